This design comes from an exercise in tuning for a short achievable clock period on the open sky130 flow, not from production work. RTL that was checked went through simulation tests only; none was proved equivalent to the original. Runs are listed by start time; runs that overlapped did not see each other's results, and the first one shown may already differ from the original design. Not every run is shown, and edits may drop behaviour that the tests do not exercise. Only the layout flow was run in run 2; the RTL was not checked for function there. No activity file was given, so power comes from the tool's default toggle rates.

File: flow/design.v
module viking_core (
    input  wire        clk,
    input  wire        rst,           
    input  wire [31:0] budget,        
    output wire        mem_req,
    output wire        mem_we,
    output wire [14:0] mem_addr,
    output wire [23:0] mem_wdata,
    input  wire [23:0] mem_rdata,
    input  wire        mem_ready,
    output wire        done,
    output wire [23:0] reg_a,
    output wire [23:0] reg_b,
    output wire [14:0] reg_x1,
    output wire [14:0] reg_x2,
    output wire [14:0] reg_x3,
    output wire [14:0] reg_pc,
    output wire        flag_overflow,
    output wire        flag_halted,
    output wire [63:0] cost_cycles,
    output reg         diag_valid,
    output reg  [5:0]  diag_op,
    output reg  [14:0] diag_fa
);
    localparam [5:0] OP_HLT = 6'o00, OP_XEC = 6'o02, OP_STB = 6'o03, OP_STA = 6'o05,
                     OP_ADD = 6'o10, OP_SUB = 6'o11, OP_SKG = 6'o12, OP_SKN = 6'o13,
                     OP_ANA = 6'o15, OP_ORA = 6'o16, OP_ERA = 6'o17,
                     OP_LDB = 6'o23, OP_LDA = 6'o24, OP_JSL = 6'o27,
                     OP_MPY = 6'o34, OP_DIV = 6'o35, OP_ARS = 6'o40, OP_ALS = 6'o41,
                     OP_TAB = 6'o55, OP_LDX = 6'o56, OP_IAB = 6'o57, OP_SIX = 6'o66,
                     OP_JPL = 6'o70, OP_JZE = 6'o71, OP_JMI = 6'o72, OP_JNZ = 6'o73,
                     OP_JMP = 6'o74, OP_NOP = 6'o77;
    localparam [3:0] XEC_DEPTH_LIMIT = 4'd8;    
    localparam [2:0] S_FETCH = 3'd0, S_IND = 3'd1, S_MEM = 3'd2,
                     S_DIV = 3'd4, S_DONE = 3'd5;
    localparam [2:0] E_ADD = 3'd0, E_SUB = 3'd1, E_MPY = 3'd2, E_ARS = 3'd3,
                     E_ALS = 3'd4, E_TAB = 3'd5, E_IAB = 3'd6;
    localparam integer DIV_STEPS = 2;            
    localparam integer DIV_CYC   = 12 / DIV_STEPS;
    reg [23:0] A, B;
    reg [14:0] X1, X2, X3, PC;
    reg        overflow, halted;
    reg [63:0] cycles;     
    reg [6:0]  cost_q;     
    reg [33:0] rem;        
    reg        unb;        
    reg [2:0]  state;
    reg [14:0] addr_q;     
    reg [5:0]  ir_op;
    reg [1:0]  ir_x;
    reg [14:0] fa;
    reg [3:0]  depth;
    reg        e_valid;
    reg [2:0]  e_op;
    reg [23:0] e_m;        
    reg [4:0]  e_n;        
    reg [2:0]  dv_cnt;
    reg [22:0] dv_d;       
    reg [24:0] dv_d3;      
    reg [22:0] dv_r;       
    reg [23:0] dv_lo;      
    reg        dv_sign;
    wire in_f = (state == S_FETCH);
    wire in_i = (state == S_IND);
    wire in_m = (state == S_MEM);
    wire [23:0] m = mem_rdata;
    function [14:0] xsel(input [1:0] s, input [14:0] x1, input [14:0] x2, input [14:0] x3);
        xsel = (s == 2'd1) ? x1 : (s == 2'd2) ? x2 : (s == 2'd3) ? x3 : 15'd0;
    endfunction
    wire [33:0] left     = rem - {27'd0, cost_q};
    wire        left_neg = left[33];
    wire        left_sml = (left[33:8] == 26'd0);
    wire [8:0]  left_m5  = {1'b0, left[7:0]} - 9'd5;
    wire stop5  = !unb && (left_neg || (left_sml && (left[7:0] <= 8'd5)));
    wire stop6  = !unb && (left_neg || (left_sml && (left[7:0] <= 8'd6)));
    wire stop10 = !unb && (left_neg || (left_sml && (left[7:0] <= 8'd10)));
    wire stop28 = !unb && (left_neg || (left_sml && (left[7:0] <= 8'd28)));
    wire stop44 = !unb && (left_neg || (left_sml && (left[7:0] <= 8'd44)));
    wire sh_neg = !unb && (left_neg || (left_sml && left_m5[8]));
    wire sh_chk = !unb && !left_neg && left_sml && !left_m5[8] && (left_m5[7:5] == 3'd0);
    wire [5:0]  f_op = m[23:18];
    wire        f_i  = m[17];
    wire [1:0]  f_xs = m[16:15];
    wire [14:0] ea_s1 = m[14:0] + X1;
    wire [14:0] ea_s2 = m[14:0] + X2;
    wire [14:0] ea_s3 = m[14:0] + X3;
    wire [14:0] ea0   = (f_xs == 2'd1) ? ea_s1 : (f_xs == 2'd2) ? ea_s2 :
                        (f_xs == 2'd3) ? ea_s3 : m[14:0];
    wire [4:0]  f_n   = ea0[4:0];
    wire f_rd  = (f_op == OP_LDA) || (f_op == OP_LDB) || (f_op == OP_ADD) || (f_op == OP_SUB) ||
                 (f_op == OP_ANA) || (f_op == OP_ORA) || (f_op == OP_ERA) || (f_op == OP_MPY) ||
                 (f_op == OP_DIV) || (f_op == OP_SKG) || (f_op == OP_SKN) ||
                 ((f_op == OP_LDX) && (f_xs != 2'd0));
    wire f_wr  = (f_op == OP_STA) || (f_op == OP_STB) || (f_op == OP_JSL) || (f_op == OP_SIX);
    wire f_cj  = (f_op == OP_JPL) || (f_op == OP_JZE) || (f_op == OP_JMI) || (f_op == OP_JNZ);
    wire f_jmp = (f_op == OP_JMP);
    wire f_xec = (f_op == OP_XEC);
    wire f_sh  = (f_op == OP_ARS) || (f_op == OP_ALS);
    wire f_hlt = (f_op == OP_HLT);
    wire f_e   = (f_op == OP_TAB) || (f_op == OP_IAB);
    wire f_nop = (f_op == OP_NOP) || (f_op == OP_LDX);            
    wire f_mem = f_rd || f_wr;
    wire f_ea  = f_mem || f_cj || f_jmp || f_xec || f_sh;
    wire f_bad = !(f_ea || f_hlt || f_e || f_nop);
    wire a_zero = (A[22:0] == 23'd0);
    wire c_jpl  = !A[23] && !a_zero;
    function cj_taken(input [5:0] o, input jpl, input zero, input neg);
        cj_taken = ((o == OP_JPL) && jpl) || ((o == OP_JZE) && zero) ||
                   ((o == OP_JMI) && neg) || ((o == OP_JNZ) && !zero);
    endfunction
    wire xec_lim = (depth == XEC_DEPTH_LIMIT);
    wire e_wa   = e_valid && (e_op != E_TAB);
    wire hazard = !f_i && f_cj && e_wa;
    wire f_go_ind = f_i && f_ea;
    wire f_go_mem = !f_i && f_mem;
    wire f_xec_go = !f_i && f_xec && !xec_lim;
    wire f_taken  = !f_i && (f_jmp || cj_taken(f_op, c_jpl, a_zero, A[23]) || (f_xec && !xec_lim));
    wire f_halt   = f_hlt || f_bad || (!f_i && f_xec && xec_lim);
    wire f_stop   = f_sh ? (sh_neg || (sh_chk && (left_m5[4:0] <= f_n))) : f_cj ? stop6 : (f_op == OP_IAB) ? stop10 : stop5;
    wire [14:0] pc_inc = PC + 15'd1;
    wire [5:0]  op   = ir_op;
    wire [14:0] ptr  = m[14:0];
    wire i_mem = (op == OP_LDA) || (op == OP_LDB) || (op == OP_ADD) || (op == OP_SUB) ||
                 (op == OP_ANA) || (op == OP_ORA) || (op == OP_ERA) || (op == OP_MPY) ||
                 (op == OP_DIV) || (op == OP_SKG) || (op == OP_SKN) || (op == OP_LDX) ||
                 (op == OP_STA) || (op == OP_STB) || (op == OP_JSL) || (op == OP_SIX);
    wire i_sh  = (op == OP_ARS) || (op == OP_ALS);
    wire i_cj  = (op == OP_JPL) || (op == OP_JZE) || (op == OP_JMI) || (op == OP_JNZ);
    wire i_xec = (op == OP_XEC);
    wire i_taken = (op == OP_JMP) || cj_taken(op, c_jpl, a_zero, A[23]);
    wire i_stop  = i_sh ? (sh_neg || (sh_chk && (left_m5[4:0] <= ptr[4:0]))) : i_cj ? stop6 : stop5;
    wire a_ge_m = (A[22:0] >= m[22:0]);
    wire a_gt_m = (A[22:0] > m[22:0]);
    wire m_zero = (m[22:0] == 23'd0);
    wire a_neg  = A[23] && !a_zero;
    wire m_neg  = m[23] && !m_zero;
    reg  skg_gt;
    always @(*) begin
        if (!a_neg && m_neg)       skg_gt = 1'b1;
        else if (a_neg && !m_neg)  skg_gt = 1'b0;
        else if (!a_neg)           skg_gt = a_gt_m;
        else                       skg_gt = !a_ge_m;
    end
    wire skip = ((op == OP_SKG) && skg_gt) || ((op == OP_SKN) && (A != m));
    reg [6:0] d_mem;
    reg       stop_mem;
    always @(*) begin
        case (op)
            OP_LDX:  begin d_mem = 7'd5;  stop_mem = stop5;  end
            OP_DIV:  begin d_mem = 7'd44; stop_mem = stop44; end
            OP_MPY:  begin d_mem = 7'd28; stop_mem = stop28; end
            default: begin d_mem = 7'd10; stop_mem = stop10; end
        endcase
    end
    wire        e_msgn   = (e_op == E_SUB) ? ~e_m[23] : e_m[23];
    wire [23:0] sum_same = {1'b0, A[22:0]} + {1'b0, e_m[22:0]};
    wire [23:0] dif_am   = {1'b0, A[22:0]} - {1'b0, e_m[22:0]};
    wire [22:0] dif_ma   = e_m[22:0] - A[22:0];
    wire        e_age    = !dif_am[23];
    wire [22:0] diff_mag = e_age ? dif_am[22:0] : dif_ma;
    reg  [23:0] add_res;
    reg         add_ovf;
    always @(*) begin
        if (A[23] == e_msgn) begin
            add_ovf = sum_same[23];
            add_res = {(A[23] && (sum_same != 24'd0)), sum_same[22:0]};
        end else begin
            add_ovf = 1'b0;
            if (diff_mag == 23'd0)
                add_res = 24'd0;
            else
                add_res = {(e_age ? A[23] : e_msgn), diff_mag};
        end
    end
    wire [45:0] prod;
    mul23 u_mul (.a(e_m[22:0]), .b(B[22:0]), .p(prod));
    wire        p_sgn  = (B[23] ^ e_m[23]) && (B[22:0] != 23'd0) && (e_m[22:0] != 23'd0);
    wire [22:0] ars_m  = A[22:0] >> e_n;
    wire [22:0] als_m  = A[22:0] << e_n;
    reg [22:0] dn_r;
    reg [23:0] dn_q;
    reg [24:0] rr;
    reg [25:0] t1, t2, t3;
    integer k;
    always @(*) begin
        dn_r = dv_r;
        dn_q = dv_lo;
        for (k = 0; k < DIV_STEPS; k = k + 1) begin
            rr = {dn_r, dn_q[23:22]};
            t1 = {1'b0, rr} - {3'b000, dv_d};
            t2 = {1'b0, rr} - {2'b00, dv_d, 1'b0};
            t3 = {1'b0, rr} - {1'b0, dv_d3};
            if (!t3[25]) begin
                dn_r = t3[22:0]; dn_q = {dn_q[21:0], 2'd3};
            end else if (!t2[25]) begin
                dn_r = t2[22:0]; dn_q = {dn_q[21:0], 2'd2};
            end else if (!t1[25]) begin
                dn_r = t1[22:0]; dn_q = {dn_q[21:0], 2'd1};
            end else begin
                dn_r = rr[22:0]; dn_q = {dn_q[21:0], 2'd0};
            end
        end
    end
    reg [23:0] wdata;
    always @(*) begin
        case (op)
            OP_STA:  wdata = A;
            OP_STB:  wdata = B;
            OP_JSL:  wdata = {9'd0, PC};
            default: wdata = {9'd0, xsel(ir_x, X1, X2, X3)};
        endcase
    end
    wire op_wr = (op == OP_STA) || (op == OP_STB) || (op == OP_JSL) || (op == OP_SIX);
    assign mem_req   = in_f || in_i || in_m;
    assign mem_we    = in_m && op_wr;
    assign mem_addr  = addr_q;
    assign mem_wdata = wdata;
    assign done      = (state == S_DONE) && !e_valid;
    always @(posedge clk) begin
        diag_valid <= 1'b0;
        if (rst) begin
            A        <= 24'd0;
            B        <= 24'd0;
            X1       <= 15'd0;
            X2       <= 15'd0;
            X3       <= 15'd0;
            PC       <= 15'd0;
            addr_q   <= 15'd0;
            overflow <= 1'b0;
            halted   <= 1'b0;
            cycles   <= 64'd0;
            cost_q   <= 7'd0;
            rem      <= {2'b00, budget};
            unb      <= (budget == 32'd0);
            state    <= S_FETCH;
            depth    <= 4'd0;
            e_valid  <= 1'b0;
            diag_op  <= 6'd0;
            diag_fa  <= 15'd0;
        end else begin
            cycles  <= cycles + {57'd0, cost_q};
            rem     <= left;
            cost_q  <= 7'd0;
            e_valid <= 1'b0;
            if (e_valid) begin
                case (e_op)
                    E_ADD, E_SUB: begin
                        A <= add_res;
                        if (add_ovf) overflow <= 1'b1;
                    end
                    E_MPY: begin
                        A <= {p_sgn, prod[45:23]};
                        B <= {p_sgn, prod[22:0]};
                    end
                    E_ARS: A <= {A[23], ars_m};
                    E_ALS: A <= {A[23], als_m};
                    E_TAB: B <= A;
                    default: begin A <= B; B <= A; end    
                endcase
            end
            case (state)
                S_FETCH: if (mem_ready && !hazard) begin
                    ir_op <= f_op;
                    ir_x  <= f_xs;
                    fa    <= PC;
                    e_n   <= f_n;
                    addr_q <= (f_go_ind || f_go_mem || f_taken) ? ea0 : pc_inc;
                    PC     <= f_taken ? ea0 : f_hlt ? PC : pc_inc;
                    if (f_go_ind) begin
                        state <= S_IND;
                    end else if (f_go_mem) begin
                        state <= S_MEM;
                    end else if (f_xec_go) begin
                        cost_q <= 7'd5;
                        depth  <= depth + 4'd1;
                    end else begin
                        depth  <= 4'd0;
                        cost_q <= f_sh ? (7'd5 + {2'd0, f_n}) : f_cj ? 7'd6 :
                                  (f_op == OP_IAB) ? 7'd10 : 7'd5;
                        if (f_halt) halted <= 1'b1;
                        state  <= (f_halt || f_stop) ? S_DONE : S_FETCH;
                        if (f_bad || f_xec) begin
                            diag_valid <= 1'b1;
                            diag_op    <= f_op;
                            diag_fa    <= PC;
                        end
                        if (f_sh || f_e) e_valid <= 1'b1;
                        e_op <= (f_op == OP_ARS) ? E_ARS : (f_op == OP_ALS) ? E_ALS :
                                (f_op == OP_TAB) ? E_TAB : E_IAB;
                    end
                end
                S_IND: if (mem_ready) begin
                    e_n <= ptr[4:0];
                    if (i_mem) begin
                        addr_q <= ptr;
                        state  <= S_MEM;
                    end else if (i_xec && !xec_lim) begin
                        cost_q <= 7'd5;
                        PC     <= ptr;
                        addr_q <= ptr;
                        depth  <= depth + 4'd1;
                        state  <= S_FETCH;
                    end else begin
                        depth  <= 4'd0;
                        cost_q <= i_sh ? (7'd5 + {2'd0, ptr[4:0]}) : i_cj ? 7'd6 : 7'd5;
                        PC     <= i_taken ? ptr : PC;
                        addr_q <= i_taken ? ptr : PC;
                        if (i_xec) begin
                            halted     <= 1'b1;
                            diag_valid <= 1'b1;
                            diag_op    <= OP_XEC;
                            diag_fa    <= fa;
                        end
                        state  <= (i_xec || i_stop) ? S_DONE : S_FETCH;
                        if (i_sh) e_valid <= 1'b1;
                        e_op <= (op == OP_ARS) ? E_ARS : E_ALS;
                    end
                end
                S_MEM: if (mem_ready) begin
                    e_m <= m;
                    case (op)
                        OP_LDA: A <= m;
                        OP_LDB: B <= m;
                        OP_ANA: A <= A & m;
                        OP_ORA: A <= A | m;
                        OP_ERA: A <= A ^ m;
                        OP_LDX: case (ir_x)
                                    2'd1: X1 <= m[14:0];
                                    2'd2: X2 <= m[14:0];
                                    2'd3: X3 <= m[14:0];
                                    default: ;
                                endcase
                        default: ;
                    endcase
                    if (op == OP_ADD || op == OP_SUB || op == OP_MPY) e_valid <= 1'b1;
                    e_op <= (op == OP_ADD) ? E_ADD : (op == OP_SUB) ? E_SUB : E_MPY;
                    if (op == OP_DIV && !a_ge_m) begin
                        dv_d    <= m[22:0];
                        dv_d3   <= {2'b00, m[22:0]} + {1'b0, m[22:0], 1'b0};
                        dv_r    <= {1'b0, A[22:1]};
                        dv_lo   <= {A[0], B[22:0]};
                        dv_sign <= A[23] ^ m[23];
                        dv_cnt  <= 3'd0;
                        state   <= S_DIV;
                    end else begin
                        if (op == OP_DIV) overflow <= 1'b1;
                        depth  <= 4'd0;
                        cost_q <= d_mem;
                        PC     <= (op == OP_JSL) ? addr_q + 15'd1 : (skip ? pc_inc : PC);
                        addr_q <= (op == OP_JSL) ? addr_q + 15'd1 : (skip ? pc_inc : PC);
                        state  <= stop_mem ? S_DONE : S_FETCH;
                    end
                end
                S_DIV: begin
                    dv_r   <= dn_r;
                    dv_lo  <= dn_q;
                    dv_cnt <= dv_cnt + 3'd1;
                    if (dv_cnt == DIV_CYC - 1) begin
                        B <= {dv_sign && (dn_q[22:0] != 23'd0), dn_q[22:0]};
                        A <= {A[23] && (dn_r != 23'd0), dn_r};
                        depth  <= 4'd0;
                        cost_q <= 7'd44;
                        addr_q <= PC;
                        state  <= stop44 ? S_DONE : S_FETCH;
                    end
                end
                default: ;    
            endcase
        end
    end
    assign reg_a         = A;
    assign reg_b         = B;
    assign reg_x1        = X1;
    assign reg_x2        = X2;
    assign reg_x3        = X3;
    assign reg_pc        = PC;
    assign flag_overflow = overflow;
    assign flag_halted   = halted;
    assign cost_cycles   = cycles + {57'd0, cost_q};
endmodule
module mul23 (input wire [22:0] a, input wire [22:0] b, output wire [45:0] p);
    wire [24:0] bb = {2'b00, b[22:0]};    
    wire neg0 = bb[1] & ~(bb[0] & 1'b0);
    wire one0 = bb[0] ^ 1'b0;
    wire two0 = (bb[1] & ~bb[0] & ~1'b0) | (~bb[1] & bb[0] & 1'b0);
    wire [23:0] pp0;
    assign pp0[0] = ((one0 & a[0]) | (two0 & 1'b0)) ^ neg0;
    assign pp0[1] = ((one0 & a[1]) | (two0 & a[0])) ^ neg0;
    assign pp0[2] = ((one0 & a[2]) | (two0 & a[1])) ^ neg0;
    assign pp0[3] = ((one0 & a[3]) | (two0 & a[2])) ^ neg0;
    assign pp0[4] = ((one0 & a[4]) | (two0 & a[3])) ^ neg0;
    assign pp0[5] = ((one0 & a[5]) | (two0 & a[4])) ^ neg0;
    assign pp0[6] = ((one0 & a[6]) | (two0 & a[5])) ^ neg0;
    assign pp0[7] = ((one0 & a[7]) | (two0 & a[6])) ^ neg0;
    assign pp0[8] = ((one0 & a[8]) | (two0 & a[7])) ^ neg0;
    assign pp0[9] = ((one0 & a[9]) | (two0 & a[8])) ^ neg0;
    assign pp0[10] = ((one0 & a[10]) | (two0 & a[9])) ^ neg0;
    assign pp0[11] = ((one0 & a[11]) | (two0 & a[10])) ^ neg0;
    assign pp0[12] = ((one0 & a[12]) | (two0 & a[11])) ^ neg0;
    assign pp0[13] = ((one0 & a[13]) | (two0 & a[12])) ^ neg0;
    assign pp0[14] = ((one0 & a[14]) | (two0 & a[13])) ^ neg0;
    assign pp0[15] = ((one0 & a[15]) | (two0 & a[14])) ^ neg0;
    assign pp0[16] = ((one0 & a[16]) | (two0 & a[15])) ^ neg0;
    assign pp0[17] = ((one0 & a[17]) | (two0 & a[16])) ^ neg0;
    assign pp0[18] = ((one0 & a[18]) | (two0 & a[17])) ^ neg0;
    assign pp0[19] = ((one0 & a[19]) | (two0 & a[18])) ^ neg0;
    assign pp0[20] = ((one0 & a[20]) | (two0 & a[19])) ^ neg0;
    assign pp0[21] = ((one0 & a[21]) | (two0 & a[20])) ^ neg0;
    assign pp0[22] = ((one0 & a[22]) | (two0 & a[21])) ^ neg0;
    assign pp0[23] = ((one0 & 1'b0) | (two0 & a[22])) ^ neg0;
    wire neg1 = bb[3] & ~(bb[2] & bb[1]);
    wire one1 = bb[2] ^ bb[1];
    wire two1 = (bb[3] & ~bb[2] & ~bb[1]) | (~bb[3] & bb[2] & bb[1]);
    wire [23:0] pp1;
    assign pp1[0] = ((one1 & a[0]) | (two1 & 1'b0)) ^ neg1;
    assign pp1[1] = ((one1 & a[1]) | (two1 & a[0])) ^ neg1;
    assign pp1[2] = ((one1 & a[2]) | (two1 & a[1])) ^ neg1;
    assign pp1[3] = ((one1 & a[3]) | (two1 & a[2])) ^ neg1;
    assign pp1[4] = ((one1 & a[4]) | (two1 & a[3])) ^ neg1;
    assign pp1[5] = ((one1 & a[5]) | (two1 & a[4])) ^ neg1;
    assign pp1[6] = ((one1 & a[6]) | (two1 & a[5])) ^ neg1;
    assign pp1[7] = ((one1 & a[7]) | (two1 & a[6])) ^ neg1;
    assign pp1[8] = ((one1 & a[8]) | (two1 & a[7])) ^ neg1;
    assign pp1[9] = ((one1 & a[9]) | (two1 & a[8])) ^ neg1;
    assign pp1[10] = ((one1 & a[10]) | (two1 & a[9])) ^ neg1;
    assign pp1[11] = ((one1 & a[11]) | (two1 & a[10])) ^ neg1;
    assign pp1[12] = ((one1 & a[12]) | (two1 & a[11])) ^ neg1;
    assign pp1[13] = ((one1 & a[13]) | (two1 & a[12])) ^ neg1;
    assign pp1[14] = ((one1 & a[14]) | (two1 & a[13])) ^ neg1;
    assign pp1[15] = ((one1 & a[15]) | (two1 & a[14])) ^ neg1;
    assign pp1[16] = ((one1 & a[16]) | (two1 & a[15])) ^ neg1;
    assign pp1[17] = ((one1 & a[17]) | (two1 & a[16])) ^ neg1;
    assign pp1[18] = ((one1 & a[18]) | (two1 & a[17])) ^ neg1;
    assign pp1[19] = ((one1 & a[19]) | (two1 & a[18])) ^ neg1;
    assign pp1[20] = ((one1 & a[20]) | (two1 & a[19])) ^ neg1;
    assign pp1[21] = ((one1 & a[21]) | (two1 & a[20])) ^ neg1;
    assign pp1[22] = ((one1 & a[22]) | (two1 & a[21])) ^ neg1;
    assign pp1[23] = ((one1 & 1'b0) | (two1 & a[22])) ^ neg1;
    wire neg2 = bb[5] & ~(bb[4] & bb[3]);
    wire one2 = bb[4] ^ bb[3];
    wire two2 = (bb[5] & ~bb[4] & ~bb[3]) | (~bb[5] & bb[4] & bb[3]);
    wire [23:0] pp2;
    assign pp2[0] = ((one2 & a[0]) | (two2 & 1'b0)) ^ neg2;
    assign pp2[1] = ((one2 & a[1]) | (two2 & a[0])) ^ neg2;
    assign pp2[2] = ((one2 & a[2]) | (two2 & a[1])) ^ neg2;
    assign pp2[3] = ((one2 & a[3]) | (two2 & a[2])) ^ neg2;
    assign pp2[4] = ((one2 & a[4]) | (two2 & a[3])) ^ neg2;
    assign pp2[5] = ((one2 & a[5]) | (two2 & a[4])) ^ neg2;
    assign pp2[6] = ((one2 & a[6]) | (two2 & a[5])) ^ neg2;
    assign pp2[7] = ((one2 & a[7]) | (two2 & a[6])) ^ neg2;
    assign pp2[8] = ((one2 & a[8]) | (two2 & a[7])) ^ neg2;
    assign pp2[9] = ((one2 & a[9]) | (two2 & a[8])) ^ neg2;
    assign pp2[10] = ((one2 & a[10]) | (two2 & a[9])) ^ neg2;
    assign pp2[11] = ((one2 & a[11]) | (two2 & a[10])) ^ neg2;
    assign pp2[12] = ((one2 & a[12]) | (two2 & a[11])) ^ neg2;
    assign pp2[13] = ((one2 & a[13]) | (two2 & a[12])) ^ neg2;
    assign pp2[14] = ((one2 & a[14]) | (two2 & a[13])) ^ neg2;
    assign pp2[15] = ((one2 & a[15]) | (two2 & a[14])) ^ neg2;
    assign pp2[16] = ((one2 & a[16]) | (two2 & a[15])) ^ neg2;
    assign pp2[17] = ((one2 & a[17]) | (two2 & a[16])) ^ neg2;
    assign pp2[18] = ((one2 & a[18]) | (two2 & a[17])) ^ neg2;
    assign pp2[19] = ((one2 & a[19]) | (two2 & a[18])) ^ neg2;
    assign pp2[20] = ((one2 & a[20]) | (two2 & a[19])) ^ neg2;
    assign pp2[21] = ((one2 & a[21]) | (two2 & a[20])) ^ neg2;
    assign pp2[22] = ((one2 & a[22]) | (two2 & a[21])) ^ neg2;
    assign pp2[23] = ((one2 & 1'b0) | (two2 & a[22])) ^ neg2;
    wire neg3 = bb[7] & ~(bb[6] & bb[5]);
    wire one3 = bb[6] ^ bb[5];
    wire two3 = (bb[7] & ~bb[6] & ~bb[5]) | (~bb[7] & bb[6] & bb[5]);
    wire [23:0] pp3;
    assign pp3[0] = ((one3 & a[0]) | (two3 & 1'b0)) ^ neg3;
    assign pp3[1] = ((one3 & a[1]) | (two3 & a[0])) ^ neg3;
    assign pp3[2] = ((one3 & a[2]) | (two3 & a[1])) ^ neg3;
    assign pp3[3] = ((one3 & a[3]) | (two3 & a[2])) ^ neg3;
    assign pp3[4] = ((one3 & a[4]) | (two3 & a[3])) ^ neg3;
    assign pp3[5] = ((one3 & a[5]) | (two3 & a[4])) ^ neg3;
    assign pp3[6] = ((one3 & a[6]) | (two3 & a[5])) ^ neg3;
    assign pp3[7] = ((one3 & a[7]) | (two3 & a[6])) ^ neg3;
    assign pp3[8] = ((one3 & a[8]) | (two3 & a[7])) ^ neg3;
    assign pp3[9] = ((one3 & a[9]) | (two3 & a[8])) ^ neg3;
    assign pp3[10] = ((one3 & a[10]) | (two3 & a[9])) ^ neg3;
    assign pp3[11] = ((one3 & a[11]) | (two3 & a[10])) ^ neg3;
    assign pp3[12] = ((one3 & a[12]) | (two3 & a[11])) ^ neg3;
    assign pp3[13] = ((one3 & a[13]) | (two3 & a[12])) ^ neg3;
    assign pp3[14] = ((one3 & a[14]) | (two3 & a[13])) ^ neg3;
    assign pp3[15] = ((one3 & a[15]) | (two3 & a[14])) ^ neg3;
    assign pp3[16] = ((one3 & a[16]) | (two3 & a[15])) ^ neg3;
    assign pp3[17] = ((one3 & a[17]) | (two3 & a[16])) ^ neg3;
    assign pp3[18] = ((one3 & a[18]) | (two3 & a[17])) ^ neg3;
    assign pp3[19] = ((one3 & a[19]) | (two3 & a[18])) ^ neg3;
    assign pp3[20] = ((one3 & a[20]) | (two3 & a[19])) ^ neg3;
    assign pp3[21] = ((one3 & a[21]) | (two3 & a[20])) ^ neg3;
    assign pp3[22] = ((one3 & a[22]) | (two3 & a[21])) ^ neg3;
    assign pp3[23] = ((one3 & 1'b0) | (two3 & a[22])) ^ neg3;
    wire neg4 = bb[9] & ~(bb[8] & bb[7]);
    wire one4 = bb[8] ^ bb[7];
    wire two4 = (bb[9] & ~bb[8] & ~bb[7]) | (~bb[9] & bb[8] & bb[7]);
    wire [23:0] pp4;
    assign pp4[0] = ((one4 & a[0]) | (two4 & 1'b0)) ^ neg4;
    assign pp4[1] = ((one4 & a[1]) | (two4 & a[0])) ^ neg4;
    assign pp4[2] = ((one4 & a[2]) | (two4 & a[1])) ^ neg4;
    assign pp4[3] = ((one4 & a[3]) | (two4 & a[2])) ^ neg4;
    assign pp4[4] = ((one4 & a[4]) | (two4 & a[3])) ^ neg4;
    assign pp4[5] = ((one4 & a[5]) | (two4 & a[4])) ^ neg4;
    assign pp4[6] = ((one4 & a[6]) | (two4 & a[5])) ^ neg4;
    assign pp4[7] = ((one4 & a[7]) | (two4 & a[6])) ^ neg4;
    assign pp4[8] = ((one4 & a[8]) | (two4 & a[7])) ^ neg4;
    assign pp4[9] = ((one4 & a[9]) | (two4 & a[8])) ^ neg4;
    assign pp4[10] = ((one4 & a[10]) | (two4 & a[9])) ^ neg4;
    assign pp4[11] = ((one4 & a[11]) | (two4 & a[10])) ^ neg4;
    assign pp4[12] = ((one4 & a[12]) | (two4 & a[11])) ^ neg4;
    assign pp4[13] = ((one4 & a[13]) | (two4 & a[12])) ^ neg4;
    assign pp4[14] = ((one4 & a[14]) | (two4 & a[13])) ^ neg4;
    assign pp4[15] = ((one4 & a[15]) | (two4 & a[14])) ^ neg4;
    assign pp4[16] = ((one4 & a[16]) | (two4 & a[15])) ^ neg4;
    assign pp4[17] = ((one4 & a[17]) | (two4 & a[16])) ^ neg4;
    assign pp4[18] = ((one4 & a[18]) | (two4 & a[17])) ^ neg4;
    assign pp4[19] = ((one4 & a[19]) | (two4 & a[18])) ^ neg4;
    assign pp4[20] = ((one4 & a[20]) | (two4 & a[19])) ^ neg4;
    assign pp4[21] = ((one4 & a[21]) | (two4 & a[20])) ^ neg4;
    assign pp4[22] = ((one4 & a[22]) | (two4 & a[21])) ^ neg4;
    assign pp4[23] = ((one4 & 1'b0) | (two4 & a[22])) ^ neg4;
    wire neg5 = bb[11] & ~(bb[10] & bb[9]);
    wire one5 = bb[10] ^ bb[9];
    wire two5 = (bb[11] & ~bb[10] & ~bb[9]) | (~bb[11] & bb[10] & bb[9]);
    wire [23:0] pp5;
    assign pp5[0] = ((one5 & a[0]) | (two5 & 1'b0)) ^ neg5;
    assign pp5[1] = ((one5 & a[1]) | (two5 & a[0])) ^ neg5;
    assign pp5[2] = ((one5 & a[2]) | (two5 & a[1])) ^ neg5;
    assign pp5[3] = ((one5 & a[3]) | (two5 & a[2])) ^ neg5;
    assign pp5[4] = ((one5 & a[4]) | (two5 & a[3])) ^ neg5;
    assign pp5[5] = ((one5 & a[5]) | (two5 & a[4])) ^ neg5;
    assign pp5[6] = ((one5 & a[6]) | (two5 & a[5])) ^ neg5;
    assign pp5[7] = ((one5 & a[7]) | (two5 & a[6])) ^ neg5;
    assign pp5[8] = ((one5 & a[8]) | (two5 & a[7])) ^ neg5;
    assign pp5[9] = ((one5 & a[9]) | (two5 & a[8])) ^ neg5;
    assign pp5[10] = ((one5 & a[10]) | (two5 & a[9])) ^ neg5;
    assign pp5[11] = ((one5 & a[11]) | (two5 & a[10])) ^ neg5;
    assign pp5[12] = ((one5 & a[12]) | (two5 & a[11])) ^ neg5;
    assign pp5[13] = ((one5 & a[13]) | (two5 & a[12])) ^ neg5;
    assign pp5[14] = ((one5 & a[14]) | (two5 & a[13])) ^ neg5;
    assign pp5[15] = ((one5 & a[15]) | (two5 & a[14])) ^ neg5;
    assign pp5[16] = ((one5 & a[16]) | (two5 & a[15])) ^ neg5;
    assign pp5[17] = ((one5 & a[17]) | (two5 & a[16])) ^ neg5;
    assign pp5[18] = ((one5 & a[18]) | (two5 & a[17])) ^ neg5;
    assign pp5[19] = ((one5 & a[19]) | (two5 & a[18])) ^ neg5;
    assign pp5[20] = ((one5 & a[20]) | (two5 & a[19])) ^ neg5;
    assign pp5[21] = ((one5 & a[21]) | (two5 & a[20])) ^ neg5;
    assign pp5[22] = ((one5 & a[22]) | (two5 & a[21])) ^ neg5;
    assign pp5[23] = ((one5 & 1'b0) | (two5 & a[22])) ^ neg5;
    wire neg6 = bb[13] & ~(bb[12] & bb[11]);
    wire one6 = bb[12] ^ bb[11];
    wire two6 = (bb[13] & ~bb[12] & ~bb[11]) | (~bb[13] & bb[12] & bb[11]);
    wire [23:0] pp6;
    assign pp6[0] = ((one6 & a[0]) | (two6 & 1'b0)) ^ neg6;
    assign pp6[1] = ((one6 & a[1]) | (two6 & a[0])) ^ neg6;
    assign pp6[2] = ((one6 & a[2]) | (two6 & a[1])) ^ neg6;
    assign pp6[3] = ((one6 & a[3]) | (two6 & a[2])) ^ neg6;
    assign pp6[4] = ((one6 & a[4]) | (two6 & a[3])) ^ neg6;
    assign pp6[5] = ((one6 & a[5]) | (two6 & a[4])) ^ neg6;
    assign pp6[6] = ((one6 & a[6]) | (two6 & a[5])) ^ neg6;
    assign pp6[7] = ((one6 & a[7]) | (two6 & a[6])) ^ neg6;
    assign pp6[8] = ((one6 & a[8]) | (two6 & a[7])) ^ neg6;
    assign pp6[9] = ((one6 & a[9]) | (two6 & a[8])) ^ neg6;
    assign pp6[10] = ((one6 & a[10]) | (two6 & a[9])) ^ neg6;
    assign pp6[11] = ((one6 & a[11]) | (two6 & a[10])) ^ neg6;
    assign pp6[12] = ((one6 & a[12]) | (two6 & a[11])) ^ neg6;
    assign pp6[13] = ((one6 & a[13]) | (two6 & a[12])) ^ neg6;
    assign pp6[14] = ((one6 & a[14]) | (two6 & a[13])) ^ neg6;
    assign pp6[15] = ((one6 & a[15]) | (two6 & a[14])) ^ neg6;
    assign pp6[16] = ((one6 & a[16]) | (two6 & a[15])) ^ neg6;
    assign pp6[17] = ((one6 & a[17]) | (two6 & a[16])) ^ neg6;
    assign pp6[18] = ((one6 & a[18]) | (two6 & a[17])) ^ neg6;
    assign pp6[19] = ((one6 & a[19]) | (two6 & a[18])) ^ neg6;
    assign pp6[20] = ((one6 & a[20]) | (two6 & a[19])) ^ neg6;
    assign pp6[21] = ((one6 & a[21]) | (two6 & a[20])) ^ neg6;
    assign pp6[22] = ((one6 & a[22]) | (two6 & a[21])) ^ neg6;
    assign pp6[23] = ((one6 & 1'b0) | (two6 & a[22])) ^ neg6;
    wire neg7 = bb[15] & ~(bb[14] & bb[13]);
    wire one7 = bb[14] ^ bb[13];
    wire two7 = (bb[15] & ~bb[14] & ~bb[13]) | (~bb[15] & bb[14] & bb[13]);
    wire [23:0] pp7;
    assign pp7[0] = ((one7 & a[0]) | (two7 & 1'b0)) ^ neg7;
    assign pp7[1] = ((one7 & a[1]) | (two7 & a[0])) ^ neg7;
    assign pp7[2] = ((one7 & a[2]) | (two7 & a[1])) ^ neg7;
    assign pp7[3] = ((one7 & a[3]) | (two7 & a[2])) ^ neg7;
    assign pp7[4] = ((one7 & a[4]) | (two7 & a[3])) ^ neg7;
    assign pp7[5] = ((one7 & a[5]) | (two7 & a[4])) ^ neg7;
    assign pp7[6] = ((one7 & a[6]) | (two7 & a[5])) ^ neg7;
    assign pp7[7] = ((one7 & a[7]) | (two7 & a[6])) ^ neg7;
    assign pp7[8] = ((one7 & a[8]) | (two7 & a[7])) ^ neg7;
    assign pp7[9] = ((one7 & a[9]) | (two7 & a[8])) ^ neg7;
    assign pp7[10] = ((one7 & a[10]) | (two7 & a[9])) ^ neg7;
    assign pp7[11] = ((one7 & a[11]) | (two7 & a[10])) ^ neg7;
    assign pp7[12] = ((one7 & a[12]) | (two7 & a[11])) ^ neg7;
    assign pp7[13] = ((one7 & a[13]) | (two7 & a[12])) ^ neg7;
    assign pp7[14] = ((one7 & a[14]) | (two7 & a[13])) ^ neg7;
    assign pp7[15] = ((one7 & a[15]) | (two7 & a[14])) ^ neg7;
    assign pp7[16] = ((one7 & a[16]) | (two7 & a[15])) ^ neg7;
    assign pp7[17] = ((one7 & a[17]) | (two7 & a[16])) ^ neg7;
    assign pp7[18] = ((one7 & a[18]) | (two7 & a[17])) ^ neg7;
    assign pp7[19] = ((one7 & a[19]) | (two7 & a[18])) ^ neg7;
    assign pp7[20] = ((one7 & a[20]) | (two7 & a[19])) ^ neg7;
    assign pp7[21] = ((one7 & a[21]) | (two7 & a[20])) ^ neg7;
    assign pp7[22] = ((one7 & a[22]) | (two7 & a[21])) ^ neg7;
    assign pp7[23] = ((one7 & 1'b0) | (two7 & a[22])) ^ neg7;
    wire neg8 = bb[17] & ~(bb[16] & bb[15]);
    wire one8 = bb[16] ^ bb[15];
    wire two8 = (bb[17] & ~bb[16] & ~bb[15]) | (~bb[17] & bb[16] & bb[15]);
    wire [23:0] pp8;
    assign pp8[0] = ((one8 & a[0]) | (two8 & 1'b0)) ^ neg8;
    assign pp8[1] = ((one8 & a[1]) | (two8 & a[0])) ^ neg8;
    assign pp8[2] = ((one8 & a[2]) | (two8 & a[1])) ^ neg8;
    assign pp8[3] = ((one8 & a[3]) | (two8 & a[2])) ^ neg8;
    assign pp8[4] = ((one8 & a[4]) | (two8 & a[3])) ^ neg8;
    assign pp8[5] = ((one8 & a[5]) | (two8 & a[4])) ^ neg8;
    assign pp8[6] = ((one8 & a[6]) | (two8 & a[5])) ^ neg8;
    assign pp8[7] = ((one8 & a[7]) | (two8 & a[6])) ^ neg8;
    assign pp8[8] = ((one8 & a[8]) | (two8 & a[7])) ^ neg8;
    assign pp8[9] = ((one8 & a[9]) | (two8 & a[8])) ^ neg8;
    assign pp8[10] = ((one8 & a[10]) | (two8 & a[9])) ^ neg8;
    assign pp8[11] = ((one8 & a[11]) | (two8 & a[10])) ^ neg8;
    assign pp8[12] = ((one8 & a[12]) | (two8 & a[11])) ^ neg8;
    assign pp8[13] = ((one8 & a[13]) | (two8 & a[12])) ^ neg8;
    assign pp8[14] = ((one8 & a[14]) | (two8 & a[13])) ^ neg8;
    assign pp8[15] = ((one8 & a[15]) | (two8 & a[14])) ^ neg8;
    assign pp8[16] = ((one8 & a[16]) | (two8 & a[15])) ^ neg8;
    assign pp8[17] = ((one8 & a[17]) | (two8 & a[16])) ^ neg8;
    assign pp8[18] = ((one8 & a[18]) | (two8 & a[17])) ^ neg8;
    assign pp8[19] = ((one8 & a[19]) | (two8 & a[18])) ^ neg8;
    assign pp8[20] = ((one8 & a[20]) | (two8 & a[19])) ^ neg8;
    assign pp8[21] = ((one8 & a[21]) | (two8 & a[20])) ^ neg8;
    assign pp8[22] = ((one8 & a[22]) | (two8 & a[21])) ^ neg8;
    assign pp8[23] = ((one8 & 1'b0) | (two8 & a[22])) ^ neg8;
    wire neg9 = bb[19] & ~(bb[18] & bb[17]);
    wire one9 = bb[18] ^ bb[17];
    wire two9 = (bb[19] & ~bb[18] & ~bb[17]) | (~bb[19] & bb[18] & bb[17]);
    wire [23:0] pp9;
    assign pp9[0] = ((one9 & a[0]) | (two9 & 1'b0)) ^ neg9;
    assign pp9[1] = ((one9 & a[1]) | (two9 & a[0])) ^ neg9;
    assign pp9[2] = ((one9 & a[2]) | (two9 & a[1])) ^ neg9;
    assign pp9[3] = ((one9 & a[3]) | (two9 & a[2])) ^ neg9;
    assign pp9[4] = ((one9 & a[4]) | (two9 & a[3])) ^ neg9;
    assign pp9[5] = ((one9 & a[5]) | (two9 & a[4])) ^ neg9;
    assign pp9[6] = ((one9 & a[6]) | (two9 & a[5])) ^ neg9;
    assign pp9[7] = ((one9 & a[7]) | (two9 & a[6])) ^ neg9;
    assign pp9[8] = ((one9 & a[8]) | (two9 & a[7])) ^ neg9;
    assign pp9[9] = ((one9 & a[9]) | (two9 & a[8])) ^ neg9;
    assign pp9[10] = ((one9 & a[10]) | (two9 & a[9])) ^ neg9;
    assign pp9[11] = ((one9 & a[11]) | (two9 & a[10])) ^ neg9;
    assign pp9[12] = ((one9 & a[12]) | (two9 & a[11])) ^ neg9;
    assign pp9[13] = ((one9 & a[13]) | (two9 & a[12])) ^ neg9;
    assign pp9[14] = ((one9 & a[14]) | (two9 & a[13])) ^ neg9;
    assign pp9[15] = ((one9 & a[15]) | (two9 & a[14])) ^ neg9;
    assign pp9[16] = ((one9 & a[16]) | (two9 & a[15])) ^ neg9;
    assign pp9[17] = ((one9 & a[17]) | (two9 & a[16])) ^ neg9;
    assign pp9[18] = ((one9 & a[18]) | (two9 & a[17])) ^ neg9;
    assign pp9[19] = ((one9 & a[19]) | (two9 & a[18])) ^ neg9;
    assign pp9[20] = ((one9 & a[20]) | (two9 & a[19])) ^ neg9;
    assign pp9[21] = ((one9 & a[21]) | (two9 & a[20])) ^ neg9;
    assign pp9[22] = ((one9 & a[22]) | (two9 & a[21])) ^ neg9;
    assign pp9[23] = ((one9 & 1'b0) | (two9 & a[22])) ^ neg9;
    wire neg10 = bb[21] & ~(bb[20] & bb[19]);
    wire one10 = bb[20] ^ bb[19];
    wire two10 = (bb[21] & ~bb[20] & ~bb[19]) | (~bb[21] & bb[20] & bb[19]);
    wire [23:0] pp10;
    assign pp10[0] = ((one10 & a[0]) | (two10 & 1'b0)) ^ neg10;
    assign pp10[1] = ((one10 & a[1]) | (two10 & a[0])) ^ neg10;
    assign pp10[2] = ((one10 & a[2]) | (two10 & a[1])) ^ neg10;
    assign pp10[3] = ((one10 & a[3]) | (two10 & a[2])) ^ neg10;
    assign pp10[4] = ((one10 & a[4]) | (two10 & a[3])) ^ neg10;
    assign pp10[5] = ((one10 & a[5]) | (two10 & a[4])) ^ neg10;
    assign pp10[6] = ((one10 & a[6]) | (two10 & a[5])) ^ neg10;
    assign pp10[7] = ((one10 & a[7]) | (two10 & a[6])) ^ neg10;
    assign pp10[8] = ((one10 & a[8]) | (two10 & a[7])) ^ neg10;
    assign pp10[9] = ((one10 & a[9]) | (two10 & a[8])) ^ neg10;
    assign pp10[10] = ((one10 & a[10]) | (two10 & a[9])) ^ neg10;
    assign pp10[11] = ((one10 & a[11]) | (two10 & a[10])) ^ neg10;
    assign pp10[12] = ((one10 & a[12]) | (two10 & a[11])) ^ neg10;
    assign pp10[13] = ((one10 & a[13]) | (two10 & a[12])) ^ neg10;
    assign pp10[14] = ((one10 & a[14]) | (two10 & a[13])) ^ neg10;
    assign pp10[15] = ((one10 & a[15]) | (two10 & a[14])) ^ neg10;
    assign pp10[16] = ((one10 & a[16]) | (two10 & a[15])) ^ neg10;
    assign pp10[17] = ((one10 & a[17]) | (two10 & a[16])) ^ neg10;
    assign pp10[18] = ((one10 & a[18]) | (two10 & a[17])) ^ neg10;
    assign pp10[19] = ((one10 & a[19]) | (two10 & a[18])) ^ neg10;
    assign pp10[20] = ((one10 & a[20]) | (two10 & a[19])) ^ neg10;
    assign pp10[21] = ((one10 & a[21]) | (two10 & a[20])) ^ neg10;
    assign pp10[22] = ((one10 & a[22]) | (two10 & a[21])) ^ neg10;
    assign pp10[23] = ((one10 & 1'b0) | (two10 & a[22])) ^ neg10;
    wire neg11 = bb[23] & ~(bb[22] & bb[21]);
    wire one11 = bb[22] ^ bb[21];
    wire two11 = (bb[23] & ~bb[22] & ~bb[21]) | (~bb[23] & bb[22] & bb[21]);
    wire [23:0] pp11;
    assign pp11[0] = ((one11 & a[0]) | (two11 & 1'b0)) ^ neg11;
    assign pp11[1] = ((one11 & a[1]) | (two11 & a[0])) ^ neg11;
    assign pp11[2] = ((one11 & a[2]) | (two11 & a[1])) ^ neg11;
    assign pp11[3] = ((one11 & a[3]) | (two11 & a[2])) ^ neg11;
    assign pp11[4] = ((one11 & a[4]) | (two11 & a[3])) ^ neg11;
    assign pp11[5] = ((one11 & a[5]) | (two11 & a[4])) ^ neg11;
    assign pp11[6] = ((one11 & a[6]) | (two11 & a[5])) ^ neg11;
    assign pp11[7] = ((one11 & a[7]) | (two11 & a[6])) ^ neg11;
    assign pp11[8] = ((one11 & a[8]) | (two11 & a[7])) ^ neg11;
    assign pp11[9] = ((one11 & a[9]) | (two11 & a[8])) ^ neg11;
    assign pp11[10] = ((one11 & a[10]) | (two11 & a[9])) ^ neg11;
    assign pp11[11] = ((one11 & a[11]) | (two11 & a[10])) ^ neg11;
    assign pp11[12] = ((one11 & a[12]) | (two11 & a[11])) ^ neg11;
    assign pp11[13] = ((one11 & a[13]) | (two11 & a[12])) ^ neg11;
    assign pp11[14] = ((one11 & a[14]) | (two11 & a[13])) ^ neg11;
    assign pp11[15] = ((one11 & a[15]) | (two11 & a[14])) ^ neg11;
    assign pp11[16] = ((one11 & a[16]) | (two11 & a[15])) ^ neg11;
    assign pp11[17] = ((one11 & a[17]) | (two11 & a[16])) ^ neg11;
    assign pp11[18] = ((one11 & a[18]) | (two11 & a[17])) ^ neg11;
    assign pp11[19] = ((one11 & a[19]) | (two11 & a[18])) ^ neg11;
    assign pp11[20] = ((one11 & a[20]) | (two11 & a[19])) ^ neg11;
    assign pp11[21] = ((one11 & a[21]) | (two11 & a[20])) ^ neg11;
    assign pp11[22] = ((one11 & a[22]) | (two11 & a[21])) ^ neg11;
    assign pp11[23] = ((one11 & 1'b0) | (two11 & a[22])) ^ neg11;
    wire s1 = pp0[16] ^ pp1[14];
    wire c2 = pp0[16] & pp1[14];
    wire s3 = pp0[17] ^ pp1[15];
    wire c4 = pp0[17] & pp1[15];
    wire s5 = pp0[18] ^ pp1[16] ^ pp2[14];
    wire c6 = (pp0[18] & pp1[16]) | (pp0[18] & pp2[14]) | (pp1[16] & pp2[14]);
    wire s7 = pp3[12] ^ pp4[10];
    wire c8 = pp3[12] & pp4[10];
    wire s9 = pp0[19] ^ pp1[17] ^ pp2[15];
    wire c10 = (pp0[19] & pp1[17]) | (pp0[19] & pp2[15]) | (pp1[17] & pp2[15]);
    wire s11 = pp3[13] ^ pp4[11];
    wire c12 = pp3[13] & pp4[11];
    wire s13 = pp0[20] ^ pp1[18] ^ pp2[16];
    wire c14 = (pp0[20] & pp1[18]) | (pp0[20] & pp2[16]) | (pp1[18] & pp2[16]);
    wire s15 = pp3[14] ^ pp4[12] ^ pp5[10];
    wire c16 = (pp3[14] & pp4[12]) | (pp3[14] & pp5[10]) | (pp4[12] & pp5[10]);
    wire s17 = pp6[8] ^ pp7[6];
    wire c18 = pp6[8] & pp7[6];
    wire s19 = pp0[21] ^ pp1[19] ^ pp2[17];
    wire c20 = (pp0[21] & pp1[19]) | (pp0[21] & pp2[17]) | (pp1[19] & pp2[17]);
    wire s21 = pp3[15] ^ pp4[13] ^ pp5[11];
    wire c22 = (pp3[15] & pp4[13]) | (pp3[15] & pp5[11]) | (pp4[13] & pp5[11]);
    wire s23 = pp6[9] ^ pp7[7];
    wire c24 = pp6[9] & pp7[7];
    wire s25 = pp0[22] ^ pp1[20] ^ pp2[18];
    wire c26 = (pp0[22] & pp1[20]) | (pp0[22] & pp2[18]) | (pp1[20] & pp2[18]);
    wire s27 = pp3[16] ^ pp4[14] ^ pp5[12];
    wire c28 = (pp3[16] & pp4[14]) | (pp3[16] & pp5[12]) | (pp4[14] & pp5[12]);
    wire s29 = pp6[10] ^ pp7[8] ^ pp8[6];
    wire c30 = (pp6[10] & pp7[8]) | (pp6[10] & pp8[6]) | (pp7[8] & pp8[6]);
    wire s31 = pp9[4] ^ pp10[2];
    wire c32 = pp9[4] & pp10[2];
    wire s33 = pp0[23] ^ pp1[21] ^ pp2[19];
    wire c34 = (pp0[23] & pp1[21]) | (pp0[23] & pp2[19]) | (pp1[21] & pp2[19]);
    wire s35 = pp3[17] ^ pp4[15] ^ pp5[13];
    wire c36 = (pp3[17] & pp4[15]) | (pp3[17] & pp5[13]) | (pp4[15] & pp5[13]);
    wire s37 = pp6[11] ^ pp7[9] ^ pp8[7];
    wire c38 = (pp6[11] & pp7[9]) | (pp6[11] & pp8[7]) | (pp7[9] & pp8[7]);
    wire s39 = pp9[5] ^ pp10[3];
    wire c40 = pp9[5] & pp10[3];
    wire s41 = ~neg0 ^ pp1[22] ^ pp2[20];
    wire c42 = (~neg0 & pp1[22]) | (~neg0 & pp2[20]) | (pp1[22] & pp2[20]);
    wire s43 = pp3[18] ^ pp4[16] ^ pp5[14];
    wire c44 = (pp3[18] & pp4[16]) | (pp3[18] & pp5[14]) | (pp4[16] & pp5[14]);
    wire s45 = pp6[12] ^ pp7[10] ^ pp8[8];
    wire c46 = (pp6[12] & pp7[10]) | (pp6[12] & pp8[8]) | (pp7[10] & pp8[8]);
    wire s47 = pp9[6] ^ pp10[4] ^ pp11[2];
    wire c48 = (pp9[6] & pp10[4]) | (pp9[6] & pp11[2]) | (pp10[4] & pp11[2]);
    wire s49 = pp1[23] ^ pp2[21] ^ pp3[19];
    wire c50 = (pp1[23] & pp2[21]) | (pp1[23] & pp3[19]) | (pp2[21] & pp3[19]);
    wire s51 = pp4[17] ^ pp5[15] ^ pp6[13];
    wire c52 = (pp4[17] & pp5[15]) | (pp4[17] & pp6[13]) | (pp5[15] & pp6[13]);
    wire s53 = pp7[11] ^ pp8[9] ^ pp9[7];
    wire c54 = (pp7[11] & pp8[9]) | (pp7[11] & pp9[7]) | (pp8[9] & pp9[7]);
    wire s55 = pp10[5] ^ pp11[3];
    wire c56 = pp10[5] & pp11[3];
    wire s57 = ~neg1 ^ pp2[22] ^ pp3[20];
    wire c58 = (~neg1 & pp2[22]) | (~neg1 & pp3[20]) | (pp2[22] & pp3[20]);
    wire s59 = pp4[18] ^ pp5[16] ^ pp6[14];
    wire c60 = (pp4[18] & pp5[16]) | (pp4[18] & pp6[14]) | (pp5[16] & pp6[14]);
    wire s61 = pp7[12] ^ pp8[10] ^ pp9[8];
    wire c62 = (pp7[12] & pp8[10]) | (pp7[12] & pp9[8]) | (pp8[10] & pp9[8]);
    wire s63 = pp2[23] ^ pp3[21] ^ pp4[19];
    wire c64 = (pp2[23] & pp3[21]) | (pp2[23] & pp4[19]) | (pp3[21] & pp4[19]);
    wire s65 = pp5[17] ^ pp6[15] ^ pp7[13];
    wire c66 = (pp5[17] & pp6[15]) | (pp5[17] & pp7[13]) | (pp6[15] & pp7[13]);
    wire s67 = pp8[11] ^ pp9[9];
    wire c68 = pp8[11] & pp9[9];
    wire s69 = ~neg2 ^ pp3[22] ^ pp4[20];
    wire c70 = (~neg2 & pp3[22]) | (~neg2 & pp4[20]) | (pp3[22] & pp4[20]);
    wire s71 = pp5[18] ^ pp6[16] ^ pp7[14];
    wire c72 = (pp5[18] & pp6[16]) | (pp5[18] & pp7[14]) | (pp6[16] & pp7[14]);
    wire s73 = pp3[23] ^ pp4[21] ^ pp5[19];
    wire c74 = (pp3[23] & pp4[21]) | (pp3[23] & pp5[19]) | (pp4[21] & pp5[19]);
    wire s75 = pp6[17] ^ pp7[15];
    wire c76 = pp6[17] & pp7[15];
    wire s77 = ~neg3 ^ pp4[22] ^ pp5[20];
    wire c78 = (~neg3 & pp4[22]) | (~neg3 & pp5[20]) | (pp4[22] & pp5[20]);
    wire s79 = pp4[23] ^ pp5[21];
    wire c80 = pp4[23] & pp5[21];
    wire s81 = pp0[10] ^ pp1[8];
    wire c82 = pp0[10] & pp1[8];
    wire s83 = pp0[11] ^ pp1[9];
    wire c84 = pp0[11] & pp1[9];
    wire s85 = pp0[12] ^ pp1[10] ^ pp2[8];
    wire c86 = (pp0[12] & pp1[10]) | (pp0[12] & pp2[8]) | (pp1[10] & pp2[8]);
    wire s87 = pp3[6] ^ pp4[4];
    wire c88 = pp3[6] & pp4[4];
    wire s89 = pp0[13] ^ pp1[11] ^ pp2[9];
    wire c90 = (pp0[13] & pp1[11]) | (pp0[13] & pp2[9]) | (pp1[11] & pp2[9]);
    wire s91 = pp3[7] ^ pp4[5];
    wire c92 = pp3[7] & pp4[5];
    wire s93 = pp0[14] ^ pp1[12] ^ pp2[10];
    wire c94 = (pp0[14] & pp1[12]) | (pp0[14] & pp2[10]) | (pp1[12] & pp2[10]);
    wire s95 = pp3[8] ^ pp4[6] ^ pp5[4];
    wire c96 = (pp3[8] & pp4[6]) | (pp3[8] & pp5[4]) | (pp4[6] & pp5[4]);
    wire s97 = pp6[2] ^ pp7[0];
    wire c98 = pp6[2] & pp7[0];
    wire s99 = pp0[15] ^ pp1[13] ^ pp2[11];
    wire c100 = (pp0[15] & pp1[13]) | (pp0[15] & pp2[11]) | (pp1[13] & pp2[11]);
    wire s101 = pp3[9] ^ pp4[7] ^ pp5[5];
    wire c102 = (pp3[9] & pp4[7]) | (pp3[9] & pp5[5]) | (pp4[7] & pp5[5]);
    wire s103 = pp6[3] ^ pp7[1];
    wire c104 = pp6[3] & pp7[1];
    wire s105 = pp2[12] ^ pp3[10] ^ pp4[8];
    wire c106 = (pp2[12] & pp3[10]) | (pp2[12] & pp4[8]) | (pp3[10] & pp4[8]);
    wire s107 = pp5[6] ^ pp6[4] ^ pp7[2];
    wire c108 = (pp5[6] & pp6[4]) | (pp5[6] & pp7[2]) | (pp6[4] & pp7[2]);
    wire s109 = pp8[0] ^ neg8 ^ s1;
    wire c110 = (pp8[0] & neg8) | (pp8[0] & s1) | (neg8 & s1);
    wire s111 = pp2[13] ^ pp3[11] ^ pp4[9];
    wire c112 = (pp2[13] & pp3[11]) | (pp2[13] & pp4[9]) | (pp3[11] & pp4[9]);
    wire s113 = pp5[7] ^ pp6[5] ^ pp7[3];
    wire c114 = (pp5[7] & pp6[5]) | (pp5[7] & pp7[3]) | (pp6[5] & pp7[3]);
    wire s115 = pp8[1] ^ s3 ^ c2;
    wire c116 = (pp8[1] & s3) | (pp8[1] & c2) | (s3 & c2);
    wire s117 = pp5[8] ^ pp6[6] ^ pp7[4];
    wire c118 = (pp5[8] & pp6[6]) | (pp5[8] & pp7[4]) | (pp6[6] & pp7[4]);
    wire s119 = pp8[2] ^ pp9[0] ^ neg9;
    wire c120 = (pp8[2] & pp9[0]) | (pp8[2] & neg9) | (pp9[0] & neg9);
    wire s121 = s5 ^ s7 ^ c4;
    wire c122 = (s5 & s7) | (s5 & c4) | (s7 & c4);
    wire s123 = pp5[9] ^ pp6[7] ^ pp7[5];
    wire c124 = (pp5[9] & pp6[7]) | (pp5[9] & pp7[5]) | (pp6[7] & pp7[5]);
    wire s125 = pp8[3] ^ pp9[1] ^ s9;
    wire c126 = (pp8[3] & pp9[1]) | (pp8[3] & s9) | (pp9[1] & s9);
    wire s127 = s11 ^ c6 ^ c8;
    wire c128 = (s11 & c6) | (s11 & c8) | (c6 & c8);
    wire s129 = pp8[4] ^ pp9[2] ^ pp10[0];
    wire c130 = (pp8[4] & pp9[2]) | (pp8[4] & pp10[0]) | (pp9[2] & pp10[0]);
    wire s131 = neg10 ^ s13 ^ s15;
    wire c132 = (neg10 & s13) | (neg10 & s15) | (s13 & s15);
    wire s133 = s17 ^ c10 ^ c12;
    wire c134 = (s17 & c10) | (s17 & c12) | (c10 & c12);
    wire s135 = pp8[5] ^ pp9[3] ^ pp10[1];
    wire c136 = (pp8[5] & pp9[3]) | (pp8[5] & pp10[1]) | (pp9[3] & pp10[1]);
    wire s137 = s19 ^ s21 ^ s23;
    wire c138 = (s19 & s21) | (s19 & s23) | (s21 & s23);
    wire s139 = c14 ^ c16 ^ c18;
    wire c140 = (c14 & c16) | (c14 & c18) | (c16 & c18);
    wire s141 = pp11[0] ^ neg11 ^ s25;
    wire c142 = (pp11[0] & neg11) | (pp11[0] & s25) | (neg11 & s25);
    wire s143 = s27 ^ s29 ^ s31;
    wire c144 = (s27 & s29) | (s27 & s31) | (s29 & s31);
    wire s145 = c20 ^ c22 ^ c24;
    wire c146 = (c20 & c22) | (c20 & c24) | (c22 & c24);
    wire s147 = pp11[1] ^ s33 ^ s35;
    wire c148 = (pp11[1] & s33) | (pp11[1] & s35) | (s33 & s35);
    wire s149 = s37 ^ s39 ^ c26;
    wire c150 = (s37 & s39) | (s37 & c26) | (s39 & c26);
    wire s151 = c28 ^ c30 ^ c32;
    wire c152 = (c28 & c30) | (c28 & c32) | (c30 & c32);
    wire s153 = 1'b1 ^ s41 ^ s43;
    wire c154 = (1'b1 & s41) | (1'b1 & s43) | (s41 & s43);
    wire s155 = s45 ^ s47 ^ c34;
    wire c156 = (s45 & s47) | (s45 & c34) | (s47 & c34);
    wire s157 = c36 ^ c38 ^ c40;
    wire c158 = (c36 & c38) | (c36 & c40) | (c38 & c40);
    wire s159 = 1'b1 ^ s49 ^ s51;
    wire c160 = (1'b1 & s49) | (1'b1 & s51) | (s49 & s51);
    wire s161 = s53 ^ s55 ^ c42;
    wire c162 = (s53 & s55) | (s53 & c42) | (s55 & c42);
    wire s163 = c44 ^ c46 ^ c48;
    wire c164 = (c44 & c46) | (c44 & c48) | (c46 & c48);
    wire s165 = pp10[6] ^ pp11[4] ^ s57;
    wire c166 = (pp10[6] & pp11[4]) | (pp10[6] & s57) | (pp11[4] & s57);
    wire s167 = s59 ^ s61 ^ c50;
    wire c168 = (s59 & s61) | (s59 & c50) | (s61 & c50);
    wire s169 = c52 ^ c54 ^ c56;
    wire c170 = (c52 & c54) | (c52 & c56) | (c54 & c56);
    wire s171 = pp10[7] ^ pp11[5] ^ 1'b1;
    wire c172 = (pp10[7] & pp11[5]) | (pp10[7] & 1'b1) | (pp11[5] & 1'b1);
    wire s173 = s63 ^ s65 ^ s67;
    wire c174 = (s63 & s65) | (s63 & s67) | (s65 & s67);
    wire s175 = c58 ^ c60 ^ c62;
    wire c176 = (c58 & c60) | (c58 & c62) | (c60 & c62);
    wire s177 = pp8[12] ^ pp9[10] ^ pp10[8];
    wire c178 = (pp8[12] & pp9[10]) | (pp8[12] & pp10[8]) | (pp9[10] & pp10[8]);
    wire s179 = pp11[6] ^ s69 ^ s71;
    wire c180 = (pp11[6] & s69) | (pp11[6] & s71) | (s69 & s71);
    wire s181 = c64 ^ c66 ^ c68;
    wire c182 = (c64 & c66) | (c64 & c68) | (c66 & c68);
    wire s183 = pp8[13] ^ pp9[11] ^ pp10[9];
    wire c184 = (pp8[13] & pp9[11]) | (pp8[13] & pp10[9]) | (pp9[11] & pp10[9]);
    wire s185 = pp11[7] ^ 1'b1 ^ s73;
    wire c186 = (pp11[7] & 1'b1) | (pp11[7] & s73) | (1'b1 & s73);
    wire s187 = s75 ^ c70 ^ c72;
    wire c188 = (s75 & c70) | (s75 & c72) | (c70 & c72);
    wire s189 = pp6[18] ^ pp7[16] ^ pp8[14];
    wire c190 = (pp6[18] & pp7[16]) | (pp6[18] & pp8[14]) | (pp7[16] & pp8[14]);
    wire s191 = pp9[12] ^ pp10[10] ^ pp11[8];
    wire c192 = (pp9[12] & pp10[10]) | (pp9[12] & pp11[8]) | (pp10[10] & pp11[8]);
    wire s193 = s77 ^ c74 ^ c76;
    wire c194 = (s77 & c74) | (s77 & c76) | (c74 & c76);
    wire s195 = pp6[19] ^ pp7[17] ^ pp8[15];
    wire c196 = (pp6[19] & pp7[17]) | (pp6[19] & pp8[15]) | (pp7[17] & pp8[15]);
    wire s197 = pp9[13] ^ pp10[11] ^ pp11[9];
    wire c198 = (pp9[13] & pp10[11]) | (pp9[13] & pp11[9]) | (pp10[11] & pp11[9]);
    wire s199 = 1'b1 ^ s79 ^ c78;
    wire c200 = (1'b1 & s79) | (1'b1 & c78) | (s79 & c78);
    wire s201 = ~neg4 ^ pp5[22] ^ pp6[20];
    wire c202 = (~neg4 & pp5[22]) | (~neg4 & pp6[20]) | (pp5[22] & pp6[20]);
    wire s203 = pp7[18] ^ pp8[16] ^ pp9[14];
    wire c204 = (pp7[18] & pp8[16]) | (pp7[18] & pp9[14]) | (pp8[16] & pp9[14]);
    wire s205 = pp10[12] ^ pp11[10] ^ c80;
    wire c206 = (pp10[12] & pp11[10]) | (pp10[12] & c80) | (pp11[10] & c80);
    wire s207 = pp5[23] ^ pp6[21] ^ pp7[19];
    wire c208 = (pp5[23] & pp6[21]) | (pp5[23] & pp7[19]) | (pp6[21] & pp7[19]);
    wire s209 = pp8[17] ^ pp9[15] ^ pp10[13];
    wire c210 = (pp8[17] & pp9[15]) | (pp8[17] & pp10[13]) | (pp9[15] & pp10[13]);
    wire s211 = pp11[11] ^ 1'b1;
    wire c212 = pp11[11] & 1'b1;
    wire s213 = ~neg5 ^ pp6[22] ^ pp7[20];
    wire c214 = (~neg5 & pp6[22]) | (~neg5 & pp7[20]) | (pp6[22] & pp7[20]);
    wire s215 = pp8[18] ^ pp9[16] ^ pp10[14];
    wire c216 = (pp8[18] & pp9[16]) | (pp8[18] & pp10[14]) | (pp9[16] & pp10[14]);
    wire s217 = pp6[23] ^ pp7[21] ^ pp8[19];
    wire c218 = (pp6[23] & pp7[21]) | (pp6[23] & pp8[19]) | (pp7[21] & pp8[19]);
    wire s219 = pp9[17] ^ pp10[15];
    wire c220 = pp9[17] & pp10[15];
    wire s221 = ~neg6 ^ pp7[22] ^ pp8[20];
    wire c222 = (~neg6 & pp7[22]) | (~neg6 & pp8[20]) | (pp7[22] & pp8[20]);
    wire s223 = pp7[23] ^ pp8[21];
    wire c224 = pp7[23] & pp8[21];
    wire s225 = pp0[6] ^ pp1[4];
    wire c226 = pp0[6] & pp1[4];
    wire s227 = pp0[7] ^ pp1[5];
    wire c228 = pp0[7] & pp1[5];
    wire s229 = pp0[8] ^ pp1[6] ^ pp2[4];
    wire c230 = (pp0[8] & pp1[6]) | (pp0[8] & pp2[4]) | (pp1[6] & pp2[4]);
    wire s231 = pp3[2] ^ pp4[0];
    wire c232 = pp3[2] & pp4[0];
    wire s233 = pp0[9] ^ pp1[7] ^ pp2[5];
    wire c234 = (pp0[9] & pp1[7]) | (pp0[9] & pp2[5]) | (pp1[7] & pp2[5]);
    wire s235 = pp3[3] ^ pp4[1];
    wire c236 = pp3[3] & pp4[1];
    wire s237 = pp2[6] ^ pp3[4] ^ pp4[2];
    wire c238 = (pp2[6] & pp3[4]) | (pp2[6] & pp4[2]) | (pp3[4] & pp4[2]);
    wire s239 = pp5[0] ^ neg5 ^ s81;
    wire c240 = (pp5[0] & neg5) | (pp5[0] & s81) | (neg5 & s81);
    wire s241 = pp2[7] ^ pp3[5] ^ pp4[3];
    wire c242 = (pp2[7] & pp3[5]) | (pp2[7] & pp4[3]) | (pp3[5] & pp4[3]);
    wire s243 = pp5[1] ^ s83 ^ c82;
    wire c244 = (pp5[1] & s83) | (pp5[1] & c82) | (s83 & c82);
    wire s245 = pp5[2] ^ pp6[0] ^ neg6;
    wire c246 = (pp5[2] & pp6[0]) | (pp5[2] & neg6) | (pp6[0] & neg6);
    wire s247 = s85 ^ s87 ^ c84;
    wire c248 = (s85 & s87) | (s85 & c84) | (s87 & c84);
    wire s249 = pp5[3] ^ pp6[1] ^ s89;
    wire c250 = (pp5[3] & pp6[1]) | (pp5[3] & s89) | (pp6[1] & s89);
    wire s251 = s91 ^ c86 ^ c88;
    wire c252 = (s91 & c86) | (s91 & c88) | (c86 & c88);
    wire s253 = neg7 ^ s93 ^ s95;
    wire c254 = (neg7 & s93) | (neg7 & s95) | (s93 & s95);
    wire s255 = s97 ^ c90 ^ c92;
    wire c256 = (s97 & c90) | (s97 & c92) | (c90 & c92);
    wire s257 = s99 ^ s101 ^ s103;
    wire c258 = (s99 & s101) | (s99 & s103) | (s101 & s103);
    wire s259 = c94 ^ c96 ^ c98;
    wire c260 = (c94 & c96) | (c94 & c98) | (c96 & c98);
    wire s261 = s105 ^ s107 ^ s109;
    wire c262 = (s105 & s107) | (s105 & s109) | (s107 & s109);
    wire s263 = c100 ^ c102 ^ c104;
    wire c264 = (c100 & c102) | (c100 & c104) | (c102 & c104);
    wire s265 = s111 ^ s113 ^ s115;
    wire c266 = (s111 & s113) | (s111 & s115) | (s113 & s115);
    wire s267 = c106 ^ c108 ^ c110;
    wire c268 = (c106 & c108) | (c106 & c110) | (c108 & c110);
    wire s269 = s117 ^ s119 ^ s121;
    wire c270 = (s117 & s119) | (s117 & s121) | (s119 & s121);
    wire s271 = c112 ^ c114 ^ c116;
    wire c272 = (c112 & c114) | (c112 & c116) | (c114 & c116);
    wire s273 = s123 ^ s125 ^ s127;
    wire c274 = (s123 & s125) | (s123 & s127) | (s125 & s127);
    wire s275 = c118 ^ c120 ^ c122;
    wire c276 = (c118 & c120) | (c118 & c122) | (c120 & c122);
    wire s277 = s129 ^ s131 ^ s133;
    wire c278 = (s129 & s131) | (s129 & s133) | (s131 & s133);
    wire s279 = c124 ^ c126 ^ c128;
    wire c280 = (c124 & c126) | (c124 & c128) | (c126 & c128);
    wire s281 = s135 ^ s137 ^ s139;
    wire c282 = (s135 & s137) | (s135 & s139) | (s137 & s139);
    wire s283 = c130 ^ c132 ^ c134;
    wire c284 = (c130 & c132) | (c130 & c134) | (c132 & c134);
    wire s285 = s141 ^ s143 ^ s145;
    wire c286 = (s141 & s143) | (s141 & s145) | (s143 & s145);
    wire s287 = c136 ^ c138 ^ c140;
    wire c288 = (c136 & c138) | (c136 & c140) | (c138 & c140);
    wire s289 = s147 ^ s149 ^ s151;
    wire c290 = (s147 & s149) | (s147 & s151) | (s149 & s151);
    wire s291 = c142 ^ c144 ^ c146;
    wire c292 = (c142 & c144) | (c142 & c146) | (c144 & c146);
    wire s293 = s153 ^ s155 ^ s157;
    wire c294 = (s153 & s155) | (s153 & s157) | (s155 & s157);
    wire s295 = c148 ^ c150 ^ c152;
    wire c296 = (c148 & c150) | (c148 & c152) | (c150 & c152);
    wire s297 = s159 ^ s161 ^ s163;
    wire c298 = (s159 & s161) | (s159 & s163) | (s161 & s163);
    wire s299 = c154 ^ c156 ^ c158;
    wire c300 = (c154 & c156) | (c154 & c158) | (c156 & c158);
    wire s301 = s165 ^ s167 ^ s169;
    wire c302 = (s165 & s167) | (s165 & s169) | (s167 & s169);
    wire s303 = c160 ^ c162 ^ c164;
    wire c304 = (c160 & c162) | (c160 & c164) | (c162 & c164);
    wire s305 = s171 ^ s173 ^ s175;
    wire c306 = (s171 & s173) | (s171 & s175) | (s173 & s175);
    wire s307 = c166 ^ c168 ^ c170;
    wire c308 = (c166 & c168) | (c166 & c170) | (c168 & c170);
    wire s309 = s177 ^ s179 ^ s181;
    wire c310 = (s177 & s179) | (s177 & s181) | (s179 & s181);
    wire s311 = c172 ^ c174 ^ c176;
    wire c312 = (c172 & c174) | (c172 & c176) | (c174 & c176);
    wire s313 = s183 ^ s185 ^ s187;
    wire c314 = (s183 & s185) | (s183 & s187) | (s185 & s187);
    wire s315 = c178 ^ c180 ^ c182;
    wire c316 = (c178 & c180) | (c178 & c182) | (c180 & c182);
    wire s317 = s189 ^ s191 ^ s193;
    wire c318 = (s189 & s191) | (s189 & s193) | (s191 & s193);
    wire s319 = c184 ^ c186 ^ c188;
    wire c320 = (c184 & c186) | (c184 & c188) | (c186 & c188);
    wire s321 = s195 ^ s197 ^ s199;
    wire c322 = (s195 & s197) | (s195 & s199) | (s197 & s199);
    wire s323 = c190 ^ c192 ^ c194;
    wire c324 = (c190 & c192) | (c190 & c194) | (c192 & c194);
    wire s325 = s201 ^ s203 ^ s205;
    wire c326 = (s201 & s203) | (s201 & s205) | (s203 & s205);
    wire s327 = c196 ^ c198 ^ c200;
    wire c328 = (c196 & c198) | (c196 & c200) | (c198 & c200);
    wire s329 = s207 ^ s209 ^ s211;
    wire c330 = (s207 & s209) | (s207 & s211) | (s209 & s211);
    wire s331 = c202 ^ c204 ^ c206;
    wire c332 = (c202 & c204) | (c202 & c206) | (c204 & c206);
    wire s333 = pp11[12] ^ s213 ^ s215;
    wire c334 = (pp11[12] & s213) | (pp11[12] & s215) | (s213 & s215);
    wire s335 = c208 ^ c210 ^ c212;
    wire c336 = (c208 & c210) | (c208 & c212) | (c210 & c212);
    wire s337 = pp11[13] ^ 1'b1 ^ s217;
    wire c338 = (pp11[13] & 1'b1) | (pp11[13] & s217) | (1'b1 & s217);
    wire s339 = s219 ^ c214 ^ c216;
    wire c340 = (s219 & c214) | (s219 & c216) | (c214 & c216);
    wire s341 = pp9[18] ^ pp10[16] ^ pp11[14];
    wire c342 = (pp9[18] & pp10[16]) | (pp9[18] & pp11[14]) | (pp10[16] & pp11[14]);
    wire s343 = s221 ^ c218 ^ c220;
    wire c344 = (s221 & c218) | (s221 & c220) | (c218 & c220);
    wire s345 = pp9[19] ^ pp10[17] ^ pp11[15];
    wire c346 = (pp9[19] & pp10[17]) | (pp9[19] & pp11[15]) | (pp10[17] & pp11[15]);
    wire s347 = 1'b1 ^ s223 ^ c222;
    wire c348 = (1'b1 & s223) | (1'b1 & c222) | (s223 & c222);
    wire s349 = ~neg7 ^ pp8[22] ^ pp9[20];
    wire c350 = (~neg7 & pp8[22]) | (~neg7 & pp9[20]) | (pp8[22] & pp9[20]);
    wire s351 = pp10[18] ^ pp11[16] ^ c224;
    wire c352 = (pp10[18] & pp11[16]) | (pp10[18] & c224) | (pp11[16] & c224);
    wire s353 = pp8[23] ^ pp9[21] ^ pp10[19];
    wire c354 = (pp8[23] & pp9[21]) | (pp8[23] & pp10[19]) | (pp9[21] & pp10[19]);
    wire s355 = pp11[17] ^ 1'b1;
    wire c356 = pp11[17] & 1'b1;
    wire s357 = ~neg8 ^ pp9[22] ^ pp10[20];
    wire c358 = (~neg8 & pp9[22]) | (~neg8 & pp10[20]) | (pp9[22] & pp10[20]);
    wire s359 = pp9[23] ^ pp10[21];
    wire c360 = pp9[23] & pp10[21];
    wire s361 = pp0[4] ^ pp1[2];
    wire c362 = pp0[4] & pp1[2];
    wire s363 = pp0[5] ^ pp1[3];
    wire c364 = pp0[5] & pp1[3];
    wire s365 = pp2[2] ^ pp3[0] ^ neg3;
    wire c366 = (pp2[2] & pp3[0]) | (pp2[2] & neg3) | (pp3[0] & neg3);
    wire s367 = pp2[3] ^ pp3[1] ^ s227;
    wire c368 = (pp2[3] & pp3[1]) | (pp2[3] & s227) | (pp3[1] & s227);
    wire s369 = neg4 ^ s229 ^ s231;
    wire c370 = (neg4 & s229) | (neg4 & s231) | (s229 & s231);
    wire s371 = s233 ^ s235 ^ c230;
    wire c372 = (s233 & s235) | (s233 & c230) | (s235 & c230);
    wire s373 = s237 ^ s239 ^ c234;
    wire c374 = (s237 & s239) | (s237 & c234) | (s239 & c234);
    wire s375 = s241 ^ s243 ^ c238;
    wire c376 = (s241 & s243) | (s241 & c238) | (s243 & c238);
    wire s377 = s245 ^ s247 ^ c242;
    wire c378 = (s245 & s247) | (s245 & c242) | (s247 & c242);
    wire s379 = s249 ^ s251 ^ c246;
    wire c380 = (s249 & s251) | (s249 & c246) | (s251 & c246);
    wire s381 = s253 ^ s255 ^ c250;
    wire c382 = (s253 & s255) | (s253 & c250) | (s255 & c250);
    wire s383 = s257 ^ s259 ^ c254;
    wire c384 = (s257 & s259) | (s257 & c254) | (s259 & c254);
    wire s385 = s261 ^ s263 ^ c258;
    wire c386 = (s261 & s263) | (s261 & c258) | (s263 & c258);
    wire s387 = s265 ^ s267 ^ c262;
    wire c388 = (s265 & s267) | (s265 & c262) | (s267 & c262);
    wire s389 = s269 ^ s271 ^ c266;
    wire c390 = (s269 & s271) | (s269 & c266) | (s271 & c266);
    wire s391 = s273 ^ s275 ^ c270;
    wire c392 = (s273 & s275) | (s273 & c270) | (s275 & c270);
    wire s393 = s277 ^ s279 ^ c274;
    wire c394 = (s277 & s279) | (s277 & c274) | (s279 & c274);
    wire s395 = s281 ^ s283 ^ c278;
    wire c396 = (s281 & s283) | (s281 & c278) | (s283 & c278);
    wire s397 = s285 ^ s287 ^ c282;
    wire c398 = (s285 & s287) | (s285 & c282) | (s287 & c282);
    wire s399 = s289 ^ s291 ^ c286;
    wire c400 = (s289 & s291) | (s289 & c286) | (s291 & c286);
    wire s401 = s293 ^ s295 ^ c290;
    wire c402 = (s293 & s295) | (s293 & c290) | (s295 & c290);
    wire s403 = s297 ^ s299 ^ c294;
    wire c404 = (s297 & s299) | (s297 & c294) | (s299 & c294);
    wire s405 = s301 ^ s303 ^ c298;
    wire c406 = (s301 & s303) | (s301 & c298) | (s303 & c298);
    wire s407 = s305 ^ s307 ^ c302;
    wire c408 = (s305 & s307) | (s305 & c302) | (s307 & c302);
    wire s409 = s309 ^ s311 ^ c306;
    wire c410 = (s309 & s311) | (s309 & c306) | (s311 & c306);
    wire s411 = s313 ^ s315 ^ c310;
    wire c412 = (s313 & s315) | (s313 & c310) | (s315 & c310);
    wire s413 = s317 ^ s319 ^ c314;
    wire c414 = (s317 & s319) | (s317 & c314) | (s319 & c314);
    wire s415 = s321 ^ s323 ^ c318;
    wire c416 = (s321 & s323) | (s321 & c318) | (s323 & c318);
    wire s417 = s325 ^ s327 ^ c322;
    wire c418 = (s325 & s327) | (s325 & c322) | (s327 & c322);
    wire s419 = s329 ^ s331 ^ c326;
    wire c420 = (s329 & s331) | (s329 & c326) | (s331 & c326);
    wire s421 = s333 ^ s335 ^ c330;
    wire c422 = (s333 & s335) | (s333 & c330) | (s335 & c330);
    wire s423 = s337 ^ s339 ^ c334;
    wire c424 = (s337 & s339) | (s337 & c334) | (s339 & c334);
    wire s425 = s341 ^ s343 ^ c338;
    wire c426 = (s341 & s343) | (s341 & c338) | (s343 & c338);
    wire s427 = s345 ^ s347 ^ c342;
    wire c428 = (s345 & s347) | (s345 & c342) | (s347 & c342);
    wire s429 = s349 ^ s351 ^ c346;
    wire c430 = (s349 & s351) | (s349 & c346) | (s351 & c346);
    wire s431 = s353 ^ s355 ^ c350;
    wire c432 = (s353 & s355) | (s353 & c350) | (s355 & c350);
    wire s433 = pp11[18] ^ s357 ^ c354;
    wire c434 = (pp11[18] & s357) | (pp11[18] & c354) | (s357 & c354);
    wire s435 = pp11[19] ^ 1'b1 ^ s359;
    wire c436 = (pp11[19] & 1'b1) | (pp11[19] & s359) | (1'b1 & s359);
    wire s437 = ~neg9 ^ pp10[22] ^ pp11[20];
    wire c438 = (~neg9 & pp10[22]) | (~neg9 & pp11[20]) | (pp10[22] & pp11[20]);
    wire s439 = pp10[23] ^ pp11[21];
    wire c440 = pp10[23] & pp11[21];
    wire s441 = pp0[2] ^ pp1[0];
    wire c442 = pp0[2] & pp1[0];
    wire s443 = pp0[3] ^ pp1[1];
    wire c444 = pp0[3] & pp1[1];
    wire s445 = pp2[0] ^ neg2 ^ s361;
    wire c446 = (pp2[0] & neg2) | (pp2[0] & s361) | (neg2 & s361);
    wire s447 = pp2[1] ^ s363 ^ c362;
    wire c448 = (pp2[1] & s363) | (pp2[1] & c362) | (s363 & c362);
    wire s449 = s225 ^ s365 ^ c364;
    wire c450 = (s225 & s365) | (s225 & c364) | (s365 & c364);
    wire s451 = c226 ^ s367 ^ c366;
    wire c452 = (c226 & s367) | (c226 & c366) | (s367 & c366);
    wire s453 = c228 ^ s369 ^ c368;
    wire c454 = (c228 & s369) | (c228 & c368) | (s369 & c368);
    wire s455 = c232 ^ s371 ^ c370;
    wire c456 = (c232 & s371) | (c232 & c370) | (s371 & c370);
    wire s457 = c236 ^ s373 ^ c372;
    wire c458 = (c236 & s373) | (c236 & c372) | (s373 & c372);
    wire s459 = c240 ^ s375 ^ c374;
    wire c460 = (c240 & s375) | (c240 & c374) | (s375 & c374);
    wire s461 = c244 ^ s377 ^ c376;
    wire c462 = (c244 & s377) | (c244 & c376) | (s377 & c376);
    wire s463 = c248 ^ s379 ^ c378;
    wire c464 = (c248 & s379) | (c248 & c378) | (s379 & c378);
    wire s465 = c252 ^ s381 ^ c380;
    wire c466 = (c252 & s381) | (c252 & c380) | (s381 & c380);
    wire s467 = c256 ^ s383 ^ c382;
    wire c468 = (c256 & s383) | (c256 & c382) | (s383 & c382);
    wire s469 = c260 ^ s385 ^ c384;
    wire c470 = (c260 & s385) | (c260 & c384) | (s385 & c384);
    wire s471 = c264 ^ s387 ^ c386;
    wire c472 = (c264 & s387) | (c264 & c386) | (s387 & c386);
    wire s473 = c268 ^ s389 ^ c388;
    wire c474 = (c268 & s389) | (c268 & c388) | (s389 & c388);
    wire s475 = c272 ^ s391 ^ c390;
    wire c476 = (c272 & s391) | (c272 & c390) | (s391 & c390);
    wire s477 = c276 ^ s393 ^ c392;
    wire c478 = (c276 & s393) | (c276 & c392) | (s393 & c392);
    wire s479 = c280 ^ s395 ^ c394;
    wire c480 = (c280 & s395) | (c280 & c394) | (s395 & c394);
    wire s481 = c284 ^ s397 ^ c396;
    wire c482 = (c284 & s397) | (c284 & c396) | (s397 & c396);
    wire s483 = c288 ^ s399 ^ c398;
    wire c484 = (c288 & s399) | (c288 & c398) | (s399 & c398);
    wire s485 = c292 ^ s401 ^ c400;
    wire c486 = (c292 & s401) | (c292 & c400) | (s401 & c400);
    wire s487 = c296 ^ s403 ^ c402;
    wire c488 = (c296 & s403) | (c296 & c402) | (s403 & c402);
    wire s489 = c300 ^ s405 ^ c404;
    wire c490 = (c300 & s405) | (c300 & c404) | (s405 & c404);
    wire s491 = c304 ^ s407 ^ c406;
    wire c492 = (c304 & s407) | (c304 & c406) | (s407 & c406);
    wire s493 = c308 ^ s409 ^ c408;
    wire c494 = (c308 & s409) | (c308 & c408) | (s409 & c408);
    wire s495 = c312 ^ s411 ^ c410;
    wire c496 = (c312 & s411) | (c312 & c410) | (s411 & c410);
    wire s497 = c316 ^ s413 ^ c412;
    wire c498 = (c316 & s413) | (c316 & c412) | (s413 & c412);
    wire s499 = c320 ^ s415 ^ c414;
    wire c500 = (c320 & s415) | (c320 & c414) | (s415 & c414);
    wire s501 = c324 ^ s417 ^ c416;
    wire c502 = (c324 & s417) | (c324 & c416) | (s417 & c416);
    wire s503 = c328 ^ s419 ^ c418;
    wire c504 = (c328 & s419) | (c328 & c418) | (s419 & c418);
    wire s505 = c332 ^ s421 ^ c420;
    wire c506 = (c332 & s421) | (c332 & c420) | (s421 & c420);
    wire s507 = c336 ^ s423 ^ c422;
    wire c508 = (c336 & s423) | (c336 & c422) | (s423 & c422);
    wire s509 = c340 ^ s425 ^ c424;
    wire c510 = (c340 & s425) | (c340 & c424) | (s425 & c424);
    wire s511 = c344 ^ s427 ^ c426;
    wire c512 = (c344 & s427) | (c344 & c426) | (s427 & c426);
    wire s513 = c348 ^ s429 ^ c428;
    wire c514 = (c348 & s429) | (c348 & c428) | (s429 & c428);
    wire s515 = c352 ^ s431 ^ c430;
    wire c516 = (c352 & s431) | (c352 & c430) | (s431 & c430);
    wire s517 = c356 ^ s433 ^ c432;
    wire c518 = (c356 & s433) | (c356 & c432) | (s433 & c432);
    wire s519 = c358 ^ s435 ^ c434;
    wire c520 = (c358 & s435) | (c358 & c434) | (s435 & c434);
    wire s521 = c360 ^ s437 ^ c436;
    wire c522 = (c360 & s437) | (c360 & c436) | (s437 & c436);
    wire s523 = 1'b1 ^ s439 ^ c438;
    wire c524 = (1'b1 & s439) | (1'b1 & c438) | (s439 & c438);
    wire s525 = ~neg10 ^ pp11[22] ^ c440;
    wire c526 = (~neg10 & pp11[22]) | (~neg10 & c440) | (pp11[22] & c440);
    wire s527 = pp11[23] ^ 1'b1;
    wire c528 = pp11[23] & 1'b1;
    wire [45:0] ra = {s527, s525, s523, s521, s519, s517, s515, s513, s511, s509, s507, s505, s503, s501, s499, s497, s495, s493, s491, s489, s487, s485, s483, s481, s479, s477, s475, s473, s471, s469, s467, s465, s463, s461, s459, s457, s455, s453, s451, s449, s447, s445, s443, neg1, pp0[1], pp0[0]};
    wire [45:0] rb = {c526, c524, c522, c520, c518, c516, c514, c512, c510, c508, c506, c504, c502, c500, c498, c496, c494, c492, c490, c488, c486, c484, c482, c480, c478, c476, c474, c472, c470, c468, c466, c464, c462, c460, c458, c456, c454, c452, c450, c448, c446, c444, c442, s441, 1'b0, neg0};
    assign p = ra + rb;
endmodule
File: flow/run.sh
#!/bin/bash
# synth_recipe.tcl (not shown) runs the flow's synth.tcl, then flattens the netlist and writes it again
# the make line also repeats each setting of config.mk as NAME=value (left out here)
make -C /OpenROAD-flow-scripts/flow DESIGN_CONFIG=/design/flow/config.mk WORK_HOME=/design/flow/orfs CLKGATE_MAP_FILE= SYNTH_SCRIPT=/design/flow/synth_recipe.tcl finish
File: flow/config.mk
export PLATFORM = sky130hd
export DESIGN_NAME = viking_core
export DESIGN_NICKNAME = viking_core
export VERILOG_FILES = /design/flow/design.v
export SDC_FILE = /design/flow/constraint.sdc
export NUM_CORES = 4
export LEC_CHECK = 0
export ABC_CLOCK_PERIOD_IN_PS = 5000
export CAP_MARGIN = 20
export CORE_MARGIN = 2
export CORE_UTILIZATION = 40
export PLACE_DENSITY = 0.6
export SETUP_SLACK_MARGIN = 5
export SLEW_MARGIN = 20
File: flow/constraint.sdc
create_clock -name core_clock -period 12.0 [get_ports {clk}]
set_input_delay 2.4000 -clock core_clock [delete_from_list [all_inputs] [get_ports {clk}]]
set_output_delay 2.4000 -clock core_clock [all_outputs]
set_load 0.01 [all_outputs]
==> flow_summary.html, run 1 <==
<table>
<tr><th>Metric</th><th>Value</th></tr>
<tr><th colspan="2">Finish</th></tr>
<tr><td>Final standard cell utilization of the core</td><td>47.4%</td></tr>
<tr><td>Area taken by flip-flops and latches</td><td>0.00988 mm²</td></tr>
<tr><td>Share of post-route cells with drive strength above 1</td><td>10.8%</td></tr>
<tr><td>Final Net Count</td><td>7905</td></tr>
<tr><td>Filler cell count</td><td>13231</td></tr>
<tr><td>Syn-to-layout area delta</td><td>18.0%</td></tr>
<tr><td>Total area of multi-input combinational cells</td><td>0.0422 mm²</td></tr>
<tr><th colspan="2">Floorplanning</th></tr>
<tr><td>Die Area</td><td>0.139 mm²</td></tr>
<tr><td>Area inside the core boundary</td><td>0.135 mm²</td></tr>
<tr><td>Initial cell density of the core</td><td>40.2%</td></tr>
<tr><td>Die span in x</td><td>372 µm</td></tr>
<tr><td>Top-level port count</td><td>297</td></tr>
<tr><td>Vertical die dimension</td><td>372 µm</td></tr>
<tr><td>Row cnt</td><td>135</td></tr>
<tr><th colspan="2">Power and ir drop</th></tr>
<tr><td>Switching power as a share of total power</td><td>52.5%</td></tr>
<tr><td>Clk network pwr share</td><td>13.4%</td></tr>
<tr><td>Leakage</td><td>25.9 nW</td></tr>
<tr><td>Cell internal power dissipation</td><td>6.01 mW</td></tr>
<tr><td>Maximum ir drop on the vdd rail</td><td>330 µV</td></tr>
<tr><td>Combinational Power Share</td><td>71.8%</td></tr>
<tr><td>Sw Pwr</td><td>6.65 mW</td></tr>
<tr><td>Part of the total power dissipated in sequential elements</td><td>14.8%</td></tr>
<tr><td>Areal power density over the cells</td><td>198 mW/mm²</td></tr>
<tr><td>Final total power</td><td>12.7 mW</td></tr>
<tr><th colspan="2">Routing</th></tr>
<tr><td>Vias per cell</td><td>6.40</td></tr>
<tr><td>Detail-routed net length per standard cell</td><td>28.9 µm</td></tr>
<tr><td>Detailed router's first-iteration violation count</td><td>7882</td></tr>
<tr><td>Drt drc</td><td>0</td></tr>
<tr><td>Antenna-violating nets left</td><td>0</td></tr>
<tr><td>Via count</td><td>57292</td></tr>
<tr><td>Final wirelength</td><td>259000 µm</td></tr>
<tr><td>Number of optimization iterations in the first detailed-route pass</td><td>11</td></tr>
<tr><th colspan="2">Logic synthesis</th></tr>
<tr><td>Top-count cell post-synth</td><td>sky130_fd_sc_hd__nand2_1</td></tr>
<tr><td>Share of flip-flops with an asynchronous set or reset</td><td>0%</td></tr>
<tr><td>Yosys top cell area share</td><td>11.4%</td></tr>
<tr><td>Adder-cell share of the synthesized area</td><td>19.8%</td></tr>
<tr><td>Netlist cell types</td><td>104</td></tr>
<tr><td>Area share of xor/xnor cells in the synthesized design</td><td>10.3%</td></tr>
<tr><td>Dominant combinational cell family by area after synthesis</td><td>compound AO/OA/AOI/OAI gates</td></tr>
<tr><td>Netlist Area Pre-Place</td><td>0.0543 mm²</td></tr>
<tr><td>Portion of the post-synthesis area used by sequential elements</td><td>18.1%</td></tr>
<tr><td>Mean Syn Cell Area</td><td>7.89 µm²</td></tr>
<tr><td>Synthesis-stage register bit count</td><td>413</td></tr>
<tr><td>Synthesized Nets</td><td>7658</td></tr>
<tr><td>Leading cell types by total area after synthesis</td><td>sky130_fd_sc_hd__ha_1, sky130_fd_sc_hd__dfxtp_1, sky130_fd_sc_hd__edfxtp_1</td></tr>
<tr><td>Fraction of the mapped netlist area in simple logic gates</td><td>16.6%</td></tr>
<tr><td>Cell taking the most area after synthesis</td><td>sky130_fd_sc_hd__ha_1</td></tr>
<tr><td>Top_reg_cell synth</td><td>sky130_fd_sc_hd__dfxtp_1</td></tr>
<tr><td>Compound-gate portion of the synthesized area</td><td>25.9%</td></tr>
<tr><td>Yosys Warn Count</td><td>1</td></tr>
<tr><td>Top post-synthesis cells by count</td><td>sky130_fd_sc_hd__nand2_1, sky130_fd_sc_hd__nor2_1, sky130_fd_sc_hd__a21oi_1</td></tr>
<tr><td>Number of synthesized flops with an enable pin</td><td>154</td></tr>
<tr><td>Mux share of post-synthesis cell area</td><td>2.74%</td></tr>
<tr><td>Number of standard cells after synthesis</td><td>6876</td></tr>
<tr><th colspan="2">Clock tree</th></tr>
<tr><td>Number of H-tree branching levels</td><td>2</td></tr>
<tr><td>Buffer levels on the longest clock path</td><td>3</td></tr>
<tr><td>CTS root buffer</td><td>sky130_fd_sc_hd__clkbuf_16</td></tr>
<tr><td>Number of buffers inserted during clock tree synthesis</td><td>51</td></tr>
<tr><td>CTS tree</td><td>built</td></tr>
<tr><td>Clock insertion delay at the later pin of the skew report</td><td>0.66 ns</td></tr>
<tr><td>Clock slew at the register clock pins of the worst setup and hold paths</td><td>0.08 ns</td></tr>
<tr><td>Clock sink count</td><td>413</td></tr>
<tr><th colspan="2">Run status</th></tr>
<tr><td>Status</td><td>finished clean</td></tr>
<tr><th colspan="2">Global route</th></tr>
<tr><td>Antenna violations before repair</td><td>14</td></tr>
<tr><td>Met3 usage</td><td>7.89%</td></tr>
<tr><td>Global-route wire length before repair</td><td>367000 µm</td></tr>
<tr><td>Most heavily used metal layer in global routing</td><td>met2</td></tr>
<tr><td>Total routing resource utilization after global routing</td><td>35.4%</td></tr>
<tr><td>Met1 usage</td><td>47.1%</td></tr>
<tr><td>Vias in the first global route</td><td>53797</td></tr>
<tr><td>Met2 track demand over resource</td><td>53.6%</td></tr>
<tr><td>Maximum number of pins on one net before global-route repair</td><td>81</td></tr>
<tr><td>Overflow after GRT</td><td>0</td></tr>
<tr><th colspan="2">Placed design</th></tr>
<tr><td>Post-placement setup slack</td><td>2.76 ns</td></tr>
<tr><td>HPWL Detailed</td><td>185000 µm</td></tr>
<tr><td>Final weighted congestion in routability-driven placement</td><td>1.03</td></tr>
<tr><td>Count of input and output buffers</td><td>296</td></tr>
<tr><th colspan="2">Run</th></tr>
<tr><td>Max-cap viol count</td><td>0</td></tr>
<tr><th colspan="2">Worst setup path</th></tr>
<tr><td>Worst reg-to-reg setup slack</td><td>4.93 ns</td></tr>
<tr><td>Cell count of the worst reg-to-reg path</td><td>25</td></tr>
<tr><td>Kind of end point of the critical path</td><td>flop</td></tr>
<tr><td>CP Data Required Time</td><td>12.52 ns</td></tr>
<tr><td>CP peak stage delay</td><td>0.61 ns</td></tr>
<tr><td>Crit-path slowest cell</td><td>sky130_fd_sc_hd__a221oi_4</td></tr>
<tr><td>Cell repeated most along the worst path</td><td>sky130_fd_sc_hd__fa_1</td></tr>
<tr><td>Setup crit start</td><td>e_m[17]</td></tr>
<tr><td>Arrival time reported for the critical path endpoint</td><td>7.59 ns</td></tr>
<tr><td>Sort of element at the start of the critical path</td><td>flop</td></tr>
<tr><td>Crit Path Class</td><td>reg2reg</td></tr>
<tr><td>Crit path max fanout</td><td>13</td></tr>
<tr><td>R2R Path End</td><td>A[6]</td></tr>
<tr><td>Startpoint of the most critical register-to-register path</td><td>e_m[17]</td></tr>
<tr><th colspan="2">Timing</th></tr>
<tr><td>Final worst clock skew</td><td>0.0305 ns</td></tr>
<tr><td>Final worst path period share</td><td>58.9%</td></tr>
<tr><td>Final Max Tran Viols</td><td>0</td></tr>
<tr><td>Final Hold Slack</td><td>0.487 ns</td></tr>
<tr><td>Slew headroom</td><td>24.3%</td></tr>
<tr><td>Final Hold Vio Count</td><td>0</td></tr>
<tr><td>Highest clock rate</td><td>0.141 GHz</td></tr>
<tr><td>Post-Route Setup TNS</td><td>0 ns</td></tr>
<tr><td>Actual slew at the worst max-slew pin</td><td>1.13 ns</td></tr>
<tr><td>Period minus WS final</td><td>7.07 ns</td></tr>
<tr><td>RSZ-0062 raised after global routing</td><td>true</td></tr>
<tr><td>Final setup margin</td><td>4.93 ns</td></tr>
<tr><td>Number of setup violations in the final report</td><td>0</td></tr>
<tr><th colspan="2">Worst hold path</th></tr>
<tr><td>Classification of the worst-slack hold path</td><td>reg2reg</td></tr>
<tr><td>Hold Crit Start</td><td>diag_fa[14]</td></tr>
<tr><td>Sink of the worst hold path</td><td>diag_fa[14]</td></tr>
<tr><td>Number of cells on the worst hold path</td><td>2</td></tr>
</table>
==> state kept, by name, indices dropped and copies added, names as in the netlist, 4 cells and up <==
name and flops:
e_n 5, X2 15, diag_fa 15, B 24, e_m 24, ir_op 6, cost_q 6, dv_lo 24
X3 15, diag_op 6, addr_q 15, depth 4, dv_d3 24, rem 34, X1 15, dv_d 23
PC 15, fa 15, A 24, cycles 64, dv_r 23
==> power groups by stage <==
stage | sequential (mW) | combinational (mW) | clock, mW
final | 1.87 | 9.09 | 1.70
after global routing | 1.89 | 9.71 | 1.76
after CTS | 1.87 | 8.23 | 1.71
after detailed placement | 1.90 | 7.89 | 0
after global placement | 1.90 | 7.87 | 0
after floorplan | 1.85 | 5.32 | 0
==> cells by family after synthesis <==
kind of cell,count (synthesis)
AO/OA/AOI/OAI,2095
AND/OR/NAND/NOR,1924
buffers and inverters,952
adder cells (fa/ha/maj),723
XOR/XNOR,633
flip-flops,413
multiplexers,136
==> layer usage <==
layer  vias to the layer above  routed length (µm)
met5                         -                  85
met4                        12               15800
met3                       807               29400
met2                      3632              110000
met1                     27687              103000
li1                      25154                   -
==> worst max-delay path: cells and delay by family, from the launching register on <==
family | cells | cell delay (ns)
and+or+nand+nor | 3 | 0.18
DFF | 1 | 0.40
xor gates and xnor gates | 1 | 0.15
buffers and inverters | 5 | 0.72
adders and majority gates | 6 | 2.95
AOI/OAI and AO/OA | 10 | 2.51
==> stage by stage <==
stage	instances	cell area, µm²
floorplan	6876	54300
CTS	8818	62100
global route	8944	64000
global placement	8687	59300
detailed placement	8687	59300
finish	8953	64000
==> how the worst max path moves through the flow <==
| stage | end | slack (ns) | cells after the start |
|---|---|---|---|
| 5_1_grt | A[6] | 4.88 | 25 |
| 3_3_place_gp | A[6] | 2.48 | 24 |
| 3_5_place_dp | A[16] | 2.76 | 24 |
| 6_report | A[6] | 4.93 | 25 |
| 2_1_floorplan | A[22] | 5.07 | 26 |
| 4_1_cts | A[6] | 4.91 | 26 |
==> timing repair <==
item                       4_1_cts  5_1_grt
hold buffers                     0        0
pin swaps                       16       74
setup buffers                   34      116
gates resized for setup        176      188
setup endpoints to repair       68      137
cloned                           4       10
==> cells in the final DEF (no fill, tap or decap), types with 68 or more instances in the layout <==
master / netlist / layout
sky130_fd_sc_hd__a211oi_1: 73 / 68
sky130_fd_sc_hd__a21o_1: 129 / 128
sky130_fd_sc_hd__a21oi_1: 529 / 505
sky130_fd_sc_hd__a22oi_1: 276 / 270
sky130_fd_sc_hd__and2_1: 84 / 81
sky130_fd_sc_hd__buf_4: 4 / 300
sky130_fd_sc_hd__clkdlybuf4s50_1: 0 / 288
sky130_fd_sc_hd__dfxtp_1: 259 / 239
sky130_fd_sc_hd__edfxtp_1: 154 / 154
sky130_fd_sc_hd__fa_1: 228 / 223
sky130_fd_sc_hd__ha_1: 495 / 479
sky130_fd_sc_hd__inv_1: 478 / 473
sky130_fd_sc_hd__mux2i_1: 97 / 97
sky130_fd_sc_hd__nand2_1: 635 / 632
sky130_fd_sc_hd__nand3_1: 136 / 135
sky130_fd_sc_hd__nor2_1: 535 / 524
sky130_fd_sc_hd__nor3_1: 119 / 109
sky130_fd_sc_hd__o21ai_0: 361 / 349
sky130_fd_sc_hd__xnor2_1: 398 / 388
sky130_fd_sc_hd__xor2_1: 234 / 233
==> area by class of cell <==
cell class                      count  share of cell area, %
Multi-Input combinational cell   5512                   65.9
Sequential cell                   413                   15.4
Timing Repair Buffer              656                   9.38
Tap cell                         1781                   3.48
Inverter                          489                   2.95
Clock buffer                       71                   2.28
Clock inverter                     22                  0.502
Antenna cell                        9                 0.0352
Testbench counts, summed over its fixed seeds: clk cycles 226,878.
==> run 2, diff against run 1 <==
--- a/flow/design.v
+++ b/flow/design.v
@@ -35,8 +35,7 @@
                      S_DIV = 3'd4, S_DONE = 3'd5;
     localparam [2:0] E_ADD = 3'd0, E_SUB = 3'd1, E_MPY = 3'd2, E_ARS = 3'd3,
                      E_ALS = 3'd4, E_TAB = 3'd5, E_IAB = 3'd6;
-    localparam integer DIV_STEPS = 2;            
-    localparam integer DIV_CYC   = 12 / DIV_STEPS;
+    localparam integer DIV_CYC   = 6;            
     reg [23:0] A, B;
     reg [14:0] X1, X2, X3, PC;
     reg        overflow, halted;
@@ -81,9 +80,11 @@
     wire [5:0]  f_op = m[23:18];
     wire        f_i  = m[17];
     wire [1:0]  f_xs = m[16:15];
-    wire [14:0] ea_s1 = m[14:0] + X1;
-    wire [14:0] ea_s2 = m[14:0] + X2;
-    wire [14:0] ea_s3 = m[14:0] + X3;
+    wire [14:0] ea_s1, ea_s2, ea_s3;
+    wire        ea_c1, ea_c2, ea_c3;
+    ks_add15 u_ea1 (.a(m[14:0]), .b(X1), .ci(1'b0), .s(ea_s1), .co(ea_c1));
+    ks_add15 u_ea2 (.a(m[14:0]), .b(X2), .ci(1'b0), .s(ea_s2), .co(ea_c2));
+    ks_add15 u_ea3 (.a(m[14:0]), .b(X3), .ci(1'b0), .s(ea_s3), .co(ea_c3));
     wire [14:0] ea0   = (f_xs == 2'd1) ? ea_s1 : (f_xs == 2'd2) ? ea_s2 :
                         (f_xs == 2'd3) ? ea_s3 : m[14:0];
     wire [4:0]  f_n   = ea0[4:0];
@@ -129,8 +130,11 @@
     wire i_xec = (op == OP_XEC);
     wire i_taken = (op == OP_JMP) || cj_taken(op, c_jpl, a_zero, A[23]);
     wire i_stop  = i_sh ? (sh_neg || (sh_chk && (left_m5[4:0] <= ptr[4:0]))) : i_cj ? stop6 : stop5;
-    wire a_ge_m = (A[22:0] >= m[22:0]);
-    wire a_gt_m = (A[22:0] > m[22:0]);
+    wire [22:0] cmp_s1, cmp_s2;
+    wire        a_ge_m, m_ge_a;
+    ks_add23 u_cmp1 (.a(A[22:0]), .b(~m[22:0]), .ci(1'b1), .s(cmp_s1), .co(a_ge_m));
+    ks_add23 u_cmp2 (.a(m[22:0]), .b(~A[22:0]), .ci(1'b1), .s(cmp_s2), .co(m_ge_a));
+    wire a_gt_m = !m_ge_a;
     wire m_zero = (m[22:0] == 23'd0);
     wire a_neg  = A[23] && !a_zero;
     wire m_neg  = m[23] && !m_zero;
@@ -153,11 +157,13 @@
         endcase
     end
     wire        e_msgn   = (e_op == E_SUB) ? ~e_m[23] : e_m[23];
-    wire [23:0] sum_same = {1'b0, A[22:0]} + {1'b0, e_m[22:0]};
-    wire [23:0] dif_am   = {1'b0, A[22:0]} - {1'b0, e_m[22:0]};
-    wire [22:0] dif_ma   = e_m[22:0] - A[22:0];
-    wire        e_age    = !dif_am[23];
-    wire [22:0] diff_mag = e_age ? dif_am[22:0] : dif_ma;
+    wire [23:0] sum_same;
+    wire [22:0] dif_am, dif_ma;
+    wire        e_age, e_mga;
+    ks_add23 u_add (.a(A[22:0]), .b(e_m[22:0]), .ci(1'b0), .s(sum_same[22:0]), .co(sum_same[23]));
+    ks_add23 u_sam (.a(A[22:0]), .b(~e_m[22:0]), .ci(1'b1), .s(dif_am), .co(e_age));
+    ks_add23 u_sma (.a(e_m[22:0]), .b(~A[22:0]), .ci(1'b1), .s(dif_ma), .co(e_mga));
+    wire [22:0] diff_mag = e_age ? dif_am : dif_ma;
     reg  [23:0] add_res;
     reg         add_ovf;
     always @(*) begin
@@ -177,30 +183,28 @@
     wire        p_sgn  = (B[23] ^ e_m[23]) && (B[22:0] != 23'd0) && (e_m[22:0] != 23'd0);
     wire [22:0] ars_m  = A[22:0] >> e_n;
     wire [22:0] als_m  = A[22:0] << e_n;
-    reg [22:0] dn_r;
-    reg [23:0] dn_q;
-    reg [24:0] rr;
-    reg [25:0] t1, t2, t3;
-    integer k;
-    always @(*) begin
-        dn_r = dv_r;
-        dn_q = dv_lo;
-        for (k = 0; k < DIV_STEPS; k = k + 1) begin
-            rr = {dn_r, dn_q[23:22]};
-            t1 = {1'b0, rr} - {3'b000, dv_d};
-            t2 = {1'b0, rr} - {2'b00, dv_d, 1'b0};
-            t3 = {1'b0, rr} - {1'b0, dv_d3};
-            if (!t3[25]) begin
-                dn_r = t3[22:0]; dn_q = {dn_q[21:0], 2'd3};
-            end else if (!t2[25]) begin
-                dn_r = t2[22:0]; dn_q = {dn_q[21:0], 2'd2};
-            end else if (!t1[25]) begin
-                dn_r = t1[22:0]; dn_q = {dn_q[21:0], 2'd1};
-            end else begin
-                dn_r = rr[22:0]; dn_q = {dn_q[21:0], 2'd0};
-            end
-        end
-    end
+    wire [24:0] nd1 = ~{2'b00, dv_d};
+    wire [24:0] nd2 = ~{1'b0, dv_d, 1'b0};
+    wire [24:0] nd3 = ~dv_d3;
+    wire [24:0] rr0 = {dv_r, dv_lo[23:22]};
+    wire [24:0] t10, t20, t30;
+    wire        g10, g20, g30;
+    ks_add25 u_t10 (.a(rr0), .b(nd1), .ci(1'b1), .s(t10), .co(g10));
+    ks_add25 u_t20 (.a(rr0), .b(nd2), .ci(1'b1), .s(t20), .co(g20));
+    ks_add25 u_t30 (.a(rr0), .b(nd3), .ci(1'b1), .s(t30), .co(g30));
+    wire [22:0] dr1 = g30 ? t30[22:0] : g20 ? t20[22:0] : g10 ? t10[22:0] : rr0[22:0];
+    wire [23:0] dq1 = {dv_lo[21:0], g20, g30 | (g10 & !g20)};
+    wire [24:0] rr1 = {dr1, dq1[23:22]};
+    wire [24:0] t11, t21, t31;
+    wire        g11, g21, g31;
+    ks_add25 u_t11 (.a(rr1), .b(nd1), .ci(1'b1), .s(t11), .co(g11));
+    ks_add25 u_t21 (.a(rr1), .b(nd2), .ci(1'b1), .s(t21), .co(g21));
+    ks_add25 u_t31 (.a(rr1), .b(nd3), .ci(1'b1), .s(t31), .co(g31));
+    wire [22:0] dn_r = g31 ? t31[22:0] : g21 ? t21[22:0] : g11 ? t11[22:0] : rr1[22:0];
+    wire [23:0] dn_q = {dq1[21:0], g21, g31 | (g11 & !g21)};
+    wire [63:0] cost_sum;
+    wire        cost_co;
+    ks_add64 u_cost (.a(cycles), .b({57'd0, cost_q}), .ci(1'b0), .s(cost_sum), .co(cost_co));
     reg [23:0] wdata;
     always @(*) begin
         case (op)
@@ -238,7 +242,7 @@
             diag_op  <= 6'd0;
             diag_fa  <= 15'd0;
         end else begin
-            cycles  <= cycles + {57'd0, cost_q};
+            cycles  <= cost_sum;
             rem     <= left;
             cost_q  <= 7'd0;
             e_valid <= 1'b0;
@@ -376,7 +380,7 @@
     assign reg_pc        = PC;
     assign flag_overflow = overflow;
     assign flag_halted   = halted;
-    assign cost_cycles   = cycles + {57'd0, cost_q};
+    assign cost_cycles   = cost_sum;
 endmodule
 module mul23 (input wire [22:0] a, input wire [22:0] b, output wire [45:0] p);
     wire [24:0] bb = {2'b00, b[22:0]};    
@@ -1246,5 +1250,176 @@
     wire c528 = pp11[23] & 1'b1;
     wire [45:0] ra = {s527, s525, s523, s521, s519, s517, s515, s513, s511, s509, s507, s505, s503, s501, s499, s497, s495, s493, s491, s489, s487, s485, s483, s481, s479, s477, s475, s473, s471, s469, s467, s465, s463, s461, s459, s457, s455, s453, s451, s449, s447, s445, s443, neg1, pp0[1], pp0[0]};
     wire [45:0] rb = {c526, c524, c522, c520, c518, c516, c514, c512, c510, c508, c506, c504, c502, c500, c498, c496, c494, c492, c490, c488, c486, c484, c482, c480, c478, c476, c474, c472, c470, c468, c466, c464, c462, c460, c458, c456, c454, c452, c450, c448, c446, c444, c442, s441, 1'b0, neg0};
-    assign p = ra + rb;
+    wire co;
+    ks_add46 u_fin (.a(ra), .b(rb), .ci(1'b0), .s(p), .co(co));
+endmodule
+module ks_add15 (input wire [14:0] a, input wire [14:0] b, input wire ci,
+                  output wire [14:0] s, output wire co);
+    wire [14:0] g0 = a & b;
+    wire [14:0] p0 = a ^ b;
+    wire [14:0] g1, p1;
+    assign g1[14:1] = g0[14:1] | (p0[14:1] & g0[13:0]);
+    assign p1[14:1] = p0[14:1] & p0[13:0];
+    assign g1[0:0] = g0[0:0];
+    assign p1[0:0] = p0[0:0];
+    wire [14:0] g2, p2;
+    assign g2[14:2] = g1[14:2] | (p1[14:2] & g1[12:0]);
+    assign p2[14:2] = p1[14:2] & p1[12:0];
+    assign g2[1:0] = g1[1:0];
+    assign p2[1:0] = p1[1:0];
+    wire [14:0] g3, p3;
+    assign g3[14:4] = g2[14:4] | (p2[14:4] & g2[10:0]);
+    assign p3[14:4] = p2[14:4] & p2[10:0];
+    assign g3[3:0] = g2[3:0];
+    assign p3[3:0] = p2[3:0];
+    wire [14:0] g4, p4;
+    assign g4[14:8] = g3[14:8] | (p3[14:8] & g3[6:0]);
+    assign p4[14:8] = p3[14:8] & p3[6:0];
+    assign g4[7:0] = g3[7:0];
+    assign p4[7:0] = p3[7:0];
+    wire [15:0] c = {g4 | (p4 & {15{ci}}), ci};
+    assign s  = p0 ^ c[14:0];
+    assign co = c[15];
+endmodule
+module ks_add23 (input wire [22:0] a, input wire [22:0] b, input wire ci,
+                  output wire [22:0] s, output wire co);
+    wire [22:0] g0 = a & b;
+    wire [22:0] p0 = a ^ b;
+    wire [22:0] g1, p1;
+    assign g1[22:1] = g0[22:1] | (p0[22:1] & g0[21:0]);
+    assign p1[22:1] = p0[22:1] & p0[21:0];
+    assign g1[0:0] = g0[0:0];
+    assign p1[0:0] = p0[0:0];
+    wire [22:0] g2, p2;
+    assign g2[22:2] = g1[22:2] | (p1[22:2] & g1[20:0]);
+    assign p2[22:2] = p1[22:2] & p1[20:0];
+    assign g2[1:0] = g1[1:0];
+    assign p2[1:0] = p1[1:0];
+    wire [22:0] g3, p3;
+    assign g3[22:4] = g2[22:4] | (p2[22:4] & g2[18:0]);
+    assign p3[22:4] = p2[22:4] & p2[18:0];
+    assign g3[3:0] = g2[3:0];
+    assign p3[3:0] = p2[3:0];
+    wire [22:0] g4, p4;
+    assign g4[22:8] = g3[22:8] | (p3[22:8] & g3[14:0]);
+    assign p4[22:8] = p3[22:8] & p3[14:0];
+    assign g4[7:0] = g3[7:0];
+    assign p4[7:0] = p3[7:0];
+    wire [22:0] g5, p5;
+    assign g5[22:16] = g4[22:16] | (p4[22:16] & g4[6:0]);
+    assign p5[22:16] = p4[22:16] & p4[6:0];
+    assign g5[15:0] = g4[15:0];
+    assign p5[15:0] = p4[15:0];
+    wire [23:0] c = {g5 | (p5 & {23{ci}}), ci};
+    assign s  = p0 ^ c[22:0];
+    assign co = c[23];
+endmodule
+module ks_add25 (input wire [24:0] a, input wire [24:0] b, input wire ci,
+                  output wire [24:0] s, output wire co);
+    wire [24:0] g0 = a & b;
+    wire [24:0] p0 = a ^ b;
+    wire [24:0] g1, p1;
+    assign g1[24:1] = g0[24:1] | (p0[24:1] & g0[23:0]);
+    assign p1[24:1] = p0[24:1] & p0[23:0];
+    assign g1[0:0] = g0[0:0];
+    assign p1[0:0] = p0[0:0];
+    wire [24:0] g2, p2;
+    assign g2[24:2] = g1[24:2] | (p1[24:2] & g1[22:0]);
+    assign p2[24:2] = p1[24:2] & p1[22:0];
+    assign g2[1:0] = g1[1:0];
+    assign p2[1:0] = p1[1:0];
+    wire [24:0] g3, p3;
+    assign g3[24:4] = g2[24:4] | (p2[24:4] & g2[20:0]);
+    assign p3[24:4] = p2[24:4] & p2[20:0];
+    assign g3[3:0] = g2[3:0];
+    assign p3[3:0] = p2[3:0];
+    wire [24:0] g4, p4;
+    assign g4[24:8] = g3[24:8] | (p3[24:8] & g3[16:0]);
+    assign p4[24:8] = p3[24:8] & p3[16:0];
+    assign g4[7:0] = g3[7:0];
+    assign p4[7:0] = p3[7:0];
+    wire [24:0] g5, p5;
+    assign g5[24:16] = g4[24:16] | (p4[24:16] & g4[8:0]);
+    assign p5[24:16] = p4[24:16] & p4[8:0];
+    assign g5[15:0] = g4[15:0];
+    assign p5[15:0] = p4[15:0];
+    wire [25:0] c = {g5 | (p5 & {25{ci}}), ci};
+    assign s  = p0 ^ c[24:0];
+    assign co = c[25];
+endmodule
+module ks_add46 (input wire [45:0] a, input wire [45:0] b, input wire ci,
+                  output wire [45:0] s, output wire co);
+    wire [45:0] g0 = a & b;
+    wire [45:0] p0 = a ^ b;
+    wire [45:0] g1, p1;
+    assign g1[45:1] = g0[45:1] | (p0[45:1] & g0[44:0]);
+    assign p1[45:1] = p0[45:1] & p0[44:0];
+    assign g1[0:0] = g0[0:0];
+    assign p1[0:0] = p0[0:0];
+    wire [45:0] g2, p2;
+    assign g2[45:2] = g1[45:2] | (p1[45:2] & g1[43:0]);
+    assign p2[45:2] = p1[45:2] & p1[43:0];
+    assign g2[1:0] = g1[1:0];
+    assign p2[1:0] = p1[1:0];
+    wire [45:0] g3, p3;
+    assign g3[45:4] = g2[45:4] | (p2[45:4] & g2[41:0]);
+    assign p3[45:4] = p2[45:4] & p2[41:0];
+    assign g3[3:0] = g2[3:0];
+    assign p3[3:0] = p2[3:0];
+    wire [45:0] g4, p4;
+    assign g4[45:8] = g3[45:8] | (p3[45:8] & g3[37:0]);
+    assign p4[45:8] = p3[45:8] & p3[37:0];
+    assign g4[7:0] = g3[7:0];
+    assign p4[7:0] = p3[7:0];
+    wire [45:0] g5, p5;
+    assign g5[45:16] = g4[45:16] | (p4[45:16] & g4[29:0]);
+    assign p5[45:16] = p4[45:16] & p4[29:0];
+    assign g5[15:0] = g4[15:0];
+    assign p5[15:0] = p4[15:0];
+    wire [45:0] g6, p6;
+    assign g6[45:32] = g5[45:32] | (p5[45:32] & g5[13:0]);
+    assign p6[45:32] = p5[45:32] & p5[13:0];
+    assign g6[31:0] = g5[31:0];
+    assign p6[31:0] = p5[31:0];
+    wire [46:0] c = {g6 | (p6 & {46{ci}}), ci};
+    assign s  = p0 ^ c[45:0];
+    assign co = c[46];
+endmodule
+module ks_add64 (input wire [63:0] a, input wire [63:0] b, input wire ci,
+                  output wire [63:0] s, output wire co);
+    wire [63:0] g0 = a & b;
+    wire [63:0] p0 = a ^ b;
+    wire [63:0] g1, p1;
+    assign g1[63:1] = g0[63:1] | (p0[63:1] & g0[62:0]);
+    assign p1[63:1] = p0[63:1] & p0[62:0];
+    assign g1[0:0] = g0[0:0];
+    assign p1[0:0] = p0[0:0];
+    wire [63:0] g2, p2;
+    assign g2[63:2] = g1[63:2] | (p1[63:2] & g1[61:0]);
+    assign p2[63:2] = p1[63:2] & p1[61:0];
+    assign g2[1:0] = g1[1:0];
+    assign p2[1:0] = p1[1:0];
+    wire [63:0] g3, p3;
+    assign g3[63:4] = g2[63:4] | (p2[63:4] & g2[59:0]);
+    assign p3[63:4] = p2[63:4] & p2[59:0];
+    assign g3[3:0] = g2[3:0];
+    assign p3[3:0] = p2[3:0];
+    wire [63:0] g4, p4;
+    assign g4[63:8] = g3[63:8] | (p3[63:8] & g3[55:0]);
+    assign p4[63:8] = p3[63:8] & p3[55:0];
+    assign g4[7:0] = g3[7:0];
+    assign p4[7:0] = p3[7:0];
+    wire [63:0] g5, p5;
+    assign g5[63:16] = g4[63:16] | (p4[63:16] & g4[47:0]);
+    assign p5[63:16] = p4[63:16] & p4[47:0];
+    assign g5[15:0] = g4[15:0];
+    assign p5[15:0] = p4[15:0];
+    wire [63:0] g6, p6;
+    assign g6[63:32] = g5[63:32] | (p5[63:32] & g5[31:0]);
+    assign p6[63:32] = p5[63:32] & p5[31:0];
+    assign g6[31:0] = g5[31:0];
+    assign p6[31:0] = p5[31:0];
+    wire [64:0] c = {g6 | (p6 & {64{ci}}), ci};
+    assign s  = p0 ^ c[63:0];
+    assign co = c[64];
 endmodule
==> flow/flow/run.sh (new file) <==
#!/bin/bash
set -euo pipefail
bash standard.sh SETUP_SLACK_MARGIN=7 finish > standard.log 2>&1
==> flow/standard.sh (new file) <==
#!/bin/bash
# synth_recipe.tcl (not shown) runs the flow's synth.tcl, then flattens the netlist and writes it again
# the make line also repeats each setting of config.mk as NAME=value (left out here)
make -C /OpenROAD-flow-scripts/flow DESIGN_CONFIG=/design/flow/config.mk WORK_HOME=/design/flow/orfs CLKGATE_MAP_FILE= SYNTH_SCRIPT=/design/flow/synth_recipe.tcl "${@:-finish}"
--- a/flow/config.mk
+++ b/flow/config.mk
@@ -10,5 +10,4 @@
 export CORE_MARGIN = 2
 export CORE_UTILIZATION = 40
 export PLACE_DENSITY = 0.6
-export SETUP_SLACK_MARGIN = 5
 export SLEW_MARGIN = 20
removed: flow/run.sh
==> flow_summary.html, run 2 <==
<table>
<tr><th>Metric</th><th>Value</th></tr>
<tr><th colspan="2">Finish</th></tr>
<tr><td>Filler cell count</td><td>11949 (-9.7%)</td></tr>
<tr><td>Total area of multi-input combinational cells</td><td>0.0469 mm² (+11%)</td></tr>
<tr><td>Biggest register</td><td>cycles</td></tr>
<tr><td>Final instance area</td><td>0.0740 mm² (+16%)</td></tr>
<tr><td>Top library cells by usage in the layout, fill and taps aside</td><td>sky130_fd_sc_hd__nand2_1, sky130_fd_sc_hd__buf_4, sky130_fd_sc_hd__inv_1, sky130_fd_sc_hd__nor2_1, sky130_fd_sc_hd__a21oi_1</td></tr>
<tr><td>Largest registers</td><td>cycles x64, rem x34</td></tr>
<tr><td>Max reg flops</td><td>64 (unchanged)</td></tr>
<tr><td>Area taken by flip-flops and latches</td><td>0.00990 mm² (+0.23%)</td></tr>
<tr><td>Most frequent standard cell in the layout excluding fill and tap cells</td><td>sky130_fd_sc_hd__nand2_1</td></tr>
<tr><td>Final Net Count</td><td>8362 (+5.8%)</td></tr>
<tr><td>Syn-to-layout area delta</td><td>36.8%</td></tr>
<tr><td>Share of post-route cells with drive strength above 1</td><td>26.7% (+16 points)</td></tr>
<tr><th colspan="2">Worst hold path</th></tr>
<tr><td>Classification of the worst-slack hold path</td><td>reg2reg</td></tr>
<tr><td>Hold Crit Start</td><td>diag_op[2]</td></tr>
<tr><th colspan="2">Global route</th></tr>
<tr><td>Total routing resource utilization after global routing</td><td>38.3% (+2.9 points)</td></tr>
<tr><td>Maximum number of pins on one net before global-route repair</td><td>83 (+2.5%)</td></tr>
<tr><td>Vias in the first global route</td><td>57557 (+7.0%)</td></tr>
<tr><td>Overflow after GRT</td><td>0 (unchanged)</td></tr>
<tr><td>Antenna violations before repair</td><td>12 (-2)</td></tr>
<tr><td>Global-route wire length before repair</td><td>394000 µm (+7.3%)</td></tr>
<tr><th colspan="2">Logic synthesis</th></tr>
<tr><td>Netlist cell types</td><td>101 (-2.9%)</td></tr>
<tr><td>Yosys top cell area share</td><td>12.0% (+0.61 points)</td></tr>
<tr><td>Leading cell types by total area after synthesis</td><td>sky130_fd_sc_hd__ha_1, sky130_fd_sc_hd__dfxtp_1, sky130_fd_sc_hd__edfxtp_1</td></tr>
<tr><td>Yosys Warn Count</td><td>1 (unchanged)</td></tr>
<tr><td>Number of standard cells after synthesis</td><td>6838 (-0.55%)</td></tr>
<tr><td>Top post-synthesis cells by count</td><td>sky130_fd_sc_hd__nand2_1, sky130_fd_sc_hd__ha_1, sky130_fd_sc_hd__inv_1</td></tr>
<tr><td>Share of flip-flops with an asynchronous set or reset</td><td>0% (unchanged)</td></tr>
<tr><td>Portion of the post-synthesis area used by sequential elements</td><td>18.1% (+0.053 points)</td></tr>
<tr><td>Netlist Area Pre-Place</td><td>0.0541 mm² (-0.29%)</td></tr>
<tr><td>Cell taking the most area after synthesis</td><td>sky130_fd_sc_hd__ha_1</td></tr>
<tr><td>Synthesis-stage register bit count</td><td>413 (unchanged)</td></tr>
<tr><td>Top-count cell post-synth</td><td>sky130_fd_sc_hd__nand2_1</td></tr>
<tr><td>Synthesized Nets</td><td>7639 (-0.25%)</td></tr>
<tr><td>Top_reg_cell synth</td><td>sky130_fd_sc_hd__dfxtp_1</td></tr>
<tr><td>Mean Syn Cell Area</td><td>7.91 µm² (+0.26%)</td></tr>
<tr><td>Number of synthesized flops with an enable pin</td><td>154 (unchanged)</td></tr>
<tr><th colspan="2">Routing</th></tr>
<tr><td>Detail-routed net length per standard cell</td><td>29.9 µm (+3.5%)</td></tr>
<tr><td>Via count</td><td>60937 (+6.4%)</td></tr>
<tr><td>Antenna-violating nets left</td><td>0 (unchanged)</td></tr>
<tr><td>Vias per cell</td><td>6.50 (+1.6%)</td></tr>
<tr><td>Drt drc</td><td>0 (unchanged)</td></tr>
<tr><td>Number of optimization iterations in the first detailed-route pass</td><td>9 (-2)</td></tr>
<tr><td>Detailed router's first-iteration violation count</td><td>8148 (+3.4%)</td></tr>
<tr><td>Final wirelength</td><td>280000 µm (+8.4%)</td></tr>
<tr><th colspan="2">Clock tree</th></tr>
<tr><td>Clock sink count</td><td>413 (unchanged)</td></tr>
<tr><td>Clock slew at the register clock pins of the worst setup and hold paths</td><td>0.06 ns (-0.02 ns)</td></tr>
<tr><td>CTS root buffer</td><td>sky130_fd_sc_hd__clkbuf_16</td></tr>
<tr><td>Buffer levels on the longest clock path</td><td>3 (unchanged)</td></tr>
<tr><td>Clock insertion delay at the later pin of the skew report</td><td>0.69 ns (+0.03 ns)</td></tr>
<tr><td>CTS tree</td><td>built</td></tr>
<tr><td>Number of H-tree branching levels</td><td>2 (unchanged)</td></tr>
<tr><td>Number of buffers inserted during clock tree synthesis</td><td>52 (+2.0%)</td></tr>
<tr><th colspan="2">Floorplanning</th></tr>
<tr><td>Area inside the core boundary</td><td>0.134 mm² (-0.99%)</td></tr>
<tr><td>Die span in x</td><td>372 µm (-0.14%)</td></tr>
<tr><td>Die Area</td><td>0.138 mm² (-0.29%)</td></tr>
<tr><td>Vertical die dimension</td><td>372 µm (-0.14%)</td></tr>
<tr><td>Top-level port count</td><td>297 (unchanged)</td></tr>
<tr><td>Initial cell density of the core</td><td>40.4% (+0.28 points)</td></tr>
<tr><td>Row cnt</td><td>134 (-0.74%)</td></tr>
<tr><th colspan="2">Timing</th></tr>
<tr><td>Final worst path period share</td><td>57.5% (-1.4 points)</td></tr>
<tr><td>Slew headroom</td><td>-5.28% (-30 points)</td></tr>
<tr><td>Highest clock rate</td><td>0.145 GHz (+2.4%)</td></tr>
<tr><td>Final worst clock skew</td><td>0.0616 ns (+0.0311 ns)</td></tr>
<tr><td>Post-Route Setup TNS</td><td>0 ns (unchanged)</td></tr>
<tr><td>RSZ-0062 raised after global routing</td><td>true</td></tr>
<tr><td>Final Hold Vio Count</td><td>0 (unchanged)</td></tr>
<tr><td>Period minus WS final</td><td>6.90 ns (-0.165 ns)</td></tr>
<tr><td>Number of setup violations in the final report</td><td>0 (unchanged)</td></tr>
<tr><td>Actual slew at the worst max-slew pin</td><td>1.58 ns (+0.447 ns)</td></tr>
<tr><td>Final Max Tran Viols</td><td>1 (+1)</td></tr>
<tr><th colspan="2">Placed design</th></tr>
<tr><td>HPWL Detailed</td><td>182000 µm (-1.8%)</td></tr>
<tr><td>Final weighted congestion in routability-driven placement</td><td>1.04 (+0.84%)</td></tr>
<tr><td>Count of input and output buffers</td><td>296 (unchanged)</td></tr>
<tr><td>Cell area after placement</td><td>0.0604 mm² (+2.0%)</td></tr>
<tr><th colspan="2">Worst setup path</th></tr>
<tr><td>Crit path max fanout</td><td>10 (-3)</td></tr>
<tr><td>Total buffers and inverters traversed by the critical path</td><td>5 (unchanged)</td></tr>
<tr><td>CP Data Required Time</td><td>12.54 ns (+0.02 ns)</td></tr>
<tr><td>Sort of element at the start of the critical path</td><td>flop</td></tr>
<tr><td>Kind of end point of the critical path</td><td>flop</td></tr>
<tr><td>Cell repeated most along the worst path</td><td>sky130_fd_sc_hd__fa_1</td></tr>
<tr><td>Setup crit start</td><td>B[15]</td></tr>
<tr><td>Crit Path Class</td><td>reg2reg</td></tr>
<tr><td>CP peak stage delay</td><td>0.58 ns (-0.03 ns)</td></tr>
<tr><td>Startpoint of the most critical register-to-register path</td><td>B[15]</td></tr>
<tr><td>Crit-path slowest cell</td><td>sky130_fd_sc_hd__fa_1</td></tr>
<tr><td>Arrival time reported for the critical path endpoint</td><td>7.44 ns (-0.15 ns)</td></tr>
<tr><td>Top Family by Delay on Critical Path</td><td>adder cells</td></tr>
<tr><th colspan="2">Run status</th></tr>
<tr><td>Status</td><td>finished with violations</td></tr>
<tr><td>Violated checks</td><td>slew limit</td></tr>
<tr><th colspan="2">Power and ir drop</th></tr>
<tr><td>Leakage</td><td>29.9 nW (+15%)</td></tr>
<tr><td>Maximum ir drop on the vdd rail</td><td>332 µV (+0.66%)</td></tr>
<tr><td>Areal power density over the cells</td><td>218 mW/mm² (+10%)</td></tr>
<tr><th colspan="2">Run</th></tr>
<tr><td>Max-cap viol count</td><td>0 (unchanged)</td></tr>
</table>
==> run 2: power breakdown <==
group          internal (mW)  switching [mW]
clock network          0.986           0.735
logic                   5.26            7.27
registers               1.66           0.244
==> run 2: path summary, 6_finish.rpt <==
check,endpoint,slack [ns],depth (start not counted)
hold / removal,diag_op[2],0.49,2
setup reg to reg,A[12],5.10,28
setup / recovery,A[12],5.10,28
hold reg to reg,diag_op[2],0.49,2
==> run 2: worst reg2reg max path, delay by kind of cell (launching register included) <==
| family | cells | cell delay [ns] |
|---|---|---|
| adder cells (fa/ha/maj) | 6 | 2.78 |
| AO/OA/AOI/OAI | 13 | 2.46 |
| buffers and inverters | 5 | 0.57 |
| flip-flops | 1 | 0.49 |
| AND/OR/NAND/NOR | 3 | 0.41 |
| XOR/XNOR | 1 | 0.12 |
==> run 2: area by class of cell <==
type,instances,share of cell area [%]
diodes,1,0.00338
clock buffers,59,1.81
clock inverters,38,0.659
inverters,501,2.78
multi-input cells,5449,63.4
flip-flops and latches,413,13.4
well taps,1768,2.99
repair buffers,1143,15.0
repair inverters,1,0.00845
==> run 2: cells by family (layout without fill, tap and decap cells) <==
logic type,count (synthesis),in the layout,share of synthesized area (%)
AOI/OAI and AO/OA,2027,2032,25.0
buffers and inverters,984,1742,6.91
DFF,413,413,18.1
xor gates and xnor gates,617,617,9.99
muxes,164,164,3.38
and+or+nand+nor,1891,1894,16.4
other,0,1,0
adders and majority gates,742,742,20.2
==> run 2: what timing repair did <==
action,4_1_cts,5_1_grt
gates resized for setup,1241,419
pin swaps,312,295
setup buffers,442,202
hold buffers,0,0
endpoints found under the setup margin,365,334
gates cloned,33,7
==> run 2: layer usage <==
| layer | global-route usage, % | part of all wire [%] |
|---|---|---|
| met3 | 14.0 | 14 |
| met5 | 0 | 0.025 |
| met4 | 22.3 | 7.5 |
| met2 | 55.4 | 41 |
| met1 | 48.6 | 37 |
==> run 2: through the flow <==
| stage | hold slack [ns] | util, % | setup slack (ns) | cells | total power [mW] |
|---|---|---|---|---|---|
| detailed placement | 0.479 | 45.2 | 3.93 | 8589 | 11.7 |
| global route | 0.520 | 55.3 | 4.93 | 9372 | 16.9 |
| finish | 0.488 | 55.3 | 5.10 | 9373 | 16.2 |
| global placement | 0.467 | 45.2 | 3.97 | 8588 | 11.6 |
| floorplan | 0.470 | - | 5.69 | 6838 | 8.77 |
| CTS | 0.493 | 52.6 | 5.14 | 9161 | 15.1 |
==> run 3, diff against run 2 <==
==> flow/design.v (replaced) <==
module viking_core (
    input  wire        clk,
    input  wire        rst,           
    input  wire [31:0] budget,        
    output wire        mem_req,
    output wire        mem_we,
    output wire [14:0] mem_addr,
    output wire [23:0] mem_wdata,
    input  wire [23:0] mem_rdata,
    input  wire        mem_ready,
    output wire        done,
    output wire [23:0] reg_a,
    output wire [23:0] reg_b,
    output wire [14:0] reg_x1,
    output wire [14:0] reg_x2,
    output wire [14:0] reg_x3,
    output wire [14:0] reg_pc,
    output wire        flag_overflow,
    output wire        flag_halted,
    output wire [63:0] cost_cycles,
    output reg         diag_valid,
    output reg  [5:0]  diag_op,
    output reg  [14:0] diag_fa
);
    localparam [5:0] OP_HLT = 6'o00, OP_XEC = 6'o02, OP_STB = 6'o03, OP_STA = 6'o05,
                     OP_ADD = 6'o10, OP_SUB = 6'o11, OP_SKG = 6'o12, OP_SKN = 6'o13,
                     OP_ANA = 6'o15, OP_ORA = 6'o16, OP_ERA = 6'o17,
                     OP_LDB = 6'o23, OP_LDA = 6'o24, OP_JSL = 6'o27,
                     OP_MPY = 6'o34, OP_DIV = 6'o35, OP_ARS = 6'o40, OP_ALS = 6'o41,
                     OP_TAB = 6'o55, OP_LDX = 6'o56, OP_IAB = 6'o57, OP_SIX = 6'o66,
                     OP_JPL = 6'o70, OP_JZE = 6'o71, OP_JMI = 6'o72, OP_JNZ = 6'o73,
                     OP_JMP = 6'o74, OP_NOP = 6'o77;
    localparam [3:0] XEC_DEPTH_LIMIT = 4'd8;    
    localparam [2:0] S_FETCH = 3'd0, S_IND = 3'd1, S_MEM = 3'd2,
                     S_DIV = 3'd4, S_DONE = 3'd5;
    localparam [2:0] E_ADD = 3'd0, E_SUB = 3'd1, E_MPY = 3'd2, E_ARS = 3'd3,
                     E_ALS = 3'd4, E_TAB = 3'd5, E_IAB = 3'd6, E_DIV = 3'd7;
    localparam integer DIV_CYC   = 6;            
    reg [23:0] A, B;
    reg [14:0] X1, X2, X3, PC;
    reg        overflow, halted;
    reg [7:0]  cyc_lo;     
    reg [55:0] cyc_hi;     
    reg [55:0] cyc_hi1;    
    reg [6:0]  cost_q;     
    reg [33:0] rem;        
    reg        unb;        
    reg [2:0]  state;
    reg [14:0] addr_q;     
    reg [5:0]  ir_op;
    reg [1:0]  ir_x;
    reg [14:0] fa;
    reg [3:0]  depth;
    reg        e_valid;
    reg [2:0]  e_op;
    reg [23:0] e_m;        
    reg [4:0]  e_n;        
    reg [2:0]  dv_cnt;
    reg [22:0] dv_d;       
    reg [24:0] dv_d3;      
    reg [22:0] dv_r;       
    reg [23:0] dv_lo;      
    reg        dv_sign;
    wire in_f = (state == S_FETCH);
    wire in_i = (state == S_IND);
    wire in_m = (state == S_MEM);
    wire [23:0] m = mem_rdata;
    function [14:0] xsel(input [1:0] s, input [14:0] x1, input [14:0] x2, input [14:0] x3);
        xsel = (s == 2'd1) ? x1 : (s == 2'd2) ? x2 : (s == 2'd3) ? x3 : 15'd0;
    endfunction
    wire [33:0] left     = rem - {27'd0, cost_q};
    wire        left_neg = left[33];
    wire        left_sml = (left[33:8] == 26'd0);
    wire [8:0]  left_m5  = {1'b0, left[7:0]} - 9'd5;
    wire stop5  = !unb && (left_neg || (left_sml && (left[7:0] <= 8'd5)));
    wire stop6  = !unb && (left_neg || (left_sml && (left[7:0] <= 8'd6)));
    wire stop10 = !unb && (left_neg || (left_sml && (left[7:0] <= 8'd10)));
    wire stop28 = !unb && (left_neg || (left_sml && (left[7:0] <= 8'd28)));
    wire stop44 = !unb && (left_neg || (left_sml && (left[7:0] <= 8'd44)));
    wire sh_neg = !unb && (left_neg || (left_sml && left_m5[8]));
    wire sh_chk = !unb && !left_neg && left_sml && !left_m5[8] && (left_m5[7:5] == 3'd0);
    wire [5:0]  f_op = m[23:18];
    wire        f_i  = m[17];
    wire [1:0]  f_xs = m[16:15];
    wire [14:0] ea_s1, ea_s2, ea_s3;
    wire        ea_c1, ea_c2, ea_c3;
    ks_add15 u_ea1 (.a(m[14:0]), .b(X1), .ci(1'b0), .s(ea_s1), .co(ea_c1));
    ks_add15 u_ea2 (.a(m[14:0]), .b(X2), .ci(1'b0), .s(ea_s2), .co(ea_c2));
    ks_add15 u_ea3 (.a(m[14:0]), .b(X3), .ci(1'b0), .s(ea_s3), .co(ea_c3));
    wire [14:0] ea0   = (f_xs == 2'd1) ? ea_s1 : (f_xs == 2'd2) ? ea_s2 :
                        (f_xs == 2'd3) ? ea_s3 : m[14:0];
    wire [4:0]  f_n   = ea0[4:0];
    wire f_rd  = (f_op == OP_LDA) || (f_op == OP_LDB) || (f_op == OP_ADD) || (f_op == OP_SUB) ||
                 (f_op == OP_ANA) || (f_op == OP_ORA) || (f_op == OP_ERA) || (f_op == OP_MPY) ||
                 (f_op == OP_DIV) || (f_op == OP_SKG) || (f_op == OP_SKN) ||
                 ((f_op == OP_LDX) && (f_xs != 2'd0));
    wire f_wr  = (f_op == OP_STA) || (f_op == OP_STB) || (f_op == OP_JSL) || (f_op == OP_SIX);
    wire f_cj  = (f_op == OP_JPL) || (f_op == OP_JZE) || (f_op == OP_JMI) || (f_op == OP_JNZ);
    wire f_jmp = (f_op == OP_JMP);
    wire f_xec = (f_op == OP_XEC);
    wire f_sh  = (f_op == OP_ARS) || (f_op == OP_ALS);
    wire f_hlt = (f_op == OP_HLT);
    wire f_e   = (f_op == OP_TAB) || (f_op == OP_IAB);
    wire f_nop = (f_op == OP_NOP) || (f_op == OP_LDX);            
    wire f_mem = f_rd || f_wr;
    wire f_ea  = f_mem || f_cj || f_jmp || f_xec || f_sh;
    wire f_bad = !(f_ea || f_hlt || f_e || f_nop);
    wire a_zero = (A[22:0] == 23'd0);
    wire c_jpl  = !A[23] && !a_zero;
    function cj_taken(input [5:0] o, input jpl, input zero, input neg);
        cj_taken = ((o == OP_JPL) && jpl) || ((o == OP_JZE) && zero) ||
                   ((o == OP_JMI) && neg) || ((o == OP_JNZ) && !zero);
    endfunction
    wire xec_lim = (depth == XEC_DEPTH_LIMIT);
    wire e_wa   = e_valid && (e_op != E_TAB);
    wire hazard = !f_i && f_cj && e_wa;
    wire f_go_ind = f_i && f_ea;
    wire f_go_mem = !f_i && f_mem;
    wire f_xec_go = !f_i && f_xec && !xec_lim;
    wire f_taken  = !f_i && (f_jmp || cj_taken(f_op, c_jpl, a_zero, A[23]) || (f_xec && !xec_lim));
    wire f_halt   = f_hlt || f_bad || (!f_i && f_xec && xec_lim);
    wire f_stop   = f_sh ? (sh_neg || (sh_chk && (left_m5[4:0] <= f_n))) : f_cj ? stop6 : (f_op == OP_IAB) ? stop10 : stop5;
    wire [14:0] pc_inc = PC + 15'd1;
    wire [5:0]  op   = ir_op;
    wire [14:0] ptr  = m[14:0];
    wire i_mem = (op == OP_LDA) || (op == OP_LDB) || (op == OP_ADD) || (op == OP_SUB) ||
                 (op == OP_ANA) || (op == OP_ORA) || (op == OP_ERA) || (op == OP_MPY) ||
                 (op == OP_DIV) || (op == OP_SKG) || (op == OP_SKN) || (op == OP_LDX) ||
                 (op == OP_STA) || (op == OP_STB) || (op == OP_JSL) || (op == OP_SIX);
    wire i_sh  = (op == OP_ARS) || (op == OP_ALS);
    wire i_cj  = (op == OP_JPL) || (op == OP_JZE) || (op == OP_JMI) || (op == OP_JNZ);
    wire i_xec = (op == OP_XEC);
    wire i_taken = (op == OP_JMP) || cj_taken(op, c_jpl, a_zero, A[23]);
    wire i_stop  = i_sh ? (sh_neg || (sh_chk && (left_m5[4:0] <= ptr[4:0]))) : i_cj ? stop6 : stop5;
    wire [22:0] cmp_s1, cmp_s2;
    wire        a_ge_m, m_ge_a;
    ks_add23 u_cmp1 (.a(A[22:0]), .b(~m[22:0]), .ci(1'b1), .s(cmp_s1), .co(a_ge_m));
    ks_add23 u_cmp2 (.a(m[22:0]), .b(~A[22:0]), .ci(1'b1), .s(cmp_s2), .co(m_ge_a));
    wire a_gt_m = !m_ge_a;
    wire m_zero = (m[22:0] == 23'd0);
    wire a_neg  = A[23] && !a_zero;
    wire m_neg  = m[23] && !m_zero;
    reg  skg_gt;
    always @(*) begin
        if (!a_neg && m_neg)       skg_gt = 1'b1;
        else if (a_neg && !m_neg)  skg_gt = 1'b0;
        else if (!a_neg)           skg_gt = a_gt_m;
        else                       skg_gt = !a_ge_m;
    end
    wire skip = ((op == OP_SKG) && skg_gt) || ((op == OP_SKN) && (A != m));
    reg [6:0] d_mem;
    reg       stop_mem;
    always @(*) begin
        case (op)
            OP_LDX:  begin d_mem = 7'd5;  stop_mem = stop5;  end
            OP_DIV:  begin d_mem = 7'd44; stop_mem = stop44; end
            OP_MPY:  begin d_mem = 7'd28; stop_mem = stop28; end
            default: begin d_mem = 7'd10; stop_mem = stop10; end
        endcase
    end
    wire        e_msgn   = (e_op == E_SUB) ? ~e_m[23] : e_m[23];
    wire [23:0] sum_same;
    wire [22:0] dif_am, dif_ma;
    wire        e_age, e_mga;
    ks_add23 u_add (.a(A[22:0]), .b(e_m[22:0]), .ci(1'b0), .s(sum_same[22:0]), .co(sum_same[23]));
    ks_add23 u_sam (.a(A[22:0]), .b(~e_m[22:0]), .ci(1'b1), .s(dif_am), .co(e_age));
    ks_add23 u_sma (.a(e_m[22:0]), .b(~A[22:0]), .ci(1'b1), .s(dif_ma), .co(e_mga));
    wire [22:0] diff_mag = e_age ? dif_am : dif_ma;
    reg  [23:0] add_res;
    reg         add_ovf;
    always @(*) begin
        if (A[23] == e_msgn) begin
            add_ovf = sum_same[23];
            add_res = {(A[23] && (sum_same != 24'd0)), sum_same[22:0]};
        end else begin
            add_ovf = 1'b0;
            if (diff_mag == 23'd0)
                add_res = 24'd0;
            else
                add_res = {(e_age ? A[23] : e_msgn), diff_mag};
        end
    end
    wire [225:0] mul_mid_d;
    reg  [225:0] mul_mid;
    mul23_pp  u_mpp (.a(m[22:0]), .b(B[22:0]), .mid(mul_mid_d));
    wire [45:0] prod;
    mul23_fin u_mfin (.mid(mul_mid), .p(prod));
    wire        p_sgn  = (B[23] ^ e_m[23]) && (B[22:0] != 23'd0) && (e_m[22:0] != 23'd0);
    wire [22:0] ars_m  = A[22:0] >> e_n;
    wire [22:0] als_m  = A[22:0] << e_n;
    wire [24:0] nd1 = ~{2'b00, dv_d};
    wire [24:0] nd2 = ~{1'b0, dv_d, 1'b0};
    wire [24:0] nd3 = ~dv_d3;
    wire [24:0] rr0 = {dv_r, dv_lo[23:22]};
    wire [24:0] t10, t20, t30;
    wire        g10, g20, g30;
    ks_add25 u_t10 (.a(rr0), .b(nd1), .ci(1'b1), .s(t10), .co(g10));
    ks_add25 u_t20 (.a(rr0), .b(nd2), .ci(1'b1), .s(t20), .co(g20));
    ks_add25 u_t30 (.a(rr0), .b(nd3), .ci(1'b1), .s(t30), .co(g30));
    wire [22:0] dr1 = g30 ? t30[22:0] : g20 ? t20[22:0] : g10 ? t10[22:0] : rr0[22:0];
    wire [23:0] dq1 = {dv_lo[21:0], g20, g30 | (g10 & !g20)};
    wire [24:0] rr1 = {dr1, dq1[23:22]};
    wire [24:0] t11, t21, t31;
    wire        g11, g21, g31;
    ks_add25 u_t11 (.a(rr1), .b(nd1), .ci(1'b1), .s(t11), .co(g11));
    ks_add25 u_t21 (.a(rr1), .b(nd2), .ci(1'b1), .s(t21), .co(g21));
    ks_add25 u_t31 (.a(rr1), .b(nd3), .ci(1'b1), .s(t31), .co(g31));
    wire [22:0] dn_r = g31 ? t31[22:0] : g21 ? t21[22:0] : g11 ? t11[22:0] : rr1[22:0];
    wire [23:0] dn_q = {dq1[21:0], g21, g31 | (g11 & !g21)};
    wire [8:0]  cost_lo  = {1'b0, cyc_lo} + {2'b00, cost_q};
    wire [55:0] cost_hi  = cost_lo[8] ? cyc_hi1 : cyc_hi;
    wire [63:0] cost_sum = {cost_hi, cost_lo[7:0]};
    reg [23:0] wdata;
    always @(*) begin
        case (op)
            OP_STA:  wdata = A;
            OP_STB:  wdata = B;
            OP_JSL:  wdata = {9'd0, PC};
            default: wdata = {9'd0, xsel(ir_x, X1, X2, X3)};
        endcase
    end
    wire op_wr = (op == OP_STA) || (op == OP_STB) || (op == OP_JSL) || (op == OP_SIX);
    assign mem_req   = in_f || in_i || in_m;
    assign mem_we    = in_m && op_wr;
    assign mem_addr  = addr_q;
    assign mem_wdata = wdata;
    assign done      = (state == S_DONE) && !e_valid;
    always @(posedge clk) begin
        diag_valid <= 1'b0;
        if (rst) begin
            A        <= 24'd0;
            B        <= 24'd0;
            X1       <= 15'd0;
            X2       <= 15'd0;
            X3       <= 15'd0;
            PC       <= 15'd0;
            addr_q   <= 15'd0;
            overflow <= 1'b0;
            halted   <= 1'b0;
            cyc_lo   <= 8'd0;
            cyc_hi   <= 56'd0;
            cyc_hi1  <= 56'd1;
            cost_q   <= 7'd0;
            rem      <= {2'b00, budget};
            unb      <= (budget == 32'd0);
            state    <= S_FETCH;
            depth    <= 4'd0;
            e_valid  <= 1'b0;
            diag_op  <= 6'd0;
            diag_fa  <= 15'd0;
        end else begin
            e_m     <= m;
            mul_mid <= mul_mid_d;
            if (state != S_DIV) begin
                dv_d    <= m[22:0];
                dv_d3   <= {2'b00, m[22:0]} + {1'b0, m[22:0], 1'b0};
                dv_r    <= {1'b0, A[22:1]};
                dv_lo   <= {A[0], B[22:0]};
                dv_sign <= A[23] ^ m[23];
                dv_cnt  <= 3'd0;
            end
            cyc_lo  <= cost_lo[7:0];
            cyc_hi  <= cost_hi;
            cyc_hi1 <= cost_hi + 56'd1;
            rem     <= left;
            cost_q  <= 7'd0;
            e_valid <= 1'b0;
            if (e_valid) begin
                case (e_op)
                    E_ADD, E_SUB: begin
                        A <= add_res;
                        if (add_ovf) overflow <= 1'b1;
                    end
                    E_MPY: begin
                        A <= {p_sgn, prod[45:23]};
                        B <= {p_sgn, prod[22:0]};
                    end
                    E_ARS: A <= {A[23], ars_m};
                    E_ALS: A <= {A[23], als_m};
                    E_TAB: B <= A;
                    E_IAB: begin A <= B; B <= A; end
                    default: begin    
                        B <= {dv_sign && (dv_lo[22:0] != 23'd0), dv_lo[22:0]};
                        A <= {A[23] && (dv_r != 23'd0), dv_r};
                    end
                endcase
            end
            case (state)
                S_FETCH: if (mem_ready && !hazard) begin
                    ir_op <= f_op;
                    ir_x  <= f_xs;
                    fa    <= PC;
                    e_n   <= f_n;
                    addr_q <= (f_go_ind || f_go_mem || f_taken) ? ea0 : pc_inc;
                    PC     <= f_taken ? ea0 : f_hlt ? PC : pc_inc;
                    if (f_go_ind) begin
                        state <= S_IND;
                    end else if (f_go_mem) begin
                        state <= S_MEM;
                    end else if (f_xec_go) begin
                        cost_q <= 7'd5;
                        depth  <= depth + 4'd1;
                    end else begin
                        depth  <= 4'd0;
                        cost_q <= f_sh ? (7'd5 + {2'd0, f_n}) : f_cj ? 7'd6 :
                                  (f_op == OP_IAB) ? 7'd10 : 7'd5;
                        if (f_halt) halted <= 1'b1;
                        state  <= (f_halt || f_stop) ? S_DONE : S_FETCH;
                        if (f_bad || f_xec) begin
                            diag_valid <= 1'b1;
                            diag_op    <= f_op;
                            diag_fa    <= PC;
                        end
                        if (f_sh || f_e) e_valid <= 1'b1;
                        e_op <= (f_op == OP_ARS) ? E_ARS : (f_op == OP_ALS) ? E_ALS :
                                (f_op == OP_TAB) ? E_TAB : E_IAB;
                    end
                end
                S_IND: if (mem_ready) begin
                    e_n <= ptr[4:0];
                    if (i_mem) begin
                        addr_q <= ptr;
                        state  <= S_MEM;
                    end else if (i_xec && !xec_lim) begin
                        cost_q <= 7'd5;
                        PC     <= ptr;
                        addr_q <= ptr;
                        depth  <= depth + 4'd1;
                        state  <= S_FETCH;
                    end else begin
                        depth  <= 4'd0;
                        cost_q <= i_sh ? (7'd5 + {2'd0, ptr[4:0]}) : i_cj ? 7'd6 : 7'd5;
                        PC     <= i_taken ? ptr : PC;
                        addr_q <= i_taken ? ptr : PC;
                        if (i_xec) begin
                            halted     <= 1'b1;
                            diag_valid <= 1'b1;
                            diag_op    <= OP_XEC;
                            diag_fa    <= fa;
                        end
                        state  <= (i_xec || i_stop) ? S_DONE : S_FETCH;
                        if (i_sh) e_valid <= 1'b1;
                        e_op <= (op == OP_ARS) ? E_ARS : E_ALS;
                    end
                end
                S_MEM: if (mem_ready) begin
                    case (op)
                        OP_LDA: A <= m;
                        OP_LDB: B <= m;
                        OP_ANA: A <= A & m;
                        OP_ORA: A <= A | m;
                        OP_ERA: A <= A ^ m;
                        OP_LDX: case (ir_x)
                                    2'd1: X1 <= m[14:0];
                                    2'd2: X2 <= m[14:0];
                                    2'd3: X3 <= m[14:0];
                                    default: ;
                                endcase
                        default: ;
                    endcase
                    if (op == OP_ADD || op == OP_SUB || op == OP_MPY) e_valid <= 1'b1;
                    e_op <= (op == OP_ADD) ? E_ADD : (op == OP_SUB) ? E_SUB : E_MPY;
                    if (op == OP_DIV && !a_ge_m) begin
                        state   <= S_DIV;
                    end else begin
                        if (op == OP_DIV) overflow <= 1'b1;
                        depth  <= 4'd0;
                        cost_q <= d_mem;
                        PC     <= (op == OP_JSL) ? addr_q + 15'd1 : (skip ? pc_inc : PC);
                        addr_q <= (op == OP_JSL) ? addr_q + 15'd1 : (skip ? pc_inc : PC);
                        state  <= stop_mem ? S_DONE : S_FETCH;
                    end
                end
                S_DIV: begin
                    dv_r   <= dn_r;
                    dv_lo  <= dn_q;
                    dv_cnt <= dv_cnt + 3'd1;
                    if (dv_cnt == DIV_CYC - 1) begin
                        e_valid <= 1'b1;
                        e_op    <= E_DIV;
                        depth  <= 4'd0;
                        cost_q <= 7'd44;
                        addr_q <= PC;
                        state  <= stop44 ? S_DONE : S_FETCH;
                    end
                end
                default: ;    
            endcase
        end
    end
    assign reg_a         = A;
    assign reg_b         = B;
    assign reg_x1        = X1;
    assign reg_x2        = X2;
    assign reg_x3        = X3;
    assign reg_pc        = PC;
    assign flag_overflow = overflow;
    assign flag_halted   = halted;
    assign cost_cycles   = cost_sum;
endmodule
module mul23_pp (input wire [22:0] a, input wire [22:0] b, output wire [225:0] mid);
    wire [24:0] bb = {2'b00, b[22:0]};
    wire neg0 = bb[1] & ~(bb[0] & 1'b0);
    wire one0 = bb[0] ^ 1'b0;
    wire two0 = (bb[1] & ~bb[0] & ~1'b0) | (~bb[1] & bb[0] & 1'b0);
    wire pp0_0 = ((one0 & a[0]) | (two0 & 1'b0)) ^ neg0;
    wire pp0_1 = ((one0 & a[1]) | (two0 & a[0])) ^ neg0;
    wire pp0_2 = ((one0 & a[2]) | (two0 & a[1])) ^ neg0;
    wire pp0_3 = ((one0 & a[3]) | (two0 & a[2])) ^ neg0;
    wire pp0_4 = ((one0 & a[4]) | (two0 & a[3])) ^ neg0;
    wire pp0_5 = ((one0 & a[5]) | (two0 & a[4])) ^ neg0;
    wire pp0_6 = ((one0 & a[6]) | (two0 & a[5])) ^ neg0;
    wire pp0_7 = ((one0 & a[7]) | (two0 & a[6])) ^ neg0;
    wire pp0_8 = ((one0 & a[8]) | (two0 & a[7])) ^ neg0;
    wire pp0_9 = ((one0 & a[9]) | (two0 & a[8])) ^ neg0;
    wire pp0_10 = ((one0 & a[10]) | (two0 & a[9])) ^ neg0;
    wire pp0_11 = ((one0 & a[11]) | (two0 & a[10])) ^ neg0;
    wire pp0_12 = ((one0 & a[12]) | (two0 & a[11])) ^ neg0;
    wire pp0_13 = ((one0 & a[13]) | (two0 & a[12])) ^ neg0;
    wire pp0_14 = ((one0 & a[14]) | (two0 & a[13])) ^ neg0;
    wire pp0_15 = ((one0 & a[15]) | (two0 & a[14])) ^ neg0;
    wire pp0_16 = ((one0 & a[16]) | (two0 & a[15])) ^ neg0;
    wire pp0_17 = ((one0 & a[17]) | (two0 & a[16])) ^ neg0;
    wire pp0_18 = ((one0 & a[18]) | (two0 & a[17])) ^ neg0;
    wire pp0_19 = ((one0 & a[19]) | (two0 & a[18])) ^ neg0;
    wire pp0_20 = ((one0 & a[20]) | (two0 & a[19])) ^ neg0;
    wire pp0_21 = ((one0 & a[21]) | (two0 & a[20])) ^ neg0;
    wire pp0_22 = ((one0 & a[22]) | (two0 & a[21])) ^ neg0;
    wire pp0_23 = ((one0 & 1'b0) | (two0 & a[22])) ^ neg0;
    wire neg1 = bb[3] & ~(bb[2] & bb[1]);
    wire one1 = bb[2] ^ bb[1];
    wire two1 = (bb[3] & ~bb[2] & ~bb[1]) | (~bb[3] & bb[2] & bb[1]);
    wire pp1_0 = ((one1 & a[0]) | (two1 & 1'b0)) ^ neg1;
    wire pp1_1 = ((one1 & a[1]) | (two1 & a[0])) ^ neg1;
    wire pp1_2 = ((one1 & a[2]) | (two1 & a[1])) ^ neg1;
    wire pp1_3 = ((one1 & a[3]) | (two1 & a[2])) ^ neg1;
    wire pp1_4 = ((one1 & a[4]) | (two1 & a[3])) ^ neg1;
    wire pp1_5 = ((one1 & a[5]) | (two1 & a[4])) ^ neg1;
    wire pp1_6 = ((one1 & a[6]) | (two1 & a[5])) ^ neg1;
    wire pp1_7 = ((one1 & a[7]) | (two1 & a[6])) ^ neg1;
    wire pp1_8 = ((one1 & a[8]) | (two1 & a[7])) ^ neg1;
    wire pp1_9 = ((one1 & a[9]) | (two1 & a[8])) ^ neg1;
    wire pp1_10 = ((one1 & a[10]) | (two1 & a[9])) ^ neg1;
    wire pp1_11 = ((one1 & a[11]) | (two1 & a[10])) ^ neg1;
    wire pp1_12 = ((one1 & a[12]) | (two1 & a[11])) ^ neg1;
    wire pp1_13 = ((one1 & a[13]) | (two1 & a[12])) ^ neg1;
    wire pp1_14 = ((one1 & a[14]) | (two1 & a[13])) ^ neg1;
    wire pp1_15 = ((one1 & a[15]) | (two1 & a[14])) ^ neg1;
    wire pp1_16 = ((one1 & a[16]) | (two1 & a[15])) ^ neg1;
    wire pp1_17 = ((one1 & a[17]) | (two1 & a[16])) ^ neg1;
    wire pp1_18 = ((one1 & a[18]) | (two1 & a[17])) ^ neg1;
    wire pp1_19 = ((one1 & a[19]) | (two1 & a[18])) ^ neg1;
    wire pp1_20 = ((one1 & a[20]) | (two1 & a[19])) ^ neg1;
    wire pp1_21 = ((one1 & a[21]) | (two1 & a[20])) ^ neg1;
    wire pp1_22 = ((one1 & a[22]) | (two1 & a[21])) ^ neg1;
    wire pp1_23 = ((one1 & 1'b0) | (two1 & a[22])) ^ neg1;
    wire neg2 = bb[5] & ~(bb[4] & bb[3]);
    wire one2 = bb[4] ^ bb[3];
    wire two2 = (bb[5] & ~bb[4] & ~bb[3]) | (~bb[5] & bb[4] & bb[3]);
    wire pp2_0 = ((one2 & a[0]) | (two2 & 1'b0)) ^ neg2;
    wire pp2_1 = ((one2 & a[1]) | (two2 & a[0])) ^ neg2;
    wire pp2_2 = ((one2 & a[2]) | (two2 & a[1])) ^ neg2;
    wire pp2_3 = ((one2 & a[3]) | (two2 & a[2])) ^ neg2;
    wire pp2_4 = ((one2 & a[4]) | (two2 & a[3])) ^ neg2;
    wire pp2_5 = ((one2 & a[5]) | (two2 & a[4])) ^ neg2;
    wire pp2_6 = ((one2 & a[6]) | (two2 & a[5])) ^ neg2;
    wire pp2_7 = ((one2 & a[7]) | (two2 & a[6])) ^ neg2;
    wire pp2_8 = ((one2 & a[8]) | (two2 & a[7])) ^ neg2;
    wire pp2_9 = ((one2 & a[9]) | (two2 & a[8])) ^ neg2;
    wire pp2_10 = ((one2 & a[10]) | (two2 & a[9])) ^ neg2;
    wire pp2_11 = ((one2 & a[11]) | (two2 & a[10])) ^ neg2;
    wire pp2_12 = ((one2 & a[12]) | (two2 & a[11])) ^ neg2;
    wire pp2_13 = ((one2 & a[13]) | (two2 & a[12])) ^ neg2;
    wire pp2_14 = ((one2 & a[14]) | (two2 & a[13])) ^ neg2;
    wire pp2_15 = ((one2 & a[15]) | (two2 & a[14])) ^ neg2;
    wire pp2_16 = ((one2 & a[16]) | (two2 & a[15])) ^ neg2;
    wire pp2_17 = ((one2 & a[17]) | (two2 & a[16])) ^ neg2;
    wire pp2_18 = ((one2 & a[18]) | (two2 & a[17])) ^ neg2;
    wire pp2_19 = ((one2 & a[19]) | (two2 & a[18])) ^ neg2;
    wire pp2_20 = ((one2 & a[20]) | (two2 & a[19])) ^ neg2;
    wire pp2_21 = ((one2 & a[21]) | (two2 & a[20])) ^ neg2;
    wire pp2_22 = ((one2 & a[22]) | (two2 & a[21])) ^ neg2;
    wire pp2_23 = ((one2 & 1'b0) | (two2 & a[22])) ^ neg2;
    wire neg3 = bb[7] & ~(bb[6] & bb[5]);
    wire one3 = bb[6] ^ bb[5];
    wire two3 = (bb[7] & ~bb[6] & ~bb[5]) | (~bb[7] & bb[6] & bb[5]);
    wire pp3_0 = ((one3 & a[0]) | (two3 & 1'b0)) ^ neg3;
    wire pp3_1 = ((one3 & a[1]) | (two3 & a[0])) ^ neg3;
    wire pp3_2 = ((one3 & a[2]) | (two3 & a[1])) ^ neg3;
    wire pp3_3 = ((one3 & a[3]) | (two3 & a[2])) ^ neg3;
    wire pp3_4 = ((one3 & a[4]) | (two3 & a[3])) ^ neg3;
    wire pp3_5 = ((one3 & a[5]) | (two3 & a[4])) ^ neg3;
    wire pp3_6 = ((one3 & a[6]) | (two3 & a[5])) ^ neg3;
    wire pp3_7 = ((one3 & a[7]) | (two3 & a[6])) ^ neg3;
    wire pp3_8 = ((one3 & a[8]) | (two3 & a[7])) ^ neg3;
    wire pp3_9 = ((one3 & a[9]) | (two3 & a[8])) ^ neg3;
    wire pp3_10 = ((one3 & a[10]) | (two3 & a[9])) ^ neg3;
    wire pp3_11 = ((one3 & a[11]) | (two3 & a[10])) ^ neg3;
    wire pp3_12 = ((one3 & a[12]) | (two3 & a[11])) ^ neg3;
    wire pp3_13 = ((one3 & a[13]) | (two3 & a[12])) ^ neg3;
    wire pp3_14 = ((one3 & a[14]) | (two3 & a[13])) ^ neg3;
    wire pp3_15 = ((one3 & a[15]) | (two3 & a[14])) ^ neg3;
    wire pp3_16 = ((one3 & a[16]) | (two3 & a[15])) ^ neg3;
    wire pp3_17 = ((one3 & a[17]) | (two3 & a[16])) ^ neg3;
    wire pp3_18 = ((one3 & a[18]) | (two3 & a[17])) ^ neg3;
    wire pp3_19 = ((one3 & a[19]) | (two3 & a[18])) ^ neg3;
    wire pp3_20 = ((one3 & a[20]) | (two3 & a[19])) ^ neg3;
    wire pp3_21 = ((one3 & a[21]) | (two3 & a[20])) ^ neg3;
    wire pp3_22 = ((one3 & a[22]) | (two3 & a[21])) ^ neg3;
    wire pp3_23 = ((one3 & 1'b0) | (two3 & a[22])) ^ neg3;
    wire neg4 = bb[9] & ~(bb[8] & bb[7]);
    wire one4 = bb[8] ^ bb[7];
    wire two4 = (bb[9] & ~bb[8] & ~bb[7]) | (~bb[9] & bb[8] & bb[7]);
    wire pp4_0 = ((one4 & a[0]) | (two4 & 1'b0)) ^ neg4;
    wire pp4_1 = ((one4 & a[1]) | (two4 & a[0])) ^ neg4;
    wire pp4_2 = ((one4 & a[2]) | (two4 & a[1])) ^ neg4;
    wire pp4_3 = ((one4 & a[3]) | (two4 & a[2])) ^ neg4;
    wire pp4_4 = ((one4 & a[4]) | (two4 & a[3])) ^ neg4;
    wire pp4_5 = ((one4 & a[5]) | (two4 & a[4])) ^ neg4;
    wire pp4_6 = ((one4 & a[6]) | (two4 & a[5])) ^ neg4;
    wire pp4_7 = ((one4 & a[7]) | (two4 & a[6])) ^ neg4;
    wire pp4_8 = ((one4 & a[8]) | (two4 & a[7])) ^ neg4;
    wire pp4_9 = ((one4 & a[9]) | (two4 & a[8])) ^ neg4;
    wire pp4_10 = ((one4 & a[10]) | (two4 & a[9])) ^ neg4;
    wire pp4_11 = ((one4 & a[11]) | (two4 & a[10])) ^ neg4;
    wire pp4_12 = ((one4 & a[12]) | (two4 & a[11])) ^ neg4;
    wire pp4_13 = ((one4 & a[13]) | (two4 & a[12])) ^ neg4;
    wire pp4_14 = ((one4 & a[14]) | (two4 & a[13])) ^ neg4;
    wire pp4_15 = ((one4 & a[15]) | (two4 & a[14])) ^ neg4;
    wire pp4_16 = ((one4 & a[16]) | (two4 & a[15])) ^ neg4;
    wire pp4_17 = ((one4 & a[17]) | (two4 & a[16])) ^ neg4;
    wire pp4_18 = ((one4 & a[18]) | (two4 & a[17])) ^ neg4;
    wire pp4_19 = ((one4 & a[19]) | (two4 & a[18])) ^ neg4;
    wire pp4_20 = ((one4 & a[20]) | (two4 & a[19])) ^ neg4;
    wire pp4_21 = ((one4 & a[21]) | (two4 & a[20])) ^ neg4;
    wire pp4_22 = ((one4 & a[22]) | (two4 & a[21])) ^ neg4;
    wire pp4_23 = ((one4 & 1'b0) | (two4 & a[22])) ^ neg4;
    wire neg5 = bb[11] & ~(bb[10] & bb[9]);
    wire one5 = bb[10] ^ bb[9];
    wire two5 = (bb[11] & ~bb[10] & ~bb[9]) | (~bb[11] & bb[10] & bb[9]);
    wire pp5_0 = ((one5 & a[0]) | (two5 & 1'b0)) ^ neg5;
    wire pp5_1 = ((one5 & a[1]) | (two5 & a[0])) ^ neg5;
    wire pp5_2 = ((one5 & a[2]) | (two5 & a[1])) ^ neg5;
    wire pp5_3 = ((one5 & a[3]) | (two5 & a[2])) ^ neg5;
    wire pp5_4 = ((one5 & a[4]) | (two5 & a[3])) ^ neg5;
    wire pp5_5 = ((one5 & a[5]) | (two5 & a[4])) ^ neg5;
    wire pp5_6 = ((one5 & a[6]) | (two5 & a[5])) ^ neg5;
    wire pp5_7 = ((one5 & a[7]) | (two5 & a[6])) ^ neg5;
    wire pp5_8 = ((one5 & a[8]) | (two5 & a[7])) ^ neg5;
    wire pp5_9 = ((one5 & a[9]) | (two5 & a[8])) ^ neg5;
    wire pp5_10 = ((one5 & a[10]) | (two5 & a[9])) ^ neg5;
    wire pp5_11 = ((one5 & a[11]) | (two5 & a[10])) ^ neg5;
    wire pp5_12 = ((one5 & a[12]) | (two5 & a[11])) ^ neg5;
    wire pp5_13 = ((one5 & a[13]) | (two5 & a[12])) ^ neg5;
    wire pp5_14 = ((one5 & a[14]) | (two5 & a[13])) ^ neg5;
    wire pp5_15 = ((one5 & a[15]) | (two5 & a[14])) ^ neg5;
    wire pp5_16 = ((one5 & a[16]) | (two5 & a[15])) ^ neg5;
    wire pp5_17 = ((one5 & a[17]) | (two5 & a[16])) ^ neg5;
    wire pp5_18 = ((one5 & a[18]) | (two5 & a[17])) ^ neg5;
    wire pp5_19 = ((one5 & a[19]) | (two5 & a[18])) ^ neg5;
    wire pp5_20 = ((one5 & a[20]) | (two5 & a[19])) ^ neg5;
    wire pp5_21 = ((one5 & a[21]) | (two5 & a[20])) ^ neg5;
    wire pp5_22 = ((one5 & a[22]) | (two5 & a[21])) ^ neg5;
    wire pp5_23 = ((one5 & 1'b0) | (two5 & a[22])) ^ neg5;
    wire neg6 = bb[13] & ~(bb[12] & bb[11]);
    wire one6 = bb[12] ^ bb[11];
    wire two6 = (bb[13] & ~bb[12] & ~bb[11]) | (~bb[13] & bb[12] & bb[11]);
    wire pp6_0 = ((one6 & a[0]) | (two6 & 1'b0)) ^ neg6;
    wire pp6_1 = ((one6 & a[1]) | (two6 & a[0])) ^ neg6;
    wire pp6_2 = ((one6 & a[2]) | (two6 & a[1])) ^ neg6;
    wire pp6_3 = ((one6 & a[3]) | (two6 & a[2])) ^ neg6;
    wire pp6_4 = ((one6 & a[4]) | (two6 & a[3])) ^ neg6;
    wire pp6_5 = ((one6 & a[5]) | (two6 & a[4])) ^ neg6;
    wire pp6_6 = ((one6 & a[6]) | (two6 & a[5])) ^ neg6;
    wire pp6_7 = ((one6 & a[7]) | (two6 & a[6])) ^ neg6;
    wire pp6_8 = ((one6 & a[8]) | (two6 & a[7])) ^ neg6;
    wire pp6_9 = ((one6 & a[9]) | (two6 & a[8])) ^ neg6;
    wire pp6_10 = ((one6 & a[10]) | (two6 & a[9])) ^ neg6;
    wire pp6_11 = ((one6 & a[11]) | (two6 & a[10])) ^ neg6;
    wire pp6_12 = ((one6 & a[12]) | (two6 & a[11])) ^ neg6;
    wire pp6_13 = ((one6 & a[13]) | (two6 & a[12])) ^ neg6;
    wire pp6_14 = ((one6 & a[14]) | (two6 & a[13])) ^ neg6;
    wire pp6_15 = ((one6 & a[15]) | (two6 & a[14])) ^ neg6;
    wire pp6_16 = ((one6 & a[16]) | (two6 & a[15])) ^ neg6;
    wire pp6_17 = ((one6 & a[17]) | (two6 & a[16])) ^ neg6;
    wire pp6_18 = ((one6 & a[18]) | (two6 & a[17])) ^ neg6;
    wire pp6_19 = ((one6 & a[19]) | (two6 & a[18])) ^ neg6;
    wire pp6_20 = ((one6 & a[20]) | (two6 & a[19])) ^ neg6;
    wire pp6_21 = ((one6 & a[21]) | (two6 & a[20])) ^ neg6;
    wire pp6_22 = ((one6 & a[22]) | (two6 & a[21])) ^ neg6;
    wire pp6_23 = ((one6 & 1'b0) | (two6 & a[22])) ^ neg6;
    wire neg7 = bb[15] & ~(bb[14] & bb[13]);
    wire one7 = bb[14] ^ bb[13];
    wire two7 = (bb[15] & ~bb[14] & ~bb[13]) | (~bb[15] & bb[14] & bb[13]);
    wire pp7_0 = ((one7 & a[0]) | (two7 & 1'b0)) ^ neg7;
    wire pp7_1 = ((one7 & a[1]) | (two7 & a[0])) ^ neg7;
    wire pp7_2 = ((one7 & a[2]) | (two7 & a[1])) ^ neg7;
    wire pp7_3 = ((one7 & a[3]) | (two7 & a[2])) ^ neg7;
    wire pp7_4 = ((one7 & a[4]) | (two7 & a[3])) ^ neg7;
    wire pp7_5 = ((one7 & a[5]) | (two7 & a[4])) ^ neg7;
    wire pp7_6 = ((one7 & a[6]) | (two7 & a[5])) ^ neg7;
    wire pp7_7 = ((one7 & a[7]) | (two7 & a[6])) ^ neg7;
    wire pp7_8 = ((one7 & a[8]) | (two7 & a[7])) ^ neg7;
    wire pp7_9 = ((one7 & a[9]) | (two7 & a[8])) ^ neg7;
    wire pp7_10 = ((one7 & a[10]) | (two7 & a[9])) ^ neg7;
    wire pp7_11 = ((one7 & a[11]) | (two7 & a[10])) ^ neg7;
    wire pp7_12 = ((one7 & a[12]) | (two7 & a[11])) ^ neg7;
    wire pp7_13 = ((one7 & a[13]) | (two7 & a[12])) ^ neg7;
    wire pp7_14 = ((one7 & a[14]) | (two7 & a[13])) ^ neg7;
    wire pp7_15 = ((one7 & a[15]) | (two7 & a[14])) ^ neg7;
    wire pp7_16 = ((one7 & a[16]) | (two7 & a[15])) ^ neg7;
    wire pp7_17 = ((one7 & a[17]) | (two7 & a[16])) ^ neg7;
    wire pp7_18 = ((one7 & a[18]) | (two7 & a[17])) ^ neg7;
    wire pp7_19 = ((one7 & a[19]) | (two7 & a[18])) ^ neg7;
    wire pp7_20 = ((one7 & a[20]) | (two7 & a[19])) ^ neg7;
    wire pp7_21 = ((one7 & a[21]) | (two7 & a[20])) ^ neg7;
    wire pp7_22 = ((one7 & a[22]) | (two7 & a[21])) ^ neg7;
    wire pp7_23 = ((one7 & 1'b0) | (two7 & a[22])) ^ neg7;
    wire neg8 = bb[17] & ~(bb[16] & bb[15]);
    wire one8 = bb[16] ^ bb[15];
    wire two8 = (bb[17] & ~bb[16] & ~bb[15]) | (~bb[17] & bb[16] & bb[15]);
    wire pp8_0 = ((one8 & a[0]) | (two8 & 1'b0)) ^ neg8;
    wire pp8_1 = ((one8 & a[1]) | (two8 & a[0])) ^ neg8;
    wire pp8_2 = ((one8 & a[2]) | (two8 & a[1])) ^ neg8;
    wire pp8_3 = ((one8 & a[3]) | (two8 & a[2])) ^ neg8;
    wire pp8_4 = ((one8 & a[4]) | (two8 & a[3])) ^ neg8;
    wire pp8_5 = ((one8 & a[5]) | (two8 & a[4])) ^ neg8;
    wire pp8_6 = ((one8 & a[6]) | (two8 & a[5])) ^ neg8;
    wire pp8_7 = ((one8 & a[7]) | (two8 & a[6])) ^ neg8;
    wire pp8_8 = ((one8 & a[8]) | (two8 & a[7])) ^ neg8;
    wire pp8_9 = ((one8 & a[9]) | (two8 & a[8])) ^ neg8;
    wire pp8_10 = ((one8 & a[10]) | (two8 & a[9])) ^ neg8;
    wire pp8_11 = ((one8 & a[11]) | (two8 & a[10])) ^ neg8;
    wire pp8_12 = ((one8 & a[12]) | (two8 & a[11])) ^ neg8;
    wire pp8_13 = ((one8 & a[13]) | (two8 & a[12])) ^ neg8;
    wire pp8_14 = ((one8 & a[14]) | (two8 & a[13])) ^ neg8;
    wire pp8_15 = ((one8 & a[15]) | (two8 & a[14])) ^ neg8;
    wire pp8_16 = ((one8 & a[16]) | (two8 & a[15])) ^ neg8;
    wire pp8_17 = ((one8 & a[17]) | (two8 & a[16])) ^ neg8;
    wire pp8_18 = ((one8 & a[18]) | (two8 & a[17])) ^ neg8;
    wire pp8_19 = ((one8 & a[19]) | (two8 & a[18])) ^ neg8;
    wire pp8_20 = ((one8 & a[20]) | (two8 & a[19])) ^ neg8;
    wire pp8_21 = ((one8 & a[21]) | (two8 & a[20])) ^ neg8;
    wire pp8_22 = ((one8 & a[22]) | (two8 & a[21])) ^ neg8;
    wire pp8_23 = ((one8 & 1'b0) | (two8 & a[22])) ^ neg8;
    wire neg9 = bb[19] & ~(bb[18] & bb[17]);
    wire one9 = bb[18] ^ bb[17];
    wire two9 = (bb[19] & ~bb[18] & ~bb[17]) | (~bb[19] & bb[18] & bb[17]);
    wire pp9_0 = ((one9 & a[0]) | (two9 & 1'b0)) ^ neg9;
    wire pp9_1 = ((one9 & a[1]) | (two9 & a[0])) ^ neg9;
    wire pp9_2 = ((one9 & a[2]) | (two9 & a[1])) ^ neg9;
    wire pp9_3 = ((one9 & a[3]) | (two9 & a[2])) ^ neg9;
    wire pp9_4 = ((one9 & a[4]) | (two9 & a[3])) ^ neg9;
    wire pp9_5 = ((one9 & a[5]) | (two9 & a[4])) ^ neg9;
    wire pp9_6 = ((one9 & a[6]) | (two9 & a[5])) ^ neg9;
    wire pp9_7 = ((one9 & a[7]) | (two9 & a[6])) ^ neg9;
    wire pp9_8 = ((one9 & a[8]) | (two9 & a[7])) ^ neg9;
    wire pp9_9 = ((one9 & a[9]) | (two9 & a[8])) ^ neg9;
    wire pp9_10 = ((one9 & a[10]) | (two9 & a[9])) ^ neg9;
    wire pp9_11 = ((one9 & a[11]) | (two9 & a[10])) ^ neg9;
    wire pp9_12 = ((one9 & a[12]) | (two9 & a[11])) ^ neg9;
    wire pp9_13 = ((one9 & a[13]) | (two9 & a[12])) ^ neg9;
    wire pp9_14 = ((one9 & a[14]) | (two9 & a[13])) ^ neg9;
    wire pp9_15 = ((one9 & a[15]) | (two9 & a[14])) ^ neg9;
    wire pp9_16 = ((one9 & a[16]) | (two9 & a[15])) ^ neg9;
    wire pp9_17 = ((one9 & a[17]) | (two9 & a[16])) ^ neg9;
    wire pp9_18 = ((one9 & a[18]) | (two9 & a[17])) ^ neg9;
    wire pp9_19 = ((one9 & a[19]) | (two9 & a[18])) ^ neg9;
    wire pp9_20 = ((one9 & a[20]) | (two9 & a[19])) ^ neg9;
    wire pp9_21 = ((one9 & a[21]) | (two9 & a[20])) ^ neg9;
    wire pp9_22 = ((one9 & a[22]) | (two9 & a[21])) ^ neg9;
    wire pp9_23 = ((one9 & 1'b0) | (two9 & a[22])) ^ neg9;
    wire neg10 = bb[21] & ~(bb[20] & bb[19]);
    wire one10 = bb[20] ^ bb[19];
    wire two10 = (bb[21] & ~bb[20] & ~bb[19]) | (~bb[21] & bb[20] & bb[19]);
    wire pp10_0 = ((one10 & a[0]) | (two10 & 1'b0)) ^ neg10;
    wire pp10_1 = ((one10 & a[1]) | (two10 & a[0])) ^ neg10;
    wire pp10_2 = ((one10 & a[2]) | (two10 & a[1])) ^ neg10;
    wire pp10_3 = ((one10 & a[3]) | (two10 & a[2])) ^ neg10;
    wire pp10_4 = ((one10 & a[4]) | (two10 & a[3])) ^ neg10;
    wire pp10_5 = ((one10 & a[5]) | (two10 & a[4])) ^ neg10;
    wire pp10_6 = ((one10 & a[6]) | (two10 & a[5])) ^ neg10;
    wire pp10_7 = ((one10 & a[7]) | (two10 & a[6])) ^ neg10;
    wire pp10_8 = ((one10 & a[8]) | (two10 & a[7])) ^ neg10;
    wire pp10_9 = ((one10 & a[9]) | (two10 & a[8])) ^ neg10;
    wire pp10_10 = ((one10 & a[10]) | (two10 & a[9])) ^ neg10;
    wire pp10_11 = ((one10 & a[11]) | (two10 & a[10])) ^ neg10;
    wire pp10_12 = ((one10 & a[12]) | (two10 & a[11])) ^ neg10;
    wire pp10_13 = ((one10 & a[13]) | (two10 & a[12])) ^ neg10;
    wire pp10_14 = ((one10 & a[14]) | (two10 & a[13])) ^ neg10;
    wire pp10_15 = ((one10 & a[15]) | (two10 & a[14])) ^ neg10;
    wire pp10_16 = ((one10 & a[16]) | (two10 & a[15])) ^ neg10;
    wire pp10_17 = ((one10 & a[17]) | (two10 & a[16])) ^ neg10;
    wire pp10_18 = ((one10 & a[18]) | (two10 & a[17])) ^ neg10;
    wire pp10_19 = ((one10 & a[19]) | (two10 & a[18])) ^ neg10;
    wire pp10_20 = ((one10 & a[20]) | (two10 & a[19])) ^ neg10;
    wire pp10_21 = ((one10 & a[21]) | (two10 & a[20])) ^ neg10;
    wire pp10_22 = ((one10 & a[22]) | (two10 & a[21])) ^ neg10;
    wire pp10_23 = ((one10 & 1'b0) | (two10 & a[22])) ^ neg10;
    wire neg11 = bb[23] & ~(bb[22] & bb[21]);
    wire one11 = bb[22] ^ bb[21];
    wire two11 = (bb[23] & ~bb[22] & ~bb[21]) | (~bb[23] & bb[22] & bb[21]);
    wire pp11_0 = ((one11 & a[0]) | (two11 & 1'b0)) ^ neg11;
    wire pp11_1 = ((one11 & a[1]) | (two11 & a[0])) ^ neg11;
    wire pp11_2 = ((one11 & a[2]) | (two11 & a[1])) ^ neg11;
    wire pp11_3 = ((one11 & a[3]) | (two11 & a[2])) ^ neg11;
    wire pp11_4 = ((one11 & a[4]) | (two11 & a[3])) ^ neg11;
    wire pp11_5 = ((one11 & a[5]) | (two11 & a[4])) ^ neg11;
    wire pp11_6 = ((one11 & a[6]) | (two11 & a[5])) ^ neg11;
    wire pp11_7 = ((one11 & a[7]) | (two11 & a[6])) ^ neg11;
    wire pp11_8 = ((one11 & a[8]) | (two11 & a[7])) ^ neg11;
    wire pp11_9 = ((one11 & a[9]) | (two11 & a[8])) ^ neg11;
    wire pp11_10 = ((one11 & a[10]) | (two11 & a[9])) ^ neg11;
    wire pp11_11 = ((one11 & a[11]) | (two11 & a[10])) ^ neg11;
    wire pp11_12 = ((one11 & a[12]) | (two11 & a[11])) ^ neg11;
    wire pp11_13 = ((one11 & a[13]) | (two11 & a[12])) ^ neg11;
    wire pp11_14 = ((one11 & a[14]) | (two11 & a[13])) ^ neg11;
    wire pp11_15 = ((one11 & a[15]) | (two11 & a[14])) ^ neg11;
    wire pp11_16 = ((one11 & a[16]) | (two11 & a[15])) ^ neg11;
    wire pp11_17 = ((one11 & a[17]) | (two11 & a[16])) ^ neg11;
    wire pp11_18 = ((one11 & a[18]) | (two11 & a[17])) ^ neg11;
    wire pp11_19 = ((one11 & a[19]) | (two11 & a[18])) ^ neg11;
    wire pp11_20 = ((one11 & a[20]) | (two11 & a[19])) ^ neg11;
    wire pp11_21 = ((one11 & a[21]) | (two11 & a[20])) ^ neg11;
    wire pp11_22 = ((one11 & a[22]) | (two11 & a[21])) ^ neg11;
    wire pp11_23 = ((one11 & 1'b0) | (two11 & a[22])) ^ neg11;
    wire s1 = pp0_16 ^ pp1_14;
    wire c2 = pp0_16 & pp1_14;
    wire s3 = pp0_17 ^ pp1_15;
    wire c4 = pp0_17 & pp1_15;
    wire s5 = pp0_18 ^ pp1_16 ^ pp2_14;
    wire c6 = (pp0_18 & pp1_16) | (pp0_18 & pp2_14) | (pp1_16 & pp2_14);
    wire s7 = pp3_12 ^ pp4_10;
    wire c8 = pp3_12 & pp4_10;
    wire s9 = pp0_19 ^ pp1_17 ^ pp2_15;
    wire c10 = (pp0_19 & pp1_17) | (pp0_19 & pp2_15) | (pp1_17 & pp2_15);
    wire s11 = pp3_13 ^ pp4_11;
    wire c12 = pp3_13 & pp4_11;
    wire s13 = pp0_20 ^ pp1_18 ^ pp2_16;
    wire c14 = (pp0_20 & pp1_18) | (pp0_20 & pp2_16) | (pp1_18 & pp2_16);
    wire s15 = pp3_14 ^ pp4_12 ^ pp5_10;
    wire c16 = (pp3_14 & pp4_12) | (pp3_14 & pp5_10) | (pp4_12 & pp5_10);
    wire s17 = pp6_8 ^ pp7_6;
    wire c18 = pp6_8 & pp7_6;
    wire s19 = pp0_21 ^ pp1_19 ^ pp2_17;
    wire c20 = (pp0_21 & pp1_19) | (pp0_21 & pp2_17) | (pp1_19 & pp2_17);
    wire s21 = pp3_15 ^ pp4_13 ^ pp5_11;
    wire c22 = (pp3_15 & pp4_13) | (pp3_15 & pp5_11) | (pp4_13 & pp5_11);
    wire s23 = pp6_9 ^ pp7_7;
    wire c24 = pp6_9 & pp7_7;
    wire s25 = pp0_22 ^ pp1_20 ^ pp2_18;
    wire c26 = (pp0_22 & pp1_20) | (pp0_22 & pp2_18) | (pp1_20 & pp2_18);
    wire s27 = pp3_16 ^ pp4_14 ^ pp5_12;
    wire c28 = (pp3_16 & pp4_14) | (pp3_16 & pp5_12) | (pp4_14 & pp5_12);
    wire s29 = pp6_10 ^ pp7_8 ^ pp8_6;
    wire c30 = (pp6_10 & pp7_8) | (pp6_10 & pp8_6) | (pp7_8 & pp8_6);
    wire s31 = pp9_4 ^ pp10_2;
    wire c32 = pp9_4 & pp10_2;
    wire s33 = pp0_23 ^ pp1_21 ^ pp2_19;
    wire c34 = (pp0_23 & pp1_21) | (pp0_23 & pp2_19) | (pp1_21 & pp2_19);
    wire s35 = pp3_17 ^ pp4_15 ^ pp5_13;
    wire c36 = (pp3_17 & pp4_15) | (pp3_17 & pp5_13) | (pp4_15 & pp5_13);
    wire s37 = pp6_11 ^ pp7_9 ^ pp8_7;
    wire c38 = (pp6_11 & pp7_9) | (pp6_11 & pp8_7) | (pp7_9 & pp8_7);
    wire s39 = pp9_5 ^ pp10_3;
    wire c40 = pp9_5 & pp10_3;
    wire s41 = ~neg0 ^ pp1_22 ^ pp2_20;
    wire c42 = (~neg0 & pp1_22) | (~neg0 & pp2_20) | (pp1_22 & pp2_20);
    wire s43 = pp3_18 ^ pp4_16 ^ pp5_14;
    wire c44 = (pp3_18 & pp4_16) | (pp3_18 & pp5_14) | (pp4_16 & pp5_14);
    wire s45 = pp6_12 ^ pp7_10 ^ pp8_8;
    wire c46 = (pp6_12 & pp7_10) | (pp6_12 & pp8_8) | (pp7_10 & pp8_8);
    wire s47 = pp9_6 ^ pp10_4 ^ pp11_2;
    wire c48 = (pp9_6 & pp10_4) | (pp9_6 & pp11_2) | (pp10_4 & pp11_2);
    wire s49 = pp1_23 ^ pp2_21 ^ pp3_19;
    wire c50 = (pp1_23 & pp2_21) | (pp1_23 & pp3_19) | (pp2_21 & pp3_19);
    wire s51 = pp4_17 ^ pp5_15 ^ pp6_13;
    wire c52 = (pp4_17 & pp5_15) | (pp4_17 & pp6_13) | (pp5_15 & pp6_13);
    wire s53 = pp7_11 ^ pp8_9 ^ pp9_7;
    wire c54 = (pp7_11 & pp8_9) | (pp7_11 & pp9_7) | (pp8_9 & pp9_7);
    wire s55 = pp10_5 ^ pp11_3;
    wire c56 = pp10_5 & pp11_3;
    wire s57 = ~neg1 ^ pp2_22 ^ pp3_20;
    wire c58 = (~neg1 & pp2_22) | (~neg1 & pp3_20) | (pp2_22 & pp3_20);
    wire s59 = pp4_18 ^ pp5_16 ^ pp6_14;
    wire c60 = (pp4_18 & pp5_16) | (pp4_18 & pp6_14) | (pp5_16 & pp6_14);
    wire s61 = pp7_12 ^ pp8_10 ^ pp9_8;
    wire c62 = (pp7_12 & pp8_10) | (pp7_12 & pp9_8) | (pp8_10 & pp9_8);
    wire s63 = pp2_23 ^ pp3_21 ^ pp4_19;
    wire c64 = (pp2_23 & pp3_21) | (pp2_23 & pp4_19) | (pp3_21 & pp4_19);
    wire s65 = pp5_17 ^ pp6_15 ^ pp7_13;
    wire c66 = (pp5_17 & pp6_15) | (pp5_17 & pp7_13) | (pp6_15 & pp7_13);
    wire s67 = pp8_11 ^ pp9_9;
    wire c68 = pp8_11 & pp9_9;
    wire s69 = ~neg2 ^ pp3_22 ^ pp4_20;
    wire c70 = (~neg2 & pp3_22) | (~neg2 & pp4_20) | (pp3_22 & pp4_20);
    wire s71 = pp5_18 ^ pp6_16 ^ pp7_14;
    wire c72 = (pp5_18 & pp6_16) | (pp5_18 & pp7_14) | (pp6_16 & pp7_14);
    wire s73 = pp3_23 ^ pp4_21 ^ pp5_19;
    wire c74 = (pp3_23 & pp4_21) | (pp3_23 & pp5_19) | (pp4_21 & pp5_19);
    wire s75 = pp6_17 ^ pp7_15;
    wire c76 = pp6_17 & pp7_15;
    wire s77 = ~neg3 ^ pp4_22 ^ pp5_20;
    wire c78 = (~neg3 & pp4_22) | (~neg3 & pp5_20) | (pp4_22 & pp5_20);
    wire s79 = pp4_23 ^ pp5_21;
    wire c80 = pp4_23 & pp5_21;
    wire s81 = pp0_10 ^ pp1_8;
    wire c82 = pp0_10 & pp1_8;
    wire s83 = pp0_11 ^ pp1_9;
    wire c84 = pp0_11 & pp1_9;
    wire s85 = pp0_12 ^ pp1_10 ^ pp2_8;
    wire c86 = (pp0_12 & pp1_10) | (pp0_12 & pp2_8) | (pp1_10 & pp2_8);
    wire s87 = pp3_6 ^ pp4_4;
    wire c88 = pp3_6 & pp4_4;
    wire s89 = pp0_13 ^ pp1_11 ^ pp2_9;
    wire c90 = (pp0_13 & pp1_11) | (pp0_13 & pp2_9) | (pp1_11 & pp2_9);
    wire s91 = pp3_7 ^ pp4_5;
    wire c92 = pp3_7 & pp4_5;
    wire s93 = pp0_14 ^ pp1_12 ^ pp2_10;
    wire c94 = (pp0_14 & pp1_12) | (pp0_14 & pp2_10) | (pp1_12 & pp2_10);
    wire s95 = pp3_8 ^ pp4_6 ^ pp5_4;
    wire c96 = (pp3_8 & pp4_6) | (pp3_8 & pp5_4) | (pp4_6 & pp5_4);
    wire s97 = pp6_2 ^ pp7_0;
    wire c98 = pp6_2 & pp7_0;
    wire s99 = pp0_15 ^ pp1_13 ^ pp2_11;
    wire c100 = (pp0_15 & pp1_13) | (pp0_15 & pp2_11) | (pp1_13 & pp2_11);
    wire s101 = pp3_9 ^ pp4_7 ^ pp5_5;
    wire c102 = (pp3_9 & pp4_7) | (pp3_9 & pp5_5) | (pp4_7 & pp5_5);
    wire s103 = pp6_3 ^ pp7_1;
    wire c104 = pp6_3 & pp7_1;
    wire s105 = pp2_12 ^ pp3_10 ^ pp4_8;
    wire c106 = (pp2_12 & pp3_10) | (pp2_12 & pp4_8) | (pp3_10 & pp4_8);
    wire s107 = pp5_6 ^ pp6_4 ^ pp7_2;
    wire c108 = (pp5_6 & pp6_4) | (pp5_6 & pp7_2) | (pp6_4 & pp7_2);
    wire s109 = pp8_0 ^ neg8 ^ s1;
    wire c110 = (pp8_0 & neg8) | (pp8_0 & s1) | (neg8 & s1);
    wire s111 = pp2_13 ^ pp3_11 ^ pp4_9;
    wire c112 = (pp2_13 & pp3_11) | (pp2_13 & pp4_9) | (pp3_11 & pp4_9);
    wire s113 = pp5_7 ^ pp6_5 ^ pp7_3;
    wire c114 = (pp5_7 & pp6_5) | (pp5_7 & pp7_3) | (pp6_5 & pp7_3);
    wire s115 = pp8_1 ^ s3 ^ c2;
    wire c116 = (pp8_1 & s3) | (pp8_1 & c2) | (s3 & c2);
    wire s117 = pp5_8 ^ pp6_6 ^ pp7_4;
    wire c118 = (pp5_8 & pp6_6) | (pp5_8 & pp7_4) | (pp6_6 & pp7_4);
    wire s119 = pp8_2 ^ pp9_0 ^ neg9;
    wire c120 = (pp8_2 & pp9_0) | (pp8_2 & neg9) | (pp9_0 & neg9);
    wire s121 = s5 ^ s7 ^ c4;
    wire c122 = (s5 & s7) | (s5 & c4) | (s7 & c4);
    wire s123 = pp5_9 ^ pp6_7 ^ pp7_5;
    wire c124 = (pp5_9 & pp6_7) | (pp5_9 & pp7_5) | (pp6_7 & pp7_5);
    wire s125 = pp8_3 ^ pp9_1 ^ s9;
    wire c126 = (pp8_3 & pp9_1) | (pp8_3 & s9) | (pp9_1 & s9);
    wire s127 = s11 ^ c6 ^ c8;
    wire c128 = (s11 & c6) | (s11 & c8) | (c6 & c8);
    wire s129 = pp8_4 ^ pp9_2 ^ pp10_0;
    wire c130 = (pp8_4 & pp9_2) | (pp8_4 & pp10_0) | (pp9_2 & pp10_0);
    wire s131 = neg10 ^ s13 ^ s15;
    wire c132 = (neg10 & s13) | (neg10 & s15) | (s13 & s15);
    wire s133 = s17 ^ c10 ^ c12;
    wire c134 = (s17 & c10) | (s17 & c12) | (c10 & c12);
    wire s135 = pp8_5 ^ pp9_3 ^ pp10_1;
    wire c136 = (pp8_5 & pp9_3) | (pp8_5 & pp10_1) | (pp9_3 & pp10_1);
    wire s137 = s19 ^ s21 ^ s23;
    wire c138 = (s19 & s21) | (s19 & s23) | (s21 & s23);
    wire s139 = c14 ^ c16 ^ c18;
    wire c140 = (c14 & c16) | (c14 & c18) | (c16 & c18);
    wire s141 = pp11_0 ^ neg11 ^ s25;
    wire c142 = (pp11_0 & neg11) | (pp11_0 & s25) | (neg11 & s25);
    wire s143 = s27 ^ s29 ^ s31;
    wire c144 = (s27 & s29) | (s27 & s31) | (s29 & s31);
    wire s145 = c20 ^ c22 ^ c24;
    wire c146 = (c20 & c22) | (c20 & c24) | (c22 & c24);
    wire s147 = pp11_1 ^ s33 ^ s35;
    wire c148 = (pp11_1 & s33) | (pp11_1 & s35) | (s33 & s35);
    wire s149 = s37 ^ s39 ^ c26;
    wire c150 = (s37 & s39) | (s37 & c26) | (s39 & c26);
    wire s151 = c28 ^ c30 ^ c32;
    wire c152 = (c28 & c30) | (c28 & c32) | (c30 & c32);
    wire s153 = 1'b1 ^ s41 ^ s43;
    wire c154 = (1'b1 & s41) | (1'b1 & s43) | (s41 & s43);
    wire s155 = s45 ^ s47 ^ c34;
    wire c156 = (s45 & s47) | (s45 & c34) | (s47 & c34);
    wire s157 = c36 ^ c38 ^ c40;
    wire c158 = (c36 & c38) | (c36 & c40) | (c38 & c40);
    wire s159 = 1'b1 ^ s49 ^ s51;
    wire c160 = (1'b1 & s49) | (1'b1 & s51) | (s49 & s51);
    wire s161 = s53 ^ s55 ^ c42;
    wire c162 = (s53 & s55) | (s53 & c42) | (s55 & c42);
    wire s163 = c44 ^ c46 ^ c48;
    wire c164 = (c44 & c46) | (c44 & c48) | (c46 & c48);
    wire s165 = pp10_6 ^ pp11_4 ^ s57;
    wire c166 = (pp10_6 & pp11_4) | (pp10_6 & s57) | (pp11_4 & s57);
    wire s167 = s59 ^ s61 ^ c50;
    wire c168 = (s59 & s61) | (s59 & c50) | (s61 & c50);
    wire s169 = c52 ^ c54 ^ c56;
    wire c170 = (c52 & c54) | (c52 & c56) | (c54 & c56);
    wire s171 = pp10_7 ^ pp11_5 ^ 1'b1;
    wire c172 = (pp10_7 & pp11_5) | (pp10_7 & 1'b1) | (pp11_5 & 1'b1);
    wire s173 = s63 ^ s65 ^ s67;
    wire c174 = (s63 & s65) | (s63 & s67) | (s65 & s67);
    wire s175 = c58 ^ c60 ^ c62;
    wire c176 = (c58 & c60) | (c58 & c62) | (c60 & c62);
    wire s177 = pp8_12 ^ pp9_10 ^ pp10_8;
    wire c178 = (pp8_12 & pp9_10) | (pp8_12 & pp10_8) | (pp9_10 & pp10_8);
    wire s179 = pp11_6 ^ s69 ^ s71;
    wire c180 = (pp11_6 & s69) | (pp11_6 & s71) | (s69 & s71);
    wire s181 = c64 ^ c66 ^ c68;
    wire c182 = (c64 & c66) | (c64 & c68) | (c66 & c68);
    wire s183 = pp8_13 ^ pp9_11 ^ pp10_9;
    wire c184 = (pp8_13 & pp9_11) | (pp8_13 & pp10_9) | (pp9_11 & pp10_9);
    wire s185 = pp11_7 ^ 1'b1 ^ s73;
    wire c186 = (pp11_7 & 1'b1) | (pp11_7 & s73) | (1'b1 & s73);
    wire s187 = s75 ^ c70 ^ c72;
    wire c188 = (s75 & c70) | (s75 & c72) | (c70 & c72);
    wire s189 = pp6_18 ^ pp7_16 ^ pp8_14;
    wire c190 = (pp6_18 & pp7_16) | (pp6_18 & pp8_14) | (pp7_16 & pp8_14);
    wire s191 = pp9_12 ^ pp10_10 ^ pp11_8;
    wire c192 = (pp9_12 & pp10_10) | (pp9_12 & pp11_8) | (pp10_10 & pp11_8);
    wire s193 = s77 ^ c74 ^ c76;
    wire c194 = (s77 & c74) | (s77 & c76) | (c74 & c76);
    wire s195 = pp6_19 ^ pp7_17 ^ pp8_15;
    wire c196 = (pp6_19 & pp7_17) | (pp6_19 & pp8_15) | (pp7_17 & pp8_15);
    wire s197 = pp9_13 ^ pp10_11 ^ pp11_9;
    wire c198 = (pp9_13 & pp10_11) | (pp9_13 & pp11_9) | (pp10_11 & pp11_9);
    wire s199 = 1'b1 ^ s79 ^ c78;
    wire c200 = (1'b1 & s79) | (1'b1 & c78) | (s79 & c78);
    wire s201 = ~neg4 ^ pp5_22 ^ pp6_20;
    wire c202 = (~neg4 & pp5_22) | (~neg4 & pp6_20) | (pp5_22 & pp6_20);
    wire s203 = pp7_18 ^ pp8_16 ^ pp9_14;
    wire c204 = (pp7_18 & pp8_16) | (pp7_18 & pp9_14) | (pp8_16 & pp9_14);
    wire s205 = pp10_12 ^ pp11_10 ^ c80;
    wire c206 = (pp10_12 & pp11_10) | (pp10_12 & c80) | (pp11_10 & c80);
    wire s207 = pp5_23 ^ pp6_21 ^ pp7_19;
    wire c208 = (pp5_23 & pp6_21) | (pp5_23 & pp7_19) | (pp6_21 & pp7_19);
    wire s209 = pp8_17 ^ pp9_15 ^ pp10_13;
    wire c210 = (pp8_17 & pp9_15) | (pp8_17 & pp10_13) | (pp9_15 & pp10_13);
    wire s211 = pp11_11 ^ 1'b1;
    wire c212 = pp11_11 & 1'b1;
    wire s213 = ~neg5 ^ pp6_22 ^ pp7_20;
    wire c214 = (~neg5 & pp6_22) | (~neg5 & pp7_20) | (pp6_22 & pp7_20);
    wire s215 = pp8_18 ^ pp9_16 ^ pp10_14;
    wire c216 = (pp8_18 & pp9_16) | (pp8_18 & pp10_14) | (pp9_16 & pp10_14);
    wire s217 = pp6_23 ^ pp7_21 ^ pp8_19;
    wire c218 = (pp6_23 & pp7_21) | (pp6_23 & pp8_19) | (pp7_21 & pp8_19);
    wire s219 = pp9_17 ^ pp10_15;
    wire c220 = pp9_17 & pp10_15;
    wire s221 = ~neg6 ^ pp7_22 ^ pp8_20;
    wire c222 = (~neg6 & pp7_22) | (~neg6 & pp8_20) | (pp7_22 & pp8_20);
    wire s223 = pp7_23 ^ pp8_21;
    wire c224 = pp7_23 & pp8_21;
    assign mid = {pp11_23, pp11_22, ~neg10, pp11_21, pp10_23, pp11_20, pp10_22, ~neg9, pp11_19, pp10_21, pp9_23, pp11_18, pp10_20, pp9_22, ~neg8, pp11_17, pp10_19, pp9_21, pp8_23, c224, pp11_16, pp10_18, pp9_20, pp8_22, ~neg7, c222, s223, pp11_15, pp10_17, pp9_19, c220, c218, s221, pp11_14, pp10_16, pp9_18, c216, c214, s219, s217, pp11_13, c212, c210, c208, s215, s213, pp11_12, c206, c204, c202, s211, s209, s207, c200, c198, c196, s205, s203, s201, c194, c192, c190, s199, s197, s195, c188, c186, c184, s193, s191, s189, c182, c180, c178, s187, s185, s183, c176, c174, c172, s181, s179, s177, c170, c168, c166, s175, s173, s171, c164, c162, c160, s169, s167, s165, c158, c156, c154, s163, s161, s159, c152, c150, c148, s157, s155, s153, c146, c144, c142, s151, s149, s147, c140, c138, c136, s145, s143, s141, c134, c132, c130, s139, s137, s135, c128, c126, c124, s133, s131, s129, c122, c120, c118, s127, s125, s123, c116, c114, c112, s121, s119, s117, c110, c108, c106, s115, s113, s111, c104, c102, c100, s109, s107, s105, c98, c96, c94, s103, s101, s99, c92, c90, s97, s95, s93, neg7, c88, c86, s91, s89, pp6_1, pp5_3, c84, s87, s85, neg6, pp6_0, pp5_2, c82, s83, pp5_1, pp4_3, pp3_5, pp2_7, s81, neg5, pp5_0, pp4_2, pp3_4, pp2_6, pp4_1, pp3_3, pp2_5, pp1_7, pp0_9, neg4, pp4_0, pp3_2, pp2_4, pp1_6, pp0_8, pp3_1, pp2_3, pp1_5, pp0_7, neg3, pp3_0, pp2_2, pp1_4, pp0_6, pp2_1, pp1_3, pp0_5, neg2, pp2_0, pp1_2, pp0_4, pp1_1, pp0_3, neg1, pp1_0, pp0_2, pp0_1, neg0, pp0_0};
endmodule
module mul23_fin (input wire [225:0] mid, output wire [45:0] p);
    wire m0 = mid[0];
    wire m1 = mid[1];
    wire m2 = mid[2];
    wire m3 = mid[3];
    wire m4 = mid[4];
    wire m5 = mid[5];
    wire m6 = mid[6];
    wire m7 = mid[7];
    wire m8 = mid[8];
    wire m9 = mid[9];
    wire m10 = mid[10];
    wire m11 = mid[11];
    wire m12 = mid[12];
    wire m13 = mid[13];
    wire m14 = mid[14];
    wire m15 = mid[15];
    wire m16 = mid[16];
    wire m17 = mid[17];
    wire m18 = mid[18];
    wire m19 = mid[19];
    wire m20 = mid[20];
    wire m21 = mid[21];
    wire m22 = mid[22];
    wire m23 = mid[23];
    wire m24 = mid[24];
    wire m25 = mid[25];
    wire m26 = mid[26];
    wire m27 = mid[27];
    wire m28 = mid[28];
    wire m29 = mid[29];
    wire m30 = mid[30];
    wire m31 = mid[31];
    wire m32 = mid[32];
    wire m33 = mid[33];
    wire m34 = mid[34];
    wire m35 = mid[35];
    wire m36 = mid[36];
    wire m37 = mid[37];
    wire m38 = mid[38];
    wire m39 = mid[39];
    wire m40 = mid[40];
    wire m41 = mid[41];
    wire m42 = mid[42];
    wire m43 = mid[43];
    wire m44 = mid[44];
    wire m45 = mid[45];
    wire m46 = mid[46];
    wire m47 = mid[47];
    wire m48 = mid[48];
    wire m49 = mid[49];
    wire m50 = mid[50];
    wire m51 = mid[51];
    wire m52 = mid[52];
    wire m53 = mid[53];
    wire m54 = mid[54];
    wire m55 = mid[55];
    wire m56 = mid[56];
    wire m57 = mid[57];
    wire m58 = mid[58];
    wire m59 = mid[59];
    wire m60 = mid[60];
    wire m61 = mid[61];
    wire m62 = mid[62];
    wire m63 = mid[63];
    wire m64 = mid[64];
    wire m65 = mid[65];
    wire m66 = mid[66];
    wire m67 = mid[67];
    wire m68 = mid[68];
    wire m69 = mid[69];
    wire m70 = mid[70];
    wire m71 = mid[71];
    wire m72 = mid[72];
    wire m73 = mid[73];
    wire m74 = mid[74];
    wire m75 = mid[75];
    wire m76 = mid[76];
    wire m77 = mid[77];
    wire m78 = mid[78];
    wire m79 = mid[79];
    wire m80 = mid[80];
    wire m81 = mid[81];
    wire m82 = mid[82];
    wire m83 = mid[83];
    wire m84 = mid[84];
    wire m85 = mid[85];
    wire m86 = mid[86];
    wire m87 = mid[87];
    wire m88 = mid[88];
    wire m89 = mid[89];
    wire m90 = mid[90];
    wire m91 = mid[91];
    wire m92 = mid[92];
    wire m93 = mid[93];
    wire m94 = mid[94];
    wire m95 = mid[95];
    wire m96 = mid[96];
    wire m97 = mid[97];
    wire m98 = mid[98];
    wire m99 = mid[99];
    wire m100 = mid[100];
    wire m101 = mid[101];
    wire m102 = mid[102];
    wire m103 = mid[103];
    wire m104 = mid[104];
    wire m105 = mid[105];
    wire m106 = mid[106];
    wire m107 = mid[107];
    wire m108 = mid[108];
    wire m109 = mid[109];
    wire m110 = mid[110];
    wire m111 = mid[111];
    wire m112 = mid[112];
    wire m113 = mid[113];
    wire m114 = mid[114];
    wire m115 = mid[115];
    wire m116 = mid[116];
    wire m117 = mid[117];
    wire m118 = mid[118];
    wire m119 = mid[119];
    wire m120 = mid[120];
    wire m121 = mid[121];
    wire m122 = mid[122];
    wire m123 = mid[123];
    wire m124 = mid[124];
    wire m125 = mid[125];
    wire m126 = mid[126];
    wire m127 = mid[127];
    wire m128 = mid[128];
    wire m129 = mid[129];
    wire m130 = mid[130];
    wire m131 = mid[131];
    wire m132 = mid[132];
    wire m133 = mid[133];
    wire m134 = mid[134];
    wire m135 = mid[135];
    wire m136 = mid[136];
    wire m137 = mid[137];
    wire m138 = mid[138];
    wire m139 = mid[139];
    wire m140 = mid[140];
    wire m141 = mid[141];
    wire m142 = mid[142];
    wire m143 = mid[143];
    wire m144 = mid[144];
    wire m145 = mid[145];
    wire m146 = mid[146];
    wire m147 = mid[147];
    wire m148 = mid[148];
    wire m149 = mid[149];
    wire m150 = mid[150];
    wire m151 = mid[151];
    wire m152 = mid[152];
    wire m153 = mid[153];
    wire m154 = mid[154];
    wire m155 = mid[155];
    wire m156 = mid[156];
    wire m157 = mid[157];
    wire m158 = mid[158];
    wire m159 = mid[159];
    wire m160 = mid[160];
    wire m161 = mid[161];
    wire m162 = mid[162];
    wire m163 = mid[163];
    wire m164 = mid[164];
    wire m165 = mid[165];
    wire m166 = mid[166];
    wire m167 = mid[167];
    wire m168 = mid[168];
    wire m169 = mid[169];
    wire m170 = mid[170];
    wire m171 = mid[171];
    wire m172 = mid[172];
    wire m173 = mid[173];
    wire m174 = mid[174];
    wire m175 = mid[175];
    wire m176 = mid[176];
    wire m177 = mid[177];
    wire m178 = mid[178];
    wire m179 = mid[179];
    wire m180 = mid[180];
    wire m181 = mid[181];
    wire m182 = mid[182];
    wire m183 = mid[183];
    wire m184 = mid[184];
    wire m185 = mid[185];
    wire m186 = mid[186];
    wire m187 = mid[187];
    wire m188 = mid[188];
    wire m189 = mid[189];
    wire m190 = mid[190];
    wire m191 = mid[191];
    wire m192 = mid[192];
    wire m193 = mid[193];
    wire m194 = mid[194];
    wire m195 = mid[195];
    wire m196 = mid[196];
    wire m197 = mid[197];
    wire m198 = mid[198];
    wire m199 = mid[199];
    wire m200 = mid[200];
    wire m201 = mid[201];
    wire m202 = mid[202];
    wire m203 = mid[203];
    wire m204 = mid[204];
    wire m205 = mid[205];
    wire m206 = mid[206];
    wire m207 = mid[207];
    wire m208 = mid[208];
    wire m209 = mid[209];
    wire m210 = mid[210];
    wire m211 = mid[211];
    wire m212 = mid[212];
    wire m213 = mid[213];
    wire m214 = mid[214];
    wire m215 = mid[215];
    wire m216 = mid[216];
    wire m217 = mid[217];
    wire m218 = mid[218];
    wire m219 = mid[219];
    wire m220 = mid[220];
    wire m221 = mid[221];
    wire m222 = mid[222];
    wire m223 = mid[223];
    wire m224 = mid[224];
    wire m225 = mid[225];
    wire s225 = m15 ^ m16;
    wire c226 = m15 & m16;
    wire s227 = m20 ^ m21;
    wire c228 = m20 & m21;
    wire s229 = m24 ^ m25 ^ m26;
    wire c230 = (m24 & m25) | (m24 & m26) | (m25 & m26);
    wire s231 = m27 ^ m28;
    wire c232 = m27 & m28;
    wire s233 = m30 ^ m31 ^ m32;
    wire c234 = (m30 & m31) | (m30 & m32) | (m31 & m32);
    wire s235 = m33 ^ m34;
    wire c236 = m33 & m34;
    wire s237 = m35 ^ m36 ^ m37;
    wire c238 = (m35 & m36) | (m35 & m37) | (m36 & m37);
    wire s239 = m38 ^ m39 ^ m40;
    wire c240 = (m38 & m39) | (m38 & m40) | (m39 & m40);
    wire s241 = m41 ^ m42 ^ m43;
    wire c242 = (m41 & m42) | (m41 & m43) | (m42 & m43);
    wire s243 = m44 ^ m45 ^ m46;
    wire c244 = (m44 & m45) | (m44 & m46) | (m45 & m46);
    wire s245 = m47 ^ m48 ^ m49;
    wire c246 = (m47 & m48) | (m47 & m49) | (m48 & m49);
    wire s247 = m50 ^ m51 ^ m52;
    wire c248 = (m50 & m51) | (m50 & m52) | (m51 & m52);
    wire s249 = m53 ^ m54 ^ m55;
    wire c250 = (m53 & m54) | (m53 & m55) | (m54 & m55);
    wire s251 = m56 ^ m57 ^ m58;
    wire c252 = (m56 & m57) | (m56 & m58) | (m57 & m58);
    wire s253 = m59 ^ m60 ^ m61;
    wire c254 = (m59 & m60) | (m59 & m61) | (m60 & m61);
    wire s255 = m62 ^ m63 ^ m64;
    wire c256 = (m62 & m63) | (m62 & m64) | (m63 & m64);
    wire s257 = m65 ^ m66 ^ m67;
    wire c258 = (m65 & m66) | (m65 & m67) | (m66 & m67);
    wire s259 = m68 ^ m69 ^ m70;
    wire c260 = (m68 & m69) | (m68 & m70) | (m69 & m70);
    wire s261 = m71 ^ m72 ^ m73;
    wire c262 = (m71 & m72) | (m71 & m73) | (m72 & m73);
    wire s263 = m74 ^ m75 ^ m76;
    wire c264 = (m74 & m75) | (m74 & m76) | (m75 & m76);
    wire s265 = m77 ^ m78 ^ m79;
    wire c266 = (m77 & m78) | (m77 & m79) | (m78 & m79);
    wire s267 = m80 ^ m81 ^ m82;
    wire c268 = (m80 & m81) | (m80 & m82) | (m81 & m82);
    wire s269 = m83 ^ m84 ^ m85;
    wire c270 = (m83 & m84) | (m83 & m85) | (m84 & m85);
    wire s271 = m86 ^ m87 ^ m88;
    wire c272 = (m86 & m87) | (m86 & m88) | (m87 & m88);
    wire s273 = m89 ^ m90 ^ m91;
    wire c274 = (m89 & m90) | (m89 & m91) | (m90 & m91);
    wire s275 = m92 ^ m93 ^ m94;
    wire c276 = (m92 & m93) | (m92 & m94) | (m93 & m94);
    wire s277 = m95 ^ m96 ^ m97;
    wire c278 = (m95 & m96) | (m95 & m97) | (m96 & m97);
    wire s279 = m98 ^ m99 ^ m100;
    wire c280 = (m98 & m99) | (m98 & m100) | (m99 & m100);
    wire s281 = m101 ^ m102 ^ m103;
    wire c282 = (m101 & m102) | (m101 & m103) | (m102 & m103);
    wire s283 = m104 ^ m105 ^ m106;
    wire c284 = (m104 & m105) | (m104 & m106) | (m105 & m106);
    wire s285 = m107 ^ m108 ^ m109;
    wire c286 = (m107 & m108) | (m107 & m109) | (m108 & m109);
    wire s287 = m110 ^ m111 ^ m112;
    wire c288 = (m110 & m111) | (m110 & m112) | (m111 & m112);
    wire s289 = m113 ^ m114 ^ m115;
    wire c290 = (m113 & m114) | (m113 & m115) | (m114 & m115);
    wire s291 = m116 ^ m117 ^ m118;
    wire c292 = (m116 & m117) | (m116 & m118) | (m117 & m118);
    wire s293 = m119 ^ m120 ^ m121;
    wire c294 = (m119 & m120) | (m119 & m121) | (m120 & m121);
    wire s295 = m122 ^ m123 ^ m124;
    wire c296 = (m122 & m123) | (m122 & m124) | (m123 & m124);
    wire s297 = m125 ^ m126 ^ m127;
    wire c298 = (m125 & m126) | (m125 & m127) | (m126 & m127);
    wire s299 = m128 ^ m129 ^ m130;
    wire c300 = (m128 & m129) | (m128 & m130) | (m129 & m130);
    wire s301 = m131 ^ m132 ^ m133;
    wire c302 = (m131 & m132) | (m131 & m133) | (m132 & m133);
    wire s303 = m134 ^ m135 ^ m136;
    wire c304 = (m134 & m135) | (m134 & m136) | (m135 & m136);
    wire s305 = m137 ^ m138 ^ m139;
    wire c306 = (m137 & m138) | (m137 & m139) | (m138 & m139);
    wire s307 = m140 ^ m141 ^ m142;
    wire c308 = (m140 & m141) | (m140 & m142) | (m141 & m142);
    wire s309 = m143 ^ m144 ^ m145;
    wire c310 = (m143 & m144) | (m143 & m145) | (m144 & m145);
    wire s311 = m146 ^ m147 ^ m148;
    wire c312 = (m146 & m147) | (m146 & m148) | (m147 & m148);
    wire s313 = m149 ^ m150 ^ m151;
    wire c314 = (m149 & m150) | (m149 & m151) | (m150 & m151);
    wire s315 = m152 ^ m153 ^ m154;
    wire c316 = (m152 & m153) | (m152 & m154) | (m153 & m154);
    wire s317 = m155 ^ m156 ^ m157;
    wire c318 = (m155 & m156) | (m155 & m157) | (m156 & m157);
    wire s319 = m158 ^ m159 ^ m160;
    wire c320 = (m158 & m159) | (m158 & m160) | (m159 & m160);
    wire s321 = m161 ^ m162 ^ m163;
    wire c322 = (m161 & m162) | (m161 & m163) | (m162 & m163);
    wire s323 = m164 ^ m165 ^ m166;
    wire c324 = (m164 & m165) | (m164 & m166) | (m165 & m166);
    wire s325 = m167 ^ m168 ^ m169;
    wire c326 = (m167 & m168) | (m167 & m169) | (m168 & m169);
    wire s327 = m170 ^ m171 ^ m172;
    wire c328 = (m170 & m171) | (m170 & m172) | (m171 & m172);
    wire s329 = m173 ^ m174 ^ m175;
    wire c330 = (m173 & m174) | (m173 & m175) | (m174 & m175);
    wire s331 = m176 ^ m177 ^ m178;
    wire c332 = (m176 & m177) | (m176 & m178) | (m177 & m178);
    wire s333 = m179 ^ m180 ^ m181;
    wire c334 = (m179 & m180) | (m179 & m181) | (m180 & m181);
    wire s335 = m182 ^ m183 ^ m184;
    wire c336 = (m182 & m183) | (m182 & m184) | (m183 & m184);
    wire s337 = m185 ^ m186 ^ m187;
    wire c338 = (m185 & m186) | (m185 & m187) | (m186 & m187);
    wire s339 = m188 ^ m189 ^ 1'b1;
    wire c340 = (m188 & m189) | (m188 & 1'b1) | (m189 & 1'b1);
    wire s341 = m190 ^ m191 ^ m192;
    wire c342 = (m190 & m191) | (m190 & m192) | (m191 & m192);
    wire s343 = m193 ^ m194 ^ m195;
    wire c344 = (m193 & m194) | (m193 & m195) | (m194 & m195);
    wire s345 = m196 ^ m197 ^ m198;
    wire c346 = (m196 & m197) | (m196 & m198) | (m197 & m198);
    wire s347 = m199 ^ m200 ^ 1'b1;
    wire c348 = (m199 & m200) | (m199 & 1'b1) | (m200 & 1'b1);
    wire s349 = m201 ^ m202 ^ m203;
    wire c350 = (m201 & m202) | (m201 & m203) | (m202 & m203);
    wire s351 = m204 ^ m205 ^ m206;
    wire c352 = (m204 & m205) | (m204 & m206) | (m205 & m206);
    wire s353 = m207 ^ m208 ^ m209;
    wire c354 = (m207 & m208) | (m207 & m209) | (m208 & m209);
    wire s355 = m210 ^ 1'b1;
    wire c356 = m210 & 1'b1;
    wire s357 = m211 ^ m212 ^ m213;
    wire c358 = (m211 & m212) | (m211 & m213) | (m212 & m213);
    wire s359 = m215 ^ m216;
    wire c360 = m215 & m216;
    wire s361 = m8 ^ m9;
    wire c362 = m8 & m9;
    wire s363 = m12 ^ m13;
    wire c364 = m12 & m13;
    wire s365 = m17 ^ m18 ^ m19;
    wire c366 = (m17 & m18) | (m17 & m19) | (m18 & m19);
    wire s367 = m22 ^ m23 ^ s227;
    wire c368 = (m22 & m23) | (m22 & s227) | (m23 & s227);
    wire s369 = m29 ^ s229 ^ s231;
    wire c370 = (m29 & s229) | (m29 & s231) | (s229 & s231);
    wire s371 = s233 ^ s235 ^ c230;
    wire c372 = (s233 & s235) | (s233 & c230) | (s235 & c230);
    wire s373 = s237 ^ s239 ^ c234;
    wire c374 = (s237 & s239) | (s237 & c234) | (s239 & c234);
    wire s375 = s241 ^ s243 ^ c238;
    wire c376 = (s241 & s243) | (s241 & c238) | (s243 & c238);
    wire s377 = s245 ^ s247 ^ c242;
    wire c378 = (s245 & s247) | (s245 & c242) | (s247 & c242);
    wire s379 = s249 ^ s251 ^ c246;
    wire c380 = (s249 & s251) | (s249 & c246) | (s251 & c246);
    wire s381 = s253 ^ s255 ^ c250;
    wire c382 = (s253 & s255) | (s253 & c250) | (s255 & c250);
    wire s383 = s257 ^ s259 ^ c254;
    wire c384 = (s257 & s259) | (s257 & c254) | (s259 & c254);
    wire s385 = s261 ^ s263 ^ c258;
    wire c386 = (s261 & s263) | (s261 & c258) | (s263 & c258);
    wire s387 = s265 ^ s267 ^ c262;
    wire c388 = (s265 & s267) | (s265 & c262) | (s267 & c262);
    wire s389 = s269 ^ s271 ^ c266;
    wire c390 = (s269 & s271) | (s269 & c266) | (s271 & c266);
    wire s391 = s273 ^ s275 ^ c270;
    wire c392 = (s273 & s275) | (s273 & c270) | (s275 & c270);
    wire s393 = s277 ^ s279 ^ c274;
    wire c394 = (s277 & s279) | (s277 & c274) | (s279 & c274);
    wire s395 = s281 ^ s283 ^ c278;
    wire c396 = (s281 & s283) | (s281 & c278) | (s283 & c278);
    wire s397 = s285 ^ s287 ^ c282;
    wire c398 = (s285 & s287) | (s285 & c282) | (s287 & c282);
    wire s399 = s289 ^ s291 ^ c286;
    wire c400 = (s289 & s291) | (s289 & c286) | (s291 & c286);
    wire s401 = s293 ^ s295 ^ c290;
    wire c402 = (s293 & s295) | (s293 & c290) | (s295 & c290);
    wire s403 = s297 ^ s299 ^ c294;
    wire c404 = (s297 & s299) | (s297 & c294) | (s299 & c294);
    wire s405 = s301 ^ s303 ^ c298;
    wire c406 = (s301 & s303) | (s301 & c298) | (s303 & c298);
    wire s407 = s305 ^ s307 ^ c302;
    wire c408 = (s305 & s307) | (s305 & c302) | (s307 & c302);
    wire s409 = s309 ^ s311 ^ c306;
    wire c410 = (s309 & s311) | (s309 & c306) | (s311 & c306);
    wire s411 = s313 ^ s315 ^ c310;
    wire c412 = (s313 & s315) | (s313 & c310) | (s315 & c310);
    wire s413 = s317 ^ s319 ^ c314;
    wire c414 = (s317 & s319) | (s317 & c314) | (s319 & c314);
    wire s415 = s321 ^ s323 ^ c318;
    wire c416 = (s321 & s323) | (s321 & c318) | (s323 & c318);
    wire s417 = s325 ^ s327 ^ c322;
    wire c418 = (s325 & s327) | (s325 & c322) | (s327 & c322);
    wire s419 = s329 ^ s331 ^ c326;
    wire c420 = (s329 & s331) | (s329 & c326) | (s331 & c326);
    wire s421 = s333 ^ s335 ^ c330;
    wire c422 = (s333 & s335) | (s333 & c330) | (s335 & c330);
    wire s423 = s337 ^ s339 ^ c334;
    wire c424 = (s337 & s339) | (s337 & c334) | (s339 & c334);
    wire s425 = s341 ^ s343 ^ c338;
    wire c426 = (s341 & s343) | (s341 & c338) | (s343 & c338);
    wire s427 = s345 ^ s347 ^ c342;
    wire c428 = (s345 & s347) | (s345 & c342) | (s347 & c342);
    wire s429 = s349 ^ s351 ^ c346;
    wire c430 = (s349 & s351) | (s349 & c346) | (s351 & c346);
    wire s431 = s353 ^ s355 ^ c350;
    wire c432 = (s353 & s355) | (s353 & c350) | (s355 & c350);
    wire s433 = m214 ^ s357 ^ c354;
    wire c434 = (m214 & s357) | (m214 & c354) | (s357 & c354);
    wire s435 = m217 ^ 1'b1 ^ s359;
    wire c436 = (m217 & 1'b1) | (m217 & s359) | (1'b1 & s359);
    wire s437 = m218 ^ m219 ^ m220;
    wire c438 = (m218 & m219) | (m218 & m220) | (m219 & m220);
    wire s439 = m221 ^ m222;
    wire c440 = m221 & m222;
    wire s441 = m3 ^ m4;
    wire c442 = m3 & m4;
    wire s443 = m6 ^ m7;
    wire c444 = m6 & m7;
    wire s445 = m10 ^ m11 ^ s361;
    wire c446 = (m10 & m11) | (m10 & s361) | (m11 & s361);
    wire s447 = m14 ^ s363 ^ c362;
    wire c448 = (m14 & s363) | (m14 & c362) | (s363 & c362);
    wire s449 = s225 ^ s365 ^ c364;
    wire c450 = (s225 & s365) | (s225 & c364) | (s365 & c364);
    wire s451 = c226 ^ s367 ^ c366;
    wire c452 = (c226 & s367) | (c226 & c366) | (s367 & c366);
    wire s453 = c228 ^ s369 ^ c368;
    wire c454 = (c228 & s369) | (c228 & c368) | (s369 & c368);
    wire s455 = c232 ^ s371 ^ c370;
    wire c456 = (c232 & s371) | (c232 & c370) | (s371 & c370);
    wire s457 = c236 ^ s373 ^ c372;
    wire c458 = (c236 & s373) | (c236 & c372) | (s373 & c372);
    wire s459 = c240 ^ s375 ^ c374;
    wire c460 = (c240 & s375) | (c240 & c374) | (s375 & c374);
    wire s461 = c244 ^ s377 ^ c376;
    wire c462 = (c244 & s377) | (c244 & c376) | (s377 & c376);
    wire s463 = c248 ^ s379 ^ c378;
    wire c464 = (c248 & s379) | (c248 & c378) | (s379 & c378);
    wire s465 = c252 ^ s381 ^ c380;
    wire c466 = (c252 & s381) | (c252 & c380) | (s381 & c380);
    wire s467 = c256 ^ s383 ^ c382;
    wire c468 = (c256 & s383) | (c256 & c382) | (s383 & c382);
    wire s469 = c260 ^ s385 ^ c384;
    wire c470 = (c260 & s385) | (c260 & c384) | (s385 & c384);
    wire s471 = c264 ^ s387 ^ c386;
    wire c472 = (c264 & s387) | (c264 & c386) | (s387 & c386);
    wire s473 = c268 ^ s389 ^ c388;
    wire c474 = (c268 & s389) | (c268 & c388) | (s389 & c388);
    wire s475 = c272 ^ s391 ^ c390;
    wire c476 = (c272 & s391) | (c272 & c390) | (s391 & c390);
    wire s477 = c276 ^ s393 ^ c392;
    wire c478 = (c276 & s393) | (c276 & c392) | (s393 & c392);
    wire s479 = c280 ^ s395 ^ c394;
    wire c480 = (c280 & s395) | (c280 & c394) | (s395 & c394);
    wire s481 = c284 ^ s397 ^ c396;
    wire c482 = (c284 & s397) | (c284 & c396) | (s397 & c396);
    wire s483 = c288 ^ s399 ^ c398;
    wire c484 = (c288 & s399) | (c288 & c398) | (s399 & c398);
    wire s485 = c292 ^ s401 ^ c400;
    wire c486 = (c292 & s401) | (c292 & c400) | (s401 & c400);
    wire s487 = c296 ^ s403 ^ c402;
    wire c488 = (c296 & s403) | (c296 & c402) | (s403 & c402);
    wire s489 = c300 ^ s405 ^ c404;
    wire c490 = (c300 & s405) | (c300 & c404) | (s405 & c404);
    wire s491 = c304 ^ s407 ^ c406;
    wire c492 = (c304 & s407) | (c304 & c406) | (s407 & c406);
    wire s493 = c308 ^ s409 ^ c408;
    wire c494 = (c308 & s409) | (c308 & c408) | (s409 & c408);
    wire s495 = c312 ^ s411 ^ c410;
    wire c496 = (c312 & s411) | (c312 & c410) | (s411 & c410);
    wire s497 = c316 ^ s413 ^ c412;
    wire c498 = (c316 & s413) | (c316 & c412) | (s413 & c412);
    wire s499 = c320 ^ s415 ^ c414;
    wire c500 = (c320 & s415) | (c320 & c414) | (s415 & c414);
    wire s501 = c324 ^ s417 ^ c416;
    wire c502 = (c324 & s417) | (c324 & c416) | (s417 & c416);
    wire s503 = c328 ^ s419 ^ c418;
    wire c504 = (c328 & s419) | (c328 & c418) | (s419 & c418);
    wire s505 = c332 ^ s421 ^ c420;
    wire c506 = (c332 & s421) | (c332 & c420) | (s421 & c420);
    wire s507 = c336 ^ s423 ^ c422;
    wire c508 = (c336 & s423) | (c336 & c422) | (s423 & c422);
    wire s509 = c340 ^ s425 ^ c424;
    wire c510 = (c340 & s425) | (c340 & c424) | (s425 & c424);
    wire s511 = c344 ^ s427 ^ c426;
    wire c512 = (c344 & s427) | (c344 & c426) | (s427 & c426);
    wire s513 = c348 ^ s429 ^ c428;
    wire c514 = (c348 & s429) | (c348 & c428) | (s429 & c428);
    wire s515 = c352 ^ s431 ^ c430;
    wire c516 = (c352 & s431) | (c352 & c430) | (s431 & c430);
    wire s517 = c356 ^ s433 ^ c432;
    wire c518 = (c356 & s433) | (c356 & c432) | (s433 & c432);
    wire s519 = c358 ^ s435 ^ c434;
    wire c520 = (c358 & s435) | (c358 & c434) | (s435 & c434);
    wire s521 = c360 ^ s437 ^ c436;
    wire c522 = (c360 & s437) | (c360 & c436) | (s437 & c436);
    wire s523 = 1'b1 ^ s439 ^ c438;
    wire c524 = (1'b1 & s439) | (1'b1 & c438) | (s439 & c438);
    wire s525 = m223 ^ m224 ^ c440;
    wire c526 = (m223 & m224) | (m223 & c440) | (m224 & c440);
    wire s527 = m225 ^ 1'b1;
    wire c528 = m225 & 1'b1;
    wire [45:0] ra = {s527, s525, s523, s521, s519, s517, s515, s513, s511, s509, s507, s505, s503, s501, s499, s497, s495, s493, s491, s489, s487, s485, s483, s481, s479, s477, s475, s473, s471, s469, s467, s465, s463, s461, s459, s457, s455, s453, s451, s449, s447, s445, s443, m5, m2, m0};
    wire [45:0] rb = {c526, c524, c522, c520, c518, c516, c514, c512, c510, c508, c506, c504, c502, c500, c498, c496, c494, c492, c490, c488, c486, c484, c482, c480, c478, c476, c474, c472, c470, c468, c466, c464, c462, c460, c458, c456, c454, c452, c450, c448, c446, c444, c442, s441, 1'b0, m1};
    wire co;
    ks_add46 u_fin (.a(ra), .b(rb), .ci(1'b0), .s(p), .co(co));
endmodule
module ks_add15 (input wire [14:0] a, input wire [14:0] b, input wire ci,
                  output wire [14:0] s, output wire co);
    wire [14:0] g0 = a & b;
    wire [14:0] p0 = a ^ b;
    wire [14:0] g1, p1;
    assign g1[14:1] = g0[14:1] | (p0[14:1] & g0[13:0]);
    assign p1[14:1] = p0[14:1] & p0[13:0];
    assign g1[0:0] = g0[0:0];
    assign p1[0:0] = p0[0:0];
    wire [14:0] g2, p2;
    assign g2[14:2] = g1[14:2] | (p1[14:2] & g1[12:0]);
    assign p2[14:2] = p1[14:2] & p1[12:0];
    assign g2[1:0] = g1[1:0];
    assign p2[1:0] = p1[1:0];
    wire [14:0] g3, p3;
    assign g3[14:4] = g2[14:4] | (p2[14:4] & g2[10:0]);
    assign p3[14:4] = p2[14:4] & p2[10:0];
    assign g3[3:0] = g2[3:0];
    assign p3[3:0] = p2[3:0];
    wire [14:0] g4, p4;
    assign g4[14:8] = g3[14:8] | (p3[14:8] & g3[6:0]);
    assign p4[14:8] = p3[14:8] & p3[6:0];
    assign g4[7:0] = g3[7:0];
    assign p4[7:0] = p3[7:0];
    wire [15:0] c = {g4 | (p4 & {15{ci}}), ci};
    assign s  = p0 ^ c[14:0];
    assign co = c[15];
endmodule
module ks_add23 (input wire [22:0] a, input wire [22:0] b, input wire ci,
                  output wire [22:0] s, output wire co);
    wire [22:0] g0 = a & b;
    wire [22:0] p0 = a ^ b;
    wire [22:0] g1, p1;
    assign g1[22:1] = g0[22:1] | (p0[22:1] & g0[21:0]);
    assign p1[22:1] = p0[22:1] & p0[21:0];
    assign g1[0:0] = g0[0:0];
    assign p1[0:0] = p0[0:0];
    wire [22:0] g2, p2;
    assign g2[22:2] = g1[22:2] | (p1[22:2] & g1[20:0]);
    assign p2[22:2] = p1[22:2] & p1[20:0];
    assign g2[1:0] = g1[1:0];
    assign p2[1:0] = p1[1:0];
    wire [22:0] g3, p3;
    assign g3[22:4] = g2[22:4] | (p2[22:4] & g2[18:0]);
    assign p3[22:4] = p2[22:4] & p2[18:0];
    assign g3[3:0] = g2[3:0];
    assign p3[3:0] = p2[3:0];
    wire [22:0] g4, p4;
    assign g4[22:8] = g3[22:8] | (p3[22:8] & g3[14:0]);
    assign p4[22:8] = p3[22:8] & p3[14:0];
    assign g4[7:0] = g3[7:0];
    assign p4[7:0] = p3[7:0];
    wire [22:0] g5, p5;
    assign g5[22:16] = g4[22:16] | (p4[22:16] & g4[6:0]);
    assign p5[22:16] = p4[22:16] & p4[6:0];
    assign g5[15:0] = g4[15:0];
    assign p5[15:0] = p4[15:0];
    wire [23:0] c = {g5 | (p5 & {23{ci}}), ci};
    assign s  = p0 ^ c[22:0];
    assign co = c[23];
endmodule
module ks_add25 (input wire [24:0] a, input wire [24:0] b, input wire ci,
                  output wire [24:0] s, output wire co);
    wire [24:0] g0 = a & b;
    wire [24:0] p0 = a ^ b;
    wire [24:0] g1, p1;
    assign g1[24:1] = g0[24:1] | (p0[24:1] & g0[23:0]);
    assign p1[24:1] = p0[24:1] & p0[23:0];
    assign g1[0:0] = g0[0:0];
    assign p1[0:0] = p0[0:0];
    wire [24:0] g2, p2;
    assign g2[24:2] = g1[24:2] | (p1[24:2] & g1[22:0]);
    assign p2[24:2] = p1[24:2] & p1[22:0];
    assign g2[1:0] = g1[1:0];
    assign p2[1:0] = p1[1:0];
    wire [24:0] g3, p3;
    assign g3[24:4] = g2[24:4] | (p2[24:4] & g2[20:0]);
    assign p3[24:4] = p2[24:4] & p2[20:0];
    assign g3[3:0] = g2[3:0];
    assign p3[3:0] = p2[3:0];
    wire [24:0] g4, p4;
    assign g4[24:8] = g3[24:8] | (p3[24:8] & g3[16:0]);
    assign p4[24:8] = p3[24:8] & p3[16:0];
    assign g4[7:0] = g3[7:0];
    assign p4[7:0] = p3[7:0];
    wire [24:0] g5, p5;
    assign g5[24:16] = g4[24:16] | (p4[24:16] & g4[8:0]);
    assign p5[24:16] = p4[24:16] & p4[8:0];
    assign g5[15:0] = g4[15:0];
    assign p5[15:0] = p4[15:0];
    wire [25:0] c = {g5 | (p5 & {25{ci}}), ci};
    assign s  = p0 ^ c[24:0];
    assign co = c[25];
endmodule
module ks_add46 (input wire [45:0] a, input wire [45:0] b, input wire ci,
                  output wire [45:0] s, output wire co);
    wire [45:0] g0 = a & b;
    wire [45:0] p0 = a ^ b;
    wire [45:0] g1, p1;
    assign g1[45:1] = g0[45:1] | (p0[45:1] & g0[44:0]);
    assign p1[45:1] = p0[45:1] & p0[44:0];
    assign g1[0:0] = g0[0:0];
    assign p1[0:0] = p0[0:0];
    wire [45:0] g2, p2;
    assign g2[45:2] = g1[45:2] | (p1[45:2] & g1[43:0]);
    assign p2[45:2] = p1[45:2] & p1[43:0];
    assign g2[1:0] = g1[1:0];
    assign p2[1:0] = p1[1:0];
    wire [45:0] g3, p3;
    assign g3[45:4] = g2[45:4] | (p2[45:4] & g2[41:0]);
    assign p3[45:4] = p2[45:4] & p2[41:0];
    assign g3[3:0] = g2[3:0];
    assign p3[3:0] = p2[3:0];
    wire [45:0] g4, p4;
    assign g4[45:8] = g3[45:8] | (p3[45:8] & g3[37:0]);
    assign p4[45:8] = p3[45:8] & p3[37:0];
    assign g4[7:0] = g3[7:0];
    assign p4[7:0] = p3[7:0];
    wire [45:0] g5, p5;
    assign g5[45:16] = g4[45:16] | (p4[45:16] & g4[29:0]);
    assign p5[45:16] = p4[45:16] & p4[29:0];
    assign g5[15:0] = g4[15:0];
    assign p5[15:0] = p4[15:0];
    wire [45:0] g6, p6;
    assign g6[45:32] = g5[45:32] | (p5[45:32] & g5[13:0]);
    assign p6[45:32] = p5[45:32] & p5[13:0];
    assign g6[31:0] = g5[31:0];
    assign p6[31:0] = p5[31:0];
    wire [46:0] c = {g6 | (p6 & {46{ci}}), ci};
    assign s  = p0 ^ c[45:0];
    assign co = c[46];
endmodule
==> flow/flow/run.sh (replaced) <==
#!/bin/bash
set -euo pipefail
bash standard.sh SETUP_SLACK_MARGIN=8 finish > standard.log 2>&1
==> flow/config.mk (replaced) <==
export PLATFORM = sky130hd
export DESIGN_NAME = viking_core
export DESIGN_NICKNAME = viking_core
export VERILOG_FILES = /design/flow/design.v
export SDC_FILE = /design/flow/constraint.sdc
export NUM_CORES = 4
export LEC_CHECK = 0
export ABC_CLOCK_PERIOD_IN_PS = 4000
export CAP_MARGIN = 25
export CORE_MARGIN = 2
export CORE_UTILIZATION = 40
export PLACE_DENSITY = 0.6
export SLEW_MARGIN = 35
==> flow_summary.html, run 3 <==
<table>
<tr><th>Metric</th><th>Value</th></tr>
<tr><th colspan="2">Run status</th></tr>
<tr><td>Status</td><td>finished clean</td></tr>
<tr><th colspan="2">Clock tree</th></tr>
<tr><td>Number of H-tree branching levels</td><td>3 (+1)</td></tr>
<tr><td>Clock insertion delay at the later pin of the skew report</td><td>0.76 ns (+0.07 ns)</td></tr>
<tr><td>CTS root buffer</td><td>sky130_fd_sc_hd__clkbuf_16</td></tr>
<tr><td>Clock sink count</td><td>695 (+68%)</td></tr>
<tr><td>CTS tree</td><td>built</td></tr>
<tr><td>Clock slew at the register clock pins of the worst setup and hold paths</td><td>0.06 ns (about the same)</td></tr>
<tr><td>Buffer levels on the longest clock path</td><td>3 (unchanged)</td></tr>
<tr><td>Number of buffers inserted during clock tree synthesis</td><td>89 (+71%)</td></tr>
<tr><th colspan="2">Worst setup path</th></tr>
<tr><td>Sort of element at the start of the critical path</td><td>flop</td></tr>
<tr><td>Arrival time reported for the critical path endpoint</td><td>7.12 ns (-0.32 ns)</td></tr>
<tr><td>Kind of end point of the critical path</td><td>flop</td></tr>
<tr><td>Crit path max fanout</td><td>4 (-6)</td></tr>
<tr><td>Crit Path Class</td><td>reg2reg</td></tr>
<tr><td>Cell count of the worst reg-to-reg path</td><td>29 (+3.6%)</td></tr>
<tr><td>Crit-path slowest cell</td><td>sky130_fd_sc_hd__edfxtp_1</td></tr>
<tr><td>Worst reg-to-reg setup slack</td><td>5.38 ns (+0.28 ns)</td></tr>
<tr><td>Setup crit start</td><td>dv_r[0]</td></tr>
<tr><td>CP peak stage delay</td><td>0.48 ns (-0.10 ns)</td></tr>
<tr><td>CP Data Required Time</td><td>12.49 ns (-0.05 ns)</td></tr>
<tr><td>Cell repeated most along the worst path</td><td>sky130_fd_sc_hd__buf_6</td></tr>
<tr><td>Startpoint of the most critical register-to-register path</td><td>dv_r[0]</td></tr>
<tr><th colspan="2">Logic synthesis</th></tr>
<tr><td>Top_reg_cell synth</td><td>sky130_fd_sc_hd__edfxtp_1</td></tr>
<tr><td>Top post-synthesis cells by count</td><td>sky130_fd_sc_hd__nand2_1, sky130_fd_sc_hd__nor2_1, sky130_fd_sc_hd__inv_1</td></tr>
<tr><td>Number of standard cells after synthesis</td><td>7469 (+9.2%)</td></tr>
<tr><td>Synthesis-stage register bit count</td><td>695 (+68%)</td></tr>
<tr><td>Leading cell types by total area after synthesis</td><td>sky130_fd_sc_hd__edfxtp_1, sky130_fd_sc_hd__ha_1, sky130_fd_sc_hd__dfxtp_1</td></tr>
<tr><td>Cell taking the most area after synthesis</td><td>sky130_fd_sc_hd__edfxtp_1</td></tr>
<tr><td>Number of synthesized flops with an enable pin</td><td>380 (+150%)</td></tr>
<tr><td>Share of flip-flops with an asynchronous set or reset</td><td>0% (unchanged)</td></tr>
<tr><td>Synthesized Nets</td><td>8275 (+8.3%)</td></tr>
<tr><td>Netlist Area Pre-Place</td><td>0.0634 mm² (+17%)</td></tr>
<tr><td>Portion of the post-synthesis area used by sequential elements</td><td>27.9% (+9.8 points)</td></tr>
<tr><td>Netlist cell types</td><td>110 (+8.9%)</td></tr>
<tr><td>Yosys Warn Count</td><td>1 (unchanged)</td></tr>
<tr><td>Mean Syn Cell Area</td><td>8.49 µm² (+7.3%)</td></tr>
<tr><td>Yosys top cell area share</td><td>18.0% (+6.0 points)</td></tr>
<tr><td>Top-count cell post-synth</td><td>sky130_fd_sc_hd__nand2_1</td></tr>
<tr><th colspan="2">Global route</th></tr>
<tr><td>Global-route wire length before repair</td><td>434000 µm (+10%)</td></tr>
<tr><td>Maximum number of pins on one net before global-route repair</td><td>123 (+48%)</td></tr>
<tr><td>Antenna violations before repair</td><td>33 (+21)</td></tr>
<tr><td>Total routing resource utilization after global routing</td><td>36.1% (-2.1 points)</td></tr>
<tr><td>Overflow after GRT</td><td>0 (unchanged)</td></tr>
<tr><td>Vias in the first global route</td><td>62415 (+8.4%)</td></tr>
<tr><th colspan="2">Finish</th></tr>
<tr><td>Area taken by flip-flops and latches</td><td>0.0179 mm² (+81%)</td></tr>
<tr><td>Biggest register</td><td>mul_mid</td></tr>
<tr><td>Largest registers</td><td>mul_mid x226, cyc_hi1 x56, cyc_hi x56</td></tr>
<tr><td>Post-route non-filler standard cell count</td><td>10480 (+12%)</td></tr>
<tr><td>Final Net Count</td><td>9127 (+9.1%)</td></tr>
<tr><td>Final instance area</td><td>0.0864 mm² (+17%)</td></tr>
<tr><td>Total area of multi-input combinational cells</td><td>0.0473 mm² (+0.71%)</td></tr>
<tr><td>Filler cell count</td><td>13989 (+17%)</td></tr>
<tr><td>Max reg flops</td><td>226 (+250%)</td></tr>
<tr><td>Syn-to-layout area delta</td><td>36.3%</td></tr>
<tr><td>Most frequent standard cell in the layout excluding fill and tap cells</td><td>sky130_fd_sc_hd__nand2_1</td></tr>
<tr><td>Share of post-route cells with drive strength above 1</td><td>26.8% (+0.059 points)</td></tr>
<tr><td>Top library cells by usage in the layout, fill and taps aside</td><td>sky130_fd_sc_hd__nand2_1, sky130_fd_sc_hd__buf_4, sky130_fd_sc_hd__nor2_1, sky130_fd_sc_hd__inv_1, sky130_fd_sc_hd__ha_1</td></tr>
<tr><th colspan="2">Routing</th></tr>
<tr><td>Via count</td><td>66341 (+8.9%)</td></tr>
<tr><td>Detail-routed net length per standard cell</td><td>29.9 µm (about the same)</td></tr>
<tr><td>Detailed router's first-iteration violation count</td><td>8998 (+10%)</td></tr>
<tr><td>Antenna-violating nets left</td><td>0 (unchanged)</td></tr>
<tr><td>Vias per cell</td><td>6.33 (-2.6%)</td></tr>
<tr><td>Number of optimization iterations in the first detailed-route pass</td><td>12 (+3)</td></tr>
<tr><td>Drt drc</td><td>0 (unchanged)</td></tr>
<tr><td>Final wirelength</td><td>313000 µm (+12%)</td></tr>
<tr><th colspan="2">Timing</th></tr>
<tr><td>RSZ-0062 raised after global routing</td><td>true</td></tr>
<tr><td>Final worst path period share</td><td>55.2% (-2.3 points)</td></tr>
<tr><td>Actual slew at the worst max-slew pin</td><td>1.06 ns (-0.523 ns)</td></tr>
<tr><td>Final worst clock skew</td><td>0.0786 ns (+0.0170 ns)</td></tr>
<tr><td>Number of setup violations in the final report</td><td>0 (unchanged)</td></tr>
<tr><td>Slew headroom</td><td>28.9% (+34 points)</td></tr>
<tr><td>Post-Route Setup TNS</td><td>0 ns (unchanged)</td></tr>
<tr><td>Highest clock rate</td><td>0.151 GHz (+4.2%)</td></tr>
<tr><td>Final Max Tran Viols</td><td>0 (-1)</td></tr>
<tr><td>Period minus WS final</td><td>6.62 ns (-0.279 ns)</td></tr>
<tr><td>Final Hold Vio Count</td><td>0 (unchanged)</td></tr>
<tr><th colspan="2">Placed design</th></tr>
<tr><td>Cell area after placement</td><td>0.0693 mm² (+15%)</td></tr>
<tr><td>Final weighted congestion in routability-driven placement</td><td>1.00 (-3.3%)</td></tr>
<tr><td>HPWL Detailed</td><td>194000 µm (+6.5%)</td></tr>
<tr><td>Number of cells in the design after placement</td><td>9525 (+11%)</td></tr>
<tr><td>Count of input and output buffers</td><td>296 (unchanged)</td></tr>
<tr><th colspan="2">Worst hold path</th></tr>
<tr><td>Number of cells on the worst hold path</td><td>2 (unchanged)</td></tr>
<tr><td>Hold Crit Start</td><td>X3[10]</td></tr>
<tr><td>Classification of the worst-slack hold path</td><td>reg2reg</td></tr>
<tr><th colspan="2">Floorplanning</th></tr>
<tr><td>Die span in x</td><td>402 µm (+8.2%)</td></tr>
<tr><td>Die Area</td><td>0.162 mm² (+17%)</td></tr>
<tr><td>Initial cell density of the core</td><td>40.2% (-0.27 points)</td></tr>
<tr><td>Row cnt</td><td>146 (+9.0%)</td></tr>
<tr><td>Vertical die dimension</td><td>402 µm (+8.2%)</td></tr>
<tr><td>Area inside the core boundary</td><td>0.158 mm² (+18%)</td></tr>
<tr><td>Top-level port count</td><td>297 (unchanged)</td></tr>
<tr><th colspan="2">Power and ir drop</th></tr>
<tr><td>Maximum ir drop on the vdd rail</td><td>274 µV (-18%)</td></tr>
<tr><td>Leakage</td><td>35.8 nW (+20%)</td></tr>
<tr><td>Final total power</td><td>19.3 mW (+19%)</td></tr>
<tr><td>Areal power density over the cells</td><td>223 mW/mm² (+2.2%)</td></tr>
<tr><th colspan="2">Run</th></tr>
<tr><td>Max-cap viol count</td><td>0 (unchanged)</td></tr>
</table>
[run 3: cell count changes after synthesis, moves of 29 or more]
| cell | previous run | this run |
|---|---|---|
| sky130_fd_sc_hd__edfxtp_1 | 154 | 380 |
| sky130_fd_sc_hd__nor2_1 | 476 | 604 |
| sky130_fd_sc_hd__mux2i_1 | 106 | 150 |
| sky130_fd_sc_hd__and2_1 | 101 | 53 |
| sky130_fd_sc_hd__inv_1 | 494 | 583 |
| sky130_fd_sc_hd__nand2_1 | 640 | 696 |
| sky130_fd_sc_hd__dfxtp_1 | 259 | 315 |
| sky130_fd_sc_hd__a21o_1 | 111 | 82 |
| sky130_fd_sc_hd__nor3_1 | 120 | 162 |
| sky130_fd_sc_hd__o21ai_0 | 368 | 461 |
| sky130_fd_sc_hd__a221oi_1 | 85 | 55 |
| sky130_fd_sc_hd__xor2_1 | 209 | 167 |
| sky130_fd_sc_hd__o211ai_1 | 61 | 93 |
[run 3: through the flow]
stage / setup WS, ns / util (%) / hold slack (ns)
CTS: 5.30 / 52.1 / 0.496
finish: 5.38 / 54.7 / 0.488
detailed placement: 3.94 / 43.9 / 0.490
global placement: 3.93 / 43.8 / 0.469
global route: 5.21 / 54.7 / 0.521
floorplan: 5.90 / - / 0.455
[run 3: power by group]
group          switching (mW)  internal, mW
clock                    1.26          1.56
combinational            7.65          5.66
sequential              0.289          2.85
[run 3: final timing paths]
check,endpoint
worst max-delay path,dv_r[4]
worst max register to register,dv_r[4]
worst min register to register,X3[10]
worst min-delay path,X3[10]
[run 3: cells by family (layout without fill, tap and decap cells)]
| logic type | Yosys count | in the layout | share of synthesized area [%] |
|---|---|---|---|
| mux | 200 | 200 | 3.39 |
| fa+ha+maj | 748 | 748 | 17.5 |
| flops | 695 | 695 | 27.9 |
| simple gates | 2092 | 2094 | 15.3 |
| other cells | 0 | 15 | 0 |
| buf+inv | 1084 | 2005 | 6.52 |
| xor+xnor | 603 | 603 | 8.33 |
| compound gates | 2047 | 2048 | 21.1 |
[run 3: repair_timing]
| item | 4_1_cts | 5_1_grt |
|---|---|---|
| endpoints found under the setup margin | 729 | 468 |
| gates resized for setup | 1852 | 530 |
| gates cloned | 32 | 7 |
| setup buffers | 536 | 202 |
| hold buffers | 0 | 0 |
| pin swaps | 327 | 340 |
[run 3: metal layers]
| metal | part of all wire, % | track usage [%] | vias up | routed length, µm |
|---|---|---|---|---|
| met5 | 0.056 | 0.178 | - | 177 |
| met4 | 7.8 | 22.1 | 22 | 24400 |
| met3 | 13 | 11.7 | 1271 | 41000 |
| met2 | 42 | 53.4 | 4576 | 131000 |
| met1 | 37 | 45.6 | 32161 | 117000 |
| li1 | - | - | 28311 | - |
[run 3: cell type report]
cell class / instances / area share, %
diodes: 15 / 0.0434
clock buffers: 119 / 2.92
clock inverters: 44 / 0.539
inverters: 590 / 2.74
multi-input cells: 5693 / 54.7
flip-flops and latches: 695 / 20.7
well taps: 2072 / 3.00
repair buffers: 1252 / 15.3
[run 3: critical path, delay by kind of cell, from the launching register on]
kind                     cells  cell delay (ns)
AO/OA/AOI/OAI               19             4.01
AND/OR/NAND/NOR              4             0.69
buffers and inverters        4             0.64
adder cells (fa/ha/maj)      2             0.52
flip-flops                   1             0.48
Testbench counts for the RTL of run 3, summed over its fixed seeds: clk cycles 227,146.
==> run 4, diff against run 3 <==
==> flow/run.sh (new file) <==
#!/bin/bash
# synth_recipe.tcl (not shown) runs the flow's synth.tcl, then flattens the netlist and writes it again
# the make line also repeats each setting of config.mk as NAME=value (left out here)
make -C /OpenROAD-flow-scripts/flow DESIGN_CONFIG=/design/flow/config.mk WORK_HOME=/design/flow/orfs CLKGATE_MAP_FILE= SYNTH_SCRIPT=/design/flow/synth_recipe.tcl finish
--- a/flow/config.mk
+++ b/flow/config.mk
@@ -6,8 +6,9 @@
 export NUM_CORES = 4
 export LEC_CHECK = 0
 export ABC_CLOCK_PERIOD_IN_PS = 4000
-export CAP_MARGIN = 25
+export CAP_MARGIN = 20
 export CORE_MARGIN = 2
 export CORE_UTILIZATION = 40
 export PLACE_DENSITY = 0.6
-export SLEW_MARGIN = 35
+export SETUP_SLACK_MARGIN = 5
+export SLEW_MARGIN = 30
removed: flow/flow/run.sh
removed: flow/standard.sh
==> flow_summary.html, run 4 <==
<table>
<tr><th>Metric</th><th>Value</th></tr>
<tr><th colspan="2">Finish</th></tr>
<tr><td>Final standard cell utilization of the core</td><td>45.8% (-9.0 points)</td></tr>
<tr><td>Syn-to-layout area delta</td><td>13.9%</td></tr>
<tr><td>Biggest register</td><td>mul_mid</td></tr>
<tr><td>Final Net Count</td><td>8388 (-8.1%)</td></tr>
<tr><td>Top library cells by usage in the layout, fill and taps aside</td><td>sky130_fd_sc_hd__nand2_1, sky130_fd_sc_hd__nor2_1, sky130_fd_sc_hd__inv_1, sky130_fd_sc_hd__ha_1, sky130_fd_sc_hd__a21oi_1</td></tr>
<tr><td>Most frequent standard cell in the layout excluding fill and tap cells</td><td>sky130_fd_sc_hd__nand2_1</td></tr>
<tr><td>Post-route non-filler standard cell count</td><td>9731 (-7.1%)</td></tr>
<tr><td>Final instance area</td><td>0.0722 mm² (-16%)</td></tr>
<tr><td>Largest registers</td><td>mul_mid x226, cyc_hi1 x56, cyc_hi x56</td></tr>
<tr><td>Filler cell count</td><td>15496 (+11%)</td></tr>
<tr><td>Max reg flops</td><td>226 (unchanged)</td></tr>
<tr><td>Share of post-route cells with drive strength above 1</td><td>7.58% (-19 points)</td></tr>
<tr><th colspan="2">Floorplanning</th></tr>
<tr><td>Vertical die dimension</td><td>402 µm (unchanged)</td></tr>
<tr><td>Die span in x</td><td>402 µm (unchanged)</td></tr>
<tr><td>Top-level port count</td><td>297 (unchanged)</td></tr>
<tr><td>Initial cell density of the core</td><td>40.2% (unchanged)</td></tr>
<tr><td>Area inside the core boundary</td><td>0.158 mm² (unchanged)</td></tr>
<tr><td>Die Area</td><td>0.162 mm² (unchanged)</td></tr>
<tr><td>Row cnt</td><td>146 (unchanged)</td></tr>
<tr><th colspan="2">Placed design</th></tr>
<tr><td>Final weighted congestion in routability-driven placement</td><td>1.00 (-0.19%)</td></tr>
<tr><td>Cell area after placement</td><td>0.0685 mm² (-1.1%)</td></tr>
<tr><td>Number of cells in the design after placement</td><td>9529 (+0.042%)</td></tr>
<tr><td>Count of input and output buffers</td><td>296 (unchanged)</td></tr>
<tr><td>HPWL Detailed</td><td>198000 µm (+2.0%)</td></tr>
<tr><td>Post-placement setup slack</td><td>3.48 ns (-0.457 ns)</td></tr>
<tr><th colspan="2">Worst hold path</th></tr>
<tr><td>Classification of the worst-slack hold path</td><td>reg2reg</td></tr>
<tr><td>Hold Crit Start</td><td>diag_fa[14]</td></tr>
<tr><td>Sink of the worst hold path</td><td>diag_fa[14]</td></tr>
<tr><td>Number of cells on the worst hold path</td><td>2 (unchanged)</td></tr>
<tr><th colspan="2">Routing</th></tr>
<tr><td>Antenna-violating nets left</td><td>0 (unchanged)</td></tr>
<tr><td>Drt drc</td><td>0 (unchanged)</td></tr>
<tr><td>Vias per cell</td><td>6.24 (-1.4%)</td></tr>
<tr><td>Via count</td><td>60724 (-8.5%)</td></tr>
<tr><td>Number of optimization iterations in the first detailed-route pass</td><td>12 (unchanged)</td></tr>
<tr><td>Final wirelength</td><td>277000 µm (-12%)</td></tr>
<tr><td>Detailed router's first-iteration violation count</td><td>7757 (-14%)</td></tr>
<tr><td>Detail-routed net length per standard cell</td><td>28.5 µm (-4.8%)</td></tr>
<tr><th colspan="2">Timing</th></tr>
<tr><td>Final Hold Slack</td><td>0.485 ns (-0.00219 ns)</td></tr>
<tr><td>Final Hold Vio Count</td><td>0 (unchanged)</td></tr>
<tr><td>Period minus WS final</td><td>6.79 ns (+0.169 ns)</td></tr>
<tr><td>Highest clock rate</td><td>0.147 GHz (-2.5%)</td></tr>
<tr><td>Final setup margin</td><td>5.21 ns (-0.169 ns)</td></tr>
<tr><td>RSZ-0062 raised after global routing</td><td>false</td></tr>
<tr><td>Post-Route Setup TNS</td><td>0 ns (unchanged)</td></tr>
<tr><td>Actual slew at the worst max-slew pin</td><td>1.11 ns (+0.0569 ns)</td></tr>
<tr><td>Slew headroom</td><td>25.7% (-3.2 points)</td></tr>
<tr><td>Final worst path period share</td><td>56.6% (+1.4 points)</td></tr>
<tr><td>Final worst clock skew</td><td>0.0662 ns (-0.0124 ns)</td></tr>
<tr><td>Number of setup violations in the final report</td><td>0 (unchanged)</td></tr>
<tr><td>Final Max Tran Viols</td><td>0 (unchanged)</td></tr>
<tr><th colspan="2">Logic synthesis</th></tr>
<tr><td>Top_reg_cell synth</td><td>sky130_fd_sc_hd__edfxtp_1</td></tr>
<tr><td>Portion of the post-synthesis area used by sequential elements</td><td>27.9% (unchanged)</td></tr>
<tr><td>Yosys top cell area share</td><td>18.0% (unchanged)</td></tr>
<tr><td>Netlist cell types</td><td>110 (unchanged)</td></tr>
<tr><td>Leading cell types by total area after synthesis</td><td>sky130_fd_sc_hd__edfxtp_1, sky130_fd_sc_hd__ha_1, sky130_fd_sc_hd__dfxtp_1</td></tr>
<tr><td>Adder-cell share of the synthesized area</td><td>17.5% (unchanged)</td></tr>
<tr><td>Dominant combinational cell family by area after synthesis</td><td>compound AO/OA/AOI/OAI gates</td></tr>
<tr><td>Number of standard cells after synthesis</td><td>7469 (unchanged)</td></tr>
<tr><td>Cell taking the most area after synthesis</td><td>sky130_fd_sc_hd__edfxtp_1</td></tr>
<tr><td>Share of flip-flops with an asynchronous set or reset</td><td>0% (unchanged)</td></tr>
<tr><td>Fraction of the mapped netlist area in simple logic gates</td><td>15.3% (unchanged)</td></tr>
<tr><td>Mean Syn Cell Area</td><td>8.49 µm² (unchanged)</td></tr>
<tr><td>Yosys Warn Count</td><td>1 (unchanged)</td></tr>
<tr><td>Top post-synthesis cells by count</td><td>sky130_fd_sc_hd__nand2_1, sky130_fd_sc_hd__nor2_1, sky130_fd_sc_hd__inv_1</td></tr>
<tr><td>Area share of xor/xnor cells in the synthesized design</td><td>8.33% (unchanged)</td></tr>
<tr><td>Mux share of post-synthesis cell area</td><td>3.39% (unchanged)</td></tr>
<tr><td>Synthesis-stage register bit count</td><td>695 (unchanged)</td></tr>
<tr><td>Synthesized Nets</td><td>8275 (unchanged)</td></tr>
<tr><td>Netlist Area Pre-Place</td><td>0.0634 mm² (unchanged)</td></tr>
<tr><td>Number of synthesized flops with an enable pin</td><td>380 (unchanged)</td></tr>
<tr><td>Compound-gate portion of the synthesized area</td><td>21.1% (unchanged)</td></tr>
<tr><td>Top-count cell post-synth</td><td>sky130_fd_sc_hd__nand2_1</td></tr>
<tr><th colspan="2">Clock tree</th></tr>
<tr><td>Number of buffers inserted during clock tree synthesis</td><td>89 (unchanged)</td></tr>
<tr><td>Number of H-tree branching levels</td><td>3 (unchanged)</td></tr>
<tr><td>Clock insertion delay at the later pin of the skew report</td><td>0.76 ns (about the same)</td></tr>
<tr><td>Buffer levels on the longest clock path</td><td>3 (unchanged)</td></tr>
<tr><td>Clock slew at the register clock pins of the worst setup and hold paths</td><td>0.06 ns (about the same)</td></tr>
<tr><td>CTS tree</td><td>built</td></tr>
<tr><td>Clock sink count</td><td>695 (unchanged)</td></tr>
<tr><td>CTS root buffer</td><td>sky130_fd_sc_hd__clkbuf_16</td></tr>
<tr><th colspan="2">Worst setup path</th></tr>
<tr><td>R2R Path End</td><td>dv_r[12]</td></tr>
<tr><td>Kind of end point of the critical path</td><td>flop</td></tr>
<tr><td>Crit path max fanout</td><td>40 (+36)</td></tr>
<tr><td>Crit Path Class</td><td>reg2reg</td></tr>
<tr><td>Worst reg-to-reg setup slack</td><td>5.21 ns (-0.17 ns)</td></tr>
<tr><td>Cell count of the worst reg-to-reg path</td><td>26 (-10%)</td></tr>
<tr><td>Sort of element at the start of the critical path</td><td>flop</td></tr>
<tr><td>CP Data Required Time</td><td>12.47 ns (-0.02 ns)</td></tr>
<tr><td>Arrival time reported for the critical path endpoint</td><td>7.26 ns (+0.14 ns)</td></tr>
<tr><td>Startpoint of the most critical register-to-register path</td><td>dv_r[3]</td></tr>
<tr><th colspan="2">Global route</th></tr>
<tr><td>Maximum number of pins on one net before global-route repair</td><td>157 (+28%)</td></tr>
<tr><td>Total routing resource utilization after global routing</td><td>33.1% (-3.0 points)</td></tr>
<tr><td>Overflow after GRT</td><td>0 (unchanged)</td></tr>
<tr><td>Global-route wire length before repair</td><td>400000 µm (-7.9%)</td></tr>
<tr><td>Antenna violations before repair</td><td>8 (-76%)</td></tr>
<tr><td>Vias in the first global route</td><td>57964 (-7.1%)</td></tr>
<tr><th colspan="2">Run status</th></tr>
<tr><td>Status</td><td>finished clean</td></tr>
<tr><th colspan="2">Power and ir drop</th></tr>
<tr><td>Final total power</td><td>15.9 mW (-17%)</td></tr>
<tr><td>Leakage</td><td>29.4 nW (-18%)</td></tr>
<tr><td>Areal power density over the cells</td><td>220 mW/mm² (-1.1%)</td></tr>
<tr><td>Maximum ir drop on the vdd rail</td><td>212 µV (-23%)</td></tr>
<tr><th colspan="2">Run</th></tr>
<tr><td>Max-cap viol count</td><td>0 (unchanged)</td></tr>
</table>
## run 4: final cells by class
type                       instances  area, µm²  share of cell area, %
tap                             2072       2590                   3.59
sequential                       695      17700                   24.5
clock buffer                     125       2560                   3.54
clock inverter                    40        494                  0.684
inverter                         590       2220                   3.08
multi-input combinational       5690      42000                   58.1
antenna                            3       7.51                 0.0104
timing repair buffer             516       4650                   6.43
## run 4: what timing repair did
action                                  CTS  global route
endpoints found under the setup margin   27            56
gates cloned                              0             1
pin swaps                                11            15
resized for setup                        45            46
hold buffers                              0             0
setup buffers                            18            15
## run 4: cells by family after synthesis
logic type | after synthesis
mux | 200
simple gates | 2092
buf+inv | 1084
xor+xnor | 603
flops | 695
fa+ha+maj | 748
compound gates | 2047
## run 4: metal layers
layer | routed length [µm] | share of wire [%] | vias to the layer above | track usage [%]
li1 | - | - | 26754 | -
met1 | 112000 | 40 | 29475 | 44.4
met2 | 116000 | 42 | 3698 | 48.8
met3 | 32700 | 12 | 789 | 8.93
met4 | 16200 | 5.8 | 8 | 16.6
met5 | 54 | 0.020 | - | 0
## run 4: worst max-delay path by stage
stage | start | endpoint | depth (start not counted)
3_5_place_dp | dv_d[0] | dv_r[19] | 26
3_3_place_gp | dv_r[0] | dv_r[11] | 25
6_report | dv_r[3] | dv_r[12] | 26
4_1_cts | dv_r[0] | dv_r[19] | 29
5_1_grt | dv_d[0] | dv_r[12] | 27
2_1_floorplan | dv_d[0] | dv_r[4] | 30
## run 4: power breakdown
group / switching, mW / total [mW] / internal (mW)
Sequential: 0.313 / 3.16 / 2.85
Clock: 1.22 / 2.81 / 1.60
Combinational: 6.16 / 9.95 / 3.80
Total: 7.69 / 15.9 / 8.24
## run 4: worst max-delay path, cell delays in order (launching register included)
cell and delay, ns:
sky130_fd_sc_hd__edfxtp_1 0.53, sky130_fd_sc_hd__ha_1 0.39, sky130_fd_sc_hd__a21oi_1 0.14, sky130_fd_sc_hd__nand2_1 0.19
sky130_fd_sc_hd__o2111ai_4 0.36, sky130_fd_sc_hd__a31oi_4 0.17, sky130_fd_sc_hd__o2111ai_4 0.25, sky130_fd_sc_hd__a21boi_2 0.11
sky130_fd_sc_hd__a21oi_2 0.21, sky130_fd_sc_hd__buf_12 0.24, sky130_fd_sc_hd__nor2_1 0.08, sky130_fd_sc_hd__a211oi_1 0.23
sky130_fd_sc_hd__a211oi_1 0.08, sky130_fd_sc_hd__a31o_2 0.28, sky130_fd_sc_hd__ha_1 0.23, sky130_fd_sc_hd__or3_1 0.35
sky130_fd_sc_hd__o311a_4 0.42, sky130_fd_sc_hd__a21o_1 0.20, sky130_fd_sc_hd__a2bb2oi_1 0.17, sky130_fd_sc_hd__and2_1 0.20
sky130_fd_sc_hd__o21a_1 0.20, sky130_fd_sc_hd__o21a_1 0.21, sky130_fd_sc_hd__o31a_1 0.27, sky130_fd_sc_hd__or3_4 0.40
sky130_fd_sc_hd__nor3_4 0.31, sky130_fd_sc_hd__buf_6 0.19, sky130_fd_sc_hd__a221oi_1 0.08
==> run 5, diff against run 4 <==
--- a/flow/design.v
+++ b/flow/design.v
@@ -31,11 +31,9 @@
                      OP_JPL = 6'o70, OP_JZE = 6'o71, OP_JMI = 6'o72, OP_JNZ = 6'o73,
                      OP_JMP = 6'o74, OP_NOP = 6'o77;
     localparam [3:0] XEC_DEPTH_LIMIT = 4'd8;    
-    localparam [2:0] S_FETCH = 3'd0, S_IND = 3'd1, S_MEM = 3'd2,
-                     S_DIV = 3'd4, S_DONE = 3'd5;
-    localparam [2:0] E_ADD = 3'd0, E_SUB = 3'd1, E_MPY = 3'd2, E_ARS = 3'd3,
-                     E_ALS = 3'd4, E_TAB = 3'd5, E_IAB = 3'd6, E_DIV = 3'd7;
-    localparam integer DIV_CYC   = 6;            
+    localparam [1:0] S_RUN = 2'd0, S_DIV = 2'd1, S_DONE = 2'd2;
+    localparam [2:0] E_ADD = 3'd0, E_SUB = 3'd1, E_MPY = 3'd2, E_DIV = 3'd7;
+    localparam integer DIV_CYC = 6;              
     reg [23:0] A, B;
     reg [14:0] X1, X2, X3, PC;
     reg        overflow, halted;
@@ -45,25 +43,22 @@
     reg [6:0]  cost_q;     
     reg [33:0] rem;        
     reg        unb;        
-    reg [2:0]  state;
-    reg [14:0] addr_q;     
-    reg [5:0]  ir_op;
-    reg [1:0]  ir_x;
-    reg [14:0] fa;
+    reg [1:0]  state;
+    reg        pv;         
+    reg        pi;         
+    reg [23:0] ir;
+    reg [14:0] ea_q;       
+    reg [14:0] fa;         
     reg [3:0]  depth;
     reg        e_valid;
     reg [2:0]  e_op;
     reg [23:0] e_m;        
-    reg [4:0]  e_n;        
     reg [2:0]  dv_cnt;
     reg [22:0] dv_d;       
-    reg [24:0] dv_d3;      
+    reg [26:0] dm3, dm5, dm6, dm7, dm9, dm10, dm11, dm12, dm13, dm14, dm15;   
     reg [22:0] dv_r;       
-    reg [23:0] dv_lo;      
+    reg [22:0] dv_lo;      
     reg        dv_sign;
-    wire in_f = (state == S_FETCH);
-    wire in_i = (state == S_IND);
-    wire in_m = (state == S_MEM);
     wire [23:0] m = mem_rdata;
     function [14:0] xsel(input [1:0] s, input [14:0] x1, input [14:0] x2, input [14:0] x3);
         xsel = (s == 2'd1) ? x1 : (s == 2'd2) ? x2 : (s == 2'd3) ? x3 : 15'd0;
@@ -79,59 +74,52 @@
     wire stop44 = !unb && (left_neg || (left_sml && (left[7:0] <= 8'd44)));
     wire sh_neg = !unb && (left_neg || (left_sml && left_m5[8]));
     wire sh_chk = !unb && !left_neg && left_sml && !left_m5[8] && (left_m5[7:5] == 3'd0);
-    wire [5:0]  f_op = m[23:18];
-    wire        f_i  = m[17];
-    wire [1:0]  f_xs = m[16:15];
+    wire [5:0] op = ir[23:18];
+    wire       ii = ir[17];
+    wire [1:0] xs = ir[16:15];
+    wire c_rd  = (op == OP_LDA) || (op == OP_LDB) || (op == OP_ADD) || (op == OP_SUB) ||
+                 (op == OP_ANA) || (op == OP_ORA) || (op == OP_ERA) || (op == OP_MPY) ||
+                 (op == OP_DIV) || (op == OP_SKG) || (op == OP_SKN) ||
+                 ((op == OP_LDX) && (xs != 2'd0));
+    wire c_wr  = (op == OP_STA) || (op == OP_STB) || (op == OP_JSL) || (op == OP_SIX);
+    wire c_cj  = (op == OP_JPL) || (op == OP_JZE) || (op == OP_JMI) || (op == OP_JNZ);
+    wire c_jmp = (op == OP_JMP);
+    wire c_xec = (op == OP_XEC);
+    wire c_sh  = (op == OP_ARS) || (op == OP_ALS);
+    wire c_hlt = (op == OP_HLT);
+    wire c_nop = (op == OP_NOP) || (op == OP_LDX) || (op == OP_TAB) || (op == OP_IAB);
+    wire c_mem = c_rd || c_wr;
+    wire c_ea  = c_mem || c_cj || c_jmp || c_xec || c_sh;
+    wire c_bad = !(c_ea || c_hlt || c_nop);
+    wire a_zero = (A[22:0] == 23'd0);
+    wire cj_t   = ((op == OP_JPL) && !A[23] && !a_zero) || ((op == OP_JZE) && a_zero) ||
+                  ((op == OP_JMI) && A[23]) || ((op == OP_JNZ) && !a_zero);
+    wire xec_lim = (depth == XEC_DEPTH_LIMIT);
+    wire in_run  = (state == S_RUN);
+    wire k_ind   = in_run && pv && !pi && ii && c_ea;         
+    wire k_mem   = in_run && pv && !k_ind && c_mem;           
+    wire k_exe   = in_run && pv && !k_ind && !c_mem;          
+    wire k_fetch = in_run && !k_ind && !k_mem;                
+    wire taken   = pv && (c_jmp || cj_t || (c_xec && !xec_lim));
+    wire xec_go  = c_xec && !xec_lim;
+    wire halt_x  = c_hlt || c_bad || (c_xec && xec_lim);
+    wire use_ea  = pv && (k_ind || k_mem || taken);
+    wire [14:0] fetch_addr = taken ? ea_q : PC;
+    wire [14:0] pc_inc  = PC + 15'd1;
+    wire [14:0] ea_inc  = ea_q + 15'd1;
+    wire [4:0] sh_n   = ea_q[4:0];
+    wire [6:0] d_exe  = c_sh ? (7'd5 + {2'd0, sh_n}) : c_cj ? 7'd6 :
+                        (op == OP_IAB) ? 7'd10 : 7'd5;
+    wire stop_exe = halt_x || (c_sh ? (sh_neg || (sh_chk && (left_m5[4:0] <= sh_n))) :
+                               c_cj ? stop6 : (op == OP_IAB) ? stop10 : stop5);
+    wire end_exe  = k_exe && !xec_go && stop_exe;             
     wire [14:0] ea_s1, ea_s2, ea_s3;
     wire        ea_c1, ea_c2, ea_c3;
     ks_add15 u_ea1 (.a(m[14:0]), .b(X1), .ci(1'b0), .s(ea_s1), .co(ea_c1));
     ks_add15 u_ea2 (.a(m[14:0]), .b(X2), .ci(1'b0), .s(ea_s2), .co(ea_c2));
     ks_add15 u_ea3 (.a(m[14:0]), .b(X3), .ci(1'b0), .s(ea_s3), .co(ea_c3));
-    wire [14:0] ea0   = (f_xs == 2'd1) ? ea_s1 : (f_xs == 2'd2) ? ea_s2 :
-                        (f_xs == 2'd3) ? ea_s3 : m[14:0];
-    wire [4:0]  f_n   = ea0[4:0];
-    wire f_rd  = (f_op == OP_LDA) || (f_op == OP_LDB) || (f_op == OP_ADD) || (f_op == OP_SUB) ||
-                 (f_op == OP_ANA) || (f_op == OP_ORA) || (f_op == OP_ERA) || (f_op == OP_MPY) ||
-                 (f_op == OP_DIV) || (f_op == OP_SKG) || (f_op == OP_SKN) ||
-                 ((f_op == OP_LDX) && (f_xs != 2'd0));
-    wire f_wr  = (f_op == OP_STA) || (f_op == OP_STB) || (f_op == OP_JSL) || (f_op == OP_SIX);
-    wire f_cj  = (f_op == OP_JPL) || (f_op == OP_JZE) || (f_op == OP_JMI) || (f_op == OP_JNZ);
-    wire f_jmp = (f_op == OP_JMP);
-    wire f_xec = (f_op == OP_XEC);
-    wire f_sh  = (f_op == OP_ARS) || (f_op == OP_ALS);
-    wire f_hlt = (f_op == OP_HLT);
-    wire f_e   = (f_op == OP_TAB) || (f_op == OP_IAB);
-    wire f_nop = (f_op == OP_NOP) || (f_op == OP_LDX);            
-    wire f_mem = f_rd || f_wr;
-    wire f_ea  = f_mem || f_cj || f_jmp || f_xec || f_sh;
-    wire f_bad = !(f_ea || f_hlt || f_e || f_nop);
-    wire a_zero = (A[22:0] == 23'd0);
-    wire c_jpl  = !A[23] && !a_zero;
-    function cj_taken(input [5:0] o, input jpl, input zero, input neg);
-        cj_taken = ((o == OP_JPL) && jpl) || ((o == OP_JZE) && zero) ||
-                   ((o == OP_JMI) && neg) || ((o == OP_JNZ) && !zero);
-    endfunction
-    wire xec_lim = (depth == XEC_DEPTH_LIMIT);
-    wire e_wa   = e_valid && (e_op != E_TAB);
-    wire hazard = !f_i && f_cj && e_wa;
-    wire f_go_ind = f_i && f_ea;
-    wire f_go_mem = !f_i && f_mem;
-    wire f_xec_go = !f_i && f_xec && !xec_lim;
-    wire f_taken  = !f_i && (f_jmp || cj_taken(f_op, c_jpl, a_zero, A[23]) || (f_xec && !xec_lim));
-    wire f_halt   = f_hlt || f_bad || (!f_i && f_xec && xec_lim);
-    wire f_stop   = f_sh ? (sh_neg || (sh_chk && (left_m5[4:0] <= f_n))) : f_cj ? stop6 : (f_op == OP_IAB) ? stop10 : stop5;
-    wire [14:0] pc_inc = PC + 15'd1;
-    wire [5:0]  op   = ir_op;
-    wire [14:0] ptr  = m[14:0];
-    wire i_mem = (op == OP_LDA) || (op == OP_LDB) || (op == OP_ADD) || (op == OP_SUB) ||
-                 (op == OP_ANA) || (op == OP_ORA) || (op == OP_ERA) || (op == OP_MPY) ||
-                 (op == OP_DIV) || (op == OP_SKG) || (op == OP_SKN) || (op == OP_LDX) ||
-                 (op == OP_STA) || (op == OP_STB) || (op == OP_JSL) || (op == OP_SIX);
-    wire i_sh  = (op == OP_ARS) || (op == OP_ALS);
-    wire i_cj  = (op == OP_JPL) || (op == OP_JZE) || (op == OP_JMI) || (op == OP_JNZ);
-    wire i_xec = (op == OP_XEC);
-    wire i_taken = (op == OP_JMP) || cj_taken(op, c_jpl, a_zero, A[23]);
-    wire i_stop  = i_sh ? (sh_neg || (sh_chk && (left_m5[4:0] <= ptr[4:0]))) : i_cj ? stop6 : stop5;
+    wire [14:0] ea0 = (m[16:15] == 2'd1) ? ea_s1 : (m[16:15] == 2'd2) ? ea_s2 :
+                      (m[16:15] == 2'd3) ? ea_s3 : m[14:0];
     wire [22:0] cmp_s1, cmp_s2;
     wire        a_ge_m, m_ge_a;
     ks_add23 u_cmp1 (.a(A[22:0]), .b(~m[22:0]), .ci(1'b1), .s(cmp_s1), .co(a_ge_m));
@@ -186,27 +174,38 @@
     wire [45:0] prod;
     mul23_fin u_mfin (.mid(mul_mid), .p(prod));
     wire        p_sgn  = (B[23] ^ e_m[23]) && (B[22:0] != 23'd0) && (e_m[22:0] != 23'd0);
-    wire [22:0] ars_m  = A[22:0] >> e_n;
-    wire [22:0] als_m  = A[22:0] << e_n;
-    wire [24:0] nd1 = ~{2'b00, dv_d};
-    wire [24:0] nd2 = ~{1'b0, dv_d, 1'b0};
-    wire [24:0] nd3 = ~dv_d3;
-    wire [24:0] rr0 = {dv_r, dv_lo[23:22]};
-    wire [24:0] t10, t20, t30;
-    wire        g10, g20, g30;
-    ks_add25 u_t10 (.a(rr0), .b(nd1), .ci(1'b1), .s(t10), .co(g10));
-    ks_add25 u_t20 (.a(rr0), .b(nd2), .ci(1'b1), .s(t20), .co(g20));
-    ks_add25 u_t30 (.a(rr0), .b(nd3), .ci(1'b1), .s(t30), .co(g30));
-    wire [22:0] dr1 = g30 ? t30[22:0] : g20 ? t20[22:0] : g10 ? t10[22:0] : rr0[22:0];
-    wire [23:0] dq1 = {dv_lo[21:0], g20, g30 | (g10 & !g20)};
-    wire [24:0] rr1 = {dr1, dq1[23:22]};
-    wire [24:0] t11, t21, t31;
-    wire        g11, g21, g31;
-    ks_add25 u_t11 (.a(rr1), .b(nd1), .ci(1'b1), .s(t11), .co(g11));
-    ks_add25 u_t21 (.a(rr1), .b(nd2), .ci(1'b1), .s(t21), .co(g21));
-    ks_add25 u_t31 (.a(rr1), .b(nd3), .ci(1'b1), .s(t31), .co(g31));
-    wire [22:0] dn_r = g31 ? t31[22:0] : g21 ? t21[22:0] : g11 ? t11[22:0] : rr1[22:0];
-    wire [23:0] dn_q = {dq1[21:0], g21, g31 | (g11 & !g21)};
+    wire [22:0] ars_m  = A[22:0] >> sh_n;
+    wire [22:0] als_m  = A[22:0] << sh_n;
+    wire [26:0] d1 = {4'd0, dv_d};
+    wire [26:0] d2 = {3'd0, dv_d, 1'b0};
+    wire [26:0] d4 = {2'd0, dv_d, 2'b0};
+    wire [26:0] d8 = {1'd0, dv_d, 3'b0};
+    wire [26:0] d16 = {dv_d, 4'b0};
+    wire [26:0] m3_d, m5_d, m6_d, m7_d;
+    wire [26:0] m9_d, m10_d, m11_d, m12_d, m13_d, m14_d, m15_d;
+    wire [10:0] dco;
+    wire [26:0] s11 = d8 ^ d2 ^ d1;
+    wire [26:0] c11 = (d8 & d2) | (d8 & d1) | (d2 & d1);
+    wire [26:0] s13 = d8 ^ d4 ^ d1;
+    wire [26:0] c13 = (d8 & d4) | (d8 & d1) | (d4 & d1);
+    ks_add27 u_m3  (.a(d2), .b(d1), .ci(1'b0), .s(m3_d), .co(dco[0]));
+    ks_add27 u_m5  (.a(d4), .b(d1), .ci(1'b0), .s(m5_d), .co(dco[1]));
+    ks_add27 u_m6  (.a(d4), .b(d2), .ci(1'b0), .s(m6_d), .co(dco[2]));
+    ks_add27 u_m7  (.a(d8), .b(~d1), .ci(1'b1), .s(m7_d), .co(dco[3]));
+    ks_add27 u_m9  (.a(d8), .b(d1), .ci(1'b0), .s(m9_d), .co(dco[4]));
+    ks_add27 u_m10 (.a(d8), .b(d2), .ci(1'b0), .s(m10_d), .co(dco[5]));
+    ks_add27 u_m11 (.a(s11), .b({c11[25:0], 1'b0}), .ci(1'b0), .s(m11_d), .co(dco[6]));
+    ks_add27 u_m12 (.a(d8), .b(d4), .ci(1'b0), .s(m12_d), .co(dco[7]));
+    ks_add27 u_m13 (.a(s13), .b({c13[25:0], 1'b0}), .ci(1'b0), .s(m13_d), .co(dco[8]));
+    ks_add27 u_m14 (.a(d16), .b(~d2), .ci(1'b1), .s(m14_d), .co(dco[9]));
+    ks_add27 u_m15 (.a(d16), .b(~d1), .ci(1'b1), .s(m15_d), .co(dco[10]));
+    wire [22:0] r8, r16;
+    wire [2:0]  q8;
+    wire [3:0]  q16;
+    div_r8  u_d8  (.rr({dv_r, dv_lo[22:20]}), .d(dv_d), .r(r8), .q(q8));
+    div_r16 u_d16 (.rr({dv_r, dv_lo[22:19]}), .d1(d1), .d2(d2), .d3(dm3), .d4(d4), .d5(dm5),
+                   .d6(dm6), .d7(dm7), .d8(d8), .d9(dm9), .d10(dm10), .d11(dm11), .d12(dm12),
+                   .d13(dm13), .d14(dm14), .d15(dm15), .r(r16), .q(q16));
     wire [8:0]  cost_lo  = {1'b0, cyc_lo} + {2'b00, cost_q};
     wire [55:0] cost_hi  = cost_lo[8] ? cyc_hi1 : cyc_hi;
     wire [63:0] cost_sum = {cost_hi, cost_lo[7:0]};
@@ -216,15 +215,15 @@
             OP_STA:  wdata = A;
             OP_STB:  wdata = B;
             OP_JSL:  wdata = {9'd0, PC};
-            default: wdata = {9'd0, xsel(ir_x, X1, X2, X3)};
+            default: wdata = {9'd0, xsel(xs, X1, X2, X3)};
         endcase
     end
-    wire op_wr = (op == OP_STA) || (op == OP_STB) || (op == OP_JSL) || (op == OP_SIX);
-    assign mem_req   = in_f || in_i || in_m;
-    assign mem_we    = in_m && op_wr;
-    assign mem_addr  = addr_q;
+    assign mem_req   = in_run;
+    assign mem_we    = k_mem && c_wr;
+    assign mem_addr  = use_ea ? ea_q : PC;
     assign mem_wdata = wdata;
     assign done      = (state == S_DONE) && !e_valid;
+    wire hold = !mem_ready && !end_exe;
     always @(posedge clk) begin
         diag_valid <= 1'b0;
         if (rst) begin
@@ -234,7 +233,6 @@
             X2       <= 15'd0;
             X3       <= 15'd0;
             PC       <= 15'd0;
-            addr_q   <= 15'd0;
             overflow <= 1'b0;
             halted   <= 1'b0;
             cyc_lo   <= 8'd0;
@@ -243,7 +241,9 @@
             cost_q   <= 7'd0;
             rem      <= {2'b00, budget};
             unb      <= (budget == 32'd0);
-            state    <= S_FETCH;
+            state    <= S_RUN;
+            pv       <= 1'b0;
+            pi       <= 1'b0;
             depth    <= 4'd0;
             e_valid  <= 1'b0;
             diag_op  <= 6'd0;
@@ -253,9 +253,8 @@
             mul_mid <= mul_mid_d;
             if (state != S_DIV) begin
                 dv_d    <= m[22:0];
-                dv_d3   <= {2'b00, m[22:0]} + {1'b0, m[22:0], 1'b0};
-                dv_r    <= {1'b0, A[22:1]};
-                dv_lo   <= {A[0], B[22:0]};
+                dv_r    <= A[22:0];
+                dv_lo   <= B[22:0];
                 dv_sign <= A[23] ^ m[23];
                 dv_cnt  <= 3'd0;
             end
@@ -275,82 +274,47 @@
                         A <= {p_sgn, prod[45:23]};
                         B <= {p_sgn, prod[22:0]};
                     end
-                    E_ARS: A <= {A[23], ars_m};
-                    E_ALS: A <= {A[23], als_m};
-                    E_TAB: B <= A;
-                    E_IAB: begin A <= B; B <= A; end
                     default: begin    
                         B <= {dv_sign && (dv_lo[22:0] != 23'd0), dv_lo[22:0]};
                         A <= {A[23] && (dv_r != 23'd0), dv_r};
                     end
                 endcase
             end
-            case (state)
-                S_FETCH: if (mem_ready && !hazard) begin
-                    ir_op <= f_op;
-                    ir_x  <= f_xs;
-                    fa    <= PC;
-                    e_n   <= f_n;
-                    addr_q <= (f_go_ind || f_go_mem || f_taken) ? ea0 : pc_inc;
-                    PC     <= f_taken ? ea0 : f_hlt ? PC : pc_inc;
-                    if (f_go_ind) begin
-                        state <= S_IND;
-                    end else if (f_go_mem) begin
-                        state <= S_MEM;
-                    end else if (f_xec_go) begin
+            if (in_run && !hold) begin
+                if (k_exe) begin
+                    if (xec_go) begin
                         cost_q <= 7'd5;
                         depth  <= depth + 4'd1;
                     end else begin
                         depth  <= 4'd0;
-                        cost_q <= f_sh ? (7'd5 + {2'd0, f_n}) : f_cj ? 7'd6 :
-                                  (f_op == OP_IAB) ? 7'd10 : 7'd5;
-                        if (f_halt) halted <= 1'b1;
-                        state  <= (f_halt || f_stop) ? S_DONE : S_FETCH;
-                        if (f_bad || f_xec) begin
+                        cost_q <= d_exe;
+                        if (halt_x) halted <= 1'b1;
+                        if (c_bad || c_xec) begin
                             diag_valid <= 1'b1;
-                            diag_op    <= f_op;
-                            diag_fa    <= PC;
-                        end
-                        if (f_sh || f_e) e_valid <= 1'b1;
-                        e_op <= (f_op == OP_ARS) ? E_ARS : (f_op == OP_ALS) ? E_ALS :
-                                (f_op == OP_TAB) ? E_TAB : E_IAB;
-                    end
-                end
-                S_IND: if (mem_ready) begin
-                    e_n <= ptr[4:0];
-                    if (i_mem) begin
-                        addr_q <= ptr;
-                        state  <= S_MEM;
-                    end else if (i_xec && !xec_lim) begin
-                        cost_q <= 7'd5;
-                        PC     <= ptr;
-                        addr_q <= ptr;
-                        depth  <= depth + 4'd1;
-                        state  <= S_FETCH;
-                    end else begin
-                        depth  <= 4'd0;
-                        cost_q <= i_sh ? (7'd5 + {2'd0, ptr[4:0]}) : i_cj ? 7'd6 : 7'd5;
-                        PC     <= i_taken ? ptr : PC;
-                        addr_q <= i_taken ? ptr : PC;
-                        if (i_xec) begin
-                            halted     <= 1'b1;
-                            diag_valid <= 1'b1;
-                            diag_op    <= OP_XEC;
+                            diag_op    <= op;
                             diag_fa    <= fa;
                         end
-                        state  <= (i_xec || i_stop) ? S_DONE : S_FETCH;
-                        if (i_sh) e_valid <= 1'b1;
-                        e_op <= (op == OP_ARS) ? E_ARS : E_ALS;
+                        case (op)
+                            OP_ARS: A <= {A[23], ars_m};
+                            OP_ALS: A <= {A[23], als_m};
+                            OP_TAB: B <= A;
+                            OP_IAB: begin A <= B; B <= A; end
+                            default: ;
+                        endcase
                     end
                 end
-                S_MEM: if (mem_ready) begin
+                if (k_ind) begin
+                    ea_q <= m[14:0];
+                    pi   <= 1'b1;
+                end else if (k_mem) begin
+                    pv <= 1'b0;
                     case (op)
                         OP_LDA: A <= m;
                         OP_LDB: B <= m;
                         OP_ANA: A <= A & m;
                         OP_ORA: A <= A | m;
                         OP_ERA: A <= A ^ m;
-                        OP_LDX: case (ir_x)
+                        OP_LDX: case (xs)
                                     2'd1: X1 <= m[14:0];
                                     2'd2: X2 <= m[14:0];
                                     2'd3: X3 <= m[14:0];
@@ -360,32 +324,57 @@
                     endcase
                     if (op == OP_ADD || op == OP_SUB || op == OP_MPY) e_valid <= 1'b1;
                     e_op <= (op == OP_ADD) ? E_ADD : (op == OP_SUB) ? E_SUB : E_MPY;
+                    if (op == OP_JSL) PC <= ea_inc;
+                    else if (skip)    PC <= pc_inc;
                     if (op == OP_DIV && !a_ge_m) begin
-                        state   <= S_DIV;
+                        state <= S_DIV;
                     end else begin
                         if (op == OP_DIV) overflow <= 1'b1;
                         depth  <= 4'd0;
                         cost_q <= d_mem;
-                        PC     <= (op == OP_JSL) ? addr_q + 15'd1 : (skip ? pc_inc : PC);
-                        addr_q <= (op == OP_JSL) ? addr_q + 15'd1 : (skip ? pc_inc : PC);
-                        state  <= stop_mem ? S_DONE : S_FETCH;
+                        if (stop_mem) state <= S_DONE;
                     end
+                end else if (end_exe) begin
+                    pv    <= 1'b0;
+                    PC    <= c_hlt ? fa : fetch_addr;
+                    state <= S_DONE;
+                end else begin
+                    ir   <= m;
+                    ea_q <= ea0;
+                    fa   <= fetch_addr;
+                    PC   <= taken ? ea_inc : pc_inc;
+                    pv   <= 1'b1;
+                    pi   <= 1'b0;
                 end
-                S_DIV: begin
-                    dv_r   <= dn_r;
-                    dv_lo  <= dn_q;
-                    dv_cnt <= dv_cnt + 3'd1;
-                    if (dv_cnt == DIV_CYC - 1) begin
-                        e_valid <= 1'b1;
-                        e_op    <= E_DIV;
-                        depth  <= 4'd0;
-                        cost_q <= 7'd44;
-                        addr_q <= PC;
-                        state  <= stop44 ? S_DONE : S_FETCH;
-                    end
+            end
+            if (state == S_DIV) begin
+                if (dv_cnt == 3'd0) begin
+                    dv_r  <= r8;
+                    dv_lo <= {dv_lo[19:0], q8};
+                    dm3   <= m3_d;
+                    dm5   <= m5_d;
+                    dm6   <= m6_d;
+                    dm7   <= m7_d;
+                    dm9   <= m9_d;
+                    dm10  <= m10_d;
+                    dm11  <= m11_d;
+                    dm12  <= m12_d;
+                    dm13  <= m13_d;
+                    dm14  <= m14_d;
+                    dm15  <= m15_d;
+                end else begin
+                    dv_r  <= r16;
+                    dv_lo <= {dv_lo[18:0], q16};
                 end
-                default: ;    
-            endcase
+                dv_cnt <= dv_cnt + 3'd1;
+                if (dv_cnt == DIV_CYC - 1) begin
+                    e_valid <= 1'b1;
+                    e_op    <= E_DIV;
+                    depth   <= 4'd0;
+                    cost_q  <= 7'd44;
+                    state   <= stop44 ? S_DONE : S_RUN;
+                end
+            end
         end
     end
     assign reg_a         = A;
@@ -1486,30 +1475,167 @@
     wire co;
     ks_add46 u_fin (.a(ra), .b(rb), .ci(1'b0), .s(p), .co(co));
 endmodule
+module div_r8 (input wire [25:0] rr, input wire [22:0] d,
+                output wire [22:0] r, output wire [2:0] q);
+    wire [27:0] x = {2'b00, rr};
+    wire [27:0] e0 = {5'd0, d};
+    wire [27:0] e1 = {4'd0, d, 1'd0};
+    wire [27:0] e2 = {3'd0, d, 2'd0};
+    wire [27:0] e3 = {2'd0, d, 3'd0};
+    wire [27:0] t1;
+    wire c1;
+    ks_add28 u_t1 (.a(x), .b(~e0), .ci(1'b1), .s(t1), .co(c1));
+    wire g1 = !t1[27];
+    wire [27:0] t2;
+    wire c2;
+    ks_add28 u_t2 (.a(x), .b(~e1), .ci(1'b1), .s(t2), .co(c2));
+    wire g2 = !t2[27];
+    wire [27:0] t3;
+    wire c3;
+    wire [27:0] cs3 = x ^ ~e1 ^ ~e0;
+    wire [27:0] cc3 = (x & ~e1) | (x & ~e0) | (~e1 & ~e0);
+    ks_add28 u_t3 (.a(cs3), .b({cc3[26:0], 1'b1}), .ci(1'b1), .s(t3), .co(c3));
+    wire g3 = !t3[27];
+    wire [27:0] t4;
+    wire c4;
+    ks_add28 u_t4 (.a(x), .b(~e2), .ci(1'b1), .s(t4), .co(c4));
+    wire g4 = !t4[27];
+    wire [27:0] t5;
+    wire c5;
+    wire [27:0] cs5 = x ^ ~e2 ^ ~e0;
+    wire [27:0] cc5 = (x & ~e2) | (x & ~e0) | (~e2 & ~e0);
+    ks_add28 u_t5 (.a(cs5), .b({cc5[26:0], 1'b1}), .ci(1'b1), .s(t5), .co(c5));
+    wire g5 = !t5[27];
+    wire [27:0] t6;
+    wire c6;
+    wire [27:0] cs6 = x ^ ~e2 ^ ~e1;
+    wire [27:0] cc6 = (x & ~e2) | (x & ~e1) | (~e2 & ~e1);
+    ks_add28 u_t6 (.a(cs6), .b({cc6[26:0], 1'b1}), .ci(1'b1), .s(t6), .co(c6));
+    wire g6 = !t6[27];
+    wire [27:0] t7;
+    wire c7;
+    wire [27:0] cs7 = x ^ ~e3 ^ e0;
+    wire [27:0] cc7 = (x & ~e3) | (x & e0) | (~e3 & e0);
+    ks_add28 u_t7 (.a(cs7), .b({cc7[26:0], 1'b0}), .ci(1'b1), .s(t7), .co(c7));
+    wire g7 = !t7[27];
+    wire g8 = 1'b0;
+    wire s0 = !g1;
+    wire s1 = g1 & !g2;
+    wire s2 = g2 & !g3;
+    wire s3 = g3 & !g4;
+    wire s4 = g4 & !g5;
+    wire s5 = g5 & !g6;
+    wire s6 = g6 & !g7;
+    wire s7 = g7 & !g8;
+    assign r = ({23{s0}} & rr[22:0])
+             | ({23{s1}} & t1[22:0])
+             | ({23{s2}} & t2[22:0])
+             | ({23{s3}} & t3[22:0])
+             | ({23{s4}} & t4[22:0])
+             | ({23{s5}} & t5[22:0])
+             | ({23{s6}} & t6[22:0])
+             | ({23{s7}} & t7[22:0]);
+    assign q[0] = s1 | s3 | s5 | s7;
+    assign q[1] = s2 | s3 | s6 | s7;
+    assign q[2] = s4 | s5 | s6 | s7;
+endmodule
+module div_r16 (input wire [26:0] rr, input wire [26:0] d1, input wire [26:0] d2, input wire [26:0] d3, input wire [26:0] d4, input wire [26:0] d5, input wire [26:0] d6, input wire [26:0] d7, input wire [26:0] d8, input wire [26:0] d9, input wire [26:0] d10, input wire [26:0] d11, input wire [26:0] d12, input wire [26:0] d13, input wire [26:0] d14, input wire [26:0] d15,
+                output wire [22:0] r, output wire [3:0] q);
+    wire [26:0] t1;
+    wire g1;
+    ks_add27 u_t1 (.a(rr), .b(~d1), .ci(1'b1), .s(t1), .co(g1));
+    wire [26:0] t2;
+    wire g2;
+    ks_add27 u_t2 (.a(rr), .b(~d2), .ci(1'b1), .s(t2), .co(g2));
+    wire [26:0] t3;
+    wire g3;
+    ks_add27 u_t3 (.a(rr), .b(~d3), .ci(1'b1), .s(t3), .co(g3));
+    wire [26:0] t4;
+    wire g4;
+    ks_add27 u_t4 (.a(rr), .b(~d4), .ci(1'b1), .s(t4), .co(g4));
+    wire [26:0] t5;
+    wire g5;
+    ks_add27 u_t5 (.a(rr), .b(~d5), .ci(1'b1), .s(t5), .co(g5));
+    wire [26:0] t6;
+    wire g6;
+    ks_add27 u_t6 (.a(rr), .b(~d6), .ci(1'b1), .s(t6), .co(g6));
+    wire [26:0] t7;
+    wire g7;
+    ks_add27 u_t7 (.a(rr), .b(~d7), .ci(1'b1), .s(t7), .co(g7));
+    wire [26:0] t8;
+    wire g8;
+    ks_add27 u_t8 (.a(rr), .b(~d8), .ci(1'b1), .s(t8), .co(g8));
+    wire [26:0] t9;
+    wire g9;
+    ks_add27 u_t9 (.a(rr), .b(~d9), .ci(1'b1), .s(t9), .co(g9));
+    wire [26:0] t10;
+    wire g10;
+    ks_add27 u_t10 (.a(rr), .b(~d10), .ci(1'b1), .s(t10), .co(g10));
+    wire [26:0] t11;
+    wire g11;
+    ks_add27 u_t11 (.a(rr), .b(~d11), .ci(1'b1), .s(t11), .co(g11));
+    wire [26:0] t12;
+    wire g12;
+    ks_add27 u_t12 (.a(rr), .b(~d12), .ci(1'b1), .s(t12), .co(g12));
+    wire [26:0] t13;
+    wire g13;
+    ks_add27 u_t13 (.a(rr), .b(~d13), .ci(1'b1), .s(t13), .co(g13));
+    wire [26:0] t14;
+    wire g14;
+    ks_add27 u_t14 (.a(rr), .b(~d14), .ci(1'b1), .s(t14), .co(g14));
+    wire [26:0] t15;
+    wire g15;
+    ks_add27 u_t15 (.a(rr), .b(~d15), .ci(1'b1), .s(t15), .co(g15));
+    wire g16 = 1'b0;
+    wire s0 = !g1;
+    wire s1 = g1 & !g2;
+    wire s2 = g2 & !g3;
+    wire s3 = g3 & !g4;
+    wire s4 = g4 & !g5;
+    wire s5 = g5 & !g6;
+    wire s6 = g6 & !g7;
+    wire s7 = g7 & !g8;
+    wire s8 = g8 & !g9;
+    wire s9 = g9 & !g10;
+    wire s10 = g10 & !g11;
+    wire s11 = g11 & !g12;
+    wire s12 = g12 & !g13;
+    wire s13 = g13 & !g14;
+    wire s14 = g14 & !g15;
+    wire s15 = g15 & !g16;
+    assign r = ({23{s0}} & rr[22:0])
+             | ({23{s1}} & t1[22:0])
+             | ({23{s2}} & t2[22:0])
+             | ({23{s3}} & t3[22:0])
+             | ({23{s4}} & t4[22:0])
+             | ({23{s5}} & t5[22:0])
+             | ({23{s6}} & t6[22:0])
+             | ({23{s7}} & t7[22:0])
+             | ({23{s8}} & t8[22:0])
+             | ({23{s9}} & t9[22:0])
+             | ({23{s10}} & t10[22:0])
+             | ({23{s11}} & t11[22:0])
+             | ({23{s12}} & t12[22:0])
+             | ({23{s13}} & t13[22:0])
+             | ({23{s14}} & t14[22:0])
+             | ({23{s15}} & t15[22:0]);
+    assign q[0] = s1 | s3 | s5 | s7 | s9 | s11 | s13 | s15;
+    assign q[1] = s2 | s3 | s6 | s7 | s10 | s11 | s14 | s15;
+    assign q[2] = s4 | s5 | s6 | s7 | s12 | s13 | s14 | s15;
+    assign q[3] = s8 | s9 | s10 | s11 | s12 | s13 | s14 | s15;
+endmodule
 module ks_add15 (input wire [14:0] a, input wire [14:0] b, input wire ci,
                   output wire [14:0] s, output wire co);
     wire [14:0] g0 = a & b;
     wire [14:0] p0 = a ^ b;
-    wire [14:0] g1, p1;
-    assign g1[14:1] = g0[14:1] | (p0[14:1] & g0[13:0]);
-    assign p1[14:1] = p0[14:1] & p0[13:0];
-    assign g1[0:0] = g0[0:0];
-    assign p1[0:0] = p0[0:0];
-    wire [14:0] g2, p2;
-    assign g2[14:2] = g1[14:2] | (p1[14:2] & g1[12:0]);
-    assign p2[14:2] = p1[14:2] & p1[12:0];
-    assign g2[1:0] = g1[1:0];
-    assign p2[1:0] = p1[1:0];
-    wire [14:0] g3, p3;
-    assign g3[14:4] = g2[14:4] | (p2[14:4] & g2[10:0]);
-    assign p3[14:4] = p2[14:4] & p2[10:0];
-    assign g3[3:0] = g2[3:0];
-    assign p3[3:0] = p2[3:0];
-    wire [14:0] g4, p4;
-    assign g4[14:8] = g3[14:8] | (p3[14:8] & g3[6:0]);
-    assign p4[14:8] = p3[14:8] & p3[6:0];
-    assign g4[7:0] = g3[7:0];
-    assign p4[7:0] = p3[7:0];
+    wire [14:0] g1 = {g0[14:1] | (p0[14:1] & g0[13:0]), g0[0:0]};
+    wire [14:0] p1 = {p0[14:1] & p0[13:0], p0[0:0]};
+    wire [14:0] g2 = {g1[14:2] | (p1[14:2] & g1[12:0]), g1[1:0]};
+    wire [14:0] p2 = {p1[14:2] & p1[12:0], p1[1:0]};
+    wire [14:0] g3 = {g2[14:4] | (p2[14:4] & g2[10:0]), g2[3:0]};
+    wire [14:0] p3 = {p2[14:4] & p2[10:0], p2[3:0]};
+    wire [14:0] g4 = {g3[14:8] | (p3[14:8] & g3[6:0]), g3[7:0]};
+    wire [14:0] p4 = {p3[14:8] & p3[6:0], p3[7:0]};
     wire [15:0] c = {g4 | (p4 & {15{ci}}), ci};
     assign s  = p0 ^ c[14:0];
     assign co = c[15];
@@ -1518,102 +1644,72 @@
                   output wire [22:0] s, output wire co);
     wire [22:0] g0 = a & b;
     wire [22:0] p0 = a ^ b;
-    wire [22:0] g1, p1;
-    assign g1[22:1] = g0[22:1] | (p0[22:1] & g0[21:0]);
-    assign p1[22:1] = p0[22:1] & p0[21:0];
-    assign g1[0:0] = g0[0:0];
-    assign p1[0:0] = p0[0:0];
-    wire [22:0] g2, p2;
-    assign g2[22:2] = g1[22:2] | (p1[22:2] & g1[20:0]);
-    assign p2[22:2] = p1[22:2] & p1[20:0];
-    assign g2[1:0] = g1[1:0];
-    assign p2[1:0] = p1[1:0];
-    wire [22:0] g3, p3;
-    assign g3[22:4] = g2[22:4] | (p2[22:4] & g2[18:0]);
-    assign p3[22:4] = p2[22:4] & p2[18:0];
-    assign g3[3:0] = g2[3:0];
-    assign p3[3:0] = p2[3:0];
-    wire [22:0] g4, p4;
-    assign g4[22:8] = g3[22:8] | (p3[22:8] & g3[14:0]);
-    assign p4[22:8] = p3[22:8] & p3[14:0];
-    assign g4[7:0] = g3[7:0];
-    assign p4[7:0] = p3[7:0];
-    wire [22:0] g5, p5;
-    assign g5[22:16] = g4[22:16] | (p4[22:16] & g4[6:0]);
-    assign p5[22:16] = p4[22:16] & p4[6:0];
-    assign g5[15:0] = g4[15:0];
-    assign p5[15:0] = p4[15:0];
+    wire [22:0] g1 = {g0[22:1] | (p0[22:1] & g0[21:0]), g0[0:0]};
+    wire [22:0] p1 = {p0[22:1] & p0[21:0], p0[0:0]};
+    wire [22:0] g2 = {g1[22:2] | (p1[22:2] & g1[20:0]), g1[1:0]};
+    wire [22:0] p2 = {p1[22:2] & p1[20:0], p1[1:0]};
+    wire [22:0] g3 = {g2[22:4] | (p2[22:4] & g2[18:0]), g2[3:0]};
+    wire [22:0] p3 = {p2[22:4] & p2[18:0], p2[3:0]};
+    wire [22:0] g4 = {g3[22:8] | (p3[22:8] & g3[14:0]), g3[7:0]};
+    wire [22:0] p4 = {p3[22:8] & p3[14:0], p3[7:0]};
+    wire [22:0] g5 = {g4[22:16] | (p4[22:16] & g4[6:0]), g4[15:0]};
+    wire [22:0] p5 = {p4[22:16] & p4[6:0], p4[15:0]};
     wire [23:0] c = {g5 | (p5 & {23{ci}}), ci};
     assign s  = p0 ^ c[22:0];
     assign co = c[23];
 endmodule
-module ks_add25 (input wire [24:0] a, input wire [24:0] b, input wire ci,
-                  output wire [24:0] s, output wire co);
-    wire [24:0] g0 = a & b;
-    wire [24:0] p0 = a ^ b;
-    wire [24:0] g1, p1;
-    assign g1[24:1] = g0[24:1] | (p0[24:1] & g0[23:0]);
-    assign p1[24:1] = p0[24:1] & p0[23:0];
-    assign g1[0:0] = g0[0:0];
-    assign p1[0:0] = p0[0:0];
-    wire [24:0] g2, p2;
-    assign g2[24:2] = g1[24:2] | (p1[24:2] & g1[22:0]);
-    assign p2[24:2] = p1[24:2] & p1[22:0];
-    assign g2[1:0] = g1[1:0];
-    assign p2[1:0] = p1[1:0];
-    wire [24:0] g3, p3;
-    assign g3[24:4] = g2[24:4] | (p2[24:4] & g2[20:0]);
-    assign p3[24:4] = p2[24:4] & p2[20:0];
-    assign g3[3:0] = g2[3:0];
-    assign p3[3:0] = p2[3:0];
-    wire [24:0] g4, p4;
-    assign g4[24:8] = g3[24:8] | (p3[24:8] & g3[16:0]);
-    assign p4[24:8] = p3[24:8] & p3[16:0];
-    assign g4[7:0] = g3[7:0];
-    assign p4[7:0] = p3[7:0];
-    wire [24:0] g5, p5;
-    assign g5[24:16] = g4[24:16] | (p4[24:16] & g4[8:0]);
-    assign p5[24:16] = p4[24:16] & p4[8:0];
-    assign g5[15:0] = g4[15:0];
-    assign p5[15:0] = p4[15:0];
-    wire [25:0] c = {g5 | (p5 & {25{ci}}), ci};
-    assign s  = p0 ^ c[24:0];
-    assign co = c[25];
+module ks_add27 (input wire [26:0] a, input wire [26:0] b, input wire ci,
+                  output wire [26:0] s, output wire co);
+    wire [26:0] g0 = a & b;
+    wire [26:0] p0 = a ^ b;
+    wire [26:0] g1 = {g0[26:1] | (p0[26:1] & g0[25:0]), g0[0:0]};
+    wire [26:0] p1 = {p0[26:1] & p0[25:0], p0[0:0]};
+    wire [26:0] g2 = {g1[26:2] | (p1[26:2] & g1[24:0]), g1[1:0]};
+    wire [26:0] p2 = {p1[26:2] & p1[24:0], p1[1:0]};
+    wire [26:0] g3 = {g2[26:4] | (p2[26:4] & g2[22:0]), g2[3:0]};
+    wire [26:0] p3 = {p2[26:4] & p2[22:0], p2[3:0]};
+    wire [26:0] g4 = {g3[26:8] | (p3[26:8] & g3[18:0]), g3[7:0]};
+    wire [26:0] p4 = {p3[26:8] & p3[18:0], p3[7:0]};
+    wire [26:0] g5 = {g4[26:16] | (p4[26:16] & g4[10:0]), g4[15:0]};
+    wire [26:0] p5 = {p4[26:16] & p4[10:0], p4[15:0]};
+    wire [27:0] c = {g5 | (p5 & {27{ci}}), ci};
+    assign s  = p0 ^ c[26:0];
+    assign co = c[27];
+endmodule
+module ks_add28 (input wire [27:0] a, input wire [27:0] b, input wire ci,
+                  output wire [27:0] s, output wire co);
+    wire [27:0] g0 = a & b;
+    wire [27:0] p0 = a ^ b;
+    wire [27:0] g1 = {g0[27:1] | (p0[27:1] & g0[26:0]), g0[0:0]};
+    wire [27:0] p1 = {p0[27:1] & p0[26:0], p0[0:0]};
+    wire [27:0] g2 = {g1[27:2] | (p1[27:2] & g1[25:0]), g1[1:0]};
+    wire [27:0] p2 = {p1[27:2] & p1[25:0], p1[1:0]};
+    wire [27:0] g3 = {g2[27:4] | (p2[27:4] & g2[23:0]), g2[3:0]};
+    wire [27:0] p3 = {p2[27:4] & p2[23:0], p2[3:0]};
+    wire [27:0] g4 = {g3[27:8] | (p3[27:8] & g3[19:0]), g3[7:0]};
+    wire [27:0] p4 = {p3[27:8] & p3[19:0], p3[7:0]};
+    wire [27:0] g5 = {g4[27:16] | (p4[27:16] & g4[11:0]), g4[15:0]};
+    wire [27:0] p5 = {p4[27:16] & p4[11:0], p4[15:0]};
+    wire [28:0] c = {g5 | (p5 & {28{ci}}), ci};
+    assign s  = p0 ^ c[27:0];
+    assign co = c[28];
 endmodule
 module ks_add46 (input wire [45:0] a, input wire [45:0] b, input wire ci,
                   output wire [45:0] s, output wire co);
     wire [45:0] g0 = a & b;
     wire [45:0] p0 = a ^ b;
-    wire [45:0] g1, p1;
-    assign g1[45:1] = g0[45:1] | (p0[45:1] & g0[44:0]);
-    assign p1[45:1] = p0[45:1] & p0[44:0];
-    assign g1[0:0] = g0[0:0];
-    assign p1[0:0] = p0[0:0];
-    wire [45:0] g2, p2;
-    assign g2[45:2] = g1[45:2] | (p1[45:2] & g1[43:0]);
-    assign p2[45:2] = p1[45:2] & p1[43:0];
-    assign g2[1:0] = g1[1:0];
-    assign p2[1:0] = p1[1:0];
-    wire [45:0] g3, p3;
-    assign g3[45:4] = g2[45:4] | (p2[45:4] & g2[41:0]);
-    assign p3[45:4] = p2[45:4] & p2[41:0];
-    assign g3[3:0] = g2[3:0];
-    assign p3[3:0] = p2[3:0];
-    wire [45:0] g4, p4;
-    assign g4[45:8] = g3[45:8] | (p3[45:8] & g3[37:0]);
-    assign p4[45:8] = p3[45:8] & p3[37:0];
-    assign g4[7:0] = g3[7:0];
-    assign p4[7:0] = p3[7:0];
-    wire [45:0] g5, p5;
-    assign g5[45:16] = g4[45:16] | (p4[45:16] & g4[29:0]);
-    assign p5[45:16] = p4[45:16] & p4[29:0];
-    assign g5[15:0] = g4[15:0];
-    assign p5[15:0] = p4[15:0];
-    wire [45:0] g6, p6;
-    assign g6[45:32] = g5[45:32] | (p5[45:32] & g5[13:0]);
-    assign p6[45:32] = p5[45:32] & p5[13:0];
-    assign g6[31:0] = g5[31:0];
-    assign p6[31:0] = p5[31:0];
+    wire [45:0] g1 = {g0[45:1] | (p0[45:1] & g0[44:0]), g0[0:0]};
+    wire [45:0] p1 = {p0[45:1] & p0[44:0], p0[0:0]};
+    wire [45:0] g2 = {g1[45:2] | (p1[45:2] & g1[43:0]), g1[1:0]};
+    wire [45:0] p2 = {p1[45:2] & p1[43:0], p1[1:0]};
+    wire [45:0] g3 = {g2[45:4] | (p2[45:4] & g2[41:0]), g2[3:0]};
+    wire [45:0] p3 = {p2[45:4] & p2[41:0], p2[3:0]};
+    wire [45:0] g4 = {g3[45:8] | (p3[45:8] & g3[37:0]), g3[7:0]};
+    wire [45:0] p4 = {p3[45:8] & p3[37:0], p3[7:0]};
+    wire [45:0] g5 = {g4[45:16] | (p4[45:16] & g4[29:0]), g4[15:0]};
+    wire [45:0] p5 = {p4[45:16] & p4[29:0], p4[15:0]};
+    wire [45:0] g6 = {g5[45:32] | (p5[45:32] & g5[13:0]), g5[31:0]};
+    wire [45:0] p6 = {p5[45:32] & p5[13:0], p5[31:0]};
     wire [46:0] c = {g6 | (p6 & {46{ci}}), ci};
     assign s  = p0 ^ c[45:0];
     assign co = c[46];
==> flow/flow/run.sh (new file) <==
#!/bin/bash
set -euo pipefail
bash standard.sh SETUP_SLACK_MARGIN=8 finish > standard.log 2>&1
==> flow/standard.sh (new file) <==
#!/bin/bash
# synth_recipe.tcl (not shown) runs the flow's synth.tcl, then flattens the netlist and writes it again
# the make line also repeats each setting of config.mk as NAME=value (left out here)
make -C /OpenROAD-flow-scripts/flow DESIGN_CONFIG=/design/flow/config.mk WORK_HOME=/design/flow/orfs CLKGATE_MAP_FILE= SYNTH_SCRIPT=/design/flow/synth_recipe.tcl "${@:-finish}"
--- a/flow/config.mk
+++ b/flow/config.mk
@@ -6,9 +6,8 @@
 export NUM_CORES = 4
 export LEC_CHECK = 0
 export ABC_CLOCK_PERIOD_IN_PS = 4000
-export CAP_MARGIN = 20
+export CAP_MARGIN = 25
 export CORE_MARGIN = 2
 export CORE_UTILIZATION = 40
 export PLACE_DENSITY = 0.6
-export SETUP_SLACK_MARGIN = 5
-export SLEW_MARGIN = 30
+export SLEW_MARGIN = 35
removed: flow/run.sh
==> flow_summary.html, run 5 <==
<table>
<tr><th>Metric</th><th>Value</th></tr>
<tr><th colspan="2">Worst setup path</th></tr>
<tr><td>Sort of element at the start of the critical path</td><td>flop</td></tr>
<tr><td>Setup crit start</td><td>cost_q[0]</td></tr>
<tr><td>Cell count of the worst reg-to-reg path</td><td>20 (-23%)</td></tr>
<tr><td>R2R Path End</td><td>A[21]</td></tr>
<tr><td>Arrival time reported for the critical path endpoint</td><td>3.69 ns (-3.57 ns)</td></tr>
<tr><td>Crit path max fanout</td><td>7 (-83%)</td></tr>
<tr><td>Kind of end point of the critical path</td><td>output pin</td></tr>
<tr><td>Startpoint of the most critical register-to-register path</td><td>mul_mid[82]</td></tr>
<tr><td>Worst reg-to-reg setup slack</td><td>6.84 ns (+1.63 ns)</td></tr>
<tr><td>Crit Path Class</td><td>reg2out</td></tr>
<tr><td>CP Data Required Time</td><td>9.60 ns (-2.87 ns)</td></tr>
<tr><th colspan="2">Floorplanning</th></tr>
<tr><td>Area inside the core boundary</td><td>0.222 mm² (+41%)</td></tr>
<tr><td>Die Area</td><td>0.227 mm² (+41%)</td></tr>
<tr><td>Initial cell density of the core</td><td>40.2% (+0.043 points)</td></tr>
<tr><td>Die span in x</td><td>477 µm (+19%)</td></tr>
<tr><td>Vertical die dimension</td><td>477 µm (+19%)</td></tr>
<tr><td>Row cnt</td><td>173 (+18%)</td></tr>
<tr><td>Top-level port count</td><td>297 (unchanged)</td></tr>
<tr><th colspan="2">Power and ir drop</th></tr>
<tr><td>Areal power density over the cells</td><td>117 mW/mm² (-47%)</td></tr>
<tr><td>Final total power</td><td>14.0 mW (-12%)</td></tr>
<tr><td>Switching power as a share of total power</td><td>41.7% (-6.6 points)</td></tr>
<tr><td>Part of the total power dissipated in sequential elements</td><td>24.4% (+4.6 points)</td></tr>
<tr><td>Combinational Power Share</td><td>49.9% (-13 points)</td></tr>
<tr><td>Leakage</td><td>50.3 nW (+71%)</td></tr>
<tr><td>Maximum ir drop on the vdd rail</td><td>132 µV (-38%)</td></tr>
<tr><td>Clk network pwr share</td><td>25.7% (+8.0 points)</td></tr>
<tr><td>Sw Pwr</td><td>5.81 mW (-24%)</td></tr>
<tr><td>Cell internal power dissipation</td><td>8.14 mW (-1.2%)</td></tr>
<tr><th colspan="2">Timing</th></tr>
<tr><td>Final worst clock skew</td><td>0.0902 ns (+0.0239 ns)</td></tr>
<tr><td>RSZ-0062 raised after global routing</td><td>true</td></tr>
<tr><td>Final setup margin</td><td>5.91 ns (+0.699 ns)</td></tr>
<tr><td>Final worst path period share</td><td>50.8% (-5.8 points)</td></tr>
<tr><td>Final Hold Vio Count</td><td>0 (unchanged)</td></tr>
<tr><td>Number of setup violations in the final report</td><td>0 (unchanged)</td></tr>
<tr><td>Slew headroom</td><td>32.1% (+6.4 points)</td></tr>
<tr><td>Final Hold Slack</td><td>0.446 ns (-0.0394 ns)</td></tr>
<tr><td>Highest clock rate</td><td>0.164 GHz (+11%)</td></tr>
<tr><td>Period minus WS final</td><td>6.09 ns (-0.699 ns)</td></tr>
<tr><td>Post-Route Setup TNS</td><td>0 ns (unchanged)</td></tr>
<tr><td>Final Max Tran Viols</td><td>0 (unchanged)</td></tr>
<tr><td>Actual slew at the worst max-slew pin</td><td>1.02 ns (-0.0975 ns)</td></tr>
<tr><th colspan="2">Global route</th></tr>
<tr><td>Global-route wire length before repair</td><td>622000 µm (+56%)</td></tr>
<tr><td>Maximum number of pins on one net before global-route repair</td><td>141 (-10%)</td></tr>
<tr><td>Vias in the first global route</td><td>87174 (+50%)</td></tr>
<tr><td>Antenna violations before repair</td><td>21 (+13)</td></tr>
<tr><td>Total routing resource utilization after global routing</td><td>36.9% (+3.8 points)</td></tr>
<tr><td>Overflow after GRT</td><td>0 (unchanged)</td></tr>
<tr><th colspan="2">Logic synthesis</th></tr>
<tr><td>Mean Syn Cell Area</td><td>8.76 µm² (+3.2%)</td></tr>
<tr><td>Yosys top cell area share</td><td>18.1% (+0.074 points)</td></tr>
<tr><td>Yosys Warn Count</td><td>1 (unchanged)</td></tr>
<tr><td>Netlist Area Pre-Place</td><td>0.0894 mm² (+41%)</td></tr>
<tr><td>Cell taking the most area after synthesis</td><td>sky130_fd_sc_hd__edfxtp_1</td></tr>
<tr><td>Synthesis-stage register bit count</td><td>839 (+21%)</td></tr>
<tr><td>Top_reg_cell synth</td><td>sky130_fd_sc_hd__edfxtp_1</td></tr>
<tr><td>Share of flip-flops with an asynchronous set or reset</td><td>0% (unchanged)</td></tr>
<tr><td>Number of standard cells after synthesis</td><td>10206 (+37%)</td></tr>
<tr><td>Synthesized Nets</td><td>11639 (+41%)</td></tr>
<tr><td>Netlist cell types</td><td>95 (-14%)</td></tr>
<tr><td>Leading cell types by total area after synthesis</td><td>sky130_fd_sc_hd__edfxtp_1, sky130_fd_sc_hd__ha_1, sky130_fd_sc_hd__fa_1</td></tr>
<tr><td>Top post-synthesis cells by count</td><td>sky130_fd_sc_hd__ha_1, sky130_fd_sc_hd__inv_1, sky130_fd_sc_hd__nand2_1</td></tr>
<tr><td>Number of synthesized flops with an enable pin</td><td>538 (+42%)</td></tr>
<tr><td>Top-count cell post-synth</td><td>sky130_fd_sc_hd__ha_1</td></tr>
<tr><td>Portion of the post-synthesis area used by sequential elements</td><td>24.8% (-3.1 points)</td></tr>
<tr><th colspan="2">Finish</th></tr>
<tr><td>Top library cells by usage in the layout, fill and taps aside</td><td>sky130_fd_sc_hd__ha_1, sky130_fd_sc_hd__buf_4, sky130_fd_sc_hd__inv_1, sky130_fd_sc_hd__nor2_1, sky130_fd_sc_hd__nand2_1</td></tr>
<tr><td>Filler cell count</td><td>19686 (+27%)</td></tr>
<tr><td>Syn-to-layout area delta</td><td>33.7%</td></tr>
<tr><td>Max reg flops</td><td>226 (unchanged)</td></tr>
<tr><td>Largest registers</td><td>mul_mid x226, cyc_hi1 x56, cyc_hi x56</td></tr>
<tr><td>Biggest register</td><td>mul_mid</td></tr>
<tr><td>Area taken by flip-flops and latches</td><td>0.0224 mm² (+27%)</td></tr>
<tr><td>Most frequent standard cell in the layout excluding fill and tap cells</td><td>sky130_fd_sc_hd__ha_1</td></tr>
<tr><td>Final Net Count</td><td>12835 (+53%)</td></tr>
<tr><td>Share of post-route cells with drive strength above 1</td><td>26.1% (+19 points)</td></tr>
<tr><td>Total area of multi-input combinational cells</td><td>0.0697 mm² (+66%)</td></tr>
<tr><td>Final instance area</td><td>0.120 mm² (+65%)</td></tr>
<tr><th colspan="2">Routing</th></tr>
<tr><td>Detailed router's first-iteration violation count</td><td>12358 (+59%)</td></tr>
<tr><td>Vias per cell</td><td>6.33 (+1.5%)</td></tr>
<tr><td>Antenna-violating nets left</td><td>0 (unchanged)</td></tr>
<tr><td>Final wirelength</td><td>444000 µm (+60%)</td></tr>
<tr><td>Detail-routed net length per standard cell</td><td>30.6 µm (+7.6%)</td></tr>
<tr><td>Via count</td><td>91771 (+51%)</td></tr>
<tr><td>Drt drc</td><td>0 (unchanged)</td></tr>
<tr><td>Number of optimization iterations in the first detailed-route pass</td><td>8 (-4)</td></tr>
<tr><th colspan="2">Clock tree</th></tr>
<tr><td>Number of buffers inserted during clock tree synthesis</td><td>111 (+25%)</td></tr>
<tr><td>Number of H-tree branching levels</td><td>3 (unchanged)</td></tr>
<tr><td>Clock slew at the register clock pins of the worst setup and hold paths</td><td>0.06 ns (about the same)</td></tr>
<tr><td>Clock sink count</td><td>839 (+21%)</td></tr>
<tr><td>CTS root buffer</td><td>sky130_fd_sc_hd__clkbuf_16</td></tr>
<tr><td>Clock insertion delay at the later pin of the skew report</td><td>0.82 ns (+0.06 ns)</td></tr>
<tr><td>Buffer levels on the longest clock path</td><td>3 (unchanged)</td></tr>
<tr><td>Post-CTS Hold Buffers</td><td>0 (unchanged)</td></tr>
<tr><td>CTS tree</td><td>built</td></tr>
<tr><th colspan="2">Placed design</th></tr>
<tr><td>Post-placement setup slack</td><td>5.27 ns (+1.79 ns)</td></tr>
<tr><td>Cell area after placement</td><td>0.0974 mm² (+42%)</td></tr>
<tr><td>Count of input and output buffers</td><td>296 (unchanged)</td></tr>
<tr><td>Final weighted congestion in routability-driven placement</td><td>1.01 (+1.2%)</td></tr>
<tr><td>HPWL Detailed</td><td>293000 µm (+48%)</td></tr>
<tr><th colspan="2">Run</th></tr>
<tr><td>Max-cap viol count</td><td>0 (unchanged)</td></tr>
<tr><th colspan="2">Worst hold path</th></tr>
<tr><td>Number of cells on the worst hold path</td><td>2 (unchanged)</td></tr>
<tr><td>Classification of the worst-slack hold path</td><td>reg2reg</td></tr>
<tr><td>Sink of the worst hold path</td><td>halted</td></tr>
<tr><td>Hold Crit Start</td><td>halted</td></tr>
<tr><th colspan="2">Run status</th></tr>
<tr><td>Status</td><td>finished clean</td></tr>
</table>
==> run 5: cell types whose count changed after synthesis, moves of 47 or more <==
| cell | delta |
|---|---|
| sky130_fd_sc_hd__o21a_1 | +47 |
| sky130_fd_sc_hd__a21o_1 | +124 |
| sky130_fd_sc_hd__nand2_1 | +70 |
| sky130_fd_sc_hd__ha_1 | +495 |
| sky130_fd_sc_hd__xnor2_1 | +228 |
| sky130_fd_sc_hd__inv_1 | +326 |
| sky130_fd_sc_hd__a21oi_1 | +135 |
| sky130_fd_sc_hd__nand3_1 | +79 |
| sky130_fd_sc_hd__edfxtp_1 | +158 |
| sky130_fd_sc_hd__nor2b_1 | +49 |
| sky130_fd_sc_hd__xor2_1 | +121 |
| sky130_fd_sc_hd__nor2_1 | +124 |
| sky130_fd_sc_hd__fa_1 | +132 |
| sky130_fd_sc_hd__a22oi_1 | +78 |
==> run 5: worst max-delay path by stage <==
stage | end | slack [ns] | depth (start not counted)
2_1_floorplan | dm11[10] | 6.22 | 4
3_3_place_gp | dv_lo[1] | 4.74 | 13
3_5_place_dp | dv_lo[1] | 5.27 | 14
4_1_cts | mem_addr[13] | 6.03 | 15
5_1_grt | cost_cycles[10] | 5.82 | 16
6_report | cost_cycles[10] | 5.91 | 16
==> run 5: layout make-up <==
class	count	share of cell area, %
diodes	20	0.0419
clock buffers	150	2.56
clock inverters	61	0.599
inverters	919	3.02
multi-input cells	7967	58.3
flip-flops and latches	839	18.8
well taps	2975	3.11
repair buffers	1564	13.5
==> run 5: logic make-up after synthesis <==
group,after synthesis,synth area share (%)
AOI/OAI and AO/OA,2782,20.9
and+or+nand+nor,2590,13.7
buffers and inverters,1416,6.04
adders and majority gates,1375,22.3
xor gates and xnor gates,953,9.34
DFF,839,24.8
muxes,251,3.02
==> run 5: routing by layer <==
layer | vias up | routed length [µm] | GRT usage (%)
met4 | 4 | 27600 | 18.8
met5 | - | 32 | 0
li1 | 39208 | - | -
met2 | 6181 | 182000 | 52.9
met3 | 1299 | 56700 | 9.98
met1 | 45079 | 178000 | 50.5
==> run 5: power by group through the flow <==
stage | sequential, mW | clock, mW | combinational [mW]
final | 3.40 | 3.58 | 6.97
after global routing | 3.40 | 3.70 | 7.30
after CTS | 3.39 | 3.58 | 6.25
after detailed placement | 3.48 | 0 | 4.85
after global placement | 3.48 | 0 | 4.80
after floorplan | 3.44 | 0 | 3.22
==> run 5: repair_timing <==
item                                     CTS  global route
endpoints found under the setup margin   844           531
cloned                                    50             6
pin swaps                                489           384
setup buffers                            707           245
gates resized for setup                 2352           593
endpoints found under the hold margin      0             0
==> run 5: through the flow <==
stage                     std cells  util, %
after global routing          14485     53.8
after floorplan               10206        -
after global placement        13246     43.7
final                         14495     53.8
after CTS                     14221     51.6
after detailed placement      13253     43.8
==> run 5: critical path: stages (launching register included) <==
cell                       delay (ns)
sky130_fd_sc_hd__dfxtp_4         0.36
sky130_fd_sc_hd__ha_4            0.14
sky130_fd_sc_hd__inv_2           0.04
sky130_fd_sc_hd__fa_2            0.36
sky130_fd_sc_hd__nor2b_2         0.18
sky130_fd_sc_hd__o21ai_2         0.09
sky130_fd_sc_hd__a21boi_2        0.17
sky130_fd_sc_hd__o21ai_2         0.10
sky130_fd_sc_hd__a21oi_4         0.24
sky130_fd_sc_hd__buf_12          0.16
sky130_fd_sc_hd__buf_16          0.13
sky130_fd_sc_hd__buf_12          0.11
sky130_fd_sc_hd__buf_16          0.14
sky130_fd_sc_hd__buf_12          0.12
sky130_fd_sc_hd__mux2i_4         0.31
sky130_fd_sc_hd__inv_2           0.09
sky130_fd_sc_hd__buf_6           0.13
Testbench counts for the RTL of run 5, summed over its fixed seeds: clk cycles 224,044.
==> run 6, diff against run 5 <==
--- a/flow/design.v
+++ b/flow/design.v
@@ -33,7 +33,7 @@
     localparam [3:0] XEC_DEPTH_LIMIT = 4'd8;    
     localparam [1:0] S_RUN = 2'd0, S_DIV = 2'd1, S_DONE = 2'd2;
     localparam [2:0] E_ADD = 3'd0, E_SUB = 3'd1, E_MPY = 3'd2, E_DIV = 3'd7;
-    localparam integer DIV_CYC = 6;              
+    localparam integer DIV_CYC = 5;              
     reg [23:0] A, B;
     reg [14:0] X1, X2, X3, PC;
     reg        overflow, halted;
@@ -55,7 +55,7 @@
     reg [23:0] e_m;        
     reg [2:0]  dv_cnt;
     reg [22:0] dv_d;       
-    reg [26:0] dm3, dm5, dm6, dm7, dm9, dm10, dm11, dm12, dm13, dm14, dm15;   
+    reg [27:0] dm3, dm5, dm6, dm7, dm9, dm10, dm11, dm12, dm13, dm14, dm15, dm17, dm18, dm19, dm20, dm21, dm22, dm23, dm24, dm25, dm26, dm27, dm28, dm29, dm30, dm31;   
     reg [22:0] dv_r;       
     reg [22:0] dv_lo;      
     reg        dv_sign;
@@ -176,36 +176,44 @@
     wire        p_sgn  = (B[23] ^ e_m[23]) && (B[22:0] != 23'd0) && (e_m[22:0] != 23'd0);
     wire [22:0] ars_m  = A[22:0] >> sh_n;
     wire [22:0] als_m  = A[22:0] << sh_n;
-    wire [26:0] d1 = {4'd0, dv_d};
-    wire [26:0] d2 = {3'd0, dv_d, 1'b0};
-    wire [26:0] d4 = {2'd0, dv_d, 2'b0};
-    wire [26:0] d8 = {1'd0, dv_d, 3'b0};
-    wire [26:0] d16 = {dv_d, 4'b0};
-    wire [26:0] m3_d, m5_d, m6_d, m7_d;
-    wire [26:0] m9_d, m10_d, m11_d, m12_d, m13_d, m14_d, m15_d;
-    wire [10:0] dco;
-    wire [26:0] s11 = d8 ^ d2 ^ d1;
-    wire [26:0] c11 = (d8 & d2) | (d8 & d1) | (d2 & d1);
-    wire [26:0] s13 = d8 ^ d4 ^ d1;
-    wire [26:0] c13 = (d8 & d4) | (d8 & d1) | (d4 & d1);
-    ks_add27 u_m3  (.a(d2), .b(d1), .ci(1'b0), .s(m3_d), .co(dco[0]));
-    ks_add27 u_m5  (.a(d4), .b(d1), .ci(1'b0), .s(m5_d), .co(dco[1]));
-    ks_add27 u_m6  (.a(d4), .b(d2), .ci(1'b0), .s(m6_d), .co(dco[2]));
-    ks_add27 u_m7  (.a(d8), .b(~d1), .ci(1'b1), .s(m7_d), .co(dco[3]));
-    ks_add27 u_m9  (.a(d8), .b(d1), .ci(1'b0), .s(m9_d), .co(dco[4]));
-    ks_add27 u_m10 (.a(d8), .b(d2), .ci(1'b0), .s(m10_d), .co(dco[5]));
-    ks_add27 u_m11 (.a(s11), .b({c11[25:0], 1'b0}), .ci(1'b0), .s(m11_d), .co(dco[6]));
-    ks_add27 u_m12 (.a(d8), .b(d4), .ci(1'b0), .s(m12_d), .co(dco[7]));
-    ks_add27 u_m13 (.a(s13), .b({c13[25:0], 1'b0}), .ci(1'b0), .s(m13_d), .co(dco[8]));
-    ks_add27 u_m14 (.a(d16), .b(~d2), .ci(1'b1), .s(m14_d), .co(dco[9]));
-    ks_add27 u_m15 (.a(d16), .b(~d1), .ci(1'b1), .s(m15_d), .co(dco[10]));
-    wire [22:0] r8, r16;
+    wire [27:0] d1  = {5'd0, dv_d};
+    wire [27:0] d2  = {4'd0, dv_d, 1'b0};
+    wire [27:0] d4  = {3'd0, dv_d, 2'b0};
+    wire [27:0] d8  = {2'd0, dv_d, 3'b0};
+    wire [27:0] d16 = {1'd0, dv_d, 4'b0};
+    wire [27:0] m3_d;
+    wire [27:0] m5_d;
+    wire [27:0] m6_d;
+    wire [27:0] m7_d;
+    wire [27:0] m9_d;
+    wire [27:0] m10_d;
+    wire [27:0] m11_d;
+    wire [27:0] m12_d;
+    wire [27:0] m13_d;
+    wire [27:0] m14_d;
+    wire [27:0] m15_d;
+    wire [27:0] m17_d;
+    wire [27:0] m18_d;
+    wire [27:0] m19_d;
+    wire [27:0] m20_d;
+    wire [27:0] m21_d;
+    wire [27:0] m22_d;
+    wire [27:0] m23_d;
+    wire [27:0] m24_d;
+    wire [27:0] m25_d;
+    wire [27:0] m26_d;
+    wire [27:0] m27_d;
+    wire [27:0] m28_d;
+    wire [27:0] m29_d;
+    wire [27:0] m30_d;
+    wire [27:0] m31_d;
+    div_mults u_dm (.d(dv_d), .m3(m3_d), .m5(m5_d), .m6(m6_d), .m7(m7_d), .m9(m9_d), .m10(m10_d), .m11(m11_d), .m12(m12_d), .m13(m13_d), .m14(m14_d), .m15(m15_d), .m17(m17_d), .m18(m18_d), .m19(m19_d), .m20(m20_d), .m21(m21_d), .m22(m22_d), .m23(m23_d), .m24(m24_d), .m25(m25_d), .m26(m26_d), .m27(m27_d), .m28(m28_d), .m29(m29_d), .m30(m30_d), .m31(m31_d));
+    wire [22:0] r8, r32;
     wire [2:0]  q8;
-    wire [3:0]  q16;
+    wire [4:0]  q32;
     div_r8  u_d8  (.rr({dv_r, dv_lo[22:20]}), .d(dv_d), .r(r8), .q(q8));
-    div_r16 u_d16 (.rr({dv_r, dv_lo[22:19]}), .d1(d1), .d2(d2), .d3(dm3), .d4(d4), .d5(dm5),
-                   .d6(dm6), .d7(dm7), .d8(d8), .d9(dm9), .d10(dm10), .d11(dm11), .d12(dm12),
-                   .d13(dm13), .d14(dm14), .d15(dm15), .r(r16), .q(q16));
+    div_r32 u_d32 (.rr({dv_r, dv_lo[22:18]}), .d1(d1), .d2(d2), .d3(dm3), .d4(d4), .d5(dm5), .d6(dm6), .d7(dm7), .d8(d8), .d9(dm9), .d10(dm10), .d11(dm11), .d12(dm12), .d13(dm13), .d14(dm14), .d15(dm15), .d16(d16), .d17(dm17), .d18(dm18), .d19(dm19), .d20(dm20), .d21(dm21), .d22(dm22), .d23(dm23), .d24(dm24), .d25(dm25), .d26(dm26), .d27(dm27), .d28(dm28), .d29(dm29), .d30(dm30), .d31(dm31),
+                   .r(r32), .q(q32));
     wire [8:0]  cost_lo  = {1'b0, cyc_lo} + {2'b00, cost_q};
     wire [55:0] cost_hi  = cost_lo[8] ? cyc_hi1 : cyc_hi;
     wire [63:0] cost_sum = {cost_hi, cost_lo[7:0]};
@@ -351,20 +359,35 @@
                 if (dv_cnt == 3'd0) begin
                     dv_r  <= r8;
                     dv_lo <= {dv_lo[19:0], q8};
-                    dm3   <= m3_d;
-                    dm5   <= m5_d;
-                    dm6   <= m6_d;
-                    dm7   <= m7_d;
-                    dm9   <= m9_d;
-                    dm10  <= m10_d;
-                    dm11  <= m11_d;
-                    dm12  <= m12_d;
-                    dm13  <= m13_d;
-                    dm14  <= m14_d;
-                    dm15  <= m15_d;
+                    dm3 <= m3_d;
+                    dm5 <= m5_d;
+                    dm6 <= m6_d;
+                    dm7 <= m7_d;
+                    dm9 <= m9_d;
+                    dm10 <= m10_d;
+                    dm11 <= m11_d;
+                    dm12 <= m12_d;
+                    dm13 <= m13_d;
+                    dm14 <= m14_d;
+                    dm15 <= m15_d;
+                    dm17 <= m17_d;
+                    dm18 <= m18_d;
+                    dm19 <= m19_d;
+                    dm20 <= m20_d;
+                    dm21 <= m21_d;
+                    dm22 <= m22_d;
+                    dm23 <= m23_d;
+                    dm24 <= m24_d;
+                    dm25 <= m25_d;
+                    dm26 <= m26_d;
+                    dm27 <= m27_d;
+                    dm28 <= m28_d;
+                    dm29 <= m29_d;
+                    dm30 <= m30_d;
+                    dm31 <= m31_d;
                 end else begin
-                    dv_r  <= r16;
-                    dv_lo <= {dv_lo[18:0], q16};
+                    dv_r  <= r32;
+                    dv_lo <= {dv_lo[17:0], q32};
                 end
                 dv_cnt <= dv_cnt + 3'd1;
                 if (dv_cnt == DIV_CYC - 1) begin
@@ -1624,6 +1647,252 @@
     assign q[2] = s4 | s5 | s6 | s7 | s12 | s13 | s14 | s15;
     assign q[3] = s8 | s9 | s10 | s11 | s12 | s13 | s14 | s15;
 endmodule
+module div_r32 (input wire [27:0] rr, input wire [27:0] d1, input wire [27:0] d2, input wire [27:0] d3, input wire [27:0] d4, input wire [27:0] d5, input wire [27:0] d6, input wire [27:0] d7, input wire [27:0] d8, input wire [27:0] d9, input wire [27:0] d10, input wire [27:0] d11, input wire [27:0] d12, input wire [27:0] d13, input wire [27:0] d14, input wire [27:0] d15, input wire [27:0] d16, input wire [27:0] d17, input wire [27:0] d18, input wire [27:0] d19, input wire [27:0] d20, input wire [27:0] d21, input wire [27:0] d22, input wire [27:0] d23, input wire [27:0] d24, input wire [27:0] d25, input wire [27:0] d26, input wire [27:0] d27, input wire [27:0] d28, input wire [27:0] d29, input wire [27:0] d30, input wire [27:0] d31,
+                output wire [22:0] r, output wire [4:0] q);
+    wire [27:0] t1;
+    wire g1;
+    ks_add28 u_t1 (.a(rr), .b(~d1), .ci(1'b1), .s(t1), .co(g1));
+    wire [27:0] t2;
+    wire g2;
+    ks_add28 u_t2 (.a(rr), .b(~d2), .ci(1'b1), .s(t2), .co(g2));
+    wire [27:0] t3;
+    wire g3;
+    ks_add28 u_t3 (.a(rr), .b(~d3), .ci(1'b1), .s(t3), .co(g3));
+    wire [27:0] t4;
+    wire g4;
+    ks_add28 u_t4 (.a(rr), .b(~d4), .ci(1'b1), .s(t4), .co(g4));
+    wire [27:0] t5;
+    wire g5;
+    ks_add28 u_t5 (.a(rr), .b(~d5), .ci(1'b1), .s(t5), .co(g5));
+    wire [27:0] t6;
+    wire g6;
+    ks_add28 u_t6 (.a(rr), .b(~d6), .ci(1'b1), .s(t6), .co(g6));
+    wire [27:0] t7;
+    wire g7;
+    ks_add28 u_t7 (.a(rr), .b(~d7), .ci(1'b1), .s(t7), .co(g7));
+    wire [27:0] t8;
+    wire g8;
+    ks_add28 u_t8 (.a(rr), .b(~d8), .ci(1'b1), .s(t8), .co(g8));
+    wire [27:0] t9;
+    wire g9;
+    ks_add28 u_t9 (.a(rr), .b(~d9), .ci(1'b1), .s(t9), .co(g9));
+    wire [27:0] t10;
+    wire g10;
+    ks_add28 u_t10 (.a(rr), .b(~d10), .ci(1'b1), .s(t10), .co(g10));
+    wire [27:0] t11;
+    wire g11;
+    ks_add28 u_t11 (.a(rr), .b(~d11), .ci(1'b1), .s(t11), .co(g11));
+    wire [27:0] t12;
+    wire g12;
+    ks_add28 u_t12 (.a(rr), .b(~d12), .ci(1'b1), .s(t12), .co(g12));
+    wire [27:0] t13;
+    wire g13;
+    ks_add28 u_t13 (.a(rr), .b(~d13), .ci(1'b1), .s(t13), .co(g13));
+    wire [27:0] t14;
+    wire g14;
+    ks_add28 u_t14 (.a(rr), .b(~d14), .ci(1'b1), .s(t14), .co(g14));
+    wire [27:0] t15;
+    wire g15;
+    ks_add28 u_t15 (.a(rr), .b(~d15), .ci(1'b1), .s(t15), .co(g15));
+    wire [27:0] t16;
+    wire g16;
+    ks_add28 u_t16 (.a(rr), .b(~d16), .ci(1'b1), .s(t16), .co(g16));
+    wire [27:0] t17;
+    wire g17;
+    ks_add28 u_t17 (.a(rr), .b(~d17), .ci(1'b1), .s(t17), .co(g17));
+    wire [27:0] t18;
+    wire g18;
+    ks_add28 u_t18 (.a(rr), .b(~d18), .ci(1'b1), .s(t18), .co(g18));
+    wire [27:0] t19;
+    wire g19;
+    ks_add28 u_t19 (.a(rr), .b(~d19), .ci(1'b1), .s(t19), .co(g19));
+    wire [27:0] t20;
+    wire g20;
+    ks_add28 u_t20 (.a(rr), .b(~d20), .ci(1'b1), .s(t20), .co(g20));
+    wire [27:0] t21;
+    wire g21;
+    ks_add28 u_t21 (.a(rr), .b(~d21), .ci(1'b1), .s(t21), .co(g21));
+    wire [27:0] t22;
+    wire g22;
+    ks_add28 u_t22 (.a(rr), .b(~d22), .ci(1'b1), .s(t22), .co(g22));
+    wire [27:0] t23;
+    wire g23;
+    ks_add28 u_t23 (.a(rr), .b(~d23), .ci(1'b1), .s(t23), .co(g23));
+    wire [27:0] t24;
+    wire g24;
+    ks_add28 u_t24 (.a(rr), .b(~d24), .ci(1'b1), .s(t24), .co(g24));
+    wire [27:0] t25;
+    wire g25;
+    ks_add28 u_t25 (.a(rr), .b(~d25), .ci(1'b1), .s(t25), .co(g25));
+    wire [27:0] t26;
+    wire g26;
+    ks_add28 u_t26 (.a(rr), .b(~d26), .ci(1'b1), .s(t26), .co(g26));
+    wire [27:0] t27;
+    wire g27;
+    ks_add28 u_t27 (.a(rr), .b(~d27), .ci(1'b1), .s(t27), .co(g27));
+    wire [27:0] t28;
+    wire g28;
+    ks_add28 u_t28 (.a(rr), .b(~d28), .ci(1'b1), .s(t28), .co(g28));
+    wire [27:0] t29;
+    wire g29;
+    ks_add28 u_t29 (.a(rr), .b(~d29), .ci(1'b1), .s(t29), .co(g29));
+    wire [27:0] t30;
+    wire g30;
+    ks_add28 u_t30 (.a(rr), .b(~d30), .ci(1'b1), .s(t30), .co(g30));
+    wire [27:0] t31;
+    wire g31;
+    ks_add28 u_t31 (.a(rr), .b(~d31), .ci(1'b1), .s(t31), .co(g31));
+    wire g32 = 1'b0;
+    wire s0 = !g1;
+    wire s1 = g1 & !g2;
+    wire s2 = g2 & !g3;
+    wire s3 = g3 & !g4;
+    wire s4 = g4 & !g5;
+    wire s5 = g5 & !g6;
+    wire s6 = g6 & !g7;
+    wire s7 = g7 & !g8;
+    wire s8 = g8 & !g9;
+    wire s9 = g9 & !g10;
+    wire s10 = g10 & !g11;
+    wire s11 = g11 & !g12;
+    wire s12 = g12 & !g13;
+    wire s13 = g13 & !g14;
+    wire s14 = g14 & !g15;
+    wire s15 = g15 & !g16;
+    wire s16 = g16 & !g17;
+    wire s17 = g17 & !g18;
+    wire s18 = g18 & !g19;
+    wire s19 = g19 & !g20;
+    wire s20 = g20 & !g21;
+    wire s21 = g21 & !g22;
+    wire s22 = g22 & !g23;
+    wire s23 = g23 & !g24;
+    wire s24 = g24 & !g25;
+    wire s25 = g25 & !g26;
+    wire s26 = g26 & !g27;
+    wire s27 = g27 & !g28;
+    wire s28 = g28 & !g29;
+    wire s29 = g29 & !g30;
+    wire s30 = g30 & !g31;
+    wire s31 = g31 & !g32;
+    assign r = ({23{s0}} & rr[22:0])
+             | ({23{s1}} & t1[22:0])
+             | ({23{s2}} & t2[22:0])
+             | ({23{s3}} & t3[22:0])
+             | ({23{s4}} & t4[22:0])
+             | ({23{s5}} & t5[22:0])
+             | ({23{s6}} & t6[22:0])
+             | ({23{s7}} & t7[22:0])
+             | ({23{s8}} & t8[22:0])
+             | ({23{s9}} & t9[22:0])
+             | ({23{s10}} & t10[22:0])
+             | ({23{s11}} & t11[22:0])
+             | ({23{s12}} & t12[22:0])
+             | ({23{s13}} & t13[22:0])
+             | ({23{s14}} & t14[22:0])
+             | ({23{s15}} & t15[22:0])
+             | ({23{s16}} & t16[22:0])
+             | ({23{s17}} & t17[22:0])
+             | ({23{s18}} & t18[22:0])
+             | ({23{s19}} & t19[22:0])
+             | ({23{s20}} & t20[22:0])
+             | ({23{s21}} & t21[22:0])
+             | ({23{s22}} & t22[22:0])
+             | ({23{s23}} & t23[22:0])
+             | ({23{s24}} & t24[22:0])
+             | ({23{s25}} & t25[22:0])
+             | ({23{s26}} & t26[22:0])
+             | ({23{s27}} & t27[22:0])
+             | ({23{s28}} & t28[22:0])
+             | ({23{s29}} & t29[22:0])
+             | ({23{s30}} & t30[22:0])
+             | ({23{s31}} & t31[22:0]);
+    assign q[0] = s1 | s3 | s5 | s7 | s9 | s11 | s13 | s15 | s17 | s19 | s21 | s23 | s25 | s27 | s29 | s31;
+    assign q[1] = s2 | s3 | s6 | s7 | s10 | s11 | s14 | s15 | s18 | s19 | s22 | s23 | s26 | s27 | s30 | s31;
+    assign q[2] = s4 | s5 | s6 | s7 | s12 | s13 | s14 | s15 | s20 | s21 | s22 | s23 | s28 | s29 | s30 | s31;
+    assign q[3] = s8 | s9 | s10 | s11 | s12 | s13 | s14 | s15 | s24 | s25 | s26 | s27 | s28 | s29 | s30 | s31;
+    assign q[4] = s16 | s17 | s18 | s19 | s20 | s21 | s22 | s23 | s24 | s25 | s26 | s27 | s28 | s29 | s30 | s31;
+endmodule
+module div_mults (input wire [22:0] d, output wire [27:0] m3, output wire [27:0] m5, output wire [27:0] m6, output wire [27:0] m7, output wire [27:0] m9, output wire [27:0] m10, output wire [27:0] m11, output wire [27:0] m12, output wire [27:0] m13, output wire [27:0] m14, output wire [27:0] m15, output wire [27:0] m17, output wire [27:0] m18, output wire [27:0] m19, output wire [27:0] m20, output wire [27:0] m21, output wire [27:0] m22, output wire [27:0] m23, output wire [27:0] m24, output wire [27:0] m25, output wire [27:0] m26, output wire [27:0] m27, output wire [27:0] m28, output wire [27:0] m29, output wire [27:0] m30, output wire [27:0] m31);
+    wire [27:0] e0 = {5'd0, d};
+    wire [27:0] e1 = {4'd0, d, 1'd0};
+    wire [27:0] e2 = {3'd0, d, 2'd0};
+    wire [27:0] e3 = {2'd0, d, 3'd0};
+    wire [27:0] e4 = {1'd0, d, 4'd0};
+    wire [27:0] e5 = {d, 5'd0};
+    wire co3;
+    ks_add28 u_m3 (.a(~e0), .b(e2), .ci(1'b1), .s(m3), .co(co3));
+    wire co5;
+    ks_add28 u_m5 (.a(e0), .b(e2), .ci(1'b0), .s(m5), .co(co5));
+    wire co6;
+    ks_add28 u_m6 (.a(~e1), .b(e3), .ci(1'b1), .s(m6), .co(co6));
+    wire co7;
+    ks_add28 u_m7 (.a(~e0), .b(e3), .ci(1'b1), .s(m7), .co(co7));
+    wire co9;
+    ks_add28 u_m9 (.a(e0), .b(e3), .ci(1'b0), .s(m9), .co(co9));
+    wire co10;
+    ks_add28 u_m10 (.a(e1), .b(e3), .ci(1'b0), .s(m10), .co(co10));
+    wire co11;
+    wire [27:0] cs11 = ~e0 ^ ~e2 ^ e4;
+    wire [27:0] cc11 = (~e0 & ~e2) | (~e0 & e4) | (~e2 & e4);
+    ks_add28 u_m11 (.a(cs11), .b({cc11[26:0], 1'b1}), .ci(1'b1), .s(m11), .co(co11));
+    wire co12;
+    ks_add28 u_m12 (.a(~e2), .b(e4), .ci(1'b1), .s(m12), .co(co12));
+    wire co13;
+    wire [27:0] cs13 = e0 ^ ~e2 ^ e4;
+    wire [27:0] cc13 = (e0 & ~e2) | (e0 & e4) | (~e2 & e4);
+    ks_add28 u_m13 (.a(cs13), .b({cc13[26:0], 1'b0}), .ci(1'b1), .s(m13), .co(co13));
+    wire co14;
+    ks_add28 u_m14 (.a(~e1), .b(e4), .ci(1'b1), .s(m14), .co(co14));
+    wire co15;
+    ks_add28 u_m15 (.a(~e0), .b(e4), .ci(1'b1), .s(m15), .co(co15));
+    wire co17;
+    ks_add28 u_m17 (.a(e0), .b(e4), .ci(1'b0), .s(m17), .co(co17));
+    wire co18;
+    ks_add28 u_m18 (.a(e1), .b(e4), .ci(1'b0), .s(m18), .co(co18));
+    wire co19;
+    wire [27:0] cs19 = ~e0 ^ e2 ^ e4;
+    wire [27:0] cc19 = (~e0 & e2) | (~e0 & e4) | (e2 & e4);
+    ks_add28 u_m19 (.a(cs19), .b({cc19[26:0], 1'b0}), .ci(1'b1), .s(m19), .co(co19));
+    wire co20;
+    ks_add28 u_m20 (.a(e2), .b(e4), .ci(1'b0), .s(m20), .co(co20));
+    wire co21;
+    wire [27:0] cs21 = e0 ^ e2 ^ e4;
+    wire [27:0] cc21 = (e0 & e2) | (e0 & e4) | (e2 & e4);
+    ks_add28 u_m21 (.a(cs21), .b({cc21[26:0], 1'b0}), .ci(1'b0), .s(m21), .co(co21));
+    wire co22;
+    wire [27:0] cs22 = ~e1 ^ ~e3 ^ e5;
+    wire [27:0] cc22 = (~e1 & ~e3) | (~e1 & e5) | (~e3 & e5);
+    ks_add28 u_m22 (.a(cs22), .b({cc22[26:0], 1'b1}), .ci(1'b1), .s(m22), .co(co22));
+    wire co23;
+    wire [27:0] cs23 = ~e0 ^ ~e3 ^ e5;
+    wire [27:0] cc23 = (~e0 & ~e3) | (~e0 & e5) | (~e3 & e5);
+    ks_add28 u_m23 (.a(cs23), .b({cc23[26:0], 1'b1}), .ci(1'b1), .s(m23), .co(co23));
+    wire co24;
+    ks_add28 u_m24 (.a(~e3), .b(e5), .ci(1'b1), .s(m24), .co(co24));
+    wire co25;
+    wire [27:0] cs25 = e0 ^ ~e3 ^ e5;
+    wire [27:0] cc25 = (e0 & ~e3) | (e0 & e5) | (~e3 & e5);
+    ks_add28 u_m25 (.a(cs25), .b({cc25[26:0], 1'b0}), .ci(1'b1), .s(m25), .co(co25));
+    wire co26;
+    wire [27:0] cs26 = e1 ^ ~e3 ^ e5;
+    wire [27:0] cc26 = (e1 & ~e3) | (e1 & e5) | (~e3 & e5);
+    ks_add28 u_m26 (.a(cs26), .b({cc26[26:0], 1'b0}), .ci(1'b1), .s(m26), .co(co26));
+    wire co27;
+    wire [27:0] cs27 = ~e0 ^ ~e2 ^ e5;
+    wire [27:0] cc27 = (~e0 & ~e2) | (~e0 & e5) | (~e2 & e5);
+    ks_add28 u_m27 (.a(cs27), .b({cc27[26:0], 1'b1}), .ci(1'b1), .s(m27), .co(co27));
+    wire co28;
+    ks_add28 u_m28 (.a(~e2), .b(e5), .ci(1'b1), .s(m28), .co(co28));
+    wire co29;
+    wire [27:0] cs29 = e0 ^ ~e2 ^ e5;
+    wire [27:0] cc29 = (e0 & ~e2) | (e0 & e5) | (~e2 & e5);
+    ks_add28 u_m29 (.a(cs29), .b({cc29[26:0], 1'b0}), .ci(1'b1), .s(m29), .co(co29));
+    wire co30;
+    ks_add28 u_m30 (.a(~e1), .b(e5), .ci(1'b1), .s(m30), .co(co30));
+    wire co31;
+    ks_add28 u_m31 (.a(~e0), .b(e5), .ci(1'b1), .s(m31), .co(co31));
+endmodule
 module ks_add15 (input wire [14:0] a, input wire [14:0] b, input wire ci,
                   output wire [14:0] s, output wire co);
     wire [14:0] g0 = a & b;
==> flow_summary.html, run 6 <==
<table>
<tr><th>Metric</th><th>Value</th></tr>
<tr><th colspan="2">Run status</th></tr>
<tr><td>Status</td><td>finished clean</td></tr>
<tr><th colspan="2">Placed design</th></tr>
<tr><td>Cell area after placement</td><td>0.133 mm² (+36%)</td></tr>
<tr><td>Count of input and output buffers</td><td>296 (unchanged)</td></tr>
<tr><td>HPWL Detailed</td><td>410000 µm (+40%)</td></tr>
<tr><td>Post-placement setup slack</td><td>5.09 ns (-0.178 ns)</td></tr>
<tr><td>Number of cells in the design after placement</td><td>18286 (+38%)</td></tr>
<tr><td>Final weighted congestion in routability-driven placement</td><td>1.06 (+5.1%)</td></tr>
<tr><th colspan="2">Worst setup path</th></tr>
<tr><td>Arrival time reported for the critical path endpoint</td><td>3.71 ns (+0.02 ns)</td></tr>
<tr><td>Kind of end point of the critical path</td><td>output pin</td></tr>
<tr><td>CP Data Required Time</td><td>9.60 ns (about the same)</td></tr>
<tr><td>Sort of element at the start of the critical path</td><td>flop</td></tr>
<tr><td>Crit Path Class</td><td>reg2out</td></tr>
<tr><td>Startpoint of the most critical register-to-register path</td><td>cost_q[0]</td></tr>
<tr><td>Crit path max fanout</td><td>6 (-1)</td></tr>
<tr><td>Setup crit start</td><td>A[21]</td></tr>
<tr><th colspan="2">Timing</th></tr>
<tr><td>Highest clock rate</td><td>0.164 GHz (-0.34%)</td></tr>
<tr><td>Final worst clock skew</td><td>0.0712 ns (-0.0190 ns)</td></tr>
<tr><td>Post-Route Setup TNS</td><td>0 ns (unchanged)</td></tr>
<tr><td>Number of setup violations in the final report</td><td>0 (unchanged)</td></tr>
<tr><td>Final worst path period share</td><td>51.0% (+0.17 points)</td></tr>
<tr><td>Period minus WS final</td><td>6.11 ns (+0.0210 ns)</td></tr>
<tr><td>Final setup margin</td><td>5.89 ns (-0.0210 ns)</td></tr>
<tr><td>RSZ-0062 raised after global routing</td><td>true</td></tr>
<tr><td>Final Hold Vio Count</td><td>0 (unchanged)</td></tr>
<tr><td>Final Max Tran Viols</td><td>0 (unchanged)</td></tr>
<tr><td>Actual slew at the worst max-slew pin</td><td>1.10 ns (+0.0842 ns)</td></tr>
<tr><td>Slew headroom</td><td>26.3% (-5.9 points)</td></tr>
<tr><th colspan="2">Finish</th></tr>
<tr><td>Share of post-route cells with drive strength above 1</td><td>23.1% (-3.0 points)</td></tr>
<tr><td>Largest registers</td><td>mul_mid x226, cyc_hi1 x56, cyc_hi x56</td></tr>
<tr><td>Filler cell count</td><td>27810 (+41%)</td></tr>
<tr><td>Final Net Count</td><td>17637 (+37%)</td></tr>
<tr><td>Syn-to-layout area delta</td><td>30.2%</td></tr>
<tr><td>Final instance area</td><td>0.160 mm² (+34%)</td></tr>
<tr><td>Biggest register</td><td>mul_mid</td></tr>
<tr><td>Max reg flops</td><td>226 (unchanged)</td></tr>
<tr><td>Most frequent standard cell in the layout excluding fill and tap cells</td><td>sky130_fd_sc_hd__ha_1</td></tr>
<tr><td>Top library cells by usage in the layout, fill and taps aside</td><td>sky130_fd_sc_hd__ha_1, sky130_fd_sc_hd__inv_1, sky130_fd_sc_hd__nor2_1, sky130_fd_sc_hd__buf_4, sky130_fd_sc_hd__xnor2_1</td></tr>
<tr><td>Post-route non-filler standard cell count</td><td>19737 (+36%)</td></tr>
<tr><th colspan="2">Logic synthesis</th></tr>
<tr><td>Netlist Area Pre-Place</td><td>0.123 mm² (+38%)</td></tr>
<tr><td>Top_reg_cell synth</td><td>sky130_fd_sc_hd__edfxtp_1</td></tr>
<tr><td>Top post-synthesis cells by count</td><td>sky130_fd_sc_hd__ha_1, sky130_fd_sc_hd__inv_1, sky130_fd_sc_hd__nor2_1</td></tr>
<tr><td>Netlist cell types</td><td>111 (+17%)</td></tr>
<tr><td>Yosys top cell area share</td><td>18.2% (+0.092 points)</td></tr>
<tr><td>Number of standard cells after synthesis</td><td>14099 (+38%)</td></tr>
<tr><td>Yosys Warn Count</td><td>1 (unchanged)</td></tr>
<tr><td>Top-count cell post-synth</td><td>sky130_fd_sc_hd__ha_1</td></tr>
<tr><td>Dominant combinational cell family by area after synthesis</td><td>adder cells</td></tr>
<tr><td>Mux share of post-synthesis cell area</td><td>2.12% (-0.90 points)</td></tr>
<tr><td>Synthesis-stage register bit count</td><td>1045 (+25%)</td></tr>
<tr><td>Area share of xor/xnor cells in the synthesized design</td><td>9.95% (+0.61 points)</td></tr>
<tr><td>Number of synthesized flops with an enable pin</td><td>744 (+38%)</td></tr>
<tr><td>Leading cell types by total area after synthesis</td><td>sky130_fd_sc_hd__edfxtp_1, sky130_fd_sc_hd__ha_1, sky130_fd_sc_hd__fa_1</td></tr>
<tr><td>Share of flip-flops with an asynchronous set or reset</td><td>0% (unchanged)</td></tr>
<tr><td>Mean Syn Cell Area</td><td>8.72 µm² (-0.40%)</td></tr>
<tr><td>Compound-gate portion of the synthesized area</td><td>21.5% (+0.69 points)</td></tr>
<tr><td>Fraction of the mapped netlist area in simple logic gates</td><td>13.2% (-0.44 points)</td></tr>
<tr><td>Portion of the post-synthesis area used by sequential elements</td><td>23.1% (-1.7 points)</td></tr>
<tr><td>Adder-cell share of the synthesized area</td><td>24.0% (+1.7 points)</td></tr>
<tr><td>Cell taking the most area after synthesis</td><td>sky130_fd_sc_hd__edfxtp_1</td></tr>
<tr><td>Synthesized Nets</td><td>16232 (+39%)</td></tr>
<tr><th colspan="2">Clock tree</th></tr>
<tr><td>Buffer levels on the longest clock path</td><td>4 (+1)</td></tr>
<tr><td>Clock slew at the register clock pins of the worst setup and hold paths</td><td>0.07 ns (about the same)</td></tr>
<tr><td>Clock sink count</td><td>1045 (+25%)</td></tr>
<tr><td>Clock insertion delay at the later pin of the skew report</td><td>0.89 ns (+0.07 ns)</td></tr>
<tr><td>Number of H-tree branching levels</td><td>4 (+1)</td></tr>
<tr><td>CTS tree</td><td>built</td></tr>
<tr><td>Number of buffers inserted during clock tree synthesis</td><td>146 (+32%)</td></tr>
<tr><td>CTS root buffer</td><td>sky130_fd_sc_hd__clkbuf_16</td></tr>
<tr><th colspan="2">Floorplanning</th></tr>
<tr><td>Vertical die dimension</td><td>559 µm (+17%)</td></tr>
<tr><td>Row cnt</td><td>203 (+17%)</td></tr>
<tr><td>Area inside the core boundary</td><td>0.306 mm² (+38%)</td></tr>
<tr><td>Die span in x</td><td>559 µm (+17%)</td></tr>
<tr><td>Initial cell density of the core</td><td>40.2% (about the same)</td></tr>
<tr><td>Die Area</td><td>0.312 mm² (+37%)</td></tr>
<tr><td>Top-level port count</td><td>297 (unchanged)</td></tr>
<tr><th colspan="2">Power and ir drop</th></tr>
<tr><td>Leakage</td><td>69.4 nW (+38%)</td></tr>
<tr><td>Areal power density over the cells</td><td>106 mW/mm² (-9.5%)</td></tr>
<tr><td>Maximum ir drop on the vdd rail</td><td>125 µV (-4.8%)</td></tr>
<tr><th colspan="2">Global route</th></tr>
<tr><td>Antenna violations before repair</td><td>34 (+62%)</td></tr>
<tr><td>Vias in the first global route</td><td>115002 (+32%)</td></tr>
<tr><td>Total routing resource utilization after global routing</td><td>36.9% (about the same)</td></tr>
<tr><td>Maximum number of pins on one net before global-route repair</td><td>99 (-30%)</td></tr>
<tr><td>Global-route wire length before repair</td><td>839000 µm (+35%)</td></tr>
<tr><td>Overflow after GRT</td><td>0 (unchanged)</td></tr>
<tr><th colspan="2">Routing</th></tr>
<tr><td>Detail-routed net length per standard cell</td><td>30.6 µm (-0.11%)</td></tr>
<tr><td>Final wirelength</td><td>604000 µm (+36%)</td></tr>
<tr><td>Drt drc</td><td>0 (unchanged)</td></tr>
<tr><td>Detailed router's first-iteration violation count</td><td>16839 (+36%)</td></tr>
<tr><td>Number of optimization iterations in the first detailed-route pass</td><td>8 (unchanged)</td></tr>
<tr><td>Vias per cell</td><td>6.27 (-0.96%)</td></tr>
<tr><td>Antenna-violating nets left</td><td>0 (unchanged)</td></tr>
<tr><td>Via count</td><td>123765 (+35%)</td></tr>
<tr><th colspan="2">Run</th></tr>
<tr><td>Max-cap viol count</td><td>0 (unchanged)</td></tr>
<tr><th colspan="2">Worst hold path</th></tr>
<tr><td>Classification of the worst-slack hold path</td><td>reg2reg</td></tr>
<tr><td>Hold Crit Start</td><td>halted</td></tr>
</table>
==> run 6: final timing paths <==
| check | end | slack [ns] | depth (start not counted) |
|---|---|---|---|
| max | mem_addr[9] | 5.89 | 14 |
| min | halted | 0.46 | 2 |
| max reg2reg | cyc_hi1[25] | 5.89 | 43 |
| min reg2reg | halted | 0.46 | 2 |
==> run 6: kinds of logic after synthesis <==
family	count (synthesis)
XOR/XNOR	1398
AO/OA/AOI/OAI	3968
multiplexers	241
adder cells (fa/ha/maj)	2075
flip-flops	1045
buffers and inverters	1980
AND/OR/NAND/NOR	3392
==> run 6: timing repair <==
item,4_1_cts,5_1_grt
pin swaps,579,570
setup buffers,781,309
hold buffers,0,0
resized for setup,2939,814
gates cloned,68,12
setup endpoints to repair,1212,849
==> run 6: report_power, final <==
| part | switching (mW) | total (mW) | internal, mW | leakage, nW |
|---|---|---|---|---|
| registers | 0.120 | 4.20 | 4.08 | 9.56 |
| clock network | 2.01 | 4.60 | 2.59 | 2.32 |
| logic | 4.84 | 8.12 | 3.28 | 57.5 |
| total | 6.97 | 16.9 | 9.95 | 69.4 |
==> run 6: final cells by class <==
class | count | area (µm²) | share of cell area (%)
multi-input combinational | 11082 | 97000 | 60.5
sequential | 1045 | 28600 | 17.9
timing repair buffer | 1795 | 19100 | 11.9
inverter | 1433 | 5600 | 3.49
tap | 4100 | 5130 | 3.20
clock buffer | 178 | 3950 | 2.47
clock inverter | 84 | 790 | 0.493
antenna | 19 | 47.5 | 0.0297
timing repair inverter | 1 | 7.51 | 0.00469
==> run 6: metal layers <==
layer | vias up | global-route usage (%) | wire (µm)
met5 | - | 0 | 505
met4 | 28 | 20.6 | 44000
met3 | 2024 | 10.3 | 75200
met2 | 8101 | 52.6 | 244000
met1 | 59973 | 49.8 | 240000
li1 | 53639 | - | -
==> run 6: per-stage QoR <==
stage,hold slack (ns),util [%],power (mW)
after global placement,0.436,43.3,10.0
after global routing,0.481,52.4,17.4
after CTS,0.454,50.3,16.1
after detailed placement,0.441,43.3,10.0
after floorplan,0.446,-,8.09
final,0.456,52.4,16.9
==> run 6: critical path, cell delays in order (launching register included) <==
cell                       delay [ns]
sky130_fd_sc_hd__dfxtp_2         0.33
sky130_fd_sc_hd__buf_12          0.13
sky130_fd_sc_hd__nor4_4          0.32
sky130_fd_sc_hd__and4_4          0.31
sky130_fd_sc_hd__nand3_4         0.11
sky130_fd_sc_hd__nor3b_4         0.19
sky130_fd_sc_hd__a211oi_2        0.13
sky130_fd_sc_hd__a211o_1         0.18
sky130_fd_sc_hd__a21boi_4        0.08
sky130_fd_sc_hd__buf_12          0.15
sky130_fd_sc_hd__nor3_4          0.17
sky130_fd_sc_hd__buf_6           0.15
sky130_fd_sc_hd__buf_12          0.13
sky130_fd_sc_hd__mux2_4          0.32
sky130_fd_sc_hd__buf_6           0.12
Testbench counts for the RTL of run 6, summed over its fixed seeds: clk cycles 221,937.
==> run 7, diff against run 6 <==
--- a/flow/design.v
+++ b/flow/design.v
@@ -38,9 +38,14 @@
     reg [14:0] X1, X2, X3, PC;
     reg        overflow, halted;
     reg [7:0]  cyc_lo;     
-    reg [55:0] cyc_hi;     
+    reg [55:0] cyc_hi;
     reg [55:0] cyc_hi1;    
     reg [6:0]  cost_q;     
+    reg [6:0]  cn;         
+    reg        as_ea;      
+    reg        cj_z, cj_nz, cj_mi, cj_pl;    
+    reg        we_s;       
+    reg        ws_a, ws_b, ws_pc, ws_x1, ws_x2, ws_x3;    
     reg [33:0] rem;        
     reg        unb;        
     reg [1:0]  state;
@@ -72,6 +77,7 @@
     wire stop10 = !unb && (left_neg || (left_sml && (left[7:0] <= 8'd10)));
     wire stop28 = !unb && (left_neg || (left_sml && (left[7:0] <= 8'd28)));
     wire stop44 = !unb && (left_neg || (left_sml && (left[7:0] <= 8'd44)));
+    wire stop0  = !unb && (left_neg || (left == 34'd0));
     wire sh_neg = !unb && (left_neg || (left_sml && left_m5[8]));
     wire sh_chk = !unb && !left_neg && left_sml && !left_m5[8] && (left_m5[7:5] == 3'd0);
     wire [5:0] op = ir[23:18];
@@ -113,6 +119,15 @@
     wire stop_exe = halt_x || (c_sh ? (sh_neg || (sh_chk && (left_m5[4:0] <= sh_n))) :
                                c_cj ? stop6 : (op == OP_IAB) ? stop10 : stop5);
     wire end_exe  = k_exe && !xec_go && stop_exe;             
+    wire [5:0] f_op = m[23:18];
+    wire f_wr  = (f_op == OP_STA) || (f_op == OP_STB) || (f_op == OP_JSL) || (f_op == OP_SIX);
+    wire f_mem = f_wr || (f_op == OP_LDA) || (f_op == OP_LDB) || (f_op == OP_ADD) ||
+                 (f_op == OP_SUB) || (f_op == OP_ANA) || (f_op == OP_ORA) || (f_op == OP_ERA) ||
+                 (f_op == OP_MPY) || (f_op == OP_DIV) || (f_op == OP_SKG) || (f_op == OP_SKN) ||
+                 ((f_op == OP_LDX) && (m[16:15] != 2'd0));
+    wire f_ea  = f_mem || (f_op == OP_JPL) || (f_op == OP_JZE) || (f_op == OP_JMI) ||
+                 (f_op == OP_JNZ) || (f_op == OP_JMP) || (f_op == OP_XEC) || (f_op == OP_ARS) ||
+                 (f_op == OP_ALS);
     wire [14:0] ea_s1, ea_s2, ea_s3;
     wire        ea_c1, ea_c2, ea_c3;
     ks_add15 u_ea1 (.a(m[14:0]), .b(X1), .ci(1'b0), .s(ea_s1), .co(ea_c1));
@@ -214,9 +229,13 @@
     div_r8  u_d8  (.rr({dv_r, dv_lo[22:20]}), .d(dv_d), .r(r8), .q(q8));
     div_r32 u_d32 (.rr({dv_r, dv_lo[22:18]}), .d1(d1), .d2(d2), .d3(dm3), .d4(d4), .d5(dm5), .d6(dm6), .d7(dm7), .d8(d8), .d9(dm9), .d10(dm10), .d11(dm11), .d12(dm12), .d13(dm13), .d14(dm14), .d15(dm15), .d16(d16), .d17(dm17), .d18(dm18), .d19(dm19), .d20(dm20), .d21(dm21), .d22(dm22), .d23(dm23), .d24(dm24), .d25(dm25), .d26(dm26), .d27(dm27), .d28(dm28), .d29(dm29), .d30(dm30), .d31(dm31),
                    .r(r32), .q(q32));
-    wire [8:0]  cost_lo  = {1'b0, cyc_lo} + {2'b00, cost_q};
-    wire [55:0] cost_hi  = cost_lo[8] ? cyc_hi1 : cyc_hi;
-    wire [63:0] cost_sum = {cost_hi, cost_lo[7:0]};
+    always @(*) begin
+        if (k_exe)      cn = xec_go ? 7'd5 : d_exe;
+        else if (k_mem) cn = d_mem;
+        else            cn = 7'd0;
+    end
+    wire [8:0]  cost_lo = {1'b0, cyc_lo} + {2'b00, cn};
+    wire [55:0] cyc_hi2 = cyc_hi1 + 56'd1;
     reg [23:0] wdata;
     always @(*) begin
         case (op)
@@ -227,11 +246,15 @@
         endcase
     end
     assign mem_req   = in_run;
-    assign mem_we    = k_mem && c_wr;
-    assign mem_addr  = use_ea ? ea_q : PC;
-    assign mem_wdata = wdata;
+    wire   sel_ea    = as_ea || (cj_z && a_zero) || (cj_nz && !a_zero) || (cj_mi && A[23]) ||
+                       (cj_pl && !A[23] && !a_zero);
+    assign mem_we    = we_s;
+    assign mem_addr  = sel_ea ? ea_q : PC;
+    assign mem_wdata = ({24{ws_a}} & A) | ({24{ws_b}} & B) | ({9'd0, {15{ws_pc}} & PC}) |
+                       ({9'd0, {15{ws_x1}} & X1}) | ({9'd0, {15{ws_x2}} & X2}) |
+                       ({9'd0, {15{ws_x3}} & X3});
     assign done      = (state == S_DONE) && !e_valid;
-    wire hold = !mem_ready && !end_exe;
+    wire hold = !mem_ready;
     always @(posedge clk) begin
         diag_valid <= 1'b0;
         if (rst) begin
@@ -247,6 +270,12 @@
             cyc_hi   <= 56'd0;
             cyc_hi1  <= 56'd1;
             cost_q   <= 7'd0;
+            as_ea    <= 1'b0;
+            cj_z     <= 1'b0;
+            cj_nz    <= 1'b0;
+            cj_mi    <= 1'b0;
+            cj_pl    <= 1'b0;
+            we_s     <= 1'b0;
             rem      <= {2'b00, budget};
             unb      <= (budget == 32'd0);
             state    <= S_RUN;
@@ -266,11 +295,7 @@
                 dv_sign <= A[23] ^ m[23];
                 dv_cnt  <= 3'd0;
             end
-            cyc_lo  <= cost_lo[7:0];
-            cyc_hi  <= cost_hi;
-            cyc_hi1 <= cost_hi + 56'd1;
             rem     <= left;
-            cost_q  <= 7'd0;
             e_valid <= 1'b0;
             if (e_valid) begin
                 case (e_op)
@@ -291,11 +316,9 @@
             if (in_run && !hold) begin
                 if (k_exe) begin
                     if (xec_go) begin
-                        cost_q <= 7'd5;
                         depth  <= depth + 4'd1;
                     end else begin
                         depth  <= 4'd0;
-                        cost_q <= d_exe;
                         if (halt_x) halted <= 1'b1;
                         if (c_bad || c_xec) begin
                             diag_valid <= 1'b1;
@@ -312,10 +335,18 @@
                     end
                 end
                 if (k_ind) begin
-                    ea_q <= m[14:0];
-                    pi   <= 1'b1;
+                    ea_q  <= m[14:0];
+                    pi    <= 1'b1;
+                    as_ea <= c_mem || c_jmp || c_xec;
+                    cj_z  <= (op == OP_JZE);
+                    cj_nz <= (op == OP_JNZ);
+                    cj_mi <= (op == OP_JMI);
+                    cj_pl <= (op == OP_JPL);
+                    we_s  <= c_wr;
                 end else if (k_mem) begin
-                    pv <= 1'b0;
+                    pv    <= 1'b0;
+                    as_ea <= 1'b0;
+                    we_s  <= 1'b0;
                     case (op)
                         OP_LDA: A <= m;
                         OP_LDB: B <= m;
@@ -339,11 +370,16 @@
                     end else begin
                         if (op == OP_DIV) overflow <= 1'b1;
                         depth  <= 4'd0;
-                        cost_q <= d_mem;
                         if (stop_mem) state <= S_DONE;
                     end
                 end else if (end_exe) begin
                     pv    <= 1'b0;
+                    as_ea <= 1'b0;
+                    cj_z  <= 1'b0;
+                    cj_nz <= 1'b0;
+                    cj_mi <= 1'b0;
+                    cj_pl <= 1'b0;
+                    we_s  <= 1'b0;
                     PC    <= c_hlt ? fa : fetch_addr;
                     state <= S_DONE;
                 end else begin
@@ -353,6 +389,27 @@
                     PC   <= taken ? ea_inc : pc_inc;
                     pv   <= 1'b1;
                     pi   <= 1'b0;
+                    as_ea <= (m[17] && f_ea) || f_mem || (m[23:18] == OP_JMP) ||
+                             (m[23:18] == OP_XEC);
+                    cj_z  <= !m[17] && (m[23:18] == OP_JZE);
+                    cj_nz <= !m[17] && (m[23:18] == OP_JNZ);
+                    cj_mi <= !m[17] && (m[23:18] == OP_JMI);
+                    cj_pl <= !m[17] && (m[23:18] == OP_JPL);
+                    we_s  <= !m[17] && f_wr;
+                    ws_a  <= (m[23:18] == OP_STA);
+                    ws_b  <= (m[23:18] == OP_STB);
+                    ws_pc <= (m[23:18] == OP_JSL);
+                    ws_x1 <= (m[23:18] == OP_SIX) && (m[16:15] == 2'd1);
+                    ws_x2 <= (m[23:18] == OP_SIX) && (m[16:15] == 2'd2);
+                    ws_x3 <= (m[23:18] == OP_SIX) && (m[16:15] == 2'd3);
+                end
+            end
+            cost_q  <= (in_run && hold) ? 7'd0 : cn;
+            if (!(in_run && hold)) begin
+                cyc_lo <= cost_lo[7:0];
+                if (cost_lo[8]) begin
+                    cyc_hi  <= cyc_hi1;
+                    cyc_hi1 <= cyc_hi2;
                 end
             end
             if (state == S_DIV) begin
@@ -394,8 +451,7 @@
                     e_valid <= 1'b1;
                     e_op    <= E_DIV;
                     depth   <= 4'd0;
-                    cost_q  <= 7'd44;
-                    state   <= stop44 ? S_DONE : S_RUN;
+                    state   <= stop0 ? S_DONE : S_RUN;
                 end
             end
         end
@@ -408,7 +464,7 @@
     assign reg_pc        = PC;
     assign flag_overflow = overflow;
     assign flag_halted   = halted;
-    assign cost_cycles   = cost_sum;
+    assign cost_cycles   = {cyc_hi, cyc_lo};
 endmodule
 module mul23_pp (input wire [22:0] a, input wire [22:0] b, output wire [225:0] mid);
     wire [24:0] bb = {2'b00, b[22:0]};
==> flow_summary.html, run 7 <==
<table>
<tr><th>Metric</th><th>Value</th></tr>
<tr><th colspan="2">Routing</th></tr>
<tr><td>Detail-routed net length per standard cell</td><td>30.4 µm (-0.69%)</td></tr>
<tr><td>Via count</td><td>126519 (+2.2%)</td></tr>
<tr><td>Vias per cell</td><td>6.30 (+0.48%)</td></tr>
<tr><td>Number of optimization iterations in the first detailed-route pass</td><td>10 (+2)</td></tr>
<tr><td>Detailed router's first-iteration violation count</td><td>18641 (+11%)</td></tr>
<tr><td>Antenna-violating nets left</td><td>0 (unchanged)</td></tr>
<tr><td>Final wirelength</td><td>610000 µm (+1.0%)</td></tr>
<tr><td>Drt drc</td><td>0 (unchanged)</td></tr>
<tr><th colspan="2">Timing</th></tr>
<tr><td>Final worst clock skew</td><td>0.0791 ns (+0.00794 ns)</td></tr>
<tr><td>Number of setup violations in the final report</td><td>0 (unchanged)</td></tr>
<tr><td>Period minus WS final</td><td>5.55 ns (-0.561 ns)</td></tr>
<tr><td>RSZ-0062 raised after global routing</td><td>true</td></tr>
<tr><td>Slew headroom</td><td>17.7% (-8.6 points)</td></tr>
<tr><td>Highest clock rate</td><td>0.180 GHz (+10%)</td></tr>
<tr><td>Post-Route Setup TNS</td><td>0 ns (unchanged)</td></tr>
<tr><td>Final Hold Vio Count</td><td>0 (unchanged)</td></tr>
<tr><td>Actual slew at the worst max-slew pin</td><td>1.23 ns (+0.126 ns)</td></tr>
<tr><td>Final worst path period share</td><td>46.3% (-4.7 points)</td></tr>
<tr><td>Final Max Tran Viols</td><td>0 (unchanged)</td></tr>
<tr><th colspan="2">Logic synthesis</th></tr>
<tr><td>Top_reg_cell synth</td><td>sky130_fd_sc_hd__edfxtp_1</td></tr>
<tr><td>Yosys Warn Count</td><td>1 (unchanged)</td></tr>
<tr><td>Synthesis-stage register bit count</td><td>1057 (+1.1%)</td></tr>
<tr><td>Cell taking the most area after synthesis</td><td>sky130_fd_sc_hd__edfxtp_1</td></tr>
<tr><td>Netlist cell types</td><td>110 (-0.90%)</td></tr>
<tr><td>Number of synthesized flops with an enable pin</td><td>750 (+0.81%)</td></tr>
<tr><td>Synthesized Nets</td><td>16552 (+2.0%)</td></tr>
<tr><td>Yosys top cell area share</td><td>18.0% (-0.12 points)</td></tr>
<tr><td>Share of flip-flops with an asynchronous set or reset</td><td>0% (unchanged)</td></tr>
<tr><td>Top-count cell post-synth</td><td>sky130_fd_sc_hd__ha_1</td></tr>
<tr><td>Mean Syn Cell Area</td><td>8.66 µm² (-0.77%)</td></tr>
<tr><td>Netlist Area Pre-Place</td><td>0.125 mm² (+1.5%)</td></tr>
<tr><td>Top post-synthesis cells by count</td><td>sky130_fd_sc_hd__ha_1, sky130_fd_sc_hd__inv_1, sky130_fd_sc_hd__nand2_1</td></tr>
<tr><td>Portion of the post-synthesis area used by sequential elements</td><td>23.0% (-0.094 points)</td></tr>
<tr><td>Number of standard cells after synthesis</td><td>14418 (+2.3%)</td></tr>
<tr><td>Leading cell types by total area after synthesis</td><td>sky130_fd_sc_hd__edfxtp_1, sky130_fd_sc_hd__ha_1, sky130_fd_sc_hd__fa_1</td></tr>
<tr><th colspan="2">Finish</th></tr>
<tr><td>Max reg flops</td><td>226 (unchanged)</td></tr>
<tr><td>Area taken by flip-flops and latches</td><td>0.0289 mm² (+1.0%)</td></tr>
<tr><td>Top library cells by usage in the layout, fill and taps aside</td><td>sky130_fd_sc_hd__ha_1, sky130_fd_sc_hd__inv_1, sky130_fd_sc_hd__nand2_1, sky130_fd_sc_hd__buf_4, sky130_fd_sc_hd__nor2_1</td></tr>
<tr><td>Syn-to-layout area delta</td><td>30.6%</td></tr>
<tr><td>Filler cell count</td><td>28158 (+1.3%)</td></tr>
<tr><td>Share of post-route cells with drive strength above 1</td><td>22.6% (-0.46 points)</td></tr>
<tr><td>Most frequent standard cell in the layout excluding fill and tap cells</td><td>sky130_fd_sc_hd__ha_1</td></tr>
<tr><td>Final standard cell utilization of the core</td><td>52.4% (about the same)</td></tr>
<tr><td>Final instance area</td><td>0.163 mm² (+1.7%)</td></tr>
<tr><td>Largest registers</td><td>mul_mid x226, cyc_hi1 x56, cyc_hi x56</td></tr>
<tr><td>Total area of multi-input combinational cells</td><td>0.0998 mm² (+2.9%)</td></tr>
<tr><td>Biggest register</td><td>mul_mid</td></tr>
<tr><td>Final Net Count</td><td>17940 (+1.7%)</td></tr>
<tr><th colspan="2">Clock tree</th></tr>
<tr><td>Buffer levels on the longest clock path</td><td>4 (unchanged)</td></tr>
<tr><td>Number of H-tree branching levels</td><td>4 (unchanged)</td></tr>
<tr><td>CTS tree</td><td>built</td></tr>
<tr><td>Clock sink count</td><td>1057 (+1.1%)</td></tr>
<tr><td>Clock insertion delay at the later pin of the skew report</td><td>0.89 ns (about the same)</td></tr>
<tr><td>CTS root buffer</td><td>sky130_fd_sc_hd__clkbuf_16</td></tr>
<tr><td>Post-CTS Hold Buffers</td><td>0 (unchanged)</td></tr>
<tr><td>Clock slew at the register clock pins of the worst setup and hold paths</td><td>0.06 ns (about the same)</td></tr>
<tr><td>Number of buffers inserted during clock tree synthesis</td><td>145 (-0.68%)</td></tr>
<tr><th colspan="2">Power and ir drop</th></tr>
<tr><td>Maximum ir drop on the vdd rail</td><td>105 µV (-17%)</td></tr>
<tr><td>Leakage</td><td>70.1 nW (+0.99%)</td></tr>
<tr><td>Areal power density over the cells</td><td>115 mW/mm² (+8.9%)</td></tr>
<tr><th colspan="2">Floorplanning</th></tr>
<tr><td>Initial cell density of the core</td><td>40.1% (-0.11 points)</td></tr>
<tr><td>Die Area</td><td>0.317 mm² (+1.5%)</td></tr>
<tr><td>Vertical die dimension</td><td>563 µm (+0.73%)</td></tr>
<tr><td>Die span in x</td><td>563 µm (+0.73%)</td></tr>
<tr><td>Top-level port count</td><td>297 (unchanged)</td></tr>
<tr><td>Row cnt</td><td>205 (+0.99%)</td></tr>
<tr><td>Area inside the core boundary</td><td>0.311 mm² (+1.7%)</td></tr>
<tr><th colspan="2">Placed design</th></tr>
<tr><td>Count of input and output buffers</td><td>296 (unchanged)</td></tr>
<tr><td>HPWL Detailed</td><td>413000 µm (+0.74%)</td></tr>
<tr><td>Cell area after placement</td><td>0.134 mm² (+0.81%)</td></tr>
<tr><td>Final weighted congestion in routability-driven placement</td><td>1.04 (-2.3%)</td></tr>
<tr><th colspan="2">Global route</th></tr>
<tr><td>Global-route wire length before repair</td><td>843000 µm (+0.42%)</td></tr>
<tr><td>Met1 usage</td><td>49.1% (-0.68 points)</td></tr>
<tr><td>Vias in the first global route</td><td>115804 (+0.70%)</td></tr>
<tr><td>Most heavily used metal layer in global routing</td><td>met2</td></tr>
<tr><td>Maximum number of pins on one net before global-route repair</td><td>126 (+27%)</td></tr>
<tr><td>Met2 track demand over resource</td><td>51.8% (-0.73 points)</td></tr>
<tr><td>Antenna violations before repair</td><td>36 (+5.9%)</td></tr>
<tr><td>Met3 usage</td><td>9.40% (-0.88 points)</td></tr>
<tr><td>Total routing resource utilization after global routing</td><td>36.4% (-0.46 points)</td></tr>
<tr><td>Overflow after GRT</td><td>0 (unchanged)</td></tr>
<tr><th colspan="2">Worst setup path</th></tr>
<tr><td>Crit Path Class</td><td>reg2out</td></tr>
<tr><td>Crit-path slowest cell</td><td>sky130_fd_sc_hd__and4_4</td></tr>
<tr><td>Cell repeated most along the worst path</td><td>sky130_fd_sc_hd__buf_6</td></tr>
<tr><td>Startpoint of the most critical register-to-register path</td><td>dv_d[0]</td></tr>
<tr><td>CP Data Required Time</td><td>9.60 ns (about the same)</td></tr>
<tr><td>Ordered list of cells on the worst path</td><td>buf_12 &gt; nor4_4 &gt; and4_4 &gt; nand3_4 &gt; and2_4 &gt; o21ai_4 &gt; buf_6 &gt; buf_6 &gt; mux2_4 &gt; buf_6</td></tr>
<tr><td>Kind of end point of the critical path</td><td>output pin</td></tr>
<tr><td>Cell count of the worst reg-to-reg path</td><td>21 (-51%)</td></tr>
<tr><td>Worst reg-to-reg setup slack</td><td>6.78 ns (+0.89 ns)</td></tr>
<tr><td>Crit path max fanout</td><td>4 (-2)</td></tr>
<tr><td>CP peak stage delay</td><td>0.35 ns (+0.02 ns)</td></tr>
<tr><td>Sort of element at the start of the critical path</td><td>flop</td></tr>
<tr><td>Arrival time reported for the critical path endpoint</td><td>3.15 ns (-0.56 ns)</td></tr>
<tr><td>R2R Path End</td><td>dv_r[6]</td></tr>
<tr><th colspan="2">Run status</th></tr>
<tr><td>Status</td><td>finished clean</td></tr>
<tr><th colspan="2">Worst hold path</th></tr>
<tr><td>Sink of the worst hold path</td><td>cyc_hi[41]</td></tr>
<tr><td>Number of cells on the worst hold path</td><td>2 (unchanged)</td></tr>
<tr><td>Classification of the worst-slack hold path</td><td>reg2reg</td></tr>
<tr><td>Hold Crit Start</td><td>cyc_hi[41]</td></tr>
<tr><th colspan="2">Run</th></tr>
<tr><td>Max-cap viol count</td><td>0 (unchanged)</td></tr>
</table>
-- run 7: power by group --
group | switching (mW) | internal (mW) | total, mW
Sequential | 0.0955 | 4.16 | 4.26
Clock | 1.98 | 2.54 | 4.51
Combinational | 5.86 | 4.11 | 9.97
-- run 7: critical path: cells and delay by family, from the launching register on --
kind | cells | cell delay (ns)
compound gates | 1 | 0.22
buf+inv | 4 | 0.49
mux | 1 | 0.31
flops | 1 | 0.33
simple gates | 4 | 0.92
-- run 7: cell families after synthesis --
| group | count (synthesis) | synth area share (%) |
|---|---|---|
| fa+ha+maj | 2075 | 23.6 |
| simple gates | 3682 | 14.1 |
| mux | 176 | 1.56 |
| buf+inv | 1946 | 5.89 |
| compound gates | 4099 | 22.1 |
| xor+xnor | 1383 | 9.70 |
| flops | 1057 | 23.0 |
-- run 7: final cells by class --
cell class | instances | area share [%]
multi-input cells | 11423 | 61.3
flip-flops and latches | 1057 | 17.8
repair buffers | 1792 | 11.5
inverters | 1387 | 3.37
well taps | 4140 | 3.18
clock buffers | 178 | 2.39
clock inverters | 78 | 0.478
diodes | 25 | 0.0384
-- run 7: what timing repair did --
item,in CTS,in global routing
gates cloned,57,15
endpoints found under the setup margin,1070,507
pin swaps,699,696
setup buffers,747,350
gates resized for setup,2839,870
-- run 7: how the worst max path moves through the flow --
| stage | from | end |
|---|---|---|
| finish | A[1] | mem_addr[11] |
| detailed placement | ir[19] | cyc_hi1[55] |
| global placement | dv_r[11] | dv_lo[4] |
| global route | A[1] | mem_addr[0] |
| floorplan | rst | dm11[10] |
| CTS | A[5] | mem_addr[6] |
-- run 7: metrics by stage --
stage | power (mW) | hold slack [ns] | std cells | setup WS [ns]
floorplan | 8.87 | 0.432 | 14418 | 3.19
global placement | 11.1 | 0.445 | 18625 | 5.06
detailed placement | 11.1 | 0.446 | 18629 | 5.01
CTS | 17.5 | 0.455 | 19689 | 6.44
global route | 19.4 | 0.476 | 20057 | 6.41
finish | 18.7 | 0.452 | 20080 | 6.45
-- run 7: routing by layer --
metal / share of wire [%] / vias up
met5: 0.058 / -
met4: 7.8 / 16
met3: 12 / 1896
met2: 40 / 8453
met1: 39 / 61230
li1: - / 54924
Testbench counts for the RTL of run 7, summed over its fixed seeds: clk cycles 221,937.
==> run 8, diff against run 7 <==
--- a/flow/design.v
+++ b/flow/design.v
@@ -43,7 +43,6 @@
     reg [6:0]  cost_q;     
     reg [6:0]  cn;         
     reg        as_ea;      
-    reg        cj_z, cj_nz, cj_mi, cj_pl;    
     reg        we_s;       
     reg        ws_a, ws_b, ws_pc, ws_x1, ws_x2, ws_x3;    
     reg [33:0] rem;        
@@ -246,8 +245,7 @@
         endcase
     end
     assign mem_req   = in_run;
-    wire   sel_ea    = as_ea || (cj_z && a_zero) || (cj_nz && !a_zero) || (cj_mi && A[23]) ||
-                       (cj_pl && !A[23] && !a_zero);
+    wire   sel_ea    = as_ea;
     assign mem_we    = we_s;
     assign mem_addr  = sel_ea ? ea_q : PC;
     assign mem_wdata = ({24{ws_a}} & A) | ({24{ws_b}} & B) | ({9'd0, {15{ws_pc}} & PC}) |
@@ -271,10 +269,6 @@
             cyc_hi1  <= 56'd1;
             cost_q   <= 7'd0;
             as_ea    <= 1'b0;
-            cj_z     <= 1'b0;
-            cj_nz    <= 1'b0;
-            cj_mi    <= 1'b0;
-            cj_pl    <= 1'b0;
             we_s     <= 1'b0;
             rem      <= {2'b00, budget};
             unb      <= (budget == 32'd0);
@@ -338,10 +332,6 @@
                     ea_q  <= m[14:0];
                     pi    <= 1'b1;
                     as_ea <= c_mem || c_jmp || c_xec;
-                    cj_z  <= (op == OP_JZE);
-                    cj_nz <= (op == OP_JNZ);
-                    cj_mi <= (op == OP_JMI);
-                    cj_pl <= (op == OP_JPL);
                     we_s  <= c_wr;
                 end else if (k_mem) begin
                     pv    <= 1'b0;
@@ -375,13 +365,14 @@
                 end else if (end_exe) begin
                     pv    <= 1'b0;
                     as_ea <= 1'b0;
-                    cj_z  <= 1'b0;
-                    cj_nz <= 1'b0;
-                    cj_mi <= 1'b0;
-                    cj_pl <= 1'b0;
                     we_s  <= 1'b0;
                     PC    <= c_hlt ? fa : fetch_addr;
                     state <= S_DONE;
+                end else if (k_exe && c_cj && cj_t) begin
+                    pv    <= 1'b0;
+                    as_ea <= 1'b0;
+                    we_s  <= 1'b0;
+                    PC    <= ea_q;
                 end else begin
                     ir   <= m;
                     ea_q <= ea0;
@@ -391,10 +382,6 @@
                     pi   <= 1'b0;
                     as_ea <= (m[17] && f_ea) || f_mem || (m[23:18] == OP_JMP) ||
                              (m[23:18] == OP_XEC);
-                    cj_z  <= !m[17] && (m[23:18] == OP_JZE);
-                    cj_nz <= !m[17] && (m[23:18] == OP_JNZ);
-                    cj_mi <= !m[17] && (m[23:18] == OP_JMI);
-                    cj_pl <= !m[17] && (m[23:18] == OP_JPL);
                     we_s  <= !m[17] && f_wr;
                     ws_a  <= (m[23:18] == OP_STA);
                     ws_b  <= (m[23:18] == OP_STB);
==> flow_summary.html, run 8 <==
<table>
<tr><th>Metric</th><th>Value</th></tr>
<tr><th colspan="2">Run status</th></tr>
<tr><td>Status</td><td>finished clean</td></tr>
<tr><th colspan="2">Logic synthesis</th></tr>
<tr><td>Netlist cell types</td><td>107 (-2.7%)</td></tr>
<tr><td>Netlist Area Pre-Place</td><td>0.123 mm² (-1.3%)</td></tr>
<tr><td>Yosys Warn Count</td><td>1 (unchanged)</td></tr>
<tr><td>Yosys top cell area share</td><td>18.3% (+0.24 points)</td></tr>
<tr><td>Top-count cell post-synth</td><td>sky130_fd_sc_hd__ha_1</td></tr>
<tr><td>Synthesis-stage register bit count</td><td>1053 (-0.38%)</td></tr>
<tr><td>Portion of the post-synthesis area used by sequential elements</td><td>23.2% (+0.24 points)</td></tr>
<tr><td>Mean Syn Cell Area</td><td>8.66 µm² (about the same)</td></tr>
<tr><td>Share of flip-flops with an asynchronous set or reset</td><td>0% (unchanged)</td></tr>
<tr><td>Number of standard cells after synthesis</td><td>14228 (-1.3%)</td></tr>
<tr><td>Leading cell types by total area after synthesis</td><td>sky130_fd_sc_hd__edfxtp_1, sky130_fd_sc_hd__ha_1, sky130_fd_sc_hd__fa_1</td></tr>
<tr><td>Number of synthesized flops with an enable pin</td><td>750 (unchanged)</td></tr>
<tr><td>Top_reg_cell synth</td><td>sky130_fd_sc_hd__edfxtp_1</td></tr>
<tr><td>Top post-synthesis cells by count</td><td>sky130_fd_sc_hd__ha_1, sky130_fd_sc_hd__inv_1, sky130_fd_sc_hd__a21oi_1</td></tr>
<tr><td>Synthesized Nets</td><td>16362 (-1.1%)</td></tr>
<tr><td>Cell taking the most area after synthesis</td><td>sky130_fd_sc_hd__edfxtp_1</td></tr>
<tr><th colspan="2">Power and ir drop</th></tr>
<tr><td>Areal power density over the cells</td><td>115 mW/mm² (+0.15%)</td></tr>
<tr><td>Cell internal power dissipation</td><td>10.8 mW (about the same)</td></tr>
<tr><td>Combinational Power Share</td><td>52.5% (-0.7 points)</td></tr>
<tr><td>Clk network pwr share</td><td>24.6% (+0.5 points)</td></tr>
<tr><td>Leakage</td><td>69.6 nW (-0.65%)</td></tr>
<tr><td>Part of the total power dissipated in sequential elements</td><td>23.0% (+0.3 points)</td></tr>
<tr><td>Switching power as a share of total power</td><td>41.7% (-0.58 points)</td></tr>
<tr><td>Sw Pwr</td><td>7.74 mW (-2.4%)</td></tr>
<tr><td>Maximum ir drop on the vdd rail</td><td>133 µV (+27%)</td></tr>
<tr><th colspan="2">Worst setup path</th></tr>
<tr><td>Ordered list of cells on the worst path</td><td>fa_1 &gt; inv_1 &gt; fa_2 &gt; inv_2 &gt; fa_2 &gt; ha_4 &gt; and4_4 &gt; o21a_1 &gt; a21oi_2 &gt; a21oi_2 &gt; a41o_1 &gt; a211oi_2 &gt; or4_4 &gt; a31oi_4 &gt; buf_12 &gt; a21o_4 &gt; nand2_2 &gt; o211ai_1 &gt; a21oi_1</td></tr>
<tr><td>Crit path max fanout</td><td>4 (unchanged)</td></tr>
<tr><td>CP peak stage delay</td><td>0.70 ns (+0.35 ns)</td></tr>
<tr><td>Arrival time reported for the critical path endpoint</td><td>6.10 ns (+2.95 ns)</td></tr>
<tr><td>Top Family by Delay on Critical Path</td><td>compound AO/OA/AOI/OAI gates</td></tr>
<tr><td>Logic depth of the worst setup path including buffers</td><td>19 (+9)</td></tr>
<tr><td>Total buffers and inverters traversed by the critical path</td><td>3 (-1)</td></tr>
<tr><td>Kind of end point of the critical path</td><td>flop</td></tr>
<tr><td>CP Data Required Time</td><td>12.70 ns (+3.10 ns)</td></tr>
<tr><td>Worst reg-to-reg setup slack</td><td>6.60 ns (-0.18 ns)</td></tr>
<tr><td>Last element of the critical path</td><td>A[21]</td></tr>
<tr><td>Startpoint of the most critical register-to-register path</td><td>mul_mid[35]</td></tr>
<tr><td>R2R Path End</td><td>A[21]</td></tr>
<tr><td>Crit Path Class</td><td>reg2reg</td></tr>
<tr><td>Crit-path slowest cell</td><td>sky130_fd_sc_hd__o211ai_1</td></tr>
<tr><td>Cell count of the worst reg-to-reg path</td><td>19 (-9.5%)</td></tr>
<tr><td>Setup crit start</td><td>mul_mid[35]</td></tr>
<tr><td>Sort of element at the start of the critical path</td><td>flop</td></tr>
<tr><th colspan="2">Clock tree</th></tr>
<tr><td>Clock slew at the register clock pins of the worst setup and hold paths</td><td>0.06 ns (about the same)</td></tr>
<tr><td>CTS root buffer</td><td>sky130_fd_sc_hd__clkbuf_16</td></tr>
<tr><td>Buffer levels on the longest clock path</td><td>4 (unchanged)</td></tr>
<tr><td>CTS tree</td><td>built</td></tr>
<tr><td>Number of H-tree branching levels</td><td>4 (unchanged)</td></tr>
<tr><td>Clock insertion delay at the later pin of the skew report</td><td>0.88 ns (about the same)</td></tr>
<tr><td>Post-CTS Hold Buffers</td><td>0 (unchanged)</td></tr>
<tr><td>Number of buffers inserted during clock tree synthesis</td><td>145 (unchanged)</td></tr>
<tr><td>Clock sink count</td><td>1053 (-0.38%)</td></tr>
<tr><th colspan="2">Timing</th></tr>
<tr><td>Final Hold Vio Count</td><td>0 (unchanged)</td></tr>
<tr><td>Actual slew at the worst max-slew pin</td><td>1.15 ns (-0.0750 ns)</td></tr>
<tr><td>Final Max Tran Viols</td><td>0 (unchanged)</td></tr>
<tr><td>Highest clock rate</td><td>0.185 GHz (+2.8%)</td></tr>
<tr><td>Post-Route Setup TNS</td><td>0 ns (unchanged)</td></tr>
<tr><td>Final Hold Slack</td><td>0.450 ns (-0.00221 ns)</td></tr>
<tr><td>RSZ-0062 raised after global routing</td><td>true</td></tr>
<tr><td>Period minus WS final</td><td>5.40 ns (-0.152 ns)</td></tr>
<tr><td>Final worst path period share</td><td>45.0% (-1.3 points)</td></tr>
<tr><td>Final worst clock skew</td><td>0.0467 ns (-0.0324 ns)</td></tr>
<tr><td>Slew headroom</td><td>22.5% (+4.8 points)</td></tr>
<tr><td>Number of setup violations in the final report</td><td>0 (unchanged)</td></tr>
<tr><th colspan="2">Finish</th></tr>
<tr><td>Syn-to-layout area delta</td><td>30.7%</td></tr>
<tr><td>Biggest register</td><td>mul_mid</td></tr>
<tr><td>Largest registers</td><td>mul_mid x226, cyc_hi1 x56, cyc_hi x56</td></tr>
<tr><td>Share of post-route cells with drive strength above 1</td><td>23.0% (+0.34 points)</td></tr>
<tr><td>Final Net Count</td><td>17762 (-0.99%)</td></tr>
<tr><td>Max reg flops</td><td>226 (unchanged)</td></tr>
<tr><td>Top library cells by usage in the layout, fill and taps aside</td><td>sky130_fd_sc_hd__ha_1, sky130_fd_sc_hd__inv_1, sky130_fd_sc_hd__nand2_1, sky130_fd_sc_hd__buf_4, sky130_fd_sc_hd__nor2_1</td></tr>
<tr><td>Most frequent standard cell in the layout excluding fill and tap cells</td><td>sky130_fd_sc_hd__ha_1</td></tr>
<tr><th colspan="2">Placed design</th></tr>
<tr><td>Count of input and output buffers</td><td>296 (unchanged)</td></tr>
<tr><td>Final weighted congestion in routability-driven placement</td><td>1.06 (+2.3%)</td></tr>
<tr><td>HPWL Detailed</td><td>407000 µm (-1.6%)</td></tr>
<tr><th colspan="2">Floorplanning</th></tr>
<tr><td>Die Area</td><td>0.312 mm² (-1.3%)</td></tr>
<tr><td>Initial cell density of the core</td><td>40.2% (+0.13 points)</td></tr>
<tr><td>Top-level port count</td><td>297 (unchanged)</td></tr>
<tr><td>Area inside the core boundary</td><td>0.306 mm² (-1.6%)</td></tr>
<tr><td>Row cnt</td><td>203 (-0.98%)</td></tr>
<tr><td>Vertical die dimension</td><td>559 µm (-0.65%)</td></tr>
<tr><td>Die span in x</td><td>559 µm (-0.65%)</td></tr>
<tr><th colspan="2">Routing</th></tr>
<tr><td>Vias per cell</td><td>6.28 (-0.29%)</td></tr>
<tr><td>Via count</td><td>124766 (-1.4%)</td></tr>
<tr><td>Number of optimization iterations in the first detailed-route pass</td><td>12 (+2)</td></tr>
<tr><td>Drt drc</td><td>0 (unchanged)</td></tr>
<tr><td>Antenna-violating nets left</td><td>0 (unchanged)</td></tr>
<tr><td>Detail-routed net length per standard cell</td><td>30.3 µm (-0.36%)</td></tr>
<tr><td>Final wirelength</td><td>601000 µm (-1.5%)</td></tr>
<tr><td>Detailed router's first-iteration violation count</td><td>17784 (-4.6%)</td></tr>
<tr><th colspan="2">Run</th></tr>
<tr><td>Max-cap viol count</td><td>0 (unchanged)</td></tr>
<tr><th colspan="2">Worst hold path</th></tr>
<tr><td>Number of cells on the worst hold path</td><td>2 (unchanged)</td></tr>
<tr><td>Classification of the worst-slack hold path</td><td>reg2reg</td></tr>
<tr><th colspan="2">Global route</th></tr>
<tr><td>Vias in the first global route</td><td>114789 (-0.88%)</td></tr>
<tr><td>Overflow after GRT</td><td>0 (unchanged)</td></tr>
<tr><td>Antenna violations before repair</td><td>41 (+14%)</td></tr>
<tr><td>Maximum number of pins on one net before global-route repair</td><td>144 (+14%)</td></tr>
<tr><td>Global-route wire length before repair</td><td>837000 µm (-0.70%)</td></tr>
<tr><td>Total routing resource utilization after global routing</td><td>36.3% (-0.080 points)</td></tr>
</table>
-- run 8: cell families after synthesis --
family          count (synthesis)  synth area share, %
compound gates               4092                 22.1
xor+xnor                     1385                 9.86
fa+ha+maj                    2075                 24.0
buf+inv                      1944                 5.97
flops                        1053                 23.2
mux                           147                 1.33
simple gates                 3532                 13.6
-- run 8: what timing repair did --
item,4_1_cts,5_1_grt
pin swaps,709,651
gates resized for setup,2790,798
gates cloned,60,7
setup buffers,844,286
endpoints found under the setup margin,992,615
-- run 8: worst register-to-register path, stage by stage (launching register included) --
cell and delay [ns]:
sky130_fd_sc_hd__edfxtp_1 0.40, sky130_fd_sc_hd__fa_1 0.59, sky130_fd_sc_hd__inv_1 0.07, sky130_fd_sc_hd__fa_2 0.53
sky130_fd_sc_hd__inv_2 0.04, sky130_fd_sc_hd__fa_2 0.44, sky130_fd_sc_hd__ha_4 0.31, sky130_fd_sc_hd__and4_4 0.21
sky130_fd_sc_hd__o21a_1 0.13, sky130_fd_sc_hd__a21oi_2 0.07, sky130_fd_sc_hd__a21oi_2 0.19, sky130_fd_sc_hd__a41o_1 0.30
sky130_fd_sc_hd__a211oi_2 0.13, sky130_fd_sc_hd__or4_4 0.45, sky130_fd_sc_hd__a31oi_4 0.17, sky130_fd_sc_hd__buf_12 0.14
sky130_fd_sc_hd__a21o_4 0.15, sky130_fd_sc_hd__nand2_2 0.07, sky130_fd_sc_hd__o211ai_1 0.70, sky130_fd_sc_hd__a21oi_1 0.16
-- run 8: final cells by class --
cell class / count / area, µm²
timing repair buffer: 1809 / 19100
clock buffer: 176 / 3910
tap: 4100 / 5130
inverter: 1383 / 5430
clock inverter: 82 / 846
multi-input combinational: 11236 / 97700
antenna: 20 / 50.0
fill: 27493 / 145000
sequential: 1053 / 28900
-- run 8: through the flow --
| stage | instance area [µm²] | std cells | power [mW] | util (%) | setup slack, ns |
|---|---|---|---|---|---|
| after floorplan | 124000 | 14228 | 8.95 | - | 3.18 |
| after global placement | 132000 | 18379 | 11.1 | 43.2 | 5.05 |
| after detailed placement | 132000 | 18383 | 11.1 | 43.3 | 5.01 |
| after CTS | 155000 | 19545 | 17.4 | 50.6 | 6.54 |
| after global routing | 161000 | 19842 | 19.2 | 52.6 | 6.53 |
| final | 161000 | 19859 | 18.5 | 52.6 | 6.60 |
-- run 8: worst min-delay path by stage --
stage / startpoint / endpoint
after global routing: cyc_hi[40] / cyc_hi[40]
after floorplan: cyc_hi1[25] / cyc_hi[25]
after detailed placement: cyc_hi[13] / cyc_hi[13]
after CTS: cyc_hi[26] / cyc_hi[26]
final: cyc_hi[26] / cyc_hi[26]
after global placement: cyc_hi[28] / cyc_hi[28]
-- run 8: power groups by stage --
stage	Clock [mW]	Sequential, mW	Combinational, mW
3_5_place_dp	0	4.36	6.79
5_1_grt	4.70	4.27	10.2
6_report	4.56	4.26	9.73
4_1_cts	4.58	4.25	8.53
3_3_place_gp	0	4.36	6.76
2_1_floorplan	0	4.37	4.57
-- run 8: metal layers --
layer	GRT usage (%)	part of all wire, %	up-vias
li1	-	-	54107
met1	48.5	39	60395
met2	52.0	40	8259
met3	10.0	13	1985
met4	21.4	7.7	20
met5	0.107	0.024	-
Testbench counts for the RTL of run 8, summed over its fixed seeds: clk cycles 232,248.
==> run 9, diff against run 8 <==
==> flow/design.v: back to that of run 7 <==
==> flow/flow/run.sh (replaced) <==
#!/bin/bash
set -euo pipefail
bash standard.sh SETUP_SLACK_MARGIN=10 finish > standard.log 2>&1
==> flow_summary.html, run 9 <==
<table>
<tr><th>Metric</th><th>Value</th></tr>
<tr><th colspan="2">Logic synthesis</th></tr>
<tr><td>Top_reg_cell synth</td><td>sky130_fd_sc_hd__edfxtp_1</td></tr>
<tr><td>Cell taking the most area after synthesis</td><td>sky130_fd_sc_hd__edfxtp_1</td></tr>
<tr><td>Netlist cell types</td><td>110 (+2.8%)</td></tr>
<tr><td>Share of flip-flops with an asynchronous set or reset</td><td>0% (unchanged)</td></tr>
<tr><td>Yosys Warn Count</td><td>1 (unchanged)</td></tr>
<tr><td>Yosys top cell area share</td><td>18.0% (-0.24 points)</td></tr>
<tr><td>Synthesized Nets</td><td>16552 (+1.2%)</td></tr>
<tr><td>Portion of the post-synthesis area used by sequential elements</td><td>23.0% (-0.24 points)</td></tr>
<tr><td>Top-count cell post-synth</td><td>sky130_fd_sc_hd__ha_1</td></tr>
<tr><td>Netlist Area Pre-Place</td><td>0.125 mm² (+1.3%)</td></tr>
<tr><td>Synthesis-stage register bit count</td><td>1057 (+0.38%)</td></tr>
<tr><td>Leading cell types by total area after synthesis</td><td>sky130_fd_sc_hd__edfxtp_1, sky130_fd_sc_hd__ha_1, sky130_fd_sc_hd__fa_1</td></tr>
<tr><td>Mean Syn Cell Area</td><td>8.66 µm² (about the same)</td></tr>
<tr><td>Number of synthesized flops with an enable pin</td><td>750 (unchanged)</td></tr>
<tr><td>Number of standard cells after synthesis</td><td>14418 (+1.3%)</td></tr>
<tr><td>Top post-synthesis cells by count</td><td>sky130_fd_sc_hd__ha_1, sky130_fd_sc_hd__inv_1, sky130_fd_sc_hd__nand2_1</td></tr>
<tr><th colspan="2">Clock tree</th></tr>
<tr><td>Clock insertion delay at the later pin of the skew report</td><td>0.93 ns (+0.05 ns)</td></tr>
<tr><td>Post-CTS Hold Buffers</td><td>0 (unchanged)</td></tr>
<tr><td>Clock slew at the register clock pins of the worst setup and hold paths</td><td>0.06 ns (about the same)</td></tr>
<tr><td>Number of H-tree branching levels</td><td>4 (unchanged)</td></tr>
<tr><td>CTS root buffer</td><td>sky130_fd_sc_hd__clkbuf_16</td></tr>
<tr><td>CTS tree</td><td>built</td></tr>
<tr><td>Number of buffers inserted during clock tree synthesis</td><td>147 (+1.4%)</td></tr>
<tr><td>Buffer levels on the longest clock path</td><td>4 (unchanged)</td></tr>
<tr><td>Clock sink count</td><td>1057 (+0.38%)</td></tr>
<tr><th colspan="2">Worst hold path</th></tr>
<tr><td>Classification of the worst-slack hold path</td><td>reg2reg</td></tr>
<tr><td>Hold Crit Start</td><td>cyc_hi[50]</td></tr>
<tr><td>Sink of the worst hold path</td><td>cyc_hi[50]</td></tr>
<tr><td>Number of cells on the worst hold path</td><td>2 (unchanged)</td></tr>
<tr><th colspan="2">Timing</th></tr>
<tr><td>Final setup margin</td><td>6.37 ns (-0.232 ns)</td></tr>
<tr><td>Period minus WS final</td><td>5.63 ns (+0.232 ns)</td></tr>
<tr><td>Number of setup violations in the final report</td><td>0 (unchanged)</td></tr>
<tr><td>Actual slew at the worst max-slew pin</td><td>0.999 ns (-0.152 ns)</td></tr>
<tr><td>Final worst path period share</td><td>46.9% (+1.9 points)</td></tr>
<tr><td>Final Max Tran Viols</td><td>0 (unchanged)</td></tr>
<tr><td>Highest clock rate</td><td>0.178 GHz (-4.1%)</td></tr>
<tr><td>Final Hold Slack</td><td>0.459 ns (+0.00886 ns)</td></tr>
<tr><td>RSZ-0062 raised after global routing</td><td>true</td></tr>
<tr><td>Final Hold Vio Count</td><td>0 (unchanged)</td></tr>
<tr><td>Final worst clock skew</td><td>0.102 ns (+0.0556 ns)</td></tr>
<tr><td>Post-Route Setup TNS</td><td>0 ns (unchanged)</td></tr>
<tr><td>Slew headroom</td><td>32.7% (+10 points)</td></tr>
<tr><th colspan="2">Finish</th></tr>
<tr><td>Post-route non-filler standard cell count</td><td>20838 (+4.9%)</td></tr>
<tr><td>Filler cell count</td><td>25451 (-7.4%)</td></tr>
<tr><td>Final Net Count</td><td>18705 (+5.3%)</td></tr>
<tr><td>Max reg flops</td><td>226 (unchanged)</td></tr>
<tr><td>Most frequent standard cell in the layout excluding fill and tap cells</td><td>sky130_fd_sc_hd__ha_1</td></tr>
<tr><td>Largest registers</td><td>mul_mid x226, cyc_hi1 x56, cyc_hi x56</td></tr>
<tr><td>Area taken by flip-flops and latches</td><td>0.0292 mm² (+0.96%)</td></tr>
<tr><td>Syn-to-layout area delta</td><td>45.1%</td></tr>
<tr><td>Total area of multi-input combinational cells</td><td>0.104 mm² (+6.6%)</td></tr>
<tr><td>Top library cells by usage in the layout, fill and taps aside</td><td>sky130_fd_sc_hd__ha_1, sky130_fd_sc_hd__inv_1, sky130_fd_sc_hd__buf_4, sky130_fd_sc_hd__nand2_1, sky130_fd_sc_hd__nor2_1</td></tr>
<tr><td>Biggest register</td><td>mul_mid</td></tr>
<tr><td>Share of post-route cells with drive strength above 1</td><td>32.3% (+9.3 points)</td></tr>
<tr><td>Final standard cell utilization of the core</td><td>58.2% (+5.6 points)</td></tr>
<tr><td>Final instance area</td><td>0.181 mm² (+12%)</td></tr>
<tr><th colspan="2">Run status</th></tr>
<tr><td>Status</td><td>finished clean</td></tr>
<tr><th colspan="2">Global route</th></tr>
<tr><td>Vias in the first global route</td><td>123800 (+7.9%)</td></tr>
<tr><td>Global-route wire length before repair</td><td>931000 µm (+11%)</td></tr>
<tr><td>Maximum number of pins on one net before global-route repair</td><td>69 (-52%)</td></tr>
<tr><td>Total routing resource utilization after global routing</td><td>40.7% (+4.4 points)</td></tr>
<tr><td>Overflow after GRT</td><td>0 (unchanged)</td></tr>
<tr><td>Antenna violations before repair</td><td>26 (-37%)</td></tr>
<tr><th colspan="2">Placed design</th></tr>
<tr><td>HPWL Detailed</td><td>430000 µm (+5.8%)</td></tr>
<tr><td>Count of input and output buffers</td><td>296 (unchanged)</td></tr>
<tr><td>Post-placement setup slack</td><td>5.55 ns (+0.543 ns)</td></tr>
<tr><td>Cell area after placement</td><td>0.134 mm² (+1.0%)</td></tr>
<tr><td>Number of cells in the design after placement</td><td>18632 (+1.4%)</td></tr>
<tr><td>Final weighted congestion in routability-driven placement</td><td>1.07 (+0.71%)</td></tr>
<tr><th colspan="2">Floorplanning</th></tr>
<tr><td>Die span in x</td><td>563 µm (+0.65%)</td></tr>
<tr><td>Top-level port count</td><td>297 (unchanged)</td></tr>
<tr><td>Row cnt</td><td>205 (+0.99%)</td></tr>
<tr><td>Vertical die dimension</td><td>563 µm (+0.65%)</td></tr>
<tr><td>Area inside the core boundary</td><td>0.311 mm² (+1.7%)</td></tr>
<tr><td>Die Area</td><td>0.317 mm² (+1.3%)</td></tr>
<tr><td>Initial cell density of the core</td><td>40.1% (-0.13 points)</td></tr>
<tr><th colspan="2">Worst setup path</th></tr>
<tr><td>CP Data Required Time</td><td>9.60 ns (-3.10 ns)</td></tr>
<tr><td>Cell count of the worst reg-to-reg path</td><td>22 (+3)</td></tr>
<tr><td>CP peak stage delay</td><td>0.32 ns (-0.38 ns)</td></tr>
<tr><td>Crit Path Class</td><td>reg2out</td></tr>
<tr><td>Worst reg-to-reg setup slack</td><td>6.63 ns (+0.03 ns)</td></tr>
<tr><td>Logic depth of the worst setup path including buffers</td><td>10 (-9)</td></tr>
<tr><td>Cell repeated most along the worst path</td><td>sky130_fd_sc_hd__buf_6</td></tr>
<tr><td>Total buffers and inverters traversed by the critical path</td><td>4 (+1)</td></tr>
<tr><td>R2R Path End</td><td>A[19]</td></tr>
<tr><td>Top Family by Delay on Critical Path</td><td>simple AND/OR/NAND/NOR gates</td></tr>
<tr><td>Crit-path slowest cell</td><td>sky130_fd_sc_hd__dfxtp_2</td></tr>
<tr><td>Crit path max fanout</td><td>4 (unchanged)</td></tr>
<tr><td>Ordered list of cells on the worst path</td><td>buf_12 &gt; nor4_4 &gt; and4_4 &gt; nand3_4 &gt; and2_4 &gt; o21ai_4 &gt; buf_8 &gt; buf_6 &gt; mux2_4 &gt; buf_6</td></tr>
<tr><td>Startpoint of the most critical register-to-register path</td><td>mul_mid[53]</td></tr>
<tr><td>Arrival time reported for the critical path endpoint</td><td>3.23 ns (-2.87 ns)</td></tr>
<tr><td>Kind of end point of the critical path</td><td>output pin</td></tr>
<tr><td>Sort of element at the start of the critical path</td><td>flop</td></tr>
<tr><th colspan="2">Routing</th></tr>
<tr><td>Detail-routed net length per standard cell</td><td>33.9 µm (+12%)</td></tr>
<tr><td>Detailed router's first-iteration violation count</td><td>21513 (+21%)</td></tr>
<tr><td>Antenna-violating nets left</td><td>0 (unchanged)</td></tr>
<tr><td>Final wirelength</td><td>706000 µm (+17%)</td></tr>
<tr><td>Drt drc</td><td>0 (unchanged)</td></tr>
<tr><td>Number of optimization iterations in the first detailed-route pass</td><td>13 (+1)</td></tr>
<tr><td>Via count</td><td>136431 (+9.3%)</td></tr>
<tr><td>Vias per cell</td><td>6.55 (+4.2%)</td></tr>
<tr><th colspan="2">Power and ir drop</th></tr>
<tr><td>Areal power density over the cells</td><td>111 mW/mm² (-3.5%)</td></tr>
<tr><td>Final total power</td><td>20.1 mW (+8.5%)</td></tr>
<tr><td>Leakage</td><td>77.5 nW (+11%)</td></tr>
<tr><td>Maximum ir drop on the vdd rail</td><td>124 µV (-6.6%)</td></tr>
<tr><th colspan="2">Run</th></tr>
<tr><td>Max-cap viol count</td><td>0 (unchanged)</td></tr>
</table>
-- run 9: what timing repair did --
item / 4_1_cts / 5_1_grt
gates resized for setup: 5089 / 1474
pin swaps: 1046 / 1040
endpoints found under the setup margin: 2013 / 1987
setup buffers: 1142 / 535
gates cloned: 214 / 38
-- run 9: worst max path at each step --
stage | start | to
detailed placement | mem_rdata[1] | PC[9]
global route | A[3] | mem_addr[0]
CTS | A[3] | mem_addr[6]
floorplan | rst | dm11[10]
finish | A[3] | mem_addr[1]
global placement | dv_r[1] | dv_lo[4]
-- run 9: routing by layer --
metal	vias to the layer above	wire length, µm	GRT usage (%)
li1	56576	-	-
met1	65690	260000	53.3
met2	10926	275000	56.0
met3	3201	105000	13.8
met4	38	64300	27.5
met5	-	1460	0.964
-- run 9: report_power, final --
| group | leakage [nW] | switching, mW | total (mW) | internal, mW |
|---|---|---|---|---|
| logic | 65.5 | 6.50 | 11.3 | 4.78 |
| registers | 9.73 | 0.0996 | 4.25 | 4.15 |
| clock network | 2.29 | 2.02 | 4.59 | 2.57 |
-- run 9: tightest hold or removal path: cells and delay by family, from the launching register on --
family             cells  cell delay [ns]
DFF                    1             0.32
and+or+nand+nor        1             0.05
AOI/OAI and AO/OA      1             0.05
-- run 9: kinds of logic after synthesis --
kind of cell               share of synthesized area (%)
and+or+nand+nor                                     14.1
AOI/OAI and AO/OA                                   22.1
xor gates and xnor gates                            9.70
buffers and inverters                               5.89
muxes                                               1.56
DFF                                                 23.0
adders and majority gates                           23.6
-- run 9: layout make-up --
class	instances	share of cell area [%]
repair buffers	2558	17.9
inverters	1387	3.08
diodes	15	0.0207
clock buffers	199	2.24
flip-flops and latches	1057	16.1
multi-input cells	11420	57.5
well taps	4140	2.86
clock inverters	62	0.361
Testbench counts for the RTL of run 9, summed over its fixed seeds: clk cycles 221,937.

==> re-timing with driven ports <==
No port has a modelled driver above. Below, the same layouts with a new extraction and two added sets of constraints.
Step 1, drivers: a clkbuf_16 drives clk and a buf_2 each remaining input, both assumed.
Step 2 moves the port delays by t, midway between the first and last clock arrival at a register: inputs arrive t later, outputs are due t later. That takes back most of the time a late clock gives input paths.
Slacks: ideal / step 1 / step 2; pairs: ideal / step 1.
| run | t, ns | setup slack, ns | worst slew at a driven data input, ns |
|---|---|---|---|
| run 1 | 0.726 | 4.932 / 4.932 / 4.391 | 0.15 |
| run 2 | 0.726 | 5.097 / 5.097 / 5.097 | 0.09 |
| run 3 | 0.808 | 5.376 / 5.376 / 5.376 | 0.09 |
| run 4 | 0.816 | 5.207 / 5.195 / 4.458 | 0.06 |
| run 5 | 0.883 | 5.907 / 5.808 / 6.527 | 0.25 |
| run 6 | 0.982 | 5.886 / 5.764 / 5.893 | 0.11 |
| run 7 | 0.965 | 6.446 / 6.340 / 6.336 | 0.09 |
| run 8 | 0.982 | 6.599 / 6.599 / 6.279 | 0.11 |
| run 9 | 0.990 | 6.367 / 6.255 / 6.297 | 0.46 |
The setup slack of run 4, which loses most, moves by -0.012 ns with the drivers and by -0.749 ns with both steps.
